Source: an optimization exercise on an open RTL-to-GDS flow (aim: small area, a short achievable clock period and few clock cycles). Production flows keep margins and buffers that such runs may drop. Where RTL was checked, it was by simulation tests only, not by an equivalence proof against the original. Runs are listed by start time; runs that overlapped did not see each other's results, and the first one shown may already differ from the original design. Not every run is shown, and edits may drop behaviour that the tests do not exercise. Only the layout flow was run in runs 3 to 16, 18, 19, 24 to 27 and 38; the RTL was not checked for function there. Power is estimated from default activity; no workload was simulated. No driver is modelled on the clock port, so clocking that relies on it looks cheaper here than on a real chip.

## design/flow/config.mk

```make
export PLATFORM = sky130hd
export DESIGN_NAME = lhb_rx
export DESIGN_NICKNAME = lhb_rx
export VERILOG_FILES = /design/flow/design.v
export SDC_FILE = /design/flow/constraint.sdc
export NUM_CORES = 4
export LEC_CHECK = 0
export CAP_MARGIN = 20
export CORE_MARGIN = 2
export CORE_UTILIZATION = 40
export PLACE_DENSITY = 0.6
export SLEW_MARGIN = 20
```

## design/flow/constraint.sdc

```tcl
create_clock -name core_clock -period 10.0 [get_ports {clk}]
set_input_delay 2.0000 -clock core_clock [delete_from_list [all_inputs] [get_ports {clk}]]
set_output_delay 2.0000 -clock core_clock [all_outputs]
set_load 0.01 [all_outputs]
```

## design/flow/design.v

```verilog
module lhb_rx #(
    parameter FRAME_CAP = 100            
) (
    input  wire        clk,
    input  wire        rst,              
    input  wire        rx_valid,
    input  wire [7:0]  rx_data,
    output wire        rx_ready,
    output wire        m_valid,
    output wire [7:0]  m_data,
    output wire        m_last,
    output wire        m_empty,          
    input  wire        m_ready,
    output wire        e_valid,
    output wire [3:0]  e_code,
    output wire [7:0]  e_arg,
    output wire [15:0] e_len,
    output wire [3:0]  e_stat,
    input  wire        e_ready
);
    localparam IW = 7;                   
    localparam [3:0] E_FRAME_OVERFLOW = 4'h1;
    localparam [3:0] E_SYNC_LOST      = 4'h2;
    localparam [3:0] E_DECODE_ERROR   = 4'h3;
    localparam [2:0] S_SEEK_START = 3'd0,    
                     S_ACC        = 3'd1,    
                     S_SEEK_END   = 3'd2,    
                     S_DECODE     = 3'd3,    
                     S_SEND       = 3'd4;    
    reg [2:0]     st;
    reg [7:0]     fb [0:FRAME_CAP-1];    
    reg [7:0]     mb [0:FRAME_CAP-1];    
    reg [IW-1:0]  flen;                  
    reg [IW-1:0]  mlen;                  
    reg [IW-1:0]  rd_idx;                
    reg [7:0]     blk_cnt;               
    reg           pend_zero;             
    reg [IW-1:0]  out_idx;
    reg           err_v;
    reg [3:0]     err_code;
    reg [7:0]     err_arg;
    reg [15:0]    err_len;
    reg [3:0]     err_stat;
    wire in_sync = (st == S_SEEK_START) || (st == S_ACC) || (st == S_SEEK_END);
    assign rx_ready = in_sync && !err_v;
    wire   rx_take  = rx_valid && rx_ready;
    wire   rx_delim = (rx_data == 8'h00);
    assign m_valid = (st == S_SEND);
    assign m_data  = mb[out_idx];
    assign m_empty = (mlen == 0);
    assign m_last  = m_empty || (out_idx == mlen - 1'b1);
    wire   m_take  = m_valid && m_ready;
    assign e_valid = err_v;
    assign e_code  = err_code;
    assign e_arg   = err_arg;
    assign e_len   = err_len;
    assign e_stat  = err_stat;
    wire       dec_done = (rd_idx == flen);
    wire [7:0] dec_byte = fb[rd_idx];
    wire       dec_code = (blk_cnt == 8'd0);    
    always @(posedge clk) begin
        if (!rst && st == S_ACC && rx_take && !rx_delim && flen < FRAME_CAP)
            fb[flen] <= rx_data;
        if (!rst && st == S_DECODE && !dec_done) begin
            if (dec_code) begin
                if (pend_zero)
                    mb[mlen] <= 8'h00;
            end else begin
                mb[mlen] <= dec_byte;
            end
        end
    end
    always @(posedge clk) begin
        if (rst) begin
            st        <= S_SEEK_START;
            flen      <= 0;
            mlen      <= 0;
            rd_idx    <= 0;
            blk_cnt   <= 8'd0;
            pend_zero <= 1'b0;
            out_idx   <= 0;
            err_v     <= 1'b0;
            err_code  <= 4'h0;
            err_arg   <= 8'h00;
            err_len   <= 16'h0000;
            err_stat  <= 4'h0;
        end else begin
            if (err_v && e_ready)
                err_v <= 1'b0;
            case (st)
            S_SEEK_START: if (rx_take) begin
                if (rx_delim) begin
                    st   <= S_ACC;
                    flen <= 0;
                end else begin
                    st       <= S_SEEK_END;
                    err_v    <= 1'b1;
                    err_code <= E_SYNC_LOST;
                    err_arg  <= rx_data;
                    err_len  <= 16'd0;
                    err_stat <= 4'h0;
                end
            end
            S_ACC: if (rx_take) begin
                if (rx_delim) begin
                    if (flen != 0) begin
                        st        <= S_DECODE;
                        rd_idx    <= 0;
                        blk_cnt   <= 8'd0;
                        pend_zero <= 1'b0;
                        mlen      <= 0;
                    end
                end else if (flen < FRAME_CAP) begin
                    flen <= flen + 1'b1;
                end else begin
                    st       <= S_SEEK_END;
                    flen     <= 0;
                    err_v    <= 1'b1;
                    err_code <= E_FRAME_OVERFLOW;
                    err_arg  <= rx_data;
                    err_len  <= FRAME_CAP;
                    err_stat <= 4'h0;
                end
            end
            S_SEEK_END: if (rx_take && rx_delim)
                st <= S_SEEK_START;
            S_DECODE: begin
                if (dec_done) begin
                    if (blk_cnt != 8'd0) begin
                        st       <= S_SEEK_START;
                        flen     <= 0;
                        mlen     <= 0;
                        err_v    <= 1'b1;
                        err_code <= E_DECODE_ERROR;
                        err_arg  <= 8'h00;
                        err_len  <= {{(16-IW){1'b0}}, flen};
                        err_stat <= 4'b1000;           
                    end else begin
                        st      <= S_SEND;
                        out_idx <= 0;
                    end
                end else begin
                    rd_idx <= rd_idx + 1'b1;
                    if (dec_code) begin
                        if (pend_zero)
                            mlen <= mlen + 1'b1;
                        blk_cnt   <= dec_byte - 8'd1;
                        pend_zero <= (dec_byte != 8'hFF);
                    end else begin
                        mlen    <= mlen + 1'b1;
                        blk_cnt <= blk_cnt - 8'd1;
                    end
                end
            end
            S_SEND: if (m_take) begin
                if (m_last) begin
                    st   <= S_SEEK_START;
                    flen <= 0;
                    mlen <= 0;
                end else begin
                    out_idx <= out_idx + 1'b1;
                end
            end
            default: st <= S_SEEK_START;
            endcase
        end
    end
endmodule
```

## design/flow/run.sh

```bash
#!/bin/bash
# synth_recipe.tcl (not shown) runs the flow's synth.tcl, then flattens the netlist and writes it again
# the make line also repeats each setting of config.mk as NAME=value (left out here)
make -C /OpenROAD-flow-scripts/flow DESIGN_CONFIG=/design/flow/config.mk WORK_HOME=/design/flow/orfs CLKGATE_MAP_FILE= SYNTH_SCRIPT=/design/flow/synth_recipe.tcl finish
```

==> results of run 1 <==
==> power groups by stage <==
stage	sequential, mW	clock, mW	combinational, mW
3_5_place_dp	7.77	0	0.118
2_1_floorplan	7.77	0	0.0326
6_report	7.62	5.80	0.117
5_1_grt	7.62	6.16	0.126
4_1_cts	7.62	5.89	0.118
3_3_place_gp	7.77	0	0.118
==> layer usage <==
layer  routed length (um)  track usage
met5                    7            0
met3                10700       0.0362
met4                 4560       0.0577
met2                76500        0.297
met1                69300        0.270
==> critical path, cell delays in order (launching register included) <==
cell	delay [ps]
dfxtp_4	940
buf_4	800
mux4_2	590
mux4_2	530
mux4_2	520
mux2_2	310
clkdlybuf4s50_1	480
==> synthesized netlist by cell type (7+ instances only) <==
master / instances / area (um2)
ha_1: 8 / 100
mux4_2: 409 / 9210
a31oi_1: 10 / 62.6
mux2i_1: 79 / 791
o211ai_1: 7 / 52.6
clkbuf_1: 91 / 342
a22oi_1: 39 / 293
mux4_1: 21 / 552
a21oi_1: 47 / 235
nand2b_1: 13 / 81.3
inv_1: 13 / 48.8
nor3_1: 42 / 210
mux2_2: 36 / 405
buf_6: 11 / 124
o22ai_1: 8 / 50.1
o21ai_0: 21 / 105
nand3_1: 56 / 280
and2_1: 9 / 56.3
buf_4: 26 / 195
a221oi_1: 7 / 61.3
buf_1: 27 / 101
a211oi_1: 15 / 113
edfxtp_1: 1600 / 48000
nor2_1: 262 / 983
nand2_1: 121 / 454
buf_2: 41 / 205
dfxtp_1: 73 / 1460
xor2_1: 14 / 123
xnor2_1: 20 / 175
and3_1: 16 / 100
nor2b_1: 27 / 169
==> sequential cells by signal, summed over array words and instances (netlist names), named ones only <==
register   count
fb           800
mb           800
blk_cnt        8
err_arg        8
err_len        7
flen           7
mlen           7
out_idx        7
rd_idx         7
st             3
err_code       2
err_stat       1
err_v          1
pend_zero      1
==> cells by family after synthesis <==
kind of cell | Yosys count
flip-flops | 1673
AND/OR/NAND/NOR | 598
multiplexers | 545
AO/OA/AOI/OAI | 223
buffers and inverters | 221
XOR/XNOR | 34
adder cells (fa/ha/maj) | 8
other | 1
==> worst max-delay path by stage <==
| stage | end | cells after the start | slack, ps |
|---|---|---|---|
| 2_1_floorplan | mb[0][7] | 5 | 4280 |
| 3_3_place_gp | m_data[4] | 6 | 3660 |
| 3_5_place_dp | m_data[4] | 6 | 3650 |
| 4_1_cts | m_data[4] | 6 | 2810 |
| 5_1_grt | m_data[5] | 6 | 2650 |
| 6_report | m_data[4] | 6 | 3000 |
==> cell type report <==
class	count	area share
multi-input combinational	1422	0.214
sequential	1673	0.667
timing repair buffer	116	0.0149
clock buffer	212	0.0584
clock inverter	75	0.00799
tap	2189	0.0369
inverter	16	0.000809
==> stage by stage <==
stage               setup slack, ps  instance area [um2]  total power, mW  hold slack [ps]  std cells
floorplan                      4280                66400             7.80              465       3316
global placement               3660                69100             7.89              443       5407
detailed placement             3650                69200             7.89              442       5408
CTS                            2810                74100             13.6              451       5695
global route                   2650                74300             13.9              482       5703
finish                         3000                74300             13.5              453       5703
==> results.json, run 1 <==
{
  "status": "no timing/DRC/antenna violations",
  "via_per_inst": 5.71,
  "p_per_area_nw_per_um2": 182,
  "fin_setup_tns_ps": 0,
  "synth_edf_count": 1600,
  "initial_core_util": 0.403,
  "overflow": 0,
  "synthSimpleGateAreaFrac": 0.0411,
  "antenna_found_initial": 2,
  "hold_buffers": 0,
  "worst_r2r_startpoint": "st[0]",
  "synth-compound-area-share": 0.0242,
  "slew_viol_final": 0,
  "synth-async-reset-ratio": 0,
  "irDropWorstVdd_uv": 179,
  "dpl.hpwl_um": 96000,
  "drtAntennaViolNets": 0,
  "area_delta_synth_final_pct": 11.9,
  "worstSetupStartpointType": "register",
  "p_seq_frac": 0.563,
  "final_cell_mix": "edfxtp_1 (1600), mux4_2 (409), nor2_1 (260)",
  "ys_ff_latch": 1673,
  "worstHoldStart": "err_len[1]",
  "wl_per_cell_um": 28.2,
  "yosysUniqueCellTypes": 90,
  "setup.worst_path.class": "register to primary output",
  "synth_xor_area_frac": 0.00449,
  "crit_path_end_kind": "primary output",
  "drc": 0,
  "n_fill_cell": 13900,
  "worstPathRequired_ps": 8000,
  "yosys.area_share.adder": 0.00151,
  "utilization": 0.451,
  "rows": 149,
  "clock_latency_ps": 800,
  "die_h_um": 411,
  "io-pin-count": 58,
  "drive_above_1_share": 0.225,
  "pwr-share-clk": 0.429,
  "synth_warnings": 1,
  "tritoncts": "built",
  "grt_pass1_vias": 32400,
  "worstReg2RegEnd": "mb[12][6]",
  "drt-initial-drc-count": 3954,
  "h-tree-depth": 4,
  "ys_seq_area_frac": 0.746,
  "hold_path_class": "register to register",
  "fin_worst_skew_ps": 35.2,
  "synthCells": 3303,
  "finalHoldViolations": 0,
  "drt-pass1-iter-count": 6,
  "hold_end": "err_len[1]",
  "die-area_um2": 169000,
  "worst-path-max-fanout": 43,
  "synth_mux_area_frac": 0.165,
  "period_minus_slack_ps": 7000,
  "wirelength_um": 161000,
  "vias": 32500,
  "cap_viol_max_count": 0,
  "rrSetupSlack_ps": 4660,
  "syn_area_um2": 66400,
  "fin_nets": 3411,
  "relSlewSlack": 0.239,
  "cts_buffers": 161,
  "clk_pin_slew_ps": 60,
  "arrival_ps": 5000,
  "regArea_um2": 49500,
  "die_w_um": 411,
  "track_usage": 0.190,
  "gp_congestion": 0.816,
  "switchingPower_mw": 2.67,
  "grt_max_degree": 101,
  "syn_avg_cell_area_um2": 20.1,
  "p_comb_frac": 0.009,
  "grt_pass1_wl_um": 233000,
  "post-cts-setup-buffers": 0,
  "antenna_cells": 0,
  "synth_comb_area_leader": "multiplexers",
  "finalCritPeriodShare": 0.700,
  "root_buffer": "clkbuf_16",
  "numPortBuffers": 43,
  "finalSetupViolations": 0,
  "layout_commonest_cell": "edfxtp_1",
  "fmax_mhz": 143,
  "tightest_slew_ps": 1140,
  "rsz0062_at_grt": "no",
  "post_cts_resized": 0,
  "power_leakage_nw": 19.6,
  "p_sw_frac": 0.197,
  "cts_sinks": 1673,
  "synth_top_flop_cell": "edfxtp_1",
  "p_int_mw": 10.9,
  "hold_depth": 2,
  "multi_input_area_um2": 15900,
  "r2r_cells": 7,
  "cts_buffer_depth": 3,
  "fp.coreArea_um2": 165000
}
Testbench counts, summed over its fixed seeds: cycles 29,826.
==> run 2: changes to the inputs <==
==> design/flow/design.v (replaced) <==
module lhb_rx #(
    parameter FRAME_CAP = 100            
) (
    input  wire        clk,
    input  wire        rst,              
    input  wire        rx_valid,
    input  wire [7:0]  rx_data,
    output wire        rx_ready,
    output wire        m_valid,
    output wire [7:0]  m_data,
    output wire        m_last,
    output wire        m_empty,          
    input  wire        m_ready,
    output wire        e_valid,
    output wire [3:0]  e_code,
    output wire [7:0]  e_arg,
    output wire [15:0] e_len,
    output wire [3:0]  e_stat,
    input  wire        e_ready
);
    localparam RD_TAP   = FRAME_CAP;         
    localparam RING_LEN = FRAME_CAP + 2;     
    localparam SW       = 7;                 
    localparam BQ_N     = 3;                 
    localparam [1:0] E_FRAME_OVERFLOW = 2'd1;
    localparam [1:0] E_SYNC_LOST      = 2'd2;
    localparam [1:0] E_DECODE_ERROR   = 2'd3;
    localparam [1:0] S_SEEK_START = 2'd0,
                     S_ACC        = 2'd1,
                     S_SEEK_END   = 2'd2;
    localparam [1:0] R_SEP  = 2'd0,          
                     R_BODY = 2'd1,          
                     R_SKIP = 2'd2;          
    reg  [8*RING_LEN-1:0] ring;
    wire [7:0] ring_last = ring[8*RING_LEN-1 -: 8];
    wire [7:0] rd_x      = ring[8*RD_TAP+7 -: 8];       
    wire [7:0] rd_nx     = ring[8*(RD_TAP-1)+7 -: 8];   
    reg        rdy_q;                    
    reg        ib_v;                     
    reg [7:0]  ib_d;
    reg [1:0]  ws;                       
    reg [6:0]  flen;                     
    reg [6:0]  wblk;                     
    reg        live;                     
    reg [SW-1:0] ostage;                 
    reg [SW-1:0] nstage;                 
    reg [1:0]  rmode;
    reg [6:0]  rblk;                     
    reg [5:0]  wseq, rseq;
    reg [6*BQ_N-1:0] bq;
    reg [BQ_N-1:0]   bq_v;               
    reg        mv_q, ml_q, me_q;
    reg [7:0]  md_q;
    reg        ev_q;
    reg [1:0]  ec_q;
    reg [7:0]  ea_q;
    reg [6:0]  el_q;
    assign rx_ready = rdy_q;
    assign m_valid  = mv_q;
    assign m_data   = md_q;
    assign m_last   = ml_q;
    assign m_empty  = me_q;
    assign e_valid  = ev_q;
    assign e_code   = {2'b00, ec_q};
    assign e_arg    = ea_q;
    assign e_len    = {9'd0, el_q};
    assign e_stat   = {ec_q == E_DECODE_ERROR, 3'b000};
    function [SW-1:0] inc_stage(input [SW-1:0] s);
        inc_stage = (s == RING_LEN-1) ? {SW{1'b0}} : s + 1'b1;
    endfunction
    wire b_zero   = (ib_d == 8'h00);
    wire midframe = (ws == S_ACC) && (flen != 0);
    wire slot_free = !live || ((ostage != RING_LEN-1) && !(ostage < nstage));
    wire contig    = (nstage == 0);
    wire bq_full   = bq_v[BQ_N-1];
    wire c_sync_lost = (ws == S_SEEK_START) && !b_zero;
    wire c_first     = (ws == S_ACC) && (flen == 0) && !b_zero;
    wire c_end       = midframe && b_zero;
    wire c_data      = midframe && !b_zero && (flen != FRAME_CAP);
    wire c_overflow  = midframe && !b_zero && (flen == FRAME_CAP);
    wire c_dec_err   = c_end && (wblk != 0);
    wire need_err    = c_sync_lost || c_dec_err || c_overflow;
    wire need_cont   = c_end || c_data || c_overflow;
    wire w_ok = (!need_err || !ev_q) &&
                (!(c_first || need_cont) || slot_free) &&
                (!need_cont || contig) &&
                (!((c_end && wblk != 0) || c_overflow) || !bq_full);
    wire w_take = ib_v && w_ok;
    wire wr_body = w_take && (c_first || c_data);
    wire wr_term = w_take && (c_end || c_overflow);
    wire wr_fill = !midframe && slot_free && !wr_body;
    wire wrote   = wr_body || wr_term || wr_fill;
    wire v_push  = wr_term;
    wire v_good  = c_end && (wblk == 0);
    wire e_raise = w_take && need_err;
    wire [6:0] blk_load = ib_d[7] ? 7'h7F : (ib_d[6:0] - 1'b1);
    wire at_tap  = live && (ostage == RD_TAP);
    wire x_zero  = (rd_x == 8'h00);
    wire nx_zero = (rd_nx == 8'h00);
    wire v_have  = (wseq != rseq);
    wire v_head  = !(bq_v[0] && bq[5:0] == rseq);    
    wire out_ok  = !mv_q || m_ready;
    wire r_start = (rmode == R_SEP) && !x_zero;
    wire r_emsg  = r_start && v_head && (rd_x == 8'h01) && nx_zero;    
    wire r_emit  = (rmode == R_BODY) || r_emsg;
    wire r_take  = at_tap && (!r_start || v_have) && (!r_emit || out_ok);
    wire v_pop   = r_take && r_start;
    wire last_one = live && (ostage == nstage);    
    wire live_d   = wrote || (live && !(r_take && last_one));
    wire [SW-1:0] ostage_d = (!live || (r_take && last_one)) ? {SW{1'b0}} :
                             r_take ? ostage : inc_stage(ostage);
    wire [SW-1:0] nstage_d = wrote ? {SW{1'b0}} : inc_stage(nstage);
    wire ib_v_d = (rx_valid && rdy_q) || (ib_v && !w_take);
    wire [SW-1:0] ostage_c = (ostage == RD_TAP) ? ostage : inc_stage(ostage);
    wire live_c  = live || wrote;
    wire free_c  = !live_c || (!((ostage == RING_LEN-2) && !r_take) && !(ostage_c < nstage_d));
    wire [1:0] ws_d = (!w_take) ? ws :
                      c_sync_lost ? S_SEEK_END :
                      (ws == S_SEEK_START) ? S_ACC :
                      (ws == S_SEEK_END) ? (b_zero ? S_SEEK_START : S_SEEK_END) :
                      (c_end) ? S_SEEK_START :
                      (c_overflow) ? S_SEEK_END : ws;
    wire [6:0] flen_d = (w_take && (c_first || c_data)) ? flen + 1'b1 :
                        (w_take && (c_end || c_overflow)) ? 7'd0 : flen;
    wire mid_d   = (ws_d == S_ACC) && (flen_d != 0);
    wire cont_c  = !mid_d || (nstage_d == 0);
    wire ev_d    = e_raise || (ev_q && !e_ready);
    wire v_bad   = v_push && !v_good;
    wire bq_pop  = v_pop && !v_head;
    wire [BQ_N-1:0] bq_v_d = bq_pop ? {1'b0, bq_v[BQ_N-1:1]} | (v_bad ? bq_v : {BQ_N{1'b0}})
                                    : v_bad ? {bq_v[BQ_N-2:0], 1'b1} : bq_v;
    wire rdy_d   = !ib_v_d || (free_c && cont_c && !ev_d && !bq_v_d[BQ_N-1]);
    always @(posedge clk)
        ring <= {ring[8*(RING_LEN-1)-1:0],
                 wrote ? (wr_body ? ib_d : 8'h00) : ring_last};
    always @(posedge clk) begin
        if (w_take || !ib_v)
            ib_d <= rx_data;
        if (bq_pop || v_bad) begin : bq_upd
            integer i;
            for (i = 0; i < BQ_N; i = i + 1)
                if (v_bad && (bq_pop ? (i == 0 ? bq_v[0] && !bq_v[1] : bq_v[i] && (i == BQ_N-1 || !bq_v[i+1]))
                                     : (i == 0 ? !bq_v[0] : bq_v[i-1] && !bq_v[i])))
                    bq[6*i +: 6] <= wseq;
                else if (bq_pop)
                    bq[6*i +: 6] <= (i == BQ_N-1) ? 6'd0 : bq[6*(i+1) +: 6];
        end
        if (r_take && r_emit && out_ok) begin
            md_q <= (rmode == R_BODY && rblk == 0) ? 8'h00 : rd_x;
            ml_q <= nx_zero;
            me_q <= r_emsg;
        end
        if (e_raise) begin
            ec_q <= c_sync_lost ? E_SYNC_LOST : c_overflow ? E_FRAME_OVERFLOW : E_DECODE_ERROR;
            ea_q <= c_dec_err ? 8'h00 : ib_d;
            el_q <= c_sync_lost ? 7'd0 : c_overflow ? FRAME_CAP[6:0] : flen;
        end
    end
    always @(posedge clk) begin
        if (rst) begin
            rdy_q  <= 1'b1;
            ib_v   <= 1'b0;
            ws     <= S_SEEK_START;
            flen   <= 7'd0;
            wblk   <= 7'd0;
            live   <= 1'b0;
            ostage <= {SW{1'b0}};
            nstage <= {SW{1'b0}};
            rmode  <= R_SEP;
            rblk   <= 7'd0;
            wseq   <= 6'd0;
            rseq   <= 6'd0;
            bq_v   <= {BQ_N{1'b0}};
            mv_q   <= 1'b0;
            ev_q   <= 1'b0;
        end else begin
            rdy_q  <= rdy_d;
            ib_v   <= ib_v_d;
            ws     <= ws_d;
            flen   <= flen_d;
            if (w_take && (c_first || (c_data && wblk == 0)))
                wblk <= blk_load;
            else if (w_take && c_data)
                wblk <= wblk - 1'b1;
            live   <= live_d;
            ostage <= ostage_d;
            nstage <= nstage_d;
            if (r_take) begin
                case (rmode)
                R_SEP: if (!x_zero) begin
                    if (!v_head)
                        rmode <= R_SKIP;
                    else if (!r_emsg) begin
                        rmode <= R_BODY;
                        rblk  <= rd_x[6:0] - 1'b1;
                    end
                end
                R_BODY: begin
                    if (nx_zero)
                        rmode <= R_SEP;
                    rblk <= (rblk == 0) ? rd_x[6:0] - 1'b1 : rblk - 1'b1;
                end
                default: if (x_zero) rmode <= R_SEP;
                endcase
            end
            if (v_push) wseq <= wseq + 1'b1;
            if (v_pop)  rseq <= rseq + 1'b1;
            bq_v <= bq_v_d;
            if (r_take && r_emit)
                mv_q <= 1'b1;
            else if (m_ready)
                mv_q <= 1'b0;
            ev_q <= ev_d;
        end
    end
endmodule
==> results.json, run 2 <==
{
  "status": "no timing/DRC/antenna violations",
  "drc": 0,
  "ys_seq_area_frac": 0.840,
  "grt_pass1_wl_um": 53000,
  "fmax_mhz": 222,
  "drive_above_1_share": 0.106,
  "arrival_ps": 5020,
  "fp.coreArea_um2": 56300,
  "hold_buffers": 0,
  "synth-async-reset-ratio": 0,
  "cp_num_buf_inv": 1,
  "regMostFlops": "ring",
  "worstSetupStartpointType": "register",
  "period_minus_slack_ps": 4510,
  "critPathMaxStageDelay_ps": 550,
  "syn_area_um2": 22700,
  "tightest_slew_ps": 936,
  "h-tree-depth": 3,
  "clock_latency_ps": 620,
  "rsz0062_at_grt": "no",
  "post-cts-setup-buffers": 0,
  "vias": 10400,
  "rows": 87,
  "root_buffer": "clkbuf_16",
  "irDropWorstVdd_uv": 181,
  "synth_top_area_frac": 0.770,
  "p_per_area_nw_per_um2": 263,
  "yosys-top-cells-count": "dfxtp_1 (875), nor2_1 (74), nand2_1 (59), edfxtp_1 (53), a21oi_1 (39)",
  "final_cell_mix": "dfxtp_1 (875), clkbuf_16 (86), nor2_1 (74)",
  "finalHoldViolations": 0,
  "path_delay_family": "simple AND/OR/NAND/NOR gates",
  "crit_chain": "inv_1 -> ha_1 -> nor3b_1 -> nand2_1 -> mux2i_1 -> o221ai_2 -> nor2_1 -> nor3_1 -> nand2b_1 -> ha_1 -> a21o_1 -> a21o_1 -> a21oi_1 -> nor2b_1 -> o21ai_0 -> and4_1 -> a211oi_2",
  "post_cts_resized": 0,
  "antenna_found_initial": 0,
  "power_leakage_nw": 10.5,
  "area_delta_synth_final_pct": 18.3,
  "initial_core_util": 0.404,
  "totalPowerFinal_mw": 7.06,
  "overflow": 0,
  "setup.worst_path.class": "register to register",
  "fin_worst_skew_ps": 15.8,
  "largest_register_ffs": 816,
  "drt-initial-drc-count": 453,
  "worstPathRequired_ps": 10510,
  "tritoncts": "built",
  "die-area_um2": 58800,
  "synth_top_flop_cell": "dfxtp_1",
  "yosysMostFrequentCell": "dfxtp_1",
  "gp_congestion": 0.837,
  "grt_pass1_vias": 10400,
  "ys_ff_latch": 928,
  "io-pin-count": 58,
  "synthCells": 1518,
  "rrSetupSlack_ps": 5490,
  "grt_max_degree": 47,
  "antenna_cells": 0,
  "drt-pass1-iter-count": 5,
  "clk_pin_slew_ps": 70,
  "synth_edf_count": 53,
  "fin_nets": 1657,
  "slowest_stage": "o221ai_2",
  "slew_viol_final": 0,
  "utilization": 0.478,
  "numPortBuffers": 43,
  "die_h_um": 242,
  "relSlewSlack": 0.372,
  "wl_per_cell_um": 12.9,
  "fin_ws_ps": 5490,
  "layout_commonest_cell": "dfxtp_1",
  "drtAntennaViolNets": 0,
  "place_ws_ps": 5430,
  "worst-path-max-fanout": 13,
  "die_w_um": 242,
  "syn_avg_cell_area_um2": 15.0,
  "cts_sinks": 928,
  "fin_setup_tns_ps": 0,
  "wirelength_um": 31500,
  "finalSetupViolations": 0,
  "via_per_inst": 4.28,
  "dpl.hpwl_um": 18700,
  "hold_path_class": "register to register",
  "cts_buffer_depth": 3,
  "yosysUniqueCellTypes": 71,
  "track_usage": 0.110,
  "cts_buffers": 83,
  "largestRegisters": "ring: 816 flops, bq: 18 flops",
  "finalCritPeriodShare": 0.451,
  "yosysTopAreaCell": "dfxtp_1",
  "crit_path_end_kind": "register",
  "synth_warnings": 2,
  "cap_viol_max_count": 0,
  "synthTopCellsByArea": "dfxtp_1 (77%), edfxtp_1 (7.0%), ha_1 (1.5%)"
}
## run 2: final cells by class
| type | count | area (um2) |
|---|---|---|
| clock buffer | 117 | 2510 |
| clock inverter | 37 | 439 |
| fill | 4828 | 29400 |
| inverter | 36 | 135 |
| multi-input combinational | 519 | 3300 |
| sequential | 928 | 19100 |
| tap | 756 | 946 |
| timing repair buffer | 48 | 468 |
## run 2: final timing paths
| path | from | endpoint | depth (start not counted) |
|---|---|---|---|
| min reg2reg | ring[570] | ring[578] | 0 |
| max | ib_d[0] | rdy_q | 17 |
| min | ring[570] | ring[578] | 0 |
| max reg2reg | ib_d[0] | rdy_q | 17 |
## run 2: cell families (layout without fill, tap and decap cells)
family	count (synthesis)	after routing	synth area share
flops	928	928	0.840
simple gates	273	273	0.0607
compound gates	143	143	0.0408
buf+inv	84	238	0.0174
xor+xnor	44	44	0.0169
fa+ha+maj	28	28	0.0154
mux	17	17	0.00814
other cells	1	14	0.000165
## run 2: where the power goes
group	switching (mW)	internal [mW]
Sequential	0.00881	3.74
Clock	1.34	1.93
Combinational	0.0316	0.0214
## run 2: layer usage
layer	vias up	track usage	share of wire	wire, um
li1	5213	-	-	-
met1	4960	0.160	0.52	16500
met2	199	0.153	0.40	12600
met3	70	0.0325	0.049	1560
met4	0	0.0452	0.027	861
met5	-	0	0	0
## run 2: per-stage QoR
step	cell area, um2	hold slack (ps)	std cells
5_1_grt	26900	314	2441
3_3_place_gp	23900	311	2287
4_1_cts	26900	307	2441
2_1_floorplan	22800	310	1531
3_5_place_dp	23900	312	2287
6_report	26900	311	2441
Testbench counts for the RTL of run 2, summed over its fixed seeds: cycles 11,741.
==> run 3: changes to the inputs <==
==> design/flow/design.v (replaced) <==
module lhb_rx #(
    parameter FRAME_CAP = 100            
) (
    input  wire        clk,
    input  wire        rst,              
    input  wire        rx_valid,
    input  wire [7:0]  rx_data,
    output wire        rx_ready,
    output wire        m_valid,
    output wire [7:0]  m_data,
    output wire        m_last,
    output wire        m_empty,          
    input  wire        m_ready,
    output wire        e_valid,
    output wire [3:0]  e_code,
    output wire [7:0]  e_arg,
    output wire [15:0] e_len,
    output wire [3:0]  e_stat,
    input  wire        e_ready
);
    localparam RD_TAP   = FRAME_CAP - 1;     
    localparam RING_LEN = FRAME_CAP + 1;     
    localparam SW       = 7;                 
    localparam BQ_N     = 3;                 
    localparam [1:0] E_FRAME_OVERFLOW = 2'd1;
    localparam [1:0] E_SYNC_LOST      = 2'd2;
    localparam [1:0] E_DECODE_ERROR   = 2'd3;
    localparam [1:0] S_SEEK_START = 2'd0,
                     S_ACC        = 2'd1,
                     S_SEEK_END   = 2'd2;
    localparam [1:0] R_SEP  = 2'd0,          
                     R_PEND = 2'd1,          
                     R_BODY = 2'd2,          
                     R_SKIP = 2'd3;          
    reg  [8*RING_LEN-1:0] ring;
    wire [7:0] ring_last = ring[8*RING_LEN-1 -: 8];
    wire [7:0] rd_x      = ring[8*RD_TAP+7 -: 8];       
    wire [7:0] rd_nx     = ring[8*(RD_TAP-1)+7 -: 8];   
    reg        rdy_q;                    
    reg        ib_v;                     
    reg        ib_z;                     
    reg [7:0]  ib_d;
    reg [1:0]  ws;                       
    reg [6:0]  flen;                     
    reg [6:0]  wblk;                     
    reg        live;                     
    reg        wrapped;                  
    reg [SW-1:0] ostage;                 
    reg [SW-1:0] nstage;                 
    reg [1:0]  rmode;
    reg [6:0]  rblk;                     
    reg [5:0]  wseq, rseq;
    reg [6*BQ_N-1:0] bq;
    reg [BQ_N-1:0]   bq_v;               
    reg        mv_q, ml_q, me_q;
    reg [7:0]  md_q;
    reg        ev_q;
    reg [1:0]  ec_q;
    reg        es_q;
    reg [7:0]  ea_q;
    reg [6:0]  el_q;
    assign rx_ready = rdy_q;
    assign m_valid  = mv_q;
    assign m_data   = md_q;
    assign m_last   = ml_q;
    assign m_empty  = me_q;
    assign e_valid  = ev_q;
    assign e_code   = {2'b00, ec_q};
    assign e_arg    = ea_q;
    assign e_len    = {9'd0, el_q};
    assign e_stat   = {es_q, 3'b000};
    function [SW-1:0] inc_stage(input [SW-1:0] s);
        inc_stage = (s == RING_LEN-1) ? {SW{1'b0}} : s + 1'b1;
    endfunction
    wire midframe  = (ws == S_ACC) && (flen != 0);
    wire o_top     = (ostage == RING_LEN-1);
    wire n_top     = (nstage == RING_LEN-1);
    wire slot_free = !live || (!o_top && !wrapped);
    wire contig    = (nstage == 0);
    wire bq_full   = bq_v[BQ_N-1];
    wire blk_end   = (wblk == 7'd1);
    wire c_sync_lost = (ws == S_SEEK_START) && !ib_z;
    wire c_first     = (ws == S_ACC) && (flen == 0) && !ib_z;
    wire c_end       = midframe && ib_z;
    wire c_data      = midframe && !ib_z && (flen != FRAME_CAP);
    wire c_overflow  = midframe && !ib_z && (flen == FRAME_CAP);
    wire c_dec_err   = c_end && !blk_end;
    wire need_err    = c_sync_lost || c_dec_err || c_overflow;
    wire c_bad       = c_dec_err || c_overflow;
    wire w_ok = (!need_err || !ev_q) &&
                (!c_first || slot_free) &&
                (!midframe || ib_z || (slot_free && contig)) &&
                (!c_end || (slot_free && contig)) &&
                (!c_bad || !bq_full);
    wire w_take = ib_v && w_ok;
    wire wr_body = w_take && (c_first || c_data);
    wire wr_term = w_take && (c_end || c_overflow);
    wire wr_fill = !midframe && slot_free;
    wire wrote   = wr_body || wr_term || wr_fill;
    wire v_push  = wr_term;
    wire v_bad   = w_take && c_bad;
    wire e_raise = w_take && need_err;
    wire [6:0] blk_load = ib_d[7] ? 7'h7F : ib_d[6:0];
    wire at_tap  = live && (ostage == RD_TAP);
    wire x_zero  = (rd_x == 8'h00);
    wire nx_zero = (rd_nx == 8'h00);
    wire v_have  = (wseq != rseq);
    wire v_good  = !(bq_v[0] && bq[5:0] == rseq);
    wire r_one   = (rmode == R_SEP) && !x_zero && nx_zero;    
    wire r_need  = r_one || (rmode == R_PEND);                
    wire r_emit  = (r_need && v_good) || (rmode == R_BODY);
    wire r_nx_ok = !((rmode == R_SEP) && !x_zero && (nstage == RD_TAP));   
    wire r_can   = at_tap && (!r_need || v_have) && r_nx_ok;
    wire r_take  = r_can && (!r_emit || !mv_q || m_ready);
    wire v_pop   = r_take && r_need;
    wire bq_pop  = v_pop && !v_good;
    wire last_one  = (ostage == nstage);           
    wire live_d    = wrote || (live && !(r_take && last_one));
    wire [SW-1:0] ostage_d = (!live || (r_take && last_one)) ? {SW{1'b0}} :
                             r_take ? ostage : inc_stage(ostage);
    wire [SW-1:0] nstage_d = wrote ? {SW{1'b0}} : inc_stage(nstage);
    wire wrapped_d = !n_top && (wrapped || (live && o_top));
    wire [BQ_N-1:0] bq_v_d = bq_pop ? ({1'b0, bq_v[BQ_N-1:1]} | (v_bad ? bq_v : {BQ_N{1'b0}}))
                                    : v_bad ? {bq_v[BQ_N-2:0], 1'b1} : bq_v;
    wire free_c  = !(live && (ostage == RING_LEN-2) && !r_take) && !wrapped_d;
    wire cont_c  = wrote || n_top;
    wire ev_c    = e_raise || (ev_q && !e_ready);
    wire bq_c    = !bq_full && !(bq_v[BQ_N-2] && ib_v && midframe &&
                                 (ib_z ? !blk_end : (flen == FRAME_CAP)));
    wire rdy_d   = free_c && cont_c && !ev_c && bq_c;
    always @(posedge clk)
        ring <= {ring[8*(RING_LEN-1)-1:0],
                 wrote ? (wr_body ? ib_d : 8'h00) : ring_last};
    always @(posedge clk) begin
        if (w_take || !ib_v) begin
            ib_d <= rx_data;
            ib_z <= (rx_data == 8'h00);
        end
        if (bq_pop || v_bad) begin : bq_upd
            integer i;
            for (i = 0; i < BQ_N; i = i + 1)
                if (v_bad && (bq_pop ? (i == 0 ? bq_v[0] && !bq_v[1] : bq_v[i] && (i == BQ_N-1 || !bq_v[i+1]))
                                     : (i == 0 ? !bq_v[0] : bq_v[i-1] && !bq_v[i])))
                    bq[6*i +: 6] <= wseq;
                else if (bq_pop)
                    bq[6*i +: 6] <= (i == BQ_N-1) ? 6'd0 : bq[6*(i+1) +: 6];
        end
        if (r_take && r_emit) begin
            md_q <= (rblk == 7'd1) ? 8'h00 : rd_x;
            ml_q <= nx_zero;
            me_q <= (rmode == R_SEP);
        end
        if (e_raise) begin
            ec_q <= c_sync_lost ? E_SYNC_LOST : c_overflow ? E_FRAME_OVERFLOW : E_DECODE_ERROR;
            es_q <= c_dec_err;
            ea_q <= c_dec_err ? 8'h00 : ib_d;
            el_q <= c_sync_lost ? 7'd0 : c_overflow ? FRAME_CAP[6:0] : flen;
        end
    end
    always @(posedge clk) begin
        if (rst) begin
            rdy_q   <= 1'b1;
            ib_v    <= 1'b0;
            ws      <= S_SEEK_START;
            flen    <= 7'd0;
            wblk    <= 7'd1;
            live    <= 1'b0;
            wrapped <= 1'b0;
            ostage  <= {SW{1'b0}};
            nstage  <= {SW{1'b0}};
            rmode   <= R_SEP;
            rblk    <= 7'd1;
            wseq    <= 6'd0;
            rseq    <= 6'd0;
            bq_v    <= {BQ_N{1'b0}};
            mv_q    <= 1'b0;
            ev_q    <= 1'b0;
        end else begin
            rdy_q   <= rdy_d;
            ib_v    <= (rx_valid && rdy_q) || (ib_v && !w_take);
            if (w_take) begin
                case (ws)
                S_SEEK_START: ws <= ib_z ? S_ACC : S_SEEK_END;
                S_SEEK_END:   if (ib_z) ws <= S_SEEK_START;
                default:      if (c_end) ws <= S_SEEK_START;
                              else if (c_overflow) ws <= S_SEEK_END;
                endcase
                if (c_first || c_data)
                    flen <= flen + 1'b1;
                else if (c_end || c_overflow)
                    flen <= 7'd0;
                if (c_first || (c_data && blk_end))
                    wblk <= blk_load;
                else if (c_data)
                    wblk <= wblk - 1'b1;
            end
            live    <= live_d;
            wrapped <= wrapped_d;
            ostage  <= ostage_d;
            nstage  <= nstage_d;
            if (r_take) begin
                case (rmode)
                R_SEP: if (!x_zero && !nx_zero) begin
                    rmode <= R_PEND;
                    rblk  <= rd_x[6:0];
                end
                R_SKIP: if (x_zero) rmode <= R_SEP;
                default: begin   
                    if (rmode == R_PEND && !v_good)
                        rmode <= R_SKIP;
                    else begin
                        rmode <= nx_zero ? R_SEP : R_BODY;
                        rblk  <= (rblk == 7'd1) ? rd_x[6:0] : rblk - 1'b1;
                    end
                end
                endcase
            end
            if (v_push) wseq <= wseq + 1'b1;
            if (v_pop)  rseq <= rseq + 1'b1;
            bq_v <= bq_v_d;
            if (r_take && r_emit)
                mv_q <= 1'b1;
            else if (m_ready)
                mv_q <= 1'b0;
            ev_q <= ev_c;
        end
    end
endmodule
==> results.json, run 3 <==
{
  "die_h_um": 241,
  "yosysMostFrequentCell": "dfxtp_1",
  "tightest_slew_ps": 820,
  "clk_pin_slew_ps": 60,
  "hold_path_class": "register to register",
  "met2_usage": 0.146,
  "grt_use_met1": 0.158,
  "grt_pass1_wl_um": 50200,
  "root_buffer": "clkbuf_16",
  "largestRegisters": "ring: 808 flops, bq: 18 flops",
  "hold_depth": 0,
  "gp_congestion": 0.750,
  "finalCritPeriodShare": 0.387,
  "regMostFlops": "ring",
  "numPortBuffers": 43,
  "arrival_ps": 4130,
  "worst-path-max-fanout": 7,
  "wirelength_um": 30200,
  "wl_per_cell_um": 12.9,
  "synth_warnings": 2,
  "synthTopCellsByArea": "dfxtp_1 (78%), edfxtp_1 (7.4%), ha_1 (0.95%)",
  "synth_mux_area_frac": 0.00956,
  "dpl.cell_count": 2188,
  "worstPathRequired_ps": 10270,
  "layout.cells.non_filler": 2337,
  "post-cts-setup-buffers": 0,
  "antenna_found_initial": 0,
  "finalHoldViolations": 0,
  "irDropWorstVdd_uv": 125,
  "area_delta_synth_final_pct": 17.4,
  "layout_commonest_cell": "dfxtp_1",
  "dpl.hpwl_um": 17200,
  "cts_buffers": 83,
  "yosys.area_share.adder": 0.00950,
  "drt-pass1-iter-count": 5,
  "tritoncts": "built",
  "totalPowerFinal_mw": 6.84,
  "grt_pass1_vias": 9824,
  "drive_above_1_share": 0.106,
  "drt-initial-drc-count": 534,
  "synth-async-reset-ratio": 0,
  "regArea_um2": 19000,
  "vias": 9923,
  "clock_latency_ps": 630,
  "rows": 86,
  "track_usage": 0.109,
  "crit_path_end_kind": "register",
  "h-tree-depth": 3,
  "synth_edf_count": 55,
  "initial_core_util": 0.406,
  "ys_ff_latch": 923,
  "fp.coreArea_um2": 55200,
  "drtAntennaViolNets": 0,
  "fin_setup_tns_ps": 0,
  "synth_top_flop_cell": "dfxtp_1",
  "slew_viol_final": 0,
  "fin_worst_skew_ps": 23.6,
  "hold_buffers": 0,
  "yosys-top-cells-count": "dfxtp_1 (868), edfxtp_1 (55), nor2_1 (44), a21oi_1 (38), nand2_1 (34)",
  "p_per_area_nw_per_um2": 260,
  "worstSetupStartpointType": "input pin",
  "final_cell_mix": "dfxtp_1 (868), clkbuf_16 (86), edfxtp_1 (55)",
  "synth_comb_area_leader": "simple AND/OR/NAND/NOR gates",
  "largest_register_ffs": 808,
  "power_leakage_nw": 10.2,
  "cts_buffer_depth": 3,
  "die-area_um2": 57900,
  "n_fill_cell": 4691,
  "synth_xor_area_frac": 0.0117,
  "overflow": 0,
  "relSlewSlack": 0.449,
  "syn_avg_cell_area_um2": 15.7,
  "synth_top_area_frac": 0.776,
  "io-pin-count": 58,
  "status": "no timing/DRC/antenna violations",
  "synth-compound-area-share": 0.0442,
  "antenna_cells": 0,
  "yosysTopAreaCell": "dfxtp_1",
  "grt_max_degree": 40,
  "multi_input_area_um2": 3060,
  "cap_viol_max_count": 0,
  "ys_seq_area_frac": 0.850,
  "yosysUniqueCellTypes": 86,
  "drc": 0,
  "syn_area_um2": 22400,
  "period_minus_slack_ps": 3870,
  "via_per_inst": 4.25,
  "busiest_layer": "met1",
  "fmax_mhz": 259,
  "grt_util_met3": 0.0342,
  "synthSimpleGateAreaFrac": 0.0591,
  "post_cts_resized": 0,
  "fin_nets": 1555,
  "die_w_um": 241,
  "r2r_cells": 8,
  "synthCells": 1423,
  "cts_sinks": 923,
  "finalSetupViolations": 0,
  "rsz0062_at_grt": "no",
  "setup.worst_path.class": "input pin to register"
}
[run 3: layout make-up]
| type | instances | area share |
|---|---|---|
| multi-input cells | 444 | 0.116 |
| well taps | 748 | 0.0356 |
| repair buffers | 45 | 0.0169 |
| inverters | 28 | 0.00400 |
| clock buffers | 120 | 0.0924 |
| clock inverters | 29 | 0.0107 |
| flip-flops and latches | 923 | 0.724 |
[run 3: layer usage]
layer	part of all wire	up-vias	routed length [um]
met3	0.056	86	1700
met5	0	-	0
li1	-	4948	-
met4	0.031	0	950
met1	0.52	4668	15800
met2	0.39	221	11800
[run 3: metrics by stage]
stage	setup WS, ps	utilization	hold slack [ps]	instance area (um2)
6_report	6130	0.476	305	26300
4_1_cts	6180	0.476	314	26300
3_3_place_gp	5560	0.427	310	23600
5_1_grt	5990	0.476	314	26300
2_1_floorplan	6260	-	310	22400
3_5_place_dp	5510	0.427	312	23600
[run 3: cell families after synthesis]
kind of cell	count (synthesis)
AO/OA/AOI/OAI	135
buffers and inverters	69
other	1
XOR/XNOR	30
flip-flops	923
AND/OR/NAND/NOR	231
adder cells (fa/ha/maj)	17
multiplexers	17
[run 3: worst paths after layout]
kind / startpoint / to / slack (ps)
max: m_ready / bq[4] / 6130
min reg2reg: ring[82] / ring[90] / 310
min: ring[82] / ring[90] / 310
max reg2reg: flen[0] / ea_q[0] / 6620
[run 3: where the power goes]
group | internal (mW) | switching (mW) | total, mW
logic | 0.0184 | 0.0236 | 0.0420
clock network | 1.74 | 1.33 | 3.07
registers | 3.72 | 0.00897 | 3.73
total | 5.48 | 1.36 | 6.84
[run 3: critical path, stage by stage]
cell and delay, ps:
clkdlybuf4s50_1 470, nand3b_1 130, nand4_1 110, and2b_2 320
and3_1 220, inv_1 110, ha_1 270, a21oi_1 500
==> run 4: changes to the inputs <==
--- a/design/flow/config.mk
+++ b/design/flow/config.mk
@@ -8,5 +8,7 @@
 export CAP_MARGIN = 20
 export CORE_MARGIN = 2
 export CORE_UTILIZATION = 40
+export CTS_BUF_LIST = sky130_fd_sc_hd__clkbuf_4 sky130_fd_sc_hd__clkbuf_8
+export CTS_CLUSTER_SIZE = 30
 export PLACE_DENSITY = 0.6
 export SLEW_MARGIN = 20
==> results.json, run 4 <==
{
  "clk_pin_slew_ps": 60,
  "io-pin-count": 58,
  "fin_setup_tns_ps": 0,
  "drive_above_1_share": 0.161,
  "hold_end": "ring[342]",
  "initial_core_util": 0.406,
  "die-area_um2": 57900,
  "rrSetupSlack_ps": 6650,
  "track_usage": 0.112,
  "largestRegisters": "ring: 808 flops, bq: 18 flops",
  "finalCritPeriodShare": 0.387,
  "worstSetupStartpointType": "register",
  "wirelength_um": 30700,
  "rows": 86,
  "cts_buffers": 133,
  "r2r_cells": 8,
  "synthCells": 1423,
  "synth-async-reset-ratio": 0,
  "drtAntennaViolNets": 0,
  "syn_avg_cell_area_um2": 15.7,
  "yosysMostFrequentCell": "dfxtp_1",
  "fin_worst_skew_ps": 16.6,
  "tritoncts": "built",
  "hold_path_class": "register to register",
  "relSlewSlack": 0.459,
  "regMostFlops": "ring",
  "synth_top_area_frac": 0.776,
  "arrival_ps": 1870,
  "worstReg2RegEnd": "ea_q[1]",
  "drt-pass1-iter-count": 5,
  "fmax_mhz": 259,
  "worst-path-max-fanout": 7,
  "grt_max_degree": 40,
  "synth_edf_count": 55,
  "status": "no timing/DRC/antenna violations",
  "synth_warnings": 2,
  "die_w_um": 241,
  "totalPowerFinal_mw": 6.77,
  "critical_path_cell_count": 1,
  "rsz0062_at_grt": "no",
  "overflow": 0,
  "design_area_um2": 26400,
  "drc": 0,
  "path_delay_family": "buffers and inverters",
  "cts_buffer_depth": 3,
  "critPathMaxStageDelay_ps": 610,
  "fin_nets": 1605,
  "period_minus_slack_ps": 3870,
  "power_leakage_nw": 10.3,
  "post_cts_resized": 0,
  "syn_area_um2": 22400,
  "h-tree-depth": 4,
  "yosys-top-cells-count": "dfxtp_1 (868), edfxtp_1 (55), nor2_1 (44), a21oi_1 (38), nand2_1 (34)",
  "synthTopCellsByArea": "dfxtp_1 (78%), edfxtp_1 (7.4%), ha_1 (0.95%)",
  "place_area_um2": 23600,
  "slew_viol_final": 0,
  "wl_per_cell_um": 12.7,
  "layout_commonest_cell": "dfxtp_1",
  "synth_top_flop_cell": "dfxtp_1",
  "drt-initial-drc-count": 552,
  "post-cts-setup-buffers": 0,
  "finalSetupViolations": 0,
  "crit_chain": "clkdlybuf4s50_1",
  "worstHoldStart": "ring[334]",
  "cp_num_buf_inv": 1,
  "hold_buffers": 0,
  "worst_hold_slack_ps": 311,
  "setup.worst_path.class": "register to primary output",
  "irDropWorstVdd_uv": 157,
  "yosysTopAreaCell": "dfxtp_1",
  "clock_latency_ps": 740,
  "dpl.hpwl_um": 17200,
  "numPortBuffers": 43,
  "largest_register_ffs": 808,
  "tightest_slew_ps": 805,
  "vias": 10200,
  "grt_pass1_vias": 10300,
  "final_cell_mix": "dfxtp_1 (868), clkbuf_8 (160), edfxtp_1 (55)",
  "hold_depth": 0,
  "utilization": 0.478,
  "p_per_area_nw_per_um2": 257,
  "antenna_found_initial": 1,
  "slowest_stage": "clkdlybuf4s50_1",
  "yosysUniqueCellTypes": 86,
  "root_buffer": "clkbuf_8",
  "grt_pass1_wl_um": 51200,
  "ys_ff_latch": 923,
  "die_h_um": 241,
  "via_per_inst": 4.23,
  "cap_viol_max_count": 0,
  "worst_r2r_startpoint": "flen[0]",
  "worstPathRequired_ps": 8000,
  "ys_seq_area_frac": 0.850,
  "finalHoldViolations": 0,
  "gp_congestion": 0.750,
  "fp.coreArea_um2": 55200,
  "area_delta_synth_final_pct": 17.8,
  "crit_path_end_kind": "primary output",
  "cts_sinks": 923
}
run 4: cell counts after synthesis:
No cell type changed its count.
run 4: worst max path at each step:
stage	startpoint	endpoint	slack (ps)
floorplan	flen[0]	ea_q[0]	6260
global placement	m_ready	bq[3]	5560
detailed placement	m_ready	bq[4]	5510
CTS	ev_q	e_valid	6030
global route	ev_q	e_valid	6040
finish	ev_q	e_valid	6130
run 4: logic make-up (layout without fill, tap and decap cells):
| logic type | count (synthesis) | after routing | share of synthesized area |
|---|---|---|---|
| DFF | 923 | 923 | 0.850 |
| and+or+nand+nor | 231 | 231 | 0.0591 |
| AOI/OAI and AO/OA | 135 | 135 | 0.0442 |
| buffers and inverters | 69 | 301 | 0.0157 |
| xor gates and xnor gates | 30 | 30 | 0.0117 |
| adders and majority gates | 17 | 17 | 0.00950 |
| muxes | 17 | 17 | 0.00956 |
| other | 1 | 16 | 0.000168 |
run 4: area by class of cell:
cell class	count	area [um2]
antenna	2	5.00
clock buffer	202	2520
clock inverter	26	274
fill	4696	28800
inverter	28	105
multi-input combinational	444	3060
sequential	923	19000
tap	748	936
timing repair buffer	45	445
run 4: per-layer routing:
layer,routed length (um),track usage
met1,16000,0.157
met4,1050,0.0781
met5,0,0
met2,12100,0.147
met3,1660,0.0351
run 4: report_power, final:
group	switching, mW	internal [mW]
sequential	0.00903	3.72
clock	1.31	1.69
combinational	0.0238	0.0185
run 4: through the flow:
stage,setup slack [ps],std cells
finish,6130,2418
detailed placement,5510,2188
floorplan,6260,1436
global placement,5560,2188
CTS,6030,2416
global route,6040,2417
==> run 5: changes to the inputs <==
==> design/flow/config.mk (replaced) <==
export PLATFORM = sky130hd
export DESIGN_NAME = lhb_rx
export DESIGN_NICKNAME = lhb_rx
export VERILOG_FILES = /design/flow/design.v
export SDC_FILE = /design/flow/constraint.sdc
export NUM_CORES = 4
export LEC_CHECK = 0
export CAP_MARGIN = 20
export CORE_MARGIN = 2
export CORE_UTILIZATION = 70
export PLACE_DENSITY = 0.85
export SLEW_MARGIN = 20
==> results.json, run 5 <==
{
  "status": "no timing/DRC/antenna violations",
  "p_int_mw": 5.57,
  "utilization": 0.820,
  "die_w_um": 183,
  "fmax_mhz": 250,
  "irDropWorstVdd_uv": 192,
  "cts_sinks": 923,
  "dpl.cell_count": 1842,
  "syn_avg_cell_area_um2": 15.7,
  "rsz0062_at_grt": "no",
  "pwr-share-clk": 0.457,
  "initial_core_util": 0.709,
  "worst_hold_slack_ps": 315,
  "root_buffer": "clkbuf_16",
  "p_seq_frac": 0.536,
  "clk_pin_slew_ps": 70,
  "clock_latency_ps": 590,
  "finalSetupViolations": 0,
  "worstPathRequired_ps": 10230,
  "synth_warnings": 2,
  "regMostFlops": "ring",
  "drt-initial-drc-count": 929,
  "worstHoldStart": "ring[59]",
  "hold_path_class": "register to register",
  "setup.worst_path.class": "input pin to register",
  "yosysMostFrequentCell": "dfxtp_1",
  "hold_end": "ring[67]",
  "syn_area_um2": 22400,
  "cts_buffers": 77,
  "layout_commonest_cell": "dfxtp_1",
  "drtAntennaViolNets": 0,
  "synthTopCellsByArea": "dfxtp_1 (78%), edfxtp_1 (7.4%), ha_1 (0.95%)",
  "rows": 65,
  "fin_worst_skew_ps": 15.1,
  "drc": 0,
  "rrSetupSlack_ps": 6800,
  "yosys-top-cells-count": "dfxtp_1 (868), edfxtp_1 (55), nor2_1 (44), a21oi_1 (38), nand2_1 (34)",
  "fin_ws_ps": 6000,
  "post_cts_resized": 0,
  "crit_path_end_kind": "register",
  "grt_pass1_vias": 11400,
  "antenna_found_initial": 1,
  "cap_viol_max_count": 0,
  "synth_edf_count": 55,
  "worst_r2r_startpoint": "nstage[0]",
  "grt_max_degree": 40,
  "place_area_um2": 23100,
  "design_area_um2": 25900,
  "worstSetupStartpointType": "input pin",
  "topRoutingLayerUsed": "met4",
  "finalCritPeriodShare": 0.400,
  "wl_per_cell_um": 20.2,
  "period_minus_slack_ps": 4000,
  "fp.coreArea_um2": 31600,
  "met3_length_um": 2360,
  "totalPowerFinal_mw": 6.95,
  "io-pin-count": 58,
  "relSlewSlack": 0.463,
  "yosysUniqueCellTypes": 86,
  "layout.cells.non_filler": 1983,
  "die_h_um": 183,
  "largest_register_ffs": 808,
  "worst-path-max-fanout": 7,
  "tightest_slew_ps": 806,
  "hold_depth": 0,
  "dpl.hpwl_um": 19200,
  "drt-pass1-iter-count": 5,
  "worstReg2RegEnd": "wblk[0]",
  "synth-async-reset-ratio": 0,
  "switchingPower_mw": 1.38,
  "drive_above_1_share": 0.102,
  "place_ws_ps": 5490,
  "fin_nets": 1549,
  "p_per_area_nw_per_um2": 269,
  "p_sw_frac": 0.199,
  "h-tree-depth": 3,
  "vias": 10600,
  "synth_top_area_frac": 0.776,
  "power_leakage_nw": 10.2,
  "via_per_inst": 5.37,
  "fin_setup_tns_ps": 0,
  "met2_length_um": 20200,
  "wl_met1_um": 16100,
  "largestRegisters": "ring: 808 flops, bq: 18 flops",
  "synth_top_flop_cell": "dfxtp_1",
  "p_comb_frac": 0.006,
  "post-cts-setup-buffers": 0,
  "overflow": 0,
  "area_delta_synth_final_pct": 15.6,
  "cts_buffer_depth": 3,
  "finalHoldViolations": 0,
  "grt_pass1_wl_um": 63600,
  "numPortBuffers": 43,
  "arrival_ps": 4230,
  "slew_viol_final": 0,
  "gp_congestion": 0.855,
  "ys_ff_latch": 923,
  "wirelength_um": 40100,
  "synthCells": 1423,
  "yosysTopAreaCell": "dfxtp_1",
  "die-area_um2": 33400,
  "tritoncts": "built",
  "track_usage": 0.248,
  "hold_buffers": 0,
  "antenna_cells": 0,
  "ys_seq_area_frac": 0.850,
  "r2r_cells": 8,
  "final_cell_mix": "dfxtp_1 (868), clkbuf_16 (82), edfxtp_1 (55)"
}
run 5: cell count changes in the layout (fill, tap and decap cells not counted):
cell,change
clkbuf_8,-150
inv_8,-2
clkbuf_1,+21
clkbuf_16,+82
inv_6,-2
clkinvlp_4,-3
clkinv_4,+2
diode_2,-2
clkinv_16,+1
clkbuf_4,-42
clkinv_8,+2
clkinv_2,-2
bufinv_16,+6
run 5: area by class of cell:
cell class	instances	area [um2]
clock inverter	28	462
inverter	28	105
clock buffer	113	2270
tap	402	503
sequential	923	19000
fill	1438	5680
timing repair buffer	45	445
multi-input combinational	444	3060
run 5: worst max-delay path by stage:
stage,from,cells after the start,endpoint,slack (ps)
global placement,m_ready,8,bq[3],5560
detailed placement,m_ready,8,bq[4],5490
floorplan,flen[0],8,ea_q[0],6260
CTS,m_ready,8,bq[3],6060
finish,m_ready,8,bq[3],6000
global route,m_ready,8,bq[5],5890
run 5: cells by family after synthesis:
kind of cell | Yosys count | share of synthesized area
XOR/XNOR | 30 | 0.0117
flip-flops | 923 | 0.850
buffers and inverters | 69 | 0.0157
adder cells (fa/ha/maj) | 17 | 0.00950
multiplexers | 17 | 0.00956
other | 1 | 0.000168
AND/OR/NAND/NOR | 231 | 0.0591
AO/OA/AOI/OAI | 135 | 0.0442
run 5: worst max-delay path, cell delays in order:
cell	delay (ps)
clkdlybuf4s50_1	510
nand3b_1	140
nand4_1	110
and2b_2	330
and3_1	220
inv_1	110
ha_1	280
a21oi_1	520
run 5: metal layers:
layer  global-route usage  up-vias
met5                    0        -
met4               0.0998        0
met3               0.0477      132
met2                0.434      432
met1                0.306     5138
li1                     -     4945
run 5: power groups by stage:
stage,clock network [mW],logic [mW],registers [mW]
6_report,3.18,0.0433,3.73
5_1_grt,3.37,0.0466,3.73
4_1_cts,3.23,0.0429,3.73
3_5_place_dp,0,0.0412,3.81
3_3_place_gp,0,0.0399,3.81
2_1_floorplan,0,0.0254,3.81
==> run 6: changes to the inputs <==
--- a/design/flow/design.v
+++ b/design/flow/design.v
@@ -52,6 +52,7 @@
     reg [5:0]  wseq, rseq;
     reg [6*BQ_N-1:0] bq;
     reg [BQ_N-1:0]   bq_v;               
+    reg        rz_x, rz_nx;              
     reg        mv_q, ml_q, me_q;
     reg [7:0]  md_q;
     reg        ev_q;
@@ -102,8 +103,8 @@
     wire e_raise = w_take && need_err;
     wire [6:0] blk_load = ib_d[7] ? 7'h7F : ib_d[6:0];
     wire at_tap  = live && (ostage == RD_TAP);
-    wire x_zero  = (rd_x == 8'h00);
-    wire nx_zero = (rd_nx == 8'h00);
+    wire x_zero  = rz_x;
+    wire nx_zero = rz_nx;
     wire v_have  = (wseq != rseq);
     wire v_good  = !(bq_v[0] && bq[5:0] == rseq);
     wire r_one   = (rmode == R_SEP) && !x_zero && nx_zero;    
@@ -111,9 +112,10 @@
     wire r_emit  = (r_need && v_good) || (rmode == R_BODY);
     wire r_nx_ok = !((rmode == R_SEP) && !x_zero && (nstage == RD_TAP));   
     wire r_can   = at_tap && (!r_need || v_have) && r_nx_ok;
-    wire r_take  = r_can && (!r_emit || !mv_q || m_ready);
-    wire v_pop   = r_take && r_need;
-    wire bq_pop  = v_pop && !v_good;
+    wire out_ok  = !mv_q || m_ready;
+    wire r_take  = r_can && (!r_emit || out_ok);
+    wire v_pop   = r_can && r_need && (!v_good || out_ok);
+    wire bq_pop  = r_can && r_need && !v_good;
     wire last_one  = (ostage == nstage);           
     wire live_d    = wrote || (live && !(r_take && last_one));
     wire [SW-1:0] ostage_d = (!live || (r_take && last_one)) ? {SW{1'b0}} :
@@ -128,9 +130,12 @@
     wire bq_c    = !bq_full && !(bq_v[BQ_N-2] && ib_v && midframe &&
                                  (ib_z ? !blk_end : (flen == FRAME_CAP)));
     wire rdy_d   = free_c && cont_c && !ev_c && bq_c;
-    always @(posedge clk)
-        ring <= {ring[8*(RING_LEN-1)-1:0],
-                 wrote ? (wr_body ? ib_d : 8'h00) : ring_last};
+    always @(posedge clk) begin
+        ring  <= {ring[8*(RING_LEN-1)-1:0],
+                  wrote ? (wr_body ? ib_d : 8'h00) : ring_last};
+        rz_x  <= (ring[8*(RD_TAP-1)+7 -: 8] == 8'h00);
+        rz_nx <= (ring[8*(RD_TAP-2)+7 -: 8] == 8'h00);
+    end
     always @(posedge clk) begin
         if (w_take || !ib_v) begin
             ib_d <= rx_data;
@@ -145,7 +150,7 @@
                 else if (bq_pop)
                     bq[6*i +: 6] <= (i == BQ_N-1) ? 6'd0 : bq[6*(i+1) +: 6];
         end
-        if (r_take && r_emit) begin
+        if (out_ok) begin
             md_q <= (rblk == 7'd1) ? 8'h00 : rd_x;
             ml_q <= nx_zero;
             me_q <= (rmode == R_SEP);
--- a/design/flow/config.mk
+++ b/design/flow/config.mk
@@ -8,5 +8,7 @@
 export CAP_MARGIN = 20
 export CORE_MARGIN = 2
 export CORE_UTILIZATION = 70
+export CTS_CLUSTER_DIAMETER = 100
+export CTS_CLUSTER_SIZE = 30
 export PLACE_DENSITY = 0.85
 export SLEW_MARGIN = 20
==> results.json, run 6 <==
{
  "status": "no timing/DRC/antenna violations",
  "syn_avg_cell_area_um2": 15.7,
  "rsz0062_at_grt": "no",
  "regMostFlops": "ring",
  "final_cell_mix": "dfxtp_1 (870), edfxtp_1 (55), clkdlybuf4s50_1 (43)",
  "cts_buffers": 36,
  "rrSetupSlack_ps": 6430,
  "worstSetupStartpointType": "input pin",
  "synth_edf_count": 55,
  "grt_pass1_vias": 9844,
  "grt_max_degree": 42,
  "ys_seq_area_frac": 0.856,
  "p_per_area_nw_per_um2": 229,
  "yosysUniqueCellTypes": 73,
  "h-tree-depth": 2,
  "fin_worst_skew_ps": 16.9,
  "worstPathRequired_ps": 10420,
  "setup.worst_path.class": "input pin to register",
  "die-area_um2": 33300,
  "slew_viol_final": 0,
  "yosysTopAreaCell": "dfxtp_1",
  "power_leakage_nw": 9.19,
  "critPathMaxStageDelay_ps": 700,
  "largestRegisters": "ring: 808 flops, bq: 18 flops",
  "finalCritPeriodShare": 0.369,
  "clock_latency_ps": 550,
  "layout.cells.non_filler": 1880,
  "worst-path-max-fanout": 7,
  "rows": 65,
  "slowest_stage": "or4_1",
  "yosys-top-cells-count": "dfxtp_1 (870), edfxtp_1 (55), nor2_1 (42), a21oi_1 (38), nand2_1 (30)",
  "synth_warnings": 2,
  "wirelength_um": 32700,
  "synthTopCellsByArea": "dfxtp_1 (78%), edfxtp_1 (7.4%), ha_1 (0.96%)",
  "finalHoldViolations": 0,
  "largest_register_ffs": 808,
  "crit_chain": "clkdlybuf4s50_1 -> nor2b_1 -> o31ai_1 -> a21oi_1 -> or4_1 -> a21o_1 -> a221oi_1",
  "fin_nets": 1499,
  "wl_per_cell_um": 17.4,
  "yosysMostFrequentCell": "dfxtp_1",
  "drtAntennaViolNets": 0,
  "ys_ff_latch": 925,
  "cts_sinks": 925,
  "synth_top_area_frac": 0.782,
  "vias": 9696,
  "multi_input_area_um2": 2900,
  "period_minus_slack_ps": 3690,
  "synth_top_flop_cell": "dfxtp_1",
  "synth-async-reset-ratio": 0,
  "clk_pin_slew_ps": 110,
  "via_per_inst": 5.16,
  "relSlewSlack": 0.271,
  "hold_buffers": 0,
  "hold_path_class": "register to register",
  "fmax_mhz": 271,
  "drc": 0,
  "overflow": 0,
  "utilization": 0.763,
  "synthCells": 1419,
  "fin_setup_tns_ps": 0,
  "post-cts-setup-buffers": 0,
  "crit_path_end_kind": "register",
  "irDropWorstVdd_uv": 172,
  "cts_buffer_depth": 3,
  "fp.coreArea_um2": 31500,
  "grt_pass1_wl_um": 52700,
  "gp_congestion": 0.844,
  "arrival_ps": 4110,
  "initial_core_util": 0.707,
  "regArea_um2": 19100,
  "antenna_found_initial": 0,
  "track_usage": 0.202,
  "drt-pass1-iter-count": 5,
  "io-pin-count": 58,
  "tightest_slew_ps": 1080,
  "dpl.hpwl_um": 18700,
  "layout_commonest_cell": "dfxtp_1",
  "area_delta_synth_final_pct": 7.87,
  "cap_viol_max_count": 0,
  "die_h_um": 182,
  "tritoncts": "built",
  "drt-initial-drc-count": 717,
  "numPortBuffers": 43,
  "n_fill_cell": 1717,
  "antenna_cells": 0,
  "drive_above_1_share": 0.0521,
  "die_w_um": 182,
  "finalSetupViolations": 0,
  "post_cts_resized": 0,
  "dpl.cell_count": 1833,
  "root_buffer": "clkbuf_16",
  "syn_area_um2": 22300
}
run 6: changes by cell type in the layout (fill, tap and decap cells not counted), moves of 7 or more:
cell	change
bufinv_16	-9
clkbuf_1	-14
clkbuf_16	-44
clkbuf_8	-10
mux2_1	-7
mux2_2	+15
mux2_4	-7
nand4_1	-9
o21ai_0	+7
or4_1	+7
run 6: critical path, delay by kind of cell:
family	cells	cell delay [ps]
compound gates	4	870
simple gates	2	780
buf+inv	1	450
run 6: layer usage:
| metal | vias to the layer above | global-route usage | wire (um) |
|---|---|---|---|
| met5 | - | 0 | 0 |
| met4 | 0 | 0.0513 | 642 |
| met3 | 53 | 0.0301 | 1520 |
| met2 | 231 | 0.339 | 15700 |
| met1 | 4656 | 0.280 | 14900 |
| li1 | 4756 | - | - |
run 6: layout make-up:
cell class / instances / area share
flip-flops and latches: 925 / 0.794
multi-input cells: 432 / 0.121
clock buffers: 45 / 0.0407
well taps: 402 / 0.0209
repair buffers: 45 / 0.0185
inverters: 29 / 0.00453
clock inverters: 2 / 0.000938
run 6: worst paths after layout:
check,from,endpoint,cells after the start
worst max register to register,wblk[0],el_q[6],7
worst max-delay path,m_ready,rblk[6],7
worst min-delay path,ring[387],ring[395],0
worst min register to register,ring[387],ring[395],0
run 6: through the flow:
step	power, mW	setup WS (ps)	hold slack (ps)	cell area, um2
2_1_floorplan	3.84	6600	310	22300
3_3_place_gp	3.85	6010	310	23000
3_5_place_dp	3.86	5940	312	23000
4_1_cts	5.52	6370	328	24000
5_1_grt	5.65	6050	335	24000
6_report	5.49	6310	325	24000
run 6: power breakdown:
part	internal, mW	total, mW	switching [mW]	leakage, nW
logic	0.0166	0.0388	0.0222	1.18
clock network	0.702	1.72	1.02	0.488
registers	3.73	3.73	0.00780	7.52
run 6: kinds of logic (layout without fill, tap and decap cells):
kind of cell / count (synthesis) / after routing / synth area share
AO/OA/AOI/OAI: 135 / 135 / 0.0415
XOR/XNOR: 33 / 33 / 0.0130
adder cells (fa/ha/maj): 17 / 17 / 0.00955
buffers and inverters: 75 / 121 / 0.0158
flip-flops: 925 / 925 / 0.856
multiplexers: 19 / 19 / 0.00938
other: 1 / 14 / 0.000168
AND/OR/NAND/NOR: 214 / 214 / 0.0542
==> run 7: changes to the inputs <==
--- a/design/flow/config.mk
+++ b/design/flow/config.mk
@@ -8,7 +8,7 @@
 export CAP_MARGIN = 20
 export CORE_MARGIN = 2
 export CORE_UTILIZATION = 70
-export CTS_CLUSTER_DIAMETER = 100
-export CTS_CLUSTER_SIZE = 30
+export CTS_CLUSTER_DIAMETER = 80
+export CTS_CLUSTER_SIZE = 24
 export PLACE_DENSITY = 0.85
 export SLEW_MARGIN = 20
==> results.json, run 7 <==
{
  "status": "no timing/DRC/antenna violations",
  "power_leakage_nw": 9.27,
  "yosys-top-cells-count": "dfxtp_1 (870), edfxtp_1 (55), nor2_1 (42), a21oi_1 (38), nand2_1 (30)",
  "fin_worst_skew_ps": 18.6,
  "drt-pass1-iter-count": 5,
  "synth_edf_count": 55,
  "p_per_area_nw_per_um2": 233,
  "grt_pass1_wl_um": 53200,
  "fin_setup_tns_ps": 0,
  "die-area_um2": 33300,
  "hold_path_class": "register to register",
  "synth_top_flop_cell": "dfxtp_1",
  "tritoncts": "built",
  "n_fill_cell": 1712,
  "antenna_found_initial": 1,
  "finalSetupViolations": 0,
  "cts_buffers": 44,
  "syn_area_um2": 22300,
  "fin_nets": 1507,
  "io-pin-count": 58,
  "die_h_um": 182,
  "worst-path-max-fanout": 5,
  "syn_avg_cell_area_um2": 15.7,
  "regMostFlops": "ring",
  "relSlewSlack": 0.329,
  "crit_chain": "clkdlybuf4s50_1",
  "totalPowerFinal_mw": 5.64,
  "synthTopCellsByArea": "dfxtp_1 (78%), edfxtp_1 (7.4%), ha_1 (0.96%)",
  "die_w_um": 182,
  "fmax_mhz": 276,
  "synth_top_area_frac": 0.782,
  "arrival_ps": 1620,
  "worstSetupStartpointType": "register",
  "via_per_inst": 5.18,
  "crit_path_end_kind": "primary output",
  "numPortBuffers": 43,
  "dpl.hpwl_um": 18700,
  "gp_congestion": 0.844,
  "drc": 0,
  "rows": 65,
  "slew_viol_final": 0,
  "wirelength_um": 33000,
  "drive_above_1_share": 0.0565,
  "clk_pin_slew_ps": 90,
  "cts_buffer_depth": 3,
  "utilization": 0.769,
  "cap_viol_max_count": 0,
  "synth-async-reset-ratio": 0,
  "final_cell_mix": "dfxtp_1 (870), edfxtp_1 (55), clkbuf_16 (44)",
  "yosysMostFrequentCell": "dfxtp_1",
  "hold_buffers": 0,
  "track_usage": 0.203,
  "yosysTopAreaCell": "dfxtp_1",
  "place_area_um2": 23000,
  "drt-initial-drc-count": 696,
  "layout_commonest_cell": "dfxtp_1",
  "yosysUniqueCellTypes": 73,
  "post_cts_resized": 0,
  "critPathMaxStageDelay_ps": 590,
  "initial_core_util": 0.707,
  "largestRegisters": "ring: 808 flops, bq: 18 flops",
  "h-tree-depth": 2,
  "layout.cells.non_filler": 1889,
  "area_delta_synth_final_pct": 8.66,
  "slowest_stage": "clkdlybuf4s50_1",
  "cts_sinks": 925,
  "worstPathRequired_ps": 8000,
  "finalHoldViolations": 0,
  "vias": 9779,
  "irDropWorstVdd_uv": 181,
  "clock_latency_ps": 570,
  "wl_per_cell_um": 17.4,
  "dpl.cell_count": 1833,
  "root_buffer": "clkbuf_16",
  "setup.worst_path.class": "register to primary output",
  "overflow": 0,
  "rsz0062_at_grt": "no",
  "tightest_slew_ps": 994,
  "ys_seq_area_frac": 0.856,
  "drtAntennaViolNets": 0,
  "period_minus_slack_ps": 3620,
  "synth_warnings": 2,
  "cp_num_buf_inv": 1,
  "design_area_um2": 24200,
  "fp.coreArea_um2": 31500,
  "ys_ff_latch": 925,
  "grt_pass1_vias": 10000,
  "grt_max_degree": 42,
  "synthCells": 1419,
  "largest_register_ffs": 808,
  "post-cts-setup-buffers": 0,
  "finalCritPeriodShare": 0.362,
  "path_delay_family": "buffers and inverters"
}
run 7: cell counts after synthesis:
Identical to the previous run, type by type.
run 7: metrics by stage:
| step | hold WS (ps) | setup slack [ps] |
|---|---|---|
| 2_1_floorplan | 310 | 6600 |
| 3_3_place_gp | 310 | 6010 |
| 3_5_place_dp | 312 | 5940 |
| 4_1_cts | 328 | 6380 |
| 5_1_grt | 333 | 6060 |
| 6_report | 324 | 6380 |
run 7: logic make-up after synthesis:
family          after synthesis  share of synthesized area
flops                       925                      0.856
simple gates                214                     0.0542
compound gates              135                     0.0415
buf+inv                      75                     0.0158
xor+xnor                     33                     0.0130
mux                          19                    0.00938
fa+ha+maj                    17                    0.00955
other cells                   1                   0.000168
run 7: path summary, 6_finish.rpt:
check / from / slack [ps] / to / cells past startpoint
hold reg to reg: ring[123] / 320 / ring[131] / 0
hold / removal: ring[123] / 320 / ring[131] / 0
setup reg to reg: wblk[0] / 6450 / es_q / 7
setup / recovery: ev_q / 6380 / e_valid / 1
run 7: layout make-up:
| type | count | area, um2 | share of cell area |
|---|---|---|---|
| antenna | 1 | 2.50 | 0.000103 |
| clock buffer | 52 | 1130 | 0.0467 |
| timing repair buffer | 45 | 445 | 0.0184 |
| sequential | 925 | 19100 | 0.788 |
| tap | 402 | 503 | 0.0208 |
| inverter | 29 | 109 | 0.00450 |
| clock inverter | 3 | 41.3 | 0.00171 |
| multi-input combinational | 432 | 2900 | 0.120 |
run 7: worst reg2reg max path, cell delays in order (launching register included):
cell,delay (ps)
dfxtp_1,420
ha_1,170
nor3b_1,330
a21oi_1,210
o211ai_1,390
nand4_2,440
or3b_2,640
inv_1,590
run 7: power breakdown:
group	internal [mW]	switching [mW]
clock network	0.810	1.06
registers	3.72	0.00793
logic	0.0165	0.0222
run 7: layer usage:
layer  vias up  GRT usage  routed length [um]
met5         -          0                   0
met1      4640      0.277               14900
met3        71     0.0353                1650
met2       288      0.340               15700
met4         0     0.0552                 709
li1       4780          -                   -
==> run 8: changes to the inputs <==
--- a/design/flow/design.v
+++ b/design/flow/design.v
@@ -125,16 +125,34 @@
     wire [BQ_N-1:0] bq_v_d = bq_pop ? ({1'b0, bq_v[BQ_N-1:1]} | (v_bad ? bq_v : {BQ_N{1'b0}}))
                                     : v_bad ? {bq_v[BQ_N-2:0], 1'b1} : bq_v;
     wire free_c  = !(live && (ostage == RING_LEN-2) && !r_take) && !wrapped_d;
-    wire cont_c  = wrote || n_top;
-    wire ev_c    = e_raise || (ev_q && !e_ready);
+    wire wrote_c = slot_free && (!midframe || (ib_v && contig && !ev_q && !bq_full));
+    wire cont_c  = wrote_c || n_top;
+    wire ev_c    = (ib_v && need_err) || (ev_q && !e_ready);
     wire bq_c    = !bq_full && !(bq_v[BQ_N-2] && ib_v && midframe &&
                                  (ib_z ? !blk_end : (flen == FRAME_CAP)));
     wire rdy_d   = free_c && cont_c && !ev_c && bq_c;
+    wire ev_d    = e_raise || (ev_q && !e_ready);
     always @(posedge clk) begin
         ring  <= {ring[8*(RING_LEN-1)-1:0],
                   wrote ? (wr_body ? ib_d : 8'h00) : ring_last};
         rz_x  <= (ring[8*(RD_TAP-1)+7 -: 8] == 8'h00);
         rz_nx <= (ring[8*(RD_TAP-2)+7 -: 8] == 8'h00);
+    end
+    always @(posedge clk) begin
+        ostage <= ostage_d;
+        nstage <= nstage_d;
+        if (w_take && (c_first || c_data))
+            flen <= flen + 1'b1;
+        else if (ws == S_SEEK_START)
+            flen <= 7'd0;
+        if (w_take && (c_first || (c_data && blk_end)))
+            wblk <= blk_load;
+        else if (w_take && c_data)
+            wblk <= wblk - 1'b1;
+        if (r_take && (rmode == R_SEP || rblk == 7'd1))
+            rblk <= rd_x[6:0];
+        else if (r_take)
+            rblk <= rblk - 1'b1;
     end
     always @(posedge clk) begin
         if (w_take || !ib_v) begin
@@ -155,7 +173,7 @@
             ml_q <= nx_zero;
             me_q <= (rmode == R_SEP);
         end
-        if (e_raise) begin
+        if (!ev_q) begin
             ec_q <= c_sync_lost ? E_SYNC_LOST : c_overflow ? E_FRAME_OVERFLOW : E_DECODE_ERROR;
             es_q <= c_dec_err;
             ea_q <= c_dec_err ? 8'h00 : ib_d;
@@ -167,14 +185,9 @@
             rdy_q   <= 1'b1;
             ib_v    <= 1'b0;
             ws      <= S_SEEK_START;
-            flen    <= 7'd0;
-            wblk    <= 7'd1;
             live    <= 1'b0;
             wrapped <= 1'b0;
-            ostage  <= {SW{1'b0}};
-            nstage  <= {SW{1'b0}};
             rmode   <= R_SEP;
-            rblk    <= 7'd1;
             wseq    <= 6'd0;
             rseq    <= 6'd0;
             bq_v    <= {BQ_N{1'b0}};
@@ -190,34 +203,15 @@
                 default:      if (c_end) ws <= S_SEEK_START;
                               else if (c_overflow) ws <= S_SEEK_END;
                 endcase
-                if (c_first || c_data)
-                    flen <= flen + 1'b1;
-                else if (c_end || c_overflow)
-                    flen <= 7'd0;
-                if (c_first || (c_data && blk_end))
-                    wblk <= blk_load;
-                else if (c_data)
-                    wblk <= wblk - 1'b1;
             end
             live    <= live_d;
             wrapped <= wrapped_d;
-            ostage  <= ostage_d;
-            nstage  <= nstage_d;
             if (r_take) begin
                 case (rmode)
-                R_SEP: if (!x_zero && !nx_zero) begin
-                    rmode <= R_PEND;
-                    rblk  <= rd_x[6:0];
-                end
-                R_SKIP: if (x_zero) rmode <= R_SEP;
-                default: begin   
-                    if (rmode == R_PEND && !v_good)
-                        rmode <= R_SKIP;
-                    else begin
-                        rmode <= nx_zero ? R_SEP : R_BODY;
-                        rblk  <= (rblk == 7'd1) ? rd_x[6:0] : rblk - 1'b1;
-                    end
-                end
+                R_SEP:   if (!x_zero && !nx_zero) rmode <= R_PEND;
+                R_SKIP:  if (x_zero) rmode <= R_SEP;
+                default: rmode <= (rmode == R_PEND && !v_good) ? R_SKIP :
+                                  nx_zero ? R_SEP : R_BODY;
                 endcase
             end
             if (v_push) wseq <= wseq + 1'b1;
@@ -227,7 +221,7 @@
                 mv_q <= 1'b1;
             else if (m_ready)
                 mv_q <= 1'b0;
-            ev_q <= ev_c;
+            ev_q <= ev_d;
         end
     end
 endmodule
==> results.json, run 8 <==
{
  "largestRegisters": "ring: 808 flops, bq: 18 flops",
  "overflow": 0,
  "finalSetupViolations": 0,
  "clock_latency_ps": 580,
  "cts_sinks": 925,
  "crit_path_end_kind": "register",
  "tightest_slew_ps": 1000,
  "worstPathRequired_ps": 10340,
  "area_delta_synth_final_pct": 9.03,
  "layout_commonest_cell": "dfxtp_1",
  "syn_area_um2": 22300,
  "yosysTopAreaCell": "dfxtp_1",
  "h-tree-depth": 2,
  "io-pin-count": 58,
  "setup.worst_path.class": "input pin to register",
  "synth_warnings": 2,
  "layout.cells.non_filler": 1849,
  "drive_above_1_share": 0.0574,
  "status": "no timing/DRC/antenna violations",
  "fp.coreArea_um2": 31500,
  "synth_comb_area_leader": "simple AND/OR/NAND/NOR gates",
  "wirelength_um": 32800,
  "initial_core_util": 0.709,
  "die_w_um": 183,
  "p_per_area_nw_per_um2": 234,
  "yosys-top-cells-count": "dfxtp_1 (849), edfxtp_1 (76), nor2_1 (54), xor2_1 (28)",
  "synth-compound-area-share": 0.0305,
  "finalCritPeriodShare": 0.393,
  "vias": 9333,
  "numPortBuffers": 43,
  "cts_buffer_depth": 3,
  "arrival_ps": 4270,
  "grt_util_met3": 0.0329,
  "synth_top_area_frac": 0.762,
  "synth-async-reset-ratio": 0,
  "yosys.area_share.adder": 0.00953,
  "grt_pass1_wl_um": 52500,
  "ys_seq_area_frac": 0.864,
  "syn_avg_cell_area_um2": 16.4,
  "synthSimpleGateAreaFrac": 0.0488,
  "cap_viol_max_count": 0,
  "drc": 0,
  "worstSetupStartpointType": "input pin",
  "period_minus_slack_ps": 3930,
  "synthCells": 1361,
  "synth_edf_count": 76,
  "synth_xor_area_frac": 0.0196,
  "antenna_cells": 0,
  "drt-pass1-iter-count": 5,
  "yosysMostFrequentCell": "dfxtp_1",
  "root_buffer": "clkbuf_16",
  "fmax_mhz": 254,
  "worst-path-max-fanout": 17,
  "wl_per_cell_um": 17.8,
  "post-cts-setup-buffers": 0,
  "antenna_found_initial": 2,
  "finalHoldViolations": 0,
  "met2_usage": 0.350,
  "grt_use_met1": 0.268,
  "yosysUniqueCellTypes": 76,
  "hold_buffers": 0,
  "track_usage": 0.204,
  "tritoncts": "built",
  "post_cts_resized": 0,
  "fin_worst_skew_ps": 26.8,
  "cts_buffers": 44,
  "synth_top_flop_cell": "dfxtp_1",
  "final_cell_mix": "dfxtp_1 (849), edfxtp_1 (76), nor2_1 (54)",
  "rsz0062_at_grt": "no",
  "regMostFlops": "ring",
  "fin_nets": 1463,
  "power_leakage_nw": 9.55,
  "ys_ff_latch": 925,
  "die-area_um2": 33300,
  "drtAntennaViolNets": 0,
  "synth_mux_area_frac": 0.0157,
  "relSlewSlack": 0.325,
  "gp_congestion": 0.797,
  "rows": 65,
  "dpl.cell_count": 1789,
  "grt_pass1_vias": 9881,
  "largest_register_ffs": 808,
  "via_per_inst": 5.05,
  "synthTopCellsByArea": "dfxtp_1 (76%), edfxtp_1 (10%), xor2_1 (1.1%)",
  "dpl.hpwl_um": 18800,
  "fin_setup_tns_ps": 0,
  "n_fill_cell": 1653,
  "drt-initial-drc-count": 525,
  "irDropWorstVdd_uv": 183,
  "busiest_layer": "met2",
  "die_h_um": 183,
  "clk_pin_slew_ps": 100,
  "slew_viol_final": 0,
  "grt_max_degree": 27,
  "hold_path_class": "register to register"
}
[run 8: layout make-up]
type,count,area (um2),share of cell area
well taps,402,503,0.0207
flip-flops and latches,925,19300,0.792
inverters,22,82.6,0.00339
clock inverters,4,61.3,0.00252
clock buffers,56,1150,0.0471
multi-input cells,396,2820,0.116
repair buffers,44,438,0.0180
[run 8: logic make-up (layout without fill, tap and decap cells)]
| group | count (synthesis) | in the layout |
|---|---|---|
| muxes | 30 | 30 |
| xor gates and xnor gates | 50 | 50 |
| buffers and inverters | 53 | 126 |
| and+or+nand+nor | 196 | 196 |
| DFF | 925 | 925 |
| other | 1 | 14 |
| adders and majority gates | 17 | 17 |
| AOI/OAI and AO/OA | 89 | 89 |
[run 8: metrics by stage]
| step | cell area [um2] | power [mW] | hold WS, ps | setup WS (ps) | util |
|---|---|---|---|---|---|
| after floorplan | 22400 | 3.86 | 310 | 6270 | - |
| after global placement | 23100 | 3.88 | 310 | 5640 | 0.735 |
| after detailed placement | 23100 | 3.89 | 312 | 5540 | 0.735 |
| after CTS | 24300 | 5.74 | 313 | 6100 | 0.773 |
| after global routing | 24300 | 5.86 | 316 | 5970 | 0.773 |
| final | 24300 | 5.69 | 312 | 6070 | 0.773 |
[run 8: final timing paths]
check	start	end	slack, ps	cells past startpoint
worst min-delay path	ring[183]	ring[191]	310	0
worst max register to register	flen[0]	bq[7]	6720	8
worst max-delay path	m_ready	rblk[5]	6070	6
worst min register to register	ring[183]	ring[191]	310	0
[run 8: worst max-delay path, stage by stage]
cell             delay (ps)
clkdlybuf4s50_1         520
nand2b_1                590
o311ai_1                180
buf_4                   220
a21oi_2                 350
mux2_2                  400
[run 8: metal layers]
| layer | routed length (um) | vias up |
|---|---|---|
| met4 | 817 | 0 |
| met1 | 14500 | 4499 |
| li1 | - | 4564 |
| met3 | 1450 | 61 |
| met2 | 16000 | 209 |
| met5 | 0 | - |
[run 8: power breakdown]
group | switching, mW | total (mW) | internal (mW)
clock | 1.07 | 1.89 | 0.820
sequential | 0.0124 | 3.75 | 3.74
combinational | 0.0269 | 0.0513 | 0.0244
==> run 9: changes to the inputs <==
--- a/design/flow/config.mk
+++ b/design/flow/config.mk
@@ -5,6 +5,7 @@
 export SDC_FILE = /design/flow/constraint.sdc
 export NUM_CORES = 4
 export LEC_CHECK = 0
+export ABC_AREA = 1
 export CAP_MARGIN = 20
 export CORE_MARGIN = 2
 export CORE_UTILIZATION = 70
==> results.json, run 9 <==
{
  "status": "no timing/DRC/antenna violations",
  "drt-pass1-iter-count": 5,
  "rsz0062_at_grt": "no",
  "cts_buffer_depth": 3,
  "die_w_um": 183,
  "design_area_um2": 24500,
  "worst_r2r_startpoint": "flen[0]",
  "finalHoldViolations": 0,
  "place_ws_ps": 6280,
  "cts_buffers": 44,
  "yosysUniqueCellTypes": 49,
  "hold_path_class": "register to register",
  "gp_congestion": 0.800,
  "overflow": 0,
  "slew_viol_final": 0,
  "worstPathRequired_ps": 8000,
  "drc": 0,
  "cp_num_buf_inv": 1,
  "synthCells": 1504,
  "power_leakage_nw": 9.67,
  "final_cell_mix": "dfxtp_1 (849), nand2_1 (115), nor2_1 (85)",
  "yosys-top-cells-count": "dfxtp_1 (849), nand2_1 (115), nor2_1 (85), inv_1 (84), edfxtp_1 (76)",
  "syn_avg_cell_area_um2": 14.9,
  "place_area_um2": 23300,
  "n_fill_cell": 1675,
  "synthTopCellsByArea": "dfxtp_1 (76%), edfxtp_1 (10%), nand2_1 (1.9%)",
  "track_usage": 0.216,
  "die_h_um": 183,
  "fp.coreArea_um2": 31600,
  "rows": 65,
  "crit_chain": "clkdlybuf4s50_1",
  "via_per_inst": 5.04,
  "synth_top_flop_cell": "dfxtp_1",
  "drive_above_1_share": 0.0810,
  "yosysTopAreaCell": "dfxtp_1",
  "worst-path-max-fanout": 1,
  "fin_setup_tns_ps": 0,
  "worstSetupStartpointType": "register",
  "antenna_cells": 0,
  "wl_per_cell_um": 17.6,
  "irDropWorstVdd_uv": 217,
  "post_cts_resized": 0,
  "regMostFlops": "ring",
  "utilization": 0.775,
  "yosysMostFrequentCell": "dfxtp_1",
  "hold_end": "ring[146]",
  "rrSetupSlack_ps": 6810,
  "fin_ws_ps": 6450,
  "fin_nets": 1611,
  "relSlewSlack": 0.416,
  "largestRegisters": "ring: 808 flops, bq: 18 flops",
  "area_delta_synth_final_pct": 8.77,
  "largest_register_ffs": 808,
  "period_minus_slack_ps": 3550,
  "tightest_slew_ps": 875,
  "worst_hold_slack_ps": 321,
  "cts_sinks": 925,
  "drtAntennaViolNets": 0,
  "clock_latency_ps": 580,
  "clk_pin_slew_ps": 90,
  "synth_edf_count": 76,
  "setup.worst_path.class": "register to primary output",
  "hold_buffers": 0,
  "hold_depth": 0,
  "numPortBuffers": 43,
  "synth-async-reset-ratio": 0,
  "grt_pass1_wl_um": 56200,
  "dpl.hpwl_um": 19100,
  "synth_warnings": 2,
  "worstReg2RegEnd": "bq[17]",
  "grt_max_degree": 26,
  "multi_input_area_um2": 2690,
  "ys_ff_latch": 925,
  "finalSetupViolations": 0,
  "fin_worst_skew_ps": 33.0,
  "finalCritPeriodShare": 0.355,
  "arrival_ps": 1550,
  "grt_pass1_vias": 10500,
  "io-pin-count": 58,
  "initial_core_util": 0.713,
  "r2r_cells": 13,
  "post-cts-setup-buffers": 0,
  "p_per_area_nw_per_um2": 233,
  "path_delay_family": "buffers and inverters",
  "regArea_um2": 19300,
  "h-tree-depth": 2,
  "critPathMaxStageDelay_ps": 580,
  "vias": 10000,
  "wirelength_um": 35000,
  "slowest_stage": "clkdlybuf4s50_1",
  "synth_top_area_frac": 0.756,
  "syn_area_um2": 22500,
  "fmax_mhz": 281,
  "root_buffer": "clkbuf_16",
  "die-area_um2": 33600,
  "antenna_found_initial": 1,
  "worstHoldStart": "ring[138]",
  "drt-initial-drc-count": 601,
  "layout_commonest_cell": "dfxtp_1",
  "cap_viol_max_count": 0,
  "ys_seq_area_frac": 0.857,
  "crit_path_end_kind": "primary output",
  "tritoncts": "built"
}
==> run 9: layer usage <==
| metal | GRT usage | share of wire | vias to the layer above |
|---|---|---|---|
| met5 | 0 | 0 | - |
| met4 | 0.0611 | 0.022 | 0 |
| met3 | 0.0425 | 0.055 | 77 |
| met2 | 0.380 | 0.50 | 295 |
| met1 | 0.275 | 0.42 | 4807 |
| li1 | - | - | 4868 |
==> run 9: kinds of logic (layout without fill, tap and decap cells) <==
family          after synthesis  in the layout  share of synthesized area
other cells                   1             14                   0.000167
compound gates              100            100                     0.0293
fa+ha+maj                    17             17                    0.00946
flops                       925            925                      0.857
buf+inv                     124            199                     0.0253
xor+xnor                     28             28                     0.0109
simple gates                309            309                     0.0674
==> run 9: area by class of cell <==
class,instances,area share
clock inverter,3,0.00179
tap,402,0.0206
sequential,925,0.788
clock buffer,54,0.0466
multi-input combinational,468,0.110
inverter,99,0.0154
timing repair buffer,43,0.0176
==> run 9: worst max-delay path by stage <==
| stage | slack (ps) | start | end | cells past startpoint |
|---|---|---|---|---|
| after global placement | 6310 | m_ready | rblk[1] | 7 |
| after CTS | 6440 | ea_q[6] | e_arg[6] | 1 |
| after floorplan | 6910 | m_ready | rblk[1] | 7 |
| after detailed placement | 6280 | m_ready | rblk[6] | 8 |
| final | 6450 | ea_q[6] | e_arg[6] | 1 |
| after global routing | 6400 | ea_q[6] | e_arg[6] | 1 |
==> run 9: worst reg2reg max path: stages (launching register included) <==
cell      delay, ps
edfxtp_1        470
inv_1           120
ha_1            220
inv_1            50
nor2_1          150
nand3_2         180
nand4_2         210
nand2_2         100
nand2_2         110
nand4_4         170
nor2_4          210
inv_1            60
ha_1            280
a21oi_1         480
==> run 9: power breakdown <==
part / internal, mW / switching, mW / leakage (nW)
registers: 3.74 / 0.0136 / 7.55
logic: 0.0262 / 0.0388 / 1.55
clock network: 0.813 / 1.06 / 0.574
total: 4.58 / 1.12 / 9.67
==> run 9: per-stage QoR <==
step | power [mW] | std cells
final | 5.70 | 1994
after global routing | 5.86 | 1994
after CTS | 5.73 | 1994
after detailed placement | 3.90 | 1937
after global placement | 3.90 | 1937
after floorplan | 3.87 | 1517
==> run 10: changes to the inputs <==
==> design/flow/flow/run.sh (new file) <==
#!/bin/bash
# Layout flow: the standard ORFS flow, with the input and output port
# buffers inserted as sky130_fd_sc_hd__buf_2 instead of the default cell.
set -euo pipefail
export BUFFER_PORTS_ARGS="-buffer_cell sky130_fd_sc_hd__buf_2"
bash standard.sh finish > standard_flow.log 2>&1
==> design/flow/standard.sh (new file) <==
#!/bin/bash
# synth_recipe.tcl (not shown) runs the flow's synth.tcl, then flattens the netlist and writes it again
# the make line also repeats each setting of config.mk as NAME=value (left out here)
make -C /OpenROAD-flow-scripts/flow DESIGN_CONFIG=/design/flow/config.mk WORK_HOME=/design/flow/orfs CLKGATE_MAP_FILE= SYNTH_SCRIPT=/design/flow/synth_recipe.tcl "${@:-finish}"
--- a/design/flow/config.mk
+++ b/design/flow/config.mk
@@ -5,7 +5,6 @@
 export SDC_FILE = /design/flow/constraint.sdc
 export NUM_CORES = 4
 export LEC_CHECK = 0
-export ABC_AREA = 1
 export CAP_MARGIN = 20
 export CORE_MARGIN = 2
 export CORE_UTILIZATION = 70
removed: design/flow/run.sh
==> results.json, run 10 <==
{
  "numPortBuffers": 43,
  "ys_seq_area_frac": 0.864,
  "wl_per_cell_um": 17.5,
  "synth_top_flop_cell": "dfxtp_1",
  "relSlewSlack": 0.350,
  "ys_ff_latch": 925,
  "worstPathRequired_ps": 10330,
  "drtAntennaViolNets": 0,
  "cts_buffer_depth": 3,
  "root_buffer": "clkbuf_16",
  "die-area_um2": 33300,
  "final_cell_mix": "dfxtp_1 (849), edfxtp_1 (76), nor2_1 (54)",
  "crit_path_end_kind": "register",
  "place_area_um2": 22900,
  "synth-async-reset-ratio": 0,
  "p_per_area_nw_per_um2": 236,
  "layout_commonest_cell": "dfxtp_1",
  "overflow": 0,
  "totalPowerFinal_mw": 5.70,
  "dpl.hpwl_um": 18200,
  "cts_sinks": 925,
  "design_area_um2": 24100,
  "n_fill_cell": 1665,
  "period_minus_slack_ps": 3560,
  "fin_worst_skew_ps": 17.9,
  "slew_viol_final": 0,
  "path_delay_family": "simple AND/OR/NAND/NOR gates",
  "drc": 0,
  "multi_input_area_um2": 2820,
  "grt_pass1_vias": 9782,
  "critPathMaxStageDelay_ps": 600,
  "pwr-share-clk": 0.334,
  "yosysUniqueCellTypes": 76,
  "io-pin-count": 58,
  "initial_core_util": 0.709,
  "hold_path_class": "register to register",
  "synthSimpleGateAreaFrac": 0.0488,
  "syn_avg_cell_area_um2": 16.4,
  "gp_congestion": 0.808,
  "setup.worst_path.class": "input pin to register",
  "largest_register_ffs": 808,
  "p_int_mw": 4.60,
  "regArea_um2": 19300,
  "crit_chain": "buf_2 -> nand2b_1 -> o311ai_1 -> buf_4 -> a21oi_2 -> mux2_2",
  "die_w_um": 183,
  "grt_pass1_wl_um": 51500,
  "finalCritPeriodShare": 0.356,
  "switchingPower_mw": 1.10,
  "fin_ws_ps": 6440,
  "slowest_stage": "nand2b_1",
  "synth-compound-area-share": 0.0305,
  "synth_xor_area_frac": 0.0196,
  "worst-path-max-fanout": 17,
  "rows": 65,
  "synthCells": 1361,
  "largestRegisters": "ring: 808 flops, bq: 18 flops",
  "p_seq_frac": 0.658,
  "track_usage": 0.198,
  "irDropWorstVdd_uv": 186,
  "fp.coreArea_um2": 31500,
  "worstSetupStartpointType": "input pin",
  "via_per_inst": 5.11,
  "yosys.area_share.adder": 0.00953,
  "drive_above_1_share": 0.0878,
  "fin_nets": 1463,
  "wirelength_um": 32400,
  "cap_viol_max_count": 0,
  "yosys-top-cells-count": "dfxtp_1 (849), edfxtp_1 (76), nor2_1 (54), xor2_1 (28)",
  "rsz0062_at_grt": "no",
  "tritoncts": "built",
  "fin_setup_tns_ps": 0,
  "synth_edf_count": 76,
  "antenna_found_initial": 1,
  "yosysTopAreaCell": "dfxtp_1",
  "die_h_um": 183,
  "syn_area_um2": 22300,
  "power_leakage_nw": 9.59,
  "arrival_ps": 3890,
  "synthTopCellsByArea": "dfxtp_1 (76%), edfxtp_1 (10%), xor2_1 (1.1%)",
  "finalHoldViolations": 0,
  "vias": 9444,
  "p_sw_frac": 0.193,
  "post_cts_resized": 0,
  "drt-pass1-iter-count": 5,
  "p_comb_frac": 0.007,
  "tightest_slew_ps": 964,
  "yosysMostFrequentCell": "dfxtp_1",
  "synth_top_area_frac": 0.762,
  "drt-initial-drc-count": 524,
  "hold_buffers": 0,
  "synth_warnings": 2,
  "clock_latency_ps": 570,
  "area_delta_synth_final_pct": 8.14,
  "grt_max_degree": 27,
  "h-tree-depth": 2,
  "cts_buffers": 44,
  "fmax_mhz": 281,
  "synth_comb_area_leader": "simple AND/OR/NAND/NOR gates",
  "cp_num_buf_inv": 2,
  "place_ws_ps": 5910,
  "post-cts-setup-buffers": 0,
  "clk_pin_slew_ps": 100,
  "finalSetupViolations": 0,
  "status": "no timing/DRC/antenna violations",
  "synth_mux_area_frac": 0.0157,
  "regMostFlops": "ring"
}
==> run 10: cell types whose count changed in the layout (fill, tap and decap cells not counted), sizes merged, moves of 11 or more <==
cell and change:
nand2 -104, clkdlybuf4s50 -43, nor2b +11, mux2 +19, nand3 -28, mux2i +11, xnor2 +16, inv -74
nor2 -38, o21ai -41, a21oi -11, buf +44, and2 +12
==> run 10: power groups by stage <==
stage | logic (mW) | clock network (mW) | registers, mW
2_1_floorplan | 0.0293 | 0 | 3.84
3_3_place_gp | 0.0393 | 0 | 3.84
3_5_place_dp | 0.0412 | 0 | 3.84
4_1_cts | 0.0424 | 1.95 | 3.75
5_1_grt | 0.0465 | 2.07 | 3.75
6_report | 0.0424 | 1.90 | 3.75
==> run 10: area by class of cell <==
| class | instances | area share |
|---|---|---|
| clock inverter | 5 | 0.00347 |
| tap | 402 | 0.0208 |
| timing repair buffer | 44 | 0.00923 |
| clock buffer | 54 | 0.0472 |
| sequential | 925 | 0.799 |
| multi-input combinational | 396 | 0.117 |
| antenna | 1 | 0.000104 |
| inverter | 22 | 0.00342 |
==> run 10: worst reg2reg max path, stage by stage (launching register included) <==
cell,delay [ps]
edfxtp_1,460
inv_1,90
ha_1,160
or3b_1,380
or3_4,420
a211oi_2,300
nand3_2,240
or3b_1,400
a21oi_1,470
==> run 10: through the flow <==
step,hold slack (ps),util,std cells
after floorplan,310,-,1374
after global placement,311,0.728,1789
after detailed placement,312,0.728,1789
after CTS,326,0.767,1848
after global routing,332,0.767,1848
final,321,0.767,1849
==> run 10: final timing paths <==
kind	start	end	slack (ps)	cells after the start
worst max-delay path	m_ready	rblk[0]	6440	6
worst min-delay path	ring[381]	ring[389]	320	0
worst max register to register	flen[0]	bq[8]	6730	8
worst min register to register	ring[381]	ring[389]	320	0
==> run 10: routing by layer <==
metal  GRT usage  part of all wire
met5           0           0.00022
met4      0.0745             0.031
met3      0.0385             0.052
met2       0.331              0.48
met1       0.260              0.44
==> run 10: cell families after synthesis <==
family          after synthesis
flops                       925
other cells                   1
simple gates                196
buf+inv                      53
mux                          30
compound gates               89
fa+ha+maj                    17
xor+xnor                     50
==> run 11: changes to the inputs <==
--- a/design/flow/design.v
+++ b/design/flow/design.v
@@ -55,6 +55,8 @@
     reg        rz_x, rz_nx;              
     reg        mv_q, ml_q, me_q;
     reg [7:0]  md_q;
+    reg        m1_v, m1_l, m1_e;
+    reg [7:0]  m1_d;
     reg        ev_q;
     reg [1:0]  ec_q;
     reg        es_q;
@@ -112,10 +114,14 @@
     wire r_emit  = (r_need && v_good) || (rmode == R_BODY);
     wire r_nx_ok = !((rmode == R_SEP) && !x_zero && (nstage == RD_TAP));   
     wire r_can   = at_tap && (!r_need || v_have) && r_nx_ok;
-    wire out_ok  = !mv_q || m_ready;
-    wire r_take  = r_can && (!r_emit || out_ok);
-    wire v_pop   = r_can && r_need && (!v_good || out_ok);
-    wire bq_pop  = r_can && r_need && !v_good;
+    wire r_take  = r_can && (!r_emit || !m1_v);
+    wire v_pop   = r_take && r_need;
+    wire bq_pop  = v_pop && !v_good;
+    wire m_emit  = r_take && r_emit;
+    wire m_pop   = !mv_q || m_ready;      
+    wire [7:0] n_d = (rblk == 7'd1) ? 8'h00 : rd_x;
+    wire n_l = nx_zero;
+    wire n_e = (rmode == R_SEP);
     wire last_one  = (ostage == nstage);           
     wire live_d    = wrote || (live && !(r_take && last_one));
     wire [SW-1:0] ostage_d = (!live || (r_take && last_one)) ? {SW{1'b0}} :
@@ -168,10 +174,15 @@
                 else if (bq_pop)
                     bq[6*i +: 6] <= (i == BQ_N-1) ? 6'd0 : bq[6*(i+1) +: 6];
         end
-        if (out_ok) begin
-            md_q <= (rblk == 7'd1) ? 8'h00 : rd_x;
-            ml_q <= nx_zero;
-            me_q <= (rmode == R_SEP);
+        if (m_pop) begin
+            md_q <= m1_v ? m1_d : n_d;
+            ml_q <= m1_v ? m1_l : n_l;
+            me_q <= m1_v ? m1_e : n_e;
+        end
+        if (!m1_v) begin
+            m1_d <= n_d;
+            m1_l <= n_l;
+            m1_e <= n_e;
         end
         if (!ev_q) begin
             ec_q <= c_sync_lost ? E_SYNC_LOST : c_overflow ? E_FRAME_OVERFLOW : E_DECODE_ERROR;
@@ -192,6 +203,7 @@
             rseq    <= 6'd0;
             bq_v    <= {BQ_N{1'b0}};
             mv_q    <= 1'b0;
+            m1_v    <= 1'b0;
             ev_q    <= 1'b0;
         end else begin
             rdy_q   <= rdy_d;
@@ -217,10 +229,11 @@
             if (v_push) wseq <= wseq + 1'b1;
             if (v_pop)  rseq <= rseq + 1'b1;
             bq_v <= bq_v_d;
-            if (r_take && r_emit)
-                mv_q <= 1'b1;
-            else if (m_ready)
-                mv_q <= 1'b0;
+            if (m_pop) begin
+                mv_q <= m1_v || m_emit;
+                m1_v <= 1'b0;
+            end else if (m_emit)
+                m1_v <= 1'b1;
             ev_q <= ev_d;
         end
     end
==> design/flow/run.sh (new file) <==
#!/bin/bash
# synth_recipe.tcl (not shown) runs the flow's synth.tcl, then flattens the netlist and writes it again
# the make line also repeats each setting of config.mk as NAME=value (left out here)
make -C /OpenROAD-flow-scripts/flow DESIGN_CONFIG=/design/flow/config.mk WORK_HOME=/design/flow/orfs CLKGATE_MAP_FILE= SYNTH_SCRIPT=/design/flow/synth_recipe.tcl finish
removed: design/flow/flow/run.sh
removed: design/flow/standard.sh
==> results.json, run 11 <==
{
  "final_cell_mix": "dfxtp_1 (860), edfxtp_1 (76), nor2_1 (59)",
  "cap_viol_max_count": 0,
  "fmax_mhz": 264,
  "vias": 9694,
  "irDropWorstVdd_uv": 163,
  "die_h_um": 183,
  "critPathMaxStageDelay_ps": 660,
  "yosysTopAreaCell": "dfxtp_1",
  "track_usage": 0.206,
  "drc": 0,
  "cts_sinks": 936,
  "root_buffer": "clkbuf_16",
  "h-tree-depth": 2,
  "slew_viol_final": 0,
  "worst_r2r_startpoint": "nstage[0]",
  "slowest_stage": "or4b_1",
  "yosys.area_share.adder": 0.00945,
  "gp_congestion": 0.844,
  "synthTopCellsByArea": "dfxtp_1 (76%), edfxtp_1 (10%), xnor2_1 (1.2%)",
  "numPortBuffers": 43,
  "hold_depth": 0,
  "startpoint": "nstage[0]",
  "cts_buffers": 44,
  "synth_xor_area_frac": 0.0198,
  "fp.coreArea_um2": 31600,
  "dpl.hpwl_um": 18700,
  "relSlewSlack": 0.293,
  "synth_edf_count": 76,
  "wirelength_um": 34000,
  "crit_chain": "inv_1 -> ha_1 -> or4b_4 -> or4b_4 -> or3_1 -> or4b_1 -> ha_1 -> a21oi_1",
  "p_comb_frac": 0.010,
  "largestRegisters": "ring: 808 flops, bq: 18 flops",
  "regMostFlops": "ring",
  "synth_top_area_frac": 0.765,
  "synth_mux_area_frac": 0.0138,
  "setup.worst_path.class": "register to register",
  "largest_register_ffs": 808,
  "arrival_ps": 4000,
  "rows": 65,
  "grt_pass1_vias": 9963,
  "p_sw_frac": 0.195,
  "antenna_found_initial": 1,
  "crit_path_end_kind": "register",
  "rrSetupSlack_ps": 6210,
  "finalSetupViolations": 0,
  "worstHoldStart": "ring[310]",
  "p_seq_frac": 0.661,
  "switchingPower_mw": 1.12,
  "synth_top_flop_cell": "dfxtp_1",
  "synthSimpleGateAreaFrac": 0.0523,
  "tightest_slew_ps": 1060,
  "layout_commonest_cell": "dfxtp_1",
  "drive_above_1_share": 0.0532,
  "pwr-share-clk": 0.329,
  "syn_area_um2": 22500,
  "critical_path_cell_count": 8,
  "fin_setup_tns_ps": 0,
  "drt-initial-drc-count": 710,
  "yosysMostFrequentCell": "dfxtp_1",
  "via_per_inst": 5.14,
  "worstSetupStartpointType": "register",
  "finalCritPeriodShare": 0.379,
  "finalHoldViolations": 0,
  "worstReg2RegEnd": "bq[13]",
  "hold_buffers": 0,
  "ys_ff_latch": 936,
  "cts_buffer_depth": 3,
  "synthCells": 1401,
  "worstPathRequired_ps": 10220,
  "overflow": 0,
  "power_leakage_nw": 9.56,
  "grt_max_degree": 32,
  "hold_path_class": "register to register",
  "syn_avg_cell_area_um2": 16.1,
  "drt-pass1-iter-count": 6,
  "utilization": 0.774,
  "area_delta_synth_final_pct": 8.80,
  "rsz0062_at_grt": "no",
  "io-pin-count": 58,
  "die_w_um": 183,
  "synth-compound-area-share": 0.0240,
  "path_delay_family": "simple AND/OR/NAND/NOR gates",
  "yosysUniqueCellTypes": 62,
  "worst-path-max-fanout": 10,
  "post_cts_resized": 0,
  "clock_latency_ps": 560,
  "synth_warnings": 2,
  "cp_num_buf_inv": 1,
  "status": "no timing/DRC/antenna violations",
  "post-cts-setup-buffers": 0,
  "fin_nets": 1500,
  "initial_core_util": 0.712,
  "n_fill_cell": 1694,
  "p_per_area_nw_per_um2": 235,
  "tritoncts": "built",
  "ys_seq_area_frac": 0.866,
  "grt_pass1_wl_um": 53800,
  "r2r_cells": 8,
  "p_int_mw": 4.63,
  "wl_per_cell_um": 18.0,
  "synth-async-reset-ratio": 0,
  "die-area_um2": 33600,
  "clk_pin_slew_ps": 100,
  "period_minus_slack_ps": 3790,
  "hold_end": "ring[318]",
  "drtAntennaViolNets": 0,
  "yosys-top-cells-count": "dfxtp_1 (860), edfxtp_1 (76), nor2_1 (59), nand2_1 (48), xnor2_1 (31)",
  "synth_comb_area_leader": "simple AND/OR/NAND/NOR gates",
  "fin_worst_skew_ps": 18.0
}
## run 11: cell count changes in the layout (fill, tap and decap cells not counted), moves of 7 or more
cell	before	now
clkdlybuf4s50_1	0	43
and2_1	16	6
mux2_4	7	0
o21ai_0	16	30
xor2_1	28	20
a21oi_1	24	14
buf_2	43	0
nand2_1	24	48
dfxtp_1	849	860
mux2_2	6	17
nor2b_1	11	19
xnor2_1	22	31
## run 11: routing by layer
layer / routed length [um] / track usage
met3: 1830 / 0.0361
met4: 875 / 0.0614
met5: 0 / 0
met2: 16600 / 0.354
met1: 14700 / 0.270
## run 11: through the flow
step / hold slack (ps) / instances / instance area (um2) / power (mW) / worst slack [ps]
2_1_floorplan: 310 / 1414 / 22600 / 3.92 / 6550
3_3_place_gp: 311 / 1826 / 23300 / 3.94 / 6380
3_5_place_dp: 312 / 1826 / 23300 / 3.94 / 6300
4_1_cts: 319 / 1886 / 24500 / 5.79 / 6240
5_1_grt: 312 / 1886 / 24500 / 5.93 / 6060
6_report: 320 / 1887 / 24500 / 5.75 / 6210
## run 11: final cells by class
| type | instances | area, um2 | area share |
|---|---|---|---|
| diodes | 1 | 2.50 | 0.000102 |
| clock buffers | 57 | 1150 | 0.0469 |
| clock inverters | 3 | 48.8 | 0.00199 |
| inverters | 24 | 90.1 | 0.00368 |
| multi-input cells | 418 | 2750 | 0.112 |
| flip-flops and latches | 936 | 19500 | 0.796 |
| well taps | 402 | 503 | 0.0205 |
| repair buffers | 46 | 453 | 0.0185 |
## run 11: logic make-up (layout without fill, tap and decap cells)
group | Yosys count | count (layout)
XOR/XNOR | 51 | 51
AO/OA/AOI/OAI | 83 | 83
multiplexers | 29 | 29
adder cells (fa/ha/maj) | 17 | 17
other | 1 | 15
flip-flops | 936 | 936
AND/OR/NAND/NOR | 224 | 224
buffers and inverters | 60 | 130
## run 11: power groups by stage
| stage | clock [mW] | sequential (mW) | combinational [mW] |
|---|---|---|---|
| CTS | 1.93 | 3.80 | 0.0593 |
| floorplan | 0 | 3.88 | 0.0328 |
| detailed placement | 0 | 3.89 | 0.0574 |
| finish | 1.89 | 3.80 | 0.0598 |
| global placement | 0 | 3.89 | 0.0551 |
| global route | 2.06 | 3.80 | 0.0646 |
## run 11: how the worst max path moves through the flow
| stage | to |
|---|---|
| final | bq[13] |
| after global routing | bq[13] |
| after CTS | bq[13] |
| after detailed placement | bq[15] |
| after global placement | bq[12] |
| after floorplan | bq[12] |
==> run 12: changes to the inputs <==
==> design/flow/flow/run.sh (new file) <==
#!/bin/bash
# Layout flow: the standard ORFS flow, with the input and output port
# buffers inserted as sky130_fd_sc_hd__buf_2 instead of the default cell.
set -euo pipefail
export BUFFER_PORTS_ARGS="-buffer_cell sky130_fd_sc_hd__buf_2"
bash standard.sh finish > standard_flow.log 2>&1
==> design/flow/standard.sh (new file) <==
#!/bin/bash
# synth_recipe.tcl (not shown) runs the flow's synth.tcl, then flattens the netlist and writes it again
# the make line also repeats each setting of config.mk as NAME=value (left out here)
make -C /OpenROAD-flow-scripts/flow DESIGN_CONFIG=/design/flow/config.mk WORK_HOME=/design/flow/orfs CLKGATE_MAP_FILE= SYNTH_SCRIPT=/design/flow/synth_recipe.tcl "${@:-finish}"
removed: design/flow/run.sh
==> results.json, run 12 <==
{
  "ys_ff_latch": 936,
  "cts_sinks": 936,
  "utilization": 0.768,
  "largestRegisters": "ring: 808 flops, bq: 18 flops",
  "clk_pin_slew_ps": 100,
  "cp_num_buf_inv": 1,
  "synthCells": 1401,
  "final_cell_mix": "dfxtp_1 (860), edfxtp_1 (76), nor2_1 (59)",
  "die-area_um2": 33600,
  "synth_warnings": 2,
  "wirelength_um": 33500,
  "root_buffer": "clkbuf_16",
  "initial_core_util": 0.712,
  "dpl.hpwl_um": 19100,
  "syn_avg_cell_area_um2": 16.1,
  "power_leakage_nw": 9.61,
  "p_per_area_nw_per_um2": 237,
  "die_h_um": 183,
  "post_cts_resized": 0,
  "yosysTopAreaCell": "dfxtp_1",
  "grt_max_degree": 32,
  "track_usage": 0.204,
  "synthTopCellsByArea": "dfxtp_1 (76%), edfxtp_1 (10%), xnor2_1 (1.2%)",
  "worst-path-max-fanout": 10,
  "io-pin-count": 58,
  "cts_buffer_depth": 3,
  "yosys-top-cells-count": "dfxtp_1 (860), edfxtp_1 (76), nor2_1 (59), nand2_1 (48), xnor2_1 (31)",
  "ys_seq_area_frac": 0.866,
  "worstHoldStart": "ring[618]",
  "worst_r2r_startpoint": "nstage[0]",
  "area_delta_synth_final_pct": 7.88,
  "period_minus_slack_ps": 3800,
  "fin_setup_tns_ps": 0,
  "crit_chain": "inv_1 -> ha_1 -> or4b_4 -> or4b_4 -> or3_1 -> or4b_1 -> or3_1 -> a21oi_1",
  "r2r_cells": 8,
  "rsz0062_at_grt": "no",
  "cap_viol_max_count": 0,
  "numPortBuffers": 43,
  "layout_commonest_cell": "dfxtp_1",
  "finalCritPeriodShare": 0.380,
  "fmax_mhz": 263,
  "slowest_stage": "or4b_1",
  "rrSetupSlack_ps": 6200,
  "overflow": 0,
  "finalHoldViolations": 0,
  "hold_path_class": "register to register",
  "tightest_slew_ps": 953,
  "yosysMostFrequentCell": "dfxtp_1",
  "cts_buffers": 44,
  "hold_end": "ring[626]",
  "wl_per_cell_um": 17.8,
  "setup.worst_path.class": "register to register",
  "arrival_ps": 4010,
  "h-tree-depth": 2,
  "synth_edf_count": 76,
  "status": "no timing/DRC/antenna violations",
  "irDropWorstVdd_uv": 166,
  "antenna_cells": 0,
  "largest_register_ffs": 808,
  "hold_depth": 0,
  "place_ws_ps": 6280,
  "critPathMaxStageDelay_ps": 650,
  "regMostFlops": "ring",
  "relSlewSlack": 0.358,
  "drive_above_1_share": 0.0823,
  "gp_congestion": 0.945,
  "worstSetupStartpointType": "register",
  "worstReg2RegEnd": "bq[16]",
  "path_delay_family": "simple AND/OR/NAND/NOR gates",
  "drtAntennaViolNets": 0,
  "finalSetupViolations": 0,
  "hold_buffers": 0,
  "antenna_found_initial": 0,
  "synth_top_area_frac": 0.765,
  "drc": 0,
  "fin_ws_ps": 6200,
  "synth-async-reset-ratio": 0,
  "grt_pass1_vias": 9932,
  "die_w_um": 183,
  "yosysUniqueCellTypes": 62,
  "slew_viol_final": 0,
  "clock_latency_ps": 570,
  "fp.coreArea_um2": 31600,
  "via_per_inst": 5.11,
  "drt-initial-drc-count": 710,
  "totalPowerFinal_mw": 5.76,
  "crit_path_end_kind": "register",
  "drt-pass1-iter-count": 5,
  "syn_area_um2": 22500,
  "worstPathRequired_ps": 10210,
  "grt_pass1_wl_um": 53200,
  "tritoncts": "built",
  "fin_nets": 1501,
  "vias": 9624,
  "fin_worst_skew_ps": 19.8,
  "synth_top_flop_cell": "dfxtp_1",
  "post-cts-setup-buffers": 0,
  "rows": 65
}
==> run 12: cell counts after synthesis <==
Identical to the previous run, type by type.
==> run 12: how the worst max path moves through the flow <==
stage | start | endpoint | slack [ps] | cells after the start
finish | nstage[0] | bq[16] | 6200 | 8
floorplan | nstage[0] | bq[12] | 6550 | 9
CTS | nstage[0] | bq[17] | 6210 | 8
global route | nstage[0] | bq[17] | 6030 | 8
detailed placement | nstage[0] | bq[13] | 6280 | 8
global placement | nstage[0] | bq[12] | 6390 | 8
==> run 12: metrics by stage <==
step	area [um2]	hold WS [ps]	std cells
2_1_floorplan	22600	310	1414
3_3_place_gp	23100	311	1826
3_5_place_dp	23100	312	1826
4_1_cts	24300	314	1884
5_1_grt	24300	314	1885
6_report	24300	318	1885
==> run 12: report_power, final <==
group          switching [mW]  leakage (nW)  internal (mW)
logic                  0.0317          1.29         0.0188
registers              0.0126          7.73           3.79
clock network            1.07         0.587          0.841
total                    1.11          9.61           4.65
==> run 12: final cells by class <==
type	instances	area (um2)
Tap cell	402	503
Clock buffer	57	1190
Sequential cell	936	19500
Multi-Input combinational cell	418	2740
Timing Repair Buffer	47	243
Inverter	24	90.1
Clock inverter	1	16.3
Fill cell	1666	7350
==> run 12: logic make-up (layout without fill, tap and decap cells) <==
group           count (synthesis)  in the layout  share of synthesized area
buf+inv                        60            129                     0.0142
mux                            29             29                     0.0138
flops                         936            936                      0.866
fa+ha+maj                      17             17                    0.00945
other cells                     1             14                   0.000167
xor+xnor                       51             51                     0.0198
simple gates                  224            224                     0.0523
compound gates                 83             83                     0.0240
==> run 12: layer usage <==
metal  vias up  track usage  wire [um]
met3        78       0.0290       1480
met4         0       0.0640        876
met5         -            0          0
li1       4671            -          -
met2       253        0.345      16300
met1      4622        0.276      14900
==> run 13: changes to the inputs <==
--- a/design/flow/design.v
+++ b/design/flow/design.v
@@ -21,7 +21,7 @@
     localparam RD_TAP   = FRAME_CAP - 1;     
     localparam RING_LEN = FRAME_CAP + 1;     
     localparam SW       = 7;                 
-    localparam BQ_N     = 3;                 
+    localparam BQ_N     = 2;                 
     localparam [1:0] E_FRAME_OVERFLOW = 2'd1;
     localparam [1:0] E_SYNC_LOST      = 2'd2;
     localparam [1:0] E_DECODE_ERROR   = 2'd3;
@@ -47,6 +47,15 @@
     reg        wrapped;                  
     reg [SW-1:0] ostage;                 
     reg [SW-1:0] nstage;                 
+    reg        f_otap;                   
+    reg        f_otop;                   
+    reg        f_nzero;                  
+    reg        f_ntap;                   
+    reg        f_ntop;                   
+    reg        f_full;                   
+    reg        f_bend;                   
+    reg        f_rone;                   
+    reg        bq_pop_q;                 
     reg [1:0]  rmode;
     reg [6:0]  rblk;                     
     reg [5:0]  wseq, rseq;
@@ -76,17 +85,17 @@
         inc_stage = (s == RING_LEN-1) ? {SW{1'b0}} : s + 1'b1;
     endfunction
     wire midframe  = (ws == S_ACC) && (flen != 0);
-    wire o_top     = (ostage == RING_LEN-1);
-    wire n_top     = (nstage == RING_LEN-1);
+    wire o_top     = f_otop;
+    wire n_top     = f_ntop;
     wire slot_free = !live || (!o_top && !wrapped);
-    wire contig    = (nstage == 0);
+    wire contig    = f_nzero;
     wire bq_full   = bq_v[BQ_N-1];
-    wire blk_end   = (wblk == 7'd1);
+    wire blk_end   = f_bend;
     wire c_sync_lost = (ws == S_SEEK_START) && !ib_z;
     wire c_first     = (ws == S_ACC) && (flen == 0) && !ib_z;
     wire c_end       = midframe && ib_z;
-    wire c_data      = midframe && !ib_z && (flen != FRAME_CAP);
-    wire c_overflow  = midframe && !ib_z && (flen == FRAME_CAP);
+    wire c_data      = midframe && !ib_z && !f_full;
+    wire c_overflow  = midframe && !ib_z && f_full;
     wire c_dec_err   = c_end && !blk_end;
     wire need_err    = c_sync_lost || c_dec_err || c_overflow;
     wire c_bad       = c_dec_err || c_overflow;
@@ -104,7 +113,7 @@
     wire v_bad   = w_take && c_bad;
     wire e_raise = w_take && need_err;
     wire [6:0] blk_load = ib_d[7] ? 7'h7F : ib_d[6:0];
-    wire at_tap  = live && (ostage == RD_TAP);
+    wire at_tap  = live && f_otap;
     wire x_zero  = rz_x;
     wire nx_zero = rz_nx;
     wire v_have  = (wseq != rseq);
@@ -112,17 +121,17 @@
     wire r_one   = (rmode == R_SEP) && !x_zero && nx_zero;    
     wire r_need  = r_one || (rmode == R_PEND);                
     wire r_emit  = (r_need && v_good) || (rmode == R_BODY);
-    wire r_nx_ok = !((rmode == R_SEP) && !x_zero && (nstage == RD_TAP));   
+    wire r_nx_ok = !((rmode == R_SEP) && !x_zero && f_ntap);   
     wire r_can   = at_tap && (!r_need || v_have) && r_nx_ok;
     wire r_take  = r_can && (!r_emit || !m1_v);
     wire v_pop   = r_take && r_need;
-    wire bq_pop  = v_pop && !v_good;
+    wire bq_pop  = bq_pop_q;
     wire m_emit  = r_take && r_emit;
     wire m_pop   = !mv_q || m_ready;      
-    wire [7:0] n_d = (rblk == 7'd1) ? 8'h00 : rd_x;
+    wire [7:0] n_d = f_rone ? 8'h00 : rd_x;
     wire n_l = nx_zero;
     wire n_e = (rmode == R_SEP);
-    wire last_one  = (ostage == nstage);           
+    wire last_one  = f_ntap;                       
     wire live_d    = wrote || (live && !(r_take && last_one));
     wire [SW-1:0] ostage_d = (!live || (r_take && last_one)) ? {SW{1'b0}} :
                              r_take ? ostage : inc_stage(ostage);
@@ -130,12 +139,13 @@
     wire wrapped_d = !n_top && (wrapped || (live && o_top));
     wire [BQ_N-1:0] bq_v_d = bq_pop ? ({1'b0, bq_v[BQ_N-1:1]} | (v_bad ? bq_v : {BQ_N{1'b0}}))
                                     : v_bad ? {bq_v[BQ_N-2:0], 1'b1} : bq_v;
-    wire free_c  = !(live && (ostage == RING_LEN-2) && !r_take) && !wrapped_d;
+    wire o_top_d = live && f_otap && !r_take;     
+    wire free_c  = !o_top_d && !wrapped_d;
     wire wrote_c = slot_free && (!midframe || (ib_v && contig && !ev_q && !bq_full));
     wire cont_c  = wrote_c || n_top;
     wire ev_c    = (ib_v && need_err) || (ev_q && !e_ready);
     wire bq_c    = !bq_full && !(bq_v[BQ_N-2] && ib_v && midframe &&
-                                 (ib_z ? !blk_end : (flen == FRAME_CAP)));
+                                 (ib_z ? !blk_end : f_full));
     wire rdy_d   = free_c && cont_c && !ev_c && bq_c;
     wire ev_d    = e_raise || (ev_q && !e_ready);
     always @(posedge clk) begin
@@ -145,20 +155,34 @@
         rz_nx <= (ring[8*(RD_TAP-2)+7 -: 8] == 8'h00);
     end
     always @(posedge clk) begin
-        ostage <= ostage_d;
-        nstage <= nstage_d;
-        if (w_take && (c_first || c_data))
-            flen <= flen + 1'b1;
-        else if (ws == S_SEEK_START)
-            flen <= 7'd0;
-        if (w_take && (c_first || (c_data && blk_end)))
-            wblk <= blk_load;
-        else if (w_take && c_data)
-            wblk <= wblk - 1'b1;
-        if (r_take && (rmode == R_SEP || rblk == 7'd1))
-            rblk <= rd_x[6:0];
-        else if (r_take)
-            rblk <= rblk - 1'b1;
+        ostage  <= ostage_d;
+        nstage  <= nstage_d;
+        f_otap  <= live && (r_take ? !f_ntap : (ostage == RD_TAP-1));
+        f_otop  <= o_top_d;
+        f_nzero <= wrote || (nstage == RING_LEN-1);
+        f_ntap  <= !wrote && (nstage == RD_TAP-1);
+        f_ntop  <= !wrote && (nstage == RING_LEN-2);
+        if (w_take && (c_first || c_data)) begin
+            flen   <= flen + 1'b1;
+            f_full <= (flen == FRAME_CAP-1);
+        end else if (ws == S_SEEK_START) begin
+            flen   <= 7'd0;
+            f_full <= 1'b0;
+        end
+        if (w_take && (c_first || (c_data && blk_end))) begin
+            wblk   <= blk_load;
+            f_bend <= (blk_load == 7'd1);
+        end else if (w_take && c_data) begin
+            wblk   <= wblk - 1'b1;
+            f_bend <= (wblk == 7'd2);
+        end
+        if (r_take && (rmode == R_SEP || f_rone)) begin
+            rblk   <= rd_x[6:0];
+            f_rone <= (rd_x[6:0] == 7'd1);
+        end else if (r_take) begin
+            rblk   <= rblk - 1'b1;
+            f_rone <= (rblk == 7'd2);
+        end
     end
     always @(posedge clk) begin
         if (w_take || !ib_v) begin
@@ -202,6 +226,7 @@
             wseq    <= 6'd0;
             rseq    <= 6'd0;
             bq_v    <= {BQ_N{1'b0}};
+            bq_pop_q <= 1'b0;
             mv_q    <= 1'b0;
             m1_v    <= 1'b0;
             ev_q    <= 1'b0;
@@ -229,6 +254,7 @@
             if (v_push) wseq <= wseq + 1'b1;
             if (v_pop)  rseq <= rseq + 1'b1;
             bq_v <= bq_v_d;
+            bq_pop_q <= v_pop && !v_good;
             if (m_pop) begin
                 mv_q <= m1_v || m_emit;
                 m1_v <= 1'b0;
==> results.json, run 13 <==
{
  "fin_setup_tns_ps": 0,
  "largest_register_ffs": 808,
  "io-pin-count": 58,
  "numPortBuffers": 43,
  "post-cts-setup-buffers": 0,
  "area_delta_synth_final_pct": 8.21,
  "crit_path_end_kind": "register",
  "ys_ff_latch": 938,
  "post_cts_resized": 0,
  "place_ws_ps": 6830,
  "r2r_cells": 9,
  "utilization": 0.769,
  "fin_nets": 1474,
  "rows": 65,
  "finalHoldViolations": 0,
  "finalCritPeriodShare": 0.330,
  "yosys-top-cells-count": "dfxtp_1 (865), edfxtp_1 (73), nor2_1 (56), nand2_1 (33), inv_1 (27)",
  "fmax_mhz": 303,
  "synth_edf_count": 73,
  "layout_commonest_cell": "dfxtp_1",
  "rsz0062_at_grt": "no",
  "totalPowerFinal_mw": 5.80,
  "synth_warnings": 2,
  "synth-async-reset-ratio": 0,
  "relSlewSlack": 0.294,
  "synth_top_flop_cell": "dfxtp_1",
  "p_seq_frac": 0.657,
  "pwr-share-clk": 0.334,
  "drive_above_1_share": 0.0860,
  "grt_pass1_wl_um": 51500,
  "clock_latency_ps": 590,
  "cap_viol_max_count": 0,
  "grt_pass1_vias": 9673,
  "fp.coreArea_um2": 31600,
  "worstPathRequired_ps": 10330,
  "worst_hold_slack_ps": 322,
  "fin_ws_ps": 6700,
  "yosysMostFrequentCell": "dfxtp_1",
  "drc": 0,
  "regMostFlops": "ring",
  "cts_buffer_depth": 3,
  "synth_top_area_frac": 0.772,
  "hold_path_class": "register to register",
  "h-tree-depth": 2,
  "wl_per_cell_um": 17.3,
  "n_fill_cell": 1740,
  "hold_buffers": 0,
  "worst-path-max-fanout": 18,
  "fin_worst_skew_ps": 36.4,
  "yosysUniqueCellTypes": 69,
  "p_comb_frac": 0.009,
  "layout.cells.non_filler": 1855,
  "final_cell_mix": "dfxtp_1 (865), edfxtp_1 (73), nor2_1 (56)",
  "clk_pin_slew_ps": 100,
  "die_w_um": 183,
  "antenna_found_initial": 0,
  "ys_seq_area_frac": 0.870,
  "finalSetupViolations": 0,
  "initial_core_util": 0.711,
  "wirelength_um": 32100,
  "tritoncts": "built",
  "die_h_um": 183,
  "overflow": 0,
  "drt-initial-drc-count": 597,
  "irDropWorstVdd_uv": 187,
  "switchingPower_mw": 1.13,
  "tightest_slew_ps": 1050,
  "die-area_um2": 33500,
  "drt-pass1-iter-count": 5,
  "period_minus_slack_ps": 3300,
  "multi_input_area_um2": 2670,
  "cts_buffers": 45,
  "synthCells": 1366,
  "vias": 9345,
  "largestRegisters": "ring: 808 flops, bq: 12 flops",
  "syn_area_um2": 22400,
  "p_int_mw": 4.66,
  "cts_sinks": 938,
  "place_area_um2": 23000,
  "regArea_um2": 19500,
  "slew_viol_final": 0,
  "status": "no timing/DRC/antenna violations",
  "design_area_um2": 24300,
  "power_leakage_nw": 9.55,
  "drtAntennaViolNets": 0,
  "p_per_area_nw_per_um2": 239,
  "p_sw_frac": 0.196,
  "antenna_cells": 0,
  "track_usage": 0.198,
  "gp_congestion": 0.786,
  "dpl.hpwl_um": 18500,
  "grt_max_degree": 26,
  "syn_avg_cell_area_um2": 16.4,
  "setup.worst_path.class": "register to register",
  "arrival_ps": 3630,
  "hold_depth": 0,
  "synthTopCellsByArea": "dfxtp_1 (77%), edfxtp_1 (9.8%), ha_1 (1.1%)",
  "yosysTopAreaCell": "dfxtp_1",
  "via_per_inst": 5.04,
  "worstSetupStartpointType": "register",
  "root_buffer": "clkbuf_16",
  "dpl.cell_count": 1797
}
[run 13: changes by cell type in the layout (fill, tap and decap cells not counted), moves of 7 or more]
cell     change
and2_1       +8
a22o_1       +8
nand2_1     -15
o21ai_0     -17
mux2_2      -15
nor2b_1      -7
nor3b_1      -7
mux2_4      +11
[run 13: path summary, 6_finish.rpt]
| path | slack, ps | to | start |
|---|---|---|---|
| max | 6700 | rblk[4] | rmode[1] |
| min | 320 | ring[173] | ring[165] |
| max reg2reg | 6700 | rblk[4] | rmode[1] |
| min reg2reg | 320 | ring[173] | ring[165] |
[run 13: kinds of logic after synthesis]
group | share of synthesized area
muxes | 0.0151
DFF | 0.870
AOI/OAI and AO/OA | 0.0251
and+or+nand+nor | 0.0487
buffers and inverters | 0.0133
other | 0.000167
xor gates and xnor gates | 0.0172
adders and majority gates | 0.0106
[run 13: worst max-delay path, stage by stage (launching register included)]
cell     delay, ps
dfxtp_1        350
inv_1          100
ha_1           270
and2b_1        200
a21oi_2        120
o41ai_2        980
nor2_1         110
buf_4          250
o21a_1         290
mux2_4         370
[run 13: cell type report]
| class | count | area share |
|---|---|---|
| clock buffers | 55 | 0.0488 |
| clock inverters | 3 | 0.00273 |
| inverters | 28 | 0.00433 |
| multi-input cells | 384 | 0.110 |
| flip-flops and latches | 938 | 0.804 |
| well taps | 402 | 0.0207 |
| repair buffers | 45 | 0.00949 |
[run 13: layer usage]
| metal | GRT usage | vias up | part of all wire | wire length (um) |
|---|---|---|---|---|
| li1 | - | 4552 | - | - |
| met1 | 0.266 | 4509 | 0.45 | 14400 |
| met2 | 0.333 | 225 | 0.48 | 15500 |
| met3 | 0.0349 | 59 | 0.047 | 1510 |
| met4 | 0.0582 | 0 | 0.022 | 719 |
| met5 | 0 | - | 0 | 0 |
[run 13: power groups by stage]
stage	clock network, mW	logic (mW)	registers (mW)
3_5_place_dp	0	0.0519	3.90
2_1_floorplan	0	0.0361	3.89
3_3_place_gp	0	0.0485	3.89
4_1_cts	1.97	0.0535	3.81
5_1_grt	2.10	0.0590	3.81
6_report	1.94	0.0539	3.81
==> run 14: changes to the inputs <==
--- a/design/flow/flow/run.sh
+++ b/design/flow/flow/run.sh
@@ -3,4 +3,5 @@
 # buffers inserted as sky130_fd_sc_hd__buf_2 instead of the default cell.
 set -euo pipefail
 export BUFFER_PORTS_ARGS="-buffer_cell sky130_fd_sc_hd__buf_2"
+export SETUP_SLACK_MARGIN=6.9
 bash standard.sh finish > standard_flow.log 2>&1
==> results.json, run 14 <==
{
  "status": "no timing/DRC/antenna violations",
  "synth_edf_count": 73,
  "wl_per_cell_um": 17.3,
  "clock_latency_ps": 590,
  "fp.coreArea_um2": 31600,
  "drc": 0,
  "drt-initial-drc-count": 536,
  "overflow": 0,
  "rows": 65,
  "largestRegisters": "ring: 808 flops, bq: 12 flops",
  "worst_r2r_startpoint": "rmode[1]",
  "cts_sinks": 938,
  "worstSetupStartpointType": "register",
  "arrival_ps": 1160,
  "busiest_layer": "met2",
  "period_minus_slack_ps": 3160,
  "vias": 9342,
  "synth_top_area_frac": 0.772,
  "cts_buffer_depth": 3,
  "synth_warnings": 2,
  "n_fill_cell": 1733,
  "area_delta_synth_final_pct": 8.41,
  "clk_pin_slew_ps": 90,
  "syn_area_um2": 22400,
  "pwr-share-clk": 0.334,
  "startpoint": "ea_q[3]",
  "h-tree-depth": 2,
  "largest_register_ffs": 808,
  "utilization": 0.770,
  "worstHoldStart": "ring[46]",
  "fmax_mhz": 316,
  "initial_core_util": 0.711,
  "antenna_cells": 0,
  "cap_viol_max_count": 0,
  "crit_path_end_kind": "primary output",
  "rsz0062_at_grt": "yes",
  "syn_avg_cell_area_um2": 16.4,
  "ys_seq_area_frac": 0.870,
  "hold_path_class": "register to register",
  "critPathMaxStageDelay_ps": 430,
  "power_leakage_nw": 9.56,
  "io-pin-count": 58,
  "yosysUniqueCellTypes": 69,
  "die_h_um": 183,
  "place_ws_ps": 6830,
  "drt-pass1-iter-count": 5,
  "drive_above_1_share": 0.0901,
  "p_comb_frac": 0.009,
  "totalPowerFinal_mw": 5.80,
  "slowest_stage": "edfxtp_1",
  "p_int_mw": 4.66,
  "cts_buffers": 45,
  "track_usage": 0.198,
  "final_cell_mix": "dfxtp_1 (862), edfxtp_1 (73), nor2_1 (56)",
  "die_w_um": 183,
  "yosysTopAreaCell": "dfxtp_1",
  "fin_ws_ps": 6840,
  "numPortBuffers": 43,
  "design_area_um2": 24300,
  "yosysMostFrequentCell": "dfxtp_1",
  "drtAntennaViolNets": 0,
  "grt_util_met3": 0.0349,
  "worst-path-max-fanout": 1,
  "p_per_area_nw_per_um2": 238,
  "synth-async-reset-ratio": 0,
  "grt_pass1_vias": 9681,
  "met2_usage": 0.334,
  "yosys-top-cells-count": "dfxtp_1 (865), edfxtp_1 (73), nor2_1 (56), nand2_1 (33), inv_1 (27)",
  "p_sw_frac": 0.196,
  "gp_congestion": 0.786,
  "grt_max_degree": 26,
  "grt_use_met1": 0.266,
  "fin_setup_tns_ps": 0,
  "irDropWorstVdd_uv": 187,
  "ys_ff_latch": 938,
  "root_buffer": "clkbuf_16",
  "synth_top_flop_cell": "dfxtp_1",
  "synthCells": 1366,
  "finalSetupViolations": 0,
  "fin_nets": 1475,
  "worstPathRequired_ps": 8000,
  "finalHoldViolations": 0,
  "switchingPower_mw": 1.13,
  "dpl.hpwl_um": 18500,
  "grt_pass1_wl_um": 51500,
  "synthTopCellsByArea": "dfxtp_1 (77%), edfxtp_1 (9.8%), ha_1 (1.1%)",
  "crit_chain": "buf_2",
  "tightest_slew_ps": 718,
  "slew_viol_final": 0,
  "place_area_um2": 23000,
  "path_delay_family": "flip-flops",
  "wirelength_um": 32200,
  "cp_num_buf_inv": 1,
  "fin_worst_skew_ps": 32.2,
  "die-area_um2": 33500,
  "via_per_inst": 5.03,
  "tritoncts": "built",
  "layout_commonest_cell": "dfxtp_1",
  "setup.worst_path.class": "register to primary output",
  "relSlewSlack": 0.517,
  "p_seq_frac": 0.657,
  "regMostFlops": "ring",
  "finalCritPeriodShare": 0.316,
  "antenna_found_initial": 0
}
## run 14: cell counts after synthesis
Identical to the previous run, type by type.
## run 14: path summary, 6_finish.rpt
| check | end | slack, ps | cells past startpoint |
|---|---|---|---|
| hold reg to reg | ring[54] | 320 | 0 |
| hold / removal | ring[54] | 320 | 0 |
| setup reg to reg | ostage[0] | 7070 | 9 |
| setup / recovery | e_arg[3] | 6840 | 1 |
## run 14: per-layer routing
layer / vias up / share of wire
li1: 4556 / -
met1: 4493 / 0.45
met2: 227 / 0.48
met3: 66 / 0.047
met4: 0 / 0.023
met5: - / 0
## run 14: timing repair
item	4_1_cts	5_1_grt
hold endpoints to repair	0	0
setup buffers	1	0
setup endpoints to repair	34	50
gates resized for setup	4	5
hold buffers	0	0
## run 14: layout make-up
type                       count  area, um2  share of cell area
inverter                      28        105             0.00432
timing repair buffer          46        244              0.0100
sequential                   938      19500               0.803
tap                          402        503              0.0207
clock buffer                  55       1180              0.0487
clock inverter                 3       66.3             0.00273
multi-input combinational    384       2700               0.111
## run 14: power by group through the flow
| stage | clock [mW] | combinational (mW) | sequential, mW |
|---|---|---|---|
| final | 1.93 | 0.0550 | 3.81 |
| after global routing | 2.10 | 0.0599 | 3.81 |
| after CTS | 1.97 | 0.0541 | 3.81 |
| after detailed placement | 0 | 0.0519 | 3.90 |
| after global placement | 0 | 0.0485 | 3.89 |
| after floorplan | 0 | 0.0361 | 3.89 |
## run 14: logic make-up (layout without fill, tap and decap cells)
group / after synthesis / in the layout / share of synthesized area
other: 1 / 14 / 0.000167
adder cells (fa/ha/maj): 19 / 19 / 0.0106
AND/OR/NAND/NOR: 202 / 202 / 0.0487
XOR/XNOR: 44 / 44 / 0.0172
buffers and inverters: 57 / 132 / 0.0133
multiplexers: 28 / 28 / 0.0151
flip-flops: 938 / 938 / 0.870
AO/OA/AOI/OAI: 77 / 77 / 0.0251
## run 14: metrics by stage
stage / hold slack (ps) / cells
final: 324 / 1856
after global placement: 312 / 1797
after detailed placement: 312 / 1797
after floorplan: 310 / 1379
after CTS: 323 / 1856
after global routing: 324 / 1856
==> run 15: changes to the inputs <==
==> design/flow/design.v (replaced) <==
module lhb_rx #(
    parameter FRAME_CAP = 100            
) (
    input  wire        clk,
    input  wire        rst,              
    input  wire        rx_valid,
    input  wire [7:0]  rx_data,
    output wire        rx_ready,
    output wire        m_valid,
    output wire [7:0]  m_data,
    output wire        m_last,
    output wire        m_empty,          
    input  wire        m_ready,
    output wire        e_valid,
    output wire [3:0]  e_code,
    output wire [7:0]  e_arg,
    output wire [15:0] e_len,
    output wire [3:0]  e_stat,
    input  wire        e_ready
);
    localparam RD_TAP   = FRAME_CAP - 1;     
    localparam RING_LEN = FRAME_CAP + 1;     
    localparam SW       = 7;                 
    localparam [1:0] E_FRAME_OVERFLOW = 2'd1;
    localparam [1:0] E_SYNC_LOST      = 2'd2;
    localparam [1:0] E_DECODE_ERROR   = 2'd3;
    reg  [8*RING_LEN-1:0] ring;
    wire [7:0] ring_last = ring[8*RING_LEN-1 -: 8];
    wire [7:0] rd_x      = ring[8*RD_TAP+7 -: 8];       
    reg        rdy_q;                    
    reg        ib_v;                     
    reg        ib_z;                     
    reg [7:0]  ib_d;
    reg        s_start;                  
    reg        s_acc0;                   
    reg        s_accb;                   
    reg        s_end;                    
    reg [6:0]  flen;                     
    reg        f_full;                   
    reg [6:0]  wblk;                     
    reg        f_bend;                   
    reg        live;                     
    reg        wrapped;                  
    reg [SW-1:0] ostage;                 
    reg [SW-1:0] nstage;                 
    reg        f_otap;                   
    reg        f_otop;                   
    reg        f_nzero;                  
    reg        f_ntap;                   
    reg        f_ntop;                   
    reg        r_sep;                    
    reg        r_pend;                   
    reg        r_body;                   
    reg        r_skip;                   
    reg [6:0]  rblk;                     
    reg        f_rone;                   
    reg        rz_x, rz_nx;              
    reg [5:0]  wseq, rseq;
    reg [5:0]  bq0, bq1;
    reg        bqv0, bqv1;
    reg        bq_pop_q;                 
    reg        vh_q;                     
    reg        vg_q;                     
    reg        mv_q, ml_q, me_q;
    reg [7:0]  md_q;
    reg        m1_v, m1_l, m1_e;
    reg [7:0]  m1_d;
    reg        ev_q;
    reg [1:0]  ec_q;
    reg        es_q;
    reg [7:0]  ea_q;
    reg [6:0]  el_q;
    assign rx_ready = rdy_q;
    assign m_valid  = mv_q;
    assign m_data   = md_q;
    assign m_last   = ml_q;
    assign m_empty  = me_q;
    assign e_valid  = ev_q;
    assign e_code   = {2'b00, ec_q};
    assign e_arg    = ea_q;
    assign e_len    = {9'd0, el_q};
    assign e_stat   = {es_q, 3'b000};
    wire slot_free = !live || (!f_otop && !wrapped);
    wire slot_next = slot_free && f_nzero;
    wire c_sync_lost = s_start && !ib_z;
    wire c_first     = s_acc0 && !ib_z;
    wire c_end       = s_accb && ib_z;
    wire c_data      = s_accb && !ib_z && !f_full;
    wire c_overflow  = s_accb && !ib_z && f_full;
    wire c_dec_err   = c_end && !f_bend;
    wire need_err    = c_sync_lost || c_dec_err || c_overflow;
    wire c_bad       = c_dec_err || c_overflow;
    wire w_ok = (!need_err || !ev_q) &&
                (!c_first || slot_free) &&
                (!s_accb || slot_next) &&
                (!c_bad || !bqv1);
    wire w_take = ib_v && w_ok;
    wire wr_body = w_take && (c_first || c_data);
    wire wr_term = w_take && s_accb && !c_data;
    wire wr_fill = !s_accb && slot_free;
    wire wrote   = wr_body || wr_term || wr_fill;
    wire v_bad   = w_take && c_bad;
    wire e_raise = w_take && need_err;
    wire [6:0] blk_load = ib_d[7] ? 7'h7F : ib_d[6:0];
    wire at_tap  = live && f_otap;
    wire r_one   = r_sep && !rz_x && rz_nx;               
    wire r_need  = r_one || r_pend;                       
    wire r_emit  = (r_need && vg_q) || r_body;
    wire r_nx_ok = !(r_sep && !rz_x && f_ntap);           
    wire r_can   = at_tap && (!r_need || vh_q) && r_nx_ok;
    wire r_take  = r_can && (!r_emit || !m1_v);
    wire v_pop   = r_take && r_need;
    wire m_emit  = r_take && r_emit;
    wire m_pop   = !mv_q || m_ready;                      
    wire [7:0] n_d = f_rone ? 8'h00 : rd_x;
    wire n_l = rz_nx;
    wire n_e = r_sep;
    wire r_last    = r_take && f_ntap;           
    wire live_d    = wrote || (live && !r_last);
    wire [SW-1:0] ostage_d = (!live || r_last) ? {SW{1'b0}} :
                             r_take ? ostage :
                             f_otop ? {SW{1'b0}} : ostage + 1'b1;
    wire [SW-1:0] nstage_d = (wrote || f_ntop) ? {SW{1'b0}} : nstage + 1'b1;
    wire otop_d    = live && f_otap && !r_take;
    wire wrapped_d = !f_ntop && (wrapped || (live && f_otop));
    reg [5:0] bq0_d, bq1_d;
    reg       bqv0_d, bqv1_d;
    always @* begin
        if (bq_pop_q) begin
            bq0_d = bq1;  bqv0_d = bqv1;
            bq1_d = bq1;  bqv1_d = 1'b0;
        end else begin
            bq0_d = bq0;  bqv0_d = bqv0;
            bq1_d = bq1;  bqv1_d = bqv1;
        end
        if (v_bad) begin
            if (!bqv0_d) begin bq0_d = wseq; bqv0_d = 1'b1; end
            else         begin bq1_d = wseq; bqv1_d = 1'b1; end
        end
    end
    wire [5:0] wseq_d = wseq + wr_term;
    wire [5:0] rseq_d = rseq + v_pop;
    wire free_c  = !otop_d && !wrapped_d;
    wire wrote_c = slot_free && (!s_accb || (ib_v && f_nzero && !ev_q && !bqv1));
    wire cont_c  = wrote_c || f_ntop;
    wire ev_c    = (ib_v && need_err) || (ev_q && !e_ready);
    wire bq_c    = !bqv1 && !(bqv0 && ib_v && s_accb && (ib_z ? !f_bend : f_full));
    wire rdy_d   = free_c && cont_c && !ev_c && bq_c;
    always @(posedge clk) begin
        ring  <= {ring[8*(RING_LEN-1)-1:0],
                  wrote ? (wr_body ? ib_d : 8'h00) : ring_last};
        rz_x  <= (ring[8*(RD_TAP-1)+7 -: 8] == 8'h00);
        rz_nx <= (ring[8*(RD_TAP-2)+7 -: 8] == 8'h00);
        if (w_take || !ib_v) begin
            ib_d <= rx_data;
            ib_z <= (rx_data == 8'h00);
        end
        ostage  <= ostage_d;
        nstage  <= nstage_d;
        f_otap  <= live && !r_last && (r_take || (ostage == RD_TAP-1));
        f_otop  <= otop_d;
        f_nzero <= wrote || f_ntop;
        f_ntap  <= !wrote && (nstage == RD_TAP-1);
        f_ntop  <= !wrote && f_ntap;
        if (s_start) begin
            flen   <= 7'd0;
            f_full <= 1'b0;
        end else if (wr_body) begin
            flen   <= flen + 1'b1;
            f_full <= (flen == FRAME_CAP-1);
        end
        if (w_take && (c_first || (c_data && f_bend))) begin
            wblk   <= blk_load;
            f_bend <= (blk_load == 7'd1);
        end else if (w_take && c_data) begin
            wblk   <= wblk - 1'b1;
            f_bend <= (wblk == 7'd2);
        end
        if (r_take && (r_sep || f_rone)) begin
            rblk   <= rd_x[6:0];
            f_rone <= (rd_x[6:0] == 7'd1);
        end else if (r_take) begin
            rblk   <= rblk - 1'b1;
            f_rone <= (rblk == 7'd2);
        end
        bq0 <= bq0_d;
        bq1 <= bq1_d;
        if (m_pop) begin
            md_q <= m1_v ? m1_d : n_d;
            ml_q <= m1_v ? m1_l : n_l;
            me_q <= m1_v ? m1_e : n_e;
        end
        if (!m1_v) begin
            m1_d <= n_d;
            m1_l <= n_l;
            m1_e <= n_e;
        end
        if (!ev_q) begin
            ec_q <= c_sync_lost ? E_SYNC_LOST : c_overflow ? E_FRAME_OVERFLOW : E_DECODE_ERROR;
            es_q <= c_dec_err;
            ea_q <= c_dec_err ? 8'h00 : ib_d;
            el_q <= c_sync_lost ? 7'd0 : c_overflow ? FRAME_CAP[6:0] : flen;
        end
    end
    always @(posedge clk) begin
        if (rst) begin
            rdy_q    <= 1'b1;
            ib_v     <= 1'b0;
            s_start  <= 1'b1;
            s_acc0   <= 1'b0;
            s_accb   <= 1'b0;
            s_end    <= 1'b0;
            live     <= 1'b0;
            wrapped  <= 1'b0;
            r_sep    <= 1'b1;
            r_pend   <= 1'b0;
            r_body   <= 1'b0;
            r_skip   <= 1'b0;
            wseq     <= 6'd0;
            rseq     <= 6'd0;
            bqv0     <= 1'b0;
            bqv1     <= 1'b0;
            bq_pop_q <= 1'b0;
            vh_q     <= 1'b0;
            vg_q     <= 1'b1;
            mv_q     <= 1'b0;
            m1_v     <= 1'b0;
            ev_q     <= 1'b0;
        end else begin
            rdy_q   <= rdy_d;
            ib_v    <= (rx_valid && rdy_q) || (ib_v && !w_take);
            if (w_take) begin
                s_start <= (s_end && ib_z) || c_end;
                s_acc0  <= (s_start && ib_z) || (s_acc0 && ib_z);
                s_accb  <= c_first || c_data;
                s_end   <= c_sync_lost || c_overflow || (s_end && !ib_z);
            end
            live    <= live_d;
            wrapped <= wrapped_d;
            if (r_take) begin
                r_sep  <= (r_sep && (rz_x || rz_nx)) || (r_skip && rz_x) ||
                          ((r_pend && vg_q) || r_body) && rz_nx;
                r_pend <= r_sep && !rz_x && !rz_nx;
                r_body <= ((r_pend && vg_q) || r_body) && !rz_nx;
                r_skip <= (r_skip && !rz_x) || (r_pend && !vg_q);
            end
            wseq     <= wseq_d;
            rseq     <= rseq_d;
            bqv0     <= bqv0_d;
            bqv1     <= bqv1_d;
            bq_pop_q <= v_pop && !vg_q;
            vh_q     <= (wseq_d != rseq_d);
            vg_q     <= !(bqv0_d && bq0_d == rseq_d);
            if (m_pop) begin
                mv_q <= m1_v || m_emit;
                m1_v <= 1'b0;
            end else if (m_emit)
                m1_v <= 1'b1;
            ev_q <= e_raise || (ev_q && !e_ready);
        end
    end
endmodule
==> results.json, run 15 <==
{
  "fmax_mhz": 319,
  "critPathMaxStageDelay_ps": 410,
  "io-pin-count": 58,
  "largest_register_ffs": 808,
  "p_seq_frac": 0.661,
  "synth_top_area_frac": 0.794,
  "finalHoldViolations": 0,
  "worstSetupStartpointType": "register",
  "pwr-share-clk": 0.331,
  "grt_pass1_wl_um": 50400,
  "fin_worst_skew_ps": 20.3,
  "p_int_mw": 4.70,
  "synth_top_flop_cell": "dfxtp_1",
  "synth-async-reset-ratio": 0,
  "yosysMostFrequentCell": "dfxtp_1",
  "p_comb_frac": 0.009,
  "hold_buffers": 0,
  "drt-pass1-iter-count": 5,
  "finalCritPeriodShare": 0.314,
  "period_minus_slack_ps": 3140,
  "p_sw_frac": 0.194,
  "numPortBuffers": 43,
  "p_per_area_nw_per_um2": 241,
  "drt-initial-drc-count": 601,
  "wirelength_um": 31700,
  "regMostFlops": "ring",
  "die_w_um": 183,
  "wl_per_cell_um": 16.8,
  "clock_latency_ps": 570,
  "dpl.cell_count": 1817,
  "overflow": 0,
  "track_usage": 0.194,
  "drive_above_1_share": 0.0880,
  "relSlewSlack": 0.494,
  "n_fill_cell": 1760,
  "design_area_um2": 24200,
  "fin_ws_ps": 6860,
  "tightest_slew_ps": 757,
  "drc": 0,
  "slowest_stage": "edfxtp_1",
  "ys_ff_latch": 944,
  "clk_pin_slew_ps": 100,
  "initial_core_util": 0.709,
  "totalPowerFinal_mw": 5.83,
  "syn_area_um2": 22300,
  "fin_nets": 1492,
  "arrival_ps": 1140,
  "worstPathRequired_ps": 8000,
  "status": "no timing/DRC/antenna violations",
  "cts_buffers": 45,
  "ys_seq_area_frac": 0.873,
  "finalSetupViolations": 0,
  "crit_chain": "buf_2",
  "h-tree-depth": 2,
  "area_delta_synth_final_pct": 8.41,
  "slew_viol_final": 0,
  "rsz0062_at_grt": "yes",
  "antenna_found_initial": 3,
  "synthTopCellsByArea": "dfxtp_1 (79%), edfxtp_1 (7.9%), nor2_1 (1.2%)",
  "die-area_um2": 33300,
  "cp_num_buf_inv": 1,
  "final_cell_mix": "dfxtp_1 (879), nor2_1 (71), edfxtp_1 (59)",
  "vias": 9360,
  "place_area_um2": 22900,
  "yosys-top-cells-count": "dfxtp_1 (885), nor2_1 (71), edfxtp_1 (59), a21oi_1 (35), nand2_1 (34)",
  "yosysTopAreaCell": "dfxtp_1",
  "cts_sinks": 944,
  "dpl.hpwl_um": 17700,
  "synthCells": 1395,
  "layout_commonest_cell": "dfxtp_1",
  "root_buffer": "clkbuf_16",
  "worst-path-max-fanout": 1,
  "synth_warnings": 1,
  "switchingPower_mw": 1.13,
  "cap_viol_max_count": 0,
  "fin_setup_tns_ps": 0,
  "grt_max_degree": 31,
  "power_leakage_nw": 9.55,
  "tritoncts": "built",
  "cts_buffer_depth": 3,
  "grt_pass1_vias": 9477,
  "layout.cells.non_filler": 1880,
  "rows": 65,
  "syn_avg_cell_area_um2": 16.0,
  "synth_edf_count": 59,
  "gp_congestion": 0.834,
  "drtAntennaViolNets": 0,
  "via_per_inst": 4.98,
  "path_delay_family": "flip-flops",
  "yosysUniqueCellTypes": 62,
  "die_h_um": 183,
  "place_ws_ps": 6660,
  "fp.coreArea_um2": 31500,
  "worst_hold_slack_ps": 323,
  "antenna_cells": 0,
  "crit_path_end_kind": "primary output",
  "hold_path_class": "register to register",
  "setup.worst_path.class": "register to primary output",
  "irDropWorstVdd_uv": 179,
  "utilization": 0.769
}
run 15: final timing paths:
kind,startpoint,to,slack [ps],cells past startpoint
hold reg to reg,ring[136],ring[144],320,0
hold / removal,ring[136],ring[144],320,0
setup / recovery,el_q[0],e_len[0],6860,1
setup reg to reg,rz_x,vg_q,6990,13
run 15: area by class of cell:
cell class | instances | area (um2) | area share
Sequential cell | 944 | 19500 | 0.806
Multi-Input combinational cell | 403 | 2620 | 0.108
Clock buffer | 56 | 1190 | 0.0491
Tap cell | 402 | 503 | 0.0208
Timing Repair Buffer | 46 | 238 | 0.00982
Inverter | 25 | 97.6 | 0.00403
Clock inverter | 3 | 52.6 | 0.00217
Timing Repair inverter | 1 | 5.00 | 0.000207
run 15: cell families after synthesis:
logic type | count (synthesis) | share of synthesized area
flops | 944 | 0.873
xor+xnor | 39 | 0.0153
buf+inv | 61 | 0.0136
fa+ha+maj | 13 | 0.00729
other cells | 1 | 0.000168
compound gates | 108 | 0.0328
mux | 16 | 0.00768
simple gates | 213 | 0.0499
run 15: worst reg2reg max path, cell delays in order, from the launching register on:
cell      delay (ps)
dfxtp_1          380
nand3b_1         130
a21oi_1           80
o21ai_1          350
nand2_2          200
nor2_1           170
ha_1             220
ha_1             250
xnor2_1          170
a221oi_1         330
o32ai_1          150
o31a_1           290
nor2_1           100
o211ai_1          80
run 15: metal layers:
metal | up-vias | share of wire | track usage
met5 | - | 0 | 0
met4 | 0 | 0.019 | 0.0510
met3 | 49 | 0.047 | 0.0325
met2 | 206 | 0.48 | 0.323
met1 | 4458 | 0.45 | 0.266
li1 | 4647 | - | -
run 15: power groups by stage:
stage          Clock, mW  Sequential, mW  Combinational, mW
2_1_floorplan          0            3.93             0.0367
3_3_place_gp           0            3.94             0.0467
3_5_place_dp           0            3.94             0.0485
4_1_cts             1.97            3.85             0.0493
5_1_grt             2.11            3.86             0.0560
6_report            1.93            3.85             0.0514
run 15: what timing repair did:
item | in CTS | in global routing
cloned | 0 | 1
gates resized for setup | 4 | 12
endpoints found under the setup margin | 26 | 28
setup buffers | 1 | 2
==> run 16: changes to the inputs <==
==> design/flow/flow/run.sh (replaced) <==
#!/bin/bash
# Layout flow: the standard ORFS flow, with the input and output port
# buffers inserted as sky130_fd_sc_hd__buf_2 instead of the default cell.
set -euo pipefail
export BUFFER_PORTS_ARGS="-buffer_cell sky130_fd_sc_hd__buf_2"
bash standard.sh finish > standard_flow.log 2>&1
==> results.json, run 16 <==
{
  "fin_nets": 1488,
  "cts_buffers": 45,
  "worstHoldStart": "ring[136]",
  "final_cell_mix": "dfxtp_1 (885), nor2_1 (71), edfxtp_1 (59)",
  "grt_pass1_wl_um": 50300,
  "fin_ws_ps": 6780,
  "worstSetupStartpointType": "register",
  "post_cts_resized": 0,
  "finalSetupViolations": 0,
  "ys_ff_latch": 944,
  "die_w_um": 183,
  "drt-initial-drc-count": 610,
  "overflow": 0,
  "synthCells": 1395,
  "power_leakage_nw": 9.52,
  "yosysUniqueCellTypes": 62,
  "syn_avg_cell_area_um2": 16.0,
  "r2r_cells": 13,
  "cap_viol_max_count": 0,
  "drt-pass1-iter-count": 5,
  "hold_end": "ring[144]",
  "initial_core_util": 0.709,
  "antenna_cells": 0,
  "clock_latency_ps": 580,
  "synth-async-reset-ratio": 0,
  "post-cts-setup-buffers": 0,
  "met2_length_um": 15200,
  "crit_path_end_kind": "register",
  "wl_per_cell_um": 16.7,
  "n_fill_cell": 1768,
  "via_per_inst": 4.98,
  "rows": 65,
  "root_buffer": "clkbuf_16",
  "yosysMostFrequentCell": "dfxtp_1",
  "topRoutingLayerUsed": "met4",
  "h-tree-depth": 2,
  "layout_commonest_cell": "dfxtp_1",
  "fp.coreArea_um2": 31500,
  "status": "no timing/DRC/antenna violations",
  "grt_pass1_vias": 9455,
  "wl_met1_um": 14200,
  "synth_top_area_frac": 0.794,
  "hold_path_class": "register to register",
  "worstPathRequired_ps": 10440,
  "io-pin-count": 58,
  "rsz0062_at_grt": "no",
  "setup.worst_path.class": "register to register",
  "slowest_stage": "dfxtp_1",
  "p_per_area_nw_per_um2": 242,
  "die-area_um2": 33300,
  "hold_buffers": 0,
  "antenna_found_initial": 3,
  "drtAntennaViolNets": 0,
  "yosys-top-cells-count": "dfxtp_1 (885), nor2_1 (71), edfxtp_1 (59), a21oi_1 (35), nand2_1 (34)",
  "syn_area_um2": 22300,
  "hold_depth": 0,
  "crit_chain": "nor2b_1 -> a21oi_1 -> o21a_1 -> nand2_1 -> nor2_1 -> ha_1 -> ha_1 -> xnor2_1 -> a221oi_1 -> o32ai_1 -> o31a_1 -> nor2_1 -> o211ai_1",
  "drive_above_1_share": 0.0760,
  "arrival_ps": 3660,
  "relSlewSlack": 0.502,
  "grt_max_degree": 31,
  "wirelength_um": 31400,
  "cts_sinks": 944,
  "finalHoldViolations": 0,
  "yosysTopAreaCell": "dfxtp_1",
  "fin_worst_skew_ps": 24.9,
  "drc": 0,
  "track_usage": 0.193,
  "tritoncts": "built",
  "finalCritPeriodShare": 0.322,
  "cts_buffer_depth": 3,
  "area_delta_synth_final_pct": 8.06,
  "worst-path-max-fanout": 7,
  "clk_pin_slew_ps": 100,
  "gp_congestion": 0.834,
  "ys_seq_area_frac": 0.873,
  "fin_setup_tns_ps": 0,
  "irDropWorstVdd_uv": 179,
  "rrSetupSlack_ps": 6780,
  "synth_warnings": 1,
  "regMostFlops": "ring",
  "worstReg2RegEnd": "vg_q",
  "worst_r2r_startpoint": "r_sep",
  "numPortBuffers": 43,
  "period_minus_slack_ps": 3220,
  "slew_viol_final": 0,
  "critPathMaxStageDelay_ps": 430,
  "vias": 9342,
  "synth_edf_count": 59,
  "die_h_um": 183,
  "largest_register_ffs": 808,
  "synth_top_flop_cell": "dfxtp_1",
  "met3_length_um": 1480,
  "fmax_mhz": 311,
  "dpl.hpwl_um": 17700,
  "tightest_slew_ps": 746,
  "synthTopCellsByArea": "dfxtp_1 (79%), edfxtp_1 (7.9%), nor2_1 (1.2%)",
  "place_ws_ps": 6660
}
-- run 16: area by class of cell --
| type | count | area [um2] | area share |
|---|---|---|---|
| clock buffer | 56 | 1190 | 0.0493 |
| clock inverter | 3 | 52.6 | 0.00218 |
| inverter | 25 | 93.8 | 0.00389 |
| multi-input combinational | 403 | 2580 | 0.107 |
| sequential | 944 | 19500 | 0.808 |
| tap | 402 | 503 | 0.0209 |
| timing repair buffer | 43 | 215 | 0.00892 |
-- run 16: worst max-delay path by stage --
stage	start	to	slack (ps)	depth (start not counted)
2_1_floorplan	rst	vg_q	7110	6
3_3_place_gp	rst	vg_q	6660	6
3_5_place_dp	rst	vg_q	6660	6
4_1_cts	r_sep	vg_q	6790	13
5_1_grt	r_sep	vg_q	6540	13
6_report	r_sep	vg_q	6780	13
-- run 16: cell families after synthesis --
| family | count (synthesis) | share of synthesized area |
|---|---|---|
| buf+inv | 61 | 0.0136 |
| xor+xnor | 39 | 0.0153 |
| compound gates | 108 | 0.0328 |
| flops | 944 | 0.873 |
| mux | 16 | 0.00768 |
| fa+ha+maj | 13 | 0.00729 |
| simple gates | 213 | 0.0499 |
| other cells | 1 | 0.000168 |
-- run 16: stage by stage --
step	power, mW	hold WS, ps	instances	utilization	instance area (um2)
global route	6.02	325	1876	0.766	24100
detailed placement	3.99	312	1817	0.727	22900
floorplan	3.97	310	1408	-	22400
CTS	5.88	318	1876	0.766	24100
finish	5.83	322	1876	0.766	24100
global placement	3.98	312	1817	0.727	22900
-- run 16: critical path, delay by kind of cell, from the launching register on --
family | cells | cell delay, ps
adders and majority gates | 2 | 470
AOI/OAI and AO/OA | 6 | 1240
and+or+nand+nor | 4 | 720
xor gates and xnor gates | 1 | 220
DFF | 1 | 430
-- run 16: routing by layer --
layer | GRT usage | vias to the layer above
li1 | - | 4640
met3 | 0.0325 | 52
met4 | 0.0510 | 0
met1 | 0.267 | 4442
met5 | 0 | -
met2 | 0.322 | 208
-- run 16: power by group --
part / internal (mW) / switching, mW
clock network: 0.850 / 1.08
logic: 0.0176 / 0.0317
registers: 3.83 / 0.0196
==> run 17: changes to the inputs <==
--- a/design/flow/design.v
+++ b/design/flow/design.v
@@ -140,6 +140,13 @@
     end
     wire [5:0] wseq_d = wseq + wr_term;
     wire [5:0] rseq_d = rseq + v_pop;
+    wire eq_w  = (wseq == rseq);
+    wire eq_w1 = (wseq + 1'b1 == rseq);
+    wire eq_b0 = (bq0 == rseq);
+    wire eq_b1 = (bq1 == rseq);
+    wire vh_d  = wr_term ? !eq_w1 : !eq_w;
+    wire push0 = v_bad && !(bq_pop_q ? bqv1 : bqv0);    
+    wire vg_d  = !(push0 ? eq_w : bqv0_d && (bq_pop_q ? eq_b1 : eq_b0));
     wire free_c  = !otop_d && !wrapped_d;
     wire wrote_c = slot_free && (!s_accb || (ib_v && f_nzero && !ev_q && !bqv1));
     wire cont_c  = wrote_c || f_ntop;
@@ -249,8 +256,8 @@
             bqv0     <= bqv0_d;
             bqv1     <= bqv1_d;
             bq_pop_q <= v_pop && !vg_q;
-            vh_q     <= (wseq_d != rseq_d);
-            vg_q     <= !(bqv0_d && bq0_d == rseq_d);
+            vh_q     <= vh_d;
+            vg_q     <= vg_d;
             if (m_pop) begin
                 mv_q <= m1_v || m_emit;
                 m1_v <= 1'b0;
--- a/design/flow/flow/run.sh
+++ b/design/flow/flow/run.sh
@@ -3,4 +3,5 @@
 # buffers inserted as sky130_fd_sc_hd__buf_2 instead of the default cell.
 set -euo pipefail
 export BUFFER_PORTS_ARGS="-buffer_cell sky130_fd_sc_hd__buf_2"
+export SETUP_SLACK_MARGIN=6.9
 bash standard.sh finish > standard_flow.log 2>&1
==> results.json, run 17 <==
{
  "post_cts_resized": 1,
  "switchingPower_mw": 1.15,
  "relSlewSlack": 0.259,
  "synthTopCellsByArea": "dfxtp_1 (79%), edfxtp_1 (7.9%), nor2_1 (0.85%)",
  "antenna_found_initial": 1,
  "finalSetupViolations": 0,
  "layout_commonest_cell": "dfxtp_1",
  "wirelength_um": 33600,
  "ys_ff_latch": 944,
  "worstHoldStart": "ring[462]",
  "regArea_um2": 19500,
  "syn_area_um2": 22400,
  "rsz0062_at_grt": "yes",
  "post-cts-setup-buffers": 0,
  "p_comb_frac": 0.012,
  "synthCells": 1400,
  "synth_top_area_frac": 0.790,
  "place_ws_ps": 7010,
  "fin_ws_ps": 6850,
  "clock_latency_ps": 570,
  "worst-path-max-fanout": 1,
  "fmax_mhz": 317,
  "utilization": 0.767,
  "hold_end": "ring[470]",
  "fin_worst_skew_ps": 25.8,
  "finalHoldViolations": 0,
  "cp_num_buf_inv": 1,
  "regMostFlops": "ring",
  "yosysTopAreaCell": "dfxtp_1",
  "hold_buffers": 0,
  "antenna_cells": 0,
  "track_usage": 0.207,
  "worstReg2RegEnd": "ostage[6]",
  "slowest_stage": "edfxtp_1",
  "io-pin-count": 58,
  "cap_viol_max_count": 0,
  "yosysMostFrequentCell": "dfxtp_1",
  "grt_pass1_vias": 10200,
  "status": "no timing/DRC/antenna violations",
  "drc": 0,
  "critPathMaxStageDelay_ps": 430,
  "synth_top_flop_cell": "dfxtp_1",
  "pwr-share-clk": 0.324,
  "vias": 9642,
  "gp_congestion": 0.809,
  "finalCritPeriodShare": 0.315,
  "cts_buffer_depth": 3,
  "rows": 65,
  "h-tree-depth": 2,
  "dpl.cell_count": 1819,
  "multi_input_area_um2": 2680,
  "path_delay_family": "flip-flops",
  "slew_viol_final": 0,
  "synth-async-reset-ratio": 0,
  "fp.coreArea_um2": 31600,
  "arrival_ps": 1150,
  "crit_path_end_kind": "primary output",
  "period_minus_slack_ps": 3150,
  "via_per_inst": 5.13,
  "yosys-top-cells-count": "dfxtp_1 (885), edfxtp_1 (59), nor2_1 (51), nand2_1 (34), a21oi_1 (27)",
  "p_per_area_nw_per_um2": 243,
  "final_cell_mix": "dfxtp_1 (883), edfxtp_1 (59), nor2_1 (51)",
  "yosysUniqueCellTypes": 65,
  "totalPowerFinal_mw": 5.87,
  "grt_pass1_wl_um": 53800,
  "layout.cells.non_filler": 1879,
  "hold_depth": 0,
  "numPortBuffers": 43,
  "wl_per_cell_um": 17.9,
  "crit_chain": "buf_2",
  "syn_avg_cell_area_um2": 16.0,
  "synth_edf_count": 59,
  "dpl.hpwl_um": 19200,
  "fin_setup_tns_ps": 0,
  "power_leakage_nw": 9.51,
  "drt-pass1-iter-count": 6,
  "cts_sinks": 944,
  "die-area_um2": 33500,
  "p_sw_frac": 0.196,
  "worst_r2r_startpoint": "m1_v",
  "die_w_um": 183,
  "initial_core_util": 0.711,
  "synth_warnings": 1,
  "p_int_mw": 4.72,
  "ys_seq_area_frac": 0.869,
  "drt-initial-drc-count": 817,
  "rrSetupSlack_ps": 7190,
  "irDropWorstVdd_uv": 203,
  "tritoncts": "built",
  "worstPathRequired_ps": 8000,
  "fin_nets": 1491,
  "grt_max_degree": 36,
  "r2r_cells": 5,
  "hold_path_class": "register to register",
  "worstSetupStartpointType": "register",
  "overflow": 0,
  "area_delta_synth_final_pct": 7.90,
  "p_seq_frac": 0.664,
  "tightest_slew_ps": 1100,
  "largest_register_ffs": 808,
  "die_h_um": 183,
  "setup.worst_path.class": "register to primary output",
  "drive_above_1_share": 0.0833,
  "n_fill_cell": 1731,
  "drtAntennaViolNets": 0,
  "cts_buffers": 45,
  "root_buffer": "clkbuf_16",
  "clk_pin_slew_ps": 90
}
## run 17: cell count changes after synthesis, sizes merged, moves of 5 or more
cell / delta
nor2: -21
clkbuf: +10
nor3: +9
a21oi: -8
xnor2: -7
mux2: +6
nor4: +6
a21boi: +5
buf: -5
nand4b: +5
or4: +5
## run 17: final cells by class
class,count,area share
inverters,21,0.00341
repair buffers,45,0.00951
flip-flops and latches,944,0.806
well taps,402,0.0208
clock buffers,57,0.0484
multi-input cells,407,0.111
clock inverters,3,0.00140
## run 17: kinds of logic (layout without fill, tap and decap cells)
logic type                 Yosys count  after routing  synth area share
DFF                                944            944             0.869
and+or+nand+nor                    216            216            0.0527
xor gates and xnor gates            34             34            0.0133
AOI/OAI and AO/OA                  104            104            0.0316
other                                1             14          0.000167
adders and majority gates           14             14           0.00781
buffers and inverters               62            126            0.0134
muxes                               25             25            0.0120
## run 17: how the worst max path moves through the flow
| stage | from | to | slack, ps | depth (start not counted) |
|---|---|---|---|---|
| after floorplan | rx_data[5] | ib_z | 7260 | 2 |
| after global placement | rst | s_accb | 7070 | 3 |
| after detailed placement | rst | vg_q | 7010 | 4 |
| after CTS | el_q[2] | e_len[2] | 6820 | 1 |
| after global routing | ea_q[1] | e_arg[1] | 6800 | 1 |
| final | el_q[2] | e_len[2] | 6850 | 1 |
## run 17: metrics by stage
step / instance area, um2 / hold slack, ps
after floorplan: 22500 / 310
after global placement: 23000 / 312
after detailed placement: 23000 / 312
after CTS: 24200 / 324
after global routing: 24200 / 331
final: 24200 / 326
## run 17: power by group through the flow
stage	sequential (mW)	combinational [mW]	clock (mW)
after floorplan	3.97	0.0536	0
after global placement	3.98	0.0649	0
after detailed placement	3.99	0.0688	0
after CTS	3.90	0.0701	1.95
after global routing	3.91	0.0772	2.08
final	3.90	0.0705	1.90
## run 17: layer usage
metal | track usage | wire (um)
met1 | 0.267 | 14400
met2 | 0.356 | 16800
met3 | 0.0373 | 1580
met4 | 0.0701 | 899
met5 | 0 | 0
Testbench counts for the RTL of run 17, summed over its fixed seeds: cycles 11,733.
==> run 18: changes to the inputs <==
--- a/design/flow/design.v
+++ b/design/flow/design.v
@@ -63,8 +63,6 @@
     reg        vg_q;                     
     reg        mv_q, ml_q, me_q;
     reg [7:0]  md_q;
-    reg        m1_v, m1_l, m1_e;
-    reg [7:0]  m1_d;
     reg        ev_q;
     reg [1:0]  ec_q;
     reg        es_q;
@@ -108,10 +106,10 @@
     wire r_emit  = (r_need && vg_q) || r_body;
     wire r_nx_ok = !(r_sep && !rz_x && f_ntap);           
     wire r_can   = at_tap && (!r_need || vh_q) && r_nx_ok;
-    wire r_take  = r_can && (!r_emit || !m1_v);
+    wire m_pop   = !mv_q || m_ready;                      
+    wire r_take  = r_can && (!r_emit || m_pop);
     wire v_pop   = r_take && r_need;
     wire m_emit  = r_take && r_emit;
-    wire m_pop   = !mv_q || m_ready;                      
     wire [7:0] n_d = f_rone ? 8'h00 : rd_x;
     wire n_l = rz_nx;
     wire n_e = r_sep;
@@ -193,14 +191,9 @@
         bq0 <= bq0_d;
         bq1 <= bq1_d;
         if (m_pop) begin
-            md_q <= m1_v ? m1_d : n_d;
-            ml_q <= m1_v ? m1_l : n_l;
-            me_q <= m1_v ? m1_e : n_e;
-        end
-        if (!m1_v) begin
-            m1_d <= n_d;
-            m1_l <= n_l;
-            m1_e <= n_e;
+            md_q <= n_d;
+            ml_q <= n_l;
+            me_q <= n_e;
         end
         if (!ev_q) begin
             ec_q <= c_sync_lost ? E_SYNC_LOST : c_overflow ? E_FRAME_OVERFLOW : E_DECODE_ERROR;
@@ -231,7 +224,6 @@
             vh_q     <= 1'b0;
             vg_q     <= 1'b1;
             mv_q     <= 1'b0;
-            m1_v     <= 1'b0;
             ev_q     <= 1'b0;
         end else begin
             rdy_q   <= rdy_d;
@@ -258,11 +250,7 @@
             bq_pop_q <= v_pop && !vg_q;
             vh_q     <= vh_d;
             vg_q     <= vg_d;
-            if (m_pop) begin
-                mv_q <= m1_v || m_emit;
-                m1_v <= 1'b0;
-            end else if (m_emit)
-                m1_v <= 1'b1;
+            mv_q     <= m_emit || !m_pop;
             ev_q <= e_raise || (ev_q && !e_ready);
         end
     end
==> results.json, run 18 <==
{
  "status": "no timing/DRC/antenna violations",
  "drt-initial-drc-count": 732,
  "initial_core_util": 0.706,
  "crit_chain": "buf_2",
  "rsz0062_at_grt": "yes",
  "cts_buffer_depth": 3,
  "layout_commonest_cell": "dfxtp_1",
  "finalHoldViolations": 0,
  "synth_top_area_frac": 0.790,
  "gp_congestion": 0.810,
  "hold_path_class": "register to register",
  "critPathMaxStageDelay_ps": 430,
  "power_leakage_nw": 9.54,
  "syn_area_um2": 22200,
  "drc": 0,
  "synth_edf_count": 59,
  "dpl.cell_count": 1803,
  "die-area_um2": 33100,
  "grt_pass1_vias": 9776,
  "slew_viol_final": 0,
  "relSlewSlack": 0.285,
  "setup.worst_path.class": "register to primary output",
  "syn_avg_cell_area_um2": 16.1,
  "p_per_area_nw_per_um2": 237,
  "drive_above_1_share": 0.0882,
  "worstSetupStartpointType": "register",
  "worstPathRequired_ps": 8000,
  "cts_sinks": 933,
  "drtAntennaViolNets": 0,
  "die_w_um": 182,
  "root_buffer": "clkbuf_16",
  "via_per_inst": 5.11,
  "fin_nets": 1476,
  "yosys-top-cells-count": "dfxtp_1 (874), nor2_1 (69), edfxtp_1 (59), a21oi_1 (35), nand2_1 (27)",
  "synth_top_flop_cell": "dfxtp_1",
  "regMostFlops": "ring",
  "clk_pin_slew_ps": 90,
  "finalCritPeriodShare": 0.316,
  "synth-async-reset-ratio": 0,
  "die_h_um": 182,
  "path_delay_family": "flip-flops",
  "cp_num_buf_inv": 1,
  "overflow": 0,
  "wirelength_um": 33300,
  "wl_per_cell_um": 17.9,
  "grt_pass1_wl_um": 53100,
  "drt-pass1-iter-count": 4,
  "slowest_stage": "edfxtp_1",
  "layout.cells.non_filler": 1864,
  "crit_path_end_kind": "primary output",
  "period_minus_slack_ps": 3160,
  "hold_buffers": 0,
  "worst-path-max-fanout": 1,
  "ys_ff_latch": 933,
  "antenna_found_initial": 0,
  "grt_max_degree": 32,
  "clock_latency_ps": 570,
  "antenna_cells": 0,
  "finalSetupViolations": 0,
  "numPortBuffers": 43,
  "track_usage": 0.205,
  "fin_setup_tns_ps": 0,
  "rows": 65,
  "synthCells": 1379,
  "synthTopCellsByArea": "dfxtp_1 (79%), edfxtp_1 (8.0%), nor2_1 (1.2%)",
  "h-tree-depth": 2,
  "fp.coreArea_um2": 31400,
  "arrival_ps": 1160,
  "cts_buffers": 44,
  "synth_warnings": 1,
  "largest_register_ffs": 808,
  "vias": 9531,
  "area_delta_synth_final_pct": 8.34,
  "yosysUniqueCellTypes": 64,
  "tightest_slew_ps": 1070,
  "yosysMostFrequentCell": "dfxtp_1",
  "ys_seq_area_frac": 0.870,
  "cap_viol_max_count": 0,
  "final_cell_mix": "dfxtp_1 (872), nor2_1 (69), edfxtp_1 (59)",
  "irDropWorstVdd_uv": 181,
  "io-pin-count": 58,
  "fmax_mhz": 317,
  "dpl.hpwl_um": 17800,
  "yosysTopAreaCell": "dfxtp_1",
  "fin_worst_skew_ps": 15.9,
  "tritoncts": "built"
}
## run 18: changes by cell type after synthesis, moves of 5 or more
| cell | before | now |
|---|---|---|
| a22o_1 | 16 | 8 |
| nand2_1 | 34 | 27 |
| a21oi_1 | 27 | 35 |
| nand3b_1 | 6 | 1 |
| or3_1 | 9 | 4 |
| o21ai_0 | 21 | 14 |
| nor2b_1 | 14 | 22 |
| nor2_1 | 51 | 69 |
| dfxtp_1 | 885 | 874 |
| nor3_1 | 21 | 16 |
| clkbuf_1 | 21 | 9 |
## run 18: per-stage QoR
stage	power, mW	setup WS (ps)	instance area (um2)	utilization	hold WS [ps]
4_1_cts	5.73	6830	24000	0.763	322
3_5_place_dp	3.89	6290	22800	0.725	312
5_1_grt	5.86	6810	24000	0.765	331
3_3_place_gp	3.89	6400	22800	0.725	311
2_1_floorplan	3.88	6680	22300	-	310
6_report	5.69	6840	24000	0.765	325
## run 18: worst paths after layout
check                    to  slack, ps  cells past startpoint      start
setup / recovery    m_empty       6840                      1       me_q
hold / removal    ring[701]        320                      0  ring[693]
setup reg to reg    ring[3]       7150                      5     s_accb
hold reg to reg   ring[701]        320                      0  ring[693]
## run 18: power breakdown
group          switching (mW)  total, mW  internal (mW)
clock                    1.07       1.88          0.817
combinational          0.0245     0.0392         0.0146
sequential             0.0102       3.77           3.76
## run 18: final cells by class
type / count / area, um2
clock buffer: 55 / 1140
clock inverter: 4 / 50.0
fill: 1714 / 7390
inverter: 21 / 81.3
multi-input combinational: 403 / 2700
sequential: 933 / 19300
tap: 402 / 503
timing repair buffer: 46 / 244
## run 18: kinds of logic after synthesis
kind of cell	after synthesis	synth area share
DFF	933	0.870
adders and majority gates	14	0.00791
buffers and inverters	56	0.0131
AOI/OAI and AO/OA	93	0.0285
xor gates and xnor gates	36	0.0142
and+or+nand+nor	219	0.0530
muxes	27	0.0133
other	1	0.000169
## run 18: repair_timing
action | CTS | global route
resized for setup | 4 | 6
setup buffers | 0 | 2
endpoints found under the setup margin | 29 | 39
## run 18: metal layers
| metal | wire, um | global-route usage |
|---|---|---|
| met2 | 16300 | 0.347 |
| met3 | 1510 | 0.0337 |
| met4 | 696 | 0.0561 |
| met1 | 14800 | 0.280 |
| met5 | 0 | 0 |
==> run 19: changes to the inputs <==
==> design/flow/flow/run.sh (replaced) <==
#!/bin/bash
# Layout flow: the standard ORFS flow, with the input and output port
# buffers inserted as sky130_fd_sc_hd__buf_2 instead of the default cell.
set -euo pipefail
export BUFFER_PORTS_ARGS="-buffer_cell sky130_fd_sc_hd__buf_2"
bash standard.sh finish > standard_flow.log 2>&1
==> results.json, run 19 <==
{
  "status": "no timing/DRC/antenna violations",
  "synth_warnings": 1,
  "fmax_mhz": 250,
  "syn_area_um2": 22200,
  "cts_buffer_depth": 3,
  "hold_path_class": "register to register",
  "post_cts_resized": 0,
  "yosys-top-cells-count": "dfxtp_1 (874), nor2_1 (69), edfxtp_1 (59), a21oi_1 (35), nand2_1 (27)",
  "largest_register_ffs": 808,
  "drive_above_1_share": 0.0807,
  "fin_nets": 1474,
  "track_usage": 0.213,
  "die-area_um2": 33100,
  "p_seq_frac": 0.660,
  "yosysUniqueCellTypes": 64,
  "crit_path_end_kind": "register",
  "tritoncts": "built",
  "worst_hold_slack_ps": 326,
  "p_comb_frac": 0.007,
  "synth_edf_count": 59,
  "p_sw_frac": 0.192,
  "ys_seq_area_frac": 0.870,
  "drt-initial-drc-count": 838,
  "p_per_area_nw_per_um2": 239,
  "drtAntennaViolNets": 0,
  "die_w_um": 182,
  "synth_top_flop_cell": "dfxtp_1",
  "fin_worst_skew_ps": 12.2,
  "finalHoldViolations": 0,
  "fp.coreArea_um2": 31400,
  "layout_commonest_cell": "dfxtp_1",
  "wirelength_um": 34400,
  "synthTopCellsByArea": "dfxtp_1 (79%), edfxtp_1 (8.0%), nor2_1 (1.2%)",
  "final_cell_mix": "dfxtp_1 (874), nor2_1 (69), edfxtp_1 (59)",
  "area_delta_synth_final_pct": 8.08,
  "initial_core_util": 0.706,
  "drt-pass1-iter-count": 5,
  "overflow": 0,
  "finalCritPeriodShare": 0.400,
  "die_h_um": 182,
  "slew_viol_final": 0,
  "yosysTopAreaCell": "dfxtp_1",
  "numPortBuffers": 43,
  "tightest_slew_ps": 1080,
  "synth-async-reset-ratio": 0,
  "worstPathRequired_ps": 10480,
  "via_per_inst": 5.19,
  "wl_per_cell_um": 18.5,
  "grt_pass1_vias": 10200,
  "p_int_mw": 4.62,
  "dpl.hpwl_um": 19200,
  "vias": 9678,
  "yosysMostFrequentCell": "dfxtp_1",
  "post-cts-setup-buffers": 0,
  "grt_pass1_wl_um": 54700,
  "syn_avg_cell_area_um2": 16.1,
  "synthCells": 1379,
  "io-pin-count": 58,
  "gp_congestion": 0.800,
  "h-tree-depth": 2,
  "rsz0062_at_grt": "no",
  "clk_pin_slew_ps": 100,
  "layout.cells.non_filler": 1864,
  "clock_latency_ps": 560,
  "pwr-share-clk": 0.334,
  "regMostFlops": "ring",
  "power_leakage_nw": 9.54,
  "cts_buffers": 44,
  "rows": 65,
  "drc": 0,
  "dpl.cell_count": 1803,
  "antenna_found_initial": 0,
  "root_buffer": "clkbuf_16",
  "setup.worst_path.class": "input pin to register",
  "finalSetupViolations": 0,
  "ys_ff_latch": 933,
  "irDropWorstVdd_uv": 206,
  "synth_top_area_frac": 0.790,
  "grt_max_degree": 32,
  "switchingPower_mw": 1.10,
  "cts_sinks": 933,
  "worstSetupStartpointType": "input pin",
  "relSlewSlack": 0.275,
  "n_fill_cell": 1704,
  "fin_setup_tns_ps": 0,
  "hold_buffers": 0,
  "arrival_ps": 4480,
  "period_minus_slack_ps": 4000,
  "worst-path-max-fanout": 28,
  "antenna_cells": 0,
  "cap_viol_max_count": 0
}
==> run 19: cell counts after synthesis <==
Identical to the previous run, type by type.
==> run 19: layout make-up <==
type                    count  area (um2)  share of cell area
flip-flops and latches    933       19300               0.805
well taps                 402         503              0.0210
clock inverters             2        21.3            0.000888
multi-input cells         403        2650               0.111
repair buffers             44         223             0.00930
inverters                  21        78.8             0.00329
clock buffers              59        1200              0.0501
==> run 19: worst max-delay path, cell delays in order <==
cell and delay (ps):
buf_2 90, nand2b_1 440, a21o_1 380, nand3_2 170, inv_1 410, or4b_2 770, a21oi_1 210
==> run 19: power groups by stage <==
stage / Clock, mW / Combinational (mW) / Sequential (mW)
after floorplan: 0 / 0.0268 / 3.86
after global placement: 0 / 0.0359 / 3.86
after detailed placement: 0 / 0.0378 / 3.86
after CTS: 1.94 / 0.0386 / 3.77
after global routing: 2.07 / 0.0422 / 3.78
final: 1.91 / 0.0388 / 3.77
==> run 19: final timing paths <==
path,startpoint,to,slack (ps),depth (start not counted)
hold reg to reg,ring[340],ring[348],330,0
setup / recovery,m_ready,ostage[2],6000,7
hold / removal,ring[340],ring[348],330,0
setup reg to reg,s_accb,live,7090,5
==> run 19: logic make-up (layout without fill, tap and decap cells) <==
logic type	after synthesis	after routing	share of synthesized area
compound gates	93	93	0.0285
xor+xnor	36	36	0.0142
fa+ha+maj	14	14	0.00791
buf+inv	56	126	0.0131
flops	933	933	0.870
mux	27	27	0.0133
other cells	1	14	0.000169
simple gates	219	219	0.0530
==> run 19: per-layer routing <==
layer,track usage,wire [um]
met3,0.0283,1560
met2,0.368,17100
met4,0.0648,874
met5,0,0
met1,0.283,14900
==> run 19: stage by stage <==
step                utilization  instance area (um2)  power, mW  setup WS [ps]
floorplan                     -                22200       3.88           6450
global placement          0.724                22700       3.89           5780
detailed placement        0.724                22700       3.90           5560
CTS                       0.762                23900       5.75           6090
global route              0.763                23900       5.89           5890
finish                    0.763                23900       5.72           6000
==> run 20: changes to the inputs <==
--- a/design/flow/design.v
+++ b/design/flow/design.v
@@ -63,6 +63,8 @@
     reg        vg_q;                     
     reg        mv_q, ml_q, me_q;
     reg [7:0]  md_q;
+    reg        m1_v, m1_l, m1_e;
+    reg [7:0]  m1_d;
     reg        ev_q;
     reg [1:0]  ec_q;
     reg        es_q;
@@ -106,10 +108,10 @@
     wire r_emit  = (r_need && vg_q) || r_body;
     wire r_nx_ok = !(r_sep && !rz_x && f_ntap);           
     wire r_can   = at_tap && (!r_need || vh_q) && r_nx_ok;
-    wire m_pop   = !mv_q || m_ready;                      
-    wire r_take  = r_can && (!r_emit || m_pop);
+    wire r_take  = r_can && (!r_emit || !m1_v);
     wire v_pop   = r_take && r_need;
     wire m_emit  = r_take && r_emit;
+    wire m_pop   = !mv_q || m_ready;                      
     wire [7:0] n_d = f_rone ? 8'h00 : rd_x;
     wire n_l = rz_nx;
     wire n_e = r_sep;
@@ -191,9 +193,14 @@
         bq0 <= bq0_d;
         bq1 <= bq1_d;
         if (m_pop) begin
-            md_q <= n_d;
-            ml_q <= n_l;
-            me_q <= n_e;
+            md_q <= m1_v ? m1_d : n_d;
+            ml_q <= m1_v ? m1_l : n_l;
+            me_q <= m1_v ? m1_e : n_e;
+        end
+        if (!m1_v) begin
+            m1_d <= n_d;
+            m1_l <= n_l;
+            m1_e <= n_e;
         end
         if (!ev_q) begin
             ec_q <= c_sync_lost ? E_SYNC_LOST : c_overflow ? E_FRAME_OVERFLOW : E_DECODE_ERROR;
@@ -224,6 +231,7 @@
             vh_q     <= 1'b0;
             vg_q     <= 1'b1;
             mv_q     <= 1'b0;
+            m1_v     <= 1'b0;
             ev_q     <= 1'b0;
         end else begin
             rdy_q   <= rdy_d;
@@ -250,7 +258,11 @@
             bq_pop_q <= v_pop && !vg_q;
             vh_q     <= vh_d;
             vg_q     <= vg_d;
-            mv_q     <= m_emit || !m_pop;
+            if (m_pop) begin
+                mv_q <= m1_v || m_emit;
+                m1_v <= 1'b0;
+            end else if (m_emit)
+                m1_v <= 1'b1;
             ev_q <= e_raise || (ev_q && !e_ready);
         end
     end
==> results.json, run 20 <==
{
  "p_comb_frac": 0.012,
  "tightest_slew_ps": 1100,
  "setup.worst_path.class": "register to primary output",
  "wirelength_um": 33700,
  "synthCells": 1400,
  "dpl.cell_count": 1819,
  "die_w_um": 183,
  "area_delta_synth_final_pct": 7.87,
  "via_per_inst": 5.15,
  "n_fill_cell": 1734,
  "die-area_um2": 33500,
  "switchingPower_mw": 1.16,
  "cts_sinks": 944,
  "crit_path_end_kind": "primary output",
  "dpl.hpwl_um": 19200,
  "synth_top_area_frac": 0.790,
  "drt-initial-drc-count": 859,
  "synth_edf_count": 59,
  "finalCritPeriodShare": 0.315,
  "io-pin-count": 58,
  "crit_chain": "buf_2",
  "antenna_found_initial": 1,
  "numPortBuffers": 43,
  "ys_ff_latch": 944,
  "clk_pin_slew_ps": 90,
  "vias": 9679,
  "power_leakage_nw": 9.51,
  "cap_viol_max_count": 0,
  "synthTopCellsByArea": "dfxtp_1 (79%), edfxtp_1 (7.9%), nor2_1 (0.85%)",
  "fp.coreArea_um2": 31600,
  "period_minus_slack_ps": 3150,
  "drive_above_1_share": 0.0812,
  "fmax_mhz": 317,
  "irDropWorstVdd_uv": 203,
  "wl_per_cell_um": 18.0,
  "h-tree-depth": 2,
  "synth_warnings": 1,
  "hold_buffers": 0,
  "initial_core_util": 0.711,
  "synth_top_flop_cell": "dfxtp_1",
  "p_per_area_nw_per_um2": 243,
  "root_buffer": "clkbuf_16",
  "relSlewSlack": 0.261,
  "p_seq_frac": 0.663,
  "yosys-top-cells-count": "dfxtp_1 (885), edfxtp_1 (59), nor2_1 (51), nand2_1 (34), a21oi_1 (27)",
  "tritoncts": "built",
  "critPathMaxStageDelay_ps": 430,
  "worstSetupStartpointType": "register",
  "grt_max_degree": 36,
  "status": "no timing/DRC/antenna violations",
  "drt-pass1-iter-count": 5,
  "hold_path_class": "register to register",
  "cp_num_buf_inv": 1,
  "p_int_mw": 4.72,
  "layout.cells.non_filler": 1879,
  "path_delay_family": "flip-flops",
  "p_sw_frac": 0.197,
  "layout_commonest_cell": "dfxtp_1",
  "overflow": 0,
  "finalHoldViolations": 0,
  "slew_viol_final": 0,
  "cts_buffer_depth": 3,
  "ys_seq_area_frac": 0.869,
  "fin_nets": 1491,
  "track_usage": 0.207,
  "cts_buffers": 45,
  "largest_register_ffs": 808,
  "syn_avg_cell_area_um2": 16.0,
  "yosysTopAreaCell": "dfxtp_1",
  "final_cell_mix": "dfxtp_1 (885), edfxtp_1 (59), nor2_1 (51)",
  "post-cts-setup-buffers": 0,
  "rows": 65,
  "clock_latency_ps": 570,
  "drtAntennaViolNets": 0,
  "totalPowerFinal_mw": 5.88,
  "grt_pass1_wl_um": 53800,
  "die_h_um": 183,
  "synth-async-reset-ratio": 0,
  "antenna_cells": 0,
  "slowest_stage": "edfxtp_1",
  "finalSetupViolations": 0,
  "fin_setup_tns_ps": 0,
  "grt_pass1_vias": 10200,
  "design_area_um2": 24200,
  "gp_congestion": 0.809,
  "drc": 0,
  "arrival_ps": 1150,
  "place_area_um2": 23000,
  "pwr-share-clk": 0.325,
  "fin_worst_skew_ps": 29.4,
  "yosysUniqueCellTypes": 65,
  "post_cts_resized": 0,
  "syn_area_um2": 22400,
  "rsz0062_at_grt": "no",
  "yosysMostFrequentCell": "dfxtp_1",
  "worstPathRequired_ps": 8000,
  "worst-path-max-fanout": 1,
  "regMostFlops": "ring"
}
## run 20: changes by cell type after synthesis, sizes merged, moves of 5 or more
cell and change:
nor2 -17, clkbuf +12, dfxtp +11, o21ai +10, a21oi -9, a22o +8
nor2b -8, nand2 +7, buf -6, nor3 +6, a21boi +5
## run 20: logic make-up after synthesis
kind of cell | Yosys count | share of synthesized area
DFF | 944 | 0.869
muxes | 25 | 0.0120
other | 1 | 0.000167
buffers and inverters | 62 | 0.0134
xor gates and xnor gates | 34 | 0.0133
AOI/OAI and AO/OA | 104 | 0.0316
adders and majority gates | 14 | 0.00781
and+or+nand+nor | 216 | 0.0527
## run 20: final cells by class
cell class                 count  area (um2)  area share
sequential                   944       19500       0.806
multi-input combinational    407        2680       0.111
inverter                      21        78.8     0.00326
tap                          402         503      0.0208
timing repair buffer          45         230     0.00952
clock inverter                 3        33.8     0.00140
clock buffer                  57        1170      0.0484
## run 20: path summary, 6_finish.rpt
path / start / endpoint / slack [ps] / cells after the start
setup / recovery: el_q[2] / e_len[2] / 6850 / 1
hold reg to reg: ring[462] / ring[470] / 330 / 0
setup reg to reg: ev_q / wseq[5] / 7030 / 8
hold / removal: ring[462] / ring[470] / 330 / 0
## run 20: routing by layer
layer	vias to the layer above	routed length (um)	global-route usage
met4	0	916	0.0701
met5	-	0	0
met2	267	16700	0.356
li1	4689	-	-
met3	72	1650	0.0373
met1	4651	14400	0.267
## run 20: power groups by stage
| stage | sequential, mW | combinational, mW | clock, mW |
|---|---|---|---|
| floorplan | 3.97 | 0.0536 | 0 |
| global placement | 3.98 | 0.0649 | 0 |
| detailed placement | 3.99 | 0.0688 | 0 |
| CTS | 3.90 | 0.0701 | 1.95 |
| global route | 3.91 | 0.0772 | 2.08 |
| finish | 3.90 | 0.0707 | 1.91 |
## run 20: per-stage QoR
step | utilization | hold slack [ps] | worst slack (ps)
after floorplan | - | 310 | 7260
after global placement | 0.728 | 312 | 7070
after detailed placement | 0.728 | 312 | 7010
after CTS | 0.767 | 324 | 6820
after global routing | 0.767 | 331 | 6770
final | 0.767 | 326 | 6850
Testbench counts for the RTL of run 20, summed over its fixed seeds: cycles 11,733.
==> run 21: changes to the inputs <==
--- a/design/flow/config.mk
+++ b/design/flow/config.mk
@@ -8,7 +8,8 @@
 export CAP_MARGIN = 20
 export CORE_MARGIN = 2
 export CORE_UTILIZATION = 70
-export CTS_CLUSTER_DIAMETER = 80
-export CTS_CLUSTER_SIZE = 24
+export CTS_BUF_LIST = sky130_fd_sc_hd__clkbuf_8
+export CTS_CLUSTER_DIAMETER = 60
+export CTS_CLUSTER_SIZE = 16
 export PLACE_DENSITY = 0.85
 export SLEW_MARGIN = 20
==> results.json, run 21 <==
{
  "status": "no timing/DRC/antenna violations",
  "p_int_mw": 4.57,
  "yosys-top-cells-count": "dfxtp_1 (885), edfxtp_1 (59), nor2_1 (51), nand2_1 (34), a21oi_1 (27)",
  "vias": 9653,
  "cap_viol_max_count": 0,
  "tritoncts": "built",
  "cts_buffers": 69,
  "worstPathRequired_ps": 8000,
  "power_leakage_nw": 9.54,
  "numPortBuffers": 43,
  "wl_per_cell_um": 16.8,
  "setup.worst_path.class": "register to primary output",
  "final_cell_mix": "dfxtp_1 (885), clkbuf_8 (70), edfxtp_1 (59)",
  "p_per_area_nw_per_um2": 238,
  "worst-path-max-fanout": 1,
  "tightest_slew_ps": 1100,
  "p_comb_frac": 0.012,
  "relSlewSlack": 0.264,
  "fmax_mhz": 312,
  "synth_top_area_frac": 0.790,
  "finalSetupViolations": 0,
  "p_sw_frac": 0.202,
  "finalHoldViolations": 0,
  "design_area_um2": 24100,
  "rows": 65,
  "arrival_ps": 1210,
  "synth_edf_count": 59,
  "yosysUniqueCellTypes": 65,
  "fin_setup_tns_ps": 0,
  "post_cts_resized": 0,
  "root_buffer": "clkbuf_8",
  "hold_buffers": 0,
  "track_usage": 0.197,
  "largest_register_ffs": 808,
  "worstSetupStartpointType": "register",
  "cts_buffer_depth": 3,
  "grt_max_degree": 36,
  "layout_commonest_cell": "dfxtp_1",
  "dpl.hpwl_um": 19200,
  "path_delay_family": "flip-flops",
  "drt-initial-drc-count": 818,
  "syn_area_um2": 22400,
  "place_area_um2": 23000,
  "via_per_inst": 5.05,
  "n_fill_cell": 1712,
  "h-tree-depth": 3,
  "overflow": 0,
  "crit_chain": "buf_2",
  "syn_avg_cell_area_um2": 16.0,
  "ys_ff_latch": 944,
  "switchingPower_mw": 1.16,
  "fp.coreArea_um2": 31600,
  "rsz0062_at_grt": "no",
  "die_h_um": 183,
  "gp_congestion": 0.809,
  "finalCritPeriodShare": 0.321,
  "ys_seq_area_frac": 0.869,
  "critPathMaxStageDelay_ps": 430,
  "drtAntennaViolNets": 0,
  "fin_worst_skew_ps": 34.1,
  "grt_pass1_wl_um": 51600,
  "period_minus_slack_ps": 3210,
  "slew_viol_final": 0,
  "crit_path_end_kind": "primary output",
  "grt_pass1_vias": 10100,
  "p_seq_frac": 0.681,
  "synth-async-reset-ratio": 0,
  "drt-pass1-iter-count": 5,
  "worst_hold_slack_ps": 308,
  "post-cts-setup-buffers": 0,
  "drive_above_1_share": 0.100,
  "drc": 0,
  "die_w_um": 183,
  "yosysMostFrequentCell": "dfxtp_1",
  "area_delta_synth_final_pct": 7.44,
  "synth_warnings": 1,
  "irDropWorstVdd_uv": 204,
  "regMostFlops": "ring",
  "clock_latency_ps": 620,
  "multi_input_area_um2": 2680,
  "hold_path_class": "register to register",
  "regArea_um2": 19500,
  "pwr-share-clk": 0.307,
  "io-pin-count": 58,
  "cts_sinks": 944,
  "synth_top_flop_cell": "dfxtp_1",
  "antenna_found_initial": 2,
  "initial_core_util": 0.711,
  "wirelength_um": 32000,
  "antenna_cells": 0,
  "synthTopCellsByArea": "dfxtp_1 (79%), edfxtp_1 (7.9%), nor2_1 (0.85%)",
  "fin_nets": 1515,
  "cp_num_buf_inv": 1,
  "slowest_stage": "edfxtp_1",
  "die-area_um2": 33500,
  "clk_pin_slew_ps": 110,
  "synthCells": 1400,
  "yosysTopAreaCell": "dfxtp_1"
}
-- run 21: cell type report --
class / count / share of cell area
clock buffer: 70 / 0.0400
clock inverter: 21 / 0.00602
inverter: 21 / 0.00327
multi-input combinational: 407 / 0.111
sequential: 944 / 0.809
tap: 402 / 0.0209
timing repair buffer: 45 / 0.00956
-- run 21: cell families (layout without fill, tap and decap cells) --
group | Yosys count | in the layout | synth area share
AO/OA/AOI/OAI | 104 | 104 | 0.0316
XOR/XNOR | 34 | 34 | 0.0133
adder cells (fa/ha/maj) | 14 | 14 | 0.00781
buffers and inverters | 62 | 157 | 0.0134
flip-flops | 944 | 944 | 0.869
multiplexers | 25 | 25 | 0.0120
other | 1 | 14 | 0.000167
AND/OR/NAND/NOR | 216 | 216 | 0.0527
-- run 21: per-stage QoR --
step                power (mW)  instances  utilization  setup slack [ps]
floorplan                 4.02       1413            -              7260
global placement          4.05       1819        0.728              7070
detailed placement        4.05       1819        0.728              7010
CTS                       5.78       1910        0.764              6750
global route              5.93       1910        0.764              6750
finish                    5.73       1910        0.764              6790
-- run 21: power by group through the flow --
| stage | sequential (mW) | combinational [mW] | clock (mW) |
|---|---|---|---|
| after floorplan | 3.97 | 0.0536 | 0 |
| after global placement | 3.98 | 0.0649 | 0 |
| after detailed placement | 3.99 | 0.0688 | 0 |
| after CTS | 3.90 | 0.0695 | 1.81 |
| after global routing | 3.91 | 0.0765 | 1.95 |
| final | 3.90 | 0.0699 | 1.76 |
-- run 21: path summary, 6_finish.rpt --
path              from   endpoint  slack (ps)  cells after the start
max            el_q[2]   e_len[2]        6790                      1
min          ring[210]  ring[218]         310                      0
max reg2reg       ev_q    wseq[5]        7020                      8
min reg2reg  ring[210]  ring[218]         310                      0
-- run 21: metal layers --
metal	share of wire	track usage
met1	0.45	0.266
met2	0.48	0.322
met3	0.055	0.0437
met4	0.024	0.0650
met5	0	0
==> run 22: changes to the inputs <==
--- a/design/flow/config.mk
+++ b/design/flow/config.mk
@@ -7,9 +7,9 @@
 export LEC_CHECK = 0
 export CAP_MARGIN = 20
 export CORE_MARGIN = 2
-export CORE_UTILIZATION = 70
+export CORE_UTILIZATION = 80
 export CTS_BUF_LIST = sky130_fd_sc_hd__clkbuf_8
 export CTS_CLUSTER_DIAMETER = 60
-export CTS_CLUSTER_SIZE = 16
-export PLACE_DENSITY = 0.85
+export CTS_CLUSTER_SIZE = 18
+export PLACE_DENSITY = 0.9
 export SLEW_MARGIN = 20
==> results.json, run 22 <==
{
  "status": "no timing/DRC/antenna violations",
  "p_int_mw": 4.43,
  "grt_pass1_vias": 10700,
  "dpl.hpwl_um": 22900,
  "layout_commonest_cell": "dfxtp_1",
  "track_usage": 0.256,
  "r2r_cells": 6,
  "tightest_slew_ps": 887,
  "p_per_area_nw_per_um2": 233,
  "finalCritPeriodShare": 0.323,
  "post-cts-setup-buffers": 0,
  "rrSetupSlack_ps": 6890,
  "wl_per_cell_um": 19.4,
  "finalSetupViolations": 0,
  "die_h_um": 171,
  "rsz0062_at_grt": "no",
  "crit_chain": "buf_2",
  "cts_sinks": 944,
  "gp_congestion": 0.851,
  "drtAntennaViolNets": 0,
  "worstReg2RegEnd": "ostage[0]",
  "antenna_found_initial": 0,
  "cts_buffers": 58,
  "die-area_um2": 29400,
  "rows": 61,
  "post_cts_resized": 0,
  "hold_buffers": 0,
  "worst_hold_slack_ps": 309,
  "synth_top_flop_cell": "dfxtp_1",
  "yosys.area_share.adder": 0.00781,
  "met2_usage": 0.430,
  "grt_use_met1": 0.322,
  "pwr-share-clk": 0.283,
  "synthTopCellsByArea": "dfxtp_1 (79%), edfxtp_1 (7.9%), nor2_1 (0.85%)",
  "power_leakage_nw": 9.42,
  "root_buffer": "clkbuf_8",
  "largest_register_ffs": 808,
  "synthCells": 1400,
  "fin_setup_tns_ps": 0,
  "finalHoldViolations": 0,
  "synth_xor_area_frac": 0.0133,
  "tritoncts": "built",
  "synth_top_area_frac": 0.790,
  "worstHoldStart": "ring[389]",
  "via_per_inst": 5.43,
  "hold_depth": 0,
  "cts_buffer_depth": 3,
  "synth_comb_area_leader": "simple AND/OR/NAND/NOR gates",
  "drive_above_1_share": 0.0912,
  "p_seq_frac": 0.703,
  "h-tree-depth": 2,
  "antenna_cells": 0,
  "drt-pass1-iter-count": 6,
  "path_delay_family": "flip-flops",
  "numPortBuffers": 43,
  "worstSetupStartpointType": "register",
  "fp.coreArea_um2": 27700,
  "slew_viol_final": 0,
  "final_cell_mix": "dfxtp_1 (885), edfxtp_1 (59), clkbuf_8 (59)",
  "ys_ff_latch": 944,
  "ys_seq_area_frac": 0.869,
  "arrival_ps": 1230,
  "cp_num_buf_inv": 1,
  "worst_r2r_startpoint": "live",
  "initial_core_util": 0.809,
  "switchingPower_mw": 1.12,
  "fin_worst_skew_ps": 36.7,
  "cap_viol_max_count": 0,
  "slowest_stage": "edfxtp_1",
  "hold_end": "ring[397]",
  "n_fill_cell": 1069,
  "drc": 0,
  "busiest_layer": "met2",
  "p_comb_frac": 0.014,
  "grt_util_met3": 0.0506,
  "grt_max_degree": 36,
  "syn_area_um2": 22400,
  "critPathMaxStageDelay_ps": 440,
  "syn_avg_cell_area_um2": 16.0,
  "synth-compound-area-share": 0.0316,
  "clk_pin_slew_ps": 110,
  "irDropWorstVdd_uv": 187,
  "synth_mux_area_frac": 0.0120,
  "synth_warnings": 1,
  "synth_edf_count": 59,
  "synth-async-reset-ratio": 0,
  "regMostFlops": "ring",
  "fin_nets": 1505,
  "io-pin-count": 58,
  "hold_path_class": "register to register",
  "setup.worst_path.class": "register to primary output",
  "yosys-top-cells-count": "dfxtp_1 (885), edfxtp_1 (59), nor2_1 (51), nand2_1 (34), a21oi_1 (27)",
  "fmax_mhz": 310,
  "clock_latency_ps": 650,
  "crit_path_end_kind": "primary output",
  "period_minus_slack_ps": 3230,
  "worstPathRequired_ps": 8000,
  "drt-initial-drc-count": 832,
  "grt_pass1_wl_um": 56800,
  "vias": 10200,
  "relSlewSlack": 0.408,
  "worst-path-max-fanout": 1,
  "yosysTopAreaCell": "dfxtp_1",
  "wirelength_um": 36200,
  "area_delta_synth_final_pct": 6.34,
  "die_w_um": 171,
  "yosysUniqueCellTypes": 65,
  "p_sw_frac": 0.202,
  "overflow": 0,
  "synthSimpleGateAreaFrac": 0.0527,
  "yosysMostFrequentCell": "dfxtp_1"
}
==> run 22: power by group through the flow <==
stage	registers, mW	clock network (mW)	logic (mW)
after floorplan	3.97	0	0.0536
after detailed placement	3.99	0	0.0743
after global placement	3.98	0	0.0659
final	3.90	1.57	0.0769
after CTS	3.90	1.60	0.0755
after global routing	3.91	1.73	0.0830
==> run 22: area by class of cell <==
type | count | area, um2 | area share
Tap cell | 378 | 473 | 0.0198
Clock buffer | 59 | 812 | 0.0341
Timing Repair Buffer | 46 | 238 | 0.00997
Clock inverter | 15 | 72.6 | 0.00304
Sequential cell | 944 | 19500 | 0.817
Multi-Input combinational cell | 407 | 2680 | 0.113
Inverter | 21 | 78.8 | 0.00331
==> run 22: how the worst max path moves through the flow <==
stage                          end  cells past startpoint        from  slack, ps
final                     e_arg[1]                      1     ea_q[1]       6770
after floorplan               ib_z                      2  rx_data[5]       7260
after global routing       wseq[5]                      8        ev_q       6740
after detailed placement    s_accb                      3         rst       6990
after CTS                   m_last                      1        ml_q       6760
after global placement      s_accb                      3         rst       7070
==> run 22: routing by layer <==
layer	vias to the layer above	routed length (um)
met2	478	17700
met5	-	0
met4	0	1710
li1	4715	-
met3	141	2270
met1	4828	14500
==> run 22: cells by family after synthesis <==
family	count (synthesis)
multiplexers	25
buffers and inverters	62
AO/OA/AOI/OAI	104
adder cells (fa/ha/maj)	14
flip-flops	944
XOR/XNOR	34
other	1
AND/OR/NAND/NOR	216
==> run 22: per-stage QoR <==
stage               setup slack, ps  power, mW  instance area, um2   util  instances
finish                         6770       5.55               23800  0.861       1870
global route                   6740       5.72               23800  0.861       1870
CTS                            6760       5.58               23800  0.861       1870
detailed placement             6990       4.06               23000  0.829       1796
global placement               7070       4.05               23000  0.829       1796
floorplan                      7260       4.02               22500      -       1413
==> run 23: changes to the inputs <==
==> design/flow/config.mk (replaced) <==
export PLATFORM = sky130hd
export DESIGN_NAME = lhb_rx
export DESIGN_NICKNAME = lhb_rx
export VERILOG_FILES = /design/flow/design.v
export SDC_FILE = /design/flow/constraint.sdc
export NUM_CORES = 4
export LEC_CHECK = 0
export CAP_MARGIN = 20
export CORE_MARGIN = 2
export CORE_UTILIZATION = 70
export CTS_CLUSTER_DIAMETER = 100
export CTS_CLUSTER_SIZE = 30
export PLACE_DENSITY = 0.85
export SLEW_MARGIN = 20
==> results.json, run 23 <==
{
  "synthCells": 1400,
  "setup.worst_path.class": "register to primary output",
  "yosysUniqueCellTypes": 65,
  "die-area_um2": 33500,
  "final_cell_mix": "dfxtp_1 (885), edfxtp_1 (59), nor2_1 (51)",
  "crit_chain": "buf_2",
  "path_delay_family": "flip-flops",
  "syn_avg_cell_area_um2": 16.0,
  "initial_core_util": 0.711,
  "via_per_inst": 5.17,
  "rsz0062_at_grt": "no",
  "fin_setup_tns_ps": 0,
  "hold_depth": 0,
  "period_minus_slack_ps": 3160,
  "yosys.area_share.adder": 0.00781,
  "drive_above_1_share": 0.0771,
  "vias": 9665,
  "drt-pass1-iter-count": 5,
  "gp_congestion": 0.809,
  "ys_seq_area_frac": 0.869,
  "h-tree-depth": 2,
  "worstHoldStart": "ring[104]",
  "grt_pass1_vias": 9845,
  "crit_path_end_kind": "primary output",
  "grt_pass1_wl_um": 51700,
  "antenna_cells": 0,
  "finalHoldViolations": 0,
  "die_h_um": 183,
  "worstPathRequired_ps": 8000,
  "tritoncts": "built",
  "fmax_mhz": 317,
  "clock_latency_ps": 560,
  "clk_pin_slew_ps": 110,
  "irDropWorstVdd_uv": 193,
  "regMostFlops": "ring",
  "synth_warnings": 1,
  "arrival_ps": 1160,
  "synth_top_area_frac": 0.790,
  "cap_viol_max_count": 0,
  "track_usage": 0.198,
  "overflow": 0,
  "yosysTopAreaCell": "dfxtp_1",
  "yosys-top-cells-count": "dfxtp_1 (885), edfxtp_1 (59), nor2_1 (51), nand2_1 (34), a21oi_1 (27)",
  "layout_commonest_cell": "dfxtp_1",
  "finalSetupViolations": 0,
  "synth_edf_count": 59,
  "area_delta_synth_final_pct": 6.95,
  "post_cts_resized": 0,
  "root_buffer": "clkbuf_16",
  "slowest_stage": "edfxtp_1",
  "fin_ws_ps": 6840,
  "finalCritPeriodShare": 0.316,
  "post-cts-setup-buffers": 0,
  "rows": 65,
  "synth_xor_area_frac": 0.0133,
  "fp.coreArea_um2": 31600,
  "relSlewSlack": 0.429,
  "hold_buffers": 0,
  "critPathMaxStageDelay_ps": 430,
  "hold_path_class": "register to register",
  "slew_viol_final": 0,
  "drt-initial-drc-count": 903,
  "worst-path-max-fanout": 1,
  "worstSetupStartpointType": "register",
  "place_ws_ps": 7010,
  "synthSimpleGateAreaFrac": 0.0527,
  "syn_area_um2": 22400,
  "tightest_slew_ps": 856,
  "synth-async-reset-ratio": 0,
  "cts_sinks": 944,
  "power_leakage_nw": 9.41,
  "p_per_area_nw_per_um2": 238,
  "cts_buffer_depth": 3,
  "grt_max_degree": 36,
  "numPortBuffers": 43,
  "synth_mux_area_frac": 0.0120,
  "synth_top_flop_cell": "dfxtp_1",
  "status": "no timing/DRC/antenna violations",
  "die_w_um": 183,
  "yosysMostFrequentCell": "dfxtp_1",
  "dpl.hpwl_um": 19200,
  "cp_num_buf_inv": 1,
  "synth-compound-area-share": 0.0316,
  "io-pin-count": 58,
  "worstReg2RegEnd": "wseq[5]",
  "fin_nets": 1484,
  "synthTopCellsByArea": "dfxtp_1 (79%), edfxtp_1 (7.9%), nor2_1 (0.85%)",
  "worst_r2r_startpoint": "ev_q",
  "wl_per_cell_um": 17.4,
  "drc": 0,
  "wirelength_um": 32500,
  "rrSetupSlack_ps": 7000,
  "largest_register_ffs": 808,
  "synth_comb_area_leader": "simple AND/OR/NAND/NOR gates",
  "cts_buffers": 37,
  "drtAntennaViolNets": 0,
  "fin_worst_skew_ps": 20.2,
  "antenna_found_initial": 0,
  "n_fill_cell": 1770,
  "r2r_cells": 8,
  "hold_end": "ring[112]",
  "ys_ff_latch": 944
}
[run 23: metal layers]
layer | wire length, um | up-vias | GRT usage | share of wire
met4 | 929 | 0 | 0.0669 | 0.029
li1 | - | 4670 | - | -
met2 | 15700 | 278 | 0.332 | 0.48
met3 | 1470 | 76 | 0.0280 | 0.045
met5 | 0 | - | 0 | 0
met1 | 14400 | 4641 | 0.269 | 0.44
[run 23: area by class of cell]
type / count / area (um2) / area share
multi-input cells: 407 / 2680 / 0.112
well taps: 402 / 503 / 0.0210
clock buffers: 45 / 956 / 0.0399
inverters: 21 / 78.8 / 0.00329
flip-flops and latches: 944 / 19500 / 0.813
repair buffers: 46 / 238 / 0.00991
clock inverters: 3 / 33.8 / 0.00141
[run 23: power breakdown]
group	switching, mW	leakage (nW)	internal (mW)	total [mW]
clock	1.03	0.482	0.692	1.72
sequential	0.0353	7.75	3.87	3.90
combinational	0.0470	1.18	0.0259	0.0730
total	1.11	9.41	4.58	5.70
[run 23: worst max path at each step]
stage / startpoint / end / cells after the start
after floorplan: rx_data[5] / ib_z / 2
after global placement: rst / s_accb / 3
after detailed placement: rst / vg_q / 4
after CTS: el_q[2] / e_len[2] / 1
after global routing: ev_q / wseq[5] / 8
final: ea_q[4] / e_arg[4] / 1
[run 23: kinds of logic after synthesis]
family | count (synthesis)
flip-flops | 944
adder cells (fa/ha/maj) | 14
XOR/XNOR | 34
buffers and inverters | 62
multiplexers | 25
AND/OR/NAND/NOR | 216
other | 1
AO/OA/AOI/OAI | 104
[run 23: per-stage QoR]
stage                      util  cell area [um2]  power, mW  std cells  hold slack (ps)
after floorplan               -            22500       4.02       1413              310
after global placement    0.728            23000       4.05       1819              312
after CTS                 0.760            24000       5.74       1867              327
after detailed placement  0.728            23000       4.05       1819              312
final                     0.760            24000       5.70       1868              328
after global routing      0.760            24000       5.88       1868              334
==> run 24: changes to the inputs <==
--- a/design/flow/design.v
+++ b/design/flow/design.v
@@ -28,9 +28,6 @@
     wire [7:0] ring_last = ring[8*RING_LEN-1 -: 8];
     wire [7:0] rd_x      = ring[8*RD_TAP+7 -: 8];       
     reg        rdy_q;                    
-    reg        ib_v;                     
-    reg        ib_z;                     
-    reg [7:0]  ib_d;
     reg        s_start;                  
     reg        s_acc0;                   
     reg        s_accb;                   
@@ -81,27 +78,23 @@
     assign e_len    = {9'd0, el_q};
     assign e_stat   = {es_q, 3'b000};
     wire slot_free = !live || (!f_otop && !wrapped);
-    wire slot_next = slot_free && f_nzero;
-    wire c_sync_lost = s_start && !ib_z;
-    wire c_first     = s_acc0 && !ib_z;
-    wire c_end       = s_accb && ib_z;
-    wire c_data      = s_accb && !ib_z && !f_full;
-    wire c_overflow  = s_accb && !ib_z && f_full;
+    wire w_take      = rx_valid && rdy_q;
+    wire b_z         = (rx_data == 8'h00);
+    wire c_sync_lost = s_start && !b_z;
+    wire c_first     = s_acc0 && !b_z;
+    wire c_end       = s_accb && b_z;
+    wire c_data      = s_accb && !b_z && !f_full;
+    wire c_overflow  = s_accb && !b_z && f_full;
     wire c_dec_err   = c_end && !f_bend;
     wire need_err    = c_sync_lost || c_dec_err || c_overflow;
     wire c_bad       = c_dec_err || c_overflow;
-    wire w_ok = (!need_err || !ev_q) &&
-                (!c_first || slot_free) &&
-                (!s_accb || slot_next) &&
-                (!c_bad || !bqv1);
-    wire w_take = ib_v && w_ok;
     wire wr_body = w_take && (c_first || c_data);
     wire wr_term = w_take && s_accb && !c_data;
     wire wr_fill = !s_accb && slot_free;
-    wire wrote   = wr_body || wr_term || wr_fill;
+    wire wrote   = s_accb ? w_take : slot_free;
     wire v_bad   = w_take && c_bad;
     wire e_raise = w_take && need_err;
-    wire [6:0] blk_load = ib_d[7] ? 7'h7F : ib_d[6:0];
+    wire [6:0] blk_load = rx_data[7] ? 7'h7F : rx_data[6:0];
     wire at_tap  = live && f_otap;
     wire r_one   = r_sep && !rz_x && rz_nx;               
     wire r_need  = r_one || r_pend;                       
@@ -148,20 +141,14 @@
     wire push0 = v_bad && !(bq_pop_q ? bqv1 : bqv0);    
     wire vg_d  = !(push0 ? eq_w : bqv0_d && (bq_pop_q ? eq_b1 : eq_b0));
     wire free_c  = !otop_d && !wrapped_d;
-    wire wrote_c = slot_free && (!s_accb || (ib_v && f_nzero && !ev_q && !bqv1));
-    wire cont_c  = wrote_c || f_ntop;
-    wire ev_c    = (ib_v && need_err) || (ev_q && !e_ready);
-    wire bq_c    = !bqv1 && !(bqv0 && ib_v && s_accb && (ib_z ? !f_bend : f_full));
-    wire rdy_d   = free_c && cont_c && !ev_c && bq_c;
+    wire cont_c  = wrote || f_ntop;
+    wire ev_d    = e_raise || (ev_q && !e_ready);
+    wire rdy_d   = free_c && cont_c && !ev_d && !bqv1_d;
     always @(posedge clk) begin
         ring  <= {ring[8*(RING_LEN-1)-1:0],
-                  wrote ? (wr_body ? ib_d : 8'h00) : ring_last};
+                  wrote ? (wr_body ? rx_data : 8'h00) : ring_last};
         rz_x  <= (ring[8*(RD_TAP-1)+7 -: 8] == 8'h00);
         rz_nx <= (ring[8*(RD_TAP-2)+7 -: 8] == 8'h00);
-        if (w_take || !ib_v) begin
-            ib_d <= rx_data;
-            ib_z <= (rx_data == 8'h00);
-        end
         ostage  <= ostage_d;
         nstage  <= nstage_d;
         f_otap  <= live && !r_last && (r_take || (ostage == RD_TAP-1));
@@ -205,14 +192,13 @@
         if (!ev_q) begin
             ec_q <= c_sync_lost ? E_SYNC_LOST : c_overflow ? E_FRAME_OVERFLOW : E_DECODE_ERROR;
             es_q <= c_dec_err;
-            ea_q <= c_dec_err ? 8'h00 : ib_d;
+            ea_q <= c_dec_err ? 8'h00 : rx_data;
             el_q <= c_sync_lost ? 7'd0 : c_overflow ? FRAME_CAP[6:0] : flen;
         end
     end
     always @(posedge clk) begin
         if (rst) begin
             rdy_q    <= 1'b1;
-            ib_v     <= 1'b0;
             s_start  <= 1'b1;
             s_acc0   <= 1'b0;
             s_accb   <= 1'b0;
@@ -235,12 +221,11 @@
             ev_q     <= 1'b0;
         end else begin
             rdy_q   <= rdy_d;
-            ib_v    <= (rx_valid && rdy_q) || (ib_v && !w_take);
             if (w_take) begin
-                s_start <= (s_end && ib_z) || c_end;
-                s_acc0  <= (s_start && ib_z) || (s_acc0 && ib_z);
+                s_start <= (s_end && b_z) || c_end;
+                s_acc0  <= (s_start && b_z) || (s_acc0 && b_z);
                 s_accb  <= c_first || c_data;
-                s_end   <= c_sync_lost || c_overflow || (s_end && !ib_z);
+                s_end   <= c_sync_lost || c_overflow || (s_end && !b_z);
             end
             live    <= live_d;
             wrapped <= wrapped_d;
@@ -263,7 +248,7 @@
                 m1_v <= 1'b0;
             end else if (m_emit)
                 m1_v <= 1'b1;
-            ev_q <= e_raise || (ev_q && !e_ready);
+            ev_q <= ev_d;
         end
     end
 endmodule
==> results.json, run 24 <==
{
  "utilization": 0.765,
  "via_per_inst": 5.07,
  "rows": 64,
  "synth_warnings": 1,
  "yosysTopAreaCell": "dfxtp_1",
  "dpl.hpwl_um": 17500,
  "yosys-top-cells-count": "dfxtp_1 (883), edfxtp_1 (50), nand2_1 (49), nor2_1 (49), o21ai_0 (27)",
  "status": "no timing/DRC/antenna violations",
  "p_comb_frac": 0.009,
  "ys_seq_area_frac": 0.876,
  "layout_commonest_cell": "dfxtp_1",
  "post-cts-setup-buffers": 0,
  "syn_area_um2": 21900,
  "clock_latency_ps": 560,
  "fin_setup_tns_ps": 0,
  "p_sw_frac": 0.193,
  "yosysUniqueCellTypes": 58,
  "yosysMostFrequentCell": "dfxtp_1",
  "cts_buffers": 37,
  "tightest_slew_ps": 854,
  "drt-pass1-iter-count": 7,
  "finalSetupViolations": 0,
  "switchingPower_mw": 1.09,
  "vias": 9276,
  "place_area_um2": 22400,
  "grt_max_degree": 32,
  "overflow": 0,
  "fmax_mhz": 268,
  "antenna_cells": 0,
  "finalCritPeriodShare": 0.373,
  "tritoncts": "built",
  "fin_worst_skew_ps": 41.8,
  "worstPathRequired_ps": 10420,
  "n_fill_cell": 1712,
  "synth-async-reset-ratio": 0,
  "synth_edf_count": 50,
  "syn_avg_cell_area_um2": 15.9,
  "numPortBuffers": 43,
  "clk_pin_slew_ps": 110,
  "cap_viol_max_count": 0,
  "worst-path-max-fanout": 5,
  "hold_path_class": "register to register",
  "drc": 0,
  "totalPowerFinal_mw": 5.64,
  "die-area_um2": 32700,
  "root_buffer": "clkbuf_16",
  "fp.coreArea_um2": 30700,
  "grt_pass1_wl_um": 50600,
  "wl_per_cell_um": 17.3,
  "io-pin-count": 58,
  "synth_top_area_frac": 0.808,
  "wirelength_um": 31600,
  "drive_above_1_share": 0.0774,
  "synthTopCellsByArea": "dfxtp_1 (81%), edfxtp_1 (6.9%), nand2_1 (0.84%)",
  "area_delta_synth_final_pct": 7.23,
  "arrival_ps": 4150,
  "startpoint": "rx_data[2]",
  "setup.worst_path.class": "input pin to register",
  "die_h_um": 181,
  "initial_core_util": 0.714,
  "fin_nets": 1451,
  "post_cts_resized": 0,
  "finalHoldViolations": 0,
  "drt-initial-drc-count": 581,
  "power_leakage_nw": 9.22,
  "final_cell_mix": "dfxtp_1 (883), edfxtp_1 (50), nand2_1 (49), nor2_1 (49), buf_2 (43)",
  "worstHoldStart": "ring[338]",
  "irDropWorstVdd_uv": 199,
  "p_seq_frac": 0.679,
  "drtAntennaViolNets": 0,
  "largest_register_ffs": 808,
  "gp_congestion": 0.805,
  "synth_top_flop_cell": "dfxtp_1",
  "die_w_um": 181,
  "worstSetupStartpointType": "input pin",
  "regArea_um2": 19200,
  "h-tree-depth": 2,
  "rsz0062_at_grt": "no",
  "p_per_area_nw_per_um2": 240,
  "relSlewSlack": 0.426,
  "slew_viol_final": 0,
  "period_minus_slack_ps": 3730,
  "p_int_mw": 4.55,
  "hold_buffers": 0,
  "crit_path_end_kind": "register",
  "multi_input_area_um2": 2450,
  "ys_ff_latch": 933,
  "regMostFlops": "ring",
  "track_usage": 0.194,
  "grt_pass1_vias": 9618,
  "synthCells": 1374,
  "cts_sinks": 933,
  "pwr-share-clk": 0.312,
  "design_area_um2": 23500,
  "worst_r2r_startpoint": "live",
  "antenna_found_initial": 0,
  "cts_buffer_depth": 3
}
run 24: cell types whose count changed in the layout (fill, tap and decap cells not counted), sizes merged, moves of 6 or more:
cell | previous run | this run
a22o | 16 | 9
edfxtp | 59 | 50
mux2i | 10 | 3
nand2 | 34 | 50
nand2b | 4 | 10
or3 | 9 | 2
run 24: layer usage:
| layer | wire [um] | vias up | GRT usage | share of wire |
|---|---|---|---|---|
| li1 | - | 4506 | - | - |
| met1 | 14000 | 4454 | 0.261 | 0.44 |
| met2 | 15300 | 261 | 0.328 | 0.48 |
| met3 | 1690 | 55 | 0.0331 | 0.053 |
| met4 | 675 | 0 | 0.0552 | 0.021 |
| met5 | 0 | - | 0 | 0 |
run 24: logic make-up after synthesis:
| family | Yosys count | share of synthesized area |
|---|---|---|
| DFF | 933 | 0.876 |
| muxes | 17 | 0.00858 |
| other | 1 | 0.000171 |
| and+or+nand+nor | 207 | 0.0492 |
| adders and majority gates | 14 | 0.00800 |
| AOI/OAI and AO/OA | 97 | 0.0280 |
| xor gates and xnor gates | 39 | 0.0156 |
| buffers and inverters | 66 | 0.0141 |
run 24: area by class of cell:
class,count,share of cell area
inverters,21,0.00336
clock buffers,47,0.0429
repair buffers,43,0.00917
clock inverters,2,0.00165
flip-flops and latches,933,0.817
well taps,396,0.0211
multi-input cells,388,0.105
run 24: power by group through the flow:
stage | logic, mW | registers [mW] | clock network (mW)
final | 0.0487 | 3.83 | 1.76
after global routing | 0.0529 | 3.84 | 1.92
after CTS | 0.0484 | 3.83 | 1.80
after detailed placement | 0.0476 | 3.91 | 0
after global placement | 0.0449 | 3.91 | 0
after floorplan | 0.0332 | 3.91 | 0
run 24: worst paths after layout:
| check | slack (ps) | endpoint | cells past startpoint |
|---|---|---|---|
| max | 6270 | wseq[4] | 9 |
| min | 330 | ring[346] | 0 |
| max reg2reg | 7260 | rseq[4] | 9 |
| min reg2reg | 330 | ring[346] | 0 |
run 24: per-stage QoR:
step / worst slack (ps) / cells / hold slack [ps]
finish: 6270 / 1830 / 326
global route: 6090 / 1830 / 335
CTS: 6350 / 1830 / 321
detailed placement: 5810 / 1781 / 312
global placement: 5910 / 1781 / 311
floorplan: 6420 / 1387 / 310
run 24: worst max-delay path, stage by stage:
cell and delay, ps:
buf_2 130, nor4_1 750, a21oi_1 150, nor3_1 300, ha_1 260, ha_1 230, nand3_1 110, xor2_1 150
nor2_1 60
==> run 25: changes to the inputs <==
--- a/design/flow/design.v
+++ b/design/flow/design.v
@@ -131,10 +131,11 @@
             else         begin bq1_d = wseq; bqv1_d = 1'b1; end
         end
     end
-    wire [5:0] wseq_d = wseq + wr_term;
+    wire [5:0] wseq_p1 = wseq + 1'b1;
+    wire [5:0] wseq_d  = wr_term ? wseq_p1 : wseq;
     wire [5:0] rseq_d = rseq + v_pop;
     wire eq_w  = (wseq == rseq);
-    wire eq_w1 = (wseq + 1'b1 == rseq);
+    wire eq_w1 = (wseq_p1 == rseq);
     wire eq_b0 = (bq0 == rseq);
     wire eq_b1 = (bq1 == rseq);
     wire vh_d  = wr_term ? !eq_w1 : !eq_w;
--- a/design/flow/flow/run.sh
+++ b/design/flow/flow/run.sh
@@ -3,4 +3,5 @@
 # buffers inserted as sky130_fd_sc_hd__buf_2 instead of the default cell.
 set -euo pipefail
 export BUFFER_PORTS_ARGS="-buffer_cell sky130_fd_sc_hd__buf_2"
+export SETUP_SLACK_MARGIN=6.9
 bash standard.sh finish > standard_flow.log 2>&1
==> results.json, run 25 <==
{
  "power_leakage_nw": 9.35,
  "p_sw_frac": 0.196,
  "clock_latency_ps": 560,
  "die_w_um": 181,
  "grt_pass1_wl_um": 51500,
  "multi_input_area_um2": 2590,
  "rows": 64,
  "pwr-share-clk": 0.311,
  "synth_comb_area_leader": "simple AND/OR/NAND/NOR gates",
  "p_int_mw": 4.55,
  "drt-pass1-iter-count": 6,
  "critical_path_cell_count": 1,
  "fin_ws_ps": 6790,
  "largest_register_ffs": 808,
  "p_per_area_nw_per_um2": 238,
  "yosys.area_share.adder": 0.00686,
  "vias": 9339,
  "cap_viol_max_count": 0,
  "fp.coreArea_um2": 30700,
  "dpl.hpwl_um": 18100,
  "place_area_um2": 22500,
  "design_area_um2": 23800,
  "synthCells": 1372,
  "drc": 0,
  "syn_avg_cell_area_um2": 16.0,
  "worstPathRequired_ps": 8000,
  "grt_max_degree": 33,
  "synth-async-reset-ratio": 0,
  "rrSetupSlack_ps": 7370,
  "clk_pin_slew_ps": 120,
  "overflow": 0,
  "yosysMostFrequentCell": "dfxtp_1",
  "tritoncts": "built",
  "finalHoldViolations": 0,
  "hold_depth": 0,
  "gp_congestion": 0.854,
  "synthSimpleGateAreaFrac": 0.0478,
  "cts_sinks": 933,
  "irDropWorstVdd_uv": 241,
  "cp_num_buf_inv": 1,
  "finalSetupViolations": 0,
  "layout_commonest_cell": "dfxtp_1",
  "setup.worst_path.class": "register to primary output",
  "slew_viol_final": 0,
  "synth_mux_area_frac": 0.0118,
  "worstSetupStartpointType": "register",
  "place_ws_ps": 6140,
  "drtAntennaViolNets": 0,
  "status": "no timing/DRC/antenna violations",
  "p_seq_frac": 0.678,
  "wl_per_cell_um": 18.0,
  "drive_above_1_share": 0.0938,
  "synth_edf_count": 50,
  "synthTopCellsByArea": "dfxtp_1 (81%), edfxtp_1 (6.9%), nor2_1 (1.0%)",
  "path_delay_family": "flip-flops",
  "yosys-top-cells-count": "dfxtp_1 (883), nor2_1 (60), edfxtp_1 (50), nand2_1 (45), clkbuf_1 (26)",
  "ys_ff_latch": 933,
  "period_minus_slack_ps": 3210,
  "rsz0062_at_grt": "yes",
  "worst-path-max-fanout": 1,
  "fmax_mhz": 311,
  "p_comb_frac": 0.011,
  "synth_top_flop_cell": "dfxtp_1",
  "arrival_ps": 1210,
  "crit_chain": "buf_2",
  "fin_nets": 1463,
  "yosysUniqueCellTypes": 57,
  "relSlewSlack": 0.485,
  "via_per_inst": 5.06,
  "final_cell_mix": "dfxtp_1 (881), nor2_1 (57), edfxtp_1 (50)",
  "grt_pass1_vias": 9669,
  "antenna_cells": 0,
  "die-area_um2": 32700,
  "io-pin-count": 58,
  "switchingPower_mw": 1.10,
  "die_h_um": 181,
  "h-tree-depth": 2,
  "hold_buffers": 0,
  "worst_hold_slack_ps": 327,
  "cts_buffers": 37,
  "fin_setup_tns_ps": 0,
  "hold_path_class": "register to register",
  "synth_warnings": 1,
  "synth_top_area_frac": 0.807,
  "synth-compound-area-share": 0.0246,
  "crit_path_end_kind": "primary output",
  "yosysTopAreaCell": "dfxtp_1",
  "drt-initial-drc-count": 641,
  "critPathMaxStageDelay_ps": 480,
  "initial_core_util": 0.714,
  "n_fill_cell": 1599,
  "regArea_um2": 19200,
  "ys_seq_area_frac": 0.876,
  "cts_buffer_depth": 3,
  "regMostFlops": "ring",
  "area_delta_synth_final_pct": 8.62,
  "wirelength_um": 33300,
  "syn_area_um2": 21900,
  "r2r_cells": 8,
  "tightest_slew_ps": 772,
  "finalCritPeriodShare": 0.321,
  "track_usage": 0.198,
  "slowest_stage": "edfxtp_1",
  "numPortBuffers": 43,
  "fin_worst_skew_ps": 45.5,
  "antenna_found_initial": 0,
  "synth_xor_area_frac": 0.0180,
  "root_buffer": "clkbuf_16"
}
==> run 25: cell count changes after synthesis, sizes merged, moves of 6 or more <==
cell,before,now
or3,2,8
xnor2,18,24
nor2,49,60
mux2i,3,10
nor3,20,14
==> run 25: timing repair <==
item                                    4_1_cts  5_1_grt
pin swaps                                     7        5
endpoints found under the setup margin       39       44
setup buffers                                 8        7
hold endpoints to repair                      0        0
gates resized for setup                      14       13
cloned                                        0        0
==> run 25: stage by stage <==
step | cells | power (mW) | utilization
after floorplan | 1385 | 3.94 | -
after global placement | 1779 | 3.96 | 0.734
after detailed placement | 1780 | 3.97 | 0.735
after CTS | 1839 | 5.67 | 0.772
after global routing | 1846 | 5.81 | 0.775
final | 1846 | 5.65 | 0.775
==> run 25: worst paths after layout <==
path,from,endpoint
hold reg to reg,ring[373],ring[381]
hold / removal,ring[373],ring[381]
setup reg to reg,m1_v,rseq[4]
setup / recovery,ea_q[5],e_arg[5]
==> run 25: final cells by class <==
type	instances	share of cell area
inverters	19	0.00300
multi-input cells	387	0.109
repair buffers	60	0.0169
clock buffers	49	0.0417
well taps	396	0.0208
clock inverters	2	0.00195
flip-flops and latches	933	0.807
==> run 25: logic make-up (layout without fill, tap and decap cells) <==
| family | after synthesis | count (layout) |
|---|---|---|
| AOI/OAI and AO/OA | 86 | 86 |
| xor gates and xnor gates | 45 | 45 |
| adders and majority gates | 12 | 12 |
| buffers and inverters | 65 | 130 |
| DFF | 933 | 933 |
| muxes | 24 | 24 |
| other | 1 | 14 |
| and+or+nand+nor | 206 | 206 |
==> run 25: layer usage <==
metal	GRT usage	vias up	part of all wire
met5	0	-	0
met4	0.0481	0	0.023
met3	0.0323	64	0.041
met2	0.337	239	0.49
met1	0.270	4500	0.45
li1	-	4536	-
==> run 25: power by group through the flow <==
stage / registers, mW / logic [mW] / clock network, mW
2_1_floorplan: 3.91 / 0.0361 / 0
3_3_place_gp: 3.91 / 0.0489 / 0
3_5_place_dp: 3.92 / 0.0518 / 0
4_1_cts: 3.83 / 0.0563 / 1.78
5_1_grt: 3.84 / 0.0664 / 1.91
6_report: 3.83 / 0.0615 / 1.76
==> run 25: worst register-to-register path, stage by stage (launching register included) <==
cell      delay [ps]
dfxtp_1          720
a21boi_1         580
or3_1            360
nor2_1            90
ha_1             210
ha_1             210
nand3_1          100
xor2_1           160
nor2_1            50
==> run 26: changes to the inputs <==
==> design/flow/flow/run.sh (replaced) <==
#!/bin/bash
# Layout flow: the standard ORFS flow, with the input and output port
# buffers inserted as sky130_fd_sc_hd__buf_2 instead of the default cell.
set -euo pipefail
export BUFFER_PORTS_ARGS="-buffer_cell sky130_fd_sc_hd__buf_2"
bash standard.sh finish > standard_flow.log 2>&1
==> results.json, run 26 <==
{
  "worstPathRequired_ps": 10300,
  "track_usage": 0.189,
  "layout_commonest_cell": "dfxtp_1",
  "pwr-share-clk": 0.308,
  "finalCritPeriodShare": 0.369,
  "syn_area_um2": 21900,
  "grt_max_degree": 33,
  "arrival_ps": 3990,
  "overflow": 0,
  "synth_top_flop_cell": "dfxtp_1",
  "cap_viol_max_count": 0,
  "dpl.hpwl_um": 18400,
  "grt_use_met1": 0.269,
  "cp_num_buf_inv": 2,
  "irDropWorstVdd_uv": 209,
  "synthCells": 1372,
  "numPortBuffers": 43,
  "root_buffer": "clkbuf_16",
  "slowest_stage": "nor4_1",
  "die-area_um2": 32700,
  "die_w_um": 181,
  "p_per_area_nw_per_um2": 239,
  "antenna_found_initial": 0,
  "synth_top_area_frac": 0.807,
  "p_sw_frac": 0.193,
  "post-cts-setup-buffers": 0,
  "syn_avg_cell_area_um2": 16.0,
  "die_h_um": 181,
  "switchingPower_mw": 1.09,
  "cts_buffer_depth": 3,
  "area_delta_synth_final_pct": 7.16,
  "clock_latency_ps": 570,
  "tightest_slew_ps": 970,
  "synth_warnings": 1,
  "yosysMostFrequentCell": "dfxtp_1",
  "utilization": 0.765,
  "n_fill_cell": 1732,
  "hold_path_class": "register to register",
  "fin_setup_tns_ps": 0,
  "wl_per_cell_um": 16.6,
  "p_seq_frac": 0.683,
  "slew_viol_final": 0,
  "synthTopCellsByArea": "dfxtp_1 (81%), edfxtp_1 (6.9%), nor2_1 (1.0%)",
  "drive_above_1_share": 0.0732,
  "crit_path_end_kind": "register",
  "wirelength_um": 30400,
  "p_int_mw": 4.53,
  "hold_buffers": 0,
  "drt-pass1-iter-count": 5,
  "gp_congestion": 0.772,
  "finalHoldViolations": 0,
  "regMostFlops": "ring",
  "yosysTopAreaCell": "dfxtp_1",
  "h-tree-depth": 2,
  "worst-path-max-fanout": 17,
  "synth_edf_count": 50,
  "clk_pin_slew_ps": 100,
  "yosys-top-cells-count": "dfxtp_1 (883), nor2_1 (60), edfxtp_1 (50), nand2_1 (45), clkbuf_1 (26)",
  "tritoncts": "built",
  "fin_nets": 1447,
  "grt_pass1_vias": 9400,
  "post_cts_resized": 0,
  "drtAntennaViolNets": 0,
  "fmax_mhz": 271,
  "largest_register_ffs": 808,
  "p_comb_frac": 0.009,
  "rsz0062_at_grt": "no",
  "grt_util_met3": 0.0286,
  "synth-async-reset-ratio": 0,
  "busiest_layer": "met2",
  "finalSetupViolations": 0,
  "cts_buffers": 37,
  "grt_pass1_wl_um": 49500,
  "antenna_cells": 0,
  "ys_seq_area_frac": 0.876,
  "r2r_cells": 9,
  "io-pin-count": 58,
  "hold_depth": 0,
  "fp.coreArea_um2": 30700,
  "yosysUniqueCellTypes": 57,
  "initial_core_util": 0.714,
  "drt-initial-drc-count": 678,
  "critical_path_cell_count": 6,
  "period_minus_slack_ps": 3690,
  "setup.worst_path.class": "input pin to register",
  "power_leakage_nw": 9.23,
  "rows": 64,
  "worst_hold_slack_ps": 322,
  "ys_ff_latch": 933,
  "vias": 9172,
  "crit_chain": "buf_2 -> nor4_1 -> a221oi_2 -> buf_4 -> o21ai_2 -> mux2i_1",
  "met2_usage": 0.310,
  "cts_sinks": 933,
  "via_per_inst": 5.01,
  "drc": 0,
  "status": "no timing/DRC/antenna violations",
  "relSlewSlack": 0.349,
  "path_delay_family": "simple AND/OR/NAND/NOR gates",
  "critPathMaxStageDelay_ps": 800,
  "final_cell_mix": "dfxtp_1 (883), nor2_1 (60), edfxtp_1 (50)",
  "worstSetupStartpointType": "input pin",
  "fin_worst_skew_ps": 31.2
}
-- run 26: cell counts after synthesis --
No cell type changed its count.
-- run 26: worst paths after layout --
| path | slack [ps] | endpoint | startpoint |
|---|---|---|---|
| worst min register to register | 320 | ring[465] | ring[457] |
| worst max-delay path | 6310 | wblk[3] | rx_data[1] |
| worst min-delay path | 320 | ring[465] | ring[457] |
| worst max register to register | 7390 | rseq[4] | live |
-- run 26: layout make-up --
| cell class | instances | area [um2] | share of cell area |
|---|---|---|---|
| clock buffer | 47 | 963 | 0.0411 |
| clock inverter | 4 | 67.6 | 0.00288 |
| inverter | 19 | 71.3 | 0.00304 |
| multi-input combinational | 387 | 2460 | 0.105 |
| sequential | 933 | 19200 | 0.817 |
| tap | 396 | 495 | 0.0211 |
| timing repair buffer | 44 | 223 | 0.00949 |
-- run 26: through the flow --
stage	total power [mW]	instances	instance area, um2	setup WS, ps
after global routing	5.79	1830	23500	6140
final	5.61	1830	23500	6310
after CTS	5.65	1830	23500	6340
after global placement	3.96	1779	22400	5710
after detailed placement	3.97	1779	22400	5750
after floorplan	3.94	1385	21900	6330
-- run 26: kinds of logic after synthesis --
| logic type | Yosys count | synth area share |
|---|---|---|
| buffers and inverters | 65 | 0.0147 |
| XOR/XNOR | 45 | 0.0180 |
| flip-flops | 933 | 0.876 |
| AND/OR/NAND/NOR | 206 | 0.0478 |
| multiplexers | 24 | 0.0118 |
| adder cells (fa/ha/maj) | 12 | 0.00686 |
| AO/OA/AOI/OAI | 86 | 0.0246 |
| other | 1 | 0.000171 |
-- run 26: power groups by stage --
stage	registers (mW)	logic [mW]	clock network, mW
4_1_cts	3.83	0.0498	1.76
5_1_grt	3.84	0.0550	1.90
3_5_place_dp	3.92	0.0489	0
2_1_floorplan	3.91	0.0337	0
6_report	3.83	0.0499	1.73
3_3_place_gp	3.91	0.0465	0
-- run 26: layer usage --
| metal | routed length (um) | vias to the layer above | share of wire |
|---|---|---|---|
| met2 | 14300 | 178 | 0.47 |
| met3 | 1140 | 48 | 0.038 |
| met1 | 14300 | 4449 | 0.47 |
| met5 | 0 | - | 0 |
| met4 | 582 | 0 | 0.019 |
| li1 | - | 4497 | - |
==> run 27: changes to the inputs <==
--- a/design/flow/design.v
+++ b/design/flow/design.v
@@ -89,6 +89,7 @@
     wire need_err    = c_sync_lost || c_dec_err || c_overflow;
     wire c_bad       = c_dec_err || c_overflow;
     wire wr_body = w_take && (c_first || c_data);
+    wire wr_byte = w_take && (s_acc0 || (s_accb && !f_full));
     wire wr_term = w_take && s_accb && !c_data;
     wire wr_fill = !s_accb && slot_free;
     wire wrote   = s_accb ? w_take : slot_free;
@@ -147,7 +148,7 @@
     wire rdy_d   = free_c && cont_c && !ev_d && !bqv1_d;
     always @(posedge clk) begin
         ring  <= {ring[8*(RING_LEN-1)-1:0],
-                  wrote ? (wr_body ? rx_data : 8'h00) : ring_last};
+                  wrote ? (wr_byte ? rx_data : 8'h00) : ring_last};
         rz_x  <= (ring[8*(RD_TAP-1)+7 -: 8] == 8'h00);
         rz_nx <= (ring[8*(RD_TAP-2)+7 -: 8] == 8'h00);
         ostage  <= ostage_d;
@@ -157,17 +158,17 @@
         f_nzero <= wrote || f_ntop;
         f_ntap  <= !wrote && (nstage == RD_TAP-1);
         f_ntop  <= !wrote && f_ntap;
-        if (s_start) begin
-            flen   <= 7'd0;
+        if (!s_accb) begin
+            flen   <= 7'd1;
             f_full <= 1'b0;
-        end else if (wr_body) begin
+        end else if (w_take) begin
             flen   <= flen + 1'b1;
             f_full <= (flen == FRAME_CAP-1);
         end
-        if (w_take && (c_first || (c_data && f_bend))) begin
+        if (w_take && (s_acc0 || (s_accb && f_bend))) begin
             wblk   <= blk_load;
             f_bend <= (blk_load == 7'd1);
-        end else if (w_take && c_data) begin
+        end else if (w_take && s_accb) begin
             wblk   <= wblk - 1'b1;
             f_bend <= (wblk == 7'd2);
         end
==> results.json, run 27 <==
{
  "yosysMostFrequentCell": "dfxtp_1",
  "drc": 0,
  "synth_warnings": 1,
  "regArea_um2": 19200,
  "fin_ws_ps": 6330,
  "synth-async-reset-ratio": 0,
  "multi_input_area_um2": 2400,
  "crit_path_end_kind": "register",
  "initial_core_util": 0.712,
  "rows": 64,
  "die_h_um": 181,
  "synth_edf_count": 50,
  "vias": 9064,
  "fmax_mhz": 273,
  "clk_pin_slew_ps": 110,
  "drtAntennaViolNets": 0,
  "h-tree-depth": 2,
  "die_w_um": 181,
  "clock_latency_ps": 550,
  "r2r_cells": 5,
  "fin_worst_skew_ps": 34.5,
  "cts_buffer_depth": 3,
  "critPathMaxStageDelay_ps": 510,
  "syn_avg_cell_area_um2": 16.2,
  "yosysUniqueCellTypes": 54,
  "root_buffer": "clkbuf_16",
  "cts_sinks": 933,
  "synthCells": 1351,
  "track_usage": 0.195,
  "p_per_area_nw_per_um2": 240,
  "syn_area_um2": 21800,
  "numPortBuffers": 43,
  "worstReg2RegEnd": "ostage[6]",
  "yosysTopAreaCell": "dfxtp_1",
  "fp.coreArea_um2": 30700,
  "post_cts_resized": 0,
  "slowest_stage": "nor4_2",
  "period_minus_slack_ps": 3670,
  "n_fill_cell": 1747,
  "grt_pass1_wl_um": 50300,
  "hold_buffers": 0,
  "cts_buffers": 37,
  "io-pin-count": 58,
  "synthTopCellsByArea": "dfxtp_1 (81%), edfxtp_1 (6.9%), xnor2_1 (1.1%)",
  "fin_nets": 1425,
  "setup.worst_path.class": "input pin to register",
  "drive_above_1_share": 0.0737,
  "finalHoldViolations": 0,
  "finalSetupViolations": 0,
  "antenna_found_initial": 0,
  "yosys-top-cells-count": "dfxtp_1 (883), edfxtp_1 (50), nand2_1 (38), nor2_1 (38), a21oi_1 (30)",
  "status": "no timing/DRC/antenna violations",
  "worst_r2r_startpoint": "m1_v",
  "irDropWorstVdd_uv": 185,
  "dpl.hpwl_um": 18200,
  "tightest_slew_ps": 925,
  "largest_register_ffs": 808,
  "hold_end": "ring[651]",
  "die-area_um2": 32600,
  "drt-initial-drc-count": 625,
  "worstSetupStartpointType": "input pin",
  "ys_seq_area_frac": 0.878,
  "gp_congestion": 0.783,
  "hold_path_class": "register to register",
  "place_ws_ps": 5790,
  "worstHoldStart": "ring[643]",
  "area_delta_synth_final_pct": 7.13,
  "drt-pass1-iter-count": 4,
  "final_cell_mix": "dfxtp_1 (883), edfxtp_1 (50), buf_2 (43)",
  "tritoncts": "built",
  "p_comb_frac": 0.009,
  "pwr-share-clk": 0.310,
  "grt_pass1_vias": 9439,
  "post-cts-setup-buffers": 0,
  "ys_ff_latch": 933,
  "antenna_cells": 0,
  "worstPathRequired_ps": 10200,
  "arrival_ps": 3870,
  "grt_max_degree": 33,
  "overflow": 0,
  "totalPowerFinal_mw": 5.62,
  "p_seq_frac": 0.681,
  "synth_top_area_frac": 0.809,
  "layout_commonest_cell": "dfxtp_1",
  "power_leakage_nw": 9.16,
  "worst-path-max-fanout": 11,
  "switchingPower_mw": 1.08,
  "p_int_mw": 4.54,
  "hold_depth": 0,
  "regMostFlops": "ring",
  "rsz0062_at_grt": "no",
  "relSlewSlack": 0.379,
  "wirelength_um": 31400,
  "crit_chain": "buf_2 -> nor4_2 -> a21oi_1 -> a211o_1 -> nor2_1",
  "synth_top_flop_cell": "dfxtp_1",
  "finalCritPeriodShare": 0.367,
  "cap_viol_max_count": 0,
  "fin_setup_tns_ps": 0,
  "via_per_inst": 5.01,
  "p_sw_frac": 0.193,
  "rrSetupSlack_ps": 7200,
  "slew_viol_final": 0,
  "wl_per_cell_um": 17.4
}
[run 27: through the flow]
step / instance area (um2) / cells / utilization / hold slack (ps)
after global placement: 22300 / 1757 / 0.729 / 310
after global routing: 23400 / 1808 / 0.763 / 327
after CTS: 23400 / 1808 / 0.763 / 326
after detailed placement: 22300 / 1757 / 0.729 / 312
after floorplan: 21900 / 1364 / - / 310
final: 23400 / 1808 / 0.763 / 320
[run 27: worst max-delay path by stage]
stage	start	to	cells past startpoint
6_report	rx_data[1]	bq1[2]	5
3_5_place_dp	rx_data[1]	bq1[2]	5
3_3_place_gp	rx_data[7]	bq1[0]	5
2_1_floorplan	rx_data[7]	bq1[0]	5
4_1_cts	rx_valid	ring[0]	5
5_1_grt	rx_data[7]	bq1[3]	5
[run 27: power groups by stage]
stage               logic (mW)  clock network [mW]  registers, mW
CTS                     0.0507                1.78           3.83
global placement        0.0469                   0           3.91
finish                  0.0508                1.74           3.83
floorplan               0.0343                   0           3.91
global route            0.0558                1.90           3.84
detailed placement      0.0498                   0           3.91
[run 27: per-layer routing]
| metal | wire length, um | vias to the layer above | track usage |
|---|---|---|---|
| li1 | - | 4453 | - |
| met1 | 14000 | 4310 | 0.261 |
| met2 | 14800 | 221 | 0.322 |
| met3 | 1680 | 80 | 0.0406 |
| met4 | 915 | 0 | 0.0629 |
| met5 | 0 | - | 0 |
[run 27: logic make-up after synthesis]
kind of cell	count (synthesis)	share of synthesized area
AND/OR/NAND/NOR	180	0.0440
multiplexers	16	0.00813
adder cells (fa/ha/maj)	12	0.00687
other	1	0.000172
buffers and inverters	64	0.0147
flip-flops	933	0.878
AO/OA/AOI/OAI	101	0.0305
XOR/XNOR	44	0.0176
[run 27: critical path, delay by kind of cell]
kind,cells,cell delay (ps)
AOI/OAI and AO/OA,2,790
buffers and inverters,1,130
and+or+nand+nor,2,930
[run 27: final cells by class]
| type | count | share of cell area |
|---|---|---|
| Clock buffer | 49 | 0.0424 |
| Tap cell | 396 | 0.0212 |
| Clock inverter | 2 | 0.00198 |
| Inverter | 18 | 0.00289 |
| Sequential cell | 933 | 0.820 |
| Timing Repair Buffer | 43 | 0.00920 |
| Multi-Input combinational cell | 367 | 0.103 |
==> run 28: changes to the inputs <==
==> design/flow/design.v: back to that of run 17 <==
--- a/design/flow/config.mk
+++ b/design/flow/config.mk
@@ -7,8 +7,8 @@
 export LEC_CHECK = 0
 export CAP_MARGIN = 20
 export CORE_MARGIN = 2
-export CORE_UTILIZATION = 70
+export CORE_UTILIZATION = 60
 export CTS_CLUSTER_DIAMETER = 100
 export CTS_CLUSTER_SIZE = 30
-export PLACE_DENSITY = 0.85
+export PLACE_DENSITY = 0.7
 export SLEW_MARGIN = 20
==> results.json, run 28 <==
{
  "wirelength_um": 27100,
  "numPortBuffers": 43,
  "period_minus_slack_ps": 3140,
  "finalSetupViolations": 0,
  "worst-path-max-fanout": 1,
  "finalCritPeriodShare": 0.314,
  "via_per_inst": 4.81,
  "yosysTopAreaCell": "dfxtp_1",
  "hold_depth": 0,
  "arrival_ps": 1140,
  "syn_avg_cell_area_um2": 16.0,
  "hold_buffers": 0,
  "vias": 9307,
  "drt-pass1-iter-count": 5,
  "yosysUniqueCellTypes": 65,
  "clock_latency_ps": 560,
  "worstReg2RegEnd": "wseq[5]",
  "post_cts_resized": 0,
  "worstHoldStart": "ring[7]",
  "relSlewSlack": 0.304,
  "grt_pass1_wl_um": 45400,
  "die_h_um": 197,
  "h-tree-depth": 2,
  "syn_area_um2": 22400,
  "worst_r2r_startpoint": "ev_q",
  "drtAntennaViolNets": 0,
  "synth_top_area_frac": 0.790,
  "layout_commonest_cell": "dfxtp_1",
  "hold_path_class": "register to register",
  "grt_pass1_vias": 9111,
  "p_per_area_nw_per_um2": 236,
  "rows": 70,
  "hold_end": "ring[15]",
  "slew_viol_final": 0,
  "yosysMostFrequentCell": "dfxtp_1",
  "path_delay_family": "flip-flops",
  "regMostFlops": "ring",
  "drt-initial-drc-count": 537,
  "track_usage": 0.145,
  "cap_viol_max_count": 0,
  "status": "no timing/DRC/antenna violations",
  "fin_setup_tns_ps": 0,
  "post-cts-setup-buffers": 0,
  "clk_pin_slew_ps": 110,
  "initial_core_util": 0.611,
  "finalHoldViolations": 0,
  "cts_sinks": 944,
  "n_fill_cell": 2556,
  "utilization": 0.657,
  "root_buffer": "clkbuf_16",
  "drive_above_1_share": 0.0771,
  "tightest_slew_ps": 1040,
  "cp_num_buf_inv": 1,
  "cts_buffers": 37,
  "layout.cells.non_filler": 1935,
  "irDropWorstVdd_uv": 170,
  "fin_worst_skew_ps": 24.5,
  "antenna_found_initial": 3,
  "fin_nets": 1483,
  "fin_ws_ps": 6860,
  "r2r_cells": 8,
  "synthTopCellsByArea": "dfxtp_1 (79%), edfxtp_1 (7.9%), nor2_1 (0.85%)",
  "dpl.hpwl_um": 16000,
  "design_area_um2": 24100,
  "yosys-top-cells-count": "dfxtp_1 (885), edfxtp_1 (59), nor2_1 (51), nand2_1 (34), a21oi_1 (27)",
  "synth_top_flop_cell": "dfxtp_1",
  "place_ws_ps": 6980,
  "die_w_um": 197,
  "drc": 0,
  "gp_congestion": 0.804,
  "critPathMaxStageDelay_ps": 420,
  "synth-async-reset-ratio": 0,
  "rsz0062_at_grt": "no",
  "worstPathRequired_ps": 8000,
  "place_area_um2": 23100,
  "fmax_mhz": 318,
  "fp.coreArea_um2": 36700,
  "tritoncts": "built",
  "crit_path_end_kind": "primary output",
  "synthCells": 1400,
  "die-area_um2": 38900,
  "ys_seq_area_frac": 0.869,
  "power_leakage_nw": 9.42,
  "largest_register_ffs": 808,
  "io-pin-count": 58,
  "rrSetupSlack_ps": 7010,
  "grt_max_degree": 36,
  "final_cell_mix": "dfxtp_1 (885), edfxtp_1 (59), nor2_1 (51)",
  "synth_warnings": 1,
  "worstSetupStartpointType": "register",
  "crit_chain": "buf_2",
  "synth_edf_count": 59,
  "overflow": 0,
  "wl_per_cell_um": 14.0,
  "dpl.cell_count": 1885,
  "cts_buffer_depth": 3,
  "ys_ff_latch": 944,
  "slowest_stage": "edfxtp_1",
  "area_delta_synth_final_pct": 7.48,
  "setup.worst_path.class": "register to primary output"
}
## run 28: changes by cell type after synthesis, moves of 5 or more
cell and change:
clkbuf_1 -5, edfxtp_1 +9, mux2i_1 +8, nor2_1 +13
nor2b_1 +5, nor4_1 +5, or4_1 +6, xnor2_1 -10
## run 28: cell families after synthesis
group / synth area share
adder cells (fa/ha/maj): 0.00781
AND/OR/NAND/NOR: 0.0527
other: 0.000167
multiplexers: 0.0120
XOR/XNOR: 0.0133
buffers and inverters: 0.0134
flip-flops: 0.869
AO/OA/AOI/OAI: 0.0316
## run 28: stage by stage
stage | hold WS, ps | power [mW]
2_1_floorplan | 310 | 4.02
3_3_place_gp | 311 | 4.05
3_5_place_dp | 312 | 4.05
4_1_cts | 318 | 5.75
5_1_grt | 330 | 5.91
6_report | 318 | 5.70
## run 28: worst max-delay path by stage
stage                     from  endpoint  slack [ps]  cells after the start
global placement           rst    s_accb        7040                      3
detailed placement         rst    s_accb        6980                      3
floorplan           rx_data[5]      ib_z        7260                      2
global route              ev_q   wseq[5]        6680                      8
finish                 ea_q[3]  e_arg[3]        6860                      1
CTS                    ea_q[3]  e_arg[3]        6820                      1
## run 28: power by group
part | switching, mW | internal (mW) | total, mW
sequential | 0.0303 | 3.87 | 3.90
clock | 1.01 | 0.723 | 1.74
combinational | 0.0427 | 0.0245 | 0.0672
## run 28: final cells by class
| cell class | instances | area (um2) | share of cell area |
|---|---|---|---|
| inverters | 21 | 78.8 | 0.00327 |
| clock inverters | 2 | 25.0 | 0.00104 |
| well taps | 468 | 586 | 0.0243 |
| clock buffers | 47 | 1010 | 0.0417 |
| diodes | 1 | 2.50 | 0.000104 |
| multi-input cells | 407 | 2680 | 0.111 |
| flip-flops and latches | 944 | 19500 | 0.809 |
| repair buffers | 45 | 230 | 0.00955 |
## run 28: routing by layer
layer | global-route usage | vias to the layer above | wire length (um)
met4 | 0.0451 | 0 | 554
met5 | 0 | - | 0
li1 | - | 4680 | -
met1 | 0.220 | 4456 | 14400
met2 | 0.211 | 131 | 11100
met3 | 0.0278 | 40 | 1090
Testbench counts for the RTL of run 28, summed over its fixed seeds: cycles 11,733.
==> run 29: changes to the inputs <==
--- a/design/flow/config.mk
+++ b/design/flow/config.mk
@@ -7,8 +7,8 @@
 export LEC_CHECK = 0
 export CAP_MARGIN = 20
 export CORE_MARGIN = 2
-export CORE_UTILIZATION = 60
+export CORE_UTILIZATION = 50
 export CTS_CLUSTER_DIAMETER = 100
 export CTS_CLUSTER_SIZE = 30
-export PLACE_DENSITY = 0.7
+export PLACE_DENSITY = 0.65
 export SLEW_MARGIN = 20
==> results.json, run 29 <==
{
  "switchingPower_mw": 1.10,
  "irDropWorstVdd_uv": 128,
  "syn_area_um2": 22400,
  "initial_core_util": 0.507,
  "via_per_inst": 4.51,
  "synthCells": 1400,
  "synthTopCellsByArea": "dfxtp_1 (79%), edfxtp_1 (7.9%), nor2_1 (0.85%)",
  "hold_path_class": "register to register",
  "ys_ff_latch": 944,
  "cap_viol_max_count": 0,
  "finalSetupViolations": 0,
  "fin_setup_tns_ps": 0,
  "synth-async-reset-ratio": 0,
  "largest_register_ffs": 808,
  "status": "no timing/DRC/antenna violations",
  "arrival_ps": 1130,
  "die_w_um": 216,
  "synth_edf_count": 59,
  "vias": 9283,
  "fin_nets": 1483,
  "p_int_mw": 4.61,
  "syn_avg_cell_area_um2": 16.0,
  "worstSetupStartpointType": "register",
  "yosysUniqueCellTypes": 65,
  "grt_pass1_vias": 9026,
  "crit_chain": "buf_2",
  "worst_hold_slack_ps": 320,
  "layout_commonest_cell": "dfxtp_1",
  "die-area_um2": 46600,
  "yosys-top-cells-count": "dfxtp_1 (885), edfxtp_1 (59), nor2_1 (51), nand2_1 (34), a21oi_1 (27)",
  "yosysMostFrequentCell": "dfxtp_1",
  "r2r_cells": 8,
  "track_usage": 0.117,
  "dpl.hpwl_um": 15600,
  "cts_sinks": 944,
  "grt_max_degree": 36,
  "ys_seq_area_frac": 0.869,
  "wirelength_um": 26900,
  "worst_r2r_startpoint": "ev_q",
  "hold_depth": 0,
  "finalHoldViolations": 0,
  "clock_latency_ps": 580,
  "fmax_mhz": 320,
  "root_buffer": "clkbuf_16",
  "path_delay_family": "flip-flops",
  "rrSetupSlack_ps": 7040,
  "post_cts_resized": 0,
  "pwr-share-clk": 0.306,
  "slowest_stage": "edfxtp_1",
  "critPathMaxStageDelay_ps": 390,
  "slew_viol_final": 0,
  "gp_congestion": 0.759,
  "rows": 77,
  "area_delta_synth_final_pct": 8.19,
  "synth_warnings": 1,
  "synth_top_flop_cell": "dfxtp_1",
  "fp.coreArea_um2": 44200,
  "antenna_cells": 0,
  "p_per_area_nw_per_um2": 235,
  "cts_buffers": 37,
  "finalCritPeriodShare": 0.313,
  "relSlewSlack": 0.416,
  "synth_top_area_frac": 0.790,
  "grt_pass1_wl_um": 45000,
  "rsz0062_at_grt": "no",
  "overflow": 0,
  "numPortBuffers": 43,
  "yosysTopAreaCell": "dfxtp_1",
  "post-cts-setup-buffers": 0,
  "cp_num_buf_inv": 1,
  "hold_buffers": 0,
  "regMostFlops": "ring",
  "fin_worst_skew_ps": 22.2,
  "clk_pin_slew_ps": 120,
  "die_h_um": 216,
  "period_minus_slack_ps": 3130,
  "drc": 0,
  "wl_per_cell_um": 13.1,
  "h-tree-depth": 2,
  "drt-pass1-iter-count": 5,
  "p_seq_frac": 0.682,
  "antenna_found_initial": 2,
  "worstPathRequired_ps": 8000,
  "worstReg2RegEnd": "wseq[5]",
  "drive_above_1_share": 0.0784,
  "tightest_slew_ps": 875,
  "power_leakage_nw": 9.43,
  "tritoncts": "built",
  "p_sw_frac": 0.192,
  "io-pin-count": 58,
  "drtAntennaViolNets": 0,
  "final_cell_mix": "dfxtp_1 (885), edfxtp_1 (59), nor2_1 (51)",
  "p_comb_frac": 0.012,
  "cts_buffer_depth": 3,
  "worstHoldStart": "ring[17]",
  "worst-path-max-fanout": 1,
  "setup.worst_path.class": "register to primary output",
  "crit_path_end_kind": "primary output",
  "hold_end": "ring[25]",
  "drt-initial-drc-count": 589
}
[run 29: cell types whose count changed in the layout (fill, tap and decap cells not counted)]
cell / before / now
inv_12: 1 / 0
inv_6: 1 / 2
o21ai_2: 1 / 2
o21ai_1: 2 / 1
diode_2: 1 / 0
inv_8: 0 / 1
[run 29: cells by family (layout without fill, tap and decap cells)]
kind of cell               after synthesis  after routing  synth area share
AOI/OAI and AO/OA                      104            104            0.0316
xor gates and xnor gates                34             34            0.0133
adders and majority gates               14             14           0.00781
buffers and inverters                   62            116            0.0134
DFF                                    944            944             0.869
muxes                                   25             25            0.0120
other                                    1             14          0.000167
and+or+nand+nor                        216            216            0.0527
[run 29: power groups by stage]
stage               clock network [mW]  logic, mW  registers [mW]
floorplan                            0     0.0536            3.97
global placement                     0     0.0653            3.98
detailed placement                   0     0.0675            3.98
CTS                               1.81     0.0678            3.90
global route                      1.94     0.0757            3.91
finish                            1.75     0.0680            3.90
[run 29: layout make-up]
cell class | count | area (um2)
clock buffer | 47 | 1010
tap | 592 | 741
fill | 3500 | 20000
inverter | 21 | 78.8
multi-input combinational | 407 | 2690
sequential | 944 | 19500
clock inverter | 3 | 28.8
timing repair buffer | 45 | 230
[run 29: metal layers]
| metal | global-route usage | vias to the layer above | wire, um |
|---|---|---|---|
| met5 | 0 | - | 0 |
| met4 | 0.0441 | 0 | 575 |
| met3 | 0.0227 | 42 | 985 |
| met2 | 0.163 | 99 | 10700 |
| met1 | 0.180 | 4469 | 14600 |
| li1 | - | 4673 | - |
[run 29: worst max-delay path by stage]
stage                     startpoint  cells past startpoint   endpoint
final                           es_q                      1  e_stat[3]
after global routing            ev_q                      8    wseq[5]
after CTS                       es_q                      1  e_stat[3]
after detailed placement  rx_data[5]                      3       ib_z
after global placement           rst                      3     s_accb
after floorplan           rx_data[5]                      2       ib_z
[run 29: metrics by stage]
stage          total power [mW]  std cells   util  setup slack [ps]  cell area (um2)
2_1_floorplan              4.02       1413      -              7260            22500
3_3_place_gp               4.05       2009  0.525              7020            23200
3_5_place_dp               4.05       2009  0.525              7010            23200
4_1_cts                    5.78       2059  0.549              6840            24300
5_1_grt                    5.92       2059  0.549              6750            24300
6_report                   5.71       2059  0.549              6870            24300
==> run 30: changes to the inputs <==
==> design/flow/flow/run.sh (replaced) <==
#!/bin/bash
# Layout flow: the standard ORFS flow, with the input and output port
# buffers inserted as sky130_fd_sc_hd__buf_2 instead of the default cell,
# and clock tree synthesis without dummy loads.
set -euo pipefail
export BUFFER_PORTS_ARGS="-buffer_cell sky130_fd_sc_hd__buf_2"
export CTS_ARGS="-sink_clustering_enable -repair_clock_nets -sink_clustering_size 30 -sink_clustering_max_diameter 100 -dont_use_dummy_load -sink_clustering_levels 1"
bash standard.sh finish > standard_flow.log 2>&1
==> results.json, run 30 <==
{
  "status": "no timing/DRC/antenna violations",
  "die-area_um2": 46600,
  "rsz0062_at_grt": "no",
  "irDropWorstVdd_uv": 126,
  "setup.worst_path.class": "register to primary output",
  "p_comb_frac": 0.012,
  "dpl.hpwl_um": 15600,
  "worst_hold_slack_ps": 317,
  "vias": 9245,
  "fin_worst_skew_ps": 27.3,
  "layout_commonest_cell": "dfxtp_1",
  "synth_warnings": 1,
  "root_buffer": "clkbuf_16",
  "cts_sinks": 944,
  "worst-path-max-fanout": 1,
  "drt-initial-drc-count": 577,
  "finalSetupViolations": 0,
  "regMostFlops": "ring",
  "die_w_um": 216,
  "crit_path_end_kind": "primary output",
  "fmax_mhz": 322,
  "post-cts-setup-buffers": 0,
  "area_delta_synth_final_pct": 7.71,
  "track_usage": 0.117,
  "ys_seq_area_frac": 0.869,
  "hold_depth": 0,
  "grt_pass1_vias": 9010,
  "p_per_area_nw_per_um2": 233,
  "yosysMostFrequentCell": "dfxtp_1",
  "slew_viol_final": 0,
  "synthCells": 1400,
  "clk_pin_slew_ps": 110,
  "critPathMaxStageDelay_ps": 390,
  "tightest_slew_ps": 875,
  "hold_path_class": "register to register",
  "utilization": 0.546,
  "yosysTopAreaCell": "dfxtp_1",
  "drive_above_1_share": 0.0757,
  "synth-async-reset-ratio": 0,
  "switchingPower_mw": 1.07,
  "tritoncts": "built",
  "design_area_um2": 24200,
  "path_delay_family": "flip-flops",
  "io-pin-count": 58,
  "grt_max_degree": 36,
  "clock_latency_ps": 570,
  "wirelength_um": 26900,
  "antenna_found_initial": 2,
  "fin_setup_tns_ps": 0,
  "p_sw_frac": 0.190,
  "drt-pass1-iter-count": 5,
  "worstPathRequired_ps": 8000,
  "largest_register_ffs": 808,
  "drtAntennaViolNets": 0,
  "worstSetupStartpointType": "register",
  "grt_pass1_wl_um": 45000,
  "relSlewSlack": 0.416,
  "antenna_cells": 0,
  "yosysUniqueCellTypes": 65,
  "yosys-top-cells-count": "dfxtp_1 (885), edfxtp_1 (59), nor2_1 (51), nand2_1 (34), a21oi_1 (27)",
  "die_h_um": 216,
  "ys_ff_latch": 944,
  "drc": 0,
  "initial_core_util": 0.507,
  "critical_path_cell_count": 1,
  "wl_per_cell_um": 13.1,
  "hold_buffers": 0,
  "synthTopCellsByArea": "dfxtp_1 (79%), edfxtp_1 (7.9%), nor2_1 (0.85%)",
  "pwr-share-clk": 0.296,
  "post_cts_resized": 0,
  "cap_viol_max_count": 0,
  "syn_area_um2": 22400,
  "gp_congestion": 0.759,
  "p_int_mw": 4.56,
  "cts_buffer_depth": 3,
  "synth_top_area_frac": 0.790,
  "synth_top_flop_cell": "dfxtp_1",
  "finalCritPeriodShare": 0.311,
  "rows": 77,
  "fp.coreArea_um2": 44200,
  "overflow": 0,
  "slowest_stage": "edfxtp_1",
  "crit_chain": "buf_2",
  "r2r_cells": 8,
  "final_cell_mix": "dfxtp_1 (885), edfxtp_1 (59), nor2_1 (51)",
  "syn_avg_cell_area_um2": 16.0,
  "via_per_inst": 4.52,
  "cp_num_buf_inv": 1,
  "period_minus_slack_ps": 3110,
  "arrival_ps": 1110,
  "power_leakage_nw": 9.38,
  "fin_nets": 1483,
  "h-tree-depth": 2,
  "numPortBuffers": 43,
  "finalHoldViolations": 0,
  "place_area_um2": 23200,
  "cts_buffers": 37,
  "p_seq_frac": 0.692,
  "synth_edf_count": 59
}
==> run 30: changes by cell type in the layout (fill, tap and decap cells not counted), sizes merged <==
cell | previous run | this run
clkbuf | 47 | 37
inv | 24 | 21
==> run 30: kinds of logic (layout without fill, tap and decap cells) <==
logic type / after synthesis / after routing / synth area share
compound gates: 104 / 104 / 0.0316
xor+xnor: 34 / 34 / 0.0133
fa+ha+maj: 14 / 14 / 0.00781
buf+inv: 62 / 103 / 0.0134
flops: 944 / 944 / 0.869
mux: 25 / 25 / 0.0120
other cells: 1 / 14 / 0.000167
simple gates: 216 / 216 / 0.0527
==> run 30: through the flow <==
step	power, mW	setup slack [ps]	instances
floorplan	4.02	7260	1413
global placement	4.05	7020	2009
detailed placement	4.05	7010	2009
CTS	5.70	6850	2046
global route	5.84	6740	2046
finish	5.63	6890	2046
==> run 30: layer usage <==
layer	vias to the layer above	part of all wire	track usage
met1	4437	0.55	0.180
li1	4663	-	-
met4	0	0.023	0.0432
met3	42	0.039	0.0233
met2	103	0.39	0.163
met5	-	0	0
==> run 30: layout make-up <==
type,count,area (um2)
multi-input cells,407,2690
repair buffers,45,230
well taps,592,741
fillers,3509,20100
clock buffers,37,926
inverters,21,78.8
flip-flops and latches,944,19500
==> run 30: worst paths after layout <==
path / from / to / slack, ps
worst max-delay path: ea_q[1] / e_arg[1] / 6890
worst min-delay path: ring[111] / ring[119] / 320
worst min register to register: ring[111] / ring[119] / 320
worst max register to register: ev_q / wseq[5] / 7030
==> run 30: power groups by stage <==
stage          logic, mW  clock network (mW)  registers, mW
2_1_floorplan     0.0536                   0           3.97
3_5_place_dp      0.0675                   0           3.98
6_report          0.0678                1.67           3.90
4_1_cts           0.0678                1.73           3.90
3_3_place_gp      0.0653                   0           3.98
5_1_grt           0.0757                1.86           3.91
==> run 31: changes to the inputs <==
==> design/flow/flow/run.sh (replaced) <==
#!/bin/bash
# Layout flow: the standard ORFS flow, with the input and output port
# buffers inserted as sky130_fd_sc_hd__buf_2 instead of the default cell,
# and clock tree synthesis without dummy loads.
set -euo pipefail
export BUFFER_PORTS_ARGS="-buffer_cell sky130_fd_sc_hd__buf_2"
export CTS_ARGS="-sink_clustering_enable -repair_clock_nets -sink_clustering_size 30 -sink_clustering_max_diameter 100 -dont_use_dummy_load -branching_point_buffers_distance 1000"
bash standard.sh finish > standard_flow.log 2>&1
==> results.json, run 31 <==
{
  "final_cell_mix": "dfxtp_1 (885), edfxtp_1 (59), nor2_1 (51)",
  "irDropWorstVdd_uv": 126,
  "clock_latency_ps": 570,
  "crit_chain": "buf_2",
  "place_ws_ps": 7010,
  "drive_above_1_share": 0.0757,
  "period_minus_slack_ps": 3110,
  "drtAntennaViolNets": 0,
  "synth_mux_area_frac": 0.0120,
  "antenna_found_initial": 2,
  "synth-compound-area-share": 0.0316,
  "dpl.cell_count": 2009,
  "yosysUniqueCellTypes": 65,
  "fin_worst_skew_ps": 27.3,
  "utilization": 0.546,
  "power_leakage_nw": 9.38,
  "n_fill_cell": 3509,
  "die_w_um": 216,
  "clk_pin_slew_ps": 110,
  "synth_comb_area_leader": "simple AND/OR/NAND/NOR gates",
  "initial_core_util": 0.507,
  "finalSetupViolations": 0,
  "ys_ff_latch": 944,
  "synthSimpleGateAreaFrac": 0.0527,
  "drt-pass1-iter-count": 5,
  "post-cts-setup-buffers": 0,
  "vias": 9245,
  "hold_path_class": "register to register",
  "critPathMaxStageDelay_ps": 390,
  "layout_commonest_cell": "dfxtp_1",
  "syn_area_um2": 22400,
  "track_usage": 0.117,
  "fin_setup_tns_ps": 0,
  "yosysTopAreaCell": "dfxtp_1",
  "via_per_inst": 4.52,
  "tightest_slew_ps": 875,
  "wirelength_um": 26900,
  "synthCells": 1400,
  "cts_buffers": 37,
  "totalPowerFinal_mw": 5.63,
  "die_h_um": 216,
  "worst_hold_slack_ps": 317,
  "gp_congestion": 0.759,
  "slew_viol_final": 0,
  "synth_edf_count": 59,
  "finalHoldViolations": 0,
  "root_buffer": "clkbuf_16",
  "synth_xor_area_frac": 0.0133,
  "die-area_um2": 46600,
  "path_delay_family": "flip-flops",
  "crit_path_end_kind": "primary output",
  "slowest_stage": "edfxtp_1",
  "ys_seq_area_frac": 0.869,
  "cts_sinks": 944,
  "fp.coreArea_um2": 44200,
  "fin_nets": 1483,
  "overflow": 0,
  "antenna_cells": 0,
  "synth_warnings": 1,
  "finalCritPeriodShare": 0.311,
  "setup.worst_path.class": "register to primary output",
  "dpl.hpwl_um": 15600,
  "io-pin-count": 58,
  "rows": 77,
  "syn_avg_cell_area_um2": 16.0,
  "fmax_mhz": 322,
  "drt-initial-drc-count": 577,
  "tritoncts": "built",
  "largest_register_ffs": 808,
  "rsz0062_at_grt": "no",
  "synth_top_flop_cell": "dfxtp_1",
  "status": "no timing/DRC/antenna violations",
  "layout.cells.non_filler": 2046,
  "arrival_ps": 1110,
  "regMostFlops": "ring",
  "worstSetupStartpointType": "register",
  "place_area_um2": 23200,
  "yosysMostFrequentCell": "dfxtp_1",
  "grt_max_degree": 36,
  "synthTopCellsByArea": "dfxtp_1 (79%), edfxtp_1 (7.9%), nor2_1 (0.85%)",
  "synth_top_area_frac": 0.790,
  "h-tree-depth": 2,
  "fin_ws_ps": 6890,
  "hold_buffers": 0,
  "post_cts_resized": 0,
  "grt_pass1_wl_um": 45000,
  "area_delta_synth_final_pct": 7.71,
  "cap_viol_max_count": 0,
  "design_area_um2": 24200,
  "worst-path-max-fanout": 1,
  "yosys.area_share.adder": 0.00781,
  "yosys-top-cells-count": "dfxtp_1 (885), edfxtp_1 (59), nor2_1 (51), nand2_1 (34), a21oi_1 (27)",
  "numPortBuffers": 43,
  "worstPathRequired_ps": 8000,
  "synth-async-reset-ratio": 0,
  "wl_per_cell_um": 13.1,
  "relSlewSlack": 0.416,
  "grt_pass1_vias": 9010,
  "cp_num_buf_inv": 1,
  "cts_buffer_depth": 3,
  "p_per_area_nw_per_um2": 233,
  "drc": 0
}
[run 31: cell counts after synthesis]
No cell type changed its count.
[run 31: path summary, 6_finish.rpt]
kind                            depth (start not counted)         to  startpoint  slack, ps
worst max-delay path                                    1   e_arg[1]     ea_q[1]       6890
worst min-delay path                                    0  ring[119]   ring[111]        320
worst max register to register                          8    wseq[5]        ev_q       7030
worst min register to register                          0  ring[119]   ring[111]        320
[run 31: power by group]
| group | internal (mW) | switching (mW) | leakage (nW) |
|---|---|---|---|
| registers | 3.87 | 0.0307 | 7.75 |
| clock network | 0.671 | 0.998 | 0.456 |
| logic | 0.0249 | 0.0430 | 1.18 |
| total | 4.56 | 1.07 | 9.38 |
[run 31: cell families after synthesis]
logic type,after synthesis
and+or+nand+nor,216
DFF,944
muxes,25
buffers and inverters,62
AOI/OAI and AO/OA,104
xor gates and xnor gates,34
adders and majority gates,14
other,1
[run 31: area by class of cell]
class / instances / area (um2) / share of cell area
Multi-Input combinational cell: 407 / 2690 / 0.111
Tap cell: 592 / 741 / 0.0307
Inverter: 21 / 78.8 / 0.00326
Timing Repair Buffer: 45 / 230 / 0.00953
Sequential cell: 944 / 19500 / 0.807
Clock buffer: 37 / 926 / 0.0383
[run 31: layer usage]
metal | up-vias | GRT usage | share of wire
met5 | - | 0 | 0
met4 | 0 | 0.0432 | 0.023
met1 | 4437 | 0.180 | 0.55
met3 | 42 | 0.0233 | 0.039
li1 | 4663 | - | -
met2 | 103 | 0.163 | 0.39
==> run 32: changes to the inputs <==
==> design/flow/flow/run.sh (replaced) <==
#!/bin/bash
# Layout flow: the standard ORFS flow, with the input and output port
# buffers inserted as sky130_fd_sc_hd__buf_2 instead of the default cell,
# and clock tree synthesis without dummy loads.
set -euo pipefail
export BUFFER_PORTS_ARGS="-buffer_cell sky130_fd_sc_hd__buf_2"
export CTS_ARGS="-sink_clustering_enable -repair_clock_nets -sink_clustering_size 30 -sink_clustering_max_diameter 100 -dont_use_dummy_load -distance_between_buffers 2000"
bash standard.sh finish > standard_flow.log 2>&1
==> results.json, run 32 <==
{
  "status": "no timing/DRC/antenna violations",
  "hold_path_class": "register to register",
  "clk_pin_slew_ps": 110,
  "root_buffer": "clkbuf_16",
  "worst-path-max-fanout": 1,
  "p_per_area_nw_per_um2": 233,
  "synthCells": 1400,
  "multi_input_area_um2": 2690,
  "crit_chain": "buf_2",
  "dpl.hpwl_um": 15600,
  "synth_edf_count": 59,
  "area_delta_synth_final_pct": 7.71,
  "p_seq_frac": 0.692,
  "yosys.area_share.adder": 0.00781,
  "finalSetupViolations": 0,
  "synth_xor_area_frac": 0.0133,
  "grt_pass1_wl_um": 45000,
  "synth-async-reset-ratio": 0,
  "yosys-top-cells-count": "dfxtp_1 (885), edfxtp_1 (59), nor2_1 (51), nand2_1 (34), a21oi_1 (27)",
  "hold_depth": 0,
  "via_per_inst": 4.52,
  "worst_hold_slack_ps": 317,
  "die_h_um": 216,
  "rrSetupSlack_ps": 7030,
  "die_w_um": 216,
  "synthSimpleGateAreaFrac": 0.0527,
  "fin_nets": 1483,
  "slew_viol_final": 0,
  "yosysTopAreaCell": "dfxtp_1",
  "synth_comb_area_leader": "simple AND/OR/NAND/NOR gates",
  "utilization": 0.546,
  "cap_viol_max_count": 0,
  "syn_avg_cell_area_um2": 16.0,
  "regMostFlops": "ring",
  "p_sw_frac": 0.190,
  "path_delay_family": "flip-flops",
  "n_fill_cell": 3509,
  "arrival_ps": 1110,
  "switchingPower_mw": 1.07,
  "regArea_um2": 19500,
  "overflow": 0,
  "slowest_stage": "edfxtp_1",
  "fin_setup_tns_ps": 0,
  "synth_top_area_frac": 0.790,
  "grt_pass1_vias": 9010,
  "ys_seq_area_frac": 0.869,
  "finalHoldViolations": 0,
  "numPortBuffers": 43,
  "worstSetupStartpointType": "register",
  "initial_core_util": 0.507,
  "track_usage": 0.117,
  "yosysUniqueCellTypes": 65,
  "relSlewSlack": 0.416,
  "wl_per_cell_um": 13.1,
  "critPathMaxStageDelay_ps": 390,
  "vias": 9245,
  "p_comb_frac": 0.012,
  "drtAntennaViolNets": 0,
  "drc": 0,
  "post-cts-setup-buffers": 0,
  "worstReg2RegEnd": "wseq[5]",
  "worst_r2r_startpoint": "ev_q",
  "yosysMostFrequentCell": "dfxtp_1",
  "syn_area_um2": 22400,
  "rows": 77,
  "post_cts_resized": 0,
  "hold_buffers": 0,
  "drt-pass1-iter-count": 5,
  "drt-initial-drc-count": 577,
  "cts_buffers": 37,
  "fmax_mhz": 322,
  "worstHoldStart": "ring[111]",
  "fin_worst_skew_ps": 27.3,
  "cp_num_buf_inv": 1,
  "finalCritPeriodShare": 0.311,
  "drive_above_1_share": 0.0757,
  "tritoncts": "built",
  "r2r_cells": 8,
  "clock_latency_ps": 570,
  "cts_sinks": 944,
  "io-pin-count": 58,
  "wirelength_um": 26900,
  "h-tree-depth": 2,
  "crit_path_end_kind": "primary output",
  "layout_commonest_cell": "dfxtp_1",
  "p_int_mw": 4.56,
  "setup.worst_path.class": "register to primary output",
  "synth-compound-area-share": 0.0316,
  "grt_max_degree": 36,
  "gp_congestion": 0.759,
  "antenna_found_initial": 2,
  "synth_warnings": 1,
  "final_cell_mix": "dfxtp_1 (885), edfxtp_1 (59), nor2_1 (51)",
  "hold_end": "ring[119]",
  "irDropWorstVdd_uv": 126,
  "pwr-share-clk": 0.296,
  "rsz0062_at_grt": "no",
  "synthTopCellsByArea": "dfxtp_1 (79%), edfxtp_1 (7.9%), nor2_1 (0.85%)",
  "fp.coreArea_um2": 44200,
  "largest_register_ffs": 808,
  "antenna_cells": 0,
  "tightest_slew_ps": 875,
  "worstPathRequired_ps": 8000,
  "cts_buffer_depth": 3,
  "ys_ff_latch": 944,
  "die-area_um2": 46600,
  "period_minus_slack_ps": 3110,
  "synth_top_flop_cell": "dfxtp_1",
  "power_leakage_nw": 9.38,
  "synth_mux_area_frac": 0.0120
}
==> run 32: cell families (layout without fill, tap and decap cells) <==
kind of cell / after synthesis / after routing
DFF: 944 / 944
and+or+nand+nor: 216 / 216
AOI/OAI and AO/OA: 104 / 104
buffers and inverters: 62 / 103
xor gates and xnor gates: 34 / 34
muxes: 25 / 25
adders and majority gates: 14 / 14
other: 1 / 14
==> run 32: stage by stage <==
| stage | setup WS, ps | power (mW) | cell area [um2] | cells |
|---|---|---|---|---|
| 2_1_floorplan | 7260 | 4.02 | 22500 | 1413 |
| 3_3_place_gp | 7020 | 4.05 | 23200 | 2009 |
| 3_5_place_dp | 7010 | 4.05 | 23200 | 2009 |
| 4_1_cts | 6850 | 5.70 | 24100 | 2046 |
| 5_1_grt | 6740 | 5.84 | 24200 | 2046 |
| 6_report | 6890 | 5.63 | 24200 | 2046 |
==> run 32: power groups by stage <==
stage / Combinational [mW] / Clock [mW] / Sequential [mW]
floorplan: 0.0536 / 0 / 3.97
finish: 0.0678 / 1.67 / 3.90
global route: 0.0757 / 1.86 / 3.91
global placement: 0.0653 / 0 / 3.98
detailed placement: 0.0675 / 0 / 3.98
CTS: 0.0678 / 1.73 / 3.90
==> run 32: final cells by class <==
class,count,share of cell area
clock buffer,37,0.0383
timing repair buffer,45,0.00953
sequential,944,0.807
multi-input combinational,407,0.111
inverter,21,0.00326
tap,592,0.0307
==> run 32: routing by layer <==
layer / GRT usage / share of wire
met1: 0.180 / 0.55
met2: 0.163 / 0.39
met3: 0.0233 / 0.039
met4: 0.0432 / 0.023
met5: 0 / 0
==> run 32: worst max path at each step <==
stage                     startpoint         to  slack [ps]  cells after the start
after floorplan           rx_data[5]       ib_z        7260                      2
after global placement           rst     s_accb        7020                      3
after detailed placement  rx_data[5]       ib_z        7010                      3
after CTS                       es_q  e_stat[3]        6850                      1
after global routing            ev_q    wseq[5]        6740                      8
final                        ea_q[1]   e_arg[1]        6890                      1
==> run 33: changes to the inputs <==
==> design/flow/flow/run.sh (replaced) <==
#!/bin/bash
# Layout flow: the standard ORFS flow, with the input and output port
# buffers inserted as sky130_fd_sc_hd__buf_2 instead of the default cell,
# and clock tree synthesis without dummy loads.
set -euo pipefail
export BUFFER_PORTS_ARGS="-buffer_cell sky130_fd_sc_hd__buf_2"
export CTS_ARGS="-sink_clustering_enable -repair_clock_nets -sink_clustering_size 30 -sink_clustering_max_diameter 100 -dont_use_dummy_load"
bash standard.sh finish > standard_flow.log 2>&1
==> results.json, run 33 <==
{
  "status": "no timing/DRC/antenna violations",
  "grt_pass1_vias": 9010,
  "h-tree-depth": 2,
  "antenna_cells": 0,
  "regArea_um2": 19500,
  "largest_register_ffs": 808,
  "dpl.cell_count": 2009,
  "layout_commonest_cell": "dfxtp_1",
  "n_fill_cell": 3509,
  "finalSetupViolations": 0,
  "rows": 77,
  "crit_path_end_kind": "primary output",
  "regMostFlops": "ring",
  "setup.worst_path.class": "register to primary output",
  "gp_congestion": 0.759,
  "drive_above_1_share": 0.0757,
  "hold_path_class": "register to register",
  "path_delay_family": "flip-flops",
  "p_per_area_nw_per_um2": 233,
  "arrival_ps": 1110,
  "die_h_um": 216,
  "synth_warnings": 1,
  "slowest_stage": "edfxtp_1",
  "layout.cells.non_filler": 2046,
  "numPortBuffers": 43,
  "yosysUniqueCellTypes": 65,
  "synth_top_area_frac": 0.790,
  "grt_max_degree": 36,
  "antenna_found_initial": 2,
  "hold_buffers": 0,
  "cts_buffers": 37,
  "post-cts-setup-buffers": 0,
  "cp_num_buf_inv": 1,
  "power_leakage_nw": 9.38,
  "relSlewSlack": 0.416,
  "die-area_um2": 46600,
  "finalCritPeriodShare": 0.311,
  "ys_seq_area_frac": 0.869,
  "worst_hold_slack_ps": 317,
  "crit_chain": "buf_2",
  "yosysTopAreaCell": "dfxtp_1",
  "slew_viol_final": 0,
  "fp.coreArea_um2": 44200,
  "finalHoldViolations": 0,
  "fin_nets": 1483,
  "post_cts_resized": 0,
  "synth_top_flop_cell": "dfxtp_1",
  "drc": 0,
  "area_delta_synth_final_pct": 7.71,
  "fmax_mhz": 322,
  "final_cell_mix": "dfxtp_1 (885), edfxtp_1 (59), nor2_1 (51)",
  "yosysMostFrequentCell": "dfxtp_1",
  "clock_latency_ps": 570,
  "worst-path-max-fanout": 1,
  "fin_setup_tns_ps": 0,
  "syn_avg_cell_area_um2": 16.0,
  "drtAntennaViolNets": 0,
  "wirelength_um": 26900,
  "period_minus_slack_ps": 3110,
  "io-pin-count": 58,
  "place_area_um2": 23200,
  "vias": 9245,
  "ys_ff_latch": 944,
  "cts_buffer_depth": 3,
  "synth-async-reset-ratio": 0,
  "dpl.hpwl_um": 15600,
  "wl_per_cell_um": 13.1,
  "track_usage": 0.117,
  "die_w_um": 216,
  "critPathMaxStageDelay_ps": 390,
  "design_area_um2": 24200,
  "worstPathRequired_ps": 8000,
  "drt-initial-drc-count": 577,
  "root_buffer": "clkbuf_16",
  "via_per_inst": 4.52,
  "cts_sinks": 944,
  "tritoncts": "built",
  "synthCells": 1400,
  "multi_input_area_um2": 2690,
  "yosys-top-cells-count": "dfxtp_1 (885), edfxtp_1 (59), nor2_1 (51), nand2_1 (34), a21oi_1 (27)",
  "synthTopCellsByArea": "dfxtp_1 (79%), edfxtp_1 (7.9%), nor2_1 (0.85%)",
  "rsz0062_at_grt": "no",
  "initial_core_util": 0.507,
  "cap_viol_max_count": 0,
  "grt_pass1_wl_um": 45000,
  "synth_edf_count": 59,
  "fin_worst_skew_ps": 27.3,
  "drt-pass1-iter-count": 5,
  "syn_area_um2": 22400,
  "clk_pin_slew_ps": 110,
  "worstSetupStartpointType": "register",
  "tightest_slew_ps": 875,
  "irDropWorstVdd_uv": 126,
  "overflow": 0
}
run 33: cell counts after synthesis:
Identical to the previous run, type by type.
run 33: layout make-up:
cell class,count,share of cell area
Clock buffer,37,0.0383
Inverter,21,0.00326
Multi-Input combinational cell,407,0.111
Sequential cell,944,0.807
Tap cell,592,0.0307
Timing Repair Buffer,45,0.00953
run 33: where the power goes:
| group | internal [mW] | leakage [nW] | switching [mW] | total [mW] |
|---|---|---|---|---|
| clock | 0.671 | 0.456 | 0.998 | 1.67 |
| combinational | 0.0249 | 1.18 | 0.0430 | 0.0678 |
| sequential | 3.87 | 7.75 | 0.0307 | 3.90 |
run 33: final timing paths:
kind / from / end / slack [ps] / cells past startpoint
min: ring[111] / ring[119] / 320 / 0
max: ea_q[1] / e_arg[1] / 6890 / 1
min reg2reg: ring[111] / ring[119] / 320 / 0
max reg2reg: ev_q / wseq[5] / 7030 / 8
run 33: kinds of logic after synthesis:
logic type | count (synthesis) | synth area share
AO/OA/AOI/OAI | 104 | 0.0316
XOR/XNOR | 34 | 0.0133
adder cells (fa/ha/maj) | 14 | 0.00781
buffers and inverters | 62 | 0.0134
flip-flops | 944 | 0.869
multiplexers | 25 | 0.0120
other | 1 | 0.000167
AND/OR/NAND/NOR | 216 | 0.0527
run 33: routing by layer:
metal | up-vias | track usage | share of wire
met5 | - | 0 | 0
met4 | 0 | 0.0432 | 0.023
met3 | 42 | 0.0233 | 0.039
met2 | 103 | 0.163 | 0.39
met1 | 4437 | 0.180 | 0.55
li1 | 4663 | - | -
run 33: per-stage QoR:
step	util	total power [mW]	setup WS (ps)
6_report	0.546	5.63	6890
5_1_grt	0.546	5.84	6740
4_1_cts	0.546	5.70	6850
3_5_place_dp	0.525	4.05	7010
3_3_place_gp	0.525	4.05	7020
2_1_floorplan	-	4.02	7260
==> run 34: changes to the inputs <==
==> design/flow/flow/run.sh (replaced) <==
#!/bin/bash
# Layout flow: the standard ORFS flow, with the input and output port
# buffers inserted as sky130_fd_sc_hd__buf_2 instead of the default cell,
# and clock tree synthesis without dummy loads.
set -euo pipefail
export BUFFER_PORTS_ARGS="-buffer_cell sky130_fd_sc_hd__buf_2"
export CTS_ARGS="-sink_clustering_enable -repair_clock_nets -sink_clustering_size 24 -sink_clustering_max_diameter 80 -dont_use_dummy_load"
bash standard.sh finish > standard_flow.log 2>&1
==> results.json, run 34 <==
{
  "area_delta_synth_final_pct": 8.71,
  "n_fill_cell": 3479,
  "fin_nets": 1492,
  "syn_area_um2": 22400,
  "yosysMostFrequentCell": "dfxtp_1",
  "regMostFlops": "ring",
  "p_int_mw": 4.71,
  "worst-path-max-fanout": 1,
  "yosysTopAreaCell": "dfxtp_1",
  "drt-pass1-iter-count": 4,
  "status": "no timing/DRC/antenna violations",
  "post_cts_resized": 0,
  "critPathMaxStageDelay_ps": 390,
  "h-tree-depth": 2,
  "hold_path_class": "register to register",
  "die_h_um": 216,
  "slowest_stage": "edfxtp_1",
  "cts_buffer_depth": 3,
  "ys_seq_area_frac": 0.869,
  "fmax_mhz": 322,
  "arrival_ps": 1110,
  "fin_worst_skew_ps": 27.3,
  "synth_top_flop_cell": "dfxtp_1",
  "cap_viol_max_count": 0,
  "p_seq_frac": 0.670,
  "overflow": 0,
  "final_cell_mix": "dfxtp_1 (885), edfxtp_1 (59), nor2_1 (51)",
  "cp_num_buf_inv": 1,
  "fin_setup_tns_ps": 0,
  "worstPathRequired_ps": 8000,
  "cts_sinks": 944,
  "synth_edf_count": 59,
  "tritoncts": "built",
  "setup.worst_path.class": "register to primary output",
  "finalCritPeriodShare": 0.311,
  "numPortBuffers": 43,
  "irDropWorstVdd_uv": 132,
  "layout_commonest_cell": "dfxtp_1",
  "synthCells": 1400,
  "antenna_cells": 0,
  "fp.coreArea_um2": 44200,
  "crit_chain": "buf_2",
  "grt_pass1_wl_um": 45600,
  "grt_max_degree": 36,
  "gp_congestion": 0.759,
  "largest_register_ffs": 808,
  "drive_above_1_share": 0.0813,
  "yosysUniqueCellTypes": 65,
  "via_per_inst": 4.57,
  "path_delay_family": "flip-flops",
  "syn_avg_cell_area_um2": 16.0,
  "post-cts-setup-buffers": 0,
  "switchingPower_mw": 1.10,
  "antenna_found_initial": 2,
  "power_leakage_nw": 9.49,
  "grt_pass1_vias": 9181,
  "slew_viol_final": 0,
  "initial_core_util": 0.507,
  "period_minus_slack_ps": 3110,
  "dpl.hpwl_um": 15600,
  "clock_latency_ps": 570,
  "wirelength_um": 27200,
  "die-area_um2": 46600,
  "drt-initial-drc-count": 653,
  "synth_top_area_frac": 0.790,
  "drc": 0,
  "vias": 9385,
  "ys_ff_latch": 944,
  "wl_per_cell_um": 13.2,
  "p_per_area_nw_per_um2": 239,
  "drtAntennaViolNets": 0,
  "yosys-top-cells-count": "dfxtp_1 (885), edfxtp_1 (59), nor2_1 (51), nand2_1 (34), a21oi_1 (27)",
  "worstSetupStartpointType": "register",
  "finalSetupViolations": 0,
  "relSlewSlack": 0.407,
  "clk_pin_slew_ps": 80,
  "finalHoldViolations": 0,
  "rsz0062_at_grt": "no",
  "synthTopCellsByArea": "dfxtp_1 (79%), edfxtp_1 (7.9%), nor2_1 (0.85%)",
  "hold_buffers": 0,
  "track_usage": 0.119,
  "io-pin-count": 58,
  "pwr-share-clk": 0.319,
  "p_comb_frac": 0.012,
  "layout.cells.non_filler": 2055,
  "dpl.cell_count": 2009,
  "cts_buffers": 46,
  "worst_hold_slack_ps": 304,
  "rrSetupSlack_ps": 7050,
  "tightest_slew_ps": 889,
  "synth_warnings": 1,
  "p_sw_frac": 0.190,
  "die_w_um": 216,
  "root_buffer": "clkbuf_16",
  "crit_path_end_kind": "primary output",
  "rows": 77,
  "synth-async-reset-ratio": 0
}
run 34: cells by family (layout without fill, tap and decap cells):
family                   Yosys count  in the layout  synth area share
AO/OA/AOI/OAI                    104            104            0.0316
XOR/XNOR                          34             34            0.0133
adder cells (fa/ha/maj)           14             14           0.00781
flip-flops                       944            944             0.869
multiplexers                      25             25            0.0120
buffers and inverters             62            112            0.0134
AND/OR/NAND/NOR                  216            216            0.0527
other                              1             14          0.000167
run 34: cell type report:
cell class | count | area [um2] | share of cell area
tap | 592 | 741 | 0.0304
clock buffer | 46 | 1150 | 0.0472
timing repair buffer | 45 | 230 | 0.00944
sequential | 944 | 19500 | 0.799
multi-input combinational | 407 | 2690 | 0.110
inverter | 21 | 78.8 | 0.00323
run 34: worst paths after layout:
path | start | to | depth (start not counted)
setup / recovery | ec_q[1] | e_code[1] | 1
hold / removal | ring[137] | ring[145] | 0
setup reg to reg | ev_q | wseq[5] | 8
hold reg to reg | ring[137] | ring[145] | 0
run 34: power groups by stage:
stage	clock [mW]	combinational, mW	sequential [mW]
after floorplan	0	0.0536	3.97
after global placement	0	0.0653	3.98
after detailed placement	0	0.0675	3.98
after CTS	1.93	0.0678	3.90
after global routing	2.05	0.0757	3.90
final	1.85	0.0681	3.89
run 34: metal layers:
layer	up-vias	routed length [um]	share of wire	global-route usage
li1	4677	-	-	-
met1	4529	14500	0.53	0.181
met2	127	10800	0.40	0.165
met3	52	1220	0.045	0.0285
met4	0	688	0.025	0.0455
met5	-	0	0	0
run 34: per-stage QoR:
stage	util	setup slack [ps]	total power [mW]	cell area (um2)
final	0.551	6890	5.81	24400
after CTS	0.551	6840	5.89	24400
after global placement	0.525	7020	4.05	23200
after detailed placement	0.525	7010	4.05	23200
after floorplan	-	7260	4.02	22500
after global routing	0.551	6750	6.03	24400
==> run 35: changes to the inputs <==
==> design/flow/flow/run.sh (replaced) <==
#!/bin/bash
# Layout flow: the standard ORFS flow, with the input and output port
# buffers inserted as sky130_fd_sc_hd__buf_2 instead of the default cell,
# and clock tree synthesis without dummy loads.
set -euo pipefail
export BUFFER_PORTS_ARGS="-buffer_cell sky130_fd_sc_hd__buf_2"
export CTS_ARGS="-sink_clustering_enable -repair_clock_nets -sink_clustering_size 30 -sink_clustering_max_diameter 100 -dont_use_dummy_load"
bash standard.sh finish > standard_flow.log 2>&1
--- a/design/flow/config.mk
+++ b/design/flow/config.mk
@@ -8,7 +8,5 @@
 export CAP_MARGIN = 20
 export CORE_MARGIN = 2
 export CORE_UTILIZATION = 50
-export CTS_CLUSTER_DIAMETER = 100
-export CTS_CLUSTER_SIZE = 30
-export PLACE_DENSITY = 0.65
+export PLACE_DENSITY = 0.75
 export SLEW_MARGIN = 20
==> results.json, run 35 <==
{
  "status": "no timing/DRC/antenna violations",
  "ys_ff_latch": 944,
  "regMostFlops": "ring",
  "clk_pin_slew_ps": 110,
  "drive_above_1_share": 0.0750,
  "period_minus_slack_ps": 3120,
  "tightest_slew_ps": 1040,
  "rsz0062_at_grt": "no",
  "worstPathRequired_ps": 8000,
  "finalCritPeriodShare": 0.312,
  "layout.cells.non_filler": 2046,
  "grt_max_degree": 36,
  "design_area_um2": 24100,
  "io-pin-count": 58,
  "fin_nets": 1483,
  "rows": 77,
  "syn_area_um2": 22400,
  "synthTopCellsByArea": "dfxtp_1 (79%), edfxtp_1 (7.9%), nor2_1 (0.85%)",
  "antenna_found_initial": 1,
  "die-area_um2": 46600,
  "grt_pass1_vias": 9132,
  "fin_setup_tns_ps": 0,
  "finalHoldViolations": 0,
  "tritoncts": "built",
  "synth_top_flop_cell": "dfxtp_1",
  "area_delta_synth_final_pct": 7.69,
  "place_area_um2": 23200,
  "dpl.cell_count": 2009,
  "largest_register_ffs": 808,
  "p_per_area_nw_per_um2": 233,
  "multi_input_area_um2": 2680,
  "yosysUniqueCellTypes": 65,
  "crit_path_end_kind": "primary output",
  "final_cell_mix": "dfxtp_1 (885), edfxtp_1 (59), nor2_1 (51)",
  "cp_num_buf_inv": 1,
  "fmax_mhz": 320,
  "layout_commonest_cell": "dfxtp_1",
  "via_per_inst": 4.55,
  "finalSetupViolations": 0,
  "clock_latency_ps": 550,
  "overflow": 0,
  "critical_path_cell_count": 1,
  "crit_chain": "buf_2",
  "root_buffer": "clkbuf_16",
  "arrival_ps": 1120,
  "irDropWorstVdd_uv": 162,
  "yosysMostFrequentCell": "dfxtp_1",
  "vias": 9302,
  "startpoint": "el_q[1]",
  "die_w_um": 216,
  "synth-async-reset-ratio": 0,
  "yosysTopAreaCell": "dfxtp_1",
  "rrSetupSlack_ps": 6920,
  "critPathMaxStageDelay_ps": 410,
  "hold_path_class": "register to register",
  "slowest_stage": "edfxtp_1",
  "regArea_um2": 19500,
  "drtAntennaViolNets": 0,
  "fp.coreArea_um2": 44200,
  "cap_viol_max_count": 0,
  "drc": 0,
  "dpl.hpwl_um": 16700,
  "synth_top_area_frac": 0.790,
  "synthCells": 1400,
  "drt-initial-drc-count": 547,
  "r2r_cells": 8,
  "wirelength_um": 28200,
  "synth_warnings": 1,
  "hold_buffers": 0,
  "critical_path.endpoint": "e_len[1]",
  "path_delay_family": "flip-flops",
  "antenna_cells": 0,
  "cts_sinks": 944,
  "worst_r2r_startpoint": "ev_q",
  "grt_pass1_wl_um": 46700,
  "post_cts_resized": 0,
  "cts_buffer_depth": 3,
  "track_usage": 0.123,
  "worstReg2RegEnd": "wseq[5]",
  "drt-pass1-iter-count": 5,
  "slew_viol_final": 0,
  "post-cts-setup-buffers": 0,
  "yosys-top-cells-count": "dfxtp_1 (885), edfxtp_1 (59), nor2_1 (51), nand2_1 (34), a21oi_1 (27)",
  "n_fill_cell": 3363,
  "worst-path-max-fanout": 1,
  "synth_edf_count": 59,
  "setup.worst_path.class": "register to primary output",
  "syn_avg_cell_area_um2": 16.0,
  "relSlewSlack": 0.303,
  "wl_per_cell_um": 13.8,
  "fin_worst_skew_ps": 41.1,
  "ys_seq_area_frac": 0.869,
  "h-tree-depth": 2,
  "power_leakage_nw": 9.38,
  "cts_buffers": 37,
  "initial_core_util": 0.507,
  "numPortBuffers": 43,
  "die_h_um": 216,
  "worstSetupStartpointType": "register",
  "gp_congestion": 0.769
}
-- run 35: worst min path at each step --
stage                     depth (start not counted)  slack (ps)      start   endpoint
after floorplan                                   0         310   ring[92]  ring[100]
after global placement                            0         310  ring[445]  ring[453]
after detailed placement                          0         310  ring[134]  ring[142]
after CTS                                         0         290   ring[86]   ring[94]
after global routing                              0         300   ring[86]   ring[94]
final                                             0         290   ring[86]   ring[94]
-- run 35: logic make-up (layout without fill, tap and decap cells) --
family                     count (synthesis)  count (layout)  synth area share
other                                      1              14          0.000167
buffers and inverters                     62             103            0.0134
and+or+nand+nor                          216             216            0.0527
DFF                                      944             944             0.869
adders and majority gates                 14              14           0.00781
AOI/OAI and AO/OA                        104             104            0.0316
xor gates and xnor gates                  34              34            0.0133
muxes                                     25              25            0.0120
-- run 35: through the flow --
stage | total power [mW] | worst slack, ps | util | hold slack [ps]
5_1_grt | 5.83 | 6680 | 0.546 | 301
3_5_place_dp | 4.05 | 6970 | 0.525 | 312
4_1_cts | 5.69 | 6830 | 0.546 | 292
3_3_place_gp | 4.05 | 7060 | 0.525 | 312
6_report | 5.63 | 6880 | 0.546 | 288
2_1_floorplan | 4.02 | 7260 | - | 310
-- run 35: where the power goes --
| part | internal [mW] | switching (mW) |
|---|---|---|
| Sequential | 3.87 | 0.0313 |
| Combinational | 0.0246 | 0.0437 |
| Clock | 0.671 | 0.995 |
-- run 35: cell type report --
cell class / count / area share
Tap cell: 592 / 0.0307
Clock buffer: 37 / 0.0383
Multi-Input combinational cell: 407 / 0.111
Timing Repair Buffer: 45 / 0.00953
Inverter: 21 / 0.00326
Sequential cell: 944 / 0.807
-- run 35: metal layers --
metal	share of wire	vias up	global-route usage
met3	0.036	47	0.0220
li1	-	4656	-
met4	0.021	0	0.0405
met5	0	-	0
met2	0.42	134	0.179
met1	0.52	4465	0.186
==> run 36: changes to the inputs <==
--- a/design/flow/config.mk
+++ b/design/flow/config.mk
@@ -7,6 +7,6 @@
 export LEC_CHECK = 0
 export CAP_MARGIN = 20
 export CORE_MARGIN = 2
-export CORE_UTILIZATION = 50
-export PLACE_DENSITY = 0.75
+export CORE_UTILIZATION = 30
+export PLACE_DENSITY = 0.5
 export SLEW_MARGIN = 20
==> results.json, run 36 <==
{
  "vias": 9335,
  "largest_register_ffs": 808,
  "fin_setup_tns_ps": 0,
  "antenna_found_initial": 0,
  "fmax_mhz": 317,
  "fin_worst_skew_ps": 40.1,
  "fin_ws_ps": 6850,
  "hold_buffers": 0,
  "fp.coreArea_um2": 74200,
  "irDropWorstVdd_uv": 98.2,
  "h-tree-depth": 2,
  "layout.cells.non_filler": 2423,
  "dpl.cell_count": 2386,
  "worstPathRequired_ps": 8000,
  "grt_pass1_vias": 9267,
  "wirelength_um": 28100,
  "rsz0062_at_grt": "no",
  "n_fill_cell": 7106,
  "totalPowerFinal_mw": 5.65,
  "critPathMaxStageDelay_ps": 430,
  "hold_depth": 0,
  "yosys-top-cells-count": "dfxtp_1 (885), edfxtp_1 (59), nor2_1 (51), nand2_1 (34), a21oi_1 (27)",
  "track_usage": 0.0744,
  "worst-path-max-fanout": 1,
  "grt_pass1_wl_um": 47600,
  "drc": 0,
  "finalHoldViolations": 0,
  "worstHoldStart": "ring[115]",
  "cts_sinks": 944,
  "critical_path_cell_count": 1,
  "crit_chain": "buf_2",
  "relSlewSlack": 0.417,
  "die_w_um": 277,
  "period_minus_slack_ps": 3150,
  "status": "no timing/DRC/antenna violations",
  "clk_pin_slew_ps": 100,
  "r2r_cells": 8,
  "rrSetupSlack_ps": 6960,
  "drt-initial-drc-count": 458,
  "initial_core_util": 0.302,
  "finalCritPeriodShare": 0.315,
  "ys_ff_latch": 944,
  "worstSetupStartpointType": "register",
  "drtAntennaViolNets": 0,
  "slew_viol_final": 0,
  "syn_area_um2": 22400,
  "drive_above_1_share": 0.0757,
  "place_ws_ps": 6880,
  "via_per_inst": 3.85,
  "layout_commonest_cell": "dfxtp_1",
  "cts_buffers": 37,
  "clock_latency_ps": 570,
  "synth-async-reset-ratio": 0,
  "synth_top_flop_cell": "dfxtp_1",
  "setup.worst_path.class": "register to primary output",
  "final_cell_mix": "dfxtp_1 (885), edfxtp_1 (59), nor2_1 (51)",
  "crit_path_end_kind": "primary output",
  "synth_edf_count": 59,
  "die_h_um": 277,
  "tritoncts": "built",
  "slowest_stage": "edfxtp_1",
  "synth_warnings": 1,
  "hold_end": "ring[123]",
  "arrival_ps": 1150,
  "root_buffer": "clkbuf_16",
  "synthCells": 1400,
  "regMostFlops": "ring",
  "worst_r2r_startpoint": "ev_q",
  "synthTopCellsByArea": "dfxtp_1 (79%), edfxtp_1 (7.9%), nor2_1 (0.85%)",
  "path_delay_family": "flip-flops",
  "yosysMostFrequentCell": "dfxtp_1",
  "power_leakage_nw": 9.38,
  "io-pin-count": 58,
  "post_cts_resized": 0,
  "finalSetupViolations": 0,
  "ys_seq_area_frac": 0.869,
  "synth_top_area_frac": 0.790,
  "antenna_cells": 0,
  "yosysUniqueCellTypes": 65,
  "rows": 100,
  "p_per_area_nw_per_um2": 229,
  "yosysTopAreaCell": "dfxtp_1",
  "numPortBuffers": 43,
  "cp_num_buf_inv": 1,
  "cts_buffer_depth": 3,
  "overflow": 0,
  "die-area_um2": 77000,
  "tightest_slew_ps": 873,
  "drt-pass1-iter-count": 4,
  "cap_viol_max_count": 0,
  "syn_avg_cell_area_um2": 16.0,
  "fin_nets": 1483,
  "hold_path_class": "register to register",
  "dpl.hpwl_um": 16600,
  "area_delta_synth_final_pct": 9.81,
  "grt_max_degree": 36,
  "post-cts-setup-buffers": 0,
  "gp_congestion": 0.739,
  "wl_per_cell_um": 11.6,
  "worstReg2RegEnd": "wseq[5]"
}
==> run 36: cell counts after synthesis <==
No cell type changed its count.
==> run 36: stage by stage <==
| step | util | area (um2) | hold slack (ps) |
|---|---|---|---|
| floorplan | - | 22500 | 310 |
| global placement | 0.319 | 23700 | 310 |
| detailed placement | 0.319 | 23700 | 312 |
| CTS | 0.332 | 24600 | 285 |
| global route | 0.332 | 24600 | 299 |
| finish | 0.332 | 24600 | 303 |
==> run 36: cell type report <==
type / instances / area (um2) / area share
Inverter: 21 / 78.8 / 0.00320
Tap cell: 969 / 1210 / 0.0492
Sequential cell: 944 / 19500 / 0.791
Timing Repair Buffer: 45 / 230 / 0.00935
Clock buffer: 37 / 926 / 0.0376
Multi-Input combinational cell: 407 / 2690 / 0.109
==> run 36: per-layer routing <==
metal	wire (um)	vias up	GRT usage
li1	-	4666	-
met1	14500	4526	0.108
met2	11600	97	0.108
met3	1220	46	0.0149
met4	784	0	0.0302
met5	0	-	0
==> run 36: cells by family after synthesis <==
logic type | count (synthesis) | synth area share
adder cells (fa/ha/maj) | 14 | 0.00781
other | 1 | 0.000167
XOR/XNOR | 34 | 0.0133
multiplexers | 25 | 0.0120
flip-flops | 944 | 0.869
AND/OR/NAND/NOR | 216 | 0.0527
buffers and inverters | 62 | 0.0134
AO/OA/AOI/OAI | 104 | 0.0316
==> run 36: report_power, final <==
part	internal [mW]	switching, mW
clock network	0.671	1.02
logic	0.0247	0.0438
registers	3.87	0.0303
==> run 36: how the worst max path moves through the flow <==
| stage | startpoint | end | slack [ps] |
|---|---|---|---|
| final | ml_q | m_last | 6850 |
| after global routing | ev_q | wseq[5] | 6640 |
| after CTS | ml_q | m_last | 6790 |
| after detailed placement | ev_q | wseq[5] | 6880 |
| after global placement | rst | s_accb | 7020 |
| after floorplan | rx_data[5] | ib_z | 7260 |
==> run 37: changes to the inputs <==
--- a/design/flow/config.mk
+++ b/design/flow/config.mk
@@ -7,6 +7,6 @@
 export LEC_CHECK = 0
 export CAP_MARGIN = 20
 export CORE_MARGIN = 2
-export CORE_UTILIZATION = 30
-export PLACE_DENSITY = 0.5
+export CORE_UTILIZATION = 40
+export PLACE_DENSITY = 0.6
 export SLEW_MARGIN = 20
==> results.json, run 37 <==
{
  "status": "no timing/DRC/antenna violations",
  "slew_viol_final": 0,
  "dpl.hpwl_um": 16300,
  "yosysUniqueCellTypes": 65,
  "grt_pass1_wl_um": 45500,
  "root_buffer": "clkbuf_16",
  "period_minus_slack_ps": 3090,
  "n_fill_cell": 4862,
  "post-cts-setup-buffers": 0,
  "wl_per_cell_um": 12.4,
  "synth_edf_count": 59,
  "p_per_area_nw_per_um2": 231,
  "die-area_um2": 58000,
  "synth-async-reset-ratio": 0,
  "track_usage": 0.0959,
  "regArea_um2": 19500,
  "place_ws_ps": 6990,
  "p_comb_frac": 0.012,
  "hold_buffers": 0,
  "die_h_um": 241,
  "largest_register_ffs": 808,
  "gp_congestion": 0.733,
  "synth_warnings": 1,
  "cts_buffer_depth": 3,
  "regMostFlops": "ring",
  "ys_ff_latch": 944,
  "clock_latency_ps": 540,
  "final_cell_mix": "dfxtp_1 (885), edfxtp_1 (59), nor2_1 (51)",
  "layout_commonest_cell": "dfxtp_1",
  "grt_max_degree": 36,
  "die_w_um": 241,
  "power_leakage_nw": 9.38,
  "finalSetupViolations": 0,
  "post_cts_resized": 0,
  "crit_chain": "buf_2",
  "p_sw_frac": 0.190,
  "syn_area_um2": 22400,
  "critPathMaxStageDelay_ps": 400,
  "clk_pin_slew_ps": 100,
  "synthCells": 1400,
  "synth_top_flop_cell": "dfxtp_1",
  "drtAntennaViolNets": 0,
  "switchingPower_mw": 1.07,
  "fin_setup_tns_ps": 0,
  "tritoncts": "built",
  "cap_viol_max_count": 0,
  "yosysTopAreaCell": "dfxtp_1",
  "yosys-top-cells-count": "dfxtp_1 (885), edfxtp_1 (59), nor2_1 (51), nand2_1 (34), a21oi_1 (27)",
  "overflow": 0,
  "drc": 0,
  "fmax_mhz": 324,
  "drive_above_1_share": 0.0756,
  "slowest_stage": "edfxtp_1",
  "numPortBuffers": 43,
  "finalCritPeriodShare": 0.309,
  "relSlewSlack": 0.417,
  "cts_buffers": 37,
  "fin_nets": 1484,
  "via_per_inst": 4.24,
  "pwr-share-clk": 0.296,
  "fp.coreArea_um2": 55300,
  "finalHoldViolations": 0,
  "initial_core_util": 0.405,
  "tightest_slew_ps": 873,
  "synthTopCellsByArea": "dfxtp_1 (79%), edfxtp_1 (7.9%), nor2_1 (0.85%)",
  "h-tree-depth": 2,
  "antenna_found_initial": 3,
  "hold_path_class": "register to register",
  "yosysMostFrequentCell": "dfxtp_1",
  "worstPathRequired_ps": 8000,
  "arrival_ps": 1090,
  "worstSetupStartpointType": "register",
  "vias": 9338,
  "rsz0062_at_grt": "no",
  "area_delta_synth_final_pct": 8.60,
  "path_delay_family": "flip-flops",
  "drt-initial-drc-count": 486,
  "grt_pass1_vias": 8989,
  "multi_input_area_um2": 2680,
  "irDropWorstVdd_uv": 126,
  "drt-pass1-iter-count": 4,
  "cts_sinks": 944,
  "syn_avg_cell_area_um2": 16.0,
  "io-pin-count": 58,
  "setup.worst_path.class": "register to primary output",
  "fin_worst_skew_ps": 48.7,
  "p_int_mw": 4.56,
  "ys_seq_area_frac": 0.869,
  "crit_path_end_kind": "primary output",
  "worst-path-max-fanout": 1,
  "synth_top_area_frac": 0.790,
  "cp_num_buf_inv": 1,
  "rows": 86,
  "p_seq_frac": 0.692,
  "wirelength_um": 27400,
  "fin_ws_ps": 6910
}
[run 37: changes by cell type in the layout (fill, tap and decap cells not counted)]
cell / before / now
diode_2: 0 / 1
o21ai_2: 2 / 1
clkbuf_4: 0 / 1
o21ai_1: 1 / 2
[run 37: power groups by stage]
stage | Sequential [mW] | Clock, mW | Combinational [mW]
after floorplan | 3.97 | 0 | 0.0536
after global placement | 3.98 | 0 | 0.0661
after detailed placement | 3.98 | 0 | 0.0679
after CTS | 3.90 | 1.75 | 0.0683
after global routing | 3.91 | 1.87 | 0.0774
final | 3.90 | 1.66 | 0.0696
[run 37: kinds of logic after synthesis]
family | after synthesis | share of synthesized area
other | 1 | 0.000167
AND/OR/NAND/NOR | 216 | 0.0527
buffers and inverters | 62 | 0.0134
flip-flops | 944 | 0.869
adder cells (fa/ha/maj) | 14 | 0.00781
multiplexers | 25 | 0.0120
AO/OA/AOI/OAI | 104 | 0.0316
XOR/XNOR | 34 | 0.0133
[run 37: final timing paths]
path	start	end	slack (ps)	depth (start not counted)
worst min register to register	ring[187]	ring[195]	290	0
worst max-delay path	me_q	m_empty	6910	1
worst max register to register	ev_q	wseq[5]	6990	8
worst min-delay path	ring[187]	ring[195]	290	0
[run 37: layout make-up]
cell class | count | share of cell area
antenna | 1 | 0.000103
clock buffer | 37 | 0.0380
tap | 748 | 0.0384
inverter | 21 | 0.00324
multi-input combinational | 407 | 0.110
sequential | 944 | 0.800
timing repair buffer | 46 | 0.00976
[run 37: metal layers]
| layer | part of all wire | track usage | vias to the layer above |
|---|---|---|---|
| met2 | 0.40 | 0.137 | 125 |
| met3 | 0.039 | 0.0186 | 53 |
| met1 | 0.53 | 0.145 | 4495 |
| li1 | - | - | 4663 |
| met5 | 0.00037 | 0 | - |
| met4 | 0.025 | 0.0325 | 2 |
[run 37: through the flow]
stage	hold slack, ps	util	total power [mW]	instances	cell area [um2]
5_1_grt	292	0.440	5.85	2203	24400
6_report	294	0.440	5.63	2204	24400
3_3_place_gp	310	0.423	4.05	2165	23400
4_1_cts	288	0.440	5.71	2202	24300
3_5_place_dp	312	0.423	4.05	2165	23400
2_1_floorplan	310	-	4.02	1413	22500
==> run 38: changes to the inputs <==
--- a/design/flow/design.v
+++ b/design/flow/design.v
@@ -28,9 +28,6 @@
     wire [7:0] ring_last = ring[8*RING_LEN-1 -: 8];
     wire [7:0] rd_x      = ring[8*RD_TAP+7 -: 8];       
     reg        rdy_q;                    
-    reg        ib_v;                     
-    reg        ib_z;                     
-    reg [7:0]  ib_d;
     reg        s_start;                  
     reg        s_acc0;                   
     reg        s_accb;                   
@@ -59,6 +56,8 @@
     reg [5:0]  bq0, bq1;
     reg        bqv0, bqv1;
     reg        bq_pop_q;                 
+    reg        wt_q;                     
+    reg        vb_q;                     
     reg        vh_q;                     
     reg        vg_q;                     
     reg        mv_q, ml_q, me_q;
@@ -81,27 +80,24 @@
     assign e_len    = {9'd0, el_q};
     assign e_stat   = {es_q, 3'b000};
     wire slot_free = !live || (!f_otop && !wrapped);
-    wire slot_next = slot_free && f_nzero;
-    wire c_sync_lost = s_start && !ib_z;
-    wire c_first     = s_acc0 && !ib_z;
-    wire c_end       = s_accb && ib_z;
-    wire c_data      = s_accb && !ib_z && !f_full;
-    wire c_overflow  = s_accb && !ib_z && f_full;
+    wire w_take      = rx_valid && rdy_q;
+    wire b_z         = (rx_data == 8'h00);
+    wire c_sync_lost = s_start && !b_z;
+    wire c_first     = s_acc0 && !b_z;
+    wire c_end       = s_accb && b_z;
+    wire c_data      = s_accb && !b_z && !f_full;
+    wire c_overflow  = s_accb && !b_z && f_full;
     wire c_dec_err   = c_end && !f_bend;
     wire need_err    = c_sync_lost || c_dec_err || c_overflow;
     wire c_bad       = c_dec_err || c_overflow;
-    wire w_ok = (!need_err || !ev_q) &&
-                (!c_first || slot_free) &&
-                (!s_accb || slot_next) &&
-                (!c_bad || !bqv1);
-    wire w_take = ib_v && w_ok;
     wire wr_body = w_take && (c_first || c_data);
+    wire wr_byte = w_take && (s_acc0 || (s_accb && !f_full));
     wire wr_term = w_take && s_accb && !c_data;
     wire wr_fill = !s_accb && slot_free;
-    wire wrote   = wr_body || wr_term || wr_fill;
+    wire wrote   = s_accb ? w_take : slot_free;
     wire v_bad   = w_take && c_bad;
     wire e_raise = w_take && need_err;
-    wire [6:0] blk_load = ib_d[7] ? 7'h7F : ib_d[6:0];
+    wire [6:0] blk_load = rx_data[7] ? 7'h7F : rx_data[6:0];
     wire at_tap  = live && f_otap;
     wire r_one   = r_sep && !rz_x && rz_nx;               
     wire r_need  = r_one || r_pend;                       
@@ -133,35 +129,30 @@
             bq0_d = bq0;  bqv0_d = bqv0;
             bq1_d = bq1;  bqv1_d = bqv1;
         end
-        if (v_bad) begin
+        if (vb_q) begin
             if (!bqv0_d) begin bq0_d = wseq; bqv0_d = 1'b1; end
             else         begin bq1_d = wseq; bqv1_d = 1'b1; end
         end
     end
-    wire [5:0] wseq_d = wseq + wr_term;
+    wire [5:0] wseq_p1 = wseq + 1'b1;
+    wire [5:0] wseq_d  = wt_q ? wseq_p1 : wseq;
     wire [5:0] rseq_d = rseq + v_pop;
     wire eq_w  = (wseq == rseq);
-    wire eq_w1 = (wseq + 1'b1 == rseq);
+    wire eq_w1 = (wseq_p1 == rseq);
     wire eq_b0 = (bq0 == rseq);
     wire eq_b1 = (bq1 == rseq);
-    wire vh_d  = wr_term ? !eq_w1 : !eq_w;
-    wire push0 = v_bad && !(bq_pop_q ? bqv1 : bqv0);    
+    wire vh_d  = wt_q ? !eq_w1 : !eq_w;
+    wire push0 = vb_q && !(bq_pop_q ? bqv1 : bqv0);     
     wire vg_d  = !(push0 ? eq_w : bqv0_d && (bq_pop_q ? eq_b1 : eq_b0));
     wire free_c  = !otop_d && !wrapped_d;
-    wire wrote_c = slot_free && (!s_accb || (ib_v && f_nzero && !ev_q && !bqv1));
-    wire cont_c  = wrote_c || f_ntop;
-    wire ev_c    = (ib_v && need_err) || (ev_q && !e_ready);
-    wire bq_c    = !bqv1 && !(bqv0 && ib_v && s_accb && (ib_z ? !f_bend : f_full));
-    wire rdy_d   = free_c && cont_c && !ev_c && bq_c;
+    wire cont_c  = wrote || f_ntop;
+    wire ev_d    = e_raise || (ev_q && !e_ready);
+    wire rdy_d   = free_c && cont_c && !ev_d && !bqv1_d && !(bqv0_d && v_bad);
     always @(posedge clk) begin
         ring  <= {ring[8*(RING_LEN-1)-1:0],
-                  wrote ? (wr_body ? ib_d : 8'h00) : ring_last};
+                  wrote ? (wr_byte ? rx_data : 8'h00) : ring_last};
         rz_x  <= (ring[8*(RD_TAP-1)+7 -: 8] == 8'h00);
         rz_nx <= (ring[8*(RD_TAP-2)+7 -: 8] == 8'h00);
-        if (w_take || !ib_v) begin
-            ib_d <= rx_data;
-            ib_z <= (rx_data == 8'h00);
-        end
         ostage  <= ostage_d;
         nstage  <= nstage_d;
         f_otap  <= live && !r_last && (r_take || (ostage == RD_TAP-1));
@@ -169,17 +160,17 @@
         f_nzero <= wrote || f_ntop;
         f_ntap  <= !wrote && (nstage == RD_TAP-1);
         f_ntop  <= !wrote && f_ntap;
-        if (s_start) begin
-            flen   <= 7'd0;
+        if (!s_accb) begin
+            flen   <= 7'd1;
             f_full <= 1'b0;
-        end else if (wr_body) begin
+        end else if (w_take) begin
             flen   <= flen + 1'b1;
             f_full <= (flen == FRAME_CAP-1);
         end
-        if (w_take && (c_first || (c_data && f_bend))) begin
+        if (w_take && (s_acc0 || (s_accb && f_bend))) begin
             wblk   <= blk_load;
             f_bend <= (blk_load == 7'd1);
-        end else if (w_take && c_data) begin
+        end else if (w_take && s_accb) begin
             wblk   <= wblk - 1'b1;
             f_bend <= (wblk == 7'd2);
         end
@@ -205,14 +196,13 @@
         if (!ev_q) begin
             ec_q <= c_sync_lost ? E_SYNC_LOST : c_overflow ? E_FRAME_OVERFLOW : E_DECODE_ERROR;
             es_q <= c_dec_err;
-            ea_q <= c_dec_err ? 8'h00 : ib_d;
+            ea_q <= c_dec_err ? 8'h00 : rx_data;
             el_q <= c_sync_lost ? 7'd0 : c_overflow ? FRAME_CAP[6:0] : flen;
         end
     end
     always @(posedge clk) begin
         if (rst) begin
             rdy_q    <= 1'b1;
-            ib_v     <= 1'b0;
             s_start  <= 1'b1;
             s_acc0   <= 1'b0;
             s_accb   <= 1'b0;
@@ -228,6 +218,8 @@
             bqv0     <= 1'b0;
             bqv1     <= 1'b0;
             bq_pop_q <= 1'b0;
+            wt_q     <= 1'b0;
+            vb_q     <= 1'b0;
             vh_q     <= 1'b0;
             vg_q     <= 1'b1;
             mv_q     <= 1'b0;
@@ -235,12 +227,11 @@
             ev_q     <= 1'b0;
         end else begin
             rdy_q   <= rdy_d;
-            ib_v    <= (rx_valid && rdy_q) || (ib_v && !w_take);
             if (w_take) begin
-                s_start <= (s_end && ib_z) || c_end;
-                s_acc0  <= (s_start && ib_z) || (s_acc0 && ib_z);
+                s_start <= (s_end && b_z) || c_end;
+                s_acc0  <= (s_start && b_z) || (s_acc0 && b_z);
                 s_accb  <= c_first || c_data;
-                s_end   <= c_sync_lost || c_overflow || (s_end && !ib_z);
+                s_end   <= c_sync_lost || c_overflow || (s_end && !b_z);
             end
             live    <= live_d;
             wrapped <= wrapped_d;
@@ -252,6 +243,8 @@
                 r_skip <= (r_skip && !rz_x) || (r_pend && !vg_q);
             end
             wseq     <= wseq_d;
+            wt_q     <= wr_term;
+            vb_q     <= v_bad;
             rseq     <= rseq_d;
             bqv0     <= bqv0_d;
             bqv1     <= bqv1_d;
@@ -263,7 +256,7 @@
                 m1_v <= 1'b0;
             end else if (m_emit)
                 m1_v <= 1'b1;
-            ev_q <= e_raise || (ev_q && !e_ready);
+            ev_q <= ev_d;
         end
     end
 endmodule
==> results.json, run 38 <==
{
  "grt_util_met3": 0.0209,
  "regMostFlops": "ring",
  "initial_core_util": 0.406,
  "relSlewSlack": 0.499,
  "clk_pin_slew_ps": 110,
  "dpl.hpwl_um": 15700,
  "n_fill_cell": 4778,
  "slew_viol_final": 0,
  "synthTopCellsByArea": "dfxtp_1 (81%), edfxtp_1 (6.8%), xnor2_1 (0.96%)",
  "p_seq_frac": 0.692,
  "wl_per_cell_um": 12.7,
  "die-area_um2": 56700,
  "drive_above_1_share": 0.0688,
  "die_h_um": 238,
  "r2r_cells": 6,
  "syn_area_um2": 21900,
  "yosysTopAreaCell": "dfxtp_1",
  "grt_max_degree": 32,
  "finalCritPeriodShare": 0.318,
  "tightest_slew_ps": 751,
  "antenna_found_initial": 0,
  "die_w_um": 238,
  "critPathMaxStageDelay_ps": 450,
  "drc": 0,
  "design_area_um2": 23700,
  "power_leakage_nw": 9.18,
  "hold_buffers": 0,
  "fp.coreArea_um2": 54000,
  "grt_use_met1": 0.145,
  "place_ws_ps": 6420,
  "startpoint": "mv_q",
  "synth_top_area_frac": 0.808,
  "cp_num_buf_inv": 1,
  "busiest_layer": "met1",
  "clock_latency_ps": 550,
  "vias": 8941,
  "synth_top_flop_cell": "dfxtp_1",
  "yosysUniqueCellTypes": 62,
  "critical_path_cell_count": 1,
  "synth_warnings": 1,
  "p_sw_frac": 0.187,
  "path_delay_family": "flip-flops",
  "grt_pass1_vias": 8711,
  "critical_path.endpoint": "m_valid",
  "area_delta_synth_final_pct": 8.28,
  "finalSetupViolations": 0,
  "rrSetupSlack_ps": 7710,
  "io-pin-count": 58,
  "rows": 85,
  "synth-async-reset-ratio": 0,
  "worst_hold_slack_ps": 294,
  "syn_avg_cell_area_um2": 16.1,
  "synthCells": 1362,
  "place_area_um2": 22800,
  "h-tree-depth": 2,
  "dpl.cell_count": 2068,
  "switchingPower_mw": 1.03,
  "hold_path_class": "register to register",
  "irDropWorstVdd_uv": 139,
  "final_cell_mix": "dfxtp_1 (885), edfxtp_1 (50), nor2_1 (48)",
  "cts_buffers": 37,
  "ys_ff_latch": 935,
  "grt_pass1_wl_um": 44600,
  "antenna_cells": 0,
  "post-cts-setup-buffers": 0,
  "setup.worst_path.class": "register to primary output",
  "fmax_mhz": 314,
  "crit_path_end_kind": "primary output",
  "p_int_mw": 4.49,
  "layout_commonest_cell": "dfxtp_1",
  "crit_chain": "buf_2",
  "wirelength_um": 26600,
  "worst_r2r_startpoint": "live",
  "cts_buffer_depth": 3,
  "fin_worst_skew_ps": 37.5,
  "cap_viol_max_count": 0,
  "worstPathRequired_ps": 8000,
  "fin_ws_ps": 6820,
  "overflow": 0,
  "fin_nets": 1436,
  "status": "no timing/DRC/antenna violations",
  "drt-initial-drc-count": 443,
  "arrival_ps": 1180,
  "finalHoldViolations": 0,
  "pwr-share-clk": 0.299,
  "fin_setup_tns_ps": 0,
  "p_per_area_nw_per_um2": 233,
  "p_comb_frac": 0.008,
  "yosys-top-cells-count": "dfxtp_1 (885), edfxtp_1 (50), nor2_1 (48), a21oi_1 (36), nand2_1 (31)",
  "gp_congestion": 0.792,
  "slowest_stage": "dfxtp_1",
  "tritoncts": "built",
  "root_buffer": "clkbuf_16",
  "post_cts_resized": 0,
  "rsz0062_at_grt": "no",
  "largest_register_ffs": 808,
  "via_per_inst": 4.25,
  "numPortBuffers": 43,
  "met2_usage": 0.136,
  "worstSetupStartpointType": "register",
  "multi_input_area_um2": 2440,
  "period_minus_slack_ps": 3180,
  "ys_seq_area_frac": 0.876,
  "layout.cells.non_filler": 2105,
  "track_usage": 0.0960,
  "drtAntennaViolNets": 0,
  "yosysMostFrequentCell": "dfxtp_1",
  "cts_sinks": 935,
  "drt-pass1-iter-count": 4,
  "worst-path-max-fanout": 2,
  "worstReg2RegEnd": "rdy_q",
  "synth_edf_count": 50,
  "regArea_um2": 19200
}
-- run 38: cell count changes in the layout (fill, tap and decap cells not counted), sizes merged, moves of 6 or more --
cell    change
a21oi      +12
o21ai      -10
mux2       -13
xnor2       +6
edfxtp      -9
-- run 38: layout make-up --
cell class / instances / share of cell area
multi-input cells: 375 / 0.103
well taps: 696 / 0.0367
inverters: 18 / 0.00285
clock buffers: 37 / 0.0390
repair buffers: 44 / 0.00938
flip-flops and latches: 935 / 0.809
-- run 38: worst register-to-register path, delay by kind of cell (launching register included) --
family | cells | cell delay, ps
AOI/OAI and AO/OA | 2 | 670
buffers and inverters | 1 | 430
DFF | 1 | 590
and+or+nand+nor | 3 | 500
-- run 38: power by group through the flow --
stage                     Combinational [mW]  Sequential (mW)  Clock (mW)
final                                 0.0446             3.83        1.66
after global routing                  0.0495             3.84        1.87
after CTS                             0.0452             3.83        1.73
after detailed placement              0.0450             3.91           0
after global placement                0.0437             3.91           0
after floorplan                       0.0306             3.91           0
-- run 38: how the worst min path moves through the flow --
stage,startpoint,to,slack (ps),cells after the start
after floorplan,ring[92],ring[100],310,0
after CTS,ring[194],ring[202],300,0
final,ring[154],ring[162],290,0
after detailed placement,ring[645],ring[653],310,0
after global placement,ring[244],ring[252],310,0
after global routing,ring[154],ring[162],290,0
-- run 38: cells by family after synthesis --
kind of cell	count (synthesis)	share of synthesized area
DFF	935	0.876
other	1	0.000171
xor gates and xnor gates	43	0.0172
and+or+nand+nor	186	0.0456
AOI/OAI and AO/OA	109	0.0338
muxes	11	0.00513
adders and majority gates	12	0.00685
buffers and inverters	65	0.0149
-- run 38: layer usage --
metal	vias up	wire length, um
li1	4493	-
met1	4282	14200
met2	118	10600
met3	48	1240
met4	0	639
met5	-	0
-- run 38: per-stage QoR --
stage,util,power [mW]
2_1_floorplan,-,3.94
6_report,0.440,5.53
5_1_grt,0.440,5.75
3_3_place_gp,0.422,3.96
3_5_place_dp,0.422,3.96
4_1_cts,0.439,5.60

[afterwards: timing with drivers on the ports]
Ports are ideal in the flow. The routed layouts listed here were re-timed in OpenROAD.
Step 1: set_driving_cell puts a clkbuf_16 on clk and a buf_2 on each other input, an assumption about the parent block.
Step 2 times the ports against the registers' clock, not the clock port: input delays grow and output delays shrink by t, the midpoint of the rising clock arrivals with the driver on.
a / b / c = ideal ports / drivers / drivers and shift; a / b = the first two.
| run | t, ns | setup slack, ns | clock arrival spread, ns | worst register clock-pin slew, ns | worst data-port slew with drivers (ns) |
|---|---|---|---|---|---|
| run 1 | 0.851 | 3.003 / 2.931 / 3.782 | 0.036 / 0.036 | 0.07 / 0.07 | 0.04 |
| run 2 | 0.668 | 5.488 / 5.488 / 5.369 | 0.022 / 0.022 | 0.07 / 0.07 | 0.07 |
| run 3 | 0.671 | 6.134 / 6.131 / 5.460 | 0.029 / 0.029 | 0.07 / 0.07 | 0.06 |
| run 4 | 0.778 | 6.133 / 6.078 / 5.443 | 0.029 / 0.029 | 0.07 / 0.07 | 0.06 |
| run 5 | 0.639 | 5.997 / 6.022 / 5.383 | 0.027 / 0.027 | 0.07 / 0.07 | 0.04 |
| run 6 | 0.595 | 6.311 / 6.337 / 5.742 | 0.018 / 0.018 | 0.11 / 0.11 | 0.04 |
| run 7 | 0.604 | 6.378 / 6.329 / 5.885 | 0.021 / 0.020 | 0.09 / 0.09 | 0.04 |
| run 8 | 0.618 | 6.068 / 6.088 / 5.470 | 0.033 / 0.032 | 0.10 / 0.10 | 0.04 |
| run 9 | 0.610 | 6.446 / 6.396 / 6.198 | 0.034 / 0.034 | 0.10 / 0.10 | 0.04 |
| run 10 | 0.615 | 6.436 / 6.446 / 5.831 | 0.024 / 0.024 | 0.10 / 0.10 | 0.04 |
| run 11 | 0.605 | 6.213 / 6.213 / 6.213 | 0.027 / 0.027 | 0.10 / 0.10 | 0.05 |
| run 12 | 0.611 | 6.199 / 6.199 / 6.199 | 0.021 / 0.021 | 0.10 / 0.10 | 0.03 |
| run 13 | 0.623 | 6.702 / 6.702 / 6.702 | 0.037 / 0.037 | 0.10 / 0.10 | 0.03 |
| run 14 | 0.621 | 6.836 / 6.785 / 6.997 | 0.034 / 0.034 | 0.10 / 0.10 | 0.03 |
| run 15 | 0.611 | 6.864 / 6.814 / 6.627 | 0.020 / 0.020 | 0.10 / 0.10 | 0.03 |
| run 16 | 0.613 | 6.782 / 6.782 / 6.651 | 0.025 / 0.025 | 0.10 / 0.10 | 0.03 |
| run 17 | 0.603 | 6.848 / 6.800 / 6.993 | 0.026 / 0.026 | 0.10 / 0.10 | 0.03 |
| run 18 | 0.608 | 6.842 / 6.792 / 6.412 | 0.024 / 0.024 | 0.10 / 0.10 | 0.03 |
| run 19 | 0.602 | 6.002 / 6.031 / 5.429 | 0.018 / 0.018 | 0.10 / 0.10 | 0.03 |
| run 20 | 0.604 | 6.849 / 6.800 / 6.989 | 0.030 / 0.030 | 0.10 / 0.10 | 0.04 |
| run 21 | 0.649 | 6.792 / 6.745 / 6.998 | 0.041 / 0.041 | 0.11 / 0.11 | 0.04 |
| run 22 | 0.674 | 6.772 / 6.726 / 6.887 | 0.038 / 0.038 | 0.11 / 0.11 | 0.05 |
| run 23 | 0.593 | 6.843 / 6.795 / 7.003 | 0.022 / 0.022 | 0.11 / 0.11 | 0.04 |
| run 24 | 0.587 | 6.269 / 6.293 / 5.705 | 0.042 / 0.043 | 0.12 / 0.12 | 0.04 |
| run 25 | 0.585 | 6.788 / 6.739 / 6.226 | 0.046 / 0.045 | 0.12 / 0.12 | 0.06 |
| run 26 | 0.604 | 6.307 / 6.341 / 5.737 | 0.031 / 0.032 | 0.12 / 0.12 | 0.07 |
| run 27 | 0.587 | 6.335 / 6.362 / 5.775 | 0.041 / 0.041 | 0.11 / 0.11 | 0.05 |
| run 28 | 0.598 | 6.856 / 6.807 / 7.008 | 0.026 / 0.026 | 0.11 / 0.11 | 0.03 |
| run 29 | 0.619 | 6.873 / 6.820 / 7.008 | 0.034 / 0.033 | 0.12 / 0.12 | 0.03 |
| run 30 | 0.605 | 6.894 / 6.841 / 6.996 | 0.027 / 0.028 | 0.11 / 0.11 | 0.03 |
| run 31 | 0.605 | 6.894 / 6.841 / 6.996 | 0.027 / 0.028 | 0.11 / 0.11 | 0.03 |
| run 32 | 0.605 | 6.894 / 6.841 / 6.996 | 0.027 / 0.028 | 0.11 / 0.11 | 0.03 |
| run 33 | 0.605 | 6.894 / 6.841 / 6.996 | 0.027 / 0.028 | 0.11 / 0.11 | 0.03 |
| run 34 | 0.615 | 6.890 / 6.837 / 7.011 | 0.032 / 0.032 | 0.09 / 0.09 | 0.03 |
| run 35 | 0.584 | 6.879 / 6.828 / 6.922 | 0.053 / 0.053 | 0.12 / 0.12 | 0.03 |
| run 36 | 0.617 | 6.850 / 6.792 / 6.955 | 0.054 / 0.054 | 0.12 / 0.12 | 0.04 |
| run 37 | 0.585 | 6.914 / 6.856 / 6.975 | 0.075 / 0.075 | 0.12 / 0.12 | 0.06 |
| run 38 | 0.588 | 6.820 / 6.764 / 6.392 | 0.050 / 0.050 | 0.11 / 0.11 | 0.03 |
After both steps setup and hold are still met in every run listed. The setup slack of run 4, which loses most, moves by -0.055 ns with the drivers and by -0.690 ns with both steps.
